Source: an optimization exercise on an open RTL-to-GDS flow (aim: small area, a short achievable clock period and few clock cycles per item). Production flows keep margins and buffers that such runs may drop. RTL that was checked went through simulation tests only; none was proved equivalent to the original. Order is by start time. A run may have started before the one above it ended, and the first run may already hold edits. Some runs may be left out. An edit can pass the tests and still lose a function that they never use. The RTL of runs 3 to 8, 13, 14, 16 to 19 and 22 to 33 was laid out without a check of its function. Power and IR drop assume default switching activity.

<file path="flow/run.sh">
#!/bin/bash
# synth_recipe.tcl (not shown) runs the flow's synth.tcl, then flattens the netlist and writes it again
# the make line also repeats each setting of config.mk as NAME=value (left out here)
make -C /OpenROAD-flow-scripts/flow DESIGN_CONFIG=/design/flow/config.mk WORK_HOME=/design/flow/orfs CLKGATE_MAP_FILE= SYNTH_SCRIPT=/design/flow/synth_recipe.tcl finish
</file>
<file path="flow/config.mk">
export PLATFORM = sky130hd
export DESIGN_NAME = sscore_dec
export DESIGN_NICKNAME = sscore_dec
export VERILOG_FILES = /design/flow/design.v
export SDC_FILE = /design/flow/constraint.sdc
export NUM_CORES = 4
export LEC_CHECK = 0
export CAP_MARGIN = 20
export CORE_MARGIN = 2
export CORE_UTILIZATION = 40
export SLEW_MARGIN = 20
</file>
<file path="flow/constraint.sdc">
create_clock -name core_clock -period 8.0 [get_ports {clk}]
set_input_delay 1.6000 -clock core_clock [delete_from_list [all_inputs] [get_ports {clk}]]
set_output_delay 1.6000 -clock core_clock [all_outputs]
set_load 0.01 [all_outputs]
</file>
<file path="flow/design.v">
module sscore_dec (
    input             clk,
    input             rst,         
    input             start,
    input      [47:0] in_len,
    output            idle,
    output            done,
    output     [2:0]  err,
    input             in_valid,
    output            in_ready,
    input      [20:0] in_cp,
    output            out_valid,
    input             out_ready,
    output      [7:0] out_data
);
    localparam [2:0] E_NONE      = 3'd0,
                     E_HEADER    = 3'd1,    
                     E_RANGE     = 3'd2,    
                     E_LENGTH    = 3'd3,    
                     E_BODY      = 3'd5;    
    localparam [2:0] S_IDLE = 3'd0,
                     S_READ = 3'd1,    
                     S_EXP  = 3'd2,    
                     S_FIN  = 3'd3,    
                     S_DONE = 3'd4;    
    localparam [1:0] K_ZERO = 2'b01, K_FF = 2'b10, K_PAT = 2'b11;
    reg  [2:0]  state;
    reg  [47:0] rem;         
    reg  [2:0]  hcnt;        
    reg  [47:0] hdr;         
    reg  [1:0]  pst;         
    reg  [1:0]  kind;
    reg  [9:0]  rlen;        
    reg  [7:0]  p0, p1;
    reg         ph;          
    reg         oor;         
    reg         mb;          
    reg  [47:0] ocnt;        
    reg         ovf;         
    reg         ovalid;
    reg  [7:0]  obyte;
    wire can_emit = !ovalid || out_ready;
    assign idle      = (state == S_IDLE);
    assign done      = (state == S_DONE);
    assign in_ready  = (state == S_READ) && (rem != 48'd0) && can_emit;
    assign out_valid = ovalid;
    assign out_data  = obyte;
    assign err = oor                           ? E_RANGE  :
                 (hcnt != 3'd4)                ? E_HEADER :
                 (mb || (pst != 2'd0))         ? E_BODY   :
                 (ovf || (ocnt != hdr))        ? E_LENGTH :
                                                 E_NONE;
    wire        push    = in_valid && in_ready;
    wire [11:0] sym     = in_cp[11:0];
    wire        inrange = (in_cp[20:12] == 9'h00E);    
    wire        parse   = push && !oor && !mb && inrange && (hcnt == 3'd4);
    reg         emit;
    reg  [7:0]  ebyte;
    always @(*) begin
        emit  = 1'b0;
        ebyte = 8'h00;
        if (parse && pst == 2'd0 && sym[11:8] == 4'b0000) begin
            emit  = 1'b1;                        
            ebyte = sym[7:0];
        end else if (state == S_EXP && can_emit) begin
            emit  = 1'b1;
            case (kind)
                K_ZERO:  ebyte = 8'h00;
                K_FF:    ebyte = 8'hFF;
                default: ebyte = ph ? p1 : p0;
            endcase
        end
    end
    always @(posedge clk) begin
        if (rst) begin
            state  <= S_IDLE;
            ovalid <= 1'b0;
        end else begin
            if (emit) begin
                ovalid <= 1'b1;
                obyte  <= ebyte;
                ocnt   <= ocnt + 48'd1;
                if (ocnt == {48{1'b1}}) ovf <= 1'b1;
            end else if (out_ready) begin
                ovalid <= 1'b0;
            end
            case (state)
                S_IDLE: begin
                    if (start) begin
                        rem   <= in_len;
                        hcnt  <= 3'd0;
                        pst   <= 2'd0;
                        oor   <= 1'b0;
                        mb    <= 1'b0;
                        ocnt  <= 48'd0;
                        ovf   <= 1'b0;
                        state <= S_READ;
                    end
                end
                S_READ: begin
                    if (rem == 48'd0) begin
                        state <= S_FIN;
                    end else if (push) begin
                        rem <= rem - 48'd1;
                        if (!inrange) begin
                            oor <= 1'b1;
                        end else if (!oor && !mb) begin
                            if (hcnt != 3'd4) begin
                                hdr  <= {hdr[35:0], sym};
                                hcnt <= hcnt + 3'd1;
                            end else begin
                                case (pst)
                                    2'd0: begin
                                        case (sym[11:10])
                                            2'b00: if (sym[9:8] != 2'b00) mb <= 1'b1;
                                            2'b11: begin
                                                kind <= K_PAT;
                                                rlen <= sym[9:0];
                                                pst  <= 2'd1;
                                            end
                                            default: begin
                                                kind <= sym[11:10];
                                                rlen <= sym[9:0];
                                                if (sym[9:0] != 10'd0) state <= S_EXP;
                                            end
                                        endcase
                                    end
                                    2'd1: begin
                                        if (sym[11:8] != 4'b0000) mb <= 1'b1;
                                        else begin
                                            p0  <= sym[7:0];
                                            pst <= 2'd2;
                                        end
                                    end
                                    default: begin
                                        if (sym[11:8] != 4'b0000) mb <= 1'b1;
                                        else begin
                                            p1  <= sym[7:0];
                                            pst <= 2'd0;
                                            ph  <= 1'b0;
                                            if (rlen != 10'd0) state <= S_EXP;
                                        end
                                    end
                                endcase
                            end
                        end
                    end
                end
                S_EXP: begin
                    if (can_emit) begin
                        if (kind == K_PAT) begin
                            ph <= ~ph;
                            if (ph) begin
                                rlen <= rlen - 10'd1;
                                if (rlen == 10'd1) state <= S_READ;
                            end
                        end else begin
                            rlen <= rlen - 10'd1;
                            if (rlen == 10'd1) state <= S_READ;
                        end
                    end
                end
                S_FIN: begin
                    if (!ovalid) state <= S_DONE;
                end
                default: begin
                    state <= S_IDLE;
                end
            endcase
        end
    end
endmodule
</file>
==> flow_summary.yaml, run 1 <==
cts:
  postCtsHoldBufs: 0
  clkSlewWorstSetupHoldPaths_ns: 0.08
  cts_setup_buffers: 0
  clock-root-buffer: "clkbuf_16"
  cts.sinks: 193
  cts_made_buffers: 17
  cts.htree.levels: 4
  clockBufferDepth: 2
  clkLatencyLatePin_ns: 0.45
  cts_tree: "done"
  cts_resized: 0
global_route:
  grt_overflow_total: 0
  grt_pass1_wl_um: 38200
  grt_start_max_net_pins: 91
  antenna_found_initial: 0
  grt_pass1_vias: 6931
  grt_usage_pct: 18.3
detailed_routing:
  vias: 7193
  ant_nets: 0
  wl_um: 23500
  wl_per_cell_um: 17.4
  vias_per_cell: 5.35
  first_pass_iters: 5
  remaining_drc_errors: 0
  dr.first_iter.drc_count: 480
timing:
  relSlewSlack_pct: 41.1
  fin_setup_tns_ns: 0
  drv_slew: 0
  fin_crit_sh_pct: 65.4
  timing.fmax_ghz: 0.191
  worstMarginPinSlew_ns: 0.875
  setup_viol: 0
  rsz0062_at_grt: "false"
  holdWs_ns: 0.465
  hold_viol_final: 0
  period_minus_slack_ns: 5.23
  skew_ns: 0.0202
synthesis:
  yosys_warnings: 1
  syn-num-nets: 1007
  netlist_instances: 923
  synth_top_area_cell: "edfxtp_1"
  synthDistinctLibCells: 66
  ys_top_cells_by_area: "edfxtp_1 55%, xnor2_1 7.7%, nand2_1 3.7%"
  synth.avg_cell_area_um2: 11.2
  synth_seq_cells: 193
  synth_edf_count: 189
  seq_area_frac_synth_pct: 55.7
  synth_top_cell_area_share_pct: 55.0
  synth_ff_type: "edfxtp_1"
  synthArstFlopShare_pct: 0
  synthesis.area_mm2: 0.0103
die:
  dieHeight_um: 165
  io_pins: 89
  core_mm2: 0.0253
  start_util_pct: 40.9
  fp.dieW_um: 165
  die-area_mm2: 0.0271
  rows: 58
setup_path:
  critPathLaunchType: "flip-flop"
  worstPathArrival_ns: 3.63
  reg2reg_to: "ocnt[47]"
  crit_fanout: 9
  cp-end-kind: "output pin"
  worst-r2r-cell-count: 10
  critical_path.startpoint: "rem[0]"
  reg2reg_from: "rem[0]"
  rrSetupSlack_ns: 4.47
  path_class: "reg2out"
  required_ns: 6.40
  endpoint: "in_ready"
place:
  dp_hpwl_um: 16800
  gp_congestion: 0.875
  io_buffers: 88
layout:
  diodes: 0
  final_util_pct: 48.2
  drive_above_1_share_pct: 8.88
  syn2layout_area_growth_pct: 17.7
  num-fill-cells: 2389
  nets: 1085
power:
  vdd_drop_max_uv: 127
  p_per_area_mw_per_mm2: 192
  power_leakage_nw: 3.93
  finalPower_mw: 2.33
min_path:
  hp-class: "reg2reg"
outcome:
  status: "no timing/DRC/antenna violations"
run:
  drv_cap: 0
cell usage after synthesis, types with 5 or more instances:
cell type and number:
edfxtp_1 189, nand2_1 102, nor2_1 102, xnor2_1 91
xor2_1 40, o21ai_0 38, a21oi_1 35, nor3_1 28
clkbuf_1 27, inv_1 23, nand3_1 21, nand4_1 18
nor4_1 18, a211oi_1 15, mux2i_1 14, o21ai_1 12
a2111oi_2 10, a21o_1 10, ha_1 10, a31oi_1 8
o211ai_1 8, or3_1 8, and3_1 7, or2_2 7
or4_4 6, nor3_2 5
worst min-delay path by stage:
stage,from,end,cells after the start
after detailed placement,hdr[34],hdr[46],0
after global placement,hdr[34],hdr[46],0
final,hdr[34],hdr[46],0
after CTS,hdr[34],hdr[46],0
after global routing,hdr[34],hdr[46],0
after floorplan,hdr[1],hdr[13],0
metal layers:
layer	GRT usage, %	part of all wire, %	vias up	wire, um
met5	0	0	-	0
met4	4.07	1.3	0	310
met3	3.34	3.9	20	926
met2	28.9	47	163	11000
met1	26.3	48	3463	11200
li1	-	-	3547	-
state kept, by name, summed over array words and instances (netlist names), 8 cells and up:
| register | count |
|---|---|
| hdr | 48 |
| obyte | 8 |
| rem | 48 |
| p1 | 8 |
| p0 | 8 |
| rlen | 10 |
| ocnt | 48 |
worst max-delay path, stage by stage, from the launching register on:
cell and delay, ns:
edfxtp_1 0.43, inv_1 0.08, ha_1 0.19, or4b_4 0.50
nor3_2 0.58, nand4_4 0.30, or3_4 0.45, and3_1 0.20
clkdlybuf4s50_1 0.47
where the power goes:
group | switching, mW | internal, mW
Combinational | 0.114 | 0.102
Sequential | 0.0576 | 1.17
Clock | 0.456 | 0.435
cell families after synthesis:
kind of cell | after synthesis | share of synthesized area (%)
flip-flops | 193 | 55.7
AO/OA/AOI/OAI | 154 | 10.3
multiplexers | 14 | 1.36
XOR/XNOR | 131 | 11.1
AND/OR/NAND/NOR | 360 | 17.8
buffers and inverters | 61 | 2.54
adder cells (fa/ha/maj) | 10 | 1.21
placed cells by master, fill, tap and decap left out, types with 6 or more instances in the layout:
cell and n:
clkbuf_16 17, edfxtp_1 189, nand4_1 18, ha_1 10
or2_2 7, mux2i_1 14, nor2_1 102, a31oi_1 8
a211oi_1 15, xnor2_1 91, nand3_1 21, or3_1 8
a21oi_1 34, a21o_1 10, nor3_1 27, nand2_1 101
clkdlybuf4s50_1 88, o21ai_0 38, o21ai_1 12, nor3_2 6
o211ai_1 8, buf_4 9, nor4_1 18, inv_1 22
or4_4 6, xor2_1 40, a2111oi_2 10, and3_1 7
stage by stage:
stage          instance area [um2]  cells  setup WS, ns
2_1_floorplan                10300    923          1.52
5_1_grt                      12200   1344          2.61
4_1_cts                      12200   1344          2.77
3_3_place_gp                 11500   1312          3.28
6_report                     12200   1344          2.77
3_5_place_dp                 11500   1312          3.22
cell type report:
type	count	area (um2)	area share [%]
Clock buffer	17	425	3.50
Multi-Input combinational cell	669	4330	35.6
Sequential cell	193	5760	47.3
Timing Repair Buffer	97	948	7.80
Tap cell	330	413	3.40
Inverter	23	86.3	0.710
Clock inverter	15	199	1.64
Testbench counts, summed over its fixed seeds: cycles 68,056, bytes 62,998.
==> inputs of run 2 (changes only) <==
==> flow/design.v (replaced) <==
module sscore_dec (
    input             clk,
    input             rst,         
    input             start,
    input      [47:0] in_len,
    output            idle,
    output            done,
    output     [2:0]  err,
    input             in_valid,
    output            in_ready,
    input      [20:0] in_cp,
    output            out_valid,
    input             out_ready,
    output      [7:0] out_data
);
    localparam [2:0] E_NONE      = 3'd0,
                     E_HEADER    = 3'd1,    
                     E_RANGE     = 3'd2,    
                     E_LENGTH    = 3'd3,    
                     E_BODY      = 3'd5;    
    reg         idle_r;      
    reg         done_r;      
    reg  [2:0]  err_r;
    reg  [47:0] rem;         
    reg  [2:0]  hidx;        
    reg  [47:0] hc;          
    reg         uf;          
    reg         oor;         
    reg         mb;          
    reg  [1:0]  pst;         
    reg         rdy;         
    reg         kpat;        
    reg         kff;         
    reg  [10:0] rcnt;        
    reg  [7:0]  p0, p1;
    reg         ovalid;
    reg  [7:0]  obyte;
    assign idle      = idle_r;
    assign done      = done_r;
    assign err       = err_r;
    assign in_ready  = rdy;
    assign out_valid = ovalid;
    assign out_data  = obyte;
    wire        run     = !idle_r && !done_r;
    wire        push    = in_valid && rdy;
    wire        oa      = !ovalid || out_ready;      
    wire        take    = ovalid && out_ready;       
    wire [11:0] sym     = in_cp[11:0];
    wire        inrange = (in_cp[20:12] == 9'h00E);    
    wire        body    = push && inrange && !oor && !mb && hidx[2];
    wire        lowsym  = (sym[11:8] == 4'b0000);
    wire        t_lit   = body && (pst == 2'd0) && lowsym;
    wire        t_res   = body && (pst == 2'd0) && (sym[11:10] == 2'b00) && !lowsym;
    wire        t_zf    = body && (pst == 2'd0) && (sym[11] ^ sym[10]);
    wire        t_pat   = body && (pst == 2'd0) && (sym[11:10] == 2'b11);
    wire        t_a     = body && (pst == 2'd1);
    wire        t_b     = body && (pst == 2'd2);
    wire        rc_zero = (rcnt == 11'd0);
    wire        rc_odd  = rcnt[0];
    wire [10:0] zf_len  = {1'b0, sym[9:0]};
    wire        zf_nz   = (sym[9:0] != 10'd0);
    wire        x_emit  = !rdy && oa;
    wire [7:0]  x_byte  = kpat ? (rc_odd ? p1 : p0) : {8{kff}};
    wire [10:0] dec_in  = t_zf ? zf_len : rcnt;
    wire [10:0] dec_out = dec_in - 11'd1;
    wire        dec_z   = (dec_out == 11'd0);
    wire        hc_hi_z = (hc[47:1] == 47'd0);
    wire        hc_z    = hc_hi_z && !hc[0];
    wire        hc_one  = hc_hi_z && hc[0];
    wire        rem_z   = (rem == 48'd0);
    always @(posedge clk) begin
        if (rst) begin
            idle_r <= 1'b1;
            done_r <= 1'b0;
            rdy    <= 1'b1;
            ovalid <= 1'b0;
        end else begin
            if (idle_r) begin
                if (start) idle_r <= 1'b0;
            end else if (done_r) begin
                done_r <= 1'b0;
                idle_r <= 1'b1;
            end else if (rem_z && rdy && oa) begin
                done_r <= 1'b1;
                err_r  <= oor                                  ? E_RANGE  :
                          !hidx[2]                             ? E_HEADER :
                          (mb || (pst != 2'd0))                ? E_BODY   :
                          (uf || (take ? !hc_one : !hc_z))     ? E_LENGTH :
                                                                 E_NONE;
            end
            if (!oa) begin
            end else if (x_emit) begin
                ovalid <= 1'b1;
                obyte  <= x_byte;
            end else if (t_lit || (t_a && !rc_zero)) begin
                ovalid <= 1'b1;
                obyte  <= sym[7:0];
            end else if (t_zf && zf_nz) begin
                ovalid <= 1'b1;
                obyte  <= {8{sym[11]}};
            end else if (t_b && !rc_zero) begin
                ovalid <= 1'b1;
                obyte  <= rc_odd ? sym[7:0] : p0;
            end else begin
                ovalid <= 1'b0;
            end
            if (x_emit) begin
                rcnt <= dec_out;
                if (dec_z) rdy <= 1'b1;
            end
            if (t_lit && !oa) begin
                p1   <= sym[7:0];
                rcnt <= 11'd1;
                kpat <= 1'b1;
                rdy  <= 1'b0;
            end
            if (t_zf) begin
                kpat <= 1'b0;
                kff  <= sym[11];
                if (zf_nz) begin
                    rdy  <= oa ? dec_z : 1'b0;
                    rcnt <= oa ? dec_out : zf_len;
                end
            end
            if (t_pat) begin
                kpat <= 1'b1;
                rcnt <= {sym[9:0], 1'b0};
            end
            if (t_a && lowsym) begin
                p0 <= sym[7:0];
                if (!rc_zero && oa) rcnt <= dec_out;
            end
            if (t_b && lowsym) begin
                p1 <= sym[7:0];
                if (!rc_zero) begin
                    if (oa) begin
                        rcnt <= dec_out;
                        rdy  <= dec_z;
                    end else begin
                        rdy  <= 1'b0;
                    end
                end
            end
            if (idle_r) begin
                pst <= 2'd0;
                mb  <= 1'b0;
                oor <= 1'b0;
            end else begin
                if (push && !inrange) oor <= 1'b1;
                if (t_res) mb <= 1'b1;
                if ((t_a || t_b) && !lowsym) mb <= 1'b1;
                if (t_pat) pst <= 2'd1;
                if (t_a && lowsym) pst <= 2'd2;
                if (t_b && lowsym) pst <= 2'd0;
            end
            if (idle_r) begin
                hidx <= 3'd0;
                uf   <= 1'b0;
            end else begin
                if (push && !hidx[2]) begin
                    hc   <= {hc[35:0], sym};
                    hidx <= hidx + 3'd1;
                end else if (take) begin
                    hc   <= hc - 48'd1;
                    if (hc_z) uf <= 1'b1;
                end
            end
            if (idle_r) rem <= in_len;
            else if (push) rem <= rem - 48'd1;
        end
    end
endmodule
==> flow_summary.yaml, run 2 <==
detailed_routing:
  first_pass_iters: 6
  wl_per_cell_um: 17.0
  wl_um: 22800
  dr.first_iter.drc_count: 645
  vias: 7509
  remaining_drc_errors: 0
  ant_nets: 0
  vias_per_cell: 5.61
cts:
  cts_setup_buffers: 0
  clkLatencyLatePin_ns: 0.43
  cts_made_buffers: 17
  clock-root-buffer: "clkbuf_16"
  postCtsHoldBufs: 0
  cts_tree: "done"
  cts.sinks: 148
  cts_resized: 0
  cts.htree.levels: 4
  clockBufferDepth: 2
  clkSlewWorstSetupHoldPaths_ns: 0.07
timing:
  period_minus_slack_ns: 5.67
  setup_slack_ns: 2.33
  fin_setup_tns_ns: 0
  drv_slew: 0
  fin_crit_sh_pct: 70.9
  hold_viol_final: 0
  worstMarginPinSlew_ns: 1.05
  timing.fmax_ghz: 0.176
  skew_ns: 0.0157
  rsz0062_at_grt: "false"
  relSlewSlack_pct: 29.8
  setup_viol: 0
global_route:
  antenna_found_initial: 0
  grt_start_max_net_pins: 110
  grt_pass1_vias: 7000
  grt_overflow_total: 0
  grt_usage_pct: 19.1
  grt_pass1_wl_um: 36700
layout:
  diodes: 0
  final_util_pct: 48.1
  syn2layout_area_growth_pct: 18.7
  multi_input_area_mm2: 0.00448
  drive_above_1_share_pct: 7.50
  fin_cells: 1339
  seqCellArea_mm2: 0.00441
  nets: 1122
  layout_commonest_cell: "edfxtp_1"
  reg.largest.list: "hc x48, rem x48, rcnt x11"
  final_cell_mix: "144 x edfxtp_1, 135 x nor2_1, 106 x nand2_1, 90 x a21oi_1, 88 x clkdlybuf4s50_1"
  num-fill-cells: 2147
setup_path:
  cp-end-kind: "flip-flop"
  path_class: "in2reg"
  critPathLaunchType: "primary input"
  required_ns: 8.37
  crit_fanout: 12
  worstPathArrival_ns: 6.04
die:
  die-area_mm2: 0.0240
  start_util_pct: 40.6
  rows: 55
  io_pins: 89
  fp.dieW_um: 155
  core_mm2: 0.0225
  dieHeight_um: 155
synthesis:
  netlist_instances: 976
  ys_top_cells_by_area: "edfxtp_1 47%, xnor2_1 7.7%, nor2_1 5.6%"
  synthDistinctLibCells: 67
  synth_comb_area_leader: "simple AND/OR/NAND/NOR gates"
  synth_top_cell_area_share_pct: 47.4
  synth_edf_count: 144
  syn-num-nets: 1057
  synth_seq_cells: 148
  synth_top_area_cell: "edfxtp_1"
  synthMuxAreaShare_pct: 1.01
  synthSimpleGateAreaFrac_pct: 23.4
  synthAdderAreaFrac_pct: 0.960
  synthXorXnorAreaFrac_pct: 10.3
  synth_ff_type: "edfxtp_1"
  synthesis.area_mm2: 0.00913
  seq_area_frac_synth_pct: 48.3
  yosysMostFrequentCell: "edfxtp_1"
  synth_compound_area_share_pct: 13.2
  synth_commonest_cells: "144 x edfxtp_1, 135 x nor2_1, 106 x nand2_1"
  synthArstFlopShare_pct: 0
  yosys_warnings: 1
  synth.avg_cell_area_um2: 9.35
place:
  gp_congestion: 0.900
  io_buffers: 88
  pre_cts_slack_ns: 1.98
  placedCellCount: 1307
  dp_hpwl_um: 15400
run:
  drv_cap: 0
power:
  finalPower_mw: 1.93
  vdd_drop_max_uv: 123
  p_clk_share_pct: 41.6
  power_leakage_nw: 3.48
  switchingPower_uw: 499
  share_comb_of_total_power_pct: 10.2
  swShare_pct: 25.9
  power_frac_seq_pct: 48.1
  p_per_area_mw_per_mm2: 178
  p_int_mw: 1.43
outcome:
  status: "no timing/DRC/antenna violations"
min_path:
  hp-class: "reg2reg"
## run 2: cell types whose count changed in the layout (fill, tap and decap cells not counted), moves of 9 or more
cell,delta
xor2_1,-13
xnor2_1,-11
nor3_1,+14
edfxtp_1,-45
or4_1,+11
o21ai_0,+23
a2111oi_2,-10
nand4_1,-11
nor2_1,+33
a21oi_1,+56
or3_1,+14
inv_1,-9
## run 2: layout make-up
class,count,area share (%)
multi-input combinational,762,41.3
sequential,148,40.7
timing repair buffer,97,8.75
clock buffer,17,3.93
tap,285,3.29
clock inverter,15,1.48
inverter,15,0.520
## run 2: critical path: stages
cell             delay, ns
clkdlybuf4s50_1       0.39
or4b_1                0.57
or4_1                 0.78
nor2_1                0.81
a21oi_1               0.20
ha_1                  0.36
nor3b_1               0.20
xnor2_1               0.27
nand3_1               0.11
mux2_2                0.28
a2111o_1              0.35
o21ai_1               0.11
## run 2: final timing paths
kind                            startpoint       to  slack, ns  cells past startpoint
worst max-delay path             in_cp[17]      rdy       2.33                     12
worst min-delay path               hidx[0]  hidx[0]       0.56                      1
worst max register to register         rdy      rdy       3.73                     11
worst min register to register     hidx[0]  hidx[0]       0.56                      1
## run 2: power groups by stage
| stage | registers [mW] | clock network, mW | logic (mW) |
|---|---|---|---|
| after floorplan | 0.935 | 0 | 0.125 |
| after global placement | 0.943 | 0 | 0.195 |
| after detailed placement | 0.944 | 0 | 0.196 |
| after CTS | 0.927 | 0.813 | 0.198 |
| after global routing | 0.933 | 0.844 | 0.221 |
| final | 0.928 | 0.802 | 0.197 |
## run 2: kinds of logic (layout without fill, tap and decap cells)
family,count (synthesis),after routing
AND/OR/NAND/NOR,428,428
AO/OA/AOI/OAI,211,211
flip-flops,148,148
XOR/XNOR,107,107
buffers and inverters,66,144
multiplexers,9,9
adder cells (fa/ha/maj),7,7
## run 2: per-stage QoR
stage / cell area (um2) / hold WS [ns]
after detailed placement: 10200 / 0.555
after global placement: 10200 / 0.553
after floorplan: 9130 / 0.530
final: 10800 / 0.565
after CTS: 10800 / 0.566
after global routing: 10800 / 0.584
## run 2: layer usage
layer	up-vias	share of wire [%]	wire [um]	global-route usage, %
met3	26	5.4	1220	3.43
met5	-	0	0	0
met4	0	1.3	286	6.31
li1	3674	-	-	-
met2	214	45	10200	29.2
met1	3595	48	11000	27.3
Testbench counts for the RTL of run 2, summed over its fixed seeds: cycles 65,160, bytes 62,998.
==> inputs of run 3 (changes only) <==
--- a/flow/design.v
+++ b/flow/design.v
@@ -70,2 +70,14 @@
     wire        rem_z   = (rem == 48'd0);
+    wire [47:0] rem_t, hc_t;
+    assign rem_t[0] = push;
+    assign hc_t[0]  = take;
+    genvar gi;
+    generate
+        for (gi = 1; gi < 48; gi = gi + 1) begin : g_borrow
+            assign rem_t[gi] = rem_t[gi-1] && !rem[gi-1];
+            assign hc_t[gi]  = hc_t[gi-1]  && !hc[gi-1];
+        end
+    endgenerate
+    wire        fin     = run && rem_z && rdy && oa;
+    reg         ovalid_n, rdy_n;
     always @(posedge clk) begin
@@ -77,30 +89,42 @@
         end else begin
-            if (idle_r) begin
-                if (start) idle_r <= 1'b0;
-            end else if (done_r) begin
-                done_r <= 1'b0;
-                idle_r <= 1'b1;
-            end else if (rem_z && rdy && oa) begin
-                done_r <= 1'b1;
-                err_r  <= oor                                  ? E_RANGE  :
-                          !hidx[2]                             ? E_HEADER :
-                          (mb || (pst != 2'd0))                ? E_BODY   :
-                          (uf || (take ? !hc_one : !hc_z))     ? E_LENGTH :
-                                                                 E_NONE;
-            end
+            idle_r <= idle_r ? !start : done_r;
+            done_r <= fin;
+            rdy    <= rdy_n;
+            ovalid <= ovalid_n;
+        end
+    end
+    always @(posedge clk) begin
+        if (fin)
+            err_r  <= oor                                  ? E_RANGE  :
+                      !hidx[2]                             ? E_HEADER :
+                      (mb || (pst != 2'd0))                ? E_BODY   :
+                      (uf || (take ? !hc_one : !hc_z))     ? E_LENGTH :
+                                                             E_NONE;
+    end
+    always @(*) begin
+        ovalid_n = ovalid;
+        rdy_n    = rdy;
+        if (!oa) begin
+        end else if (x_emit || t_lit || (t_a && !rc_zero) || (t_zf && zf_nz) ||
+                     (t_b && !rc_zero)) begin
+            ovalid_n = 1'b1;
+        end else begin
+            ovalid_n = 1'b0;
+        end
+        if (x_emit && dec_z) rdy_n = 1'b1;
+        if (t_lit && !oa) rdy_n = 1'b0;
+        if (t_zf && zf_nz) rdy_n = oa ? dec_z : 1'b0;
+        if (t_b && lowsym && !rc_zero) rdy_n = oa ? dec_z : 1'b0;
+    end
+    always @(posedge clk) begin
+        begin
             if (!oa) begin
             end else if (x_emit) begin
-                ovalid <= 1'b1;
                 obyte  <= x_byte;
             end else if (t_lit || (t_a && !rc_zero)) begin
-                ovalid <= 1'b1;
                 obyte  <= sym[7:0];
             end else if (t_zf && zf_nz) begin
-                ovalid <= 1'b1;
                 obyte  <= {8{sym[11]}};
             end else if (t_b && !rc_zero) begin
-                ovalid <= 1'b1;
                 obyte  <= rc_odd ? sym[7:0] : p0;
-            end else begin
-                ovalid <= 1'b0;
             end
@@ -108,3 +132,2 @@
                 rcnt <= dec_out;
-                if (dec_z) rdy <= 1'b1;
             end
@@ -114,3 +137,2 @@
                 kpat <= 1'b1;
-                rdy  <= 1'b0;
             end
@@ -119,6 +141,3 @@
                 kff  <= sym[11];
-                if (zf_nz) begin
-                    rdy  <= oa ? dec_z : 1'b0;
-                    rcnt <= oa ? dec_out : zf_len;
-                end
+                if (zf_nz) rcnt <= oa ? dec_out : zf_len;
             end
@@ -134,10 +153,3 @@
                 p1 <= sym[7:0];
-                if (!rc_zero) begin
-                    if (oa) begin
-                        rcnt <= dec_out;
-                        rdy  <= dec_z;
-                    end else begin
-                        rdy  <= 1'b0;
-                    end
-                end
+                if (!rc_zero && oa) rcnt <= dec_out;
             end
@@ -159,12 +171,7 @@
             end else begin
-                if (push && !hidx[2]) begin
-                    hc   <= {hc[35:0], sym};
-                    hidx <= hidx + 3'd1;
-                end else if (take) begin
-                    hc   <= hc - 48'd1;
-                    if (hc_z) uf <= 1'b1;
-                end
+                if (push && !hidx[2]) hidx <= hidx + 3'd1;
+                if (take && hc_z) uf <= 1'b1;
             end
-            if (idle_r) rem <= in_len;
-            else if (push) rem <= rem - 48'd1;
+            hc <= (push && !hidx[2]) ? {hc[35:0], sym} : (hc ^ hc_t);
+            rem <= idle_r ? in_len : (rem ^ rem_t);
         end
--- a/flow/config.mk
+++ b/flow/config.mk
@@ -10,2 +10,3 @@
 export CORE_UTILIZATION = 40
+export SETUP_SLACK_MARGIN = 5
 export SLEW_MARGIN = 20
==> flow_summary.yaml, run 3 <==
layout:
  drive_above_1_share_pct: 33.5
  final_util_pct: 63.2
  final_cell_mix: "117 x dfxtp_1, 111 x inv_1, 96 x ha_4, 86 x nor2_1, 72 x nand2_1"
  syn2layout_area_growth_pct: 53.5
  num-fill-cells: 1593
  nets: 1227
  fin_area_mm2: 0.0124
  fin_cells: 1333
  reg.largest.list: "hc x48, rem x48, rcnt x11"
  layout_commonest_cell: "dfxtp_1"
timing:
  setup_viol: 14
  hold_viol_final: 0
  relSlewSlack_pct: 36.8
  holdWs_ns: 0.482
  period_minus_slack_ns: 8.94
  worstMarginPinSlew_ns: 0.947
  drv_slew: 0
  rsz0062_at_grt: "true"
  timing.fmax_ghz: 0.112
  fin_crit_sh_pct: 112
  skew_ns: 0.0117
  fin_setup_tns_ns: -7.38
  setup_slack_ns: -0.944
detailed_routing:
  remaining_drc_errors: 0
  dr.first_iter.drc_count: 443
  vias_per_cell: 5.35
  wl_um: 23500
  vias: 7133
  wl_per_cell_um: 17.6
  first_pass_iters: 4
  ant_nets: 0
synthesis:
  synth_seq_cells: 148
  synthXorXnorAreaFrac_pct: 2.72
  synthSimpleGateAreaFrac_pct: 17.1
  synth_top_area_cell: "dfxtp_1"
  synth_commonest_cells: "120 x dfxtp_1, 117 x inv_1, 99 x ha_1"
  ys_top_cells_by_area: "dfxtp_1 30%, ha_1 15%, edfxtp_1 10%"
  synthMuxAreaShare_pct: 1.86
  syn-num-nets: 1108
  netlist_instances: 935
  synth_ff_type: "dfxtp_1"
  synth_compound_area_share_pct: 14.6
  yosys_warnings: 1
  synth_top_cell_area_share_pct: 29.8
  synthArstFlopShare_pct: 0
  yosysMostFrequentCell: "dfxtp_1"
  synthDistinctLibCells: 64
  seq_area_frac_synth_pct: 40.2
  synth_comb_area_leader: "simple AND/OR/NAND/NOR gates"
  synthAdderAreaFrac_pct: 15.4
  synthesis.area_mm2: 0.00806
  synth.avg_cell_area_um2: 8.62
  synth_edf_count: 28
cts:
  cts.sinks: 148
  cts_tree: "done"
  cts_made_buffers: 17
  clkLatencyLatePin_ns: 0.42
  postCtsHoldBufs: 0
  clockBufferDepth: 2
  clock-root-buffer: "clkbuf_16"
  cts.htree.levels: 4
  clkSlewWorstSetupHoldPaths_ns: 0.07
place:
  io_buffers: 88
  dp_hpwl_um: 15700
  placedCellCount: 1248
  pre_cts_slack_ns: -1.93
  postPlaceCellArea_mm2: 0.0108
  gp_congestion: 0.845
global_route:
  grt_start_max_net_pins: 63
  antenna_found_initial: 2
  grt_pass1_vias: 7011
  grt_usage_pct: 22.3
  grt_overflow_total: 0
  grt_pass1_wl_um: 37500
power:
  power_leakage_nw: 4.98
  vdd_drop_max_uv: 129
  finalPower_mw: 2.13
  p_per_area_mw_per_mm2: 172
die:
  io_pins: 89
  dieHeight_um: 146
  start_util_pct: 41.1
  rows: 51
  die-area_mm2: 0.0213
  core_mm2: 0.0196
  fp.dieW_um: 146
setup_path:
  worstPathArrival_ns: 9.24
  crit_fanout: 3
  crit_slowest_cell: "ha_4"
  path_class: "in2reg"
  cp_common_cell: "ha_4"
  cp-end-kind: "flip-flop"
  critPathLaunchType: "primary input"
  required_ns: 8.30
  critPathMaxStageDelay_ns: 0.17
run:
  drv_cap: 0
outcome:
  status: "finished with violations"
  so.violations: "negative setup slack"
min_path:
  hp-class: "reg2reg"
-- run 3: cell types whose count changed in the layout (fill, tap and decap cells not counted), moves of 25 or more --
cell,previous run,this run
nor2_1,135,86
clkdlybuf4s50_1,88,63
nor3_1,41,9
edfxtp_1,144,28
a21oi_1,90,25
dfxtp_1,3,117
nand2_1,106,72
a21oi_2,0,46
xnor2_1,80,15
ha_4,0,96
inv_1,13,111
o21ai_0,61,17
-- run 3: repair_timing --
item | 4_1_cts | 5_1_grt
gates cloned | 2 | 0
setup endpoints to repair | 147 | 138
resized for setup | 116 | 61
setup buffers | 43 | 7
pin swaps | 60 | 38
-- run 3: power breakdown --
part / switching, mW / internal [mW]
logic: 0.190 / 0.177
registers: 0.0627 / 0.827
clock network: 0.325 / 0.549
-- run 3: final timing paths --
check	startpoint	to	slack [ns]	cells past startpoint
max reg2reg	ovalid	hc[47]	-0.03	52
max	out_ready	hc[47]	-0.94	53
min reg2reg	uf	uf	0.48	2
min	uf	uf	0.48	2
-- run 3: routing by layer --
metal / global-route usage (%) / part of all wire, % / vias up
met3: 4.76 / 6.0 / 56
li1: - / - / 3489
met4: 8.77 / 2.8 / 2
met5: 0 / 0.055 / -
met2: 36.0 / 47 / 263
met1: 29.2 / 44 / 3323
-- run 3: critical path, delay by kind of cell --
kind,cells,cell delay [ns]
AND/OR/NAND/NOR,2,0.11
AO/OA/AOI/OAI,1,0.06
buffers and inverters,2,0.15
adder cells (fa/ha/maj),47,7.11
XOR/XNOR,1,0.13
-- run 3: cells by family after synthesis --
kind of cell | Yosys count
flip-flops | 148
AND/OR/NAND/NOR | 286
multiplexers | 15
buffers and inverters | 168
XOR/XNOR | 25
adder cells (fa/ha/maj) | 99
AO/OA/AOI/OAI | 194
-- run 3: layout make-up --
class	count	area (um2)	area share, %
diodes	1	2.50	0.0202
clock buffers	22	509	4.12
clock inverters	10	139	1.12
inverters	117	449	3.63
multi-input cells	621	6200	50.1
flip-flops and latches	148	3250	26.3
well taps	265	332	2.68
repair buffers	149	1490	12.1
==> inputs of run 4 (changes only) <==
--- a/flow/config.mk
+++ b/flow/config.mk
@@ -10,3 +10,2 @@
 export CORE_UTILIZATION = 40
-export SETUP_SLACK_MARGIN = 5
 export SLEW_MARGIN = 20
==> flow_summary.yaml, run 4 <==
synthesis:
  synth_edf_count: 28
  synthArstFlopShare_pct: 0
  netlist_instances: 935
  ys_top_cells_by_area: "dfxtp_1 30%, ha_1 15%, edfxtp_1 10%"
  synth_seq_cells: 148
  synth.avg_cell_area_um2: 8.62
  synthDistinctLibCells: 64
  seq_area_frac_synth_pct: 40.2
  synthesis.area_mm2: 0.00806
  synth_top_area_cell: "dfxtp_1"
  yosys_warnings: 1
  synth_ff_type: "dfxtp_1"
  synth_top_cell_area_share_pct: 29.8
  synth_commonest_cells: "120 x dfxtp_1, 117 x inv_1, 99 x ha_1"
  yosysMostFrequentCell: "dfxtp_1"
  syn-num-nets: 1108
timing:
  setup_viol: 14
  hold_viol_final: 0
  worstMarginPinSlew_ns: 0.945
  skew_ns: 0.0175
  timing.fmax_ghz: 0.112
  drv_slew: 0
  holdWs_ns: 0.486
  rsz0062_at_grt: "true"
  fin_crit_sh_pct: 112
  setup_slack_ns: -0.960
  period_minus_slack_ns: 8.96
  relSlewSlack_pct: 37.0
place:
  dp_hpwl_um: 15500
  placedCellCount: 1252
  gp_congestion: 0.881
  io_buffers: 88
detailed_routing:
  vias_per_cell: 5.23
  remaining_drc_errors: 0
  vias: 6732
  first_pass_iters: 5
  ant_nets: 0
  wl_um: 20900
  dr.first_iter.drc_count: 367
  wl_per_cell_um: 16.3
setup_path:
  rrSetupSlack_ns: -0.05
  reg2reg_to: "rem[47]"
  crit_slowest_cell: "ha_4"
  cp_top_family: "adder cells"
  path_class: "in2reg"
  cp_common_cell: "ha_4"
  worstPathArrival_ns: 9.28
  crit_buf_inv: 2
  reg2reg_from: "rdy"
  required_ns: 8.32
  critical_path.startpoint: "out_ready"
  cp-end-kind: "flip-flop"
  crit_fanout: 2
  cp_num_cells: 53
  critPathLaunchType: "primary input"
  critPathMaxStageDelay_ns: 0.16
  endpoint: "hc[47]"
  worst-r2r-cell-count: 51
die:
  core_mm2: 0.0196
  dieHeight_um: 146
  rows: 51
  die-area_mm2: 0.0213
  fp.dieW_um: 146
  start_util_pct: 41.1
  io_pins: 89
power:
  p_per_area_mw_per_mm2: 184
  power_leakage_nw: 4.53
  vdd_drop_max_uv: 106
outcome:
  status: "finished with violations"
  so.violations: "negative setup slack"
cts:
  cts_tree: "done"
  postCtsHoldBufs: 0
  clkSlewWorstSetupHoldPaths_ns: 0.06
  cts.sinks: 148
  clockBufferDepth: 2
  cts_made_buffers: 17
  clkLatencyLatePin_ns: 0.42
  clock-root-buffer: "clkbuf_16"
  cts.htree.levels: 4
layout:
  diodes: 0
  nets: 1182
  final_cell_mix: "119 x dfxtp_1, 115 x inv_1, 94 x ha_4, 92 x nor2_1, 86 x clkdlybuf4s50_1"
  reg.largest.list: "hc x48, rem x48, rcnt x11"
  syn2layout_area_growth_pct: 38.2
  layout_commonest_cell: "dfxtp_1"
  fin_cells: 1287
  drive_above_1_share_pct: 17.6
global_route:
  grt_usage_pct: 20.2
  grt_overflow_total: 0
  antenna_found_initial: 0
  grt_start_max_net_pins: 99
  grt_pass1_vias: 6603
  grt_pass1_wl_um: 34500
min_path:
  min_path_cells: 2
  hp-class: "reg2reg"
run:
  drv_cap: 0
## run 4: kinds of logic (layout without fill, tap and decap cells)
| group | count (synthesis) | after routing | share of synthesized area [%] |
|---|---|---|---|
| AO/OA/AOI/OAI | 194 | 194 | 14.6 |
| XOR/XNOR | 25 | 25 | 2.72 |
| adder cells (fa/ha/maj) | 99 | 99 | 15.4 |
| AND/OR/NAND/NOR | 286 | 286 | 17.1 |
| flip-flops | 148 | 148 | 40.2 |
| multiplexers | 15 | 15 | 1.86 |
| buffers and inverters | 168 | 255 | 8.07 |
## run 4: per-stage QoR
| stage | util, % | instance area [um2] | power, mW | setup WS [ns] | TNS [ns] |
|---|---|---|---|---|---|
| after detailed placement | 53.2 | 10400 | 1.20 | -2.02 | -28.49 |
| after global routing | 56.8 | 11100 | 2.15 | -1.14 | -10.34 |
| after CTS | 56.7 | 11100 | 2.06 | -1.04 | -8.61 |
| final | 56.8 | 11100 | 2.04 | -0.960 | -7.99 |
| after global placement | 53.2 | 10400 | 1.20 | -1.94 | -26.45 |
| after floorplan | - | 9300 | 1.08 | -1.13 | -10.33 |
## run 4: worst min-delay path by stage
stage | startpoint | endpoint | slack (ns)
3_3_place_gp | uf | uf | 0.46
5_1_grt | hc[2] | hc[14] | 0.52
4_1_cts | uf | uf | 0.49
6_report | uf | uf | 0.49
3_5_place_dp | uf | uf | 0.47
2_1_floorplan | uf | uf | 0.44
## run 4: layout make-up
type,count,area [um2]
fill,1740,8460
multi-input combinational,619,5420
sequential,148,3250
clock buffer,25,571
inverter,117,444
tap,265,332
clock inverter,7,75.1
timing repair buffer,106,1050
## run 4: what timing repair did
action                                 4_1_cts  5_1_grt
cloned                                       0        0
pin swaps                                    8        2
endpoints found under the hold margin        0        0
setup endpoints to repair                   22       17
gates resized for setup                     18        0
setup buffers                                2        0
## run 4: where the power goes
part           internal [mW]  switching (mW)  total [mW]
clock                  0.530           0.326       0.856
sequential             0.827          0.0671       0.894
combinational          0.143           0.150       0.293
total                   1.50           0.543        2.04
## run 4: worst register-to-register path, delay by kind of cell (launching register included)
kind / cells / cell delay, ns
AOI/OAI and AO/OA: 1 / 0.06
xor gates and xnor gates: 1 / 0.11
adders and majority gates: 47 / 7.16
buffers and inverters: 1 / 0.04
DFF: 1 / 0.37
and+or+nand+nor: 1 / 0.09
## run 4: per-layer routing
| layer | track usage [%] | routed length (um) | vias to the layer above |
|---|---|---|---|
| met5 | 0 | 0 | - |
| met1 | 27.5 | 9950 | 3130 |
| met2 | 32.9 | 9710 | 209 |
| met3 | 5.24 | 1170 | 11 |
| li1 | - | - | 3382 |
| met4 | 3.48 | 109 | 0 |
==> inputs of run 5 (changes only) <==
==> flow/design.v (replaced) <==
module sscore_dec (
    input             clk,
    input             rst,         
    input             start,
    input      [47:0] in_len,
    output            idle,
    output            done,
    output     [2:0]  err,
    input             in_valid,
    output            in_ready,
    input      [20:0] in_cp,
    output            out_valid,
    input             out_ready,
    output      [7:0] out_data
);
    localparam [2:0] E_NONE      = 3'd0,
                     E_HEADER    = 3'd1,    
                     E_RANGE     = 3'd2,    
                     E_LENGTH    = 3'd3,    
                     E_BODY      = 3'd5;    
    reg         idle_r;      
    reg         done_r;      
    reg  [2:0]  err_r;
    reg  [47:0] rem;         
    reg  [2:0]  hidx;        
    reg  [47:0] hc;          
    reg         uf;          
    reg         oor;         
    reg         mb;          
    reg  [1:0]  pst;         
    reg         rdy;         
    reg         kpat;        
    reg         kff;         
    reg  [10:0] rcnt;        
    reg  [7:0]  p0, p1;
    reg         ovalid;
    reg  [7:0]  obyte;
    assign idle      = idle_r;
    assign done      = done_r;
    assign err       = err_r;
    assign in_ready  = rdy;
    assign out_valid = ovalid;
    assign out_data  = obyte;
    wire        push    = in_valid && rdy;
    wire        oa      = !ovalid || out_ready;      
    wire        take    = ovalid && out_ready;       
    wire [11:0] sym     = in_cp[11:0];
    wire        inrange = (in_cp[20:12] == 9'h00E);    
    wire        body    = push && hidx[2];
    wire        head    = (pst == 2'd0);
    wire        t_lit   = body && head && (sym[11:10] == 2'b00);
    wire        t_zf    = body && head && (sym[11] ^ sym[10]);
    wire        t_pat   = body && head && (sym[11:10] == 2'b11);
    wire        t_a     = body && (pst == 2'd1);
    wire        t_b     = body && (pst == 2'd2);
    wire        bad     = body && (head ? (sym[11:8] == 4'b0001 || sym[11:9] == 3'b001)
                                        : (sym[11:8] != 4'b0000));
    wire        rc_zero = (rcnt == 11'd0);
    wire        rc_odd  = rcnt[0];
    wire        zf_nz   = (sym[9:0] != 10'd0);
    wire        x_emit  = !rdy && oa;
    wire [7:0]  x_byte  = kpat ? (rc_odd ? p1 : p0) : {8{kff}};
    wire [10:0] dec_in  = (rdy && head) ? {1'b0, sym[9:0]} : rcnt;
    wire [10:0] dec_out = dec_in - 11'd1;
    wire        dec_z   = (dec_in == 11'd1);
    wire        hc_hi_z = (hc[47:1] == 47'd0);
    wire        hc_z    = hc_hi_z && !hc[0];
    wire        hc_one  = hc_hi_z && hc[0];
    wire        rem_z   = (rem == 48'd0);
    wire [47:0] rem_t, hc_t;
    genvar gi;
    generate
        for (gi = 0; gi < 48; gi = gi + 1) begin : g_borrow
            if (gi == 0) begin : g0
                assign rem_t[gi] = push;
                assign hc_t[gi]  = take;
            end else begin : gn
                assign rem_t[gi] = push && (rem[gi-1:0] == {gi{1'b0}});
                assign hc_t[gi]  = take && (hc[gi-1:0]  == {gi{1'b0}});
            end
        end
    endgenerate
    wire        fin     = !idle_r && !done_r && rem_z && rdy && oa;
    wire        e_head  = t_lit || (t_zf && zf_nz);
    wire        e_pat   = (t_a && !rc_zero) || (t_b && rc_odd);
    wire        emit    = oa && (x_emit || e_head || e_pat);
    reg         rdy_n;
    always @(*) begin
        rdy_n = rdy;
        if (x_emit && dec_z) rdy_n = 1'b1;
        if (t_lit && !oa) rdy_n = 1'b0;
        if (t_zf && zf_nz) rdy_n = oa && dec_z;
        if (t_b && !rc_zero) rdy_n = oa && rc_odd && dec_z;
    end
    always @(posedge clk) begin
        if (rst) begin
            idle_r <= 1'b1;
            done_r <= 1'b0;
            rdy    <= 1'b1;
            ovalid <= 1'b0;
        end else begin
            idle_r <= idle_r ? !start : done_r;
            done_r <= fin;
            rdy    <= rdy_n;
            ovalid <= emit || (ovalid && !out_ready);
        end
    end
    always @(posedge clk) begin
        if (fin)
            err_r <= oor                                  ? E_RANGE  :
                     !hidx[2]                             ? E_HEADER :
                     (mb || !head)                        ? E_BODY   :
                     (uf || (take ? !hc_one : !hc_z))     ? E_LENGTH :
                                                            E_NONE;
        if (emit)
            obyte <= x_emit ? x_byte :
                     t_zf   ? {8{sym[11]}} :
                              sym[7:0];
        if (x_emit) rcnt <= dec_out;
        if (t_lit && !oa) begin
            p1   <= sym[7:0];
            rcnt <= 11'd1;
            kpat <= 1'b1;
        end
        if (t_zf) begin
            kpat <= 1'b0;
            kff  <= sym[11];
            rcnt <= oa ? dec_out : {1'b0, sym[9:0]};
        end
        if (t_pat) begin
            kpat <= 1'b1;
            rcnt <= {sym[9:0], 1'b0};
        end
        if (t_a) begin
            p0 <= sym[7:0];
            if (!rc_zero && oa) rcnt <= dec_out;
        end
        if (t_b) begin
            p1 <= sym[7:0];
            if (rc_odd && oa) rcnt <= dec_out;
        end
        if (idle_r) begin
            pst <= 2'd0;
            mb  <= 1'b0;
            oor <= 1'b0;
        end else begin
            if (push && !inrange) oor <= 1'b1;
            if (bad) mb <= 1'b1;
            if (t_pat) pst <= 2'd1;
            if (t_a) pst <= 2'd2;
            if (t_b) pst <= 2'd0;
        end
        if (idle_r) begin
            hidx <= 3'd0;
            uf   <= 1'b0;
        end else begin
            if (push && !hidx[2]) hidx <= hidx + 3'd1;
            if (take && hc_z) uf <= 1'b1;
        end
        hc <= (push && !hidx[2]) ? {hc[35:0], sym} : (hc ^ hc_t);
        rem <= idle_r ? in_len : (rem ^ rem_t);
    end
endmodule
==> flow_summary.yaml, run 5 <==
power:
  switchingPower_uw: 522
  power_leakage_nw: 3.37
  vdd_drop_max_uv: 167
  swShare_pct: 27.3
  p_clk_share_pct: 40.5
  p_int_mw: 1.39
  p_per_area_mw_per_mm2: 207
  share_comb_of_total_power_pct: 12.2
  finalPower_mw: 1.91
  power_frac_seq_pct: 47.3
setup_path:
  worstPathArrival_ns: 4.16
  required_ns: 8.27
  cp-end-kind: "flip-flop"
  critPathLaunchType: "primary input"
  crit_fanout: 15
  path_class: "in2reg"
min_path:
  hp-class: "reg2reg"
synthesis:
  yosys_warnings: 1
  syn-num-nets: 985
  yosysMostFrequentCell: "nand2_1"
  synth_commonest_cells: "131 x nand2_1, 120 x dfxtp_1, 93 x o21ai_0"
  netlist_instances: 904
  synth_seq_cells: 148
  synthesis.area_mm2: 0.00765
  synth.avg_cell_area_um2: 8.46
  synth_ff_type: "dfxtp_1"
  synth_edf_count: 28
  synthDistinctLibCells: 57
  synth_top_cell_area_share_pct: 31.4
  seq_area_frac_synth_pct: 42.4
  synth_top_area_cell: "dfxtp_1"
  ys_top_cells_by_area: "dfxtp_1 31%, edfxtp_1 11%, nand2_1 6.4%"
  synthArstFlopShare_pct: 0
detailed_routing:
  met2_length_um: 8760
  ant_nets: 0
  wl_per_cell_um: 15.8
  top_layer_used: "met4"
  met3_length_um: 1040
  vias_per_cell: 5.52
  wl_um: 19100
  first_pass_iters: 5
  remaining_drc_errors: 0
  wl_met1_um: 8820
  dr.first_iter.drc_count: 500
  vias: 6671
global_route:
  grt_start_max_net_pins: 109
  grt_overflow_total: 0
  grt_pass1_wl_um: 31800
  grt_usage_pct: 19.7
  grt_pass1_vias: 6421
  antenna_found_initial: 1
outcome:
  status: "no timing/DRC/antenna violations"
layout:
  final_cell_mix: "131 x nand2_1, 119 x dfxtp_1, 93 x o21ai_0, 88 x clkdlybuf4s50_1, 75 x nor2_1"
  num-fill-cells: 1831
  reg.largest.list: "hc x48, rem x48, rcnt x11"
  layout_commonest_cell: "nand2_1"
  drive_above_1_share_pct: 6.37
  syn2layout_area_growth_pct: 20.6
  nets: 1041
  fin_cells: 1208
cts:
  cts.sinks: 148
  cts_setup_buffers: 0
  clockBufferDepth: 2
  clkSlewWorstSetupHoldPaths_ns: 0.06
  cts_tree: "done"
  clock-root-buffer: "clkbuf_16"
  cts_made_buffers: 17
  cts.htree.levels: 4
  postCtsHoldBufs: 0
  clkLatencyLatePin_ns: 0.43
  cts_resized: 0
place:
  placedCellCount: 1175
  io_buffers: 88
  gp_congestion: 0.929
  dp_hpwl_um: 13200
timing:
  rsz0062_at_grt: "false"
  fin_setup_tns_ns: 0
  drv_slew: 0
  fin_crit_sh_pct: 48.6
  setup_viol: 0
  timing.fmax_ghz: 0.257
  hold_viol_final: 0
  worstMarginPinSlew_ns: 0.935
  relSlewSlack_pct: 37.4
  skew_ns: 0.00884
  holdWs_ns: 0.462
  period_minus_slack_ns: 3.89
die:
  dieHeight_um: 142
  fp.dieW_um: 142
  die-area_mm2: 0.0202
  start_util_pct: 40.9
  rows: 50
  core_mm2: 0.0187
  io_pins: 89
run:
  drv_cap: 0
==> run 5: worst paths after layout <==
path / start / endpoint / slack (ns) / cells after the start
hold / removal: hidx[1] / hidx[1] / 0.46 / 2
setup reg to reg: rdy / rcnt[8] / 4.84 / 9
setup / recovery: in_cp[11] / rcnt[4] / 4.11 / 7
hold reg to reg: hidx[1] / hidx[1] / 0.46 / 2
==> run 5: area by class of cell <==
cell class,count,area [um2],share of cell area [%]
clock inverters,15,149,1.61
well taps,234,293,3.17
diodes,1,2.50,0.0271
multi-input cells,685,4130,44.8
inverters,14,52.6,0.569
repair buffers,94,926,10.0
flip-flops and latches,148,3250,35.2
clock buffers,17,425,4.61
==> run 5: logic make-up (layout without fill, tap and decap cells) <==
kind of cell	Yosys count	count (layout)	share of synthesized area, %
xor gates and xnor gates	82	82	9.39
other	0	1	0
muxes	12	12	1.70
adders and majority gates	7	7	1.15
and+or+nand+nor	372	372	25.2
buffers and inverters	71	140	3.66
DFF	148	148	42.4
AOI/OAI and AO/OA	212	212	16.5
==> run 5: worst max-delay path, stage by stage <==
cell and delay (ns):
clkdlybuf4s50_1 0.63, inv_1 0.08, ha_1 0.34, nand3_1 0.45
a21oi_1 0.14, o31ai_1 0.72, o32ai_1 0.20
==> run 5: metal layers <==
layer	global-route usage, %	up-vias
met5	0	-
met4	8.05	0
met3	4.81	32
met2	31.4	196
met1	25.6	3096
li1	-	3347
==> run 5: power by group through the flow <==
stage / Clock (mW) / Sequential (mW) / Combinational (mW)
after floorplan: 0 / 0.895 / 0.166
after global placement: 0 / 0.917 / 0.231
after detailed placement: 0 / 0.917 / 0.234
after CTS: 0.792 / 0.902 / 0.235
after global routing: 0.826 / 0.915 / 0.264
final: 0.773 / 0.903 / 0.233
==> run 5: metrics by stage <==
stage,setup slack (ns),area (um2),utilization [%]
floorplan,4.73,7650,-
global placement,3.78,8650,46.2
detailed placement,3.75,8650,46.2
CTS,4.19,9230,49.3
global route,3.97,9230,49.3
finish,4.11,9230,49.3
==> inputs of run 6 (changes only) <==
--- a/flow/config.mk
+++ b/flow/config.mk
@@ -10,2 +10,3 @@
 export CORE_UTILIZATION = 40
+export SETUP_SLACK_MARGIN = 5
 export SLEW_MARGIN = 20
==> flow_summary.yaml, run 6 <==
layout:
  drive_above_1_share_pct: 13.9
  nets: 1067
  num-fill-cells: 1731
  multi_input_area_mm2: 0.00440
  layout_commonest_cell: "nand2_1"
  final_cell_mix: "129 x nand2_1, 117 x dfxtp_1, 91 x o21ai_0, 73 x nor2_1, 71 x clkdlybuf4s50_1"
  seqCellArea_mm2: 0.00325
  fin_cells: 1233
  diodes: 0
  reg.largest.list: "hc x48, rem x48, rcnt x11"
  syn2layout_area_growth_pct: 27.0
setup_path:
  cp_common_cell: "nor2_1"
  cp_top_family: "simple AND/OR/NAND/NOR gates"
  crit_buf_inv: 1
  crit_fanout: 9
  worstPathCellList: "clkdlybuf4s15_1 -> nor2_1 -> nand4b_1 -> a21oi_1 -> nor2_1 -> a21oi_2 -> a21oi_4"
  required_ns: 8.15
  critPathMaxStageDelay_ns: 0.44
  crit_slowest_cell: "clkdlybuf4s15_1"
  critPathLaunchType: "primary input"
  path_class: "in2reg"
  cp-end-kind: "flip-flop"
  worstPathArrival_ns: 3.13
detailed_routing:
  wl_per_cell_um: 16.1
  vias: 6686
  top_layer_used: "met5"
  vias_per_cell: 5.42
  remaining_drc_errors: 0
  first_pass_iters: 7
  met3_length_um: 1080
  wl_um: 19900
  met2_length_um: 9130
  wl_met1_um: 9300
  dr.first_iter.drc_count: 407
  ant_nets: 0
synthesis:
  synthesis.area_mm2: 0.00765
  synthDistinctLibCells: 57
  synth_top_cell_area_share_pct: 31.4
  syn-num-nets: 985
  synth_edf_count: 28
  synth_seq_cells: 148
  synth_commonest_cells: "131 x nand2_1, 120 x dfxtp_1, 93 x o21ai_0"
  netlist_instances: 904
  ys_top_cells_by_area: "dfxtp_1 31%, edfxtp_1 11%, nand2_1 6.4%"
  yosys_warnings: 1
  seq_area_frac_synth_pct: 42.4
  synthArstFlopShare_pct: 0
  synth.avg_cell_area_um2: 8.46
  synth_top_area_cell: "dfxtp_1"
  yosysMostFrequentCell: "nand2_1"
  synth_ff_type: "dfxtp_1"
timing:
  fin_crit_sh_pct: 37.2
  setup_viol: 0
  period_minus_slack_ns: 2.98
  holdWs_ns: 0.465
  fin_setup_tns_ns: 0
  skew_ns: 0.00709
  drv_slew: 0
  worstMarginPinSlew_ns: 0.823
  timing.fmax_ghz: 0.336
  hold_viol_final: 0
  rsz0062_at_grt: "true"
  relSlewSlack_pct: 45.0
cts:
  clock-root-buffer: "clkbuf_16"
  clkLatencyLatePin_ns: 0.42
  clockBufferDepth: 2
  cts_tree: "done"
  cts.htree.levels: 4
  cts_made_buffers: 17
  clkSlewWorstSetupHoldPaths_ns: 0.06
  cts.sinks: 148
  postCtsHoldBufs: 0
die:
  die-area_mm2: 0.0202
  fp.dieW_um: 142
  io_pins: 89
  start_util_pct: 40.9
  core_mm2: 0.0187
  rows: 50
  dieHeight_um: 142
global_route:
  grt_start_max_net_pins: 75
  grt_overflow_total: 0
  grt_pass1_wl_um: 33100
  grt_usage_pct: 20.5
  grt_pass1_vias: 6525
  antenna_found_initial: 1
place:
  placedCellCount: 1173
  io_buffers: 88
  gp_congestion: 0.833
  dp_hpwl_um: 12800
power:
  p_per_area_mw_per_mm2: 196
  power_leakage_nw: 3.60
  vdd_drop_max_uv: 170
  finalPower_mw: 1.91
outcome:
  status: "no timing/DRC/antenna violations"
min_path:
  hp-class: "reg2reg"
run:
  drv_cap: 0
[run 6: changes by cell type in the layout (fill, tap and decap cells not counted), moves of 5 or more]
cell / change
clkdlybuf4s50_1: -17
clkbuf_2: +5
buf_4: +18
nor4_1: -9
dlygate4sd2_1: +5
nor4_2: +6
[run 6: routing by layer]
layer  vias up  track usage [%]
met1      3078             27.8
met3        31             4.37
met5         -                0
met4         2             7.42
met2       176             32.2
li1       3399                -
[run 6: final cells by class]
cell class	count	area share (%)
tap	234	3.02
inverter	14	0.567
sequential	148	33.5
clock buffer	22	5.04
timing repair buffer	118	11.9
multi-input combinational	687	45.3
clock inverter	10	0.734
[run 6: worst register-to-register path, stage by stage, from the launching register on]
cell and delay, ns:
dfxtp_1 0.35, or4_4 0.53, or3_1 0.44, or4_4 0.66, nor4_2 0.48
[run 6: kinds of logic (layout without fill, tap and decap cells)]
| family | Yosys count | count (layout) | synth area share, % |
|---|---|---|---|
| and+or+nand+nor | 372 | 374 | 25.2 |
| AOI/OAI and AO/OA | 212 | 212 | 16.5 |
| DFF | 148 | 148 | 42.4 |
| xor gates and xnor gates | 82 | 82 | 9.39 |
| buffers and inverters | 71 | 164 | 3.66 |
| muxes | 12 | 12 | 1.70 |
| adders and majority gates | 7 | 7 | 1.15 |
[run 6: per-stage QoR]
stage	area (um2)	setup WS [ns]	util, %
after global placement	8730	3.89	46.7
after floorplan	7760	4.96	-
after CTS	9690	4.99	51.8
after global routing	9710	4.95	51.9
final	9710	5.02	51.9
after detailed placement	8730	3.76	46.7
[run 6: final timing paths]
check,from,end,slack (ns),cells after the start
setup reg to reg,rem[28],err_r[1],5.19,4
setup / recovery,in_cp[7],obyte[0],5.02,7
hold / removal,hidx[1],hidx[1],0.47,2
hold reg to reg,hidx[1],hidx[1],0.47,2
[run 6: report_power, final]
part / total, mW / internal, mW / switching, mW
Combinational: 0.249 / 0.131 / 0.118
Sequential: 0.905 / 0.828 / 0.0766
Clock: 0.753 / 0.437 / 0.316
Total: 1.91 / 1.40 / 0.510
[run 6: what timing repair did]
item / 4_1_cts / 5_1_grt
setup endpoints to repair: 106 / 38
cloned: 3 / 0
gates resized for setup: 64 / 22
setup buffers: 20 / 5
pin swaps: 7 / 3
==> inputs of run 7 (changes only) <==
--- a/flow/design.v
+++ b/flow/design.v
@@ -114,28 +114,21 @@
                                                             E_NONE;
-        if (emit)
-            obyte <= x_emit ? x_byte :
-                     t_zf   ? {8{sym[11]}} :
-                              sym[7:0];
-        if (x_emit) rcnt <= dec_out;
-        if (t_lit && !oa) begin
-            p1   <= sym[7:0];
-            rcnt <= 11'd1;
-            kpat <= 1'b1;
+        if (oa)
+            obyte <= !rdy             ? x_byte :
+                     (sym[11] ^ sym[10]) ? {8{sym[11]}} :
+                                        sym[7:0];
+        if (pst == 2'd1) p0 <= sym[7:0];
+        if (rdy) p1 <= sym[7:0];
+        if (rdy && head) begin
+            kpat <= !(sym[11] ^ sym[10]);
+            kff  <= sym[11];
         end
-        if (t_zf) begin
-            kpat <= 1'b0;
-            kff  <= sym[11];
-            rcnt <= oa ? dec_out : {1'b0, sym[9:0]};
-        end
-        if (t_pat) begin
-            kpat <= 1'b1;
-            rcnt <= {sym[9:0], 1'b0};
-        end
-        if (t_a) begin
-            p0 <= sym[7:0];
-            if (!rc_zero && oa) rcnt <= dec_out;
-        end
-        if (t_b) begin
-            p1 <= sym[7:0];
-            if (rc_odd && oa) rcnt <= dec_out;
+        if (!rdy) begin
+            if (oa) rcnt <= dec_out;
+        end else if (head) begin
+            rcnt <= (sym[11:10] == 2'b11) ? {sym[9:0], 1'b0} :
+                    (sym[11:10] == 2'b00) ? 11'd1 :
+                    oa                    ? dec_out :
+                                            {1'b0, sym[9:0]};
+        end else if ((t_a && !rc_zero && oa) || (t_b && rc_odd && oa)) begin
+            rcnt <= dec_out;
         end
==> flow/flow/run.sh (new file) <==
#!/bin/bash
# Own flow: the standard layout, with the port buffers made from the
# smallest buffer cell.
set -o pipefail
export BUFFER_PORTS_ARGS="-buffer_cell sky130_fd_sc_hd__buf_1"
bash standard.sh > standard.log 2>&1
==> flow/standard.sh (new file) <==
#!/bin/bash
# synth_recipe.tcl (not shown) runs the flow's synth.tcl, then flattens the netlist and writes it again
# the make line also repeats each setting of config.mk as NAME=value (left out here)
make -C /OpenROAD-flow-scripts/flow DESIGN_CONFIG=/design/flow/config.mk WORK_HOME=/design/flow/orfs CLKGATE_MAP_FILE= SYNTH_SCRIPT=/design/flow/synth_recipe.tcl "${@:-finish}"
removed: flow/run.sh
==> flow_summary.yaml, run 7 <==
timing:
  drv_slew: 0
  skew_ns: 0.00988
  setup_viol: 0
  fin_crit_sh_pct: 38.3
  period_minus_slack_ns: 3.06
  worstMarginPinSlew_ns: 0.988
  fin_setup_tns_ns: 0
  relSlewSlack_pct: 33.7
  hold_viol_final: 0
  holdWs_ns: 0.449
  rsz0062_at_grt: "true"
  timing.fmax_ghz: 0.326
layout:
  layout_commonest_cell: "nand2_1"
  reg.largest.list: "hc x48, rem x48, rcnt x11"
  seqCellArea_mm2: 0.00336
  num-fill-cells: 1848
  final_cell_mix: "109 x nand2_1, 107 x dfxtp_1, 94 x nor2_1, 82 x buf_1, 80 x o21ai_0"
  nets: 1090
  diodes: 0
  final_util_pct: 49.4
  syn2layout_area_growth_pct: 22.1
  drive_above_1_share_pct: 12.8
  multi_input_area_mm2: 0.00456
min_path:
  min_path_cells: 2
  hp-class: "reg2reg"
synthesis:
  yosys_warnings: 1
  synth.avg_cell_area_um2: 8.42
  netlist_instances: 929
  seq_area_frac_synth_pct: 43.0
  synth_commonest_cells: "111 x nand2_1, 108 x dfxtp_1, 96 x nor2_1"
  synth_edf_count: 40
  synth_ff_type: "dfxtp_1"
  synth_top_cell_area_share_pct: 27.6
  synthArstFlopShare_pct: 0
  syn-num-nets: 1010
  synth_top_area_cell: "dfxtp_1"
  yosysMostFrequentCell: "nand2_1"
  synthesis.area_mm2: 0.00782
  synth_seq_cells: 148
  synthDistinctLibCells: 66
  ys_top_cells_by_area: "dfxtp_1 28%, edfxtp_1 15%, o21ai_0 5.6%"
place:
  io_buffers: 88
  dp_hpwl_um: 13400
  gp_congestion: 0.820
setup_path:
  worstPathCellList: "buf_8 -> or4bb_4 -> nor4_1 -> or4b_4 -> or3_1 -> a31oi_1"
  crit_slowest_cell: "or4bb_4"
  path_class: "in2reg"
  required_ns: 8.35
  crit_fanout: 8
  critPathLaunchType: "primary input"
  worst-r2r-cell-count: 8
  worstPathArrival_ns: 3.42
  critPathMaxStageDelay_ns: 0.55
  cp-end-kind: "flip-flop"
die:
  rows: 51
  core_mm2: 0.0193
  die-area_mm2: 0.0207
  fp.dieW_um: 144
  start_util_pct: 40.5
  dieHeight_um: 144
  io_pins: 89
global_route:
  grt_pass1_vias: 6353
  antenna_found_initial: 0
  grt_usage_pct: 19.9
  grt_pass1_wl_um: 32700
  grt_start_max_net_pins: 70
  grt_overflow_total: 0
detailed_routing:
  remaining_drc_errors: 0
  dr.first_iter.drc_count: 507
  ant_nets: 0
  vias_per_cell: 5.46
  vias: 7022
  wl_um: 20600
  wl_per_cell_um: 16.0
  first_pass_iters: 5
cts:
  cts.htree.levels: 4
  clock-root-buffer: "clkbuf_16"
  clkLatencyLatePin_ns: 0.43
  clockBufferDepth: 2
  cts.sinks: 148
  cts_made_buffers: 17
  clkSlewWorstSetupHoldPaths_ns: 0.06
  postCtsHoldBufs: 0
  cts_tree: "done"
power:
  vdd_drop_max_uv: 141
  p_per_area_mw_per_mm2: 211
  power_leakage_nw: 3.31
outcome:
  status: "no timing/DRC/antenna violations"
run:
  drv_cap: 0
-- run 7: cell count changes after synthesis, moves of 9 or more --
cell and delta:
a31oi_1 +21, dfxtp_1 -12, edfxtp_1 +12, nand2_1 -20, nand3_1 +10, nor2_1 +20
nor3_1 -14, nor4_1 +9, o32ai_1 -9, or2_2 +10, xnor2_1 -16
-- run 7: cell families after synthesis --
family                     Yosys count  share of synthesized area [%]
xor gates and xnor gates            60                           6.72
buffers and inverters               75                           3.73
muxes                               12                           1.55
and+or+nand+nor                    407                           27.0
AOI/OAI and AO/OA                  220                           16.9
DFF                                148                           43.0
adders and majority gates            7                           1.12
-- run 7: routing by layer --
metal	routed length [um]	GRT usage, %
met1	9880	27.3
met2	9400	31.2
met3	971	4.30
met4	362	6.71
met5	0	0
-- run 7: cell type report --
type | count | area share [%]
Multi-Input combinational cell | 709 | 47.7
Inverter | 17 | 0.825
Clock buffer | 19 | 4.53
Tap cell | 265 | 3.47
Clock inverter | 13 | 1.91
Sequential cell | 148 | 35.2
Timing Repair Buffer | 116 | 6.30
-- run 7: worst paths after layout --
| check | startpoint | endpoint | slack, ns |
|---|---|---|---|
| worst max register to register | pst[0] | rcnt[8] | 5.11 |
| worst min-delay path | mb | mb | 0.45 |
| worst min register to register | mb | mb | 0.45 |
| worst max-delay path | out_ready | hc[38] | 4.94 |
-- run 7: report_power, final --
part | internal, mW | total [mW] | leakage [nW] | switching [mW]
Combinational | 0.108 | 0.243 | 1.70 | 0.135
Sequential | 0.843 | 0.928 | 1.32 | 0.0847
Clock | 0.521 | 0.843 | 0.286 | 0.322
-- run 7: worst max-delay path: cells and delay by family --
family / cells / cell delay (ns)
buffers and inverters: 1 / 0.07
AND/OR/NAND/NOR: 4 / 1.58
AO/OA/AOI/OAI: 1 / 0.16
-- run 7: stage by stage --
step	instance area [um2]	std cells	setup slack, ns	total power [mW]
floorplan	8030	929	4.62	1.09
global placement	8450	1229	4.14	1.16
detailed placement	8460	1230	4.16	1.17
CTS	9390	1281	4.91	2.02
global route	9550	1287	4.86	2.10
finish	9550	1287	4.94	2.01
-- run 7: what timing repair did --
action,4_1_cts,5_1_grt
pin swaps,14,12
gates resized for setup,33,24
setup buffers,16,6
endpoints found under the setup margin,53,59
gates cloned,3,0
==> inputs of run 8 (changes only) <==
==> flow/flow/run.sh (replaced) <==
#!/bin/bash
# Own flow: the standard layout, with the port buffers made from the
# smallest buffer cell and a clock tree of larger leaf clusters without
# dummy loads.
set -o pipefail
export BUFFER_PORTS_ARGS="-buffer_cell sky130_fd_sc_hd__buf_1"
export CTS_ARGS="-sink_clustering_enable -repair_clock_nets -sink_clustering_size 40 -sink_clustering_max_diameter 100 -dont_use_dummy_load"
bash standard.sh > standard.log 2>&1
==> flow_summary.yaml, run 8 <==
die:
  rows: 51
  die-area_mm2: 0.0207
  dieHeight_um: 144
  io_pins: 89
  core_mm2: 0.0193
  fp.dieW_um: 144
  start_util_pct: 40.5
timing:
  fin_setup_tns_ns: 0
  setup_viol: 0
  setup_slack_ns: 4.92
  hold_viol_final: 0
  fin_crit_sh_pct: 38.5
  holdWs_ns: 0.449
  skew_ns: 0.0192
  rsz0062_at_grt: "true"
  worstMarginPinSlew_ns: 0.991
  relSlewSlack_pct: 33.5
  timing.fmax_ghz: 0.325
  period_minus_slack_ns: 3.08
  drv_slew: 0
detailed_routing:
  dr.first_iter.drc_count: 574
  vias_per_cell: 5.46
  remaining_drc_errors: 0
  wl_um: 20300
  ant_nets: 0
  vias: 6910
  first_pass_iters: 5
  wl_per_cell_um: 16.0
synthesis:
  synth_top_cell_area_share_pct: 27.6
  netlist_instances: 929
  synth_top_area_cell: "dfxtp_1"
  synth.avg_cell_area_um2: 8.42
  synth_edf_count: 40
  yosys_warnings: 1
  ys_top_cells_by_area: "dfxtp_1 28%, edfxtp_1 15%, o21ai_0 5.6%"
  synthesis.area_mm2: 0.00782
  yosysMostFrequentCell: "nand2_1"
  synth_ff_type: "dfxtp_1"
  synthDistinctLibCells: 66
  syn-num-nets: 1010
  synthArstFlopShare_pct: 0
  seq_area_frac_synth_pct: 43.0
  synth_seq_cells: 148
  synth_commonest_cells: "111 x nand2_1, 108 x dfxtp_1, 96 x nor2_1"
power:
  finalPower_mw: 1.81
  vdd_drop_max_uv: 137
  power_leakage_nw: 3.21
  p_per_area_mw_per_mm2: 194
layout:
  seqCellArea_mm2: 0.00336
  drive_above_1_share_pct: 11.1
  layout_commonest_cell: "nand2_1"
  syn2layout_area_growth_pct: 19.3
  fin_cells: 1266
  num-fill-cells: 1854
  diodes: 0
  reg.largest.list: "hc x48, rem x48, rcnt x11"
  final_cell_mix: "109 x nand2_1, 107 x dfxtp_1, 94 x nor2_1, 82 x buf_1, 76 x o21ai_0"
  multi_input_area_mm2: 0.00456
  nets: 1084
cts:
  cts.sinks: 148
  postCtsHoldBufs: 0
  cts.htree.levels: 4
  clkLatencyLatePin_ns: 0.42
  cts_made_buffers: 17
  clkSlewWorstSetupHoldPaths_ns: 0.05
  clock-root-buffer: "clkbuf_16"
  clockBufferDepth: 2
  cts_tree: "done"
global_route:
  grt_pass1_vias: 6325
  grt_start_max_net_pins: 70
  grt_overflow_total: 0
  grt_usage_pct: 19.6
  antenna_found_initial: 0
  grt_pass1_wl_um: 32400
setup_path:
  crit_fanout: 8
  rrSetupSlack_ns: 5.14
  worstPathArrival_ns: 3.42
  critical_path.startpoint: "out_ready"
  cp-end-kind: "flip-flop"
  reg2reg_from: "pst[0]"
  required_ns: 8.34
  worst-r2r-cell-count: 8
  path_class: "in2reg"
  reg2reg_to: "rcnt[8]"
  endpoint: "hc[38]"
  critPathLaunchType: "primary input"
place:
  dp_hpwl_um: 13400
  placedCellCount: 1230
  gp_congestion: 0.820
  io_buffers: 88
  pre_cts_slack_ns: 4.16
min_path:
  min_path_cells: 2
  hp-class: "reg2reg"
run:
  drv_cap: 0
outcome:
  status: "no timing/DRC/antenna violations"
[run 8: stage by stage]
stage	cell area (um2)	util, %
after floorplan	8030	-
after global placement	8450	43.7
after global routing	9330	48.3
after detailed placement	8460	43.8
after CTS	9220	47.7
final	9330	48.3
[run 8: worst min-delay path by stage]
stage | endpoint | start | slack [ns]
floorplan | mb | mb | 0.43
global placement | mb | mb | 0.44
detailed placement | mb | mb | 0.44
CTS | mb | mb | 0.45
global route | mb | mb | 0.48
finish | mb | mb | 0.45
[run 8: layer usage]
layer  share of wire [%]  routed length, um  GRT usage [%]  vias up
met5                   0                  0              0        -
met4                 1.4                291           5.99        0
met3                 4.3                872           4.23       27
met2                  46               9280           30.8      155
met1                  48               9820           27.0     3193
li1                    -                  -              -     3535
[run 8: cell families (layout without fill, tap and decap cells)]
group	after synthesis	after routing	share of synthesized area (%)
mux	12	12	1.55
flops	148	148	43.0
compound gates	220	220	16.9
fa+ha+maj	7	7	1.12
buf+inv	75	144	3.73
simple gates	407	410	27.0
xor+xnor	60	60	6.72
[run 8: worst max-delay path, cell delays in order]
cell	delay (ns)
buf_8	0.07
or4bb_4	0.55
nor4_1	0.17
or4b_4	0.53
or3_1	0.33
a31oi_1	0.16
[run 8: what timing repair did]
action,4_1_cts,5_1_grt
pin swaps,14,15
gates cloned,3,0
endpoints found under the setup margin,54,57
gates resized for setup,37,24
setup buffers,14,2
[run 8: layout make-up]
class                           instances  share of cell area [%]
Clock buffer                           17                    4.56
Inverter                               17                   0.845
Multi-Input combinational cell        709                    48.9
Sequential cell                       148                    36.1
Tap cell                              265                    3.55
Timing Repair Buffer                  110                    6.10
[run 8: where the power goes]
part           leakage, nW  total [mW]  internal (mW)  switching (mW)
combinational         1.68       0.243          0.108           0.135
clock                0.209       0.636          0.368           0.268
sequential            1.32       0.928          0.844          0.0845
total                 3.21        1.81           1.32           0.487
==> inputs of run 9 (changes only) <==
--- a/flow/design.v
+++ b/flow/design.v
@@ -37,2 +37,5 @@
     reg  [7:0]  obyte;
+    reg         zfe;         
+    reg         push_d;      
+    reg         take_d;      
     assign idle      = idle_r;
@@ -62,9 +65,10 @@
     wire [7:0]  x_byte  = kpat ? (rc_odd ? p1 : p0) : {8{kff}};
-    wire [10:0] dec_in  = (rdy && head) ? {1'b0, sym[9:0]} : rcnt;
-    wire [10:0] dec_out = dec_in - 11'd1;
-    wire        dec_z   = (dec_in == 11'd1);
-    wire        hc_hi_z = (hc[47:1] == 47'd0);
-    wire        hc_z    = hc_hi_z && !hc[0];
-    wire        hc_one  = hc_hi_z && hc[0];
-    wire        rem_z   = (rem == 48'd0);
+    wire [10:0] dec_out = rcnt - 11'd1;
+    wire        dec_z   = (rcnt[10:2] == 9'd0) &&
+                          (rcnt[1:0] == ((!kpat && zfe) ? 2'd2 : 2'd1));
+    wire        len_one = (sym[9:0] == 10'd1);
+    wire        hc_hi_z = (hc[47:2] == 46'd0);
+    wire        hc_z    = hc_hi_z && (hc[1:0] == 2'd0);
+    wire        rem_hi_z = (rem[47:1] == 47'd0);
+    wire        rem_z   = rem_hi_z && (rem[0] == push_d);    
     wire [47:0] rem_t, hc_t;
@@ -74,7 +78,7 @@
             if (gi == 0) begin : g0
-                assign rem_t[gi] = push;
-                assign hc_t[gi]  = take;
+                assign rem_t[gi] = push_d;
+                assign hc_t[gi]  = take_d;
             end else begin : gn
-                assign rem_t[gi] = push && (rem[gi-1:0] == {gi{1'b0}});
-                assign hc_t[gi]  = take && (hc[gi-1:0]  == {gi{1'b0}});
+                assign rem_t[gi] = push_d && (rem[gi-1:0] == {gi{1'b0}});
+                assign hc_t[gi]  = take_d && (hc[gi-1:0]  == {gi{1'b0}});
             end
@@ -91,3 +95,3 @@
         if (t_lit && !oa) rdy_n = 1'b0;
-        if (t_zf && zf_nz) rdy_n = oa && dec_z;
+        if (t_zf && zf_nz) rdy_n = oa && len_one;
         if (t_b && !rc_zero) rdy_n = oa && rc_odd && dec_z;
@@ -112,3 +116,4 @@
                      (mb || !head)                        ? E_BODY   :
-                     (uf || (take ? !hc_one : !hc_z))     ? E_LENGTH :
+                     (uf || !hc_hi_z ||
+                      (hc[1:0] != {take_d && take, take_d ^ take})) ? E_LENGTH :
                                                             E_NONE;
@@ -123,2 +128,3 @@
             kff  <= sym[11];
+            zfe  <= oa;
         end
@@ -129,3 +135,2 @@
                     (sym[11:10] == 2'b00) ? 11'd1 :
-                    oa                    ? dec_out :
                                             {1'b0, sym[9:0]};
@@ -150,3 +155,3 @@
             if (push && !hidx[2]) hidx <= hidx + 3'd1;
-            if (take && hc_z) uf <= 1'b1;
+            if (take_d && hc_z) uf <= 1'b1;
         end
@@ -154,2 +159,4 @@
         rem <= idle_r ? in_len : (rem ^ rem_t);
+        push_d <= push && !idle_r;
+        take_d <= take;
     end
==> flow/run.sh (new file) <==
#!/bin/bash
# synth_recipe.tcl (not shown) runs the flow's synth.tcl, then flattens the netlist and writes it again
# the make line also repeats each setting of config.mk as NAME=value (left out here)
make -C /OpenROAD-flow-scripts/flow DESIGN_CONFIG=/design/flow/config.mk WORK_HOME=/design/flow/orfs CLKGATE_MAP_FILE= SYNTH_SCRIPT=/design/flow/synth_recipe.tcl finish
removed: flow/flow/run.sh
removed: flow/standard.sh
==> flow_summary.yaml, run 9 <==
power:
  power_frac_seq_pct: 47.5
  p_per_area_mw_per_mm2: 212
  share_comb_of_total_power_pct: 12.2
  power_leakage_nw: 3.22
  switchingPower_uw: 524
  p_int_mw: 1.44
  vdd_drop_max_uv: 149
  swShare_pct: 26.6
  p_clk_share_pct: 40.3
layout:
  reg.largest.list: "hc x48, rem x48, rcnt x11"
  seqCellArea_mm2: 0.00344
  final_util_pct: 49.9
  final_cell_mix: "108 x dfxtp_1, 96 x nand2_1, 82 x clkdlybuf4s50_1, 75 x nor2_1, 74 x o21ai_0"
  multi_input_area_mm2: 0.00391
  nets: 1009
  drive_above_1_share_pct: 6.91
  syn2layout_area_growth_pct: 23.1
  num-fill-cells: 1777
  diodes: 0
  layout_commonest_cell: "dfxtp_1"
timing:
  setup_viol: 0
  drv_slew: 0
  skew_ns: 0.0121
  hold_viol_final: 0
  rsz0062_at_grt: "false"
  fin_crit_sh_pct: 36.7
  relSlewSlack_pct: 41.2
  fin_setup_tns_ns: 0
  period_minus_slack_ns: 2.94
  timing.fmax_ghz: 0.341
  worstMarginPinSlew_ns: 0.883
global_route:
  grt_overflow_total: 0
  grt_start_max_net_pins: 99
  grt_usage_pct: 18.9
  grt_pass1_vias: 5933
  grt_pass1_wl_um: 30200
  antenna_found_initial: 0
setup_path:
  required_ns: 6.40
  cp-end-kind: "output pin"
  crit_fanout: 1
  crit_buf_inv: 1
  critPathMaxStageDelay_ns: 0.56
  path_class: "reg2out"
  worstPathCellList: "clkdlybuf4s50_1"
  worstPathArrival_ns: 1.34
  critPathLaunchType: "flip-flop"
  crit_slowest_cell: "clkdlybuf4s50_1"
  cp_top_family: "buffers and inverters"
run:
  drv_cap: 0
die:
  start_util_pct: 40.5
  die-area_mm2: 0.0199
  dieHeight_um: 141
  io_pins: 89
  fp.dieW_um: 141
  rows: 50
  core_mm2: 0.0186
synthesis:
  synthArstFlopShare_pct: 0
  syn-num-nets: 942
  synthSimpleGateAreaFrac_pct: 25.2
  synth_commonest_cells: "110 x dfxtp_1, 97 x nand2_1, 78 x nor2_1"
  synth_comb_area_leader: "simple AND/OR/NAND/NOR gates"
  synthAdderAreaFrac_pct: 1.33
  yosysMostFrequentCell: "dfxtp_1"
  yosys_warnings: 1
  synthMuxAreaShare_pct: 1.20
  synth_top_area_cell: "dfxtp_1"
  synth_compound_area_share_pct: 15.2
  synth_seq_cells: 151
  netlist_instances: 860
  synth_ff_type: "dfxtp_1"
  synth.avg_cell_area_um2: 8.75
  ys_top_cells_by_area: "dfxtp_1 29%, edfxtp_1 16%, xnor2_1 5.8%"
  synthesis.area_mm2: 0.00753
  synth_edf_count: 41
  seq_area_frac_synth_pct: 45.6
  synthXorXnorAreaFrac_pct: 8.03
  synthDistinctLibCells: 57
  synth_top_cell_area_share_pct: 29.3
place:
  gp_congestion: 0.814
  io_buffers: 88
  dp_hpwl_um: 12700
detailed_routing:
  wl_um: 18700
  vias_per_cell: 5.50
  ant_nets: 0
  vias: 6460
  dr.first_iter.drc_count: 427
  wl_per_cell_um: 16.0
  remaining_drc_errors: 0
  first_pass_iters: 5
cts:
  cts.htree.levels: 4
  clkSlewWorstSetupHoldPaths_ns: 0.06
  cts.sinks: 151
  clkLatencyLatePin_ns: 0.43
  cts_tree: "done"
  postCtsHoldBufs: 0
  clock-root-buffer: "clkbuf_16"
  clockBufferDepth: 2
  cts_made_buffers: 17
outcome:
  status: "no timing/DRC/antenna violations"
min_path:
  hp-class: "reg2reg"
[run 9: final timing paths]
kind | startpoint | to | cells past startpoint | slack [ns]
min | hidx[1] | hidx[1] | 2 | 0.46
max reg2reg | hc[19] | hc[47] | 5 | 5.30
min reg2reg | hidx[1] | hidx[1] | 2 | 0.46
max | err_r[2] | err[2] | 1 | 5.06
[run 9: repair_timing]
| item | 4_1_cts | 5_1_grt |
|---|---|---|
| endpoints found under the setup margin | 26 | 32 |
| gates resized for setup | 15 | 12 |
| pin swaps | 3 | 0 |
| setup buffers | 2 | 0 |
[run 9: metal layers]
metal  share of wire, %  vias up  track usage (%)  wire length, um
li1                   -     3303                -                -
met1                 48     3031             25.8             9020
met2                 47      114             30.1             8800
met3                4.1       12             4.21              760
met4               0.82        0             5.47              153
met5                  0        -                0                0
[run 9: logic make-up after synthesis]
kind of cell               after synthesis
DFF                                    151
muxes                                    9
buffers and inverters                   65
AOI/OAI and AO/OA                      191
and+or+nand+nor                        367
xor gates and xnor gates                69
adders and majority gates                8
[run 9: area by class of cell]
cell class	instances	share of cell area, %
Inverter	18	0.770
Clock inverter	14	1.62
Timing Repair Buffer	95	10.5
Clock buffer	18	4.63
Multi-Input combinational cell	644	42.2
Sequential cell	151	37.1
Tap cell	234	3.16
[run 9: power groups by stage]
| stage | Combinational [mW] | Clock (mW) | Sequential [mW] |
|---|---|---|---|
| after floorplan | 0.156 | 0 | 0.930 |
| after global placement | 0.235 | 0 | 0.950 |
| after detailed placement | 0.238 | 0 | 0.950 |
| after CTS | 0.240 | 0.805 | 0.934 |
| after global routing | 0.271 | 0.841 | 0.945 |
| final | 0.240 | 0.793 | 0.935 |
[run 9: stage by stage]
step | std cells | instance area (um2) | total power [mW] | hold WS [ns] | setup WS (ns)
floorplan | 860 | 7530 | 1.09 | 0.437 | 5.06
global placement | 1140 | 8560 | 1.19 | 0.446 | 4.24
detailed placement | 1140 | 8560 | 1.19 | 0.455 | 4.18
CTS | 1174 | 9220 | 1.98 | 0.464 | 4.89
global route | 1174 | 9260 | 2.06 | 0.487 | 5.01
finish | 1174 | 9260 | 1.97 | 0.463 | 5.06
Testbench counts for the RTL of run 9, summed over its fixed seeds: cycles 65,160, bytes 62,998.
==> inputs of run 10 (changes only) <==
==> flow/flow/run.sh (new file) <==
#!/bin/bash
# Own flow: the standard layout, with the port buffers made from the
# smallest buffer cell and a clock tree of larger leaf clusters without
# dummy loads.
set -o pipefail
export BUFFER_PORTS_ARGS="-buffer_cell sky130_fd_sc_hd__buf_1"
export CTS_ARGS="-sink_clustering_enable -repair_clock_nets -sink_clustering_size 40 -sink_clustering_max_diameter 100 -dont_use_dummy_load"
bash standard.sh > standard.log 2>&1
==> flow/standard.sh (new file) <==
#!/bin/bash
# synth_recipe.tcl (not shown) runs the flow's synth.tcl, then flattens the netlist and writes it again
# the make line also repeats each setting of config.mk as NAME=value (left out here)
make -C /OpenROAD-flow-scripts/flow DESIGN_CONFIG=/design/flow/config.mk WORK_HOME=/design/flow/orfs CLKGATE_MAP_FILE= SYNTH_SCRIPT=/design/flow/synth_recipe.tcl "${@:-finish}"
removed: flow/run.sh
==> flow_summary.yaml, run 10 <==
timing:
  fin_setup_tns_ns: 0
  worstMarginPinSlew_ns: 0.861
  drv_slew: 0
  relSlewSlack_pct: 42.6
  hold_viol_final: 0
  setup_viol: 0
  fin_crit_sh_pct: 36.4
  holdWs_ns: 0.461
  skew_ns: 0.0194
  period_minus_slack_ns: 2.91
  rsz0062_at_grt: "false"
  setup_slack_ns: 5.09
  timing.fmax_ghz: 0.344
cts:
  clkSlewWorstSetupHoldPaths_ns: 0.06
  postCtsHoldBufs: 0
  cts_made_buffers: 17
  clockBufferDepth: 2
  cts.sinks: 151
  clkLatencyLatePin_ns: 0.42
  cts.htree.levels: 4
  clock-root-buffer: "clkbuf_16"
  cts_tree: "done"
setup_path:
  worstPathArrival_ns: 1.31
  cp-end-kind: "output pin"
  required_ns: 6.40
  critPathLaunchType: "flip-flop"
  path_class: "reg2out"
  crit_fanout: 33
synthesis:
  synth_seq_cells: 151
  seq_area_frac_synth_pct: 45.6
  synth.avg_cell_area_um2: 8.75
  synthMuxAreaShare_pct: 1.20
  synth_edf_count: 41
  syn-num-nets: 942
  ys_top_cells_by_area: "dfxtp_1 29%, edfxtp_1 16%, xnor2_1 5.8%"
  netlist_instances: 860
  synthDistinctLibCells: 57
  synth_comb_area_leader: "simple AND/OR/NAND/NOR gates"
  synthSimpleGateAreaFrac_pct: 25.2
  yosys_warnings: 1
  synth_compound_area_share_pct: 15.2
  synth_commonest_cells: "110 x dfxtp_1, 97 x nand2_1, 78 x nor2_1"
  synth_ff_type: "dfxtp_1"
  synthAdderAreaFrac_pct: 1.33
  synthArstFlopShare_pct: 0
  synthesis.area_mm2: 0.00753
  synth_top_cell_area_share_pct: 29.3
  synthXorXnorAreaFrac_pct: 8.03
  synth_top_area_cell: "dfxtp_1"
  yosysMostFrequentCell: "dfxtp_1"
place:
  io_buffers: 88
  placedCellCount: 1138
  dp_hpwl_um: 12300
  pre_cts_slack_ns: 4.55
  gp_congestion: 0.816
layout:
  num-fill-cells: 1830
  drive_above_1_share_pct: 4.44
  fin_cells: 1157
  reg.largest.list: "hc x48, rem x48, rcnt x11"
  syn2layout_area_growth_pct: 12.4
  nets: 1007
  seqCellArea_mm2: 0.00343
  final_cell_mix: "109 x dfxtp_1, 97 x nand2_1, 88 x buf_1, 76 x nor2_1, 74 x o21ai_0"
  layout_commonest_cell: "dfxtp_1"
  diodes: 0
  multi_input_area_mm2: 0.00388
detailed_routing:
  ant_nets: 0
  vias_per_cell: 5.59
  remaining_drc_errors: 0
  vias: 6472
  first_pass_iters: 5
  wl_per_cell_um: 15.9
  dr.first_iter.drc_count: 383
  wl_um: 18400
global_route:
  grt_pass1_wl_um: 29600
  grt_start_max_net_pins: 99
  grt_overflow_total: 0
  grt_usage_pct: 18.4
  met3_usage_pct: 3.43
  use_met2_pct: 28.5
  grt_pass1_vias: 5765
  grt.met1_usage_pct: 26.2
  antenna_found_initial: 0
  gr-max-usage-layer: "met2"
die:
  core_mm2: 0.0186
  io_pins: 89
  start_util_pct: 40.5
  die-area_mm2: 0.0199
  dieHeight_um: 141
  rows: 50
  fp.dieW_um: 141
power:
  p_per_area_mw_per_mm2: 211
  power_leakage_nw: 2.83
  vdd_drop_max_uv: 134
outcome:
  status: "no timing/DRC/antenna violations"
min_path:
  hp-class: "reg2reg"
run:
  drv_cap: 0
## run 10: critical path, stage by stage (launching register included)
cell	delay, ns
dfxtp_1	0.34
buf_4	0.35
buf_1	0.20
## run 10: cells by family (layout without fill, tap and decap cells)
kind of cell / after synthesis / count (layout)
adder cells (fa/ha/maj): 8 / 8
AND/OR/NAND/NOR: 367 / 368
XOR/XNOR: 69 / 69
flip-flops: 151 / 151
AO/OA/AOI/OAI: 191 / 191
buffers and inverters: 65 / 127
multiplexers: 9 / 9
## run 10: layout make-up
class	count	share of cell area, %
multi-input cells	645	45.8
flip-flops and latches	151	40.6
clock buffers	17	5.03
repair buffers	92	4.26
well taps	234	3.46
inverters	18	0.799
## run 10: what timing repair did
action                     in CTS  in global routing
setup endpoints to repair      15                 13
resized for setup               2                  3
pin swaps                       0                  2
setup buffers                   0                  1
cloned                          0                  1
## run 10: metal layers
layer  vias up  routed length (um)
met1      3027                9100
met5         -                   0
met3        20                 786
li1       3283                   -
met2       142                8230
met4         0                 246
## run 10: report_power, final
part           total (mW)  internal (mW)  switching, mW
logic               0.209         0.0953          0.114
registers           0.937          0.859         0.0777
clock network       0.639          0.368          0.271
## run 10: path summary, 6_finish.rpt
kind,start,end,slack [ns],cells past startpoint
worst max-delay path,rdy,in_ready,5.09,2
worst min-delay path,hidx[1],hidx[1],0.46,2
worst max register to register,hc[9],err_r[1],5.22,5
worst min register to register,hidx[1],hidx[1],0.46,2
## run 10: per-stage QoR
| step | power, mW | area, um2 | utilization [%] |
|---|---|---|---|
| after floorplan | 1.09 | 7530 | - |
| after global placement | 1.16 | 8000 | 43.0 |
| after detailed placement | 1.16 | 8000 | 43.0 |
| after CTS | 1.80 | 8430 | 45.4 |
| after global routing | 1.87 | 8460 | 45.5 |
| final | 1.79 | 8460 | 45.5 |
==> inputs of run 11 (changes only) <==
--- a/flow/config.mk
+++ b/flow/config.mk
@@ -10,2 +10,3 @@
 export CORE_UTILIZATION = 40
+export CTS_BUF_LIST = sky130_fd_sc_hd__clkbuf_4 sky130_fd_sc_hd__clkbuf_8
 export SETUP_SLACK_MARGIN = 5
==> flow_summary.yaml, run 11 <==
timing:
  worstMarginPinSlew_ns: 0.861
  fin_setup_tns_ns: 0
  setup_slack_ns: 5.09
  hold_viol_final: 0
  setup_viol: 0
  relSlewSlack_pct: 42.6
  drv_slew: 0
  skew_ns: 0.0194
  timing.fmax_ghz: 0.344
  period_minus_slack_ns: 2.91
  rsz0062_at_grt: "false"
  fin_crit_sh_pct: 36.4
setup_path:
  critPathMaxStageDelay_ns: 0.35
  worst-r2r-cell-count: 5
  crit_slowest_cell: "buf_4"
  path_class: "reg2out"
  worstPathArrival_ns: 1.31
  critPathLaunchType: "flip-flop"
  cp-end-kind: "output pin"
  crit_fanout: 33
  worstPathCellList: "buf_4 -> buf_1"
  crit_buf_inv: 2
  cp_top_family: "buffers and inverters"
  required_ns: 6.40
  cp_num_cells: 2
global_route:
  grt_pass1_vias: 5765
  grt_overflow_total: 0
  grt_pass1_wl_um: 29600
  grt_start_max_net_pins: 99
  antenna_found_initial: 0
  grt_usage_pct: 18.4
die:
  fp.dieW_um: 141
  dieHeight_um: 141
  rows: 50
  io_pins: 89
  die-area_mm2: 0.0199
  core_mm2: 0.0186
  start_util_pct: 40.5
synthesis:
  synthDistinctLibCells: 57
  synth_ff_type: "dfxtp_1"
  synth_top_area_cell: "dfxtp_1"
  synth_commonest_cells: "110 x dfxtp_1, 97 x nand2_1, 78 x nor2_1"
  synth.avg_cell_area_um2: 8.75
  synth_edf_count: 41
  synthesis.area_mm2: 0.00753
  ys_top_cells_by_area: "dfxtp_1 29%, edfxtp_1 16%, xnor2_1 5.8%"
  yosys_warnings: 1
  seq_area_frac_synth_pct: 45.6
  yosysMostFrequentCell: "dfxtp_1"
  synth_seq_cells: 151
  synth_top_cell_area_share_pct: 29.3
  synthArstFlopShare_pct: 0
  netlist_instances: 860
  syn-num-nets: 942
layout:
  fin_cells: 1157
  nets: 1007
  layout_commonest_cell: "dfxtp_1"
  diodes: 0
  drive_above_1_share_pct: 4.44
  final_cell_mix: "109 x dfxtp_1, 97 x nand2_1, 88 x buf_1, 76 x nor2_1, 74 x o21ai_0"
  fin_area_mm2: 0.00846
  syn2layout_area_growth_pct: 12.4
  reg.largest.list: "hc x48, rem x48, rcnt x11"
cts:
  clockBufferDepth: 2
  cts.htree.levels: 4
  cts_tree: "done"
  clkSlewWorstSetupHoldPaths_ns: 0.06
  cts.sinks: 151
  cts_made_buffers: 17
  clkLatencyLatePin_ns: 0.42
  clock-root-buffer: "clkbuf_16"
power:
  finalPower_mw: 1.79
  p_per_area_mw_per_mm2: 211
  vdd_drop_max_uv: 134
  power_leakage_nw: 2.83
place:
  pre_cts_slack_ns: 4.55
  dp_hpwl_um: 12300
  postPlaceCellArea_mm2: 0.00800
  placedCellCount: 1138
  gp_congestion: 0.816
  io_buffers: 88
min_path:
  hp-class: "reg2reg"
  min_path_cells: 2
run:
  drv_cap: 0
detailed_routing:
  wl_um: 18400
  vias: 6472
  dr.first_iter.drc_count: 383
  wl_per_cell_um: 15.9
  first_pass_iters: 5
  remaining_drc_errors: 0
  vias_per_cell: 5.59
  ant_nets: 0
outcome:
  status: "no timing/DRC/antenna violations"
## run 11: routing by layer
| layer | share of wire [%] | vias up | GRT usage [%] |
|---|---|---|---|
| li1 | - | 3283 | - |
| met1 | 50 | 3027 | 26.2 |
| met2 | 45 | 142 | 28.5 |
| met3 | 4.3 | 20 | 3.43 |
| met4 | 1.3 | 0 | 5.47 |
| met5 | 0 | - | 0 |
## run 11: cells by family (layout without fill, tap and decap cells)
family                     count (synthesis)  after routing  share of synthesized area, %
DFF                                      151            151                          45.6
buffers and inverters                     65            127                          3.44
muxes                                      9              9                          1.20
and+or+nand+nor                          367            368                          25.2
xor gates and xnor gates                  69             69                          8.03
adders and majority gates                  8              8                          1.33
AOI/OAI and AO/OA                        191            191                          15.2
## run 11: report_power, final
group | internal, mW | switching, mW
sequential | 0.859 | 0.0777
clock | 0.368 | 0.271
combinational | 0.0953 | 0.114
total | 1.32 | 0.463
## run 11: timing repair
action | CTS | global route
gates resized for setup | 2 | 3
setup buffers | 0 | 1
hold buffers | 0 | 0
pin swaps | 0 | 2
endpoints found under the setup margin | 15 | 13
cloned | 0 | 1
## run 11: layout make-up
cell class                 count  area, um2
timing repair buffer          92        360
fill                        1830      10100
inverter                      18       67.6
sequential                   151       3430
tap                          234        293
clock buffer                  17        425
multi-input combinational    645       3880
## run 11: per-stage QoR
step	utilization [%]	hold slack, ns
6_report	45.5	0.461
5_1_grt	45.5	0.483
4_1_cts	45.4	0.465
3_5_place_dp	43.0	0.457
3_3_place_gp	43.0	0.451
2_1_floorplan	-	0.437
## run 11: worst paths after layout
path | from | to | slack, ns
max | rdy | in_ready | 5.09
min reg2reg | hidx[1] | hidx[1] | 0.46
min | hidx[1] | hidx[1] | 0.46
max reg2reg | hc[9] | err_r[1] | 5.22
## run 11: worst min-delay path: stages, from the launching register on
cell and delay (ns):
dfxtp_1 0.31, nand2_1 0.05, a21oi_1 0.05
==> inputs of run 12 (changes only) <==
==> flow/flow/run.sh (replaced) <==
#!/bin/bash
set -o pipefail
export BUFFER_PORTS_ARGS="-buffer_cell sky130_fd_sc_hd__buf_1"
export CTS_ARGS="-sink_clustering_enable -repair_clock_nets -dont_use_dummy_load"
export SETUP_SLACK_MARGIN=5.6
bash standard.sh > standard.log 2>&1
--- a/flow/config.mk
+++ b/flow/config.mk
@@ -10,4 +10,2 @@
 export CORE_UTILIZATION = 40
-export CTS_BUF_LIST = sky130_fd_sc_hd__clkbuf_4 sky130_fd_sc_hd__clkbuf_8
-export SETUP_SLACK_MARGIN = 5
 export SLEW_MARGIN = 20
==> flow_summary.yaml, run 12 <==
outcome:
  status: "no timing/DRC/antenna violations"
min_path:
  min_path_cells: 2
  hp-class: "reg2reg"
global_route:
  grt_start_max_net_pins: 99
  antenna_found_initial: 0
  grt_pass1_vias: 6255
  grt_overflow_total: 0
  grt_usage_pct: 19.7
  grt_pass1_wl_um: 31800
place:
  placedCellCount: 1139
  dp_hpwl_um: 12500
  io_buffers: 88
  gp_congestion: 0.772
timing:
  setup_viol: 0
  fin_crit_sh_pct: 32.5
  period_minus_slack_ns: 2.60
  timing.fmax_ghz: 0.384
  rsz0062_at_grt: "true"
  relSlewSlack_pct: 44.4
  fin_setup_tns_ns: 0
  hold_viol_final: 0
  drv_slew: 0
  skew_ns: 0.0193
  holdWs_ns: 0.464
  worstMarginPinSlew_ns: 0.834
synthesis:
  syn-num-nets: 942
  synthesis.area_mm2: 0.00753
  yosysMostFrequentCell: "dfxtp_1"
  synth_top_cell_area_share_pct: 29.3
  synth_edf_count: 41
  synth.avg_cell_area_um2: 8.75
  ys_top_cells_by_area: "dfxtp_1 29%, edfxtp_1 16%, xnor2_1 5.8%"
  synth_commonest_cells: "110 x dfxtp_1, 97 x nand2_1, 78 x nor2_1"
  synth_ff_type: "dfxtp_1"
  synth_top_area_cell: "dfxtp_1"
  yosys_warnings: 1
  synthArstFlopShare_pct: 0
  synthDistinctLibCells: 57
  synth_seq_cells: 151
  seq_area_frac_synth_pct: 45.6
  netlist_instances: 860
layout:
  layout_commonest_cell: "dfxtp_1"
  final_util_pct: 49.6
  nets: 1043
  syn2layout_area_growth_pct: 22.5
  fin_cells: 1193
  diodes: 0
  final_cell_mix: "102 x dfxtp_1, 94 x nand2_1, 75 x nor2_1, 74 x o21ai_0, 71 x buf_1"
  drive_above_1_share_pct: 15.5
  reg.largest.list: "hc x48, rem x48, rcnt x11"
die:
  core_mm2: 0.0186
  start_util_pct: 40.5
  die-area_mm2: 0.0199
  rows: 50
  dieHeight_um: 141
  io_pins: 89
  fp.dieW_um: 141
detailed_routing:
  vias: 6701
  wl_per_cell_um: 16.5
  ant_nets: 0
  vias_per_cell: 5.62
  remaining_drc_errors: 0
  first_pass_iters: 5
  dr.first_iter.drc_count: 457
  wl_um: 19700
setup_path:
  worstPathCellList: "buf_6 -> and2_4 -> ha_4 -> xor2_2 -> nor4_2 -> nand3_1 -> a21o_1"
  required_ns: 8.16
  crit_fanout: 2
  critPathMaxStageDelay_ns: 0.33
  path_class: "in2reg"
  worstPathArrival_ns: 2.76
  crit_slowest_cell: "nor4_2"
  cp-end-kind: "flip-flop"
  critPathLaunchType: "primary input"
  worst-r2r-cell-count: 5
  cp_top_family: "simple AND/OR/NAND/NOR gates"
  crit_buf_inv: 1
  cp_num_cells: 7
cts:
  clock-root-buffer: "clkbuf_16"
  cts.htree.levels: 4
  postCtsHoldBufs: 0
  clkSlewWorstSetupHoldPaths_ns: 0.05
  cts.sinks: 151
  cts_tree: "done"
  cts_made_buffers: 17
  clockBufferDepth: 2
  clkLatencyLatePin_ns: 0.42
power:
  power_leakage_nw: 3.15
  p_per_area_mw_per_mm2: 198
  vdd_drop_max_uv: 160
run:
  drv_cap: 0
-- run 12: worst register-to-register path, cell delays in order, from the launching register on --
cell     delay (ns)
dfxtp_1        0.36
nor4_1         0.48
nand3_1        0.42
nor4_2         0.62
nand3_1        0.14
a21o_1         0.18
-- run 12: metrics by stage --
step / setup WS (ns) / total power, mW / cell area (um2)
2_1_floorplan: 5.07 / 1.09 / 7760
3_3_place_gp: 4.67 / 1.16 / 8170
3_5_place_dp: 4.63 / 1.17 / 8170
4_1_cts: 5.43 / 1.82 / 8900
5_1_grt: 5.37 / 1.91 / 9220
6_report: 5.40 / 1.82 / 9220
-- run 12: cell type report --
class / count / area [um2]
Tap cell: 234 / 293
Multi-Input combinational cell: 647 / 4220
Timing Repair Buffer: 126 / 758
Clock buffer: 17 / 425
Sequential cell: 151 / 3450
Fill cell: 1791 / 9360
Inverter: 18 / 68.8
-- run 12: power breakdown --
| group | total [mW] | internal [mW] | switching (mW) |
|---|---|---|---|
| sequential | 0.942 | 0.859 | 0.0822 |
| clock | 0.644 | 0.368 | 0.276 |
| combinational | 0.236 | 0.111 | 0.125 |
| total | 1.82 | 1.34 | 0.483 |
-- run 12: kinds of logic (layout without fill, tap and decap cells) --
group / count (synthesis) / after routing / synth area share (%)
adder cells (fa/ha/maj): 8 / 8 / 1.33
flip-flops: 151 / 151 / 45.6
multiplexers: 9 / 9 / 1.20
AND/OR/NAND/NOR: 367 / 370 / 25.2
buffers and inverters: 65 / 161 / 3.44
AO/OA/AOI/OAI: 191 / 191 / 15.2
XOR/XNOR: 69 / 69 / 8.03
-- run 12: what timing repair did --
item,4_1_cts,5_1_grt
gates resized for setup,38,37
endpoints found under the hold margin,0,0
pin swaps,10,12
endpoints found under the setup margin,109,61
cloned,3,2
setup buffers,14,18
-- run 12: final timing paths --
path,start,end,slack (ns)
setup / recovery,out_ready,err_r[1],5.40
hold / removal,hidx[1],hidx[1],0.46
setup reg to reg,hc[7],err_r[1],5.57
hold reg to reg,hidx[1],hidx[1],0.46
-- run 12: routing by layer --
layer  track usage, %  vias up  routed length, um
li1                 -     3354                  -
met1             27.2     3169               9620
met2             31.4      145               8980
met3             3.60       33                765
met4             6.05        0                330
met5                0        -                  0
==> inputs of run 13 (changes only) <==
--- a/flow/design.v
+++ b/flow/design.v
@@ -34,3 +34,3 @@
     reg  [10:0] rcnt;        
-    reg  [7:0]  p0, p1;
+    reg  [7:0]  q;           
     reg         ovalid;
@@ -64,3 +64,3 @@
     wire        x_emit  = !rdy && oa;
-    wire [7:0]  x_byte  = kpat ? (rc_odd ? p1 : p0) : {8{kff}};
+    wire [7:0]  x_byte  = kpat ? q : {8{kff}};
     wire [10:0] dec_out = rcnt - 11'd1;
@@ -88,3 +88,3 @@
     wire        e_head  = t_lit || (t_zf && zf_nz);
-    wire        e_pat   = (t_a && !rc_zero) || (t_b && rc_odd);
+    wire        e_pat   = (t_a || t_b) && !rc_zero;
     wire        emit    = oa && (x_emit || e_head || e_pat);
@@ -93,6 +93,7 @@
         rdy_n = rdy;
-        if (x_emit && dec_z) rdy_n = 1'b1;
+        if (x_emit && (dec_z || pst == 2'd2)) rdy_n = 1'b1;
+        if (t_a && !rc_zero && !oa) rdy_n = 1'b0;
         if (t_lit && !oa) rdy_n = 1'b0;
         if (t_zf && zf_nz) rdy_n = oa && len_one;
-        if (t_b && !rc_zero) rdy_n = oa && rc_odd && dec_z;
+        if (t_b && !rc_zero) rdy_n = oa && dec_z;
     end
@@ -123,4 +124,4 @@
                                         sym[7:0];
-        if (pst == 2'd1) p0 <= sym[7:0];
-        if (rdy) p1 <= sym[7:0];
+        if ((pst != 2'd2) ? (rdy || oa) : (rdy && push && !oa))
+            q <= rdy ? sym[7:0] : obyte;
         if (rdy && head) begin
@@ -136,3 +137,3 @@
                                             {1'b0, sym[9:0]};
-        end else if ((t_a && !rc_zero && oa) || (t_b && rc_odd && oa)) begin
+        end else if ((t_a || t_b) && !rc_zero && oa) begin
             rcnt <= dec_out;
==> flow/flow/run.sh (replaced) <==
#!/bin/bash
# Own flow: the standard layout, with the port buffers made from the
# smallest buffer cell and a clock tree without dummy loads.
set -o pipefail
export BUFFER_PORTS_ARGS="-buffer_cell sky130_fd_sc_hd__buf_1"
export CTS_ARGS="-sink_clustering_enable -repair_clock_nets -dont_use_dummy_load"
bash standard.sh > standard.log 2>&1
--- a/flow/config.mk
+++ b/flow/config.mk
@@ -10,2 +10,3 @@
 export CORE_UTILIZATION = 40
+export SETUP_SLACK_MARGIN = 5
 export SLEW_MARGIN = 20
==> flow_summary.yaml, run 13 <==
timing:
  timing.fmax_ghz: 0.341
  fin_setup_tns_ns: 0
  fin_crit_sh_pct: 36.6
  period_minus_slack_ns: 2.93
  setup_viol: 0
  relSlewSlack_pct: 44.9
  worstMarginPinSlew_ns: 0.818
  drv_slew: 0
  hold_viol_final: 0
  rsz0062_at_grt: "false"
  skew_ns: 0.0214
cts:
  clkLatencyLatePin_ns: 0.42
  postCtsHoldBufs: 0
  cts.sinks: 143
  clock-root-buffer: "clkbuf_16"
  cts.htree.levels: 4
  clockBufferDepth: 2
  cts_tree: "done"
  clkSlewWorstSetupHoldPaths_ns: 0.05
  cts_made_buffers: 17
setup_path:
  critPathLaunchType: "primary input"
  worstPathCellList: "buf_1 -> inv_1 -> ha_1 -> a21boi_1 -> a22oi_1"
  crit_buf_inv: 2
  worstPathArrival_ns: 3.05
  path_class: "in2reg"
  cp_top_family: "compound AO/OA/AOI/OAI gates"
  crit_fanout: 8
  required_ns: 8.12
  critPathMaxStageDelay_ns: 0.57
  cp-end-kind: "flip-flop"
  crit_slowest_cell: "a21boi_1"
global_route:
  grt_pass1_wl_um: 30600
  antenna_found_initial: 1
  grt_pass1_vias: 6005
  grt_usage_pct: 19.2
  grt_start_max_net_pins: 88
  grt_overflow_total: 0
die:
  die-area_mm2: 0.0195
  core_mm2: 0.0180
  rows: 49
  dieHeight_um: 140
  start_util_pct: 40.9
  io_pins: 89
  fp.dieW_um: 140
power:
  finalPower_mw: 1.75
  p_per_area_mw_per_mm2: 208
  vdd_drop_max_uv: 146
  power_leakage_nw: 2.92
place:
  gp_congestion: 0.784
  dp_hpwl_um: 12600
  io_buffers: 88
synthesis:
  yosysMostFrequentCell: "nand2_1"
  synthesis.area_mm2: 0.00735
  synth_edf_count: 33
  yosys_warnings: 1
  ys_top_cells_by_area: "dfxtp_1 30%, edfxtp_1 13%, xnor2_1 6.2%"
  synth_top_area_cell: "dfxtp_1"
  synth_top_cell_area_share_pct: 30.0
  seq_area_frac_synth_pct: 43.5
  synthArstFlopShare_pct: 0
  synth.avg_cell_area_um2: 8.58
  netlist_instances: 856
  syn-num-nets: 938
  synth_commonest_cells: "113 x nand2_1, 110 x dfxtp_1, 80 x o21ai_0"
  synth_seq_cells: 143
  synth_ff_type: "dfxtp_1"
  synthDistinctLibCells: 59
detailed_routing:
  first_pass_iters: 5
  vias: 6517
  wl_um: 18600
  wl_per_cell_um: 16.0
  dr.first_iter.drc_count: 493
  vias_per_cell: 5.58
  remaining_drc_errors: 0
  ant_nets: 0
layout:
  reg.largest.list: "hc x48, rem x48, rcnt x11"
  final_cell_mix: "113 x nand2_1, 108 x dfxtp_1, 88 x buf_1, 80 x o21ai_0, 75 x nor2_1"
  layout_commonest_cell: "nand2_1"
  drive_above_1_share_pct: 6.93
  diodes: 0
  nets: 1022
  syn2layout_area_growth_pct: 15.0
run:
  drv_cap: 0
min_path:
  hp-class: "reg2reg"
outcome:
  status: "no timing/DRC/antenna violations"
## run 13: what timing repair did
action,in CTS,in global routing
setup endpoints to repair,16,30
setup buffers,0,11
resized for setup,4,5
cloned,1,0
pin swaps,1,3
## run 13: power breakdown
group	switching, mW	leakage, nW	total (mW)	internal (mW)
clock	0.267	0.209	0.635	0.368
sequential	0.0793	1.27	0.895	0.816
combinational	0.121	1.44	0.225	0.104
## run 13: cell type report
class	instances	area [um2]
flip-flops and latches	143	3200
fillers	1784	9520
multi-input cells	655	3980
clock buffers	17	425
repair buffers	105	483
well taps	229	287
inverters	18	71.3
## run 13: worst paths after layout
kind	from	endpoint	cells after the start	slack (ns)
setup / recovery	in_cp[11]	obyte[6]	5	5.07
hold / removal	hidx[1]	hidx[1]	2	0.46
setup reg to reg	hc[9]	hc[39]	5	5.10
hold reg to reg	hidx[1]	hidx[1]	2	0.46
## run 13: worst register-to-register path, stage by stage (launching register included)
cell,delay (ns)
dfxtp_1,0.36
or4_4,0.56
or4_4,0.66
or3_1,0.55
or4_1,0.53
a31oi_1,0.16
## run 13: stage by stage
step	setup slack [ns]	util (%)	hold slack [ns]	area (um2)	cells
2_1_floorplan	5.09	-	0.438	7350	856
3_3_place_gp	4.52	43.8	0.445	7860	1138
3_5_place_dp	4.44	43.8	0.457	7860	1138
4_1_cts	5.00	46.3	0.464	8310	1156
5_1_grt	5.00	47.0	0.503	8440	1167
6_report	5.07	47.0	0.459	8440	1167
## run 13: logic make-up (layout without fill, tap and decap cells)
group                      Yosys count  in the layout  share of synthesized area [%]
AOI/OAI and AO/OA                  193            193                           16.1
xor gates and xnor gates            73             73                           8.70
adders and majority gates            8              8                           1.36
buffers and inverters               59            140                           3.13
DFF                                143            143                           43.5
muxes                                9              9                           1.36
and+or+nand+nor                    371            372                           25.9
## run 13: routing by layer
layer,GRT usage [%],vias up,routed length (um)
li1,-,3293,-
met1,27.4,3025,8990
met2,28.8,184,8310
met3,5.26,13,1180
met4,5.16,2,152
met5,0,-,13
==> inputs of run 14 (changes only) <==
==> flow/flow/run.sh (replaced) <==
#!/bin/bash
# Own flow: the standard layout, with the port buffers made from the
# smallest buffer cell and a clock tree of small buffers without dummy loads.
set -o pipefail
export BUFFER_PORTS_ARGS="-buffer_cell sky130_fd_sc_hd__buf_1"
export CTS_ARGS="-sink_clustering_enable -repair_clock_nets -dont_use_dummy_load -buf_list {sky130_fd_sc_hd__clkbuf_4 sky130_fd_sc_hd__clkbuf_8}"
bash standard.sh > standard.log 2>&1
==> flow_summary.yaml, run 14 <==
timing:
  fin_setup_tns_ns: 0
  period_minus_slack_ns: 2.94
  fin_crit_sh_pct: 36.8
  relSlewSlack_pct: 47.3
  rsz0062_at_grt: "false"
  skew_ns: 0.0240
  timing.fmax_ghz: 0.340
  setup_slack_ns: 5.06
  setup_viol: 0
  holdWs_ns: 0.461
  worstMarginPinSlew_ns: 0.784
  drv_slew: 0
  hold_viol_final: 0
detailed_routing:
  vias_per_cell: 5.56
  wl_per_cell_um: 15.8
  first_pass_iters: 5
  ant_nets: 0
  met2_length_um: 8180
  vias: 6487
  top_layer_used: "met5"
  wl_met1_um: 8750
  remaining_drc_errors: 0
  wl_um: 18500
  met3_length_um: 1320
  dr.first_iter.drc_count: 469
synthesis:
  synth_edf_count: 33
  ys_top_cells_by_area: "dfxtp_1 30%, edfxtp_1 13%, xnor2_1 6.2%"
  seq_area_frac_synth_pct: 43.5
  synth_top_cell_area_share_pct: 30.0
  yosysMostFrequentCell: "nand2_1"
  syn-num-nets: 938
  netlist_instances: 856
  synth_seq_cells: 143
  synth_commonest_cells: "113 x nand2_1, 110 x dfxtp_1, 80 x o21ai_0"
  synth_top_area_cell: "dfxtp_1"
  synthDistinctLibCells: 59
  synthArstFlopShare_pct: 0
  yosys_warnings: 1
  synthesis.area_mm2: 0.00735
  synth.avg_cell_area_um2: 8.58
  synth_ff_type: "dfxtp_1"
outcome:
  status: "no timing/DRC/antenna violations"
power:
  vdd_drop_max_uv: 102
  power_leakage_nw: 2.82
  p_per_area_mw_per_mm2: 188
setup_path:
  reg2reg_to: "hc[39]"
  cp_top_family: "compound AO/OA/AOI/OAI gates"
  required_ns: 8.08
  critPathMaxStageDelay_ns: 0.38
  worstPathArrival_ns: 3.02
  worstPathCellList: "buf_1 -> nand3_1 -> a21oi_1 -> a21boi_0 -> o22ai_4"
  reg2reg_from: "hc[9]"
  crit_fanout: 11
  rrSetupSlack_ns: 5.10
  crit_slowest_cell: "o22ai_4"
  crit_buf_inv: 1
  critical_path.startpoint: "in_valid"
  cp-end-kind: "flip-flop"
  critPathLaunchType: "primary input"
  worst-r2r-cell-count: 5
  path_class: "in2reg"
min_path:
  hold_end: "hidx[1]"
  hp-class: "reg2reg"
  min_path_cells: 2
  hp-start: "hidx[1]"
layout:
  final_cell_mix: "113 x nand2_1, 108 x dfxtp_1, 88 x buf_1, 80 x o21ai_0, 75 x nor2_1"
  diodes: 0
  fin_area_mm2: 0.00822
  syn2layout_area_growth_pct: 11.9
  drive_above_1_share_pct: 6.83
  reg.largest.list: "hc x48, rem x48, rcnt x11"
  nets: 1021
  layout_commonest_cell: "nand2_1"
cts:
  cts_tree: "done"
  cts_made_buffers: 17
  clkSlewWorstSetupHoldPaths_ns: 0.06
  clockBufferDepth: 2
  postCtsHoldBufs: 0
  cts.htree.levels: 4
  cts.sinks: 143
  clock-root-buffer: "clkbuf_8"
  clkLatencyLatePin_ns: 0.45
place:
  postPlaceCellArea_mm2: 0.00786
  pre_cts_slack_ns: 4.44
  gp_congestion: 0.784
  io_buffers: 88
  dp_hpwl_um: 12600
global_route:
  grt_pass1_wl_um: 30300
  grt_start_max_net_pins: 88
  grt_usage_pct: 19.1
  grt_overflow_total: 0
  antenna_found_initial: 1
  grt_pass1_vias: 5991
die:
  die-area_mm2: 0.0195
  io_pins: 89
  fp.dieW_um: 140
  core_mm2: 0.0180
  start_util_pct: 40.9
  rows: 49
  dieHeight_um: 140
run:
  drv_cap: 0
[run 14: layout make-up]
| cell class | count | area (um2) |
|---|---|---|
| fill | 1809 | 9740 |
| multi-input combinational | 655 | 3980 |
| sequential | 143 | 3200 |
| timing repair buffer | 104 | 450 |
| tap | 229 | 287 |
| clock buffer | 17 | 234 |
| inverter | 18 | 71.3 |
[run 14: logic make-up (layout without fill, tap and decap cells)]
family                   after synthesis  after routing  synth area share [%]
buffers and inverters                 59            139                  3.13
adder cells (fa/ha/maj)                8              8                  1.36
flip-flops                           143            143                  43.5
XOR/XNOR                              73             73                  8.70
AO/OA/AOI/OAI                        193            193                  16.1
AND/OR/NAND/NOR                      371            372                  25.9
multiplexers                           9              9                  1.36
[run 14: layer usage]
metal  vias to the layer above  global-route usage (%)
met4                         2                    5.48
met2                       174                    28.7
li1                       3294                       -
met5                         -                       0
met1                      2995                    27.0
met3                        22                    5.23
[run 14: worst max path at each step]
stage | to | slack, ns | depth (start not counted)
global placement | hc[47] | 4.52 | 6
floorplan | err_r[0] | 5.09 | 4
finish | rcnt[0] | 5.06 | 5
global route | rcnt[0] | 4.99 | 5
CTS | rcnt[0] | 4.96 | 5
detailed placement | hc[47] | 4.44 | 6
[run 14: timing repair]
item / in CTS / in global routing
setup buffers: 3 / 7
setup endpoints to repair: 8 / 29
gates cloned: 1 / 0
pin swaps: 1 / 3
resized for setup: 3 / 7
[run 14: stage by stage]
stage,cells,utilization [%],power (mW)
final,1166,45.8,1.54
after global routing,1166,45.8,1.63
after CTS,1159,45.3,1.55
after detailed placement,1138,43.8,1.13
after global placement,1138,43.8,1.13
after floorplan,856,-,1.05
[run 14: power by group]
group,internal [mW],switching (mW)
Clock,0.187,0.240
Combinational,0.104,0.121
Sequential,0.814,0.0794
Total,1.10,0.440
[run 14: worst reg2reg max path, cell delays in order (launching register included)]
cell and delay (ns):
dfxtp_1 0.36, or4_4 0.56, or4_4 0.66, or3_1 0.56
or4_1 0.53, a31oi_1 0.16
==> inputs of run 15 (changes only) <==
--- a/flow/design.v
+++ b/flow/design.v
@@ -23,6 +23,15 @@
     reg  [2:0]  err_r;
-    reg  [47:0] rem;         
-    reg  [2:0]  hidx;        
-    reg  [47:0] hc;          
-    reg         uf;          
+    localparam LW = 8, UW = 40;
+    reg  [5:0]    ph;        
+    reg  [LW-1:0] rlo;       
+    reg  [UW-1:0] rup;       
+    reg           rpend;     
+    reg           rbr;       
+    reg  [2:0]    hidx;      
+    reg  [LW-1:0] hlo;       
+    reg  [UW-1:0] hup;       
+    reg           hpend;     
+    reg           hpass;     
+    reg           hbr;       
+    reg           uf;        
     reg         oor;         
@@ -69,16 +78,14 @@
     wire        len_one = (sym[9:0] == 10'd1);
-    wire        hc_hi_z = (hc[47:2] == 46'd0);
-    wire        hc_z    = hc_hi_z && (hc[1:0] == 2'd0);
-    wire        rem_hi_z = (rem[47:1] == 47'd0);
-    wire        rem_z   = rem_hi_z && (rem[0] == push_d);    
-    wire [47:0] rem_t, hc_t;
+    wire        ph0     = (ph == 6'd0);
+    wire        phl     = (ph == UW - 1);
+    wire [LW-1:0] rlo_t, hlo_t;
     genvar gi;
     generate
-        for (gi = 0; gi < 48; gi = gi + 1) begin : g_borrow
+        for (gi = 0; gi < LW; gi = gi + 1) begin : g_borrow
             if (gi == 0) begin : g0
-                assign rem_t[gi] = push_d;
-                assign hc_t[gi]  = take_d;
+                assign rlo_t[gi] = push_d;
+                assign hlo_t[gi] = take_d;
             end else begin : gn
-                assign rem_t[gi] = push_d && (rem[gi-1:0] == {gi{1'b0}});
-                assign hc_t[gi]  = take_d && (hc[gi-1:0]  == {gi{1'b0}});
+                assign rlo_t[gi] = push_d && (rlo[gi-1:0] == {gi{1'b0}});
+                assign hlo_t[gi] = take_d && (hlo[gi-1:0] == {gi{1'b0}});
             end
@@ -86,2 +93,12 @@
     endgenerate
+    wire        rlo_z   = (rlo == {LW{1'b0}});
+    wire        hlo_z   = (hlo == {LW{1'b0}});
+    wire        rup_z   = (rup == {UW{1'b0}});
+    wire        hup_z   = (hup == {UW{1'b0}});
+    wire        rbc     = ph0 ? rpend : rbr;       
+    wire        hrot    = ph0 ? hpend : hpass;     
+    wire        hbc     = ph0 ? hpend : hbr;       
+    wire        rem_z   = rup_z && (rlo[LW-1:1] == {(LW-1){1'b0}}) && (rlo[0] == push_d);
+    wire        hsh     = push && !hidx[2];
+    wire [47:0] hshift  = {hup[35-LW:0], hlo, sym};
     wire        fin     = !idle_r && !done_r && rem_z && rdy && oa;
@@ -113,9 +130,8 @@
     always @(posedge clk) begin
-        if (fin)
-            err_r <= oor                                  ? E_RANGE  :
-                     !hidx[2]                             ? E_HEADER :
-                     (mb || !head)                        ? E_BODY   :
-                     (uf || !hc_hi_z ||
-                      (hc[1:0] != {take_d && take, take_d ^ take})) ? E_LENGTH :
-                                                            E_NONE;
+        err_r <= oor                                           ? E_RANGE  :
+                 !hidx[2]                                      ? E_HEADER :
+                 (mb || !head)                                 ? E_BODY   :
+                 (uf || !hup_z || hpend || hpass ||
+                  (hlo != {{(LW-2){1'b0}}, take_d && ovalid, take_d ^ ovalid})) ? E_LENGTH :
+                                                                 E_NONE;
         if (oa)
@@ -152,10 +168,21 @@
         if (idle_r) begin
-            hidx <= 3'd0;
-            uf   <= 1'b0;
+            hidx  <= 3'd0;
+            uf    <= 1'b0;
+            hpend <= 1'b0;
+            hpass <= 1'b0;
         end else begin
-            if (push && !hidx[2]) hidx <= hidx + 3'd1;
-            if (take_d && hc_z) uf <= 1'b1;
+            if (hsh) hidx <= hidx + 3'd1;
+            if (take_d && hlo_z && hup_z) uf <= 1'b1;
+            hpend <= (hpend && !ph0) || (take_d && hlo_z);
+            hpass <= hrot && !phl;
         end
-        hc <= (push && !hidx[2]) ? {hc[35:0], sym} : (hc ^ hc_t);
-        rem <= idle_r ? in_len : (rem ^ rem_t);
+        hlo <= hsh ? hshift[LW-1:0] : (hlo ^ hlo_t);
+        if (hsh) hup <= hshift[47:LW];
+        else if (hrot) hup <= {hup[0] ^ hbc, hup[UW-1:1]};
+        hbr <= hbc && !hup[0];
+        ph    <= (idle_r || phl) ? 6'd0 : ph + 6'd1;
+        rlo   <= idle_r ? in_len[LW-1:0] : (rlo ^ rlo_t);
+        rup   <= idle_r ? in_len[47:LW] : {rup[0] ^ rbc, rup[UW-1:1]};
+        rbr   <= rbc && !rup[0];
+        rpend <= !idle_r && ((rpend && !ph0) || (push_d && rlo_z));
         push_d <= push && !idle_r;
==> flow_summary.yaml, run 15 <==
outcome:
  status: "no timing/DRC/antenna violations"
setup_path:
  worst-r2r-cell-count: 5
  crit_fanout: 11
  crit_slowest_cell: "o21ai_2"
  path_class: "in2reg"
  required_ns: 8.06
  worstPathArrival_ns: 2.96
  worstPathCellList: "buf_1 -> nand3_1 -> nor2_1 -> a21oi_1 -> o21ai_2"
  critPathMaxStageDelay_ns: 0.52
  cp-end-kind: "flip-flop"
  critPathLaunchType: "primary input"
power:
  share_comb_of_total_power_pct: 10.9
  power_leakage_nw: 2.67
  p_clk_share_pct: 27.9
  finalPower_mw: 1.54
  switchingPower_uw: 370
  p_int_mw: 1.17
  swShare_pct: 24.1
  vdd_drop_max_uv: 172
  power_frac_seq_pct: 61.3
  p_per_area_mw_per_mm2: 204
synthesis:
  seq_area_frac_synth_pct: 56.3
  synth_commonest_cells: "84 x dfxtp_1, 84 x mux2_2, 70 x edfxtp_1"
  yosys_warnings: 1
  synth.avg_cell_area_um2: 11.6
  synthArstFlopShare_pct: 0
  synth_top_area_cell: "edfxtp_1"
  syn-num-nets: 665
  ys_top_cells_by_area: "edfxtp_1 31%, dfxtp_1 25%, mux2_2 14%"
  synthesis.area_mm2: 0.00672
  synth_ff_type: "dfxtp_1"
  synthDistinctLibCells: 50
  synth_edf_count: 70
  synth_seq_cells: 154
  netlist_instances: 579
  synth_top_cell_area_share_pct: 31.3
detailed_routing:
  wl_per_cell_um: 16.2
  first_pass_iters: 5
  ant_nets: 0
  dr.first_iter.drc_count: 321
  vias: 4656
  remaining_drc_errors: 0
  wl_um: 14300
  vias_per_cell: 5.27
timing:
  rsz0062_at_grt: "false"
  worstMarginPinSlew_ns: 0.785
  skew_ns: 0.0303
  relSlewSlack_pct: 47.7
  fin_setup_tns_ns: 0
  hold_viol_final: 0
  timing.fmax_ghz: 0.344
  fin_crit_sh_pct: 36.3
  period_minus_slack_ns: 2.91
  holdWs_ns: 0.456
  setup_viol: 0
  drv_slew: 0
global_route:
  grt.met1_usage_pct: 22.1
  grt_usage_pct: 16.5
  grt_overflow_total: 0
  grt_pass1_wl_um: 22900
  antenna_found_initial: 0
  gr-max-usage-layer: "met2"
  grt_pass1_vias: 4562
  grt_start_max_net_pins: 75
  met3_usage_pct: 4.64
  use_met2_pct: 25.2
place:
  dp_hpwl_um: 10100
  io_buffers: 88
  gp_congestion: 0.815
die:
  core_mm2: 0.0165
  die-area_mm2: 0.0178
  rows: 47
  start_util_pct: 40.7
  io_pins: 89
  dieHeight_um: 134
  fp.dieW_um: 134
cts:
  clkLatencyLatePin_ns: 0.45
  cts_made_buffers: 17
  clkSlewWorstSetupHoldPaths_ns: 0.08
  cts_tree: "done"
  postCtsHoldBufs: 0
  clock-root-buffer: "clkbuf_8"
  cts.sinks: 154
  cts.htree.levels: 4
  clockBufferDepth: 2
layout:
  num-fill-cells: 1568
  diodes: 0
  final_cell_mix: "88 x buf_1, 84 x mux2_2, 82 x dfxtp_1, 70 x edfxtp_1, 46 x nor2_1"
  syn2layout_area_growth_pct: 12.1
  drive_above_1_share_pct: 18.1
  reg.largest.list: "hup x40, rup x40, rcnt x11"
  layout_commonest_cell: "buf_1"
  nets: 751
min_path:
  hp-class: "reg2reg"
  min_path_cells: 1
run:
  drv_cap: 0
[run 15: cell count changes after synthesis, moves of 11 or more]
| cell | delta |
|---|---|
| xnor2_1 | -34 |
| mux2_2 | +76 |
| edfxtp_1 | +37 |
| or3_1 | -15 |
| nand2_1 | -71 |
| dfxtp_1 | -26 |
| nor2_1 | -30 |
| clkbuf_1 | -14 |
| a31oi_1 | -16 |
| xor2_1 | -14 |
| or4_1 | -11 |
| o21ai_0 | -60 |
| nor4_1 | -22 |
[run 15: final timing paths]
check,startpoint,endpoint,slack [ns]
setup / recovery,in_valid,rcnt[3],5.09
hold / removal,oor,err_r[0],0.46
hold reg to reg,oor,err_r[0],0.46
setup reg to reg,rcnt[4],rcnt[3],5.56
[run 15: routing by layer]
metal | wire, um | part of all wire (%) | vias up
li1 | - | - | 2298
met5 | 0 | 0 | -
met4 | 269 | 1.9 | 0
met1 | 6770 | 47 | 2226
met3 | 728 | 5.1 | 20
met2 | 6520 | 46 | 112
[run 15: final cells by class]
type,count,area (um2),share of cell area [%]
Timing Repair Buffer,92,360,4.79
Multi-Input combinational cell,383,2810,37.3
Clock buffer,17,234,3.11
Inverter,17,67.6,0.897
Sequential cell,154,3790,50.3
Tap cell,220,275,3.66
[run 15: logic make-up after synthesis]
| logic type | Yosys count | synth area share (%) |
|---|---|---|
| simple gates | 174 | 13.4 |
| fa+ha+maj | 12 | 2.23 |
| mux | 87 | 14.5 |
| compound gates | 85 | 7.92 |
| xor+xnor | 25 | 3.26 |
| buf+inv | 42 | 2.37 |
| flops | 154 | 56.3 |
[run 15: power groups by stage]
stage / clock [mW] / sequential, mW / combinational (mW)
after floorplan: 0 / 0.944 / 0.119
after global placement: 0 / 0.956 / 0.160
after detailed placement: 0 / 0.959 / 0.164
after CTS: 0.443 / 0.942 / 0.166
after global routing: 0.472 / 0.951 / 0.186
final: 0.428 / 0.941 / 0.167
[run 15: worst max-delay path, delay by kind of cell]
kind,cells,cell delay [ns]
AOI/OAI and AO/OA,2,0.62
and+or+nand+nor,2,0.54
buffers and inverters,1,0.19
[run 15: timing repair]
item | in CTS | in global routing
endpoints found under the setup margin | 12 | 1
resized for setup | 2 | 1
setup buffers | 0 | 2
pin swaps | 0 | 0
[run 15: through the flow]
| step | instance area [um2] | instances | setup WS [ns] | util [%] |
|---|---|---|---|---|
| after detailed placement | 7270 | 864 | 4.52 | 44.0 |
| after CTS | 7510 | 881 | 5.07 | 45.4 |
| after global placement | 7270 | 864 | 4.57 | 44.0 |
| after global routing | 7530 | 883 | 5.01 | 45.6 |
| final | 7530 | 883 | 5.09 | 45.6 |
| after floorplan | 6760 | 579 | 5.00 | - |
Testbench counts for the RTL of run 15, summed over its fixed seeds: cycles 65,160, bytes 62,998.
==> inputs of run 16 (changes only) <==
--- a/flow/design.v
+++ b/flow/design.v
@@ -47,4 +47,2 @@
     reg         zfe;         
-    reg         push_d;      
-    reg         take_d;      
     assign idle      = idle_r;
@@ -85,7 +83,7 @@
             if (gi == 0) begin : g0
-                assign rlo_t[gi] = push_d;
-                assign hlo_t[gi] = take_d;
+                assign rlo_t[gi] = push;
+                assign hlo_t[gi] = take;
             end else begin : gn
-                assign rlo_t[gi] = push_d && (rlo[gi-1:0] == {gi{1'b0}});
-                assign hlo_t[gi] = take_d && (hlo[gi-1:0] == {gi{1'b0}});
+                assign rlo_t[gi] = push && (rlo[gi-1:0] == {gi{1'b0}});
+                assign hlo_t[gi] = take && (hlo[gi-1:0] == {gi{1'b0}});
             end
@@ -100,3 +98,3 @@
     wire        hbc     = ph0 ? hpend : hbr;       
-    wire        rem_z   = rup_z && (rlo[LW-1:1] == {(LW-1){1'b0}}) && (rlo[0] == push_d);
+    wire        rem_z   = rup_z && rlo_z;
     wire        hsh     = push && !hidx[2];
@@ -134,3 +132,3 @@
                  (uf || !hup_z || hpend || hpass ||
-                  (hlo != {{(LW-2){1'b0}}, take_d && ovalid, take_d ^ ovalid})) ? E_LENGTH :
+                  (hlo != {{(LW-1){1'b0}}, ovalid})) ? E_LENGTH :
                                                                  E_NONE;
@@ -174,4 +172,4 @@
             if (hsh) hidx <= hidx + 3'd1;
-            if (take_d && hlo_z && hup_z) uf <= 1'b1;
-            hpend <= (hpend && !ph0) || (take_d && hlo_z);
+            if (take && hlo_z && hup_z) uf <= 1'b1;
+            hpend <= (hpend && !ph0) || (take && hlo_z);
             hpass <= hrot && !phl;
@@ -186,5 +184,3 @@
         rbr   <= rbc && !rup[0];
-        rpend <= !idle_r && ((rpend && !ph0) || (push_d && rlo_z));
-        push_d <= push && !idle_r;
-        take_d <= take;
+        rpend <= !idle_r && ((rpend && !ph0) || (push && rlo_z));
     end
==> flow_summary.yaml, run 16 <==
synthesis:
  synth_seq_cells: 152
  synth_top_area_cell: "edfxtp_1"
  yosys_warnings: 1
  synth_ff_type: "dfxtp_1"
  synthDistinctLibCells: 57
  yosysMostFrequentCell: "dfxtp_1"
  ys_top_cells_by_area: "edfxtp_1 31%, dfxtp_1 25%, mux2_2 8.3%"
  synth_commonest_cells: "82 x dfxtp_1, 70 x edfxtp_1, 49 x mux2_2"
  netlist_instances: 567
  seq_area_frac_synth_pct: 56.1
  syn-num-nets: 652
  synth.avg_cell_area_um2: 11.8
  synth_edf_count: 70
  synthesis.area_mm2: 0.00667
  synthArstFlopShare_pct: 0
  synth_top_cell_area_share_pct: 31.5
outcome:
  status: "no timing/DRC/antenna violations"
cts:
  cts.sinks: 152
  postCtsHoldBufs: 0
  clock-root-buffer: "clkbuf_8"
  cts_resized: 2
  clockBufferDepth: 2
  cts_made_buffers: 17
  cts_tree: "done"
  clkLatencyLatePin_ns: 0.45
  cts_setup_buffers: 0
  cts.htree.levels: 4
  clkSlewWorstSetupHoldPaths_ns: 0.08
timing:
  timing.fmax_ghz: 0.346
  period_minus_slack_ns: 2.89
  relSlewSlack_pct: 46.0
  fin_setup_tns_ns: 0
  rsz0062_at_grt: "false"
  fin_crit_sh_pct: 36.1
  worstMarginPinSlew_ns: 0.811
  skew_ns: 0.0298
  drv_slew: 0
  setup_viol: 0
  hold_viol_final: 0
global_route:
  grt_start_max_net_pins: 74
  grt_pass1_vias: 4573
  grt_overflow_total: 0
  grt_pass1_wl_um: 22800
  grt_usage_pct: 16.4
  antenna_found_initial: 0
setup_path:
  crit_fanout: 14
  worst-r2r-cell-count: 6
  critical_path.startpoint: "out_ready"
  required_ns: 8.07
  cp-end-kind: "flip-flop"
  critPathLaunchType: "primary input"
  worstPathArrival_ns: 2.96
  reg2reg_from: "rcnt[5]"
  path_class: "in2reg"
run:
  drv_cap: 0
layout:
  diodes: 0
  final_cell_mix: "88 x buf_1, 80 x dfxtp_1, 70 x edfxtp_1, 49 x mux2_2, 47 x nor2_1"
  layout_commonest_cell: "buf_1"
  final_util_pct: 45.3
  multi_input_area_mm2: 0.00277
  seqCellArea_mm2: 0.00375
  drive_above_1_share_pct: 14.0
  syn2layout_area_growth_pct: 11.6
  nets: 737
  num-fill-cells: 1589
  reg.largest.list: "hup x40, rup x40, rcnt x11"
die:
  die-area_mm2: 0.0177
  rows: 47
  start_util_pct: 40.5
  io_pins: 89
  dieHeight_um: 133
  fp.dieW_um: 133
  core_mm2: 0.0165
min_path:
  min_path_cells: 2
  hp-class: "reg2reg"
  hp-start: "uf"
detailed_routing:
  ant_nets: 0
  wl_um: 14100
  first_pass_iters: 4
  vias_per_cell: 5.23
  wl_per_cell_um: 16.2
  remaining_drc_errors: 0
  vias: 4549
  dr.first_iter.drc_count: 291
power:
  vdd_drop_max_uv: 131
  p_per_area_mw_per_mm2: 203
  power_leakage_nw: 2.63
place:
  gp_congestion: 0.836
  io_buffers: 88
  dp_hpwl_um: 10100
## run 16: final cells by class
cell class	count	share of cell area [%]
sequential	152	50.3
clock buffer	17	3.14
tap	220	3.69
inverter	17	1.04
multi-input combinational	374	37.2
timing repair buffer	90	4.69
## run 16: through the flow
step	cell area (um2)	total power, mW	hold WS, ns	cells	worst slack [ns]
floorplan	6690	1.05	0.428	567	5.02
global route	7450	1.59	0.497	870	5.04
global placement	7210	1.10	0.443	853	4.57
finish	7450	1.52	0.466	870	5.11
detailed placement	7210	1.11	0.456	853	4.48
CTS	7450	1.53	0.471	870	5.08
## run 16: path summary, 6_finish.rpt
| check | endpoint | slack (ns) |
|---|---|---|
| hold reg to reg | uf | 0.47 |
| setup / recovery | q[1] | 5.11 |
| hold / removal | uf | 0.47 |
| setup reg to reg | rcnt[1] | 5.76 |
## run 16: layer usage
| metal | vias to the layer above | GRT usage (%) | routed length, um |
|---|---|---|---|
| met5 | - | 0 | 0 |
| met4 | 0 | 6.15 | 286 |
| met3 | 21 | 5.82 | 926 |
| met2 | 130 | 25.6 | 6590 |
| met1 | 2159 | 21.2 | 6290 |
| li1 | 2239 | - | - |
## run 16: kinds of logic (layout without fill, tap and decap cells)
family / Yosys count / after routing / share of synthesized area (%)
flip-flops: 152 / 152 / 56.1
AND/OR/NAND/NOR: 165 / 165 / 12.8
adder cells (fa/ha/maj): 11 / 11 / 2.06
AO/OA/AOI/OAI: 84 / 84 / 8.08
XOR/XNOR: 27 / 27 / 3.54
multiplexers: 87 / 87 / 14.6
buffers and inverters: 41 / 124 / 2.76
## run 16: report_power, final
| part | internal (mW) | total (mW) | switching (mW) | leakage, nW |
|---|---|---|---|---|
| Sequential | 0.884 | 0.931 | 0.0468 | 1.40 |
| Clock | 0.187 | 0.423 | 0.236 | 0.122 |
| Combinational | 0.0796 | 0.163 | 0.0831 | 1.11 |
## run 16: worst max-delay path, cell delays in order
cell and delay [ns]:
buf_1 0.16, and2b_4 0.24, inv_2 0.24, nor2_1 0.07, a21oi_1 0.64
==> inputs of run 17 (changes only) <==
--- a/flow/design.v
+++ b/flow/design.v
@@ -29,3 +29,3 @@
     reg           rbr;       
-    reg  [2:0]    hidx;      
+    reg  [2:0]    st;        
     reg  [LW-1:0] hlo;       
@@ -38,3 +38,2 @@
     reg         mb;          
-    reg  [1:0]  pst;         
     reg         rdy;         
@@ -58,3 +57,4 @@
     wire        inrange = (in_cp[20:12] == 9'h00E);    
-    wire        body    = push && hidx[2];
+    wire [1:0]  pst     = st[1:0];
+    wire        body    = push && st[2];
     wire        head    = (pst == 2'd0);
@@ -99,3 +99,3 @@
     wire        rem_z   = rup_z && rlo_z;
-    wire        hsh     = push && !hidx[2];
+    wire        hsh     = push && !st[2];
     wire [47:0] hshift  = {hup[35-LW:0], hlo, sym};
@@ -129,3 +129,3 @@
         err_r <= oor                                           ? E_RANGE  :
-                 !hidx[2]                                      ? E_HEADER :
+                 !st[2]                                        ? E_HEADER :
                  (mb || !head)                                 ? E_BODY   :
@@ -155,3 +155,2 @@
         if (idle_r) begin
-            pst <= 2'd0;
             mb  <= 1'b0;
@@ -161,8 +160,8 @@
             if (bad) mb <= 1'b1;
-            if (t_pat) pst <= 2'd1;
-            if (t_a) pst <= 2'd2;
-            if (t_b) pst <= 2'd0;
+            if (t_pat) st[1:0] <= 2'd1;
+            if (t_a) st[1:0] <= 2'd2;
+            if (t_b) st[1:0] <= 2'd0;
         end
         if (idle_r) begin
-            hidx  <= 3'd0;
+            st    <= 3'd0;
             uf    <= 1'b0;
@@ -171,3 +170,3 @@
         end else begin
-            if (hsh) hidx <= hidx + 3'd1;
+            if (hsh) st <= st + 3'd1;
             if (take && hlo_z && hup_z) uf <= 1'b1;
==> flow_summary.yaml, run 17 <==
outcome:
  status: "no timing/DRC/antenna violations"
cts:
  cts_made_buffers: 17
  clockBufferDepth: 2
  cts.sinks: 150
  cts_setup_buffers: 0
  clkSlewWorstSetupHoldPaths_ns: 0.08
  postCtsHoldBufs: 0
  clock-root-buffer: "clkbuf_8"
  clkLatencyLatePin_ns: 0.44
  cts.htree.levels: 4
  cts_tree: "done"
detailed_routing:
  wl_per_cell_um: 16.5
  vias: 4636
  dr.first_iter.drc_count: 320
  ant_nets: 0
  wl_um: 14300
  first_pass_iters: 5
  vias_per_cell: 5.33
  remaining_drc_errors: 0
die:
  dieHeight_um: 133
  start_util_pct: 40.5
  core_mm2: 0.0164
  rows: 47
  io_pins: 89
  die-area_mm2: 0.0177
  fp.dieW_um: 133
synthesis:
  yosysMostFrequentCell: "mux2_2"
  ys_top_cells_by_area: "edfxtp_1 32%, dfxtp_1 24%, mux2_2 14%"
  yosys_warnings: 1
  synthesis.area_mm2: 0.00665
  synth.avg_cell_area_um2: 11.7
  syn-num-nets: 654
  seq_area_frac_synth_pct: 55.7
  synth_seq_cells: 150
  synth_top_cell_area_share_pct: 31.6
  synthDistinctLibCells: 50
  synth_top_area_cell: "edfxtp_1"
  synth_edf_count: 70
  synth_ff_type: "dfxtp_1"
  synth_commonest_cells: "84 x mux2_2, 80 x dfxtp_1, 70 x edfxtp_1"
  synthArstFlopShare_pct: 0
  netlist_instances: 566
timing:
  rsz0062_at_grt: "false"
  holdWs_ns: 0.469
  relSlewSlack_pct: 50.4
  setup_slack_ns: 5.10
  hold_viol_final: 0
  period_minus_slack_ns: 2.90
  timing.fmax_ghz: 0.345
  drv_slew: 0
  skew_ns: 0.0270
  worstMarginPinSlew_ns: 0.743
  setup_viol: 0
  fin_crit_sh_pct: 36.2
  fin_setup_tns_ns: 0
layout:
  multi_input_area_mm2: 0.00278
  nets: 740
  layout_commonest_cell: "buf_1"
  fin_cells: 870
  reg.largest.list: "hup x40, rup x40, rcnt x11"
  fin_area_mm2: 0.00742
  num-fill-cells: 1555
  drive_above_1_share_pct: 18.0
  seqCellArea_mm2: 0.00371
  diodes: 0
  final_cell_mix: "88 x buf_1, 84 x mux2_2, 78 x dfxtp_1, 70 x edfxtp_1"
  syn2layout_area_growth_pct: 11.6
  final_util_pct: 45.2
power:
  vdd_drop_max_uv: 122
  power_leakage_nw: 2.61
  finalPower_mw: 1.58
  p_per_area_mw_per_mm2: 212
global_route:
  grt_overflow_total: 0
  grt_pass1_vias: 4667
  grt_pass1_wl_um: 23200
  grt_usage_pct: 16.7
  grt_start_max_net_pins: 72
  antenna_found_initial: 0
place:
  placedCellCount: 853
  dp_hpwl_um: 10200
  io_buffers: 88
  pre_cts_slack_ns: 4.28
  postPlaceCellArea_mm2: 0.00716
  gp_congestion: 0.862
min_path:
  hp-start: "rup[1]"
  min_path_cells: 1
  hp-class: "reg2reg"
  hold_end: "rup[0]"
setup_path:
  worst-r2r-cell-count: 4
  rrSetupSlack_ns: 5.72
  critical_path.startpoint: "in_cp[11]"
  required_ns: 8.13
  crit_fanout: 8
  reg2reg_from: "st[0]"
  critPathLaunchType: "primary input"
  reg2reg_to: "rcnt[1]"
  worstPathArrival_ns: 3.03
  path_class: "in2reg"
  cp-end-kind: "flip-flop"
run:
  drv_cap: 0
-- run 17: changes by cell type after synthesis, sizes merged, moves of 3 or more --
cell	previous run	this run
ha	11	14
nor2	48	43
o21ai	21	18
xnor2	19	15
nand2	41	45
nand4	5	9
a211oi	3	6
-- run 17: worst max-delay path: stages --
cell and delay [ns]:
buf_1 0.22, inv_1 0.10, ha_1 0.34, a21boi_1 0.61, a22oi_1 0.15
-- run 17: what timing repair did --
item,in CTS,in global routing
hold endpoints to repair,0,0
gates resized for setup,3,3
endpoints found under the setup margin,65,48
-- run 17: layout make-up --
type,instances,area share (%)
flip-flops and latches,150,50.0
multi-input cells,374,37.5
repair buffers,90,4.74
well taps,220,3.71
clock buffers,17,3.15
inverters,19,0.962
-- run 17: power by group --
group	switching [mW]	internal, mW	leakage [nW]	total (mW)
Sequential	0.0606	0.890	1.37	0.950
Clock	0.234	0.187	0.122	0.422
Combinational	0.106	0.0979	1.12	0.204
Total	0.401	1.17	2.61	1.58
-- run 17: worst max path at each step --
stage                     to  slack (ns)  depth (start not counted)
CTS                     q[2]        5.04                          5
detailed placement   hup[28]        4.28                          6
global placement     hup[28]        4.36                          6
finish              obyte[1]        5.10                          5
floorplan             hup[0]        5.04                          7
global route         hup[21]        5.02                          6
-- run 17: cells by family (layout without fill, tap and decap cells) --
group | count (synthesis) | after routing | synth area share (%)
flip-flops | 150 | 150 | 55.7
buffers and inverters | 42 | 126 | 2.82
XOR/XNOR | 24 | 24 | 3.16
adder cells (fa/ha/maj) | 14 | 14 | 2.64
AO/OA/AOI/OAI | 88 | 88 | 8.53
AND/OR/NAND/NOR | 162 | 162 | 12.6
multiplexers | 86 | 86 | 14.5
-- run 17: metal layers --
layer	track usage, %	up-vias	part of all wire [%]
met5	0	-	0
met4	6.09	0	1.9
met3	5.67	20	6.0
met2	27.1	110	48
met1	20.6	2253	44
li1	-	2253	-
==> inputs of run 18 (changes only) <==
==> flow/flow/run.sh (replaced) <==
#!/bin/bash
# Own flow: the standard layout, with the port buffers made from the
# smallest buffer cell, a clock tree of clkbuf_8 without dummy loads, and
# timing repair aiming for more setup slack than the 8 ns clock needs.
set -o pipefail
export BUFFER_PORTS_ARGS="-buffer_cell sky130_fd_sc_hd__buf_1"
export CTS_ARGS="-sink_clustering_enable -repair_clock_nets -dont_use_dummy_load -buf_list {sky130_fd_sc_hd__clkbuf_4 sky130_fd_sc_hd__clkbuf_8}"
export SETUP_SLACK_MARGIN=5.3
bash standard.sh > standard.log 2>&1
--- a/flow/config.mk
+++ b/flow/config.mk
@@ -10,3 +10,2 @@
 export CORE_UTILIZATION = 40
-export SETUP_SLACK_MARGIN = 5
 export SLEW_MARGIN = 20
==> flow_summary.yaml, run 18 <==
detailed_routing:
  remaining_drc_errors: 0
  wl_um: 14200
  first_pass_iters: 7
  ant_nets: 0
  met2_length_um: 6590
  top_layer_used: "met4"
  met3_length_um: 915
  wl_per_cell_um: 16.3
  vias_per_cell: 5.33
  wl_met1_um: 6370
  vias: 4645
  dr.first_iter.drc_count: 280
timing:
  rsz0062_at_grt: "true"
  relSlewSlack_pct: 48.8
  worstMarginPinSlew_ns: 0.766
  fin_crit_sh_pct: 33.9
  period_minus_slack_ns: 2.72
  timing.fmax_ghz: 0.368
  fin_setup_tns_ns: 0
  skew_ns: 0.0244
  setup_viol: 0
  drv_slew: 0
  hold_viol_final: 0
  setup_slack_ns: 5.28
power:
  swShare_pct: 25.4
  switchingPower_uw: 401
  share_comb_of_total_power_pct: 13.2
  p_clk_share_pct: 26.6
  p_per_area_mw_per_mm2: 211
  power_frac_seq_pct: 60.1
  vdd_drop_max_uv: 111
  power_leakage_nw: 2.63
  p_int_mw: 1.18
layout:
  diodes: 0
  final_cell_mix: "87 x buf_1, 84 x mux2_2, 78 x dfxtp_1, 70 x edfxtp_1"
  syn2layout_area_growth_pct: 12.3
  reg.largest.list: "hup x40, rup x40, rcnt x11"
  nets: 741
  fin_area_mm2: 0.00746
  drive_above_1_share_pct: 19.4
  fin_cells: 871
  num-fill-cells: 1512
  layout_commonest_cell: "buf_1"
setup_path:
  worst-r2r-cell-count: 6
  critPathLaunchType: "flip-flop"
  crit_buf_inv: 1
  required_ns: 6.40
  crit_fanout: 20
  worstPathArrival_ns: 1.12
  crit_slowest_cell: "dfxtp_4"
  path_class: "reg2out"
  rrSetupSlack_ns: 5.87
  critPathMaxStageDelay_ns: 0.50
  worstPathCellList: "buf_1"
  cp_top_family: "flip-flops"
  reg2reg_to: "rcnt[10]"
  reg2reg_from: "rcnt[0]"
  cp-end-kind: "output pin"
global_route:
  grt_usage_pct: 16.8
  grt_pass1_vias: 4670
  grt_overflow_total: 0
  antenna_found_initial: 0
  grt_start_max_net_pins: 72
  grt_pass1_wl_um: 23300
synthesis:
  netlist_instances: 566
  yosysMostFrequentCell: "mux2_2"
  synth.avg_cell_area_um2: 11.7
  synth_edf_count: 70
  ys_top_cells_by_area: "edfxtp_1 32%, dfxtp_1 24%, mux2_2 14%"
  synth_commonest_cells: "84 x mux2_2, 80 x dfxtp_1, 70 x edfxtp_1"
  seq_area_frac_synth_pct: 55.7
  synth_top_cell_area_share_pct: 31.6
  synthesis.area_mm2: 0.00665
  synth_top_area_cell: "edfxtp_1"
  synthArstFlopShare_pct: 0
  yosys_warnings: 1
  syn-num-nets: 654
  synth_seq_cells: 150
  synthDistinctLibCells: 50
  synth_ff_type: "dfxtp_1"
place:
  postPlaceCellArea_mm2: 0.00718
  placedCellCount: 853
  pre_cts_slack_ns: 4.63
  io_buffers: 88
  gp_congestion: 0.812
  dp_hpwl_um: 10100
die:
  die-area_mm2: 0.0177
  fp.dieW_um: 133
  core_mm2: 0.0164
  io_pins: 89
  rows: 47
  start_util_pct: 40.5
  dieHeight_um: 133
outcome:
  status: "no timing/DRC/antenna violations"
cts:
  clkSlewWorstSetupHoldPaths_ns: 0.08
  postCtsHoldBufs: 0
  cts.htree.levels: 4
  cts_made_buffers: 17
  clkLatencyLatePin_ns: 0.44
  cts_setup_buffers: 0
  cts_tree: "done"
  clockBufferDepth: 2
  clock-root-buffer: "clkbuf_8"
  cts.sinks: 150
min_path:
  hp-class: "reg2reg"
  hp-start: "ph[0]"
  min_path_cells: 1
  hold_end: "ph[0]"
run:
  drv_cap: 0
run 18: cell counts after synthesis:
No cell type changed its count.
run 18: worst max-delay path by stage:
stage,start,end,slack [ns],depth (start not counted)
6_report,rdy,in_ready,5.28,1
5_1_grt,rdy,in_ready,5.23,1
4_1_cts,rdy,in_ready,5.13,1
3_5_place_dp,in_valid,hup[6],4.63,6
3_3_place_gp,in_valid,hup[18],4.68,6
2_1_floorplan,in_valid,hup[0],5.27,7
run 18: area by class of cell:
cell class,instances,area (um2),area share [%]
Sequential cell,150,3710,49.7
Clock buffer,17,234,3.13
Multi-Input combinational cell,374,2800,37.5
Timing Repair Buffer,90,359,4.81
Tap cell,220,275,3.69
Timing Repair inverter,1,5.00,0.0670
Inverter,19,80.1,1.07
run 18: kinds of logic (layout without fill, tap and decap cells):
| kind of cell | count (synthesis) | after routing | synth area share, % |
|---|---|---|---|
| flip-flops | 150 | 150 | 55.7 |
| multiplexers | 86 | 86 | 14.5 |
| buffers and inverters | 42 | 127 | 2.82 |
| AND/OR/NAND/NOR | 162 | 162 | 12.6 |
| AO/OA/AOI/OAI | 88 | 88 | 8.53 |
| XOR/XNOR | 24 | 24 | 3.16 |
| adder cells (fa/ha/maj) | 14 | 14 | 2.64 |
run 18: metrics by stage:
| step | util [%] | power, mW | hold WS [ns] |
|---|---|---|---|
| 6_report | 45.5 | 1.58 | 0.475 |
| 5_1_grt | 45.5 | 1.66 | 0.499 |
| 4_1_cts | 45.3 | 1.60 | 0.482 |
| 3_5_place_dp | 43.8 | 1.17 | 0.463 |
| 3_3_place_gp | 43.8 | 1.16 | 0.445 |
| 2_1_floorplan | - | 1.10 | 0.428 |
run 18: routing by layer:
| metal | global-route usage, % | vias up |
|---|---|---|
| met1 | 21.2 | 2226 |
| met4 | 7.23 | 0 |
| li1 | - | 2262 |
| met3 | 5.63 | 27 |
| met5 | 0 | - |
| met2 | 26.5 | 130 |
run 18: what timing repair did:
action                                  CTS  global route
gates resized for setup                   3            11
cloned                                    0             1
endpoints found under the setup margin   87           111
pin swaps                                 0             0
run 18: power groups by stage:
stage | clock [mW] | combinational, mW | sequential (mW)
global route | 0.467 | 0.233 | 0.959
CTS | 0.440 | 0.207 | 0.949
finish | 0.420 | 0.208 | 0.949
detailed placement | 0 | 0.205 | 0.965
global placement | 0 | 0.199 | 0.963
floorplan | 0 | 0.153 | 0.949
run 18: worst register-to-register path: cells and delay by family, from the launching register on:
family,cells,cell delay [ns]
and+or+nand+nor,2,0.82
DFF,1,0.47
adders and majority gates,1,0.20
xor gates and xnor gates,1,0.17
buffers and inverters,1,0.13
AOI/OAI and AO/OA,1,0.08
==> inputs of run 19 (changes only) <==
--- a/flow/flow/run.sh
+++ b/flow/flow/run.sh
@@ -7,3 +7,3 @@
 export CTS_ARGS="-sink_clustering_enable -repair_clock_nets -dont_use_dummy_load -buf_list {sky130_fd_sc_hd__clkbuf_4 sky130_fd_sc_hd__clkbuf_8}"
-export SETUP_SLACK_MARGIN=5.3
+export SETUP_SLACK_MARGIN=5.6
 bash standard.sh > standard.log 2>&1
==> flow_summary.yaml, run 19 <==
timing:
  timing.fmax_ghz: 0.387
  fin_setup_tns_ns: 0
  hold_viol_final: 0
  holdWs_ns: 0.471
  setup_viol: 0
  rsz0062_at_grt: "true"
  worstMarginPinSlew_ns: 0.782
  drv_slew: 0
  period_minus_slack_ns: 2.59
  fin_crit_sh_pct: 32.3
  skew_ns: 0.0257
  relSlewSlack_pct: 47.9
global_route:
  grt_overflow_total: 0
  antenna_found_initial: 0
  grt_start_max_net_pins: 72
  grt_pass1_wl_um: 24400
  grt_usage_pct: 17.5
  grt_pass1_vias: 4959
detailed_routing:
  first_pass_iters: 7
  vias_per_cell: 5.34
  met2_length_um: 7110
  vias: 4741
  ant_nets: 0
  remaining_drc_errors: 0
  top_layer_used: "met4"
  dr.first_iter.drc_count: 296
  wl_per_cell_um: 17.0
  wl_met1_um: 6810
  wl_um: 15100
  met3_length_um: 912
synthesis:
  netlist_instances: 566
  synthDistinctLibCells: 50
  synth_top_area_cell: "edfxtp_1"
  synth.avg_cell_area_um2: 11.7
  synthArstFlopShare_pct: 0
  yosysMostFrequentCell: "mux2_2"
  ys_top_cells_by_area: "edfxtp_1 32%, dfxtp_1 24%, mux2_2 14%"
  synth_ff_type: "dfxtp_1"
  yosys_warnings: 1
  synth_seq_cells: 150
  seq_area_frac_synth_pct: 55.7
  synth_edf_count: 70
  synth_top_cell_area_share_pct: 31.6
  synthesis.area_mm2: 0.00665
  syn-num-nets: 654
  synth_commonest_cells: "84 x mux2_2, 80 x dfxtp_1, 70 x edfxtp_1"
place:
  io_buffers: 88
  gp_congestion: 0.831
  postPlaceCellArea_mm2: 0.00740
  dp_hpwl_um: 10300
  placedCellCount: 852
setup_path:
  cp_top_family: "flip-flops"
  worstPathArrival_ns: 0.99
  critPathLaunchType: "flip-flop"
  crit_slowest_cell: "edfxtp_1"
  cp-end-kind: "output pin"
  critPathMaxStageDelay_ns: 0.40
  crit_buf_inv: 1
  crit_fanout: 2
  required_ns: 6.40
  path_class: "reg2out"
  worstPathCellList: "clkbuf_2"
cts:
  clkLatencyLatePin_ns: 0.45
  cts_tree: "done"
  cts.sinks: 150
  clock-root-buffer: "clkbuf_8"
  cts_made_buffers: 17
  clockBufferDepth: 2
  cts.htree.levels: 4
  clkSlewWorstSetupHoldPaths_ns: 0.07
layout:
  drive_above_1_share_pct: 28.6
  diodes: 0
  fin_cells: 887
  final_cell_mix: "75 x mux2_2, 75 x dfxtp_1, 70 x edfxtp_1, 64 x buf_1, 41 x nand2_1"
  fin_area_mm2: 0.00791
  reg.largest.list: "hup x40, rup x40, rcnt x11"
  nets: 757
  num-fill-cells: 1523
  syn2layout_area_growth_pct: 19.1
outcome:
  status: "no timing/DRC/antenna violations"
power:
  p_per_area_mw_per_mm2: 203
  power_leakage_nw: 2.87
  vdd_drop_max_uv: 141
die:
  io_pins: 89
  core_mm2: 0.0164
  die-area_mm2: 0.0177
  dieHeight_um: 133
  start_util_pct: 40.5
  fp.dieW_um: 133
  rows: 47
min_path:
  hp-class: "reg2reg"
run:
  drv_cap: 0
-- run 19: cell counts after synthesis --
Identical to the previous run, type by type.
-- run 19: worst paths after layout --
kind | from | slack, ns | cells after the start | endpoint
max | obyte[4] | 5.41 | 1 | out_data[4]
min reg2reg | ph[0] | 0.47 | 1 | ph[0]
max reg2reg | rcnt[1] | 5.99 | 6 | rcnt[10]
min | ph[0] | 0.47 | 1 | ph[0]
-- run 19: power by group --
group / switching, mW / internal [mW] / leakage, nW / total, mW
registers: 0.0607 / 0.889 / 1.37 / 0.950
logic: 0.117 / 0.114 / 1.38 / 0.231
clock network: 0.238 / 0.187 / 0.122 / 0.425
total: 0.416 / 1.19 / 2.87 / 1.61
-- run 19: per-stage QoR --
step	power (mW)	utilization, %	setup slack, ns
after floorplan	1.12	-	5.33
after global placement	1.18	45.1	4.69
after detailed placement	1.19	45.1	4.66
after CTS	1.62	47.6	5.38
after global routing	1.68	48.2	5.35
final	1.61	48.2	5.41
-- run 19: timing repair --
item	4_1_cts	5_1_grt
gates cloned	3	0
pin swaps	2	4
setup endpoints to repair	143	42
gates resized for setup	29	28
hold buffers	0	0
setup buffers	11	4
-- run 19: cell type report --
type	instances	area, um2	share of cell area (%)
sequential	150	3710	47.0
multi-input combinational	377	3060	38.6
timing repair buffer	104	527	6.66
tap	220	275	3.48
clock buffer	17	234	2.96
inverter	19	105	1.33
-- run 19: routing by layer --
metal | track usage, % | up-vias
met5 | 0 | -
met4 | 6.63 | 0
met3 | 5.44 | 23
met2 | 28.3 | 116
met1 | 22.0 | 2301
li1 | - | 2301
-- run 19: logic make-up after synthesis --
kind of cell,share of synthesized area [%]
AO/OA/AOI/OAI,8.53
AND/OR/NAND/NOR,12.6
buffers and inverters,2.82
multiplexers,14.5
XOR/XNOR,3.16
flip-flops,55.7
adder cells (fa/ha/maj),2.64
==> inputs of run 20 (changes only) <==
--- a/flow/design.v
+++ b/flow/design.v
@@ -38,3 +38,4 @@
     reg         mb;          
-    reg         rdy;         
+    reg         rdy_o;       
+    reg         busy;        
     reg         kpat;        
@@ -49,5 +50,6 @@
     assign err       = err_r;
-    assign in_ready  = rdy;
+    assign in_ready  = rdy_o;
     assign out_valid = ovalid;
     assign out_data  = obyte;
+    wire        rdy     = !busy;
     wire        push    = in_valid && rdy;
@@ -118,3 +120,4 @@
             done_r <= 1'b0;
-            rdy    <= 1'b1;
+            rdy_o  <= 1'b1;
+            busy   <= 1'b0;
             ovalid <= 1'b0;
@@ -123,3 +126,4 @@
             done_r <= fin;
-            rdy    <= rdy_n;
+            rdy_o  <= rdy_n;
+            busy   <= !rdy_n;
             ovalid <= emit || (ovalid && !out_ready);
--- a/flow/flow/run.sh
+++ b/flow/flow/run.sh
@@ -7,3 +7,3 @@
 export CTS_ARGS="-sink_clustering_enable -repair_clock_nets -dont_use_dummy_load -buf_list {sky130_fd_sc_hd__clkbuf_4 sky130_fd_sc_hd__clkbuf_8}"
-export SETUP_SLACK_MARGIN=5.6
+export SETUP_SLACK_MARGIN=5.3
 bash standard.sh > standard.log 2>&1
==> flow_summary.yaml, run 20 <==
outcome:
  status: "no timing/DRC/antenna violations"
timing:
  fin_crit_sh_pct: 33.7
  drv_slew: 0
  rsz0062_at_grt: "true"
  fin_setup_tns_ns: 0
  hold_viol_final: 0
  worstMarginPinSlew_ns: 0.958
  setup_viol: 0
  timing.fmax_ghz: 0.371
  setup_slack_ns: 5.31
  relSlewSlack_pct: 34.3
  period_minus_slack_ns: 2.69
  skew_ns: 0.0274
cts:
  cts.htree.levels: 4
  clkLatencyLatePin_ns: 0.45
  clockBufferDepth: 2
  clock-root-buffer: "clkbuf_8"
  clkSlewWorstSetupHoldPaths_ns: 0.08
  cts.sinks: 151
  cts_made_buffers: 17
  cts_tree: "done"
synthesis:
  synthArstFlopShare_pct: 0
  synth.avg_cell_area_um2: 10.3
  synthDistinctLibCells: 57
  ys_top_cells_by_area: "edfxtp_1 31%, dfxtp_1 24%, mux2_2 8.3%"
  yosys_warnings: 1
  synth_edf_count: 70
  syn-num-nets: 734
  synth_top_area_cell: "edfxtp_1"
  netlist_instances: 646
  synth_top_cell_area_share_pct: 31.5
  synth_seq_cells: 151
  synth_ff_type: "dfxtp_1"
  synth_commonest_cells: "145 x nand2_1, 81 x dfxtp_1, 70 x edfxtp_1"
  seq_area_frac_synth_pct: 55.8
  synthesis.area_mm2: 0.00668
  yosysMostFrequentCell: "nand2_1"
detailed_routing:
  wl_per_cell_um: 16.2
  ant_nets: 0
  first_pass_iters: 4
  vias_per_cell: 5.29
  wl_um: 15500
  remaining_drc_errors: 0
  dr.first_iter.drc_count: 389
  vias: 5037
die:
  fp.dieW_um: 133
  rows: 47
  io_pins: 89
  dieHeight_um: 133
  start_util_pct: 40.5
  die-area_mm2: 0.0177
  core_mm2: 0.0165
min_path:
  hp-class: "reg2reg"
  hold_end: "rup[6]"
  hp-start: "rup[7]"
  min_path_cells: 1
power:
  vdd_drop_max_uv: 101
  switchingPower_uw: 421
  share_comb_of_total_power_pct: 13.0
  power_leakage_nw: 2.83
  p_int_mw: 1.17
  power_frac_seq_pct: 59.9
  p_clk_share_pct: 27.1
  swShare_pct: 26.4
  p_per_area_mw_per_mm2: 211
setup_path:
  reg2reg_from: "ph[0]"
  path_class: "in2reg"
  worst-r2r-cell-count: 5
  critical_path.startpoint: "in_valid"
  reg2reg_to: "hup[9]"
  cp-end-kind: "flip-flop"
  rrSetupSlack_ns: 5.69
  crit_fanout: 11
  worstPathArrival_ns: 2.76
  critPathLaunchType: "primary input"
  required_ns: 8.07
global_route:
  grt_overflow_total: 0
  antenna_found_initial: 0
  grt_usage_pct: 17.7
  grt_pass1_vias: 4971
  grt_pass1_wl_um: 25000
  grt_start_max_net_pins: 72
run:
  drv_cap: 0
layout:
  multi_input_area_mm2: 0.00287
  final_cell_mix: "144 x nand2_1, 87 x buf_1, 80 x dfxtp_1, 70 x edfxtp_1, 49 x mux2_2"
  layout_commonest_cell: "nand2_1"
  drive_above_1_share_pct: 13.2
  reg.largest.list: "hup x40, rup x40, rcnt x11"
  seqCellArea_mm2: 0.00372
  nets: 823
  num-fill-cells: 1596
  diodes: 0
  syn2layout_area_growth_pct: 13.0
place:
  dp_hpwl_um: 10500
  io_buffers: 88
  pre_cts_slack_ns: 4.27
  gp_congestion: 0.831
[run 20: changes by cell type in the layout (fill, tap and decap cells not counted), moves of 8 or more]
cell	previous run	this run
nand2_1	41	144
mux2_2	75	49
buf_1	64	87
a21oi_1	25	45
buf_4	17	4
clkbuf_2	12	1
mux2_4	9	0
a22oi_1	8	0
[run 20: final cells by class]
class | count | area share, %
multi-input combinational | 450 | 38.0
timing repair buffer | 92 | 4.79
tap | 220 | 3.65
inverter | 23 | 1.14
sequential | 151 | 49.4
clock buffer | 17 | 3.10
[run 20: routing by layer]
layer / GRT usage, % / vias up / part of all wire, %
li1: - / 2470 / -
met1: 22.6 / 2390 / 45
met2: 29.0 / 154 / 47
met3: 4.53 / 23 / 5.5
met4: 6.62 / 0 / 2.1
met5: 0 / - / 0
[run 20: worst max path at each step]
stage          endpoint  slack [ns]  depth (start not counted)
2_1_floorplan     rdy_o        5.30                          6
3_3_place_gp    hup[30]        4.32                          5
3_5_place_dp    hup[31]        4.27                          5
4_1_cts            q[0]        5.31                          4
5_1_grt         rcnt[0]        5.20                          4
6_report        rcnt[0]        5.31                          4
[run 20: cells by family (layout without fill, tap and decap cells)]
family                   count (synthesis)  count (layout)  share of synthesized area, %
AND/OR/NAND/NOR                        261             264                          18.2
AO/OA/AOI/OAI                           97              97                          8.83
adder cells (fa/ha/maj)                 14              14                          2.62
flip-flops                             151             151                          55.8
buffers and inverters                   48             132                          2.90
XOR/XNOR                                24              24                          3.15
multiplexers                            51              51                          8.56
[run 20: power groups by stage]
stage | combinational, mW | sequential [mW] | clock, mW
final | 0.207 | 0.955 | 0.431
after global routing | 0.233 | 0.964 | 0.474
after CTS | 0.205 | 0.954 | 0.442
after detailed placement | 0.202 | 0.971 | 0
after global placement | 0.195 | 0.967 | 0
after floorplan | 0.148 | 0.954 | 0
[run 20: metrics by stage]
step | utilization (%) | total power, mW | instances | instance area [um2] | hold slack (ns)
after detailed placement | 43.9 | 1.17 | 930 | 7220 | 0.461
after floorplan | - | 1.10 | 646 | 6710 | 0.428
final | 45.8 | 1.59 | 953 | 7550 | 0.483
after global placement | 43.9 | 1.16 | 930 | 7220 | 0.441
after CTS | 45.4 | 1.60 | 948 | 7470 | 0.478
after global routing | 45.8 | 1.67 | 953 | 7550 | 0.509
[run 20: worst max-delay path, cell delays in order]
cell and delay (ns):
buf_1 0.11, and3b_1 0.32, a31oi_1 0.16, o21ai_2 0.56
[run 20: what timing repair did]
action,CTS,global route
endpoints found under the setup margin,95,112
cloned,1,2
hold buffers,0,0
pin swaps,0,1
setup buffers,0,3
resized for setup,3,7
Testbench counts for the RTL of run 20, summed over its fixed seeds: cycles 65,160, bytes 62,998.
==> inputs of run 21 (changes only) <==
--- a/flow/flow/run.sh
+++ b/flow/flow/run.sh
@@ -7,3 +7,3 @@
 export CTS_ARGS="-sink_clustering_enable -repair_clock_nets -dont_use_dummy_load -buf_list {sky130_fd_sc_hd__clkbuf_4 sky130_fd_sc_hd__clkbuf_8}"
-export SETUP_SLACK_MARGIN=5.3
+export SETUP_SLACK_MARGIN=5.4
 bash standard.sh > standard.log 2>&1
==> flow_summary.yaml, run 21 <==
setup_path:
  crit_slowest_cell: "edfxtp_1"
  cp_top_family: "flip-flops"
  rrSetupSlack_ns: 5.73
  required_ns: 6.40
  worstPathArrival_ns: 0.99
  worst-r2r-cell-count: 5
  worstPathCellList: "clkbuf_2"
  crit_fanout: 2
  crit_buf_inv: 1
  critical_path.startpoint: "obyte[3]"
  cp_num_cells: 1
  cp-end-kind: "output pin"
  reg2reg_from: "ph[0]"
  reg2reg_to: "hup[37]"
  endpoint: "out_data[3]"
  path_class: "reg2out"
  critPathLaunchType: "flip-flop"
  critPathMaxStageDelay_ns: 0.41
place:
  dp_hpwl_um: 10600
  io_buffers: 88
  gp_congestion: 0.823
synthesis:
  syn-num-nets: 734
  synth_top_cell_area_share_pct: 31.5
  synth_commonest_cells: "145 x nand2_1, 81 x dfxtp_1, 70 x edfxtp_1"
  synthArstFlopShare_pct: 0
  synthDistinctLibCells: 57
  netlist_instances: 646
  synthesis.area_mm2: 0.00668
  synth_edf_count: 70
  yosys_warnings: 1
  synth_ff_type: "dfxtp_1"
  ys_top_cells_by_area: "edfxtp_1 31%, dfxtp_1 24%, mux2_2 8.3%"
  synth_top_area_cell: "edfxtp_1"
  yosysMostFrequentCell: "nand2_1"
  synth.avg_cell_area_um2: 10.3
  synth_seq_cells: 151
  seq_area_frac_synth_pct: 55.8
die:
  core_mm2: 0.0165
  rows: 47
  fp.dieW_um: 133
  start_util_pct: 40.5
  io_pins: 89
  die-area_mm2: 0.0177
  dieHeight_um: 133
power:
  share_comb_of_total_power_pct: 13.4
  power_frac_seq_pct: 59.9
  swShare_pct: 26.2
  power_leakage_nw: 2.90
  switchingPower_uw: 417
  p_int_mw: 1.18
  p_per_area_mw_per_mm2: 208
  vdd_drop_max_uv: 114
  p_clk_share_pct: 26.7
global_route:
  grt_overflow_total: 0
  grt_usage_pct: 17.5
  grt_pass1_wl_um: 24700
  met3_usage_pct: 4.00
  antenna_found_initial: 0
  grt.met1_usage_pct: 22.6
  grt_pass1_vias: 5040
  use_met2_pct: 29.0
  grt_start_max_net_pins: 72
  gr-max-usage-layer: "met2"
detailed_routing:
  vias: 5089
  dr.first_iter.drc_count: 351
  vias_per_cell: 5.32
  first_pass_iters: 5
  wl_um: 15600
  wl_per_cell_um: 16.3
  remaining_drc_errors: 0
  ant_nets: 0
cts:
  cts_made_buffers: 17
  clkLatencyLatePin_ns: 0.45
  clockBufferDepth: 2
  cts.htree.levels: 4
  clkSlewWorstSetupHoldPaths_ns: 0.07
  cts.sinks: 151
  postCtsHoldBufs: 0
  clock-root-buffer: "clkbuf_8"
  cts_tree: "done"
layout:
  num-fill-cells: 1614
  reg.largest.list: "hup x40, rup x40, rcnt x11"
  diodes: 0
  nets: 827
  layout_commonest_cell: "nand2_1"
  seqCellArea_mm2: 0.00373
  syn2layout_area_growth_pct: 14.7
  multi_input_area_mm2: 0.00291
  final_cell_mix: "143 x nand2_1, 78 x dfxtp_1, 75 x buf_1, 70 x edfxtp_1, 49 x mux2_2"
  drive_above_1_share_pct: 16.3
  final_util_pct: 46.5
timing:
  fin_crit_sh_pct: 32.4
  setup_viol: 0
  drv_slew: 0
  period_minus_slack_ns: 2.59
  hold_viol_final: 0
  fin_setup_tns_ns: 0
  skew_ns: 0.0233
  relSlewSlack_pct: 33.2
  holdWs_ns: 0.473
  timing.fmax_ghz: 0.386
  rsz0062_at_grt: "true"
  worstMarginPinSlew_ns: 0.974
min_path:
  hp-start: "ph[0]"
  min_path_cells: 1
  hp-class: "reg2reg"
run:
  drv_cap: 0
outcome:
  status: "no timing/DRC/antenna violations"
## run 21: kinds of logic (layout without fill, tap and decap cells)
kind of cell	after synthesis	after routing	synth area share (%)
buffers and inverters	48	135	2.90
AND/OR/NAND/NOR	261	265	18.2
multiplexers	51	51	8.56
AO/OA/AOI/OAI	97	97	8.83
flip-flops	151	151	55.8
XOR/XNOR	24	24	3.15
adder cells (fa/ha/maj)	14	14	2.62
## run 21: worst min-delay path by stage
stage | endpoint
final | ph[0]
after CTS | ph[0]
after global routing | uf
after detailed placement | ph[0]
after floorplan | err_r[0]
after global placement | ph[0]
## run 21: metal layers
metal | part of all wire [%] | wire, um | up-vias
li1 | - | - | 2478
met1 | 44 | 6930 | 2453
met3 | 5.4 | 849 | 18
met5 | 0 | 0 | -
met4 | 1.4 | 212 | 0
met2 | 49 | 7640 | 140
## run 21: repair_timing
item / in CTS / in global routing
pin swaps: 0 / 4
cloned: 1 / 3
endpoints found under the setup margin: 114 / 121
resized for setup: 12 / 17
setup buffers: 4 / 2
## run 21: power by group through the flow
stage / sequential (mW) / clock (mW) / combinational (mW)
floorplan: 0.954 / 0 / 0.149
global placement: 0.967 / 0 / 0.196
detailed placement: 0.971 / 0 / 0.203
CTS: 0.954 / 0.439 / 0.207
global route: 0.963 / 0.472 / 0.241
finish: 0.955 / 0.425 / 0.214
## run 21: final cells by class
| type | instances | share of cell area [%] |
|---|---|---|
| clock buffer | 17 | 3.06 |
| sequential | 151 | 48.7 |
| timing repair buffer | 95 | 5.38 |
| tap | 220 | 3.60 |
| multi-input combinational | 451 | 38.1 |
| inverter | 23 | 1.19 |
## run 21: per-stage QoR
step / instances / power, mW / setup slack, ns / cell area, um2
finish: 957 / 1.59 / 5.41 / 7650
global route: 957 / 1.68 / 5.35 / 7650
CTS: 952 / 1.60 / 5.37 / 7550
detailed placement: 930 / 1.17 / 4.35 / 7240
global placement: 930 / 1.16 / 4.42 / 7240
floorplan: 646 / 1.10 / 5.32 / 6740
==> inputs of run 22 (changes only) <==
--- a/flow/design.v
+++ b/flow/design.v
@@ -23,3 +23,3 @@
     reg  [2:0]  err_r;
-    localparam LW = 8, UW = 40;
+    localparam LW = 12, UW = 36;
     reg  [5:0]    ph;        
@@ -35,2 +35,3 @@
     reg           hbr;       
+    reg           hsh_d;     
     reg           uf;        
@@ -102,3 +103,2 @@
     wire        hsh     = push && !st[2];
-    wire [47:0] hshift  = {hup[35-LW:0], hlo, sym};
     wire        fin     = !idle_r && !done_r && rem_z && rdy && oa;
@@ -179,4 +179,5 @@
         end
-        hlo <= hsh ? hshift[LW-1:0] : (hlo ^ hlo_t);
-        if (hsh) hup <= hshift[47:LW];
+        hsh_d <= hsh && (st[1:0] != 2'd3) && !idle_r;
+        hlo <= hsh ? sym : (hlo ^ hlo_t);
+        if (hsh_d) hup <= {hup[UW-13:0], hlo};
         else if (hrot) hup <= {hup[0] ^ hbc, hup[UW-1:1]};
--- a/flow/flow/run.sh
+++ b/flow/flow/run.sh
@@ -7,3 +7,3 @@
 export CTS_ARGS="-sink_clustering_enable -repair_clock_nets -dont_use_dummy_load -buf_list {sky130_fd_sc_hd__clkbuf_4 sky130_fd_sc_hd__clkbuf_8}"
-export SETUP_SLACK_MARGIN=5.4
+export SETUP_SLACK_MARGIN=5.5
 bash standard.sh > standard.log 2>&1
==> flow_summary.yaml, run 22 <==
setup_path:
  critPathMaxStageDelay_ns: 0.41
  cp-end-kind: "output pin"
  crit_slowest_cell: "edfxtp_1"
  cp_top_family: "flip-flops"
  worstPathCellList: "clkbuf_2"
  critPathLaunchType: "flip-flop"
  worstPathArrival_ns: 0.98
  path_class: "reg2out"
  crit_buf_inv: 1
  crit_fanout: 2
  required_ns: 6.40
power:
  power_leakage_nw: 2.89
  p_per_area_mw_per_mm2: 195
  vdd_drop_max_uv: 91.1
outcome:
  status: "no timing/DRC/antenna violations"
global_route:
  grt_pass1_wl_um: 24700
  grt_overflow_total: 0
  grt_start_max_net_pins: 76
  grt_usage_pct: 17.1
  grt_pass1_vias: 5017
  antenna_found_initial: 0
timing:
  hold_viol_final: 0
  fin_setup_tns_ns: 0
  fin_crit_sh_pct: 32.3
  period_minus_slack_ns: 2.58
  rsz0062_at_grt: "true"
  worstMarginPinSlew_ns: 0.776
  skew_ns: 0.0361
  drv_slew: 0
  setup_viol: 0
  timing.fmax_ghz: 0.387
  relSlewSlack_pct: 48.3
synthesis:
  synthDistinctLibCells: 55
  synth.avg_cell_area_um2: 11.2
  ys_top_cells_by_area: "edfxtp_1 29%, dfxtp_1 25%, mux2_2 13%"
  yosys_warnings: 1
  synth_top_area_cell: "edfxtp_1"
  synthArstFlopShare_pct: 0
  synth_top_cell_area_share_pct: 29.1
  synth_ff_type: "dfxtp_1"
  synth_edf_count: 66
  syn-num-nets: 694
  netlist_instances: 606
  synth_seq_cells: 152
  synth_commonest_cells: "86 x dfxtp_1, 79 x mux2_2, 66 x edfxtp_1"
  yosysMostFrequentCell: "dfxtp_1"
  seq_area_frac_synth_pct: 54.4
  synthesis.area_mm2: 0.00681
layout:
  drive_above_1_share_pct: 27.3
  diodes: 0
  nets: 797
  syn2layout_area_growth_pct: 18.0
  reg.largest.list: "hup x36, rup x36"
  final_util_pct: 48.4
  num-fill-cells: 1547
  final_cell_mix: "79 x mux2_2, 79 x dfxtp_1, 67 x buf_1, 66 x edfxtp_1, 48 x nand2_1"
cts:
  cts.sinks: 152
  clkSlewWorstSetupHoldPaths_ns: 0.06
  cts.htree.levels: 4
  cts_tree: "done"
  clockBufferDepth: 2
  clkLatencyLatePin_ns: 0.44
  clock-root-buffer: "clkbuf_8"
  postCtsHoldBufs: 0
  cts_made_buffers: 17
detailed_routing:
  remaining_drc_errors: 0
  wl_per_cell_um: 16.2
  wl_um: 15000
  first_pass_iters: 4
  ant_nets: 0
  vias: 4875
  vias_per_cell: 5.26
  dr.first_iter.drc_count: 233
place:
  gp_congestion: 0.758
  dp_hpwl_um: 10500
  io_buffers: 88
die:
  die-area_mm2: 0.0181
  fp.dieW_um: 134
  core_mm2: 0.0166
  dieHeight_um: 134
  start_util_pct: 41.0
  rows: 47
  io_pins: 89
run:
  drv_cap: 0
min_path:
  hp-class: "reg2reg"
## run 22: cell types whose count changed in the layout (fill, tap and decap cells not counted), moves of 5 or more
cell	change
o21ai_0	+10
nand3_1	-5
nor2_1	+8
buf_1	-8
buf_6	+7
o21ai_1	+5
inv_1	-5
a21oi_1	-13
nand2_1	-95
nor3_1	-6
mux2_2	+30
buf_4	+14
## run 22: final timing paths
check	start	endpoint	slack (ns)	cells after the start
min reg2reg	ph[0]	ph[0]	0.47	1
max reg2reg	rcnt[4]	rcnt[1]	5.74	6
max	obyte[1]	out_data[1]	5.42	1
min	ph[0]	ph[0]	0.47	1
## run 22: cell type report
class / instances / area [um2] / area share (%)
inverters: 20 / 97.6 / 1.22
well taps: 220 / 275 / 3.43
flip-flops and latches: 152 / 3710 / 46.3
clock buffers: 17 / 234 / 2.91
multi-input cells: 410 / 3130 / 39.0
repair buffers: 108 / 576 / 7.17
## run 22: what timing repair did
| action | in CTS | in global routing |
|---|---|---|
| setup buffers | 14 | 3 |
| endpoints found under the setup margin | 77 | 43 |
| gates resized for setup | 36 | 38 |
| cloned | 0 | 1 |
| hold endpoints to repair | 0 | 0 |
| pin swaps | 5 | 8 |
## run 22: layer usage
layer	GRT usage, %	share of wire [%]	vias to the layer above
met3	5.06	5.2	14
li1	-	-	2413
met1	22.3	46	2334
met2	28.0	48	114
met5	0	0	-
met4	4.44	1.0	0
## run 22: cell families (layout without fill, tap and decap cells)
| kind of cell | after synthesis | count (layout) | share of synthesized area, % |
|---|---|---|---|
| AO/OA/AOI/OAI | 106 | 106 | 9.49 |
| flip-flops | 152 | 152 | 54.4 |
| buffers and inverters | 45 | 145 | 2.52 |
| adder cells (fa/ha/maj) | 14 | 14 | 2.57 |
| AND/OR/NAND/NOR | 179 | 180 | 13.9 |
| XOR/XNOR | 29 | 29 | 3.73 |
| multiplexers | 81 | 81 | 13.4 |
## run 22: metrics by stage
stage | instances | cell area, um2 | total power, mW | setup slack, ns | hold WS, ns
2_1_floorplan | 606 | 6920 | 1.07 | 5.22 | 0.430
3_3_place_gp | 892 | 7420 | 1.13 | 4.36 | 0.446
3_5_place_dp | 892 | 7420 | 1.14 | 4.20 | 0.462
4_1_cts | 923 | 7870 | 1.57 | 5.39 | 0.474
5_1_grt | 927 | 8030 | 1.64 | 5.36 | 0.497
6_report | 927 | 8030 | 1.56 | 5.42 | 0.467
## run 22: report_power, final
group          total, mW  switching, mW  internal [mW]
Combinational      0.206          0.105          0.101
Sequential         0.929         0.0494          0.880
Clock              0.428          0.240          0.187
==> inputs of run 23 (changes only) <==
--- a/flow/flow/run.sh
+++ b/flow/flow/run.sh
@@ -7,3 +7,3 @@
 export CTS_ARGS="-sink_clustering_enable -repair_clock_nets -dont_use_dummy_load -buf_list {sky130_fd_sc_hd__clkbuf_4 sky130_fd_sc_hd__clkbuf_8}"
-export SETUP_SLACK_MARGIN=5.5
+export SETUP_SLACK_MARGIN=5.4
 bash standard.sh > standard.log 2>&1
==> flow_summary.yaml, run 23 <==
outcome:
  status: "no timing/DRC/antenna violations"
die:
  io_pins: 89
  dieHeight_um: 134
  rows: 47
  fp.dieW_um: 134
  die-area_mm2: 0.0181
  start_util_pct: 41.0
  core_mm2: 0.0166
setup_path:
  cp-end-kind: "flip-flop"
  crit_fanout: 3
  path_class: "in2reg"
  worstPathArrival_ns: 2.94
  critPathLaunchType: "primary input"
  required_ns: 8.33
layout:
  layout_commonest_cell: "dfxtp_1"
  final_cell_mix: "82 x dfxtp_1, 79 x mux2_2, 75 x buf_1, 66 x edfxtp_1, 49 x nand2_1"
  syn2layout_area_growth_pct: 13.4
  reg.largest.list: "hup x36, rup x36"
  drive_above_1_share_pct: 21.5
  fin_cells: 912
  final_util_pct: 46.6
  diodes: 0
  fin_area_mm2: 0.00772
  nets: 782
global_route:
  grt_usage_pct: 16.9
  grt_pass1_vias: 4856
  grt_start_max_net_pins: 76
  grt_overflow_total: 0
  antenna_found_initial: 0
  grt_pass1_wl_um: 24200
synthesis:
  synthDistinctLibCells: 55
  yosys_warnings: 1
  synth_commonest_cells: "86 x dfxtp_1, 79 x mux2_2, 66 x edfxtp_1"
  synth_top_area_cell: "edfxtp_1"
  synth.avg_cell_area_um2: 11.2
  netlist_instances: 606
  yosysMostFrequentCell: "dfxtp_1"
  synth_edf_count: 66
  synth_top_cell_area_share_pct: 29.1
  syn-num-nets: 694
  synthesis.area_mm2: 0.00681
  synth_ff_type: "dfxtp_1"
  synth_seq_cells: 152
  synthArstFlopShare_pct: 0
  ys_top_cells_by_area: "edfxtp_1 29%, dfxtp_1 25%, mux2_2 13%"
  seq_area_frac_synth_pct: 54.4
cts:
  clockBufferDepth: 2
  clock-root-buffer: "clkbuf_8"
  cts_made_buffers: 17
  cts.htree.levels: 4
  postCtsHoldBufs: 0
  clkLatencyLatePin_ns: 0.44
  clkSlewWorstSetupHoldPaths_ns: 0.08
  cts.sinks: 152
  cts_tree: "done"
power:
  p_per_area_mw_per_mm2: 200
  vdd_drop_max_uv: 140
  power_leakage_nw: 2.75
timing:
  fin_crit_sh_pct: 32.6
  setup_viol: 0
  rsz0062_at_grt: "true"
  holdWs_ns: 0.468
  skew_ns: 0.0305
  worstMarginPinSlew_ns: 0.759
  period_minus_slack_ns: 2.61
  timing.fmax_ghz: 0.383
  drv_slew: 0
  hold_viol_final: 0
  fin_setup_tns_ns: 0
  relSlewSlack_pct: 49.4
detailed_routing:
  dr.first_iter.drc_count: 310
  first_pass_iters: 4
  ant_nets: 0
  vias_per_cell: 5.31
  wl_um: 14600
  vias: 4842
  wl_per_cell_um: 16.0
  remaining_drc_errors: 0
place:
  postPlaceCellArea_mm2: 0.00739
  placedCellCount: 892
  dp_hpwl_um: 10400
  gp_congestion: 0.752
  io_buffers: 88
run:
  drv_cap: 0
min_path:
  hp-class: "reg2reg"
run 23: cell counts after synthesis:
No cell type changed its count.
run 23: final cells by class:
| type | count | area (um2) |
|---|---|---|
| Inverter | 20 | 95.1 |
| Tap cell | 220 | 275 |
| Clock buffer | 17 | 234 |
| Timing Repair Buffer | 93 | 387 |
| Fill cell | 1580 | 8860 |
| Multi-Input combinational cell | 410 | 3020 |
| Sequential cell | 152 | 3710 |
run 23: cell families after synthesis:
kind of cell             share of synthesized area (%)
AO/OA/AOI/OAI                                     9.49
XOR/XNOR                                          3.73
adder cells (fa/ha/maj)                           2.57
buffers and inverters                             2.52
flip-flops                                        54.4
multiplexers                                      13.4
AND/OR/NAND/NOR                                   13.9
run 23: timing repair:
action                                 in CTS  in global routing
endpoints found under the hold margin       0                  0
setup endpoints to repair                  64                 17
resized for setup                          15                 14
pin swaps                                   0                  2
setup buffers                               1                  1
gates cloned                                0                  1
run 23: per-stage QoR:
step	worst slack (ns)	power, mW
final	5.39	1.55
after global routing	5.35	1.62
after CTS	5.37	1.56
after detailed placement	4.24	1.13
after global placement	4.39	1.13
after floorplan	5.22	1.07
run 23: path summary, 6_finish.rpt:
check | start | end | slack [ns] | depth (start not counted)
worst min register to register | ph[0] | ph[0] | 0.47 | 1
worst max register to register | st[0] | rdy_o | 5.68 | 8
worst min-delay path | ph[0] | ph[0] | 0.47 | 1
worst max-delay path | in_cp[10] | rdy_o | 5.39 | 7
run 23: metal layers:
layer,wire (um),global-route usage (%),vias up
li1,-,-,2383
met1,6850,22.3,2298
met2,6690,26.8,141
met3,803,4.31,20
met4,251,6.37,0
met5,0,0,-
run 23: where the power goes:
group | internal (mW) | leakage [nW] | switching, mW | total [mW]
clock | 0.187 | 0.122 | 0.237 | 0.424
combinational | 0.0931 | 1.26 | 0.0999 | 0.193
sequential | 0.880 | 1.37 | 0.0490 | 0.929
total | 1.16 | 2.75 | 0.385 | 1.55
run 23: critical path, cell delays in order:
cell	delay, ns
buf_2	0.21
inv_8	0.05
ha_4	0.28
nand4_1	0.17
inv_1	0.14
a211oi_2	0.08
o41a_1	0.41
==> inputs of run 24 (changes only) <==
--- a/flow/design.v
+++ b/flow/design.v
@@ -42,3 +42,2 @@
     reg         kpat;        
-    reg         kff;         
     reg  [10:0] rcnt;        
@@ -74,3 +73,3 @@
     wire        x_emit  = !rdy && oa;
-    wire [7:0]  x_byte  = kpat ? q : {8{kff}};
+    wire [7:0]  h_byte  = (sym[11] ^ sym[10]) ? {8{sym[11]}} : sym[7:0];
     wire [10:0] dec_out = rcnt - 11'd1;
@@ -139,10 +138,7 @@
         if (oa)
-            obyte <= !rdy             ? x_byte :
-                     (sym[11] ^ sym[10]) ? {8{sym[11]}} :
-                                        sym[7:0];
-        if ((pst != 2'd2) ? (rdy || oa) : (rdy && push && !oa))
-            q <= rdy ? sym[7:0] : obyte;
+            obyte <= rdy ? h_byte : q;
+        if ((pst != 2'd2) ? (rdy || (oa && kpat)) : (rdy && push && !oa))
+            q <= rdy ? h_byte : obyte;
         if (rdy && head) begin
             kpat <= !(sym[11] ^ sym[10]);
-            kff  <= sym[11];
             zfe  <= oa;
==> flow_summary.yaml, run 24 <==
timing:
  relSlewSlack_pct: 36.9
  timing.fmax_ghz: 0.381
  drv_slew: 0
  fin_crit_sh_pct: 32.8
  skew_ns: 0.0264
  worstMarginPinSlew_ns: 0.945
  setup_viol: 0
  period_minus_slack_ns: 2.63
  hold_viol_final: 0
  setup_slack_ns: 5.37
  rsz0062_at_grt: "true"
  fin_setup_tns_ns: 0
global_route:
  grt_usage_pct: 17.6
  grt_overflow_total: 0
  antenna_found_initial: 0
  grt_start_max_net_pins: 39
  grt_pass1_wl_um: 24800
  grt_pass1_vias: 5024
setup_path:
  path_class: "in2reg"
  critical_path.startpoint: "in_cp[11]"
  reg2reg_to: "st[1]"
  critPathLaunchType: "primary input"
  reg2reg_from: "busy"
  rrSetupSlack_ns: 5.56
  endpoint: "rdy_o"
  crit_slowest_cell: "a221o_1"
  cp-end-kind: "flip-flop"
  worstPathArrival_ns: 2.94
  critPathMaxStageDelay_ns: 0.32
  required_ns: 8.32
  worst-r2r-cell-count: 5
  crit_fanout: 10
  worstPathCellList: "buf_6 -> inv_6 -> ha_4 -> inv_8 -> nor3_4 -> o21ai_2 -> or2_1 -> a221o_1"
die:
  dieHeight_um: 134
  start_util_pct: 40.7
  die-area_mm2: 0.0179
  core_mm2: 0.0165
  fp.dieW_um: 134
  io_pins: 89
  rows: 47
layout:
  fin_cells: 925
  fin_area_mm2: 0.00789
  syn2layout_area_growth_pct: 17.2
  diodes: 0
  nets: 795
  drive_above_1_share_pct: 21.3
  layout_commonest_cell: "dfxtp_1"
  reg.largest.list: "hup x36, rup x36"
  final_cell_mix: "83 x dfxtp_1, 76 x buf_1, 71 x mux2_2, 65 x edfxtp_1, 46 x nor2_1"
outcome:
  status: "no timing/DRC/antenna violations"
synthesis:
  seq_area_frac_synth_pct: 54.6
  synth_top_cell_area_share_pct: 29.0
  netlist_instances: 607
  synth_ff_type: "dfxtp_1"
  synth_commonest_cells: "86 x dfxtp_1, 71 x mux2_2, 65 x edfxtp_1"
  yosysMostFrequentCell: "dfxtp_1"
  synth_edf_count: 65
  synth_top_area_cell: "edfxtp_1"
  yosys_warnings: 1
  synthesis.area_mm2: 0.00673
  synth_seq_cells: 151
  synthDistinctLibCells: 60
  synthArstFlopShare_pct: 0
  synth.avg_cell_area_um2: 11.1
  ys_top_cells_by_area: "edfxtp_1 29%, dfxtp_1 26%, mux2_2 12%"
  syn-num-nets: 695
cts:
  clkLatencyLatePin_ns: 0.45
  clkSlewWorstSetupHoldPaths_ns: 0.08
  clockBufferDepth: 2
  cts_tree: "done"
  cts.sinks: 151
  cts_made_buffers: 17
  clock-root-buffer: "clkbuf_8"
  postCtsHoldBufs: 0
  cts.htree.levels: 4
place:
  placedCellCount: 896
  gp_congestion: 0.812
  io_buffers: 88
  pre_cts_slack_ns: 4.58
  dp_hpwl_um: 10600
  postPlaceCellArea_mm2: 0.00739
detailed_routing:
  ant_nets: 0
  remaining_drc_errors: 0
  first_pass_iters: 4
  vias: 4890
  wl_per_cell_um: 16.4
  wl_um: 15200
  dr.first_iter.drc_count: 307
  vias_per_cell: 5.29
run:
  drv_cap: 0
min_path:
  hp-class: "reg2reg"
power:
  p_per_area_mw_per_mm2: 201
  vdd_drop_max_uv: 142
  power_leakage_nw: 2.84
[run 24: changes by cell type after synthesis, sizes merged, moves of 3 or more]
| cell | change |
|---|---|
| nor2 | +8 |
| nand2 | -16 |
| a21o | -3 |
| nor2b | -6 |
| o21ai | -5 |
| clkbuf | -3 |
| nor3 | +3 |
| mux2 | -8 |
| nand3 | +3 |
| or2 | +3 |
| a21oi | +11 |
| nand4 | -3 |
| inv | +16 |
[run 24: logic make-up (layout without fill, tap and decap cells)]
logic type	Yosys count	in the layout	synth area share, %
adder cells (fa/ha/maj)	14	14	2.60
XOR/XNOR	29	29	3.77
flip-flops	151	151	54.6
AO/OA/AOI/OAI	110	110	9.76
AND/OR/NAND/NOR	170	170	13.6
buffers and inverters	59	157	3.35
multiplexers	74	74	12.3
[run 24: cell type report]
| type | count | area [um2] |
|---|---|---|
| timing repair buffer | 103 | 556 |
| inverter | 37 | 168 |
| tap | 220 | 275 |
| fill | 1540 | 8640 |
| multi-input combinational | 397 | 2980 |
| sequential | 151 | 3680 |
| clock buffer | 17 | 234 |
[run 24: worst min-delay path by stage]
stage | start | to | slack (ns) | depth (start not counted)
2_1_floorplan | ph[0] | ph[0] | 0.43 | 1
3_3_place_gp | ph[0] | ph[0] | 0.44 | 1
3_5_place_dp | mb | mb | 0.47 | 2
4_1_cts | rup[27] | rup[26] | 0.47 | 1
5_1_grt | rup[33] | rup[32] | 0.50 | 1
6_report | rup[27] | rup[26] | 0.48 | 1
[run 24: through the flow]
stage	hold WS (ns)	total power [mW]	utilization, %
final	0.478	1.59	47.7
after global routing	0.498	1.67	47.7
after CTS	0.472	1.59	47.0
after detailed placement	0.466	1.16	44.7
after global placement	0.440	1.15	44.7
after floorplan	0.430	1.09	-
[run 24: power breakdown]
group / total, mW / switching, mW / internal [mW]
sequential: 0.935 / 0.0545 / 0.881
combinational: 0.230 / 0.118 / 0.112
clock: 0.423 / 0.236 / 0.187
[run 24: repair_timing]
action                                  in CTS  in global routing
cloned                                       2                  0
resized for setup                           17                 21
setup buffers                                4                  6
endpoints found under the setup margin      34                 42
pin swaps                                    0                  5
[run 24: worst max-delay path: cells and delay by family]
kind	cells	cell delay, ns
simple gates	2	0.45
buf+inv	3	0.18
fa+ha+maj	1	0.28
compound gates	2	0.42
[run 24: layer usage]
metal	GRT usage (%)	routed length, um	up-vias
li1	-	-	2401
met3	5.97	1030	15
met4	5.56	200	0
met1	22.5	6720	2328
met2	28.1	7240	146
met5	0	0	-
==> inputs of run 25 (changes only) <==
--- a/flow/design.v
+++ b/flow/design.v
@@ -23,3 +23,3 @@
     reg  [2:0]  err_r;
-    localparam LW = 12, UW = 36;
+    localparam LW = 8, UW = 40;
     reg  [5:0]    ph;        
@@ -35,3 +35,2 @@
     reg           hbr;       
-    reg           hsh_d;     
     reg           uf;        
@@ -102,2 +101,3 @@
     wire        hsh     = push && !st[2];
+    wire [47:0] hshift  = {hup[35-LW:0], hlo, sym};
     wire        fin     = !idle_r && !done_r && rem_z && rdy && oa;
@@ -175,5 +175,4 @@
         end
-        hsh_d <= hsh && (st[1:0] != 2'd3) && !idle_r;
-        hlo <= hsh ? sym : (hlo ^ hlo_t);
-        if (hsh_d) hup <= {hup[UW-13:0], hlo};
+        hlo <= hsh ? hshift[LW-1:0] : (hlo ^ hlo_t);
+        if (hsh) hup <= hshift[47:LW];
         else if (hrot) hup <= {hup[0] ^ hbc, hup[UW-1:1]};
==> flow_summary.yaml, run 25 <==
synthesis:
  synth_ff_type: "dfxtp_1"
  synth.avg_cell_area_um2: 10.1
  synthDistinctLibCells: 56
  synth_commonest_cells: "140 x nand2_1, 81 x dfxtp_1, 69 x edfxtp_1"
  ys_top_cells_by_area: "edfxtp_1 31%, dfxtp_1 24%, nand2_1 7.9%"
  synthArstFlopShare_pct: 0
  synth_top_cell_area_share_pct: 31.1
  seq_area_frac_synth_pct: 55.5
  synth_seq_cells: 150
  syn-num-nets: 744
  synth_top_area_cell: "edfxtp_1"
  synthesis.area_mm2: 0.00665
  yosys_warnings: 1
  netlist_instances: 656
  synth_edf_count: 69
  yosysMostFrequentCell: "nand2_1"
detailed_routing:
  first_pass_iters: 5
  ant_nets: 0
  wl_per_cell_um: 16.1
  dr.first_iter.drc_count: 374
  wl_um: 15400
  remaining_drc_errors: 0
  vias_per_cell: 5.32
  vias: 5106
setup_path:
  worstPathCellList: "clkbuf_2 -> or4_4 -> nor4_4 -> a2111o_1 -> o211ai_1"
  worstPathArrival_ns: 2.91
  cp-end-kind: "flip-flop"
  critPathMaxStageDelay_ns: 0.54
  path_class: "in2reg"
  crit_slowest_cell: "or4_4"
  crit_fanout: 5
  required_ns: 8.32
  critPathLaunchType: "primary input"
global_route:
  grt_start_max_net_pins: 72
  grt_pass1_vias: 4928
  grt_usage_pct: 17.9
  grt_pass1_wl_um: 24800
  grt_overflow_total: 0
  antenna_found_initial: 0
outcome:
  status: "no timing/DRC/antenna violations"
place:
  dp_hpwl_um: 10600
  postPlaceCellArea_mm2: 0.00727
  io_buffers: 88
  gp_congestion: 0.811
cts:
  cts.htree.levels: 4
  clkLatencyLatePin_ns: 0.44
  cts.sinks: 150
  clkSlewWorstSetupHoldPaths_ns: 0.08
  cts_made_buffers: 17
  clock-root-buffer: "clkbuf_8"
  clockBufferDepth: 2
  postCtsHoldBufs: 0
  cts_tree: "done"
timing:
  fin_setup_tns_ns: 0
  worstMarginPinSlew_ns: 1.01
  skew_ns: 0.0306
  hold_viol_final: 0
  fin_crit_sh_pct: 32.4
  relSlewSlack_pct: 30.5
  setup_viol: 0
  timing.fmax_ghz: 0.386
  drv_slew: 0
  period_minus_slack_ns: 2.59
  rsz0062_at_grt: "true"
die:
  core_mm2: 0.0164
  die-area_mm2: 0.0177
  dieHeight_um: 133
  io_pins: 89
  start_util_pct: 40.6
  rows: 47
  fp.dieW_um: 133
layout:
  diodes: 0
  reg.largest.list: "hup x40, rup x40, rcnt x11"
  layout_commonest_cell: "nand2_1"
  fin_area_mm2: 0.00768
  final_cell_mix: "139 x nand2_1, 77 x dfxtp_1, 75 x buf_1, 69 x edfxtp_1, 41 x mux2_2"
  nets: 830
  drive_above_1_share_pct: 14.6
  final_util_pct: 46.8
  syn2layout_area_growth_pct: 15.4
min_path:
  hp-class: "reg2reg"
power:
  power_leakage_nw: 2.96
  p_per_area_mw_per_mm2: 207
  vdd_drop_max_uv: 119
run:
  drv_cap: 0
run 25: cell types whose count changed after synthesis, sizes merged, moves of 4 or more:
cell	delta
nand2	+104
mux2	-30
nor2	-18
clkbuf	+11
nor3	-9
nor4	+7
xnor2	-7
o21ai	-6
a21oi	-5
buf	-5
dfxtp	-5
edfxtp	+4
nand3	-4
run 25: worst max-delay path, delay by kind of cell:
kind	cells	cell delay, ns
compound gates	2	0.29
buf+inv	1	0.15
simple gates	2	0.85
run 25: path summary, 6_finish.rpt:
path	endpoint	from	slack [ns]	cells after the start
worst max-delay path	busy	in_cp[8]	5.41	5
worst min-delay path	err_r[0]	oor	0.43	1
worst max register to register	hup[1]	ph[0]	5.63	5
worst min register to register	err_r[0]	oor	0.43	1
run 25: final cells by class:
class | instances | area (um2)
Fill cell | 1578 | 8730
Sequential cell | 150 | 3700
Multi-Input combinational cell | 446 | 2900
Timing Repair Buffer | 91 | 403
Tap cell | 220 | 275
Clock buffer | 17 | 234
Inverter | 36 | 163
run 25: where the power goes:
part,internal (mW),total [mW],switching [mW]
logic,0.0959,0.219,0.123
registers,0.889,0.945,0.0561
clock network,0.187,0.424,0.237
run 25: metal layers:
metal	GRT usage (%)	part of all wire (%)
met1	24.1	45
met2	27.8	47
met3	4.87	6.2
met4	6.69	1.6
met5	0	0
run 25: stage by stage:
step	instances	setup slack (ns)	hold slack, ns	total power [mW]
after floorplan	656	5.16	0.389	1.10
after global placement	937	4.35	0.435	1.16
after detailed placement	937	4.28	0.435	1.17
after CTS	959	5.37	0.427	1.60
after global routing	960	5.34	0.447	1.67
final	960	5.41	0.426	1.59
run 25: cells by family (layout without fill, tap and decap cells):
family | count (synthesis) | after routing | synth area share (%)
buffers and inverters | 64 | 144 | 3.65
multiplexers | 42 | 42 | 7.09
AO/OA/AOI/OAI | 109 | 109 | 10.3
XOR/XNOR | 22 | 22 | 2.90
AND/OR/NAND/NOR | 255 | 259 | 17.9
flip-flops | 150 | 150 | 55.5
adder cells (fa/ha/maj) | 14 | 14 | 2.63
run 25: timing repair:
item | in CTS | in global routing
pin swaps | 4 | 4
setup buffers | 1 | 1
resized for setup | 20 | 19
gates cloned | 4 | 0
endpoints found under the setup margin | 136 | 28
==> inputs of run 26 (changes only) <==
--- a/flow/flow/run.sh
+++ b/flow/flow/run.sh
@@ -7,3 +7,3 @@
 export CTS_ARGS="-sink_clustering_enable -repair_clock_nets -dont_use_dummy_load -buf_list {sky130_fd_sc_hd__clkbuf_4 sky130_fd_sc_hd__clkbuf_8}"
-export SETUP_SLACK_MARGIN=5.4
+export SETUP_SLACK_MARGIN=5.5
 bash standard.sh > standard.log 2>&1
==> flow_summary.yaml, run 26 <==
synthesis:
  yosysMostFrequentCell: "nand2_1"
  netlist_instances: 656
  synth_top_area_cell: "edfxtp_1"
  synthXorXnorAreaFrac_pct: 2.90
  synth_compound_area_share_pct: 10.3
  synthMuxAreaShare_pct: 7.09
  seq_area_frac_synth_pct: 55.5
  synthesis.area_mm2: 0.00665
  synth_seq_cells: 150
  synth.avg_cell_area_um2: 10.1
  synthDistinctLibCells: 56
  synth_comb_area_leader: "simple AND/OR/NAND/NOR gates"
  synth_edf_count: 69
  synthAdderAreaFrac_pct: 2.63
  syn-num-nets: 744
  synth_ff_type: "dfxtp_1"
  ys_top_cells_by_area: "edfxtp_1 31%, dfxtp_1 24%, nand2_1 7.9%"
  synthSimpleGateAreaFrac_pct: 17.9
  synth_top_cell_area_share_pct: 31.1
  synth_commonest_cells: "140 x nand2_1, 81 x dfxtp_1, 69 x edfxtp_1"
  yosys_warnings: 1
  synthArstFlopShare_pct: 0
cts:
  clockBufferDepth: 2
  clock-root-buffer: "clkbuf_8"
  cts_tree: "done"
  cts_made_buffers: 17
  cts.sinks: 150
  cts.htree.levels: 4
  clkLatencyLatePin_ns: 0.45
  clkSlewWorstSetupHoldPaths_ns: 0.07
power:
  power_frac_seq_pct: 58.6
  p_int_mw: 1.19
  vdd_drop_max_uv: 113
  power_leakage_nw: 3.11
  p_clk_share_pct: 26.6
  switchingPower_uw: 427
  finalPower_mw: 1.62
  share_comb_of_total_power_pct: 14.9
  swShare_pct: 26.4
  p_per_area_mw_per_mm2: 203
layout:
  reg.largest.list: "hup x40, rup x40, rcnt x11"
  num-fill-cells: 1534
  syn2layout_area_growth_pct: 19.3
  nets: 845
  diodes: 0
  drive_above_1_share_pct: 18.7
  fin_cells: 975
  final_cell_mix: "139 x nand2_1, 75 x dfxtp_1, 69 x edfxtp_1, 67 x buf_1, 41 x mux2_2"
  layout_commonest_cell: "nand2_1"
  multi_input_area_mm2: 0.00294
  seqCellArea_mm2: 0.00371
setup_path:
  critPathLaunchType: "flip-flop"
  critPathMaxStageDelay_ns: 0.35
  crit_fanout: 2
  crit_buf_inv: 2
  crit_slowest_cell: "dfxtp_4"
  path_class: "reg2out"
  reg2reg_from: "hlo[4]"
  worst-r2r-cell-count: 4
  cp-end-kind: "output pin"
  reg2reg_to: "err_r[0]"
  rrSetupSlack_ns: 5.81
  worstPathCellList: "buf_12 -> buf_6"
  required_ns: 6.40
  worstPathArrival_ns: 1.00
  cp_top_family: "flip-flops"
timing:
  worstMarginPinSlew_ns: 0.707
  fin_crit_sh_pct: 32.6
  setup_viol: 0
  relSlewSlack_pct: 51.9
  hold_viol_final: 0
  rsz0062_at_grt: "true"
  skew_ns: 0.0194
  setup_slack_ns: 5.40
  fin_setup_tns_ns: 0
  drv_slew: 0
  holdWs_ns: 0.430
  timing.fmax_ghz: 0.384
  period_minus_slack_ns: 2.60
detailed_routing:
  wl_per_cell_um: 16.5
  vias_per_cell: 5.30
  ant_nets: 0
  dr.first_iter.drc_count: 372
  remaining_drc_errors: 0
  vias: 5172
  wl_um: 16100
  first_pass_iters: 5
global_route:
  grt_start_max_net_pins: 44
  grt_usage_pct: 19.0
  grt_pass1_vias: 5213
  grt_overflow_total: 0
  antenna_found_initial: 0
  grt_pass1_wl_um: 26500
die:
  fp.dieW_um: 133
  io_pins: 89
  core_mm2: 0.0164
  start_util_pct: 40.6
  dieHeight_um: 133
  rows: 47
  die-area_mm2: 0.0177
place:
  io_buffers: 88
  pre_cts_slack_ns: 4.30
  dp_hpwl_um: 10600
  placedCellCount: 938
  gp_congestion: 0.810
min_path:
  hp-start: "oor"
  min_path_cells: 1
  hp-class: "reg2reg"
  hold_end: "err_r[0]"
run:
  drv_cap: 0
outcome:
  status: "no timing/DRC/antenna violations"
-- run 26: cell counts after synthesis --
Identical to the previous run, type by type.
-- run 26: kinds of logic (layout without fill, tap and decap cells) --
kind of cell	after synthesis	after routing
DFF	150	150
AOI/OAI and AO/OA	109	109
and+or+nand+nor	255	258
buffers and inverters	64	160
muxes	42	42
xor gates and xnor gates	22	22
adders and majority gates	14	14
-- run 26: metrics by stage --
stage,area (um2),util (%)
floorplan,6900,-
global placement,7330,44.7
detailed placement,7330,44.7
CTS,7880,48.0
global route,7940,48.4
finish,7940,48.4
-- run 26: layout make-up --
| class | count | share of cell area [%] |
|---|---|---|
| Clock buffer | 17 | 2.95 |
| Inverter | 36 | 2.05 |
| Multi-Input combinational cell | 445 | 37.0 |
| Sequential cell | 150 | 46.7 |
| Tap cell | 220 | 3.47 |
| Timing Repair Buffer | 107 | 7.88 |
-- run 26: power by group through the flow --
stage	sequential [mW]	clock [mW]	combinational, mW
6_report	0.946	0.429	0.240
3_3_place_gp	0.958	0	0.206
2_1_floorplan	0.947	0	0.159
5_1_grt	0.955	0.473	0.268
4_1_cts	0.945	0.439	0.235
3_5_place_dp	0.962	0	0.213
-- run 26: how the worst max path moves through the flow --
stage,from,to,slack (ns),cells past startpoint
4_1_cts,idle_r,idle,5.37,2
5_1_grt,idle_r,idle,5.35,2
2_1_floorplan,in_cp[10],rdy_o,5.16,6
6_report,idle_r,idle,5.40,2
3_3_place_gp,in_valid,hup[33],4.40,5
3_5_place_dp,in_valid,hup[7],4.30,5
-- run 26: metal layers --
| layer | global-route usage, % | vias up | routed length (um) | part of all wire [%] |
|---|---|---|---|---|
| li1 | - | 2529 | - | - |
| met1 | 24.7 | 2486 | 7340 | 46 |
| met2 | 30.2 | 141 | 7460 | 46 |
| met3 | 6.28 | 16 | 1080 | 6.7 |
| met4 | 5.73 | 0 | 239 | 1.5 |
| met5 | 0 | - | 0 | 0 |
-- run 26: repair_timing --
action,4_1_cts,5_1_grt
pin swaps,6,2
endpoints found under the setup margin,148,77
setup buffers,11,4
gates cloned,5,0
hold buffers,0,0
endpoints found under the hold margin,0,0
resized for setup,44,16
==> inputs of run 27 (changes only) <==
--- a/flow/flow/run.sh
+++ b/flow/flow/run.sh
@@ -7,3 +7,3 @@
 export CTS_ARGS="-sink_clustering_enable -repair_clock_nets -dont_use_dummy_load -buf_list {sky130_fd_sc_hd__clkbuf_4 sky130_fd_sc_hd__clkbuf_8}"
-export SETUP_SLACK_MARGIN=5.5
+export SETUP_SLACK_MARGIN=5.4
 bash standard.sh > standard.log 2>&1
--- a/flow/config.mk
+++ b/flow/config.mk
@@ -9,3 +9,3 @@
 export CORE_MARGIN = 2
-export CORE_UTILIZATION = 40
+export CORE_UTILIZATION = 60
 export SLEW_MARGIN = 20
==> flow_summary.yaml, run 27 <==
die:
  die-area_mm2: 0.0119
  fp.dieW_um: 109
  core_mm2: 0.0108
  dieHeight_um: 109
  start_util_pct: 61.4
  rows: 38
  io_pins: 89
synthesis:
  synth_edf_count: 69
  synth_top_area_cell: "edfxtp_1"
  synth_ff_type: "dfxtp_1"
  synth.avg_cell_area_um2: 10.1
  seq_area_frac_synth_pct: 55.5
  netlist_instances: 656
  synthArstFlopShare_pct: 0
  synth_commonest_cells: "140 x nand2_1, 81 x dfxtp_1, 69 x edfxtp_1"
  syn-num-nets: 744
  synth_seq_cells: 150
  synthDistinctLibCells: 56
  yosysMostFrequentCell: "nand2_1"
  synthesis.area_mm2: 0.00665
  yosys_warnings: 1
  ys_top_cells_by_area: "edfxtp_1 31%, dfxtp_1 24%, nand2_1 7.9%"
  synth_top_cell_area_share_pct: 31.1
global_route:
  use_met2_pct: 39.7
  met3_usage_pct: 6.16
  grt_overflow_total: 0
  antenna_found_initial: 0
  grt_usage_pct: 25.3
  grt_pass1_wl_um: 23200
  grt.met1_usage_pct: 33.7
  gr-max-usage-layer: "met2"
  grt_pass1_vias: 4885
  grt_start_max_net_pins: 72
power:
  vdd_drop_max_uv: 144
  p_int_mw: 1.17
  power_frac_seq_pct: 59.8
  switchingPower_uw: 408
  p_clk_share_pct: 26.4
  swShare_pct: 25.8
  share_comb_of_total_power_pct: 13.8
  power_leakage_nw: 3.00
  p_per_area_mw_per_mm2: 208
timing:
  timing.fmax_ghz: 0.386
  fin_setup_tns_ns: 0
  hold_viol_final: 0
  relSlewSlack_pct: 29.5
  period_minus_slack_ns: 2.59
  fin_crit_sh_pct: 32.4
  worstMarginPinSlew_ns: 1.03
  setup_slack_ns: 5.41
  setup_viol: 0
  rsz0062_at_grt: "true"
  drv_slew: 0
  skew_ns: 0.0196
layout:
  syn2layout_area_growth_pct: 14.2
  num-fill-cells: 848
  final_cell_mix: "139 x nand2_1, 78 x dfxtp_1, 70 x buf_1, 69 x edfxtp_1, 41 x mux2_2"
  fin_area_mm2: 0.00760
  nets: 833
  fin_cells: 883
  layout_commonest_cell: "nand2_1"
  seqCellArea_mm2: 0.00370
  reg.largest.list: "hup x40, rup x40, rcnt x11"
  drive_above_1_share_pct: 15.3
  multi_input_area_mm2: 0.00290
  diodes: 0
place:
  gp_congestion: 0.861
  placedCellCount: 858
  pre_cts_slack_ns: 4.30
  io_buffers: 88
  dp_hpwl_um: 9740
  postPlaceCellArea_mm2: 0.00717
setup_path:
  cp-end-kind: "output pin"
  critPathLaunchType: "flip-flop"
  cp_num_cells: 1
  crit_buf_inv: 1
  path_class: "reg2out"
  required_ns: 6.40
  critical_path.startpoint: "obyte[7]"
  worstPathArrival_ns: 0.99
  crit_fanout: 2
  reg2reg_to: "hup[33]"
  cp_top_family: "flip-flops"
  crit_slowest_cell: "edfxtp_1"
  rrSetupSlack_ns: 5.67
  worstPathCellList: "clkbuf_2"
  endpoint: "out_data[7]"
  reg2reg_from: "ph[0]"
  critPathMaxStageDelay_ns: 0.40
  worst-r2r-cell-count: 5
outcome:
  status: "no timing/DRC/antenna violations"
detailed_routing:
  vias: 5104
  vias_per_cell: 5.78
  wl_um: 14400
  wl_per_cell_um: 16.3
  ant_nets: 0
  remaining_drc_errors: 0
  dr.first_iter.drc_count: 332
  first_pass_iters: 5
cts:
  clockBufferDepth: 2
  clkLatencyLatePin_ns: 0.45
  clkSlewWorstSetupHoldPaths_ns: 0.08
  cts_tree: "done"
  cts_made_buffers: 17
  clock-root-buffer: "clkbuf_8"
  cts.htree.levels: 4
  cts.sinks: 150
run:
  drv_cap: 0
min_path:
  hp-start: "oor"
  hp-class: "reg2reg"
## run 27: cell count changes in the layout (fill, tap and decap cells not counted), sizes merged
cell and change:
bufbuf -2, buf -15, clkbuf +5
## run 27: cell families (layout without fill, tap and decap cells)
family                   after synthesis  in the layout  synth area share [%]
AO/OA/AOI/OAI                        109            109                  10.3
XOR/XNOR                              22             22                  2.90
adder cells (fa/ha/maj)               14             14                  2.63
buffers and inverters                 64            148                  3.65
flip-flops                           150            150                  55.5
multiplexers                          42             42                  7.09
AND/OR/NAND/NOR                      255            258                  17.9
## run 27: final cells by class
cell class / instances / share of cell area [%]
inverter: 36 / 2.08
timing repair buffer: 95 / 5.62
sequential: 150 / 48.7
tap: 140 / 2.31
clock buffer: 17 / 3.08
multi-input combinational: 445 / 38.2
## run 27: repair_timing
item | 4_1_cts | 5_1_grt
cloned | 3 | 0
hold buffers | 0 | 0
setup endpoints to repair | 125 | 76
pin swaps | 4 | 4
setup buffers | 4 | 1
gates resized for setup | 17 | 21
## run 27: power by group through the flow
stage / logic (mW) / clock network (mW) / registers [mW]
2_1_floorplan: 0.153 / 0 / 0.946
3_3_place_gp: 0.199 / 0 / 0.958
3_5_place_dp: 0.207 / 0 / 0.962
4_1_cts: 0.216 / 0.429 / 0.946
5_1_grt: 0.247 / 0.455 / 0.955
6_report: 0.219 / 0.417 / 0.946
## run 27: worst register-to-register path, delay by kind of cell, from the launching register on
kind	cells	cell delay, ns
buf+inv	1	0.06
fa+ha+maj	1	0.19
mux	1	0.89
simple gates	2	0.49
flops	1	0.37
## run 27: how the worst min path moves through the flow
| stage | end | slack [ns] | cells after the start |
|---|---|---|---|
| floorplan | err_r[0] | 0.39 | 1 |
| global placement | err_r[0] | 0.40 | 1 |
| detailed placement | err_r[0] | 0.40 | 1 |
| CTS | err_r[0] | 0.41 | 1 |
| global route | err_r[0] | 0.45 | 1 |
| finish | err_r[0] | 0.41 | 1 |
## run 27: per-stage QoR
step | hold slack (ns) | util [%] | power [mW]
after floorplan | 0.389 | - | 1.10
after global placement | 0.399 | 66.2 | 1.16
after detailed placement | 0.396 | 66.2 | 1.17
after CTS | 0.412 | 69.6 | 1.59
after global routing | 0.445 | 70.1 | 1.66
final | 0.411 | 70.1 | 1.58
## run 27: metal layers
layer / vias up / wire (um)
met4: 0 / 306
met1: 2390 / 6450
met5: - / 0
met3: 27 / 909
met2: 184 / 6690
li1: 2503 / -
==> inputs of run 28 (changes only) <==
--- a/flow/config.mk
+++ b/flow/config.mk
@@ -7,5 +7,6 @@
 export LEC_CHECK = 0
+export ABC_CLOCK_PERIOD_IN_PS = 2600
 export CAP_MARGIN = 20
 export CORE_MARGIN = 2
-export CORE_UTILIZATION = 60
+export CORE_UTILIZATION = 40
 export SLEW_MARGIN = 20
==> flow_summary.yaml, run 28 <==
timing:
  worstMarginPinSlew_ns: 1.01
  drv_slew: 0
  fin_crit_sh_pct: 32.4
  setup_slack_ns: 5.41
  timing.fmax_ghz: 0.386
  setup_viol: 0
  skew_ns: 0.0306
  relSlewSlack_pct: 30.5
  rsz0062_at_grt: "true"
  fin_setup_tns_ns: 0
  period_minus_slack_ns: 2.59
  hold_viol_final: 0
synthesis:
  synth_top_cell_area_share_pct: 31.1
  synth_seq_cells: 150
  ys_top_cells_by_area: "edfxtp_1 31%, dfxtp_1 24%, nand2_1 7.9%"
  synth_commonest_cells: "140 x nand2_1, 81 x dfxtp_1, 69 x edfxtp_1"
  synth_edf_count: 69
  synthDistinctLibCells: 56
  synth_ff_type: "dfxtp_1"
  yosys_warnings: 1
  netlist_instances: 656
  synthesis.area_mm2: 0.00665
  synthArstFlopShare_pct: 0
  synth.avg_cell_area_um2: 10.1
  synth_top_area_cell: "edfxtp_1"
  seq_area_frac_synth_pct: 55.5
  syn-num-nets: 744
  yosysMostFrequentCell: "nand2_1"
cts:
  cts.sinks: 150
  clkSlewWorstSetupHoldPaths_ns: 0.08
  clockBufferDepth: 2
  postCtsHoldBufs: 0
  cts_tree: "done"
  clock-root-buffer: "clkbuf_8"
  cts.htree.levels: 4
  cts_made_buffers: 17
  clkLatencyLatePin_ns: 0.44
power:
  power_leakage_nw: 2.96
  vdd_drop_max_uv: 119
  finalPower_mw: 1.59
  p_per_area_mw_per_mm2: 207
outcome:
  status: "no timing/DRC/antenna violations"
global_route:
  grt_start_max_net_pins: 72
  antenna_found_initial: 0
  grt_usage_pct: 17.9
  grt_pass1_wl_um: 24800
  grt_overflow_total: 0
  grt_pass1_vias: 4928
die:
  die-area_mm2: 0.0177
  io_pins: 89
  dieHeight_um: 133
  fp.dieW_um: 133
  core_mm2: 0.0164
  rows: 47
  start_util_pct: 40.6
detailed_routing:
  vias: 5106
  ant_nets: 0
  wl_um: 15400
  remaining_drc_errors: 0
  dr.first_iter.drc_count: 374
  vias_per_cell: 5.32
  wl_per_cell_um: 16.1
  first_pass_iters: 5
layout:
  diodes: 0
  seqCellArea_mm2: 0.00370
  drive_above_1_share_pct: 14.6
  syn2layout_area_growth_pct: 15.4
  reg.largest.list: "hup x40, rup x40, rcnt x11"
  num-fill-cells: 1578
  layout_commonest_cell: "nand2_1"
  nets: 830
  final_cell_mix: "139 x nand2_1, 77 x dfxtp_1, 75 x buf_1, 69 x edfxtp_1, 41 x mux2_2"
  fin_area_mm2: 0.00768
  multi_input_area_mm2: 0.00290
min_path:
  hold_end: "err_r[0]"
  hp-start: "oor"
  hp-class: "reg2reg"
  min_path_cells: 1
setup_path:
  worst-r2r-cell-count: 5
  crit_fanout: 5
  critPathMaxStageDelay_ns: 0.54
  rrSetupSlack_ns: 5.63
  reg2reg_to: "hup[1]"
  path_class: "in2reg"
  crit_slowest_cell: "or4_4"
  worstPathCellList: "clkbuf_2 -> or4_4 -> nor4_4 -> a2111o_1 -> o211ai_1"
  required_ns: 8.32
  worstPathArrival_ns: 2.91
  critPathLaunchType: "primary input"
  reg2reg_from: "ph[0]"
  cp-end-kind: "flip-flop"
place:
  dp_hpwl_um: 10600
  io_buffers: 88
  gp_congestion: 0.811
  postPlaceCellArea_mm2: 0.00727
  pre_cts_slack_ns: 4.28
run:
  drv_cap: 0
[run 28: metal layers]
| layer | vias up | part of all wire, % | wire length (um) | track usage [%] |
|---|---|---|---|---|
| li1 | 2505 | - | - | - |
| met1 | 2436 | 45 | 7010 | 24.1 |
| met2 | 147 | 47 | 7230 | 27.8 |
| met3 | 18 | 6.2 | 952 | 4.87 |
| met4 | 0 | 1.6 | 242 | 6.69 |
| met5 | - | 0 | 0 | 0 |
[run 28: critical path, delay by kind of cell]
family / cells / cell delay (ns)
AO/OA/AOI/OAI: 2 / 0.29
AND/OR/NAND/NOR: 2 / 0.85
buffers and inverters: 1 / 0.15
[run 28: cell families (layout without fill, tap and decap cells)]
logic type,after synthesis,in the layout,share of synthesized area [%]
buf+inv,64,144,3.65
xor+xnor,22,22,2.90
fa+ha+maj,14,14,2.63
simple gates,255,259,17.9
compound gates,109,109,10.3
mux,42,42,7.09
flops,150,150,55.5
[run 28: repair_timing]
action,4_1_cts,5_1_grt
pin swaps,4,4
setup endpoints to repair,136,28
setup buffers,1,1
cloned,4,0
resized for setup,20,19
[run 28: worst max-delay path by stage]
stage	cells past startpoint	endpoint	startpoint	slack, ns
3_5_place_dp	5	hup[33]	in_valid	4.28
5_1_grt	1	out_data[6]	obyte[6]	5.34
2_1_floorplan	6	rdy_o	in_cp[10]	5.16
4_1_cts	1	out_data[6]	obyte[6]	5.37
6_report	5	busy	in_cp[8]	5.41
3_3_place_gp	5	hup[31]	in_valid	4.35
[run 28: per-stage QoR]
stage	std cells	util (%)	hold slack, ns
3_3_place_gp	937	44.3	0.435
4_1_cts	959	46.5	0.427
6_report	960	46.8	0.426
2_1_floorplan	656	-	0.389
3_5_place_dp	937	44.3	0.435
5_1_grt	960	46.8	0.447
[run 28: power breakdown]
part / total [mW] / internal [mW] / switching [mW]
registers: 0.945 / 0.889 / 0.0561
clock network: 0.424 / 0.187 / 0.237
logic: 0.219 / 0.0959 / 0.123
[run 28: area by class of cell]
| cell class | count | area share, % |
|---|---|---|
| clock buffer | 17 | 3.05 |
| tap | 220 | 3.58 |
| sequential | 150 | 48.2 |
| inverter | 36 | 2.12 |
| timing repair buffer | 91 | 5.25 |
| multi-input combinational | 446 | 37.8 |
==> inputs of run 29 (changes only) <==
--- a/flow/config.mk
+++ b/flow/config.mk
@@ -7,3 +7,3 @@
 export LEC_CHECK = 0
-export ABC_CLOCK_PERIOD_IN_PS = 2600
+export ABC_AREA = 1
 export CAP_MARGIN = 20
==> flow_summary.yaml, run 29 <==
synthesis:
  seq_area_frac_synth_pct: 53.7
  synthSimpleGateAreaFrac_pct: 23.0
  synth_top_cell_area_share_pct: 30.1
  synthArstFlopShare_pct: 0
  synthDistinctLibCells: 40
  yosys_warnings: 1
  synthXorXnorAreaFrac_pct: 1.15
  synthAdderAreaFrac_pct: 2.54
  synth_top_area_cell: "edfxtp_1"
  synth_ff_type: "dfxtp_1"
  netlist_instances: 850
  synth_comb_area_leader: "simple AND/OR/NAND/NOR gates"
  syn-num-nets: 938
  synth_commonest_cells: "245 x nand2_1, 117 x inv_1, 81 x dfxtp_1"
  synthMuxAreaShare_pct: 0
  yosysMostFrequentCell: "nand2_1"
  synthesis.area_mm2: 0.00688
  synth_edf_count: 69
  synth_seq_cells: 150
  synth.avg_cell_area_um2: 8.10
  ys_top_cells_by_area: "edfxtp_1 30%, dfxtp_1 24%, nand2_1 13%"
  synth_compound_area_share_pct: 11.1
layout:
  reg.largest.list: "hup x40, rup x40, rcnt x11"
  fin_area_mm2: 0.00781
  drive_above_1_share_pct: 7.04
  syn2layout_area_growth_pct: 13.5
  final_cell_mix: "237 x nand2_1, 115 x inv_1, 78 x dfxtp_1, 78 x buf_1, 76 x nor2_1"
  diodes: 0
  layout_commonest_cell: "nand2_1"
  nets: 1027
  final_util_pct: 46.8
place:
  gp_congestion: 0.815
  io_buffers: 88
  pre_cts_slack_ns: 4.43
  dp_hpwl_um: 10900
  postPlaceCellArea_mm2: 0.00744
power:
  vdd_drop_max_uv: 115
  p_per_area_mw_per_mm2: 201
  power_leakage_nw: 3.38
global_route:
  grt_pass1_vias: 5162
  grt_usage_pct: 17.2
  grt_pass1_wl_um: 24600
  grt_start_max_net_pins: 93
  antenna_found_initial: 0
  grt_overflow_total: 0
timing:
  period_minus_slack_ns: 2.59
  worstMarginPinSlew_ns: 0.801
  setup_slack_ns: 5.41
  setup_viol: 0
  timing.fmax_ghz: 0.386
  hold_viol_final: 0
  skew_ns: 0.0328
  fin_crit_sh_pct: 32.4
  fin_setup_tns_ns: 0
  relSlewSlack_pct: 46.6
  rsz0062_at_grt: "true"
  drv_slew: 0
cts:
  clock-root-buffer: "clkbuf_8"
  postCtsHoldBufs: 0
  cts.sinks: 150
  clockBufferDepth: 2
  cts_made_buffers: 17
  cts.htree.levels: 4
  cts_tree: "done"
  clkSlewWorstSetupHoldPaths_ns: 0.08
  clkLatencyLatePin_ns: 0.46
setup_path:
  rrSetupSlack_ns: 5.64
  reg2reg_from: "busy"
  crit_fanout: 2
  worst-r2r-cell-count: 5
  crit_buf_inv: 1
  path_class: "reg2out"
  critPathLaunchType: "flip-flop"
  required_ns: 6.40
  reg2reg_to: "rcnt[8]"
  worstPathArrival_ns: 0.99
  critPathMaxStageDelay_ns: 0.40
  cp-end-kind: "output pin"
  worstPathCellList: "clkbuf_2"
  cp_top_family: "flip-flops"
  crit_slowest_cell: "edfxtp_1"
  cp_num_cells: 1
die:
  core_mm2: 0.0167
  die-area_mm2: 0.0183
  start_util_pct: 41.2
  dieHeight_um: 135
  fp.dieW_um: 135
  rows: 47
  io_pins: 89
min_path:
  hold_end: "err_r[2]"
  hp-class: "reg2reg"
  hp-start: "oor"
  min_path_cells: 1
run:
  drv_cap: 0
detailed_routing:
  vias_per_cell: 4.82
  wl_per_cell_um: 13.5
  vias: 5576
  remaining_drc_errors: 0
  wl_um: 15600
  dr.first_iter.drc_count: 346
  ant_nets: 0
  first_pass_iters: 5
outcome:
  status: "no timing/DRC/antenna violations"
run 29: how the worst max path moves through the flow:
stage / from / slack (ns) / to
floorplan: out_ready / 5.28 / q[0]
global placement: in_valid / 4.45 / st[1]
detailed placement: in_valid / 4.43 / hup[18]
CTS: obyte[4] / 5.37 / out_data[4]
global route: obyte[6] / 5.34 / out_data[6]
finish: obyte[4] / 5.41 / out_data[4]
run 29: area by class of cell:
class | instances | area, um2
Sequential cell | 150 | 3700
Timing Repair Buffer | 95 | 425
Fill cell | 1717 | 8890
Inverter | 125 | 480
Multi-Input combinational cell | 550 | 2700
Tap cell | 220 | 275
Clock buffer | 17 | 234
run 29: kinds of logic after synthesis:
| kind of cell | count (synthesis) |
|---|---|
| compound gates | 141 |
| xor+xnor | 9 |
| fa+ha+maj | 14 |
| buf+inv | 151 |
| flops | 150 |
| simple gates | 385 |
run 29: timing repair:
item                       CTS  global route
gates cloned                 0             2
gates resized for setup     10            16
pin swaps                    0             1
setup endpoints to repair   44            50
setup buffers                2             2
run 29: where the power goes:
part           total, mW  internal [mW]  switching [mW]
registers          0.923          0.885          0.0378
logic              0.217         0.0775           0.140
clock network      0.431          0.187           0.244
total               1.57           1.15           0.421
run 29: layer usage:
layer	share of wire [%]	GRT usage (%)
met5	0	0
met4	2.3	6.42
met3	3.7	4.64
met2	46	26.9
met1	49	23.0
run 29: metrics by stage:
step	power (mW)	hold WS (ns)	instances
final	1.57	0.438	1157
after global routing	1.66	0.447	1157
after global placement	1.15	0.432	1134
after detailed placement	1.15	0.431	1134
after CTS	1.58	0.442	1153
after floorplan	1.08	0.400	850
==> inputs of run 30 (changes only) <==
==> flow/flow/run.sh (replaced) <==
#!/bin/bash
# Own flow: the standard layout, with the port buffers made from the
# smallest buffer cell, a clock tree of small buffers without dummy loads,
# and timing repair aiming for more setup slack than the 8 ns clock needs.
set -o pipefail
export BUFFER_PORTS_ARGS="-buffer_cell sky130_fd_sc_hd__buf_1"
export CTS_ARGS="-sink_clustering_enable -repair_clock_nets -dont_use_dummy_load -buf_list {sky130_fd_sc_hd__clkbuf_8 sky130_fd_sc_hd__clkbuf_16} -root_buf sky130_fd_sc_hd__clkbuf_16 -sink_clustering_size 25 -sink_clustering_max_diameter 100"
export SETUP_SLACK_MARGIN=5.4
bash standard.sh > standard.log 2>&1
--- a/flow/config.mk
+++ b/flow/config.mk
@@ -7,3 +7,2 @@
 export LEC_CHECK = 0
-export ABC_AREA = 1
 export CAP_MARGIN = 20
==> flow_summary.yaml, run 30 <==
outcome:
  status: "no timing/DRC/antenna violations"
global_route:
  use_met2_pct: 27.9
  met3_usage_pct: 5.67
  grt_usage_pct: 18.0
  grt_pass1_wl_um: 25000
  antenna_found_initial: 0
  gr-max-usage-layer: "met2"
  grt_overflow_total: 0
  grt_pass1_vias: 4952
  grt.met1_usage_pct: 24.3
  grt_start_max_net_pins: 72
place:
  pre_cts_slack_ns: 4.28
  dp_hpwl_um: 10600
  placedCellCount: 937
  gp_congestion: 0.811
  io_buffers: 88
cts:
  clkLatencyLatePin_ns: 0.42
  cts_tree: "done"
  cts.htree.levels: 4
  cts_made_buffers: 17
  clock-root-buffer: "clkbuf_16"
  cts.sinks: 150
  postCtsHoldBufs: 0
  clockBufferDepth: 2
  clkSlewWorstSetupHoldPaths_ns: 0.06
die:
  io_pins: 89
  rows: 47
  die-area_mm2: 0.0177
  core_mm2: 0.0164
  start_util_pct: 40.6
  fp.dieW_um: 133
  dieHeight_um: 133
setup_path:
  crit_slowest_cell: "a2111o_1"
  critPathLaunchType: "primary input"
  crit_fanout: 10
  critical_path.startpoint: "in_cp[11]"
  critPathMaxStageDelay_ns: 0.40
  crit_buf_inv: 3
  worstPathCellList: "buf_6 -> inv_6 -> ha_4 -> inv_8 -> or3_4 -> a2111o_1 -> o211a_1"
  worstPathArrival_ns: 2.91
  reg2reg_from: "ph[0]"
  reg2reg_to: "hup[1]"
  path_class: "in2reg"
  cp-end-kind: "flip-flop"
  required_ns: 8.30
  worst-r2r-cell-count: 5
  rrSetupSlack_ns: 5.65
  cp_top_family: "compound AO/OA/AOI/OAI gates"
power:
  vdd_drop_max_uv: 150
  power_leakage_nw: 3.05
  p_per_area_mw_per_mm2: 228
layout:
  fin_cells: 961
  reg.largest.list: "hup x40, rup x40, rcnt x11"
  syn2layout_area_growth_pct: 18.4
  diodes: 0
  drive_above_1_share_pct: 14.4
  layout_commonest_cell: "nand2_1"
  final_cell_mix: "139 x nand2_1, 78 x dfxtp_1, 77 x buf_1, 69 x edfxtp_1, 41 x mux2_2"
  nets: 831
timing:
  skew_ns: 0.0204
  drv_slew: 0
  rsz0062_at_grt: "true"
  hold_viol_final: 0
  fin_setup_tns_ns: 0
  fin_crit_sh_pct: 32.6
  setup_slack_ns: 5.39
  setup_viol: 0
  period_minus_slack_ns: 2.61
  timing.fmax_ghz: 0.383
  relSlewSlack_pct: 32.3
  worstMarginPinSlew_ns: 0.987
synthesis:
  yosysMostFrequentCell: "nand2_1"
  synth_top_cell_area_share_pct: 31.1
  synth_ff_type: "dfxtp_1"
  seq_area_frac_synth_pct: 55.5
  synth_commonest_cells: "140 x nand2_1, 81 x dfxtp_1, 69 x edfxtp_1"
  synth.avg_cell_area_um2: 10.1
  syn-num-nets: 744
  synth_seq_cells: 150
  netlist_instances: 656
  yosys_warnings: 1
  synthDistinctLibCells: 56
  synth_edf_count: 69
  ys_top_cells_by_area: "edfxtp_1 31%, dfxtp_1 24%, nand2_1 7.9%"
  synthArstFlopShare_pct: 0
  synth_top_area_cell: "edfxtp_1"
  synthesis.area_mm2: 0.00665
detailed_routing:
  first_pass_iters: 6
  vias: 5152
  remaining_drc_errors: 0
  wl_um: 15600
  vias_per_cell: 5.36
  ant_nets: 0
  dr.first_iter.drc_count: 353
  wl_per_cell_um: 16.3
min_path:
  min_path_cells: 1
  hp-class: "reg2reg"
  hp-start: "oor"
  hold_end: "err_r[0]"
run:
  drv_cap: 0
-- run 30: changes by cell type after synthesis, sizes merged, moves of 15 or more --
cell	delta
a21oi	+19
nor4	+29
inv	-89
o21ai	-74
mux2	+41
nor2	-49
nand2	-106
nand3	-15
-- run 30: per-layer routing --
| layer | vias to the layer above | part of all wire [%] |
|---|---|---|
| met2 | 169 | 47 |
| met5 | - | 0 |
| met4 | 0 | 1.1 |
| met1 | 2463 | 45 |
| met3 | 15 | 6.8 |
| li1 | 2505 | - |
-- run 30: worst max path at each step --
stage / slack, ns / depth (start not counted) / endpoint
5_1_grt: 5.37 / 7 / rdy_o
6_report: 5.39 / 7 / rdy_o
3_3_place_gp: 4.35 / 5 / hup[31]
3_5_place_dp: 4.28 / 5 / hup[33]
2_1_floorplan: 5.16 / 6 / rdy_o
4_1_cts: 5.31 / 5 / rdy_o
-- run 30: worst reg2reg max path, delay by kind of cell (launching register included) --
kind          cells  cell delay (ns)
mux               1             0.87
simple gates      2             0.54
fa+ha+maj         1             0.19
flops             1             0.36
buf+inv           1             0.06
-- run 30: logic make-up (layout without fill, tap and decap cells) --
| kind of cell | count (synthesis) | after routing | synth area share (%) |
|---|---|---|---|
| buffers and inverters | 64 | 144 | 3.65 |
| DFF | 150 | 150 | 55.5 |
| and+or+nand+nor | 255 | 259 | 17.9 |
| adders and majority gates | 14 | 14 | 2.63 |
| AOI/OAI and AO/OA | 109 | 110 | 10.3 |
| muxes | 42 | 42 | 7.09 |
| xor gates and xnor gates | 22 | 22 | 2.90 |
-- run 30: metrics by stage --
stage                     hold WS (ns)  power, mW  instance area [um2]  utilization [%]
after CTS                        0.431       1.81                 7820             47.7
after global routing             0.449       1.88                 7880             48.0
after detailed placement         0.435       1.17                 7270             44.3
final                            0.427       1.80                 7880             48.0
after global placement           0.435       1.16                 7270             44.3
after floorplan                  0.389       1.10                 6800                -
-- run 30: cell type report --
type	instances	area [um2]
inverter	36	163
sequential	150	3700
timing repair buffer	91	403
tap	220	275
clock buffer	17	425
fill	1528	8530
multi-input combinational	447	2920
-- run 30: report_power, final --
group / switching, mW / total, mW / leakage, nW / internal, mW
Sequential: 0.0563 / 0.948 / 1.38 / 0.891
Clock: 0.264 / 0.631 / 0.209 / 0.367
Combinational: 0.124 / 0.221 / 1.46 / 0.0961
Total: 0.445 / 1.80 / 3.05 / 1.35
-- run 30: repair_timing --
action | 4_1_cts | 5_1_grt
pin swaps | 4 | 4
setup buffers | 1 | 1
resized for setup | 21 | 17
gates cloned | 4 | 1
endpoints found under the hold margin | 0 | 0
setup endpoints to repair | 143 | 111
==> inputs of run 31 (changes only) <==
==> flow/flow/run.sh (replaced) <==
#!/bin/bash
# Own flow: the standard layout, with the port buffers made from the
# smallest buffer cell, a clock tree of small buffers without dummy loads,
# and timing repair aiming for more setup slack than the 8 ns clock needs.
set -o pipefail
export BUFFER_PORTS_ARGS="-buffer_cell sky130_fd_sc_hd__buf_1"
export CTS_ARGS="-sink_clustering_enable -repair_clock_nets -dont_use_dummy_load -buf_list {sky130_fd_sc_hd__clkbuf_4 sky130_fd_sc_hd__clkbuf_8} -sink_clustering_size 30 -sink_clustering_max_diameter 150 -sink_clustering_levels 1"
export SETUP_SLACK_MARGIN=5.4
bash standard.sh > standard.log 2>&1
==> flow_summary.yaml, run 31 <==
run:
  drv_cap: 0
timing:
  skew_ns: 0.0306
  period_minus_slack_ns: 2.59
  fin_crit_sh_pct: 32.4
  relSlewSlack_pct: 30.5
  fin_setup_tns_ns: 0
  timing.fmax_ghz: 0.386
  rsz0062_at_grt: "true"
  worstMarginPinSlew_ns: 1.01
  hold_viol_final: 0
  setup_slack_ns: 5.41
  setup_viol: 0
  drv_slew: 0
detailed_routing:
  ant_nets: 0
  wl_um: 15400
  remaining_drc_errors: 0
  dr.first_iter.drc_count: 374
  wl_per_cell_um: 16.1
  vias_per_cell: 5.32
  vias: 5106
  first_pass_iters: 5
setup_path:
  required_ns: 8.32
  crit_slowest_cell: "or4_4"
  worstPathCellList: "clkbuf_2 -> or4_4 -> nor4_4 -> a2111o_1 -> o211ai_1"
  critPathLaunchType: "primary input"
  endpoint: "busy"
  critPathMaxStageDelay_ns: 0.54
  reg2reg_from: "ph[0]"
  cp-end-kind: "flip-flop"
  path_class: "in2reg"
  reg2reg_to: "hup[1]"
  rrSetupSlack_ns: 5.63
  crit_fanout: 5
  critical_path.startpoint: "in_cp[8]"
  worst-r2r-cell-count: 5
  worstPathArrival_ns: 2.91
layout:
  diodes: 0
  multi_input_area_mm2: 0.00290
  seqCellArea_mm2: 0.00370
  drive_above_1_share_pct: 14.6
  layout_commonest_cell: "nand2_1"
  fin_area_mm2: 0.00768
  nets: 830
  num-fill-cells: 1578
  final_util_pct: 46.8
  final_cell_mix: "139 x nand2_1, 77 x dfxtp_1, 75 x buf_1, 69 x edfxtp_1, 41 x mux2_2"
  reg.largest.list: "hup x40, rup x40, rcnt x11"
  syn2layout_area_growth_pct: 15.4
cts:
  cts.htree.levels: 4
  postCtsHoldBufs: 0
  clock-root-buffer: "clkbuf_8"
  clkLatencyLatePin_ns: 0.44
  cts.sinks: 150
  cts_tree: "done"
  clockBufferDepth: 2
  cts_made_buffers: 17
  clkSlewWorstSetupHoldPaths_ns: 0.08
place:
  dp_hpwl_um: 10600
  postPlaceCellArea_mm2: 0.00727
  pre_cts_slack_ns: 4.28
  gp_congestion: 0.811
  io_buffers: 88
global_route:
  antenna_found_initial: 0
  grt_usage_pct: 17.9
  grt_start_max_net_pins: 72
  grt_overflow_total: 0
  grt_pass1_wl_um: 24800
  grt_pass1_vias: 4928
die:
  start_util_pct: 40.6
  fp.dieW_um: 133
  core_mm2: 0.0164
  rows: 47
  io_pins: 89
  dieHeight_um: 133
  die-area_mm2: 0.0177
synthesis:
  synth_edf_count: 69
  synthDistinctLibCells: 56
  yosys_warnings: 1
  netlist_instances: 656
  synth_seq_cells: 150
  ys_top_cells_by_area: "edfxtp_1 31%, dfxtp_1 24%, nand2_1 7.9%"
  synthArstFlopShare_pct: 0
  synthesis.area_mm2: 0.00665
  yosysMostFrequentCell: "nand2_1"
  synth_top_cell_area_share_pct: 31.1
  synth_ff_type: "dfxtp_1"
  synth_top_area_cell: "edfxtp_1"
  seq_area_frac_synth_pct: 55.5
  synth.avg_cell_area_um2: 10.1
  synth_commonest_cells: "140 x nand2_1, 81 x dfxtp_1, 69 x edfxtp_1"
  syn-num-nets: 744
power:
  p_per_area_mw_per_mm2: 207
  vdd_drop_max_uv: 119
  power_leakage_nw: 2.96
min_path:
  hp-start: "oor"
  hp-class: "reg2reg"
outcome:
  status: "no timing/DRC/antenna violations"
run 31: cell counts after synthesis:
No cell type changed its count.
run 31: metrics by stage:
stage	hold slack [ns]	instances	total power, mW
5_1_grt	0.447	960	1.67
4_1_cts	0.427	959	1.60
2_1_floorplan	0.389	656	1.10
3_5_place_dp	0.435	937	1.17
6_report	0.426	960	1.59
3_3_place_gp	0.435	937	1.16
run 31: final cells by class:
| class | count | area share, % |
|---|---|---|
| inverters | 36 | 2.12 |
| well taps | 220 | 3.58 |
| repair buffers | 91 | 5.25 |
| clock buffers | 17 | 3.05 |
| flip-flops and latches | 150 | 48.2 |
| multi-input cells | 446 | 37.8 |
run 31: timing repair:
action,in CTS,in global routing
setup buffers,1,1
endpoints found under the hold margin,0,0
pin swaps,4,4
setup endpoints to repair,136,28
gates resized for setup,20,19
gates cloned,4,0
run 31: metal layers:
metal / vias up / routed length (um) / track usage, %
met2: 147 / 7230 / 27.8
li1: 2505 / - / -
met4: 0 / 242 / 6.69
met5: - / 0 / 0
met3: 18 / 952 / 4.87
met1: 2436 / 7010 / 24.1
run 31: cells by family after synthesis:
group / Yosys count / synth area share, %
AO/OA/AOI/OAI: 109 / 10.3
XOR/XNOR: 22 / 2.90
adder cells (fa/ha/maj): 14 / 2.63
buffers and inverters: 64 / 3.65
flip-flops: 150 / 55.5
multiplexers: 42 / 7.09
AND/OR/NAND/NOR: 255 / 17.9
run 31: how the worst min path moves through the flow:
| stage | end | slack (ns) | cells after the start |
|---|---|---|---|
| 4_1_cts | err_r[0] | 0.43 | 1 |
| 2_1_floorplan | err_r[0] | 0.39 | 1 |
| 3_3_place_gp | err_r[0] | 0.43 | 1 |
| 3_5_place_dp | err_r[0] | 0.44 | 1 |
| 6_report | err_r[0] | 0.43 | 1 |
| 5_1_grt | err_r[0] | 0.45 | 1 |
run 31: worst max-delay path, delay by kind of cell:
family                 cells  cell delay (ns)
AOI/OAI and AO/OA          2             0.29
and+or+nand+nor            2             0.85
buffers and inverters      1             0.15
run 31: where the power goes:
part           leakage [nW]  internal, mW  switching [mW]
logic                  1.46        0.0959           0.123
clock network         0.122         0.187           0.237
registers              1.38         0.889          0.0561
total                  2.96          1.17           0.417
==> inputs of run 32 (changes only) <==
--- a/flow/design.v
+++ b/flow/design.v
@@ -23,3 +23,3 @@
     reg  [2:0]  err_r;
-    localparam LW = 8, UW = 40;
+    localparam LW = 7, UW = 41;
     reg  [5:0]    ph;        
@@ -154,3 +154,3 @@
         end
-        if (idle_r) begin
+        if (idle_r || rst) begin
             mb  <= 1'b0;
@@ -164,3 +164,3 @@
         end
-        if (idle_r) begin
+        if (idle_r || rst) begin
             st    <= 3'd0;
==> flow/flow/run.sh (replaced) <==
#!/bin/bash
# Own flow: the standard layout, with the port buffers made from the
# smallest buffer cell, a clock tree of clkbuf_8 without dummy loads, and
# timing repair aiming for more setup slack than the 8 ns clock needs.
set -o pipefail
export BUFFER_PORTS_ARGS="-buffer_cell sky130_fd_sc_hd__buf_1"
export CTS_ARGS="-sink_clustering_enable -repair_clock_nets -dont_use_dummy_load -buf_list {sky130_fd_sc_hd__clkbuf_4 sky130_fd_sc_hd__clkbuf_8}"
export SETUP_SLACK_MARGIN=5.4
bash standard.sh > standard.log 2>&1
==> flow_summary.yaml, run 32 <==
outcome:
  status: "no timing/DRC/antenna violations"
layout:
  num-fill-cells: 1595
  final_cell_mix: "140 x nand2_1, 77 x dfxtp_1, 75 x buf_1, 70 x edfxtp_1, 42 x a21oi_1"
  nets: 838
  layout_commonest_cell: "nand2_1"
  diodes: 0
  syn2layout_area_growth_pct: 15.8
  drive_above_1_share_pct: 15.1
  fin_area_mm2: 0.00764
  multi_input_area_mm2: 0.00279
  reg.largest.list: "hup x41, rup x41, rcnt x11"
  seqCellArea_mm2: 0.00371
detailed_routing:
  wl_um: 14900
  vias_per_cell: 5.13
  first_pass_iters: 4
  dr.first_iter.drc_count: 292
  wl_per_cell_um: 15.5
  ant_nets: 0
  remaining_drc_errors: 0
  vias: 4942
min_path:
  min_path_cells: 1
  hp-start: "ph[0]"
  hp-class: "reg2reg"
  hold_end: "ph[0]"
synthesis:
  synth_ff_type: "dfxtp_1"
  synth_commonest_cells: "140 x nand2_1, 80 x dfxtp_1, 70 x edfxtp_1"
  synth.avg_cell_area_um2: 10.0
  synth_top_cell_area_share_pct: 31.8
  seq_area_frac_synth_pct: 56.1
  netlist_instances: 658
  synthArstFlopShare_pct: 0
  yosysMostFrequentCell: "nand2_1"
  synthesis.area_mm2: 0.00660
  syn-num-nets: 746
  ys_top_cells_by_area: "edfxtp_1 32%, dfxtp_1 24%, nand2_1 8.0%"
  synth_edf_count: 70
  synthDistinctLibCells: 48
  yosys_warnings: 1
  synth_seq_cells: 150
  synth_top_area_cell: "edfxtp_1"
place:
  io_buffers: 88
  postPlaceCellArea_mm2: 0.00725
  dp_hpwl_um: 10700
  gp_congestion: 0.832
power:
  power_leakage_nw: 2.97
  p_per_area_mw_per_mm2: 201
  vdd_drop_max_uv: 125
setup_path:
  critPathMaxStageDelay_ns: 0.42
  cp-end-kind: "output pin"
  reg2reg_to: "hup[5]"
  worst-r2r-cell-count: 5
  cp_top_family: "flip-flops"
  worstPathArrival_ns: 1.01
  crit_slowest_cell: "edfxtp_1"
  rrSetupSlack_ns: 5.62
  path_class: "reg2out"
  worstPathCellList: "clkbuf_2"
  crit_buf_inv: 1
  required_ns: 6.40
  reg2reg_from: "busy"
  crit_fanout: 2
  critPathLaunchType: "flip-flop"
die:
  io_pins: 89
  start_util_pct: 41.3
  fp.dieW_um: 132
  dieHeight_um: 132
  rows: 46
  core_mm2: 0.0160
  die-area_mm2: 0.0175
timing:
  drv_slew: 0
  worstMarginPinSlew_ns: 0.961
  skew_ns: 0.0278
  timing.fmax_ghz: 0.383
  setup_viol: 0
  rsz0062_at_grt: "true"
  fin_setup_tns_ns: 0
  fin_crit_sh_pct: 32.6
  period_minus_slack_ns: 2.61
  relSlewSlack_pct: 35.9
  hold_viol_final: 0
run:
  drv_cap: 0
cts:
  clock-root-buffer: "clkbuf_8"
  cts_tree: "done"
  clkSlewWorstSetupHoldPaths_ns: 0.09
  clkLatencyLatePin_ns: 0.44
  cts.sinks: 150
  cts.htree.levels: 4
  cts_made_buffers: 17
  clockBufferDepth: 2
global_route:
  grt_overflow_total: 0
  grt_usage_pct: 17.6
  grt_pass1_wl_um: 25000
  grt_start_max_net_pins: 62
  grt_pass1_vias: 5009
  antenna_found_initial: 0
-- run 32: metal layers --
metal	up-vias	wire (um)	GRT usage, %
met5	-	0	0
met4	0	234	5.44
met3	20	909	5.79
met2	119	7040	28.0
met1	2316	6720	22.9
li1	2487	-	-
-- run 32: area by class of cell --
type,count,area share (%)
flip-flops and latches,150,48.5
multi-input cells,444,36.6
repair buffers,100,6.17
well taps,216,3.54
clock buffers,17,3.06
inverters,37,2.14
-- run 32: stage by stage --
step / setup slack [ns] / instances / hold slack (ns) / power [mW] / util (%)
floorplan: 5.26 / 658 / 0.430 / 1.06 / -
global placement: 4.64 / 939 / 0.445 / 1.12 / 45.3
detailed placement: 4.58 / 939 / 0.459 / 1.12 / 45.3
CTS: 5.36 / 961 / 0.474 / 1.55 / 47.4
global route: 5.33 / 964 / 0.505 / 1.62 / 47.8
finish: 5.39 / 964 / 0.471 / 1.54 / 47.8
-- run 32: cell families after synthesis --
group	share of synthesized area [%]
AND/OR/NAND/NOR	18.5
flip-flops	56.1
AO/OA/AOI/OAI	9.49
buffers and inverters	3.64
multiplexers	6.99
XOR/XNOR	2.65
adder cells (fa/ha/maj)	2.65
-- run 32: worst max-delay path by stage --
stage                         start          end  slack (ns)  cells past startpoint
after floorplan           in_cp[10]        rdy_o        5.26                      6
final                      obyte[0]  out_data[0]        5.39                      1
after global routing       obyte[1]  out_data[1]        5.33                      1
after CTS                  obyte[0]  out_data[0]        5.36                      1
after detailed placement  in_cp[10]      rcnt[3]        4.58                      5
after global placement     in_valid      hup[16]        4.64                      7
-- run 32: power breakdown --
| group | internal (mW) | switching [mW] | leakage (nW) |
|---|---|---|---|
| Clock | 0.187 | 0.233 | 0.122 |
| Sequential | 0.879 | 0.0467 | 1.39 |
| Combinational | 0.0870 | 0.104 | 1.46 |
-- run 32: repair_timing --
action / 4_1_cts / 5_1_grt
gates resized for setup: 16 / 15
endpoints found under the setup margin: 88 / 74
pin swaps: 1 / 0
hold buffers: 0 / 0
setup buffers: 5 / 3
gates cloned: 0 / 0
==> inputs of run 33 (changes only) <==
--- a/flow/flow/run.sh
+++ b/flow/flow/run.sh
@@ -7,3 +7,3 @@
 export CTS_ARGS="-sink_clustering_enable -repair_clock_nets -dont_use_dummy_load -buf_list {sky130_fd_sc_hd__clkbuf_4 sky130_fd_sc_hd__clkbuf_8}"
-export SETUP_SLACK_MARGIN=5.4
+export SETUP_SLACK_MARGIN=5.3
 bash standard.sh > standard.log 2>&1
==> flow_summary.yaml, run 33 <==
outcome:
  status: "no timing/DRC/antenna violations"
die:
  die-area_mm2: 0.0175
  core_mm2: 0.0160
  io_pins: 89
  fp.dieW_um: 132
  rows: 46
  dieHeight_um: 132
  start_util_pct: 41.3
timing:
  relSlewSlack_pct: 35.6
  fin_setup_tns_ns: 0
  fin_crit_sh_pct: 33.0
  skew_ns: 0.0275
  rsz0062_at_grt: "false"
  worstMarginPinSlew_ns: 0.965
  hold_viol_final: 0
  period_minus_slack_ns: 2.64
  holdWs_ns: 0.472
  drv_slew: 0
  setup_slack_ns: 5.36
  timing.fmax_ghz: 0.378
  setup_viol: 0
setup_path:
  required_ns: 8.15
  critPathLaunchType: "primary input"
  reg2reg_from: "ph[0]"
  critical_path.startpoint: "in_valid"
  path_class: "in2reg"
  cp-end-kind: "flip-flop"
  rrSetupSlack_ns: 5.61
  reg2reg_to: "hup[40]"
  endpoint: "rcnt[2]"
  worstPathArrival_ns: 2.79
  worst-r2r-cell-count: 8
  crit_fanout: 11
min_path:
  hp-class: "reg2reg"
  hp-start: "rup[39]"
power:
  p_clk_share_pct: 27.7
  share_comb_of_total_power_pct: 12.0
  swShare_pct: 25.3
  switchingPower_uw: 388
  p_int_mw: 1.15
  finalPower_mw: 1.54
  vdd_drop_max_uv: 137
  power_frac_seq_pct: 60.3
  power_leakage_nw: 2.91
  p_per_area_mw_per_mm2: 203
detailed_routing:
  remaining_drc_errors: 0
  wl_um: 15000
  first_pass_iters: 6
  vias_per_cell: 5.20
  vias: 4980
  dr.first_iter.drc_count: 389
  ant_nets: 0
  wl_per_cell_um: 15.7
synthesis:
  netlist_instances: 658
  synthDistinctLibCells: 48
  yosysMostFrequentCell: "nand2_1"
  synth_commonest_cells: "140 x nand2_1, 80 x dfxtp_1, 70 x edfxtp_1"
  synthArstFlopShare_pct: 0
  synth_edf_count: 70
  synth_top_area_cell: "edfxtp_1"
  yosys_warnings: 1
  synth_top_cell_area_share_pct: 31.8
  synthesis.area_mm2: 0.00660
  synth_seq_cells: 150
  syn-num-nets: 746
  synth_ff_type: "dfxtp_1"
  ys_top_cells_by_area: "edfxtp_1 32%, dfxtp_1 24%, nand2_1 8.0%"
  seq_area_frac_synth_pct: 56.1
  synth.avg_cell_area_um2: 10.0
cts:
  clkLatencyLatePin_ns: 0.45
  cts.sinks: 150
  clkSlewWorstSetupHoldPaths_ns: 0.07
  cts.htree.levels: 4
  clockBufferDepth: 2
  cts_made_buffers: 17
  cts_tree: "done"
  postCtsHoldBufs: 0
  clock-root-buffer: "clkbuf_8"
layout:
  layout_commonest_cell: "nand2_1"
  num-fill-cells: 1575
  reg.largest.list: "hup x41, rup x41, rcnt x11"
  final_cell_mix: "140 x nand2_1, 85 x buf_1, 78 x dfxtp_1, 70 x edfxtp_1, 43 x a21oi_1"
  drive_above_1_share_pct: 12.4
  syn2layout_area_growth_pct: 14.4
  nets: 831
  fin_area_mm2: 0.00755
  diodes: 0
place:
  gp_congestion: 0.834
  io_buffers: 88
  dp_hpwl_um: 10800
  pre_cts_slack_ns: 4.59
  postPlaceCellArea_mm2: 0.00724
global_route:
  grt_start_max_net_pins: 62
  grt_pass1_vias: 4997
  grt.met1_usage_pct: 22.9
  met3_usage_pct: 5.13
  grt_overflow_total: 0
  antenna_found_initial: 0
  use_met2_pct: 27.3
  grt_usage_pct: 17.6
  grt_pass1_wl_um: 24700
  gr-max-usage-layer: "met2"
run:
  drv_cap: 0
run 33: cell counts after synthesis:
No cell type changed its count.
run 33: per-stage QoR:
stage          cells  utilization [%]
2_1_floorplan    658                -
3_3_place_gp     939             45.3
3_5_place_dp     939             45.3
4_1_cts          957             46.9
5_1_grt          957             47.2
6_report         957             47.2
run 33: metal layers:
metal,wire (um),vias up
met2,6930,132
li1,-,2469
met1,6730,2347
met4,333,0
met3,989,32
met5,0,-
run 33: kinds of logic after synthesis:
group,synth area share [%]
simple gates,18.5
flops,56.1
compound gates,9.49
buf+inv,3.64
mux,6.99
xor+xnor,2.65
fa+ha+maj,2.65
run 33: repair_timing:
| action | in CTS | in global routing |
|---|---|---|
| setup buffers | 1 | 0 |
| hold endpoints to repair | 0 | 0 |
| pin swaps | 1 | 0 |
| endpoints found under the setup margin | 60 | 73 |
| resized for setup | 5 | 10 |
| gates cloned | 0 | 0 |
run 33: layout make-up:
cell class                      count  area, um2  area share [%]
Inverter                           37        156            2.07
Timing Repair Buffer               93        403            5.33
Sequential cell                   150       3710            49.1
Tap cell                          216        270            3.58
Multi-Input combinational cell    444       2790            36.9
Clock buffer                       17        234            3.10
run 33: worst min-delay path by stage:
stage	endpoint	slack, ns	cells past startpoint
5_1_grt	rup[38]	0.49	1
2_1_floorplan	ph[0]	0.43	1
3_3_place_gp	ph[0]	0.45	1
3_5_place_dp	ph[0]	0.46	1
6_report	rup[38]	0.47	1
4_1_cts	rup[38]	0.48	1
run 33: critical path: stages:
cell and delay [ns]:
buf_1 0.20, and3b_2 0.27, nand2_1 0.10, a21oi_4 0.18, nor3_2 0.08, o21ai_4 0.19, buf_12 0.16
run 33: power groups by stage:
stage | combinational [mW] | clock [mW] | sequential, mW
5_1_grt | 0.208 | 0.472 | 0.937
4_1_cts | 0.184 | 0.441 | 0.926
2_1_floorplan | 0.128 | 0 | 0.930
6_report | 0.185 | 0.425 | 0.927
3_3_place_gp | 0.176 | 0 | 0.940
3_5_place_dp | 0.181 | 0 | 0.943
==> inputs of run 34 (changes only) <==
--- a/flow/design.v
+++ b/flow/design.v
@@ -69,3 +69,2 @@
     wire        rc_zero = (rcnt == 11'd0);
-    wire        rc_odd  = rcnt[0];
     wire        zf_nz   = (sym[9:0] != 10'd0);
--- a/flow/flow/run.sh
+++ b/flow/flow/run.sh
@@ -7,3 +7,3 @@
 export CTS_ARGS="-sink_clustering_enable -repair_clock_nets -dont_use_dummy_load -buf_list {sky130_fd_sc_hd__clkbuf_4 sky130_fd_sc_hd__clkbuf_8}"
-export SETUP_SLACK_MARGIN=5.3
+export SETUP_SLACK_MARGIN=5.4
 bash standard.sh > standard.log 2>&1
==> flow_summary.yaml, run 34 <==
outcome:
  status: "no timing/DRC/antenna violations"
detailed_routing:
  dr.first_iter.drc_count: 313
  vias_per_cell: 5.23
  wl_per_cell_um: 15.5
  ant_nets: 0
  wl_um: 15000
  vias: 5045
  first_pass_iters: 5
  remaining_drc_errors: 0
setup_path:
  path_class: "reg2out"
  critical_path.startpoint: "obyte[1]"
  required_ns: 6.40
  worstPathCellList: "clkbuf_2"
  critPathLaunchType: "flip-flop"
  worstPathArrival_ns: 0.99
  crit_slowest_cell: "edfxtp_1"
  endpoint: "out_data[1]"
  crit_buf_inv: 1
  worst-r2r-cell-count: 5
  reg2reg_to: "hup[5]"
  cp-end-kind: "output pin"
  cp_top_family: "flip-flops"
  critPathMaxStageDelay_ns: 0.40
  rrSetupSlack_ns: 5.62
  reg2reg_from: "busy"
  crit_fanout: 2
  cp_num_cells: 1
global_route:
  grt_overflow_total: 0
  antenna_found_initial: 0
  grt_pass1_wl_um: 25100
  grt_usage_pct: 17.6
  grt_pass1_vias: 5188
  grt_start_max_net_pins: 62
power:
  swShare_pct: 25.1
  power_frac_seq_pct: 60.1
  power_leakage_nw: 2.98
  switchingPower_uw: 387
  vdd_drop_max_uv: 142
  finalPower_mw: 1.54
  share_comb_of_total_power_pct: 12.5
  p_clk_share_pct: 27.4
  p_per_area_mw_per_mm2: 201
  p_int_mw: 1.15
synthesis:
  synthesis.area_mm2: 0.00660
  synth_seq_cells: 150
  synth_top_area_cell: "edfxtp_1"
  ys_top_cells_by_area: "edfxtp_1 32%, dfxtp_1 24%, nand2_1 8.0%"
  syn-num-nets: 746
  synthArstFlopShare_pct: 0
  synth_top_cell_area_share_pct: 31.8
  netlist_instances: 658
  synth_commonest_cells: "140 x nand2_1, 80 x dfxtp_1, 70 x edfxtp_1"
  synth_ff_type: "dfxtp_1"
  seq_area_frac_synth_pct: 56.1
  synthDistinctLibCells: 48
  synth_edf_count: 70
  yosysMostFrequentCell: "nand2_1"
  yosys_warnings: 1
  synth.avg_cell_area_um2: 10.0
min_path:
  hp-start: "ph[0]"
  hp-class: "reg2reg"
die:
  fp.dieW_um: 132
  dieHeight_um: 132
  rows: 46
  die-area_mm2: 0.0176
  start_util_pct: 41.3
  io_pins: 89
  core_mm2: 0.0160
timing:
  hold_viol_final: 0
  fin_setup_tns_ns: 0
  worstMarginPinSlew_ns: 0.976
  setup_viol: 0
  period_minus_slack_ns: 2.59
  timing.fmax_ghz: 0.386
  rsz0062_at_grt: "true"
  fin_crit_sh_pct: 32.4
  drv_slew: 0
  relSlewSlack_pct: 34.8
  skew_ns: 0.0271
cts:
  cts.htree.levels: 4
  clock-root-buffer: "clkbuf_8"
  clockBufferDepth: 2
  cts.sinks: 150
  clkSlewWorstSetupHoldPaths_ns: 0.08
  cts_made_buffers: 17
  clkLatencyLatePin_ns: 0.44
  postCtsHoldBufs: 0
  cts_tree: "done"
layout:
  seqCellArea_mm2: 0.00371
  drive_above_1_share_pct: 15.5
  syn2layout_area_growth_pct: 16.0
  multi_input_area_mm2: 0.00280
  diodes: 0
  num-fill-cells: 1534
  reg.largest.list: "hup x41, rup x41, rcnt x11"
  final_cell_mix: "140 x nand2_1, 77 x dfxtp_1, 76 x buf_1, 70 x edfxtp_1, 41 x mux2_2"
  layout_commonest_cell: "nand2_1"
  nets: 839
place:
  gp_congestion: 0.828
  dp_hpwl_um: 10700
  io_buffers: 88
run:
  drv_cap: 0
run 34: cell count changes after synthesis, sizes merged:
| cell | before | now |
|---|---|---|
| or3b | 1 | 2 |
| nand3b | 2 | 1 |
run 34: cells by family (layout without fill, tap and decap cells):
group	after synthesis	in the layout	synth area share (%)
and+or+nand+nor	263	263	18.5
DFF	150	150	56.1
AOI/OAI and AO/OA	106	106	9.49
buffers and inverters	64	155	3.64
muxes	41	41	6.99
xor gates and xnor gates	20	20	2.65
adders and majority gates	14	14	2.65
run 34: area by class of cell:
class	count	share of cell area (%)
tap	216	3.53
inverter	37	2.09
clock buffer	17	3.06
timing repair buffer	101	6.27
multi-input combinational	444	36.6
sequential	150	48.4
run 34: per-stage QoR:
| step | cell area, um2 | setup WS (ns) | hold WS [ns] | std cells | utilization [%] |
|---|---|---|---|---|---|
| after floorplan | 6730 | 5.26 | 0.430 | 658 | - |
| after global placement | 7250 | 4.63 | 0.446 | 939 | 45.3 |
| after detailed placement | 7250 | 4.59 | 0.455 | 939 | 45.3 |
| after CTS | 7590 | 5.37 | 0.474 | 961 | 47.4 |
| after global routing | 7660 | 5.32 | 0.510 | 965 | 47.9 |
| final | 7660 | 5.41 | 0.471 | 965 | 47.9 |
run 34: how the worst min path moves through the flow:
stage | to | slack [ns] | cells past startpoint
after detailed placement | ph[0] | 0.45 | 1
after global placement | ph[0] | 0.45 | 1
after global routing | ph[0] | 0.51 | 1
after floorplan | ph[0] | 0.43 | 1
after CTS | ph[0] | 0.47 | 1
final | ph[0] | 0.47 | 1
run 34: power groups by stage:
stage | Sequential, mW | Clock (mW) | Combinational, mW
after CTS | 0.926 | 0.434 | 0.187
after floorplan | 0.931 | 0 | 0.128
final | 0.926 | 0.422 | 0.193
after global routing | 0.936 | 0.467 | 0.217
after global placement | 0.940 | 0 | 0.175
after detailed placement | 0.943 | 0 | 0.180
run 34: per-layer routing:
metal	vias up	track usage (%)	share of wire, %
met5	-	0	0
met4	0	5.32	1.4
met3	20	5.82	6.0
met2	138	29.0	48
met1	2404	22.0	45
li1	2483	-	-
run 34: timing repair:
action | CTS | global route
endpoints found under the setup margin | 92 | 29
endpoints found under the hold margin | 0 | 0
setup buffers | 5 | 4
resized for setup | 16 | 16
pin swaps | 1 | 0
Testbench counts for the RTL of run 34, summed over its fixed seeds: cycles 65,160, bytes 62,998.
==> inputs of run 35 (changes only) <==
--- a/flow/flow/run.sh
+++ b/flow/flow/run.sh
@@ -8,2 +8,3 @@
 export SETUP_SLACK_MARGIN=5.4
+export SKIP_GATE_CLONING=1
 bash standard.sh > standard.log 2>&1
==> flow_summary.yaml, run 35 <==
outcome:
  status: "no timing/DRC/antenna violations"
synthesis:
  yosys_warnings: 1
  synth_seq_cells: 150
  synth_top_area_cell: "edfxtp_1"
  synthArstFlopShare_pct: 0
  netlist_instances: 658
  yosysMostFrequentCell: "nand2_1"
  seq_area_frac_synth_pct: 56.1
  ys_top_cells_by_area: "edfxtp_1 32%, dfxtp_1 24%, nand2_1 8.0%"
  synthesis.area_mm2: 0.00660
  synth_ff_type: "dfxtp_1"
  synth.avg_cell_area_um2: 10.0
  synth_edf_count: 70
  synthDistinctLibCells: 48
  synth_top_cell_area_share_pct: 31.8
  syn-num-nets: 746
  synth_commonest_cells: "140 x nand2_1, 80 x dfxtp_1, 70 x edfxtp_1"
cts:
  cts.htree.levels: 4
  clock-root-buffer: "clkbuf_8"
  cts.sinks: 150
  cts_made_buffers: 17
  clkLatencyLatePin_ns: 0.44
  clockBufferDepth: 2
  clkSlewWorstSetupHoldPaths_ns: 0.08
  cts_tree: "done"
  postCtsHoldBufs: 0
run:
  drv_cap: 0
die:
  core_mm2: 0.0160
  io_pins: 89
  start_util_pct: 41.3
  die-area_mm2: 0.0176
  fp.dieW_um: 132
  dieHeight_um: 132
  rows: 46
global_route:
  grt_usage_pct: 17.6
  met3_usage_pct: 5.82
  grt_pass1_vias: 5188
  grt_overflow_total: 0
  gr-max-usage-layer: "met2"
  use_met2_pct: 29.0
  grt_pass1_wl_um: 25100
  grt.met1_usage_pct: 22.0
  antenna_found_initial: 0
  grt_start_max_net_pins: 62
detailed_routing:
  ant_nets: 0
  first_pass_iters: 5
  wl_per_cell_um: 15.5
  vias: 5045
  vias_per_cell: 5.23
  dr.first_iter.drc_count: 313
  remaining_drc_errors: 0
  wl_um: 15000
power:
  p_per_area_mw_per_mm2: 201
  power_leakage_nw: 2.98
  vdd_drop_max_uv: 142
setup_path:
  worstPathArrival_ns: 0.99
  required_ns: 6.40
  cp-end-kind: "output pin"
  rrSetupSlack_ns: 5.62
  worstPathCellList: "clkbuf_2"
  crit_buf_inv: 1
  worst-r2r-cell-count: 5
  cp_top_family: "flip-flops"
  critPathLaunchType: "flip-flop"
  cp_num_cells: 1
  crit_fanout: 2
  path_class: "reg2out"
  critPathMaxStageDelay_ns: 0.40
  crit_slowest_cell: "edfxtp_1"
layout:
  fin_area_mm2: 0.00766
  final_cell_mix: "140 x nand2_1, 77 x dfxtp_1, 76 x buf_1, 70 x edfxtp_1, 41 x mux2_2"
  syn2layout_area_growth_pct: 16.0
  reg.largest.list: "hup x41, rup x41, rcnt x11"
  layout_commonest_cell: "nand2_1"
  nets: 839
  diodes: 0
  final_util_pct: 47.9
  drive_above_1_share_pct: 15.5
timing:
  fin_setup_tns_ns: 0
  setup_viol: 0
  fin_crit_sh_pct: 32.4
  worstMarginPinSlew_ns: 0.976
  hold_viol_final: 0
  holdWs_ns: 0.471
  timing.fmax_ghz: 0.386
  skew_ns: 0.0271
  drv_slew: 0
  period_minus_slack_ns: 2.59
  relSlewSlack_pct: 34.8
  rsz0062_at_grt: "true"
place:
  gp_congestion: 0.828
  io_buffers: 88
  postPlaceCellArea_mm2: 0.00725
  dp_hpwl_um: 10700
min_path:
  min_path_cells: 1
  hp-class: "reg2reg"
-- run 35: cell counts in the layout (fill, tap and decap cells not counted) --
Identical to the previous run, type by type.
-- run 35: what timing repair did --
action | CTS | global route
endpoints found under the setup margin | 92 | 29
setup buffers | 5 | 4
resized for setup | 16 | 16
pin swaps | 1 | 0
-- run 35: worst paths after layout --
kind | endpoint | startpoint
min reg2reg | ph[0] | ph[0]
min | ph[0] | ph[0]
max reg2reg | hup[5] | busy
max | out_data[1] | obyte[1]
-- run 35: kinds of logic (layout without fill, tap and decap cells) --
kind of cell,after synthesis,in the layout,share of synthesized area (%)
AOI/OAI and AO/OA,106,106,9.49
xor gates and xnor gates,20,20,2.65
adders and majority gates,14,14,2.65
buffers and inverters,64,155,3.64
DFF,150,150,56.1
muxes,41,41,6.99
and+or+nand+nor,263,263,18.5
-- run 35: routing by layer --
layer	wire, um	vias to the layer above
met5	0	-
li1	-	2483
met4	205	0
met3	896	20
met2	7160	138
met1	6700	2404
-- run 35: stage by stage --
step,std cells,power (mW),setup slack [ns]
CTS,961,1.55,5.37
detailed placement,939,1.12,4.59
global route,965,1.62,5.32
floorplan,658,1.06,5.26
finish,965,1.54,5.41
global placement,939,1.12,4.63
-- run 35: report_power, final --
| group | leakage, nW | switching, mW | internal (mW) |
|---|---|---|---|
| Clock | 0.122 | 0.235 | 0.187 |
| Combinational | 1.47 | 0.105 | 0.0879 |
| Sequential | 1.39 | 0.0472 | 0.879 |
| Total | 2.98 | 0.387 | 1.15 |
-- run 35: final cells by class --
type / instances / area, um2
Multi-Input combinational cell: 444 / 2800
Timing Repair Buffer: 101 / 480
Fill cell: 1534 / 8340
Inverter: 37 / 160
Clock buffer: 17 / 234
Tap cell: 216 / 270
Sequential cell: 150 / 3710
==> inputs of run 36 (changes only) <==
--- a/flow/flow/run.sh
+++ b/flow/flow/run.sh
@@ -8,3 +8,3 @@
 export SETUP_SLACK_MARGIN=5.4
-export SKIP_GATE_CLONING=1
+export SETUP_MOVE_SEQUENCE="unbuffer,sizeup,swap,buffer"
 bash standard.sh > standard.log 2>&1
==> flow_summary.yaml, run 36 <==
power:
  p_clk_share_pct: 27.4
  p_per_area_mw_per_mm2: 201
  vdd_drop_max_uv: 142
  switchingPower_uw: 387
  swShare_pct: 25.1
  power_leakage_nw: 2.98
  p_int_mw: 1.15
  share_comb_of_total_power_pct: 12.5
  power_frac_seq_pct: 60.1
detailed_routing:
  ant_nets: 0
  vias_per_cell: 5.23
  wl_per_cell_um: 15.5
  top_layer_used: "met4"
  met3_length_um: 896
  dr.first_iter.drc_count: 313
  first_pass_iters: 5
  wl_um: 15000
  remaining_drc_errors: 0
  met2_length_um: 7160
  wl_met1_um: 6700
  vias: 5045
setup_path:
  cp-end-kind: "output pin"
  crit_fanout: 2
  crit_slowest_cell: "edfxtp_1"
  critPathMaxStageDelay_ns: 0.40
  path_class: "reg2out"
  required_ns: 6.40
  rrSetupSlack_ns: 5.62
  crit_buf_inv: 1
  worstPathCellList: "clkbuf_2"
  reg2reg_from: "busy"
  cp_top_family: "flip-flops"
  reg2reg_to: "hup[5]"
  critPathLaunchType: "flip-flop"
  worst-r2r-cell-count: 5
  worstPathArrival_ns: 0.99
synthesis:
  synthMuxAreaShare_pct: 6.99
  synth_compound_area_share_pct: 9.49
  synthDistinctLibCells: 48
  synthesis.area_mm2: 0.00660
  syn-num-nets: 746
  synthArstFlopShare_pct: 0
  synthAdderAreaFrac_pct: 2.65
  synth.avg_cell_area_um2: 10.0
  synthXorXnorAreaFrac_pct: 2.65
  synth_top_cell_area_share_pct: 31.8
  synth_top_area_cell: "edfxtp_1"
  synthSimpleGateAreaFrac_pct: 18.5
  yosysMostFrequentCell: "nand2_1"
  synth_edf_count: 70
  synth_ff_type: "dfxtp_1"
  ys_top_cells_by_area: "edfxtp_1 32%, dfxtp_1 24%, nand2_1 8.0%"
  synth_seq_cells: 150
  synth_commonest_cells: "140 x nand2_1, 80 x dfxtp_1, 70 x edfxtp_1"
  yosys_warnings: 1
  synth_comb_area_leader: "simple AND/OR/NAND/NOR gates"
  netlist_instances: 658
  seq_area_frac_synth_pct: 56.1
die:
  rows: 46
  die-area_mm2: 0.0176
  fp.dieW_um: 132
  start_util_pct: 41.3
  io_pins: 89
  dieHeight_um: 132
  core_mm2: 0.0160
layout:
  final_cell_mix: "140 x nand2_1, 77 x dfxtp_1, 76 x buf_1, 70 x edfxtp_1, 41 x mux2_2"
  syn2layout_area_growth_pct: 16.0
  diodes: 0
  drive_above_1_share_pct: 15.5
  layout_commonest_cell: "nand2_1"
  num-fill-cells: 1534
  nets: 839
  reg.largest.list: "hup x41, rup x41, rcnt x11"
timing:
  rsz0062_at_grt: "true"
  timing.fmax_ghz: 0.386
  fin_crit_sh_pct: 32.4
  hold_viol_final: 0
  relSlewSlack_pct: 34.8
  drv_slew: 0
  setup_slack_ns: 5.41
  worstMarginPinSlew_ns: 0.976
  period_minus_slack_ns: 2.59
  skew_ns: 0.0271
  setup_viol: 0
  fin_setup_tns_ns: 0
global_route:
  grt_usage_pct: 17.6
  antenna_found_initial: 0
  grt_overflow_total: 0
  grt_start_max_net_pins: 62
  grt_pass1_wl_um: 25100
  grt_pass1_vias: 5188
min_path:
  hold_end: "ph[0]"
  min_path_cells: 1
  hp-class: "reg2reg"
  hp-start: "ph[0]"
place:
  pre_cts_slack_ns: 4.59
  dp_hpwl_um: 10700
  io_buffers: 88
  gp_congestion: 0.828
cts:
  cts_made_buffers: 17
  clkSlewWorstSetupHoldPaths_ns: 0.08
  clkLatencyLatePin_ns: 0.44
  clock-root-buffer: "clkbuf_8"
  cts.htree.levels: 4
  cts.sinks: 150
  cts_tree: "done"
  clockBufferDepth: 2
outcome:
  status: "no timing/DRC/antenna violations"
run:
  drv_cap: 0
==> run 36: layout make-up <==
cell class | instances | area (um2) | area share (%)
Sequential cell | 150 | 3710 | 48.4
Multi-Input combinational cell | 444 | 2800 | 36.6
Timing Repair Buffer | 101 | 480 | 6.27
Tap cell | 216 | 270 | 3.53
Clock buffer | 17 | 234 | 3.06
Inverter | 37 | 160 | 2.09
==> run 36: cells by family (layout without fill, tap and decap cells) <==
| kind of cell | Yosys count | in the layout |
|---|---|---|
| fa+ha+maj | 14 | 14 |
| mux | 41 | 41 |
| buf+inv | 64 | 155 |
| compound gates | 106 | 106 |
| simple gates | 263 | 263 |
| xor+xnor | 20 | 20 |
| flops | 150 | 150 |
==> run 36: stage by stage <==
stage                     hold WS (ns)  power, mW  utilization [%]  cell area (um2)  std cells
final                            0.471       1.54             47.9             7660        965
after global routing             0.510       1.62             47.9             7660        965
after CTS                        0.474       1.55             47.4             7590        961
after detailed placement         0.455       1.12             45.3             7250        939
after global placement           0.446       1.12             45.3             7250        939
after floorplan                  0.430       1.06                -             6730        658
==> run 36: layer usage <==
| metal | global-route usage, % | vias up |
|---|---|---|
| met5 | 0 | - |
| met4 | 5.32 | 0 |
| met3 | 5.82 | 20 |
| met2 | 29.0 | 138 |
| met1 | 22.0 | 2404 |
| li1 | - | 2483 |
==> run 36: worst reg2reg max path, stage by stage (launching register included) <==
cell and delay [ns]:
dfxtp_1 0.97, nand2b_4 0.31, inv_1 0.12, nand2b_1 0.10, buf_4 0.43, o21ai_0 0.18
==> run 36: worst max-delay path by stage <==
| stage | endpoint | from | cells after the start | slack (ns) |
|---|---|---|---|---|
| after floorplan | rdy_o | in_cp[10] | 6 | 5.26 |
| after global placement | hup[29] | in_valid | 7 | 4.63 |
| after detailed placement | hup[30] | in_valid | 7 | 4.59 |
| after CTS | out_data[1] | obyte[1] | 1 | 5.37 |
| after global routing | obyte[5] | in_cp[10] | 6 | 5.32 |
| final | out_data[1] | obyte[1] | 1 | 5.41 |
==> run 36: power groups by stage <==
stage	logic (mW)	registers, mW	clock network [mW]
finish	0.193	0.926	0.422
global route	0.217	0.936	0.467
CTS	0.187	0.926	0.434
detailed placement	0.180	0.943	0
global placement	0.175	0.940	0
floorplan	0.128	0.931	0
==> run 36: repair_timing <==
action / CTS / global route
endpoints found under the setup margin: 92 / 29
hold buffers: 0 / 0
gates resized for setup: 16 / 16
pin swaps: 1 / 0
setup buffers: 5 / 4
==> inputs of run 37 (changes only) <==
==> flow/flow/run.sh (replaced) <==
#!/bin/bash
# Own flow: the standard layout, with the port buffers made from the
# smallest buffer cell and a clock tree of clkbuf_4/clkbuf_8 without dummy
# loads. The setup slack margin comes from config.mk.
set -o pipefail
export BUFFER_PORTS_ARGS="-buffer_cell sky130_fd_sc_hd__buf_1"
export CTS_ARGS="-sink_clustering_enable -repair_clock_nets -dont_use_dummy_load -buf_list {sky130_fd_sc_hd__clkbuf_4 sky130_fd_sc_hd__clkbuf_8}"
bash standard.sh > standard.log 2>&1
--- a/flow/config.mk
+++ b/flow/config.mk
@@ -10,2 +10,3 @@
 export CORE_UTILIZATION = 40
+export SETUP_SLACK_MARGIN = 5
 export SLEW_MARGIN = 20
==> flow_summary.yaml, run 37 <==
layout:
  diodes: 0
  drive_above_1_share_pct: 9.86
  nets: 830
  fin_cells: 956
  num-fill-cells: 1602
  layout_commonest_cell: "nand2_1"
  reg.largest.list: "hup x41, rup x41, rcnt x11"
  final_util_pct: 46.2
  final_cell_mix: "140 x nand2_1, 88 x buf_1, 79 x dfxtp_1, 70 x edfxtp_1, 45 x a21oi_1"
  syn2layout_area_growth_pct: 12.0
  fin_area_mm2: 0.00739
die:
  fp.dieW_um: 132
  rows: 46
  core_mm2: 0.0160
  dieHeight_um: 132
  die-area_mm2: 0.0176
  io_pins: 89
  start_util_pct: 41.3
synthesis:
  synthDistinctLibCells: 48
  yosys_warnings: 1
  ys_top_cells_by_area: "edfxtp_1 32%, dfxtp_1 24%, nand2_1 8.0%"
  synthArstFlopShare_pct: 0
  synthAdderAreaFrac_pct: 2.65
  synth_top_cell_area_share_pct: 31.8
  syn-num-nets: 746
  synthXorXnorAreaFrac_pct: 2.65
  netlist_instances: 658
  synthSimpleGateAreaFrac_pct: 18.5
  synth_edf_count: 70
  synth_seq_cells: 150
  synth_compound_area_share_pct: 9.49
  synthMuxAreaShare_pct: 6.99
  synth_commonest_cells: "140 x nand2_1, 80 x dfxtp_1, 70 x edfxtp_1"
  synth_top_area_cell: "edfxtp_1"
  synth_ff_type: "dfxtp_1"
  synthesis.area_mm2: 0.00660
  synth_comb_area_leader: "simple AND/OR/NAND/NOR gates"
  synth.avg_cell_area_um2: 10.0
  seq_area_frac_synth_pct: 56.1
  yosysMostFrequentCell: "nand2_1"
global_route:
  grt_pass1_wl_um: 23800
  antenna_found_initial: 0
  grt_start_max_net_pins: 62
  grt_overflow_total: 0
  grt_pass1_vias: 4909
  grt_usage_pct: 16.9
timing:
  rsz0062_at_grt: "true"
  fin_crit_sh_pct: 36.7
  fin_setup_tns_ns: 0
  period_minus_slack_ns: 2.94
  hold_viol_final: 0
  skew_ns: 0.0144
  setup_viol: 0
  drv_slew: 0
  timing.fmax_ghz: 0.340
  worstMarginPinSlew_ns: 0.867
  relSlewSlack_pct: 42.2
cts:
  cts.htree.levels: 4
  clock-root-buffer: "clkbuf_8"
  clkSlewWorstSetupHoldPaths_ns: 0.06
  clkLatencyLatePin_ns: 0.45
  cts.sinks: 150
  cts_made_buffers: 17
  cts_tree: "done"
  clockBufferDepth: 2
  cts_setup_buffers: 0
setup_path:
  critical_path.startpoint: "in_valid"
  crit_fanout: 11
  reg2reg_from: "ph[0]"
  path_class: "in2reg"
  critPathLaunchType: "primary input"
  worstPathArrival_ns: 3.01
  cp-end-kind: "flip-flop"
  required_ns: 8.07
detailed_routing:
  ant_nets: 0
  dr.first_iter.drc_count: 451
  first_pass_iters: 5
  wl_um: 14400
  vias: 4892
  remaining_drc_errors: 0
  wl_per_cell_um: 15.1
  vias_per_cell: 5.12
outcome:
  status: "no timing/DRC/antenna violations"
place:
  gp_congestion: 0.831
  placedCellCount: 939
  dp_hpwl_um: 10400
  postPlaceCellArea_mm2: 0.00715
  io_buffers: 88
min_path:
  hp-start: "uf"
  hp-class: "reg2reg"
power:
  power_leakage_nw: 2.87
  p_per_area_mw_per_mm2: 206
  vdd_drop_max_uv: 187
run:
  drv_cap: 0
-- run 37: path summary, 6_finish.rpt --
path	end	slack, ns	cells past startpoint
setup / recovery	rcnt[2]	5.06	6
hold / removal	uf	0.48	2
setup reg to reg	hup[11]	5.58	7
hold reg to reg	uf	0.48	2
-- run 37: per-stage QoR --
stage	hold WS, ns	setup slack (ns)	total power, mW
6_report	0.476	5.06	1.53
3_5_place_dp	0.454	4.45	1.12
2_1_floorplan	0.430	4.99	1.05
4_1_cts	0.473	5.07	1.54
3_3_place_gp	0.441	4.55	1.11
5_1_grt	0.493	4.93	1.60
-- run 37: logic make-up (layout without fill, tap and decap cells) --
group                      after synthesis  after routing
muxes                                   41             41
AOI/OAI and AO/OA                      106            106
DFF                                    150            150
buffers and inverters                   64            146
and+or+nand+nor                        263            263
adders and majority gates               14             14
xor gates and xnor gates                20             20
-- run 37: worst max-delay path, cell delays in order --
cell and delay, ns:
buf_1 0.15, and3b_1 0.26, nand2_1 0.08, a21oi_1 0.27, nor3_1 0.11, o21ai_2 0.53
-- run 37: metal layers --
layer / up-vias / part of all wire [%] / GRT usage (%)
li1: 2476 / - / -
met2: 138 / 46 / 26.6
met3: 18 / 6.8 / 5.44
met5: - / 0 / 0
met4: 0 / 1.3 / 5.44
met1: 2260 / 46 / 22.1
-- run 37: power by group --
| part | switching [mW] | internal, mW |
|---|---|---|
| Sequential | 0.0456 | 0.879 |
| Clock | 0.238 | 0.187 |
| Combinational | 0.0987 | 0.0779 |
-- run 37: cell type report --
cell class                      instances  area [um2]  area share, %
Tap cell                              216         270           3.66
Clock buffer                           17         234           3.16
Inverter                               37         139           1.88
Multi-Input combinational cell        444        2680           36.2
Timing Repair Buffer                   92         368           4.98
Sequential cell                       150        3700           50.1
-- run 37: what timing repair did --
action / in CTS / in global routing
hold buffers: 0 / 0
resized for setup: 2 / 1
endpoints found under the setup margin: 49 / 52
==> inputs of run 38 (changes only) <==
==> flow/flow/run.sh (replaced) <==
#!/bin/bash
# Own flow: the standard layout, with the port buffers made from the
# smallest buffer cell, a clock tree of clkbuf_8 without dummy loads, and
# timing repair aiming for more setup slack than the 8 ns clock needs.
set -o pipefail
export BUFFER_PORTS_ARGS="-buffer_cell sky130_fd_sc_hd__buf_1"
export CTS_ARGS="-sink_clustering_enable -repair_clock_nets -dont_use_dummy_load -buf_list {sky130_fd_sc_hd__clkbuf_4 sky130_fd_sc_hd__clkbuf_8}"
export SETUP_SLACK_MARGIN=5.4
bash standard.sh > standard.log 2>&1
--- a/flow/config.mk
+++ b/flow/config.mk
@@ -10,3 +10,3 @@
 export CORE_UTILIZATION = 40
-export SETUP_SLACK_MARGIN = 5
+export GPL_TIMING_DRIVEN = 0
 export SLEW_MARGIN = 20
==> flow_summary.yaml, run 38 <==
synthesis:
  yosys_warnings: 1
  synth_seq_cells: 150
  synth.avg_cell_area_um2: 10.0
  seq_area_frac_synth_pct: 56.1
  synth_ff_type: "dfxtp_1"
  synth_edf_count: 70
  synth_top_cell_area_share_pct: 31.8
  synthDistinctLibCells: 48
  syn-num-nets: 746
  synth_commonest_cells: "140 x nand2_1, 80 x dfxtp_1, 70 x edfxtp_1"
  yosysMostFrequentCell: "nand2_1"
  synthesis.area_mm2: 0.00660
  netlist_instances: 658
  synth_top_area_cell: "edfxtp_1"
  ys_top_cells_by_area: "edfxtp_1 32%, dfxtp_1 24%, nand2_1 8.0%"
  synthArstFlopShare_pct: 0
layout:
  final_cell_mix: "140 x nand2_1, 78 x dfxtp_1, 74 x buf_1, 70 x edfxtp_1, 41 x mux2_2"
  diodes: 0
  nets: 865
  layout_commonest_cell: "nand2_1"
  fin_area_mm2: 0.00777
  syn2layout_area_growth_pct: 17.7
  final_util_pct: 48.6
  reg.largest.list: "hup x41, rup x41, rcnt x11"
  drive_above_1_share_pct: 16.4
setup_path:
  critPathMaxStageDelay_ns: 0.41
  crit_fanout: 2
  worstPathArrival_ns: 1.02
  cp-end-kind: "output pin"
  crit_slowest_cell: "edfxtp_1"
  path_class: "reg2out"
  worstPathCellList: "clkbuf_2"
  critPathLaunchType: "flip-flop"
  required_ns: 6.40
  cp_top_family: "flip-flops"
  crit_buf_inv: 1
cts:
  clkLatencyLatePin_ns: 0.45
  cts_tree: "done"
  postCtsHoldBufs: 0
  clock-root-buffer: "clkbuf_8"
  cts.htree.levels: 4
  cts.sinks: 150
  cts_made_buffers: 17
  clockBufferDepth: 2
  clkSlewWorstSetupHoldPaths_ns: 0.08
timing:
  relSlewSlack_pct: 62.8
  timing.fmax_ghz: 0.382
  drv_slew: 0
  skew_ns: 0.0203
  hold_viol_final: 0
  period_minus_slack_ns: 2.62
  setup_viol: 0
  fin_crit_sh_pct: 32.7
  fin_setup_tns_ns: 0
  holdWs_ns: 0.460
  rsz0062_at_grt: "true"
  worstMarginPinSlew_ns: 0.553
die:
  core_mm2: 0.0160
  dieHeight_um: 132
  fp.dieW_um: 132
  io_pins: 89
  start_util_pct: 41.3
  rows: 46
  die-area_mm2: 0.0176
global_route:
  grt_overflow_total: 0
  grt_usage_pct: 18.4
  grt_pass1_vias: 5167
  grt_start_max_net_pins: 22
  antenna_found_initial: 0
  grt_pass1_wl_um: 25600
detailed_routing:
  vias_per_cell: 5.15
  remaining_drc_errors: 0
  dr.first_iter.drc_count: 268
  wl_um: 15700
  ant_nets: 0
  wl_per_cell_um: 15.8
  vias: 5103
  first_pass_iters: 5
power:
  p_per_area_mw_per_mm2: 200
  finalPower_mw: 1.56
  power_leakage_nw: 3.05
  vdd_drop_max_uv: 144
min_path:
  hp-class: "reg2reg"
place:
  gp_congestion: 0.872
  dp_hpwl_um: 11700
  postPlaceCellArea_mm2: 0.00736
  io_buffers: 88
run:
  drv_cap: 0
outcome:
  status: "no timing/DRC/antenna violations"
run 38: repair_timing:
| item | CTS | global route |
|---|---|---|
| cloned | 1 | 0 |
| setup buffers | 4 | 6 |
| endpoints found under the hold margin | 0 | 0 |
| resized for setup | 14 | 27 |
| pin swaps | 2 | 0 |
| setup endpoints to repair | 96 | 105 |
run 38: area by class of cell:
| cell class | count | area [um2] |
|---|---|---|
| Buffer | 27 | 129 |
| Clock buffer | 17 | 234 |
| Fill cell | 1565 | 8230 |
| Inverter | 37 | 164 |
| Multi-Input combinational cell | 445 | 2790 |
| Sequential cell | 150 | 3710 |
| Tap cell | 216 | 270 |
| Timing Repair Buffer | 99 | 478 |
run 38: cell families (layout without fill, tap and decap cells):
group                    count (synthesis)  after routing  share of synthesized area (%)
AO/OA/AOI/OAI                          106            107                           9.49
XOR/XNOR                                20             20                           2.65
adder cells (fa/ha/maj)                 14             14                           2.65
buffers and inverters                   64            180                           3.64
flip-flops                             150            150                           56.1
multiplexers                            41             41                           6.99
AND/OR/NAND/NOR                        263            263                           18.5
run 38: per-stage QoR:
stage	worst slack, ns	std cells
floorplan	5.26	658
global placement	4.78	962
detailed placement	4.78	963
CTS	5.35	985
global route	5.32	991
finish	5.38	991
run 38: path summary, 6_finish.rpt:
path	end	cells past startpoint	startpoint	slack (ns)
worst max-delay path	out_data[7]	1	obyte[7]	5.38
worst min-delay path	ph[0]	1	ph[0]	0.46
worst max register to register	hup[1]	8	ph[0]	5.53
worst min register to register	ph[0]	1	ph[0]	0.46
run 38: per-layer routing:
metal	up-vias	part of all wire [%]	wire, um	track usage [%]
met5	-	0	0	0
met4	0	1.3	209	5.38
met3	17	6.2	973	6.21
met2	122	48	7550	30.6
met1	2415	44	6930	22.7
li1	2549	-	-	-
run 38: power breakdown:
group	switching, mW	internal, mW
Clock	0.245	0.187
Sequential	0.0468	0.879
Combinational	0.109	0.0901
Total	0.400	1.16
==> inputs of run 39 (changes only) <==
--- a/flow/flow/run.sh
+++ b/flow/flow/run.sh
@@ -6,3 +6,3 @@
 export BUFFER_PORTS_ARGS="-buffer_cell sky130_fd_sc_hd__buf_1"
-export CTS_ARGS="-sink_clustering_enable -repair_clock_nets -dont_use_dummy_load -buf_list {sky130_fd_sc_hd__clkbuf_4 sky130_fd_sc_hd__clkbuf_8}"
+export CTS_ARGS="-sink_clustering_enable -repair_clock_nets -dont_use_dummy_load -buf_list {sky130_fd_sc_hd__clkbuf_4 sky130_fd_sc_hd__clkbuf_8} -sink_buffer_max_cap_derate 0.5"
 export SETUP_SLACK_MARGIN=5.4
--- a/flow/config.mk
+++ b/flow/config.mk
@@ -10,3 +10,2 @@
 export CORE_UTILIZATION = 40
-export GPL_TIMING_DRIVEN = 0
 export SLEW_MARGIN = 20
==> flow_summary.yaml, run 39 <==
die:
  rows: 46
  start_util_pct: 41.3
  die-area_mm2: 0.0176
  dieHeight_um: 132
  io_pins: 89
  fp.dieW_um: 132
  core_mm2: 0.0160
detailed_routing:
  dr.first_iter.drc_count: 350
  first_pass_iters: 6
  ant_nets: 0
  vias: 5033
  remaining_drc_errors: 0
  wl_um: 15000
  wl_per_cell_um: 15.5
  vias_per_cell: 5.21
timing:
  drv_slew: 0
  worstMarginPinSlew_ns: 0.946
  timing.fmax_ghz: 0.366
  skew_ns: 0.0272
  fin_setup_tns_ns: 0
  period_minus_slack_ns: 2.74
  relSlewSlack_pct: 36.8
  setup_viol: 0
  rsz0062_at_grt: "true"
  fin_crit_sh_pct: 34.2
  hold_viol_final: 0
cts:
  clock-root-buffer: "clkbuf_4"
  cts.htree.levels: 4
  clkSlewWorstSetupHoldPaths_ns: 0.08
  postCtsHoldBufs: 0
  cts.sinks: 150
  clockBufferDepth: 2
  cts_made_buffers: 17
  clkLatencyLatePin_ns: 0.58
  cts_tree: "done"
synthesis:
  synthDistinctLibCells: 48
  synth_seq_cells: 150
  synthArstFlopShare_pct: 0
  yosysMostFrequentCell: "nand2_1"
  synth_top_area_cell: "edfxtp_1"
  synth.avg_cell_area_um2: 10.0
  seq_area_frac_synth_pct: 56.1
  synth_top_cell_area_share_pct: 31.8
  syn-num-nets: 746
  synth_commonest_cells: "140 x nand2_1, 80 x dfxtp_1, 70 x edfxtp_1"
  yosys_warnings: 1
  ys_top_cells_by_area: "edfxtp_1 32%, dfxtp_1 24%, nand2_1 8.0%"
  netlist_instances: 658
  synth_edf_count: 70
  synthesis.area_mm2: 0.00660
  synth_ff_type: "dfxtp_1"
outcome:
  status: "no timing/DRC/antenna violations"
power:
  power_leakage_nw: 2.99
  vdd_drop_max_uv: 143
  finalPower_mw: 1.53
  p_per_area_mw_per_mm2: 200
layout:
  drive_above_1_share_pct: 15.6
  layout_commonest_cell: "nand2_1"
  fin_area_mm2: 0.00766
  final_cell_mix: "140 x nand2_1, 74 x dfxtp_1, 73 x buf_1, 70 x edfxtp_1, 43 x a21oi_1"
  syn2layout_area_growth_pct: 16.0
  reg.largest.list: "hup x41, rup x41, rcnt x11"
  diodes: 0
  nets: 840
global_route:
  use_met2_pct: 29.0
  grt_usage_pct: 17.6
  grt_pass1_vias: 5188
  grt_pass1_wl_um: 25100
  grt_overflow_total: 0
  met3_usage_pct: 5.98
  grt_start_max_net_pins: 62
  antenna_found_initial: 0
  grt.met1_usage_pct: 22.1
  gr-max-usage-layer: "met2"
setup_path:
  crit_fanout: 2
  critPathMaxStageDelay_ns: 0.41
  cp_top_family: "flip-flops"
  critPathLaunchType: "flip-flop"
  path_class: "reg2out"
  crit_slowest_cell: "edfxtp_1"
  crit_buf_inv: 1
  required_ns: 6.40
  cp-end-kind: "output pin"
  worstPathArrival_ns: 1.14
  worstPathCellList: "clkbuf_2"
place:
  io_buffers: 88
  postPlaceCellArea_mm2: 0.00725
  gp_congestion: 0.828
  dp_hpwl_um: 10700
min_path:
  hp-class: "reg2reg"
run:
  drv_cap: 0
[run 39: cell types whose count changed in the layout (fill, tap and decap cells not counted), moves of 4 or more]
| cell | change |
|---|---|
| buf_6 | +6 |
| clkbuf_1 | -14 |
| dfxtp_1 | -4 |
| clkbuf_2 | -12 |
| dfxtp_2 | +4 |
[run 39: per-layer routing]
| metal | vias up | part of all wire, % |
|---|---|---|
| li1 | 2483 | - |
| met4 | 0 | 1.2 |
| met3 | 16 | 6.4 |
| met2 | 133 | 48 |
| met1 | 2401 | 44 |
| met5 | - | 0 |
[run 39: what timing repair did]
action | CTS | global route
pin swaps | 0 | 1
endpoints found under the setup margin | 63 | 77
resized for setup | 18 | 18
setup buffers | 4 | 6
[run 39: final timing paths]
check	slack, ns	start	end	cells after the start
worst min register to register	0.47	ph[0]	ph[0]	1
worst max-delay path	5.26	obyte[1]	out_data[1]	1
worst max register to register	5.61	ph[0]	hup[40]	8
worst min-delay path	0.47	ph[0]	ph[0]	1
[run 39: cell families (layout without fill, tap and decap cells)]
group / after synthesis / count (layout) / share of synthesized area, %
AND/OR/NAND/NOR: 263 / 263 / 18.5
flip-flops: 150 / 150 / 56.1
multiplexers: 41 / 41 / 6.99
adder cells (fa/ha/maj): 14 / 14 / 2.65
AO/OA/AOI/OAI: 106 / 106 / 9.49
buffers and inverters: 64 / 156 / 3.64
XOR/XNOR: 20 / 20 / 2.65
[run 39: report_power, final]
group | switching, mW | internal [mW]
clock | 0.235 | 0.180
combinational | 0.104 | 0.0876
sequential | 0.0475 | 0.879
[run 39: cell type report]
| cell class | instances | area, um2 |
|---|---|---|
| flip-flops and latches | 150 | 3710 |
| repair buffers | 102 | 523 |
| inverters | 37 | 156 |
| clock buffers | 17 | 228 |
| multi-input cells | 444 | 2770 |
| fillers | 1538 | 8340 |
| well taps | 216 | 270 |
[run 39: through the flow]
stage / worst slack (ns) / util [%] / hold slack [ns] / instances
2_1_floorplan: 5.26 / - / 0.430 / 658
3_3_place_gp: 4.63 / 45.3 / 0.446 / 939
3_5_place_dp: 4.59 / 45.3 / 0.455 / 939
4_1_cts: 5.22 / 47.2 / 0.475 / 960
5_1_grt: 5.20 / 47.9 / 0.508 / 966
6_report: 5.26 / 47.9 / 0.471 / 966
==> inputs of run 40 (changes only) <==
--- a/flow/flow/run.sh
+++ b/flow/flow/run.sh
@@ -6,3 +6,3 @@
 export BUFFER_PORTS_ARGS="-buffer_cell sky130_fd_sc_hd__buf_1"
-export CTS_ARGS="-sink_clustering_enable -repair_clock_nets -dont_use_dummy_load -buf_list {sky130_fd_sc_hd__clkbuf_4 sky130_fd_sc_hd__clkbuf_8} -sink_buffer_max_cap_derate 0.5"
+export CTS_ARGS="-sink_clustering_enable -repair_clock_nets -dont_use_dummy_load -buf_list {sky130_fd_sc_hd__clkbuf_8 sky130_fd_sc_hd__clkbuf_16} -sink_buffer_max_cap_derate 1.0"
 export SETUP_SLACK_MARGIN=5.4
==> flow_summary.yaml, run 40 <==
layout:
  layout_commonest_cell: "nand2_1"
  syn2layout_area_growth_pct: 19.4
  drive_above_1_share_pct: 16.4
  diodes: 0
  nets: 841
  final_cell_mix: "140 x nand2_1, 74 x dfxtp_1, 72 x buf_1, 70 x edfxtp_1, 41 x mux2_2"
  num-fill-cells: 1510
  reg.largest.list: "hup x41, rup x41, rcnt x11"
synthesis:
  ys_top_cells_by_area: "edfxtp_1 32%, dfxtp_1 24%, nand2_1 8.0%"
  synth_seq_cells: 150
  synth_ff_type: "dfxtp_1"
  synthesis.area_mm2: 0.00660
  synth_top_cell_area_share_pct: 31.8
  yosysMostFrequentCell: "nand2_1"
  synth_top_area_cell: "edfxtp_1"
  synth_commonest_cells: "140 x nand2_1, 80 x dfxtp_1, 70 x edfxtp_1"
  synthDistinctLibCells: 48
  netlist_instances: 658
  syn-num-nets: 746
  synthArstFlopShare_pct: 0
  seq_area_frac_synth_pct: 56.1
  synth_edf_count: 70
  yosys_warnings: 1
  synth.avg_cell_area_um2: 10.0
timing:
  setup_slack_ns: 5.33
  fin_crit_sh_pct: 33.4
  setup_viol: 0
  rsz0062_at_grt: "true"
  hold_viol_final: 0
  drv_slew: 0
  skew_ns: 0.0191
  worstMarginPinSlew_ns: 0.905
  timing.fmax_ghz: 0.374
  period_minus_slack_ns: 2.67
  fin_setup_tns_ns: 0
  relSlewSlack_pct: 39.6
power:
  switchingPower_uw: 414
  power_frac_seq_pct: 53.5
  share_comb_of_total_power_pct: 11.2
  p_int_mw: 1.32
  swShare_pct: 23.8
  vdd_drop_max_uv: 144
  power_leakage_nw: 3.09
  p_clk_share_pct: 35.4
  p_per_area_mw_per_mm2: 220
setup_path:
  critPathLaunchType: "flip-flop"
  required_ns: 6.40
  path_class: "reg2out"
  crit_buf_inv: 1
  crit_slowest_cell: "edfxtp_1"
  worstPathArrival_ns: 1.07
  worstPathCellList: "clkbuf_2"
  cp_top_family: "flip-flops"
  crit_fanout: 2
  cp-end-kind: "output pin"
  critPathMaxStageDelay_ns: 0.40
detailed_routing:
  wl_met1_um: 6800
  wl_um: 15200
  vias: 5094
  first_pass_iters: 5
  ant_nets: 0
  met3_length_um: 956
  remaining_drc_errors: 0
  vias_per_cell: 5.27
  dr.first_iter.drc_count: 395
  top_layer_used: "met4"
  wl_per_cell_um: 15.7
  met2_length_um: 7240
die:
  io_pins: 89
  rows: 46
  start_util_pct: 41.3
  core_mm2: 0.0160
  fp.dieW_um: 132
  die-area_mm2: 0.0176
  dieHeight_um: 132
place:
  gp_congestion: 0.828
  io_buffers: 88
  pre_cts_slack_ns: 4.59
  dp_hpwl_um: 10700
cts:
  clock-root-buffer: "clkbuf_8"
  clkLatencyLatePin_ns: 0.53
  cts_made_buffers: 17
  clkSlewWorstSetupHoldPaths_ns: 0.06
  cts.htree.levels: 4
  cts_tree: "done"
  clockBufferDepth: 2
  postCtsHoldBufs: 0
  cts.sinks: 150
global_route:
  grt_pass1_vias: 5213
  grt_usage_pct: 17.7
  antenna_found_initial: 0
  grt_start_max_net_pins: 62
  grt_overflow_total: 0
  grt_pass1_wl_um: 25200
min_path:
  hp-class: "reg2reg"
run:
  drv_cap: 0
outcome:
  status: "no timing/DRC/antenna violations"
==> run 40: final timing paths <==
kind | from | to | slack, ns | cells after the start
worst max register to register | ph[0] | hup[40] | 5.62 | 8
worst min-delay path | ph[0] | ph[0] | 0.47 | 1
worst max-delay path | obyte[1] | out_data[1] | 5.33 | 1
worst min register to register | ph[0] | ph[0] | 0.47 | 1
==> run 40: area by class of cell <==
| cell class | count | area, um2 | area share [%] |
|---|---|---|---|
| multi-input combinational | 444 | 2790 | 35.4 |
| tap | 216 | 270 | 3.43 |
| clock buffer | 17 | 414 | 5.25 |
| timing repair buffer | 103 | 538 | 6.82 |
| inverter | 37 | 160 | 2.03 |
| sequential | 150 | 3710 | 47.1 |
==> run 40: per-layer routing <==
layer,up-vias,global-route usage [%]
met2,127,29.3
li1,2496,-
met1,2446,22.2
met4,0,4.90
met3,25,5.98
met5,-,0
==> run 40: timing repair <==
item	CTS	global route
pin swaps	1	0
endpoints found under the setup margin	77	83
gates cloned	0	0
setup buffers	6	5
gates resized for setup	21	22
==> run 40: stage by stage <==
step | instance area [um2] | power (mW) | util, % | hold WS [ns] | std cells
after global routing | 7880 | 1.82 | 49.3 | 0.506 | 967
final | 7880 | 1.74 | 49.3 | 0.466 | 967
after CTS | 7770 | 1.74 | 48.6 | 0.469 | 962
after global placement | 7250 | 1.12 | 45.3 | 0.446 | 939
after floorplan | 6730 | 1.06 | - | 0.430 | 658
after detailed placement | 7250 | 1.12 | 45.3 | 0.455 | 939
==> run 40: power by group through the flow <==
| stage | Combinational (mW) | Sequential, mW | Clock [mW] |
|---|---|---|---|
| 4_1_cts | 0.187 | 0.927 | 0.627 |
| 6_report | 0.194 | 0.928 | 0.614 |
| 2_1_floorplan | 0.128 | 0.931 | 0 |
| 3_3_place_gp | 0.175 | 0.940 | 0 |
| 5_1_grt | 0.217 | 0.937 | 0.661 |
| 3_5_place_dp | 0.180 | 0.943 | 0 |
==> run 40: logic make-up after synthesis <==
kind of cell	after synthesis	share of synthesized area (%)
DFF	150	56.1
AOI/OAI and AO/OA	106	9.49
and+or+nand+nor	263	18.5
xor gates and xnor gates	20	2.65
muxes	41	6.99
buffers and inverters	64	3.64
adders and majority gates	14	2.65

static timing again, ports no longer ideal:
Ports are ideal in the flow. The routed layouts listed here were re-timed in OpenROAD. Step 1 sets driving cells, clkbuf_16 on the clock port and buf_2 on the other inputs (assumed; they add their load-dependent delay and slew). Step 2 moves the port delays by t, midway between the first and last clock arrival at a register: inputs arrive t later, outputs are due t later. That takes back most of the time a late clock gives input paths. a / b / c = ideal / step 1 / step 2; a / b = the first two.
run | t (ns) | setup slack, ns | worst hold slack (ns)
run 1 | 0.485 | 2.765 / 2.718 / 3.203 | 0.465 / 0.465 / 0.465
run 2 | 0.467 | 2.325 / 2.355 / 1.888 | 0.565 / 0.565 / 0.565
run 3 | 0.463 | -0.944 / -0.952 / -1.415 | 0.482 / 0.482 / 0.482
run 4 | 0.459 | -0.960 / -0.958 / -1.417 | 0.486 / 0.486 / 0.486
run 5 | 0.468 | 4.108 / 4.124 / 3.656 | 0.462 / 0.462 / 0.462
run 6 | 0.452 | 5.021 / 4.993 / 4.586 | 0.465 / 0.465 / 0.465
run 7 | 0.465 | 4.936 / 4.930 / 4.465 | 0.449 / 0.449 / 0.449
run 8 | 0.452 | 4.921 / 4.914 / 4.462 | 0.449 / 0.449 / 0.449
run 9 | 0.462 | 5.065 / 5.023 / 4.640 | 0.463 / 0.463 / 0.463
run 10 | 0.451 | 5.092 / 5.047 / 4.711 | 0.461 / 0.461 / 0.461
run 11 | 0.451 | 5.092 / 5.047 / 4.711 | 0.461 / 0.461 / 0.461
run 12 | 0.450 | 5.397 / 5.392 / 4.953 | 0.464 / 0.464 / 0.464
run 13 | 0.456 | 5.069 / 5.045 / 4.635 | 0.459 / 0.459 / 0.459
run 14 | 0.477 | 5.057 / 5.073 / 4.596 | 0.461 / 0.461 / 0.461
run 15 | 0.472 | 5.092 / 5.102 / 4.631 | 0.456 / 0.456 / 0.456
run 16 | 0.467 | 5.113 / 5.126 / 4.659 | 0.466 / 0.466 / 0.466
run 17 | 0.468 | 5.103 / 5.113 / 4.645 | 0.469 / 0.469 / 0.469
run 18 | 0.464 | 5.284 / 5.247 / 4.949 | 0.475 / 0.475 / 0.475
run 19 | 0.469 | 5.413 / 5.374 / 5.094 | 0.471 / 0.471 / 0.471
run 20 | 0.474 | 5.307 / 5.301 / 4.827 | 0.483 / 0.483 / 0.483
run 21 | 0.470 | 5.407 / 5.373 / 4.938 | 0.473 / 0.473 / 0.473
run 22 | 0.458 | 5.417 / 5.384 / 5.014 | 0.467 / 0.467 / 0.467
run 23 | 0.462 | 5.392 / 5.373 / 4.939 | 0.468 / 0.468 / 0.468
run 24 | 0.474 | 5.373 / 5.349 / 4.876 | 0.478 / 0.478 / 0.478
run 25 | 0.470 | 5.408 / 5.369 / 4.914 | 0.426 / 0.426 / 0.426
run 26 | 0.473 | 5.395 / 5.357 / 4.977 | 0.430 / 0.430 / 0.430
run 27 | 0.473 | 5.409 / 5.374 / 4.955 | 0.411 / 0.411 / 0.411
run 28 | 0.470 | 5.408 / 5.369 / 4.914 | 0.426 / 0.426 / 0.426
run 29 | 0.482 | 5.409 / 5.370 / 5.001 | 0.438 / 0.438 / 0.438
run 30 | 0.451 | 5.389 / 5.357 / 4.906 | 0.427 / 0.427 / 0.427
run 31 | 0.470 | 5.408 / 5.369 / 4.914 | 0.426 / 0.426 / 0.426
run 32 | 0.464 | 5.392 / 5.355 / 4.949 | 0.471 / 0.471 / 0.471
run 33 | 0.479 | 5.357 / 5.330 / 4.863 | 0.472 / 0.472 / 0.472
run 34 | 0.466 | 5.408 / 5.370 / 4.958 | 0.471 / 0.471 / 0.471
run 35 | 0.466 | 5.408 / 5.370 / 4.958 | 0.471 / 0.471 / 0.471
run 36 | 0.466 | 5.408 / 5.370 / 4.958 | 0.471 / 0.471 / 0.471
run 37 | 0.474 | 5.061 / 5.054 / 4.580 | 0.476 / 0.476 / 0.476
run 38 | 0.479 | 5.382 / 5.347 / 4.940 | 0.460 / 0.460 / 0.460
run 39 | 0.601 | 5.265 / 5.229 / 4.829 | 0.471 / 0.471 / 0.471
run 40 | 0.552 | 5.325 / 5.289 / 4.862 | 0.466 / 0.466 / 0.466
The setup slack of run 24, which loses most, moves by -0.024 ns with the drivers and by -0.497 ns with both steps.
